This is an optimization exercise on Yosys and OpenROAD, whose aim is small area and a short achievable clock period, not a production implementation. Function was checked by simulation only, so behaviour that the tests miss may differ from the original. Runs are listed by start time; runs that overlapped did not see each other's results, and the first one shown may already differ from the original design. Not every run is shown, and edits may drop behaviour that the tests do not exercise.

## flow/design.v

```verilog
module rlwe_alu (
    input  wire        clk,
    input  wire        rst,         
    input  wire        in_valid,
    input  wire [2:0]  in_op,
    input  wire [31:0] in_a,
    input  wire [31:0] in_b,
    input  wire [31:0] in_c,
    output reg         out_valid,
    output reg  [31:0] out_y0,
    output reg  [31:0] out_y1
);
    localparam integer Q    = 12289;
    localparam integer NINV = 12277;    
    localparam [2:0] OP_RED     = 3'd0;
    localparam [2:0] OP_SMUL    = 3'd1;
    localparam [2:0] OP_PMUL    = 3'd2;
    localparam [2:0] OP_PMULADD = 3'd3;
    localparam [2:0] OP_CT      = 3'd4;
    localparam [2:0] OP_GS      = 3'd5;
    localparam [2:0] OP_GSN     = 3'd6;
    function [13:0] modq32;
        input signed [31:0] x;
        reg signed [31:0] r;
        begin
            r = x % Q;
            if (r < 0)
                r = r + Q;
            modq32 = r[13:0];
        end
    endfunction
    function [13:0] modq28;
        input [27:0] x;
        reg [27:0] r;
        begin
            r = x % Q;
            modq28 = r[13:0];
        end
    endfunction
    reg        s0_valid;
    reg [2:0]  s0_op;
    reg [31:0] s0_a, s0_b, s0_c;
    always @(posedge clk) begin
        if (rst) begin
            s0_valid <= 1'b0;
        end else begin
            s0_valid <= in_valid;
        end
        s0_op <= in_op;
        s0_a  <= in_a;
        s0_b  <= in_b;
        s0_c  <= in_c;
    end
    wire [13:0] ra = modq32(s0_a);
    wire [13:0] rb = modq32(s0_b);
    wire [13:0] rc = modq32(s0_c);
    wire [14:0] sum_ab  = {1'b0, ra} + {1'b0, rb};
    wire [13:0] add_ab  = (sum_ab >= Q) ? (sum_ab - Q) : sum_ab[13:0];
    wire [13:0] sub_ab  = (ra >= rb) ? (ra - rb) : (ra + Q - rb);
    wire [31:0] smul = s0_a * {24'd0, s0_b[7:0]};
    reg        s1_valid;
    reg [2:0]  s1_op;
    reg [13:0] s1_ra, s1_rc, s1_add;
    reg [13:0] s1_m0, s1_m1;        
    reg [31:0] s1_smul;
    always @(posedge clk) begin
        if (rst) begin
            s1_valid <= 1'b0;
        end else begin
            s1_valid <= s0_valid;
        end
        s1_op   <= s0_op;
        s1_ra   <= ra;
        s1_rc   <= rc;
        s1_add  <= add_ab;
        s1_smul <= smul;
        case (s0_op)
            OP_CT: begin
                s1_m0 <= rb;
                s1_m1 <= rc;
            end
            OP_GS, OP_GSN: begin
                s1_m0 <= sub_ab;
                s1_m1 <= rc;
            end
            default: begin
                s1_m0 <= ra;
                s1_m1 <= rb;
            end
        endcase
    end
    wire [27:0] prod   = s1_m0 * s1_m1;
    wire [13:0] rprod  = modq28(prod);
    wire [27:0] prod_n = s1_add * NINV[13:0];
    wire [13:0] rprodn = modq28(prod_n);
    wire [14:0] sum_pa = {1'b0, s1_ra} + {1'b0, rprod};
    wire [13:0] add_pa = (sum_pa >= Q) ? (sum_pa - Q) : sum_pa[13:0];
    wire [13:0] sub_ap = (s1_ra >= rprod) ? (s1_ra - rprod) : (s1_ra + Q - rprod);
    wire [14:0] sum_pc = {1'b0, s1_rc} + {1'b0, rprod};
    wire [13:0] add_pc = (sum_pc >= Q) ? (sum_pc - Q) : sum_pc[13:0];
    reg [31:0] y0, y1;
    always @(*) begin
        y0 = 32'd0;
        y1 = 32'd0;
        case (s1_op)
            OP_RED:     y0 = {18'd0, s1_ra};
            OP_SMUL:    y0 = s1_smul;
            OP_PMUL:    y0 = {18'd0, rprod};
            OP_PMULADD: y0 = {18'd0, add_pc};
            OP_CT: begin
                y0 = {18'd0, add_pa};
                y1 = {18'd0, sub_ap};
            end
            OP_GS: begin
                y0 = {18'd0, s1_add};
                y1 = {18'd0, rprod};
            end
            OP_GSN: begin
                y0 = {18'd0, rprodn};
                y1 = {18'd0, rprod};
            end
            default: ;
        endcase
    end
    always @(posedge clk) begin
        if (rst) begin
            out_valid <= 1'b0;
        end else begin
            out_valid <= s1_valid;
        end
        out_y0 <= y0;
        out_y1 <= y1;
    end
endmodule
```

## flow/config.mk

```make
export PLATFORM = sky130hd
export DESIGN_NAME = rlwe_alu
export DESIGN_NICKNAME = rlwe_alu
export VERILOG_FILES = /design/flow/design.v
export SDC_FILE = /design/flow/constraint.sdc
export NUM_CORES = 4
export LEC_CHECK = 0
export CAP_MARGIN = 20
export CORE_MARGIN = 2
export CORE_UTILIZATION = 40
export SLEW_MARGIN = 20
```

## flow/run.sh

```bash
#!/bin/bash
# synth_recipe.tcl (not shown) runs the flow's synth.tcl, then flattens the netlist and writes it again
# the make line also repeats each setting of config.mk as NAME=value (left out here)
make -C /OpenROAD-flow-scripts/flow DESIGN_CONFIG=/design/flow/config.mk WORK_HOME=/design/flow/orfs CLKGATE_MAP_FILE= SYNTH_SCRIPT=/design/flow/synth_recipe.tcl finish
```

## flow/constraint.sdc

```tcl
create_clock -name core_clock -period 26.0 [get_ports {clk}]
set_input_delay 5.2000 -clock core_clock [delete_from_list [all_inputs] [get_ports {clk}]]
set_output_delay 5.2000 -clock core_clock [all_outputs]
set_load 0.01 [all_outputs]
```

==> out/metrics.yaml, run 1 <==
cts-root-buf: "clkbuf_16"
hold_violations: 0
cp_common_cell: "buf_4"
path_max_fanout: 10
cts_tree: "done"
finalMaxSlewViolations: 0
synth_warnings: 1
gp_congestion: 0.985
dr_total_vias: 84800
async_flop_share_pct: 0
yosysTopAreaCell: "fa_1"
ant_nets: 0
hold_slack_ps: 431
dp.cells: 14000
fin_skew_ps: 32.7
crit_path_start_kind: "flop"
postCtsHoldBufs: 0
r2r_cells: 109
start_util_pct: 40.2
drtPass1Iterations: 6
period_share_pct: 96.7
met2_usage_pct: 46.9
grt_pass1_wl_mm: 436
tns_ps: 0
fmax_mhz: 39.8
diodes: 0
hold_depth: 1
synth_commonest_cells: "nand2_1, nor2_1, inv_1, xnor2_1, a21oi_1"
grt.busiest_layer: "met2"
nets: 12500
worstMarginPinSlew_ps: 1090
setup_viol: 0
synth_cell_types: 156
avgSynthCellArea_um2: 7.32
first_global_vias: 81300
crit_arrival_ps: 25620
fill_cells: 18400
slew_headroom_pct: 26.9
clock_path_buffers: 3
synthesis.area_um2: 75400
yosysSeqAreaShare_pct: 6.72
grt.overflow.total: 0
dieArea_um2: 192000
wl_mm: 277
grt_max_degree: 36
cts_sinks: 253
max_stage_delay_ps: 590
antenna_found_initial: 6
track_usage_pct: 27.3
use_met3_pct: 2.33
dp_hpwl_mm: 228
rows: 159
synth_edf_count: 0
critPathKind: "flop to flop"
numCtsBuffers: 38
vias_per_cell: 6.01
fin_cells: 14100
layout-drive-gt1-share_pct: 20.9
dieHeight_um: 438
ctsHtreeMaxLevel: 2
period_minus_slack_ps: 25140
use_met1_pct: 36.3
drv_cap: 0
clk_pin_slew_ps: 70
synth_most_common_cell: "nand2_1"
wl_per_cell_um: 19.6
area_growth_pct: 24.4
hp-class: "flop to flop"
num_io_pins: 167
drt_iter0_drc: 6872
port_buffers: 148
synth_top_area_share_pct: 10.9
synthFlopType: "dfxtp_1"
core_area_um2: 188000
slowest_stage: "or4b_4"
synth_area_leaders: "fa_1, xnor2_1, dfxtp_1"
drc: 0
worstPathRequired_ps: 26480
final_util_pct: 50.0
die_w_um: 438
clk_latency_ps: 640
ys_ff_latch: 253
cp-end-kind: "flop"
synthCells: 10300
status: "no timing/DRC/antenna violations"
layout make-up:
class                   instances  area, µm²  area share (%)
multi-input cells            9021      69300            73.9
repair buffers               1579      12300            13.1
flip-flops and latches        253       5090            5.42
well taps                    2495       3120            3.33
inverters                     697       2620            2.79
clock buffers                  43       1020            1.09
clock inverters                24        335           0.358
registers in the layout (all words and copies together) (netlist names), 14 cells and up:
signal,cells
out_y0,32
s0_a,32
s0_b,32
s0_c,32
s1_smul,32
out_y1,14
s1_add,14
s1_m0,14
s1_m1,14
s1_ra,14
s1_rc,14
timing repair:
action / in CTS / in global routing
setup buffers: 0 / 87
setup endpoints to repair: 11 / 84
pin swaps: 1 / 167
cloned: 0 / 1
gates resized for setup: 9 / 589
cells in the final DEF (no fill, tap or decap), types with 116 or more instances in the layout:
| cell | count |
|---|---|
| buf_4 | 1422 |
| and2_1 | 355 |
| a31oi_1 | 167 |
| fa_1 | 412 |
| or3_1 | 126 |
| dfxtp_1 | 238 |
| mux2i_1 | 116 |
| nor3_1 | 285 |
| o21ai_0 | 392 |
| a21oi_1 | 527 |
| xor2_1 | 299 |
| xnor2_1 | 570 |
| inv_1 | 691 |
| o211ai_1 | 119 |
| clkdlybuf4s50_1 | 148 |
| nor2_1 | 794 |
| nand3_1 | 327 |
| a21o_1 | 143 |
| nand2_1 | 1027 |
| ha_1 | 374 |
| and3_1 | 138 |
| nand4_1 | 140 |
layer usage:
| metal | share of wire, % | vias up | routed length [µm] |
|---|---|---|---|
| met3 | 5.2 | 457 | 14500 |
| li1 | - | 40500 | - |
| met1 | 44 | 41000 | 122000 |
| met4 | 3.1 | 4 | 8700 |
| met2 | 47 | 2769 | 131000 |
| met5 | 0.0090 | - | 25 |
cells by family after synthesis:
logic type / Yosys count / share of synthesized area (%)
XOR/XNOR: 914 / 10.7
buffers and inverters: 1044 / 5.45
other: 1 / 0.00497
AND/OR/NAND/NOR: 4124 / 28.5
flip-flops: 253 / 6.72
multiplexers: 209 / 3.03
adder cells (fa/ha/maj): 809 / 17.5
AO/OA/AOI/OAI: 2947 / 28.1
stage by stage:
step	instance area, µm²	setup slack (ps)
after floorplan	75700	8.58
after global placement	89000	-4.38
after detailed placement	89000	-191
after CTS	90300	4.16
after global routing	93800	-192
final	93800	862
worst max-delay path: cells and delay by family (launching register included):
kind,cells,cell delay [ps]
simple gates,34,8450
compound gates,35,7110
fa+ha+maj,9,3950
buf+inv,20,2720
mux,4,1190
xor+xnor,7,1140
flops,1,370
final timing paths:
check	startpoint	to	slack (ps)
setup / recovery	s1_m0[7]$_DFF_P_	out_y0[3]$_DFF_P_	860
setup reg to reg	s1_m0[7]$_DFF_P_	out_y0[3]$_DFF_P_	860
hold / removal	s1_smul[24]$_DFF_P_	out_y0[24]$_DFF_P_	430
hold reg to reg	s1_smul[24]$_DFF_P_	out_y0[24]$_DFF_P_	430
Power of run 1 is left out: the tool's default activity adds up to more than one toggle a clock period on the data nets, which glitch-free logic cannot reach.
==> run 2: changes to the inputs <==
==> flow/design.v (replaced) <==
module rlwe_alu (
    input  wire        clk,
    input  wire        rst,         
    input  wire        in_valid,
    input  wire [2:0]  in_op,
    input  wire [31:0] in_a,
    input  wire [31:0] in_b,
    input  wire [31:0] in_c,
    output wire        out_valid,
    output wire [31:0] out_y0,
    output wire [31:0] out_y1
);
    wire [17:0] ta = 18'd11622
        + {17'd0, in_a[0]}
        + ({17'd0, in_a[1]} << 1)
        + ({17'd0, in_a[2]} << 2)
        + ({17'd0, in_a[3]} << 3)
        + ({17'd0, in_a[4]} << 4)
        + ({17'd0, in_a[5]} << 5)
        + ({17'd0, in_a[6]} << 6)
        + ({17'd0, in_a[7]} << 7)
        + ({17'd0, in_a[8]} << 8)
        + ({17'd0, in_a[9]} << 9)
        + ({17'd0, in_a[10]} << 10)
        + ({17'd0, in_a[11]} << 11)
        + ({17'd0, in_a[12]} << 12)
        + ({17'd0, in_a[13]} << 13)
        + {17'd0, ~in_a[14]}
        + ({17'd0, in_a[14]} << 12)
        + ({17'd0, ~in_a[15]} << 1)
        + ({17'd0, in_a[15]} << 13)
        + {17'd0, ~in_a[16]}
        + ({17'd0, ~in_a[16]} << 2)
        + ({17'd0, in_a[16]} << 12)
        + ({17'd0, ~in_a[17]} << 1)
        + ({17'd0, ~in_a[17]} << 3)
        + ({17'd0, in_a[17]} << 13)
        + {17'd0, ~in_a[18]}
        + ({17'd0, ~in_a[18]} << 2)
        + ({17'd0, ~in_a[18]} << 4)
        + ({17'd0, in_a[18]} << 12)
        + ({17'd0, ~in_a[19]} << 1)
        + ({17'd0, ~in_a[19]} << 3)
        + ({17'd0, ~in_a[19]} << 5)
        + ({17'd0, in_a[19]} << 13)
        + {17'd0, ~in_a[20]}
        + ({17'd0, ~in_a[20]} << 2)
        + ({17'd0, ~in_a[20]} << 4)
        + ({17'd0, ~in_a[20]} << 6)
        + ({17'd0, in_a[20]} << 12)
        + ({17'd0, ~in_a[21]} << 1)
        + ({17'd0, ~in_a[21]} << 3)
        + ({17'd0, ~in_a[21]} << 5)
        + ({17'd0, ~in_a[21]} << 7)
        + ({17'd0, in_a[21]} << 13)
        + {17'd0, ~in_a[22]}
        + ({17'd0, ~in_a[22]} << 2)
        + ({17'd0, ~in_a[22]} << 4)
        + ({17'd0, ~in_a[22]} << 6)
        + ({17'd0, ~in_a[22]} << 8)
        + ({17'd0, in_a[22]} << 12)
        + ({17'd0, ~in_a[23]} << 1)
        + ({17'd0, ~in_a[23]} << 3)
        + ({17'd0, ~in_a[23]} << 5)
        + ({17'd0, ~in_a[23]} << 7)
        + ({17'd0, ~in_a[23]} << 9)
        + ({17'd0, in_a[23]} << 13)
        + {17'd0, ~in_a[24]}
        + ({17'd0, ~in_a[24]} << 2)
        + ({17'd0, ~in_a[24]} << 4)
        + ({17'd0, ~in_a[24]} << 6)
        + ({17'd0, ~in_a[24]} << 8)
        + ({17'd0, ~in_a[24]} << 10)
        + ({17'd0, in_a[24]} << 12)
        + ({17'd0, ~in_a[25]} << 1)
        + ({17'd0, ~in_a[25]} << 3)
        + ({17'd0, ~in_a[25]} << 5)
        + ({17'd0, ~in_a[25]} << 7)
        + ({17'd0, ~in_a[25]} << 9)
        + ({17'd0, ~in_a[25]} << 11)
        + ({17'd0, in_a[25]} << 13)
        + {17'd0, ~in_a[26]}
        + ({17'd0, ~in_a[26]} << 2)
        + ({17'd0, ~in_a[26]} << 4)
        + ({17'd0, ~in_a[26]} << 6)
        + ({17'd0, ~in_a[26]} << 8)
        + ({17'd0, ~in_a[26]} << 10)
        + ({17'd0, ~in_a[27]} << 1)
        + ({17'd0, ~in_a[27]} << 3)
        + ({17'd0, ~in_a[27]} << 5)
        + ({17'd0, ~in_a[27]} << 7)
        + ({17'd0, ~in_a[27]} << 9)
        + ({17'd0, ~in_a[27]} << 11)
        + ({17'd0, ~in_a[28]} << 2)
        + ({17'd0, ~in_a[28]} << 4)
        + ({17'd0, ~in_a[28]} << 6)
        + ({17'd0, ~in_a[28]} << 8)
        + ({17'd0, ~in_a[28]} << 10)
        + ({17'd0, ~in_a[28]} << 12)
        + {17'd0, in_a[29]}
        + ({17'd0, ~in_a[29]} << 3)
        + ({17'd0, ~in_a[29]} << 5)
        + ({17'd0, ~in_a[29]} << 7)
        + ({17'd0, ~in_a[29]} << 9)
        + ({17'd0, in_a[29]} << 11)
        + ({17'd0, in_a[30]} << 1)
        + ({17'd0, ~in_a[30]} << 4)
        + ({17'd0, ~in_a[30]} << 6)
        + ({17'd0, ~in_a[30]} << 8)
        + ({17'd0, ~in_a[30]} << 10)
        + ({17'd0, in_a[30]} << 12)
        + ({17'd0, ~in_a[31]} << 2)
        + ({17'd0, in_a[31]} << 5)
        + ({17'd0, in_a[31]} << 7)
        + ({17'd0, in_a[31]} << 9)
        + ({17'd0, in_a[31]} << 11)
        + ({17'd0, ~in_a[31]} << 13);
    wire [17:0] tb = 18'd11622
        + {17'd0, in_b[0]}
        + ({17'd0, in_b[1]} << 1)
        + ({17'd0, in_b[2]} << 2)
        + ({17'd0, in_b[3]} << 3)
        + ({17'd0, in_b[4]} << 4)
        + ({17'd0, in_b[5]} << 5)
        + ({17'd0, in_b[6]} << 6)
        + ({17'd0, in_b[7]} << 7)
        + ({17'd0, in_b[8]} << 8)
        + ({17'd0, in_b[9]} << 9)
        + ({17'd0, in_b[10]} << 10)
        + ({17'd0, in_b[11]} << 11)
        + ({17'd0, in_b[12]} << 12)
        + ({17'd0, in_b[13]} << 13)
        + {17'd0, ~in_b[14]}
        + ({17'd0, in_b[14]} << 12)
        + ({17'd0, ~in_b[15]} << 1)
        + ({17'd0, in_b[15]} << 13)
        + {17'd0, ~in_b[16]}
        + ({17'd0, ~in_b[16]} << 2)
        + ({17'd0, in_b[16]} << 12)
        + ({17'd0, ~in_b[17]} << 1)
        + ({17'd0, ~in_b[17]} << 3)
        + ({17'd0, in_b[17]} << 13)
        + {17'd0, ~in_b[18]}
        + ({17'd0, ~in_b[18]} << 2)
        + ({17'd0, ~in_b[18]} << 4)
        + ({17'd0, in_b[18]} << 12)
        + ({17'd0, ~in_b[19]} << 1)
        + ({17'd0, ~in_b[19]} << 3)
        + ({17'd0, ~in_b[19]} << 5)
        + ({17'd0, in_b[19]} << 13)
        + {17'd0, ~in_b[20]}
        + ({17'd0, ~in_b[20]} << 2)
        + ({17'd0, ~in_b[20]} << 4)
        + ({17'd0, ~in_b[20]} << 6)
        + ({17'd0, in_b[20]} << 12)
        + ({17'd0, ~in_b[21]} << 1)
        + ({17'd0, ~in_b[21]} << 3)
        + ({17'd0, ~in_b[21]} << 5)
        + ({17'd0, ~in_b[21]} << 7)
        + ({17'd0, in_b[21]} << 13)
        + {17'd0, ~in_b[22]}
        + ({17'd0, ~in_b[22]} << 2)
        + ({17'd0, ~in_b[22]} << 4)
        + ({17'd0, ~in_b[22]} << 6)
        + ({17'd0, ~in_b[22]} << 8)
        + ({17'd0, in_b[22]} << 12)
        + ({17'd0, ~in_b[23]} << 1)
        + ({17'd0, ~in_b[23]} << 3)
        + ({17'd0, ~in_b[23]} << 5)
        + ({17'd0, ~in_b[23]} << 7)
        + ({17'd0, ~in_b[23]} << 9)
        + ({17'd0, in_b[23]} << 13)
        + {17'd0, ~in_b[24]}
        + ({17'd0, ~in_b[24]} << 2)
        + ({17'd0, ~in_b[24]} << 4)
        + ({17'd0, ~in_b[24]} << 6)
        + ({17'd0, ~in_b[24]} << 8)
        + ({17'd0, ~in_b[24]} << 10)
        + ({17'd0, in_b[24]} << 12)
        + ({17'd0, ~in_b[25]} << 1)
        + ({17'd0, ~in_b[25]} << 3)
        + ({17'd0, ~in_b[25]} << 5)
        + ({17'd0, ~in_b[25]} << 7)
        + ({17'd0, ~in_b[25]} << 9)
        + ({17'd0, ~in_b[25]} << 11)
        + ({17'd0, in_b[25]} << 13)
        + {17'd0, ~in_b[26]}
        + ({17'd0, ~in_b[26]} << 2)
        + ({17'd0, ~in_b[26]} << 4)
        + ({17'd0, ~in_b[26]} << 6)
        + ({17'd0, ~in_b[26]} << 8)
        + ({17'd0, ~in_b[26]} << 10)
        + ({17'd0, ~in_b[27]} << 1)
        + ({17'd0, ~in_b[27]} << 3)
        + ({17'd0, ~in_b[27]} << 5)
        + ({17'd0, ~in_b[27]} << 7)
        + ({17'd0, ~in_b[27]} << 9)
        + ({17'd0, ~in_b[27]} << 11)
        + ({17'd0, ~in_b[28]} << 2)
        + ({17'd0, ~in_b[28]} << 4)
        + ({17'd0, ~in_b[28]} << 6)
        + ({17'd0, ~in_b[28]} << 8)
        + ({17'd0, ~in_b[28]} << 10)
        + ({17'd0, ~in_b[28]} << 12)
        + {17'd0, in_b[29]}
        + ({17'd0, ~in_b[29]} << 3)
        + ({17'd0, ~in_b[29]} << 5)
        + ({17'd0, ~in_b[29]} << 7)
        + ({17'd0, ~in_b[29]} << 9)
        + ({17'd0, in_b[29]} << 11)
        + ({17'd0, in_b[30]} << 1)
        + ({17'd0, ~in_b[30]} << 4)
        + ({17'd0, ~in_b[30]} << 6)
        + ({17'd0, ~in_b[30]} << 8)
        + ({17'd0, ~in_b[30]} << 10)
        + ({17'd0, in_b[30]} << 12)
        + ({17'd0, ~in_b[31]} << 2)
        + ({17'd0, in_b[31]} << 5)
        + ({17'd0, in_b[31]} << 7)
        + ({17'd0, in_b[31]} << 9)
        + ({17'd0, in_b[31]} << 11)
        + ({17'd0, ~in_b[31]} << 13);
    wire [17:0] tc = 18'd11622
        + {17'd0, in_c[0]}
        + ({17'd0, in_c[1]} << 1)
        + ({17'd0, in_c[2]} << 2)
        + ({17'd0, in_c[3]} << 3)
        + ({17'd0, in_c[4]} << 4)
        + ({17'd0, in_c[5]} << 5)
        + ({17'd0, in_c[6]} << 6)
        + ({17'd0, in_c[7]} << 7)
        + ({17'd0, in_c[8]} << 8)
        + ({17'd0, in_c[9]} << 9)
        + ({17'd0, in_c[10]} << 10)
        + ({17'd0, in_c[11]} << 11)
        + ({17'd0, in_c[12]} << 12)
        + ({17'd0, in_c[13]} << 13)
        + {17'd0, ~in_c[14]}
        + ({17'd0, in_c[14]} << 12)
        + ({17'd0, ~in_c[15]} << 1)
        + ({17'd0, in_c[15]} << 13)
        + {17'd0, ~in_c[16]}
        + ({17'd0, ~in_c[16]} << 2)
        + ({17'd0, in_c[16]} << 12)
        + ({17'd0, ~in_c[17]} << 1)
        + ({17'd0, ~in_c[17]} << 3)
        + ({17'd0, in_c[17]} << 13)
        + {17'd0, ~in_c[18]}
        + ({17'd0, ~in_c[18]} << 2)
        + ({17'd0, ~in_c[18]} << 4)
        + ({17'd0, in_c[18]} << 12)
        + ({17'd0, ~in_c[19]} << 1)
        + ({17'd0, ~in_c[19]} << 3)
        + ({17'd0, ~in_c[19]} << 5)
        + ({17'd0, in_c[19]} << 13)
        + {17'd0, ~in_c[20]}
        + ({17'd0, ~in_c[20]} << 2)
        + ({17'd0, ~in_c[20]} << 4)
        + ({17'd0, ~in_c[20]} << 6)
        + ({17'd0, in_c[20]} << 12)
        + ({17'd0, ~in_c[21]} << 1)
        + ({17'd0, ~in_c[21]} << 3)
        + ({17'd0, ~in_c[21]} << 5)
        + ({17'd0, ~in_c[21]} << 7)
        + ({17'd0, in_c[21]} << 13)
        + {17'd0, ~in_c[22]}
        + ({17'd0, ~in_c[22]} << 2)
        + ({17'd0, ~in_c[22]} << 4)
        + ({17'd0, ~in_c[22]} << 6)
        + ({17'd0, ~in_c[22]} << 8)
        + ({17'd0, in_c[22]} << 12)
        + ({17'd0, ~in_c[23]} << 1)
        + ({17'd0, ~in_c[23]} << 3)
        + ({17'd0, ~in_c[23]} << 5)
        + ({17'd0, ~in_c[23]} << 7)
        + ({17'd0, ~in_c[23]} << 9)
        + ({17'd0, in_c[23]} << 13)
        + {17'd0, ~in_c[24]}
        + ({17'd0, ~in_c[24]} << 2)
        + ({17'd0, ~in_c[24]} << 4)
        + ({17'd0, ~in_c[24]} << 6)
        + ({17'd0, ~in_c[24]} << 8)
        + ({17'd0, ~in_c[24]} << 10)
        + ({17'd0, in_c[24]} << 12)
        + ({17'd0, ~in_c[25]} << 1)
        + ({17'd0, ~in_c[25]} << 3)
        + ({17'd0, ~in_c[25]} << 5)
        + ({17'd0, ~in_c[25]} << 7)
        + ({17'd0, ~in_c[25]} << 9)
        + ({17'd0, ~in_c[25]} << 11)
        + ({17'd0, in_c[25]} << 13)
        + {17'd0, ~in_c[26]}
        + ({17'd0, ~in_c[26]} << 2)
        + ({17'd0, ~in_c[26]} << 4)
        + ({17'd0, ~in_c[26]} << 6)
        + ({17'd0, ~in_c[26]} << 8)
        + ({17'd0, ~in_c[26]} << 10)
        + ({17'd0, ~in_c[27]} << 1)
        + ({17'd0, ~in_c[27]} << 3)
        + ({17'd0, ~in_c[27]} << 5)
        + ({17'd0, ~in_c[27]} << 7)
        + ({17'd0, ~in_c[27]} << 9)
        + ({17'd0, ~in_c[27]} << 11)
        + ({17'd0, ~in_c[28]} << 2)
        + ({17'd0, ~in_c[28]} << 4)
        + ({17'd0, ~in_c[28]} << 6)
        + ({17'd0, ~in_c[28]} << 8)
        + ({17'd0, ~in_c[28]} << 10)
        + ({17'd0, ~in_c[28]} << 12)
        + {17'd0, in_c[29]}
        + ({17'd0, ~in_c[29]} << 3)
        + ({17'd0, ~in_c[29]} << 5)
        + ({17'd0, ~in_c[29]} << 7)
        + ({17'd0, ~in_c[29]} << 9)
        + ({17'd0, in_c[29]} << 11)
        + ({17'd0, in_c[30]} << 1)
        + ({17'd0, ~in_c[30]} << 4)
        + ({17'd0, ~in_c[30]} << 6)
        + ({17'd0, ~in_c[30]} << 8)
        + ({17'd0, ~in_c[30]} << 10)
        + ({17'd0, in_c[30]} << 12)
        + ({17'd0, ~in_c[31]} << 2)
        + ({17'd0, in_c[31]} << 5)
        + ({17'd0, in_c[31]} << 7)
        + ({17'd0, in_c[31]} << 9)
        + ({17'd0, in_c[31]} << 11)
        + ({17'd0, ~in_c[31]} << 13);
    reg v1;
    always @(posedge clk) v1 <= rst ? 1'b0 : in_valid;
    reg  [2:0] op1;
    always @(posedge clk) op1 <= in_op;
    reg  [17:0] ta1;
    always @(posedge clk) ta1 <= ta;
    reg  [17:0] tb1;
    always @(posedge clk) tb1 <= tb;
    reg  [17:0] tc1;
    always @(posedge clk) tc1 <= tc;
    reg  [31:0] sa1;
    always @(posedge clk) sa1 <= in_a;
    reg  [7:0] sk1;
    always @(posedge clk) sk1 <= in_b[7:0];
    reg [13:0] ra_t;
    always @(*) begin
        case (ta1[17:13])
            5'd0: ra_t = 14'd0;
            5'd1: ra_t = 14'd8192;
            5'd2: ra_t = 14'd4095;
            5'd3: ra_t = 14'd12287;
            5'd4: ra_t = 14'd8190;
            5'd5: ra_t = 14'd4093;
            5'd6: ra_t = 14'd12285;
            5'd7: ra_t = 14'd8188;
            5'd8: ra_t = 14'd4091;
            5'd9: ra_t = 14'd12283;
            5'd10: ra_t = 14'd8186;
            5'd11: ra_t = 14'd4089;
            5'd12: ra_t = 14'd12281;
            5'd13: ra_t = 14'd8184;
            5'd14: ra_t = 14'd4087;
            5'd15: ra_t = 14'd12279;
            5'd16: ra_t = 14'd8182;
            5'd17: ra_t = 14'd4085;
            5'd18: ra_t = 14'd12277;
            5'd19: ra_t = 14'd8180;
            5'd20: ra_t = 14'd4083;
            5'd21: ra_t = 14'd12275;
            5'd22: ra_t = 14'd8178;
            5'd23: ra_t = 14'd4081;
            5'd24: ra_t = 14'd12273;
            5'd25: ra_t = 14'd8176;
            5'd26: ra_t = 14'd4079;
            5'd27: ra_t = 14'd12271;
            5'd28: ra_t = 14'd8174;
            5'd29: ra_t = 14'd4077;
            5'd30: ra_t = 14'd12269;
            5'd31: ra_t = 14'd8172;
            default: ra_t = 14'd0;
        endcase
    end
    wire [14:0] ra_s = {2'b0, ta1[12:0]} + {1'b0, ra_t};
    wire [15:0] ra_d = {1'b0, ra_s} - 16'd12289;
    wire [13:0] ra = ra_d[15] ? ra_s[13:0] : ra_d[13:0];
    reg [13:0] rb_t;
    always @(*) begin
        case (tb1[17:13])
            5'd0: rb_t = 14'd0;
            5'd1: rb_t = 14'd8192;
            5'd2: rb_t = 14'd4095;
            5'd3: rb_t = 14'd12287;
            5'd4: rb_t = 14'd8190;
            5'd5: rb_t = 14'd4093;
            5'd6: rb_t = 14'd12285;
            5'd7: rb_t = 14'd8188;
            5'd8: rb_t = 14'd4091;
            5'd9: rb_t = 14'd12283;
            5'd10: rb_t = 14'd8186;
            5'd11: rb_t = 14'd4089;
            5'd12: rb_t = 14'd12281;
            5'd13: rb_t = 14'd8184;
            5'd14: rb_t = 14'd4087;
            5'd15: rb_t = 14'd12279;
            5'd16: rb_t = 14'd8182;
            5'd17: rb_t = 14'd4085;
            5'd18: rb_t = 14'd12277;
            5'd19: rb_t = 14'd8180;
            5'd20: rb_t = 14'd4083;
            5'd21: rb_t = 14'd12275;
            5'd22: rb_t = 14'd8178;
            5'd23: rb_t = 14'd4081;
            5'd24: rb_t = 14'd12273;
            5'd25: rb_t = 14'd8176;
            5'd26: rb_t = 14'd4079;
            5'd27: rb_t = 14'd12271;
            5'd28: rb_t = 14'd8174;
            5'd29: rb_t = 14'd4077;
            5'd30: rb_t = 14'd12269;
            5'd31: rb_t = 14'd8172;
            default: rb_t = 14'd0;
        endcase
    end
    wire [14:0] rb_s = {2'b0, tb1[12:0]} + {1'b0, rb_t};
    wire [15:0] rb_d = {1'b0, rb_s} - 16'd12289;
    wire [13:0] rb = rb_d[15] ? rb_s[13:0] : rb_d[13:0];
    reg [13:0] rc_t;
    always @(*) begin
        case (tc1[17:13])
            5'd0: rc_t = 14'd0;
            5'd1: rc_t = 14'd8192;
            5'd2: rc_t = 14'd4095;
            5'd3: rc_t = 14'd12287;
            5'd4: rc_t = 14'd8190;
            5'd5: rc_t = 14'd4093;
            5'd6: rc_t = 14'd12285;
            5'd7: rc_t = 14'd8188;
            5'd8: rc_t = 14'd4091;
            5'd9: rc_t = 14'd12283;
            5'd10: rc_t = 14'd8186;
            5'd11: rc_t = 14'd4089;
            5'd12: rc_t = 14'd12281;
            5'd13: rc_t = 14'd8184;
            5'd14: rc_t = 14'd4087;
            5'd15: rc_t = 14'd12279;
            5'd16: rc_t = 14'd8182;
            5'd17: rc_t = 14'd4085;
            5'd18: rc_t = 14'd12277;
            5'd19: rc_t = 14'd8180;
            5'd20: rc_t = 14'd4083;
            5'd21: rc_t = 14'd12275;
            5'd22: rc_t = 14'd8178;
            5'd23: rc_t = 14'd4081;
            5'd24: rc_t = 14'd12273;
            5'd25: rc_t = 14'd8176;
            5'd26: rc_t = 14'd4079;
            5'd27: rc_t = 14'd12271;
            5'd28: rc_t = 14'd8174;
            5'd29: rc_t = 14'd4077;
            5'd30: rc_t = 14'd12269;
            5'd31: rc_t = 14'd8172;
            default: rc_t = 14'd0;
        endcase
    end
    wire [14:0] rc_s = {2'b0, tc1[12:0]} + {1'b0, rc_t};
    wire [15:0] rc_d = {1'b0, rc_s} - 16'd12289;
    wire [13:0] rc = rc_d[15] ? rc_s[13:0] : rc_d[13:0];
    wire [14:0] ab_s  = {1'b0, ra} + {1'b0, rb};
    wire [15:0] ab_d  = {1'b0, ab_s} - 16'd12289;
    wire [13:0] add_ab = ab_d[15] ? ab_s[13:0] : ab_d[13:0];
    wire [14:0] sb_d  = {1'b0, ra} - {1'b0, rb};
    wire [14:0] sb_e  = sb_d + 15'd12289;
    wire [13:0] sub_ab = sb_d[14] ? sb_e[13:0] : sb_d[13:0];
    wire [14:0] g_d = {11'd0, add_ab[13:10]} - {1'b0, add_ab[9:0], 3'b0} - {3'b0, add_ab[9:0], 2'b0};
    wire [14:0] g_e = g_d + 15'd12289;
    wire [13:0] gsn = g_d[14] ? g_e[13:0] : g_d[13:0];
    wire op_smul = op1 == 3'd1;
    wire op_ct   = op1 == 3'd4;
    wire op_gs   = op1 == 3'd5 || op1 == 3'd6;
    wire [13:0] m0 = op_ct ? rb : op_gs ? sub_ab : ra;
    wire [13:0] m1 = (op_ct || op_gs) ? rc : rb;
    wire [31:0] xm = op_smul ? sa1 : {18'd0, m0};
    wire [13:0] ym = op_smul ? {6'd0, sk1} : m1;
    reg  [13:0] zz;
    always @(*) begin
        case (op1)
            3'd0, 3'd4: zz = ra;
            3'd3:       zz = rc;
            3'd5:       zz = add_ab;
            3'd6:       zz = gsn;
            default:    zz = 14'd0;
        endcase
    end
    reg v2;
    always @(posedge clk) v2 <= rst ? 1'b0 : v1;
    reg  [2:0] op2;
    always @(posedge clk) op2 <= op1;
    reg  [31:0] x2;
    always @(posedge clk) x2 <= xm;
    reg  [13:0] y2;
    always @(posedge clk) y2 <= ym;
    reg  [13:0] z2;
    always @(posedge clk) z2 <= zz;
    wire [31:0] pm = x2 * {24'd0, y2[7:0]} + ({18'd0, x2[13:0]} * {26'd0, y2[13:8]} << 8);
    reg v3;
    always @(posedge clk) v3 <= rst ? 1'b0 : v2;
    reg  [2:0] op3;
    always @(posedge clk) op3 <= op2;
    reg  [31:0] p3;
    always @(posedge clk) p3 <= pm;
    reg  [13:0] z3;
    always @(posedge clk) z3 <= z2;
    wire [13:0] za = (op3 == 3'd3) ? z3 : 14'd0;
    wire [16:0] tp = 17'd2740
        + {16'd0, p3[0]}
        + ({16'd0, p3[1]} << 1)
        + ({16'd0, p3[2]} << 2)
        + ({16'd0, p3[3]} << 3)
        + ({16'd0, p3[4]} << 4)
        + ({16'd0, p3[5]} << 5)
        + ({16'd0, p3[6]} << 6)
        + ({16'd0, p3[7]} << 7)
        + ({16'd0, p3[8]} << 8)
        + ({16'd0, p3[9]} << 9)
        + ({16'd0, p3[10]} << 10)
        + ({16'd0, p3[11]} << 11)
        + ({16'd0, p3[12]} << 12)
        + ({16'd0, p3[13]} << 13)
        + {16'd0, ~p3[14]}
        + ({16'd0, p3[14]} << 12)
        + ({16'd0, ~p3[15]} << 1)
        + ({16'd0, p3[15]} << 13)
        + {16'd0, ~p3[16]}
        + ({16'd0, ~p3[16]} << 2)
        + ({16'd0, p3[16]} << 12)
        + ({16'd0, ~p3[17]} << 1)
        + ({16'd0, ~p3[17]} << 3)
        + ({16'd0, p3[17]} << 13)
        + {16'd0, ~p3[18]}
        + ({16'd0, ~p3[18]} << 2)
        + ({16'd0, ~p3[18]} << 4)
        + ({16'd0, p3[18]} << 12)
        + ({16'd0, ~p3[19]} << 1)
        + ({16'd0, ~p3[19]} << 3)
        + ({16'd0, ~p3[19]} << 5)
        + ({16'd0, p3[19]} << 13)
        + {16'd0, ~p3[20]}
        + ({16'd0, ~p3[20]} << 2)
        + ({16'd0, ~p3[20]} << 4)
        + ({16'd0, ~p3[20]} << 6)
        + ({16'd0, p3[20]} << 12)
        + ({16'd0, ~p3[21]} << 1)
        + ({16'd0, ~p3[21]} << 3)
        + ({16'd0, ~p3[21]} << 5)
        + ({16'd0, ~p3[21]} << 7)
        + ({16'd0, p3[21]} << 13)
        + {16'd0, ~p3[22]}
        + ({16'd0, ~p3[22]} << 2)
        + ({16'd0, ~p3[22]} << 4)
        + ({16'd0, ~p3[22]} << 6)
        + ({16'd0, ~p3[22]} << 8)
        + ({16'd0, p3[22]} << 12)
        + ({16'd0, ~p3[23]} << 1)
        + ({16'd0, ~p3[23]} << 3)
        + ({16'd0, ~p3[23]} << 5)
        + ({16'd0, ~p3[23]} << 7)
        + ({16'd0, ~p3[23]} << 9)
        + ({16'd0, p3[23]} << 13)
        + {16'd0, ~p3[24]}
        + ({16'd0, ~p3[24]} << 2)
        + ({16'd0, ~p3[24]} << 4)
        + ({16'd0, ~p3[24]} << 6)
        + ({16'd0, ~p3[24]} << 8)
        + ({16'd0, ~p3[24]} << 10)
        + ({16'd0, p3[24]} << 12)
        + ({16'd0, ~p3[25]} << 1)
        + ({16'd0, ~p3[25]} << 3)
        + ({16'd0, ~p3[25]} << 5)
        + ({16'd0, ~p3[25]} << 7)
        + ({16'd0, ~p3[25]} << 9)
        + ({16'd0, ~p3[25]} << 11)
        + ({16'd0, p3[25]} << 13)
        + {16'd0, ~p3[26]}
        + ({16'd0, ~p3[26]} << 2)
        + ({16'd0, ~p3[26]} << 4)
        + ({16'd0, ~p3[26]} << 6)
        + ({16'd0, ~p3[26]} << 8)
        + ({16'd0, ~p3[26]} << 10)
        + ({16'd0, ~p3[27]} << 1)
        + ({16'd0, ~p3[27]} << 3)
        + ({16'd0, ~p3[27]} << 5)
        + ({16'd0, ~p3[27]} << 7)
        + ({16'd0, ~p3[27]} << 9)
        + ({16'd0, ~p3[27]} << 11)
        + {16'd0, za[0]}
        + ({16'd0, za[1]} << 1)
        + ({16'd0, za[2]} << 2)
        + ({16'd0, za[3]} << 3)
        + ({16'd0, za[4]} << 4)
        + ({16'd0, za[5]} << 5)
        + ({16'd0, za[6]} << 6)
        + ({16'd0, za[7]} << 7)
        + ({16'd0, za[8]} << 8)
        + ({16'd0, za[9]} << 9)
        + ({16'd0, za[10]} << 10)
        + ({16'd0, za[11]} << 11)
        + ({16'd0, za[12]} << 12)
        + ({16'd0, za[13]} << 13);
    wire v4 = v3;
    wire [2:0] op4 = op3;
    wire [16:0] tp4 = tp;
    wire [13:0] z4 = z3;
    wire [31:0] p4 = p3;
    reg [13:0] vv_t;
    always @(*) begin
        case (tp4[16:13])
            4'd0: vv_t = 14'd0;
            4'd1: vv_t = 14'd8192;
            4'd2: vv_t = 14'd4095;
            4'd3: vv_t = 14'd12287;
            4'd4: vv_t = 14'd8190;
            4'd5: vv_t = 14'd4093;
            4'd6: vv_t = 14'd12285;
            4'd7: vv_t = 14'd8188;
            4'd8: vv_t = 14'd4091;
            4'd9: vv_t = 14'd12283;
            4'd10: vv_t = 14'd8186;
            4'd11: vv_t = 14'd4089;
            4'd12: vv_t = 14'd12281;
            4'd13: vv_t = 14'd8184;
            4'd14: vv_t = 14'd4087;
            4'd15: vv_t = 14'd12279;
            default: vv_t = 14'd0;
        endcase
    end
    wire [14:0] vv_s = {2'b0, tp4[12:0]} + {1'b0, vv_t};
    wire [15:0] vv_d = {1'b0, vv_s} - 16'd12289;
    wire [13:0] vv = vv_d[15] ? vv_s[13:0] : vv_d[13:0];
    reg v5;
    always @(posedge clk) v5 <= rst ? 1'b0 : v4;
    reg  [2:0] op5;
    always @(posedge clk) op5 <= op4;
    reg  [13:0] v5d;
    always @(posedge clk) v5d <= vv;
    reg  [13:0] z5;
    always @(posedge clk) z5 <= z4;
    reg  [31:0] p5;
    always @(posedge clk) p5 <= p4;
    wire [14:0] e_s = {1'b0, z5} + {1'b0, v5d};
    wire [15:0] e_d = {1'b0, e_s} - 16'd12289;
    wire [13:0] ct0 = e_d[15] ? e_s[13:0] : e_d[13:0];
    wire [14:0] f_d = {1'b0, z5} - {1'b0, v5d};
    wire [14:0] f_e = f_d + 15'd12289;
    wire [13:0] ct1 = f_d[14] ? f_e[13:0] : f_d[13:0];
    reg [31:0] y0, y1;
    always @(*) begin
        y0 = 32'd0;
        y1 = 32'd0;
        case (op5)
            3'd0:       y0 = {18'd0, z5};
            3'd1:       y0 = p5;
            3'd2, 3'd3: y0 = {18'd0, v5d};
            3'd4: begin
                y0 = {18'd0, ct0};
                y1 = {18'd0, ct1};
            end
            3'd5, 3'd6: begin
                y0 = {18'd0, z5};
                y1 = {18'd0, v5d};
            end
            default: ;
        endcase
    end
    reg v6;
    always @(posedge clk) v6 <= rst ? 1'b0 : v5;
    reg  [31:0] y06;
    always @(posedge clk) y06 <= y0;
    reg  [31:0] y16;
    always @(posedge clk) y16 <= y1;
    assign out_valid = v6;
    assign out_y0 = y06;
    assign out_y1 = y16;
endmodule
==> out/metrics.yaml, run 2 <==
synth_comb_area_leader: "adder cells"  # was simple AND/OR/NAND/NOR gates
vias_per_cell: 5.00  # was 6.01
grt_setup_unrepaired: "false"
synth_top_area_share_pct: 26.6  # was 10.9%
yosys.area_share.simple_pct: 13.2  # was 28.5%
tns_ps: 0  # unchanged
rows: 113  # was 159
nets: 5350  # was 12500
wl_mm: 93.1  # was 277 mm
postCtsHoldBufs: 0  # unchanged
fin_skew_ps: 37.2  # was 32.7 ps
final_cell_mix: "inv_1, fa_1, nand2_1, ha_1, dfxtp_1"  # was buf_4, nand2_1, nor2_1, inv_1, xnor2_1
ctsHtreeMaxLevel: 2  # unchanged
grt_pass1_wl_mm: 152  # was 436 mm
clk_pin_slew_ps: 60  # was 70 ps
cts_tree: "done"  # unchanged
drtPass1Iterations: 6  # unchanged
antenna_found_initial: 2  # was 6
crit_path_start_kind: "input pin"  # was flop
drt_iter0_drc: 1750  # was 6872
dieHeight_um: 314  # was 438 µm
cts-root-buf: "clkbuf_16"  # unchanged
synthFlopType: "dfxtp_1"  # unchanged
diodes: 0  # unchanged
cp-end-kind: "flop"  # unchanged
drc: 0  # unchanged
hold_violations: 0  # unchanged
grt_max_degree: 66  # was 36
synth_warnings: 1  # unchanged
period_share_pct: 45.5  # was 96.7%
worstMarginPinSlew_ps: 1130  # was 1090 ps
port_buffers: 148  # unchanged
synthXorXnorAreaFrac_pct: 6.78  # was 10.7%
start_util_pct: 40.4  # was 40.2%
synth_cell_types: 99  # was 156
area_growth_pct: 10.5  # was 24.4%
cp_common_cell: "o21ai_0"  # was buf_4
fmax_mhz: 84.5  # was 39.8 MHz
dieArea_um2: 98500  # was 192000 µm²
worstPathRequired_ps: 26500  # was 26480 ps
period_minus_slack_ps: 11830  # was 25140 ps
ant_nets: 0  # unchanged
synthCells: 4304  # was 10300
track_usage_pct: 19.1  # was 27.3%
synthMuxAreaShare_pct: 1.65  # was 3.03%
clock_path_buffers: 3  # unchanged
numCtsBuffers: 40  # was 38
synth_compound_area_share_pct: 13.4  # was 28.1%
yosysSeqAreaShare_pct: 17.3  # was 6.72%
cts_resized: 0  # was 9
synth_area_leaders: "fa_1, dfxtp_1, ha_1"  # was fa_1, xnor2_1, dfxtp_1
slew_headroom_pct: 24.2  # was 26.9%
wl_per_cell_um: 16.4  # was 19.6 µm
crit_arrival_ps: 12320  # was 25620 ps
postCtsSetupBuffers: 0  # unchanged
drv_cap: 0  # unchanged
gp_congestion: 0.908  # was 0.985
die_w_um: 314  # was 438 µm
async_flop_share_pct: 0  # unchanged
final_common_cell: "inv_1"  # was buf_4
synth_most_common_cell: "inv_1"  # was nand2_1
yosysTopAreaCell: "fa_1"  # unchanged
synth_edf_count: 0  # unchanged
grt.overflow.total: 0  # unchanged
slowest_stage: "clkdlybuf4s50_1"  # was or4b_4
synthAdderAreaFrac_pct: 38.6  # was 17.5%
avgSynthCellArea_um2: 8.92  # was 7.32 µm²
critPathKind: "input pin to flop"  # was flop to flop
dr_total_vias: 28300  # was 84800
path_max_fanout: 12  # was 10
synth_commonest_cells: "inv_1, fa_1, nand2_1, ha_1, dfxtp_1"  # was nand2_1, nor2_1, inv_1, xnor2_1, a21oi_1
clk_latency_ps: 600  # was 640 ps
num_io_pins: 167  # unchanged
core_area_um2: 95000  # was 188000 µm²
fill_cells: 9347  # was 18400
status: "no timing/DRC/antenna violations"  # unchanged
finalMaxSlewViolations: 0  # unchanged
max_stage_delay_ps: 660  # was 590 ps
ys_ff_latch: 332  # was 253
synthesis.area_um2: 38400  # was 75400 µm²
hp-class: "flop to flop"  # unchanged
setup_viol: 0  # unchanged
dp_hpwl_mm: 77.3  # was 228 mm
first_global_vias: 28800  # was 81300
cts_sinks: 332  # was 253
layout-drive-gt1-share_pct: 3.95  # was 20.9%
run 2: changes by cell type in the layout (fill, tap and decap cells not counted), moves of 134 or more:
cell and delta:
nand3_1 -273, o21ai_0 -216, a31oi_1 -156, and2_1 -193
xnor2_1 -360, nor2_1 -579, xor2_1 -222, nor3_1 -231
a21oi_1 -341, nand2_1 -636, buf_4 -1411, nand4_1 -134
run 2: worst max-delay path, delay by kind of cell:
family	cells	cell delay, ps
simple gates	3	800
xor+xnor	1	230
buf+inv	5	1140
fa+ha+maj	6	2310
compound gates	14	2630
run 2: logic make-up (layout without fill, tap and decap cells):
group | count (synthesis) | in the layout
buffers and inverters | 909 | 989
DFF | 332 | 332
muxes | 59 | 59
xor gates and xnor gates | 292 | 292
other | 1 | 18
AOI/OAI and AO/OA | 774 | 774
adders and majority gates | 879 | 879
and+or+nand+nor | 1058 | 1058
run 2: cell type report:
type | count | area, µm² | share of cell area [%]
clock buffers | 47 | 1080 | 2.54
clock inverters | 27 | 377 | 0.888
inverters | 756 | 2840 | 6.69
multi-input cells | 3080 | 28300 | 66.8
flip-flops and latches | 332 | 6650 | 15.7
well taps | 1265 | 1580 | 3.73
repair buffers | 159 | 1560 | 3.69
run 2: through the flow:
step / std cells / cell area [µm²] / util [%] / hold slack [ps] / setup WS (ps)
after floorplan: 4321 / 38500 / - / 310 / 14970
after global routing: 5666 / 42400 / 44.7 / 312 / 13240
after global placement: 5592 / 41000 / 43.1 / 311 / 13760
after CTS: 5666 / 42400 / 44.6 / 296 / 14250
final: 5666 / 42400 / 44.7 / 304 / 14170
after detailed placement: 5592 / 41000 / 43.1 / 312 / 13640
run 2: worst paths after layout:
path / from / endpoint / slack [ps] / depth (start not counted)
worst max-delay path: in_a[26] / ra_t[0]$_DFF_P_ / 14170 / 29
worst min-delay path: op2[2]$_DFF_P_ / op3[2]$_DFF_P_ / 300 / 0
worst max register to register: op3[1]$_DFF_P_ / v5d[12]$_DFF_P_ / 14390 / 49
worst min register to register: op2[2]$_DFF_P_ / op3[2]$_DFF_P_ / 300 / 0
run 2: routing by layer:
metal / vias up / track usage (%) / share of wire (%)
met5: - / 0 / 0.029
met4: 4 / 5.02 / 2.5
met3: 130 / 2.32 / 3.9
met2: 542 / 32.6 / 48
met1: 13700 / 25.6 / 46
li1: 14000 / - / -
Power of run 2 is left out for the same reason.
## Run 3: large edit since run 2, in outline
flow/design.v: 680 -> 1790 lines; modules unchanged: 0
  rlwe_alu: edited, 680 -> 1782 lines, shown in part
  rlwe_fa: new, 4 lines
  rlwe_ha: new, 4 lines
==> module rlwe_alu as of run 3, first 48 of 1782 lines <==
module rlwe_alu (
    input  wire        clk,
    input  wire        rst,         
    input  wire        in_valid,
    input  wire [2:0]  in_op,
    input  wire [31:0] in_a,
    input  wire [31:0] in_b,
    input  wire [31:0] in_c,
    output wire        out_valid,
    output wire [31:0] out_y0,
    output wire [31:0] out_y1
);
    reg v0;
    always @(posedge clk) v0 <= rst ? 1'b0 : in_valid;
    reg  [2:0] op0;
    always @(posedge clk) op0 <= in_op;
    reg  [31:0] a0;
    always @(posedge clk) a0 <= in_a;
    reg  [31:0] b0;
    always @(posedge clk) b0 <= in_b;
    reg  [31:0] c0;
    always @(posedge clk) c0 <= in_c;
    wire n1, n2;
    rlwe_ha u_n1 (.a(a0[2]), .b(~a0[16]), .s(n1), .co(n2));
    wire n3, n4;
    rlwe_ha u_n3 (.a(a0[3]), .b(~a0[17]), .s(n3), .co(n4));
    wire n5, n6;
    rlwe_fa u_n5 (.a(a0[1]), .b(~a0[15]), .c(~a0[17]), .s(n5), .co(n6));
    wire n7, n8;
    rlwe_fa u_n7 (.a(n1), .b(~a0[18]), .c(~a0[20]), .s(n7), .co(n8));
    wire n9, n10;
    rlwe_ha u_n9 (.a(~a0[22]), .b(~a0[24]), .s(n9), .co(n10));
    wire n11, n12;
    rlwe_fa u_n11 (.a(n3), .b(~a0[19]), .c(~a0[21]), .s(n11), .co(n12));
    wire n13, n14;
    rlwe_fa u_n13 (.a(~a0[23]), .b(~a0[25]), .c(~a0[27]), .s(n13), .co(n14));
    wire n15, n16;
    rlwe_fa u_n15 (.a(a0[4]), .b(~a0[18]), .c(~a0[20]), .s(n15), .co(n16));
    wire n17, n18;
    rlwe_fa u_n17 (.a(~a0[22]), .b(~a0[24]), .c(~a0[26]), .s(n17), .co(n18));
    wire n19, n20;
    rlwe_fa u_n19 (.a(a0[5]), .b(~a0[19]), .c(~a0[21]), .s(n19), .co(n20));
    wire n21, n22;
    rlwe_fa u_n21 (.a(~a0[23]), .b(~a0[25]), .c(~a0[27]), .s(n21), .co(n22));
    wire n23, n24;
    rlwe_fa u_n23 (.a(a0[6]), .b(~a0[20]), .c(~a0[22]), .s(n23), .co(n24));
    wire n25, n26;
    rlwe_ha u_n25 (.a(~a0[24]), .b(~a0[26]), .s(n25), .co(n26));
==> module rlwe_fa as of run 3 <==
module rlwe_fa (input wire a, input wire b, input wire c, output wire s, output wire co);
    assign s  = a ^ b ^ c;
    assign co = (a & b) | (a & c) | (b & c);
endmodule
==> module rlwe_ha as of run 3 <==
module rlwe_ha (input wire a, input wire b, output wire s, output wire co);
    assign s  = a ^ b;
    assign co = a & b;
endmodule
--- a/flow/config.mk
+++ b/flow/config.mk
@@ -9,3 +9,5 @@
 export CORE_MARGIN = 2
 export CORE_UTILIZATION = 40
 export SLEW_MARGIN = 20
+export SYNTH_HIERARCHICAL = 1
+export SYNTH_MINIMUM_KEEP_SIZE = 0
==> out/metrics.yaml, run 3 <==
status: "no timing/DRC/antenna violations"  # unchanged
final_cell_mix: "fa_1, ha_1, dfxtp_1, nor2_1, and2_1"  # was inv_1, fa_1, nand2_1, ha_1, dfxtp_1
fmax_mhz: 137  # was 84.5 MHz
worstReg2RegStart: "y2[1]$_DFF_P_"  # was op3[1]$_DFF_P_
worstMarginPinSlew_ps: 1130  # about the same
max_stage_delay_ps: 1020  # was 660 ps
port_buffers: 148  # unchanged
tns_ps: 0  # unchanged
wl_per_cell_um: 19.1  # was 16.4 µm
drv_cap: 0  # unchanged
synthCells: 4089  # was 4304
die_w_um: 319  # was 314 µm
path_max_fanout: 31  # was 12
dp_hpwl_mm: 84.9  # was 77.3 mm
numCtsBuffers: 44  # was 40
hold_violations: 0  # unchanged
fill_cells: 9577  # was 9347
core_area_um2: 98300  # was 95000 µm²
grt_pass1_wl_mm: 166  # was 152 mm
gp_congestion: 0.933  # was 0.908
grt.overflow.total: 0  # unchanged
holdCritStartpoint: "op0[0]$_DFF_P_"  # was op2[2]$_DFF_P_
critPathKind: "flop to flop"  # was input pin to flop
period_minus_slack_ps: 7310  # was 11830 ps
cts-root-buf: "clkbuf_16"  # unchanged
clk_latency_ps: 630  # was 600 ps
drt_iter0_drc: 1993  # was 1750
antenna_found_initial: 1  # was 2
synth_edf_count: 0  # unchanged
slowest_stage: "dfxtp_1"  # was clkdlybuf4s50_1
synth_commonest_cells: "fa_1, ha_1, dfxtp_1, nor2_1, and2_1"  # was inv_1, fa_1, nand2_1, ha_1, dfxtp_1
crit_start: "y2[1]$_DFF_P_"  # was in_a[26]
worstPathRequired_ps: 26520  # was 26500 ps
cts_sinks: 364  # was 332
synth_most_common_cell: "fa_1"  # was inv_1
synthFlopType: "dfxtp_1"  # unchanged
rows: 115  # was 113
dieHeight_um: 319  # was 314 µm
setup_viol: 0  # unchanged
cp.buffers_inverters: 0  # was 5
synthesis.area_um2: 39600  # was 38400 µm²
drtPass1Iterations: 6  # unchanged
async_flop_share_pct: 0  # unchanged
dieArea_um2: 101000  # was 98500 µm²
clk_pin_slew_ps: 60  # about the same
yosysTopAreaCell: "fa_1"  # unchanged
ant_nets: 0  # unchanged
grt_max_degree: 101  # was 66
fin_skew_ps: 49.5  # was 37.2 ps
ys_ff_latch: 364  # was 332
final-seq-area_um2: 7290  # was 6650 µm²
postCtsHoldBufs: 0  # unchanged
critPathTopFamily: "adder cells"  # was compound AO/OA/AOI/OAI gates
drc: 0  # unchanged
crit_arrival_ps: 7830  # was 12320 ps
period_share_pct: 28.1  # was 45.5%
nets: 5246  # was 5350
track_usage_pct: 20.7  # was 19.1%
cts_tree: "done"  # unchanged
area_growth_pct: 10.5  # about the same
postCtsSetupBuffers: 0  # unchanged
slew_headroom_pct: 24.1  # was 24.2%
synth_warnings: 7  # was 1
cp-end-kind: "flop"  # unchanged
finalMaxSlewViolations: 0  # unchanged
synth_cell_types: 87  # was 99
cts_resized: 0  # unchanged
synth_area_leaders: "fa_1, dfxtp_1, ha_1"  # unchanged
hp-class: "flop to flop"  # unchanged
cp_cell_sequence: "and2_1 -> fa_1 -> fa_1 -> fa_1 -> fa_1 -> fa_1 -> fa_1 -> fa_1 -> ha_1 -> o21ai_0 -> nor2_1 -> o21ai_0 -> o311ai_0 -> a21oi_1 -> o31ai_1 -> a31oi_1 -> nor2_1 -> a311oi_1"
cp_common_cell: "fa_1"  # was o21ai_0
diodes: 0  # unchanged
final_common_cell: "fa_1"  # was inv_1
ctsHtreeMaxLevel: 2  # unchanged
yosysSeqAreaShare_pct: 18.4  # was 17.3%
vias_per_cell: 5.39  # was 5.00
crit_path_start_kind: "flop"  # was input pin
clock_path_buffers: 3  # unchanged
avgSynthCellArea_um2: 9.68  # was 8.92 µm²
wl_mm: 105  # was 93.1 mm
synth_top_area_share_pct: 29.9  # was 26.6%
final_util_pct: 44.5  # was 44.7%
start_util_pct: 40.3  # was 40.4%
layout-drive-gt1-share_pct: 3.57  # was 3.95%
multi_input_area_um2: 30800  # was 28300 µm²
dr_total_vias: 29600  # was 28300
grt_setup_unrepaired: "false"  # unchanged
num_io_pins: 167  # unchanged
first_global_vias: 30300  # was 28800
-- run 3: cell count changes in the layout (fill, tap and decap cells not counted), moves of 34 or more --
| cell | delta |
|---|---|
| a221oi_1 | -34 |
| o21bai_1 | -35 |
| fa_1 | +81 |
| nand2_1 | -131 |
| inv_1 | -524 |
| dfxtp_1 | +34 |
| and2_1 | +100 |
| xnor2_1 | -94 |
| and3_1 | +92 |
| o21ai_0 | +53 |
| nor2_1 | +61 |
-- run 3: layout make-up --
type	count	area share (%)
multi-input cells	3362	70.6
flip-flops and latches	364	16.7
repair buffers	166	3.72
well taps	1287	3.68
clock buffers	52	2.68
inverters	226	1.94
clock inverters	30	0.724
-- run 3: routing by layer --
layer / GRT usage [%] / share of wire [%]
met2: 36.0 / 49
met3: 2.49 / 4.2
met4: 8.00 / 3.9
met5: 0 / 0
met1: 26.2 / 43
-- run 3: cell families (layout without fill, tap and decap cells) --
| logic type | Yosys count | after routing | share of synthesized area, % |
|---|---|---|---|
| simple gates | 1251 | 1251 | 16.2 |
| fa+ha+maj | 980 | 980 | 42.2 |
| compound gates | 861 | 861 | 14.0 |
| buf+inv | 412 | 474 | 4.15 |
| flops | 364 | 364 | 18.4 |
| xor+xnor | 193 | 193 | 4.31 |
| mux | 26 | 26 | 0.692 |
| other cells | 2 | 51 | 0.0190 |
-- run 3: worst paths after layout --
check,to,slack (ps),cells past startpoint
min reg2reg,op1[0]$_DFF_P_,370,0
max reg2reg,p3[31]$_DFF_P_,18690,18
min,op1[0]$_DFF_P_,370,0
max,p3[31]$_DFF_P_,18690,18
-- run 3: worst register-to-register path, delay by kind of cell (launching register included) --
kind | cells | cell delay (ps)
compound gates | 7 | 1840
fa+ha+maj | 8 | 3880
flops | 1 | 1020
simple gates | 3 | 470
-- run 3: metrics by stage --
stage | hold WS (ps) | area [µm²] | cells | setup slack (ps)
global placement | 348 | 42200 | 5403 | 18780
detailed placement | 353 | 42200 | 5403 | 18760
global route | 380 | 43700 | 5487 | 18230
finish | 366 | 43700 | 5487 | 18690
floorplan | 329 | 39800 | 4138 | 19250
CTS | 366 | 43700 | 5485 | 18710
-- run 3: Yosys stat by module, one instance, submodules excluded --
module    times used  cell area (µm²)  cells inside  flops+latches
rlwe_alu           1            26400          3382            364
rlwe_fa          576             20.0             1              0
rlwe_ha          131             12.5             1              0
Power of run 3 is left out for the same reason.
--- run 4: outline of the changes from run 3 ---
flow/design.v: 1790 -> 2895 lines; modules unchanged: 2
  rlwe_alu: edited, 1782 -> 2887 lines, shown in part
==> module rlwe_alu, changes in run 4, first 41 of 3487 lines <==
@@ -69,7 +69,7 @@
     wire n47, n48;
     rlwe_fa u_n47 (.a(n11), .b(n13), .c(~a0[29]), .s(n47), .co(n48));
     wire n49, n50;
-    rlwe_fa u_n49 (.a(1'b1), .b(n2), .c(n8), .s(n49), .co(n50));
+    rlwe_fa u_n49 (.a(n2), .b(n8), .c(n10), .s(n49), .co(n50));
     wire n51, n52;
     rlwe_fa u_n51 (.a(n15), .b(n17), .c(~a0[28]), .s(n51), .co(n52));
     wire n53, n54;
@@ -77,11 +77,11 @@
     wire n55, n56;
     rlwe_fa u_n55 (.a(n19), .b(n21), .c(~a0[29]), .s(n55), .co(n56));
     wire n57, n58;
-    rlwe_fa u_n57 (.a(a0[31]), .b(1'b1), .c(n16), .s(n57), .co(n58));
+    rlwe_fa u_n57 (.a(a0[31]), .b(n16), .c(n18), .s(n57), .co(n58));
     wire n59, n60;
     rlwe_fa u_n59 (.a(n23), .b(n25), .c(~a0[28]), .s(n59), .co(n60));
     wire n61, n62;
-    rlwe_fa u_n61 (.a(~a0[30]), .b(1'b1), .c(n20), .s(n61), .co(n62));
+    rlwe_fa u_n61 (.a(~a0[30]), .b(n20), .c(n22), .s(n61), .co(n62));
     wire n63, n64;
     rlwe_fa u_n63 (.a(n27), .b(~a0[25]), .c(~a0[27]), .s(n63), .co(n64));
     wire n65, n66;
@@ -89,7 +89,7 @@
     wire n67, n68;
     rlwe_fa u_n67 (.a(n29), .b(~a0[26]), .c(~a0[28]), .s(n67), .co(n68));
     wire n69, n70;
-    rlwe_ha u_n69 (.a(~a0[30]), .b(1'b1), .s(n69), .co(n70));
+    rlwe_ha u_n69 (.a(~a0[30]), .b(n28), .s(n69), .co(n70));
     wire n71, n72;
     rlwe_fa u_n71 (.a(n31), .b(~a0[25]), .c(~a0[27]), .s(n71), .co(n72));
     wire n73, n74;
@@ -97,11 +97,11 @@
     wire n75, n76;
     rlwe_fa u_n75 (.a(n33), .b(~a0[26]), .c(~a0[28]), .s(n75), .co(n76));
     wire n77, n78;
-    rlwe_ha u_n77 (.a(~a0[30]), .b(1'b1), .s(n77), .co(n78));
+    rlwe_ha u_n77 (.a(~a0[30]), .b(n32), .s(n77), .co(n78));
     wire n79, n80;
     rlwe_fa u_n79 (.a(n35), .b(~a0[27]), .c(a0[29]), .s(n79), .co(n80));
     wire n81, n82;
==> out/metrics.yaml, run 4 <==
status: "no timing/DRC/antenna violations"  # unchanged
worstMarginPinSlew_ps: 1150  # was 1130 ps
finalMaxSlewViolations: 0  # unchanged
min_to: "op3[0]$_DFF_P_"  # was op1[0]$_DFF_P_
layout-drive-gt1-share_pct: 5.05  # was 3.57%
synth_warnings: 7  # unchanged
ctsHtreeMaxLevel: 2  # unchanged
period_minus_slack_ps: 7900  # was 7310 ps
synth_top_area_share_pct: 30.7  # was 29.9%
num_io_pins: 167  # unchanged
grt.overflow.total: 0  # unchanged
slowest_stage: "dfxtp_1"  # unchanged
port_buffers: 148  # unchanged
avgSynthCellArea_um2: 10.3  # was 9.68 µm²
wl_per_cell_um: 19.0  # was 19.1 µm
worstReg2RegStart: "y2[0]$_DFF_P_"  # was y2[1]$_DFF_P_
max_stage_delay_ps: 1030  # was 1020 ps
ant_nets: 0  # unchanged
place_area_um2: 40700  # was 42200 µm²
cts_tree: "done"  # unchanged
dr_total_vias: 26500  # was 29600
async_flop_share_pct: 0  # unchanged
ys_ff_latch: 364  # unchanged
hold_depth: 0  # unchanged
crit_path_start_kind: "flop"  # unchanged
worstPathRequired_ps: 26560  # was 26520 ps
tns_ps: 0  # unchanged
setup_viol: 0  # unchanged
drv_cap: 0  # unchanged
drtPass1Iterations: 6  # unchanged
fin_skew_ps: 54.7  # was 49.5 ps
dieArea_um2: 97500  # was 101000 µm²
synth_cell_types: 84  # was 87
dp_hpwl_mm: 79.6  # was 84.9 mm
hold_violations: 0  # unchanged
drt_iter0_drc: 1503  # was 1993
core_area_um2: 94600  # was 98300 µm²
clk_pin_slew_ps: 70  # was 60 ps
synth_edf_count: 0  # unchanged
cp_cell_sequence: "and2_1 -> fa_1 -> fa_1 -> fa_1 -> fa_1 -> fa_1 -> fa_1 -> fa_1 -> ha_1 -> a21o_1 -> a21o_1 -> a21oi_1 -> o21ai_0 -> o21ai_0 -> o21ai_0 -> a221o_1 -> a41oi_1 -> a21oi_1 -> ha_1 -> nor2_1 -> xnor2_1"  # was and2_1 -> fa_1 -> fa_1 -> fa_1 -> fa_1 -> fa_1 -> fa_1 -> fa_1 -> ha_1 -> o21ai_0 -> nor2_1 -> o21ai_0 -> o311ai_0 -> a21oi_1 -> o31ai_1 -> a31oi_1 -> nor2_1 -> a311oi_1
cp-end-kind: "flop"  # unchanged
worst-path-stages: 21  # was 18
start_util_pct: 40.2  # was 40.3%
die_w_um: 312  # was 319 µm
area_growth_pct: 11.4  # was 10.5%
rrSetupSlack_ps: 18100  # was 18690 ps
nets: 4975  # was 5246
synth_most_common_cell: "fa_1"  # unchanged
yosysTopAreaCell: "fa_1"  # unchanged
crit_arrival_ps: 8460  # was 7830 ps
cts_sinks: 364  # unchanged
holdCritStartpoint: "op2[0]$_DFF_P_"  # was op0[0]$_DFF_P_
numCtsBuffers: 44  # unchanged
cp.buffers_inverters: 0  # unchanged
synthCells: 3697  # was 4089
fmax_mhz: 127  # was 137 MHz
track_usage_pct: 20.1  # was 20.7%
grt_pass1_wl_mm: 154  # was 166 mm
synthFlopType: "dfxtp_1"  # unchanged
cts-root-buf: "clkbuf_16"  # unchanged
grt_max_degree: 101  # unchanged
period_share_pct: 30.4  # was 28.1%
hp-class: "flop to flop"  # unchanged
first_global_vias: 27800  # was 30300
synthesis.area_um2: 38000  # was 39600 µm²
critPathTopFamily: "adder cells"  # unchanged
design_area_um2: 42300  # was 43700 µm²
antenna_found_initial: 0  # was 1
yosysSeqAreaShare_pct: 19.2  # was 18.4%
gp_congestion: 0.906  # was 0.933
slew_headroom_pct: 22.1  # was 24.1%
drc: 0  # unchanged
final_cell_mix: "fa_1, ha_1, dfxtp_1, and2_1, nor2_1"  # was fa_1, ha_1, dfxtp_1, nor2_1, and2_1
critPathKind: "flop to flop"  # unchanged
clk_latency_ps: 630  # about the same
r2r_cells: 21  # was 18
vias_per_cell: 5.22  # was 5.39
cp_common_cell: "fa_1"  # unchanged
dieHeight_um: 312  # was 319 µm
postCtsHoldBufs: 0  # unchanged
cts_resized: 0  # unchanged
final_common_cell: "fa_1"  # unchanged
postCtsSetupBuffers: 0  # unchanged
synth_area_leaders: "fa_1, dfxtp_1, ha_1"  # unchanged
wl_mm: 96.8  # was 105 mm
r2r_end: "p3[31]$_DFF_P_"  # unchanged
path_max_fanout: 32  # was 31
synth_commonest_cells: "fa_1, ha_1, dfxtp_1, and2_1, nor2_1"  # was fa_1, ha_1, dfxtp_1, nor2_1, and2_1
clock_path_buffers: 3  # unchanged
rows: 113  # was 115
grt_setup_unrepaired: "false"  # unchanged
## run 4: cell count changes in the layout (fill, tap and decap cells not counted), sizes merged, moves of 26 or more
cell   change
ha       +115
a21oi     -87
xnor2     -73
inv       -63
nor3      -37
nand2     -32
o21ai     -31
mux2      +26
## run 4: kinds of logic (layout without fill, tap and decap cells)
| group | Yosys count | in the layout | synth area share (%) |
|---|---|---|---|
| AOI/OAI and AO/OA | 614 | 614 | 10.5 |
| xor gates and xnor gates | 114 | 114 | 2.63 |
| adders and majority gates | 1086 | 1086 | 47.3 |
| buffers and inverters | 339 | 412 | 3.59 |
| DFF | 364 | 364 | 19.2 |
| muxes | 64 | 64 | 1.87 |
| other | 2 | 54 | 0.0198 |
| and+or+nand+nor | 1114 | 1114 | 15.0 |
## run 4: routing by layer
| metal | GRT usage [%] | routed length [µm] | vias to the layer above |
|---|---|---|---|
| li1 | - | - | 12700 |
| met1 | 25.3 | 41200 | 13000 |
| met2 | 34.4 | 47000 | 609 |
| met3 | 3.04 | 4120 | 190 |
| met4 | 8.87 | 4530 | 0 |
| met5 | 0 | 0 | - |
## run 4: through the flow
stage	setup WS (ps)	cells	utilization, %	hold WS, ps
after floorplan	19050	3747	-	329
after detailed placement	18080	5005	43.0	355
after global routing	17720	5085	44.8	372
after CTS	18050	5084	44.7	349
final	18100	5087	44.8	351
after global placement	18240	5005	43.0	343
## run 4: worst register-to-register path, stage by stage, from the launching register on
cell	delay, ps
dfxtp_1	1030
and2_1	310
fa_1	440
fa_1	520
fa_1	520
fa_1	520
fa_1	540
fa_1	530
fa_1	490
ha_1	360
a21o_1	200
a21o_1	170
a21oi_1	150
o21ai_0	120
o21ai_0	310
o21ai_0	350
a221o_1	450
a41oi_1	270
a21oi_1	110
ha_1	190
nor2_1	130
xnor2_1	120
## run 4: area by class of cell
| class | count | area (µm²) |
|---|---|---|
| inverters | 164 | 616 |
| clock inverters | 25 | 394 |
| multi-input cells | 3044 | 29600 |
| repair buffers | 169 | 1660 |
| fillers | 9027 | 52200 |
| clock buffers | 54 | 1220 |
| well taps | 1265 | 1580 |
| diodes | 2 | 5.00 |
| flip-flops and latches | 364 | 7290 |
## run 4: worst max-delay path by stage
stage / start / endpoint
after floorplan: op2[0]$_DFF_P_ / p3[31]$_DFF_P_
after global placement: y2[0]$_DFF_P_ / p3[31]$_DFF_P_
after detailed placement: y2[0]$_DFF_P_ / p3[31]$_DFF_P_
after CTS: y2[0]$_DFF_P_ / p3[31]$_DFF_P_
after global routing: y2[0]$_DFF_P_ / p3[31]$_DFF_P_
final: y2[0]$_DFF_P_ / p3[31]$_DFF_P_
## run 4: Yosys stat by module, one instance, submodules excluded
module / cells inside / area, µm² / copies in the design
rlwe_alu: 2744 / 21700 / 1
rlwe_fa: 1 / 20.0 / 583
rlwe_ha: 1 / 12.5 / 370
Power of run 4 is left out for the same reason.
==> run 5: too many edits to list; what changed since run 4 <==
flow/design.v: 2895 -> 2507 lines; modules unchanged: 2
  rlwe_alu: edited, 2887 -> 2499 lines, shown in part
==> module rlwe_alu, changes in run 5, first 36 of 2286 lines <==
@@ -1269,1264 +1269,876 @@
     always @(posedge clk) z12 <= z1m;
     wire smul2 = op2 == 3'd1;
     wire [31:0] xx = {smul2 ? z12 : 16'd0, x2};
+    wire [16:0] yb = {1'b0, y2, 1'b0};
+    wire bo0 = yb[1] ^ yb[0];
+    wire bt0 = (yb[2] & ~yb[1] & ~yb[0]) | (~yb[2] & yb[1] & yb[0]);
+    wire bn0 = yb[2];
+    wire bo1 = yb[3] ^ yb[2];
+    wire bt1 = (yb[4] & ~yb[3] & ~yb[2]) | (~yb[4] & yb[3] & yb[2]);
+    wire bn1 = yb[4];
+    wire bo2 = yb[5] ^ yb[4];
+    wire bt2 = (yb[6] & ~yb[5] & ~yb[4]) | (~yb[6] & yb[5] & yb[4]);
+    wire bn2 = yb[6];
+    wire bo3 = yb[7] ^ yb[6];
+    wire bt3 = (yb[8] & ~yb[7] & ~yb[6]) | (~yb[8] & yb[7] & yb[6]);
+    wire bn3 = yb[8];
+    wire bo4 = yb[9] ^ yb[8];
+    wire bt4 = (yb[10] & ~yb[9] & ~yb[8]) | (~yb[10] & yb[9] & yb[8]);
+    wire bn4 = yb[10];
+    wire bo5 = yb[11] ^ yb[10];
+    wire bt5 = (yb[12] & ~yb[11] & ~yb[10]) | (~yb[12] & yb[11] & yb[10]);
+    wire bn5 = yb[12];
+    wire bo6 = yb[13] ^ yb[12];
+    wire bt6 = (yb[14] & ~yb[13] & ~yb[12]) | (~yb[14] & yb[13] & yb[12]);
+    wire bn6 = yb[14];
+    wire bo7 = yb[15] ^ yb[14];
+    wire bt7 = (yb[16] & ~yb[15] & ~yb[14]) | (~yb[16] & yb[15] & yb[14]);
+    wire bn7 = yb[16];
     wire n823, n824;
-    rlwe_ha u_n823 (.a((xx[12] & y2[0])), .b((xx[11] & y2[1])), .s(n823), .co(n824));
+    rlwe_ha u_n823 (.a((((bo0 & xx[8]) | (bt0 & xx[7])) ^ bn0)), .b((((bo1 & xx[6]) | (bt1 & xx[5])) ^ bn1)), .s(n823), .co(n824));
     wire n825, n826;
-    rlwe_fa u_n825 (.a((xx[13] & y2[0])), .b((xx[12] & y2[1])), .c((xx[11] & y2[2])), .s(n825), .co(n826));
+    rlwe_ha u_n825 (.a((((bo0 & xx[9]) | (bt0 & xx[8])) ^ bn0)), .b((((bo1 & xx[7]) | (bt1 & xx[6])) ^ bn1)), .s(n825), .co(n826));
     wire n827, n828;
==> out/metrics.yaml, run 5 <==
track_usage_pct: 22.2  # was 20.1%
fin_cells: 5467  # was 5087
hold_depth: 0  # unchanged
dp.cells: 5387  # was 5005
antenna_found_initial: 2  # was 0
port_buffers: 148  # unchanged
postCtsSetupBuffers: 0  # unchanged
max_stage_delay_ps: 600  # was 1030 ps
worstMarginPinSlew_ps: 1110  # was 1150 ps
crit_arrival_ps: 7510  # was 8460 ps
postCtsHoldBufs: 0  # unchanged
drc: 0  # unchanged
crit_start: "y2[1]$_DFF_P_"  # was y2[0]$_DFF_P_
fmax_mhz: 142  # was 127 MHz
cts_resized: 0  # unchanged
hold_violations: 0  # unchanged
cp.buffers_inverters: 1  # was 0
crit_path_start_kind: "flop"  # unchanged
finalMaxSlewViolations: 0  # unchanged
synth_edf_count: 0  # unchanged
slowest_stage: "and2_1"  # was dfxtp_1
dp_hpwl_mm: 86.5  # was 79.6 mm
slew_headroom_pct: 26.3  # was 22.1%
layout-drive-gt1-share_pct: 5.47  # was 5.05%
topRoutingLayerUsed: "met5"  # was met4
nets: 5208  # was 4975
wl_per_cell_um: 20.0  # was 19.0 µm
ctsHtreeMaxLevel: 2  # unchanged
grt.overflow.total: 0  # unchanged
start_util_pct: 40.5  # was 40.2%
rrSetupSlack_ps: 18970  # was 18100 ps
final_util_pct: 44.7  # was 44.8%
rows: 113  # unchanged
cts_sinks: 364  # unchanged
clk_latency_ps: 610  # was 630 ps
cts-root-buf: "clkbuf_16"  # unchanged
core_area_um2: 95300  # was 94600 µm²
period_minus_slack_ps: 7030  # was 7900 ps
dr_wl_met3_mm: 6.26  # was 4.12 mm
dieArea_um2: 98900  # was 97500 µm²
period_share_pct: 27.1  # was 30.4%
r2r_cells: 19  # was 21
drv_cap: 0  # unchanged
final-seq-area_um2: 7290  # about the same
hp-class: "flop to flop"  # unchanged
grt_setup_unrepaired: "false"  # unchanged
synth_area_leaders: "fa_1, dfxtp_1, ha_1"  # unchanged
grt_pass1_wl_mm: 173  # was 154 mm
min_to: "op3[1]$_DFF_P_"  # was op3[0]$_DFF_P_
drt_iter0_drc: 2366  # was 1503
yosysTopAreaCell: "fa_1"  # unchanged
status: "no timing/DRC/antenna violations"  # unchanged
numCtsBuffers: 44  # unchanged
path_max_fanout: 53  # was 32
synth_warnings: 7  # unchanged
async_flop_share_pct: 0  # unchanged
synthesis.area_um2: 38600  # was 38000 µm²
cts_tree: "done"  # unchanged
design_area_um2: 42600  # was 42300 µm²
setup_viol: 0  # unchanged
synthCells: 4163  # was 3697
first_global_vias: 30400  # was 27800
vias_per_cell: 5.57  # was 5.22
dr_total_vias: 30400  # was 26500
final_common_cell: "ha_1"  # was fa_1
ys_ff_latch: 364  # unchanged
worstReg2RegStart: "y2[1]$_DFF_P_"  # was y2[0]$_DFF_P_
clock_path_buffers: 3  # unchanged
fin_skew_ps: 33.6  # was 54.7 ps
multi_input_area_um2: 29700  # was 29600 µm²
ant_nets: 0  # unchanged
place_area_um2: 41000  # was 40700 µm²
critPathKind: "flop to flop"  # unchanged
area_growth_pct: 10.4  # was 11.4%
die_w_um: 314  # was 312 µm
wl_mm: 110  # was 96.8 mm
gp_congestion: 0.933  # was 0.906
holdCritStartpoint: "op2[1]$_DFF_P_"  # was op2[0]$_DFF_P_
drtPass1Iterations: 6  # unchanged
cp-end-kind: "flop"  # unchanged
avgSynthCellArea_um2: 9.26  # was 10.3 µm²
worst-path-stages: 19  # was 21
synth_cell_types: 83  # was 84
tns_ps: 0  # unchanged
synth_commonest_cells: "ha_1, fa_1, nand2_1, dfxtp_1, nor2_1"  # was fa_1, ha_1, dfxtp_1, and2_1, nor2_1
worstPathRequired_ps: 26480  # was 26560 ps
yosysSeqAreaShare_pct: 18.9  # was 19.2%
r2r_end: "p3[27]$_DFF_P_"  # was p3[31]$_DFF_P_
final_cell_mix: "ha_1, fa_1, nand2_1, dfxtp_1, nor2_1"  # was fa_1, ha_1, dfxtp_1, and2_1, nor2_1
synth_top_area_share_pct: 23.5  # was 30.7%
num_io_pins: 167  # unchanged
drt-met1-wl_mm: 47.2  # was 41.2 mm
clk_pin_slew_ps: 60  # was 70 ps
fill_cells: 9263  # was 9027
synthFlopType: "dfxtp_1"  # unchanged
grt_max_degree: 74  # was 101
critPathTopFamily: "adder cells"  # unchanged
dieHeight_um: 314  # was 312 µm
route.met2.wl_mm: 52.5  # was 47.0 mm
cp_cell_sequence: "buf_4 -> xor2_1 -> and2_1 -> a221oi_1 -> ha_1 -> fa_1 -> fa_1 -> fa_1 -> fa_1 -> ha_1 -> a211o_1 -> or4_1 -> o211ai_1 -> nor3_1 -> o31ai_1 -> a31oi_1 -> o21a_1 -> o21ai_0 -> a31oi_1"  # was and2_1 -> fa_1 -> fa_1 -> fa_1 -> fa_1 -> fa_1 -> fa_1 -> fa_1 -> ha_1 -> a21o_1 -> a21o_1 -> a21oi_1 -> o21ai_0 -> o21ai_0 -> o21ai_0 -> a221o_1 -> a41oi_1 -> a21oi_1 -> ha_1 -> nor2_1 -> xnor2_1
synth_most_common_cell: "ha_1"  # was fa_1
cp_common_cell: "fa_1"  # unchanged
-- run 5: area by class of cell --
type                            instances  share of cell area, %
Multi-Input combinational cell       3395                   69.7
Sequential cell                       364                   17.1
Timing Repair Buffer                  207                   4.55
Tap cell                             1265                   3.72
Clock buffer                           58                   2.90
Inverter                              157                   1.38
Clock inverter                         20                  0.591
Antenna cell                            1                0.00588
-- run 5: worst reg2reg max path: stages (launching register included) --
cell and delay [ps]:
dfxtp_2 320, buf_4 490, xor2_1 280, and2_1 600
a221oi_1 180, ha_1 340, fa_1 520, fa_1 520
fa_1 520, fa_1 490, ha_1 330, a211o_1 300
or4_1 400, o211ai_1 310, nor3_1 120, o31ai_1 450
a31oi_1 250, o21a_1 250, o21ai_0 140, a31oi_1 90
-- run 5: logic make-up after synthesis --
| group | share of synthesized area [%] |
|---|---|
| flops | 18.9 |
| fa+ha+maj | 39.2 |
| buf+inv | 4.77 |
| simple gates | 12.7 |
| other cells | 0.0195 |
| mux | 3.75 |
| compound gates | 17.1 |
| xor+xnor | 3.51 |
-- run 5: routing by layer --
metal  track usage (%)  up-vias
met1              29.1    14800
met5                 0        -
li1                  -    14500
met3              3.08      184
met4              7.13        4
met2              37.6     1026
-- run 5: worst max-delay path by stage --
stage	endpoint	slack, ps
4_1_cts	p3[27]$_DFF_P_	19010
2_1_floorplan	p3[27]$_DFF_P_	19730
6_report	p3[27]$_DFF_P_	18970
3_5_place_dp	p3[27]$_DFF_P_	19060
5_1_grt	p3[29]$_DFF_P_	18560
3_3_place_gp	p3[27]$_DFF_P_	19070
-- run 5: per-stage QoR --
| step | worst slack (ps) | hold WS (ps) |
|---|---|---|
| floorplan | 19730 | 323 |
| global placement | 19070 | 360 |
| detailed placement | 19060 | 360 |
| CTS | 19010 | 363 |
| global route | 18560 | 369 |
| finish | 18970 | 361 |
-- run 5: modules after synthesis, one instance, submodules excluded --
module / copies in the design / flops+latches / area (µm²)
rlwe_fa: 451 / 0 / 20.0
rlwe_ha: 336 / 0 / 12.5
rlwe_alu: 1 / 364 / 25300
Power of run 5 is left out for the same reason.
==> run 6: changes to the inputs <==
--- a/flow/design.v
+++ b/flow/design.v
@@ -1257,43 +1257,60 @@
     end
     reg v2;
     always @(posedge clk) v2 <= rst ? 1'b0 : v1;
+    wire [16:0] ybm = {1'b0, ym, 1'b0};
+    wire bom0 = ybm[1] ^ ybm[0];
+    wire btm0 = (ybm[2] & ~ybm[1] & ~ybm[0]) | (~ybm[2] & ybm[1] & ybm[0]);
+    wire bom1 = ybm[3] ^ ybm[2];
+    wire btm1 = (ybm[4] & ~ybm[3] & ~ybm[2]) | (~ybm[4] & ybm[3] & ybm[2]);
+    wire bom2 = ybm[5] ^ ybm[4];
+    wire btm2 = (ybm[6] & ~ybm[5] & ~ybm[4]) | (~ybm[6] & ybm[5] & ybm[4]);
+    wire bom3 = ybm[7] ^ ybm[6];
+    wire btm3 = (ybm[8] & ~ybm[7] & ~ybm[6]) | (~ybm[8] & ybm[7] & ybm[6]);
+    wire bom4 = ybm[9] ^ ybm[8];
+    wire btm4 = (ybm[10] & ~ybm[9] & ~ybm[8]) | (~ybm[10] & ybm[9] & ybm[8]);
+    wire bom5 = ybm[11] ^ ybm[10];
+    wire btm5 = (ybm[12] & ~ybm[11] & ~ybm[10]) | (~ybm[12] & ybm[11] & ybm[10]);
+    wire bom6 = ybm[13] ^ ybm[12];
+    wire btm6 = (ybm[14] & ~ybm[13] & ~ybm[12]) | (~ybm[14] & ybm[13] & ybm[12]);
+    wire bom7 = ybm[15] ^ ybm[14];
+    wire btm7 = (ybm[16] & ~ybm[15] & ~ybm[14]) | (~ybm[16] & ybm[15] & ybm[14]);
+    wire [22:0] benc = {btm7, bom7, ybm[14], btm6, bom6, ybm[12], btm5, bom5, ybm[10], btm4, bom4, ybm[8], btm3, bom3, ybm[6], btm2, bom2, ybm[4], btm1, bom1, ybm[2], btm0, bom0};
     reg  [2:0] op2;
     always @(posedge clk) op2 <= op1;
     reg  [15:0] x2;
     always @(posedge clk) x2 <= xm;
-    reg  [14:0] y2;
-    always @(posedge clk) y2 <= ym;
+    reg  [22:0] be2;
+    always @(posedge clk) be2 <= benc;
     reg  [14:0] z02;
     always @(posedge clk) z02 <= z0m;
     reg  [15:0] z12;
     always @(posedge clk) z12 <= z1m;
+    wire bo0 = be2[0];
+    wire bt0 = be2[1];
+    wire bn0 = be2[2];
+    wire bo1 = be2[3];
+    wire bt1 = be2[4];
+    wire bn1 = be2[5];
+    wire bo2 = be2[6];
+    wire bt2 = be2[7];
+    wire bn2 = be2[8];
+    wire bo3 = be2[9];
+    wire bt3 = be2[10];
+    wire bn3 = be2[11];
+    wire bo4 = be2[12];
+    wire bt4 = be2[13];
+    wire bn4 = be2[14];
+    wire bo5 = be2[15];
+    wire bt5 = be2[16];
+    wire bn5 = be2[17];
+    wire bo6 = be2[18];
+    wire bt6 = be2[19];
+    wire bn6 = be2[20];
+    wire bo7 = be2[21];
+    wire bt7 = be2[22];
+    wire bn7 = 1'b0;
     wire smul2 = op2 == 3'd1;
     wire [31:0] xx = {smul2 ? z12 : 16'd0, x2};
-    wire [16:0] yb = {1'b0, y2, 1'b0};
-    wire bo0 = yb[1] ^ yb[0];
-    wire bt0 = (yb[2] & ~yb[1] & ~yb[0]) | (~yb[2] & yb[1] & yb[0]);
-    wire bn0 = yb[2];
-    wire bo1 = yb[3] ^ yb[2];
-    wire bt1 = (yb[4] & ~yb[3] & ~yb[2]) | (~yb[4] & yb[3] & yb[2]);
-    wire bn1 = yb[4];
-    wire bo2 = yb[5] ^ yb[4];
-    wire bt2 = (yb[6] & ~yb[5] & ~yb[4]) | (~yb[6] & yb[5] & yb[4]);
-    wire bn2 = yb[6];
-    wire bo3 = yb[7] ^ yb[6];
-    wire bt3 = (yb[8] & ~yb[7] & ~yb[6]) | (~yb[8] & yb[7] & yb[6]);
-    wire bn3 = yb[8];
-    wire bo4 = yb[9] ^ yb[8];
-    wire bt4 = (yb[10] & ~yb[9] & ~yb[8]) | (~yb[10] & yb[9] & yb[8]);
-    wire bn4 = yb[10];
-    wire bo5 = yb[11] ^ yb[10];
-    wire bt5 = (yb[12] & ~yb[11] & ~yb[10]) | (~yb[12] & yb[11] & yb[10]);
-    wire bn5 = yb[12];
-    wire bo6 = yb[13] ^ yb[12];
-    wire bt6 = (yb[14] & ~yb[13] & ~yb[12]) | (~yb[14] & yb[13] & yb[12]);
-    wire bn6 = yb[14];
-    wire bo7 = yb[15] ^ yb[14];
-    wire bt7 = (yb[16] & ~yb[15] & ~yb[14]) | (~yb[16] & yb[15] & yb[14]);
-    wire bn7 = yb[16];
     wire n823, n824;
     rlwe_ha u_n823 (.a((((bo0 & xx[8]) | (bt0 & xx[7])) ^ bn0)), .b((((bo1 & xx[6]) | (bt1 & xx[5])) ^ bn1)), .s(n823), .co(n824));
     wire n825, n826;
@@ -1983,8 +2000,7 @@
     wire k1392_27g = n1414 | (n1413 & k1392_17g);
     wire k1392_28g = n1418 | (n1417 & k1392_20g);
     wire k1392_29g = n1422 | (n1421 & k1392_16g);
-    wire k1392_30g = 1'b0 | (1'b0 & k1392_21g);
-    wire [18:0] t0 = {1'b0 ^ k1392_21g, 1'b0 ^ k1392_29g, n1421 ^ k1392_16g, n1419 ^ k1392_28g, n1417 ^ k1392_20g, n1415 ^ k1392_27g, n1413 ^ k1392_17g, n1411 ^ k1392_26g, n1409 ^ k1392_19g, n1407 ^ k1392_25g, n1405 ^ k1392_14g, n1403 ^ k1392_24g, n1401 ^ k1392_18g, n1399 ^ k1392_23g, n1397 ^ k1392_10g, n1395 ^ k1392_22g, n1393 ^ k1392_1g, ~n1362 ^ n1330, ~n1330};
+    wire [17:0] t0 = {1'b0 ^ k1392_29g, n1421 ^ k1392_16g, n1419 ^ k1392_28g, n1417 ^ k1392_20g, n1415 ^ k1392_27g, n1413 ^ k1392_17g, n1411 ^ k1392_26g, n1409 ^ k1392_19g, n1407 ^ k1392_25g, n1405 ^ k1392_14g, n1403 ^ k1392_24g, n1401 ^ k1392_18g, n1399 ^ k1392_23g, n1397 ^ k1392_10g, n1395 ^ k1392_22g, n1393 ^ k1392_1g, ~n1362 ^ n1330, ~n1330};
     wire sneg = op3 == 3'd4;
     wire n1423, n1424;
     rlwe_ha u_n1423 (.a((sneg & ~n1362)), .b((sneg & ~1'b1)), .s(n1423), .co(n1424));
@@ -2056,417 +2072,348 @@
     rlwe_fa u_n1489 (.a(n1453), .b(sneg), .c(n1452), .s(n1489), .co(n1490));
     wire n1491, n1492;
     rlwe_fa u_n1491 (.a(n1455), .b(sneg), .c(n1454), .s(n1491), .co(n1492));
-    wire n1493, n1494;
-    rlwe_fa u_n1493 (.a(sneg), .b(sneg), .c(n1456), .s(n1493), .co(n1494));
+    wire n1494, n1495;
+    rlwe_ha u_n1494 (.a(n1457), .b(z13[0]), .s(n1494), .co(n1495));
     wire n1496, n1497;
-    rlwe_ha u_n1496 (.a(n1457), .b(z13[0]), .s(n1496), .co(n1497));
+    rlwe_ha u_n1496 (.a(n1459), .b(n1458), .s(n1496), .co(n1497));
     wire n1498, n1499;
-    rlwe_ha u_n1498 (.a(n1459), .b(n1458), .s(n1498), .co(n1499));
+    rlwe_ha u_n1498 (.a(n1461), .b(n1460), .s(n1498), .co(n1499));
     wire n1500, n1501;
-    rlwe_ha u_n1500 (.a(n1461), .b(n1460), .s(n1500), .co(n1501));
+    rlwe_ha u_n1500 (.a(n1463), .b(n1462), .s(n1500), .co(n1501));
     wire n1502, n1503;
-    rlwe_ha u_n1502 (.a(n1463), .b(n1462), .s(n1502), .co(n1503));
+    rlwe_ha u_n1502 (.a(n1465), .b(n1464), .s(n1502), .co(n1503));
     wire n1504, n1505;
-    rlwe_ha u_n1504 (.a(n1465), .b(n1464), .s(n1504), .co(n1505));
+    rlwe_ha u_n1504 (.a(n1467), .b(n1466), .s(n1504), .co(n1505));
     wire n1506, n1507;
-    rlwe_ha u_n1506 (.a(n1467), .b(n1466), .s(n1506), .co(n1507));
+    rlwe_ha u_n1506 (.a(n1469), .b(n1468), .s(n1506), .co(n1507));
     wire n1508, n1509;
-    rlwe_ha u_n1508 (.a(n1469), .b(n1468), .s(n1508), .co(n1509));
+    rlwe_ha u_n1508 (.a(n1471), .b(n1470), .s(n1508), .co(n1509));
     wire n1510, n1511;
-    rlwe_ha u_n1510 (.a(n1471), .b(n1470), .s(n1510), .co(n1511));
+    rlwe_ha u_n1510 (.a(n1473), .b(n1472), .s(n1510), .co(n1511));
     wire n1512, n1513;
-    rlwe_ha u_n1512 (.a(n1473), .b(n1472), .s(n1512), .co(n1513));
+    rlwe_ha u_n1512 (.a(n1475), .b(n1474), .s(n1512), .co(n1513));
     wire n1514, n1515;
-    rlwe_ha u_n1514 (.a(n1475), .b(n1474), .s(n1514), .co(n1515));
+    rlwe_ha u_n1514 (.a(n1477), .b(n1476), .s(n1514), .co(n1515));
     wire n1516, n1517;
-    rlwe_ha u_n1516 (.a(n1477), .b(n1476), .s(n1516), .co(n1517));
+    rlwe_ha u_n1516 (.a(n1479), .b(n1478), .s(n1516), .co(n1517));
     wire n1518, n1519;
-    rlwe_ha u_n1518 (.a(n1479), .b(n1478), .s(n1518), .co(n1519));
+    rlwe_ha u_n1518 (.a(n1481), .b(n1480), .s(n1518), .co(n1519));
     wire n1520, n1521;
-    rlwe_ha u_n1520 (.a(n1481), .b(n1480), .s(n1520), .co(n1521));
+    rlwe_ha u_n1520 (.a(n1483), .b(n1482), .s(n1520), .co(n1521));
     wire n1522, n1523;
-    rlwe_ha u_n1522 (.a(n1483), .b(n1482), .s(n1522), .co(n1523));
+    rlwe_ha u_n1522 (.a(n1485), .b(n1484), .s(n1522), .co(n1523));
     wire n1524, n1525;
-    rlwe_ha u_n1524 (.a(n1485), .b(n1484), .s(n1524), .co(n1525));
+    rlwe_ha u_n1524 (.a(n1487), .b(n1486), .s(n1524), .co(n1525));
     wire n1526, n1527;
-    rlwe_ha u_n1526 (.a(n1487), .b(n1486), .s(n1526), .co(n1527));
+    rlwe_ha u_n1526 (.a(n1489), .b(n1488), .s(n1526), .co(n1527));
     wire n1528, n1529;
-    rlwe_ha u_n1528 (.a(n1489), .b(n1488), .s(n1528), .co(n1529));
-    wire n1530, n1531;
-    rlwe_ha u_n1530 (.a(n1491), .b(n1490), .s(n1530), .co(n1531));
-    wire n1532, n1533;
-    rlwe_ha u_n1532 (.a(n1493), .b(n1492), .s(n1532), .co(n1533));
-    wire k1495_1g = n1499 | (n1498 & n1497);
-    wire k1495_2g = n1503 | (n1502 & n1501);
-    wire k1495_2p = n1502 & n1500;
-    wire k1495_3g = n1507 | (n1506 & n1505);
-    wire k1495_3p = n1506 & n1504;
-    wire k1495_4g = n1511 | (n1510 & n1509);
-    wire k1495_4p = n1510 & n1508;
-    wire k1495_5g = n1515 | (n1514 & n1513);
-    wire k1495_5p = n1514 & n1512;
-    wire k1495_6g = n1519 | (n1518 & n1517);
-    wire k1495_6p = n1518 & n1516;
-    wire k1495_7g = n1523 | (n1522 & n1521);
-    wire k1495_7p = n1522 & n1520;
-    wire k1495_8g = n1527 | (n1526 & n1525);
-    wire k1495_8p = n1526 & n1524;
-    wire k1495_9g = n1531 | (n1530 & n1529);
-    wire k1495_9p = n1530 & n1528;
-    wire k1495_10g = k1495_2g | (k1495_2p & k1495_1g);
-    wire k1495_11g = k1495_4g | (k1495_4p & k1495_3g);
-    wire k1495_11p = k1495_4p & k1495_3p;
-    wire k1495_12g = k1495_6g | (k1495_6p & k1495_5g);
-    wire k1495_12p = k1495_6p & k1495_5p;
-    wire k1495_13g = k1495_8g | (k1495_8p & k1495_7g);
-    wire k1495_13p = k1495_8p & k1495_7p;
-    wire k1495_14g = k1495_11g | (k1495_11p & k1495_10g);
-    wire k1495_15g = k1495_13g | (k1495_13p & k1495_12g);
-    wire k1495_15p = k1495_13p & k1495_12p;
-    wire k1495_16g = k1495_15g | (k1495_15p & k1495_14g);
-    wire k1495_17g = k1495_12g | (k1495_12p & k1495_14g);
-    wire k1495_18g = k1495_3g | (k1495_3p & k1495_10g);
-    wire k1495_19g = k1495_5g | (k1495_5p & k1495_14g);
-    wire k1495_20g = k1495_7g | (k1495_7p & k1495_17g);
-    wire k1495_21g = k1495_9g | (k1495_9p & k1495_16g);
-    wire k1495_22g = n1501 | (n1500 & k1495_1g);
-    wire k1495_23g = n1505 | (n1504 & k1495_10g);
-    wire k1495_24g = n1509 | (n1508 & k1495_18g);
-    wire k1495_25g = n1513 | (n1512 & k1495_14g);
-    wire k1495_26g = n1517 | (n1516 & k1495_19g);
-    wire k1495_27g = n1521 | (n1520 & k1495_17g);
-    wire k1495_28g = n1525 | (n1524 & k1495_20g);
-    wire k1495_29g = n1529 | (n1528 & k1495_16g);
-    wire k1495_30g = n1533 | (n1532 & k1495_21g);
-    wire [18:0] t1 = {n1532 ^ k1495_21g, n1530 ^ k1495_29g, n1528 ^ k1495_16g, n1526 ^ k1495_28g, n1524 ^ k1495_20g, n1522 ^ k1495_27g, n1520 ^ k1495_17g, n1518 ^ k1495_26g, n1516 ^ k1495_19g, n1514 ^ k1495_25g, n1512 ^ k1495_14g, n1510 ^ k1495_24g, n1508 ^ k1495_18g, n1506 ^ k1495_23g, n1504 ^ k1495_10g, n1502 ^ k1495_22g, n1500 ^ k1495_1g, n1498 ^ n1497, n1496};
+    rlwe_ha u_n1528 (.a(n1491), .b(n1490), .s(n1528), .co(n1529));
+    wire k1493_1g = n1497 | (n1496 & n1495);
+    wire k1493_2g = n1501 | (n1500 & n1499);
+    wire k1493_2p = n1500 & n1498;
+    wire k1493_3g = n1505 | (n1504 & n1503);
+    wire k1493_3p = n1504 & n1502;
+    wire k1493_4g = n1509 | (n1508 & n1507);
+    wire k1493_4p = n1508 & n1506;
+    wire k1493_5g = n1513 | (n1512 & n1511);
+    wire k1493_5p = n1512 & n1510;
+    wire k1493_6g = n1517 | (n1516 & n1515);
+    wire k1493_6p = n1516 & n1514;
+    wire k1493_7g = n1521 | (n1520 & n1519);
+    wire k1493_7p = n1520 & n1518;
+    wire k1493_8g = n1525 | (n1524 & n1523);
+    wire k1493_8p = n1524 & n1522;
+    wire k1493_9g = n1529 | (n1528 & n1527);
+    wire k1493_9p = n1528 & n1526;
+    wire k1493_10g = k1493_2g | (k1493_2p & k1493_1g);
+    wire k1493_11g = k1493_4g | (k1493_4p & k1493_3g);
+    wire k1493_11p = k1493_4p & k1493_3p;
+    wire k1493_12g = k1493_6g | (k1493_6p & k1493_5g);
+    wire k1493_12p = k1493_6p & k1493_5p;
+    wire k1493_13g = k1493_8g | (k1493_8p & k1493_7g);
+    wire k1493_13p = k1493_8p & k1493_7p;
+    wire k1493_14g = k1493_11g | (k1493_11p & k1493_10g);
+    wire k1493_15g = k1493_13g | (k1493_13p & k1493_12g);
+    wire k1493_15p = k1493_13p & k1493_12p;
+    wire k1493_16g = k1493_15g | (k1493_15p & k1493_14g);
+    wire k1493_17g = k1493_12g | (k1493_12p & k1493_14g);
+    wire k1493_18g = k1493_3g | (k1493_3p & k1493_10g);
+    wire k1493_19g = k1493_5g | (k1493_5p & k1493_14g);
+    wire k1493_20g = k1493_7g | (k1493_7p & k1493_17g);
+    wire k1493_21g = k1493_9g | (k1493_9p & k1493_16g);
+    wire k1493_22g = n1499 | (n1498 & k1493_1g);
+    wire k1493_23g = n1503 | (n1502 & k1493_10g);
+    wire k1493_24g = n1507 | (n1506 & k1493_18g);
+    wire k1493_25g = n1511 | (n1510 & k1493_14g);
+    wire k1493_26g = n1515 | (n1514 & k1493_19g);
+    wire k1493_27g = n1519 | (n1518 & k1493_17g);
+    wire k1493_28g = n1523 | (n1522 & k1493_20g);
+    wire k1493_29g = n1527 | (n1526 & k1493_16g);
+    wire [17:0] t1 = {n1528 ^ k1493_29g, n1526 ^ k1493_16g, n1524 ^ k1493_28g, n1522 ^ k1493_20g, n1520 ^ k1493_27g, n1518 ^ k1493_17g, n1516 ^ k1493_26g, n1514 ^ k1493_19g, n1512 ^ k1493_25g, n1510 ^ k1493_14g, n1508 ^ k1493_24g, n1506 ^ k1493_18g, n1504 ^ k1493_23g, n1502 ^ k1493_10g, n1500 ^ k1493_22g, n1498 ^ k1493_1g, n1496 ^ n1495, n1494};
     reg v4;
     always @(posedge clk) v4 <= rst ? 1'b0 : v3;
     wire smul3 = op3 == 3'd1;
     reg  [2:0] op4;
     always @(posedge clk) op4 <= op3;
-    reg  [18:0] t04;
-    always @(posedge clk) t04 <= smul3 ? {3'd0, p3[15:0]} : t0;
-    reg  [18:0] t14;
-    always @(posedge clk) t14 <= smul3 ? {3'd0, p3[31:16]} : t1;
+    reg  [17:0] t04;
+    always @(posedge clk) t04 <= smul3 ? {2'd0, p3[15:0]} : t0;
+    reg  [17:0] t14;
+    always @(posedge clk) t14 <= smul3 ? {2'd0, p3[31:16]} : t1;
     wire [13:0] y0c_s_t =
-        ({14{t04[18:13] == 6'd1}} & 14'd8192) |
-        ({14{t04[18:13] == 6'd2}} & 14'd4095) |
-        ({14{t04[18:13] == 6'd3}} & 14'd12287) |
-        ({14{t04[18:13] == 6'd4}} & 14'd8190) |
-        ({14{t04[18:13] == 6'd5}} & 14'd4093) |
-        ({14{t04[18:13] == 6'd6}} & 14'd12285) |
-        ({14{t04[18:13] == 6'd7}} & 14'd8188) |
-        ({14{t04[18:13] == 6'd8}} & 14'd4091) |
-        ({14{t04[18:13] == 6'd9}} & 14'd12283) |
-        ({14{t04[18:13] == 6'd10}} & 14'd8186) |
-        ({14{t04[18:13] == 6'd11}} & 14'd4089) |
-        ({14{t04[18:13] == 6'd12}} & 14'd12281) |
-        ({14{t04[18:13] == 6'd13}} & 14'd8184) |
-        ({14{t04[18:13] == 6'd14}} & 14'd4087) |
-        ({14{t04[18:13] == 6'd15}} & 14'd12279) |
-        ({14{t04[18:13] == 6'd16}} & 14'd8182) |
-        ({14{t04[18:13] == 6'd17}} & 14'd4085) |
-        ({14{t04[18:13] == 6'd18}} & 14'd12277) |
-        ({14{t04[18:13] == 6'd19}} & 14'd8180) |
-        ({14{t04[18:13] == 6'd20}} & 14'd4083) |
-        ({14{t04[18:13] == 6'd21}} & 14'd12275) |
-        ({14{t04[18:13] == 6'd22}} & 14'd8178) |
-        ({14{t04[18:13] == 6'd23}} & 14'd4081) |
-        ({14{t04[18:13] == 6'd24}} & 14'd12273) |
-        ({14{t04[18:13] == 6'd25}} & 14'd8176) |
-        ({14{t04[18:13] == 6'd26}} & 14'd4079) |
-        ({14{t04[18:13] == 6'd27}} & 14'd12271) |
-        ({14{t04[18:13] == 6'd28}} & 14'd8174) |
-        ({14{t04[18:13] == 6'd29}} & 14'd4077) |
-        ({14{t04[18:13] == 6'd30}} & 14'd12269) |
-        ({14{t04[18:13] == 6'd31}} & 14'd8172) |
-        ({14{t04[18:13] == 6'd32}} & 14'd4075) |
-        ({14{t04[18:13] == 6'd33}} & 14'd12267) |
-        ({14{t04[18:13] == 6'd34}} & 14'd8170) |
-        ({14{t04[18:13] == 6'd35}} & 14'd4073) |
-        ({14{t04[18:13] == 6'd36}} & 14'd12265) |
-        ({14{t04[18:13] == 6'd37}} & 14'd8168) |
-        ({14{t04[18:13] == 6'd38}} & 14'd4071) |
-        ({14{t04[18:13] == 6'd39}} & 14'd12263) |
-        ({14{t04[18:13] == 6'd40}} & 14'd8166) |
-        ({14{t04[18:13] == 6'd41}} & 14'd4069) |
-        ({14{t04[18:13] == 6'd42}} & 14'd12261) |
-        ({14{t04[18:13] == 6'd43}} & 14'd8164) |
-        ({14{t04[18:13] == 6'd44}} & 14'd4067) |
-        ({14{t04[18:13] == 6'd45}} & 14'd12259) |
-        ({14{t04[18:13] == 6'd46}} & 14'd8162) |
-        ({14{t04[18:13] == 6'd47}} & 14'd4065) |
-        ({14{t04[18:13] == 6'd48}} & 14'd12257) |
-        ({14{t04[18:13] == 6'd49}} & 14'd8160) |
-        ({14{t04[18:13] == 6'd50}} & 14'd4063) |
-        ({14{t04[18:13] == 6'd51}} & 14'd12255) |
-        ({14{t04[18:13] == 6'd52}} & 14'd8158) |
-        ({14{t04[18:13] == 6'd53}} & 14'd4061) |
-        ({14{t04[18:13] == 6'd54}} & 14'd12253) |
-        ({14{t04[18:13] == 6'd55}} & 14'd8156) |
-        ({14{t04[18:13] == 6'd56}} & 14'd4059) |
-        ({14{t04[18:13] == 6'd57}} & 14'd12251) |
-        ({14{t04[18:13] == 6'd58}} & 14'd8154) |
-        ({14{t04[18:13] == 6'd59}} & 14'd4057) |
-        ({14{t04[18:13] == 6'd60}} & 14'd12249) |
-        ({14{t04[18:13] == 6'd61}} & 14'd8152) |
-        ({14{t04[18:13] == 6'd62}} & 14'd4055) |
-        ({14{t04[18:13] == 6'd63}} & 14'd12247);
+        ({14{t04[17:13] == 5'd1}} & 14'd8192) |
+        ({14{t04[17:13] == 5'd2}} & 14'd4095) |
+        ({14{t04[17:13] == 5'd3}} & 14'd12287) |
+        ({14{t04[17:13] == 5'd4}} & 14'd8190) |
+        ({14{t04[17:13] == 5'd5}} & 14'd4093) |
+        ({14{t04[17:13] == 5'd6}} & 14'd12285) |
+        ({14{t04[17:13] == 5'd7}} & 14'd8188) |
+        ({14{t04[17:13] == 5'd8}} & 14'd4091) |
+        ({14{t04[17:13] == 5'd9}} & 14'd12283) |
+        ({14{t04[17:13] == 5'd10}} & 14'd8186) |
+        ({14{t04[17:13] == 5'd11}} & 14'd4089) |
+        ({14{t04[17:13] == 5'd12}} & 14'd12281) |
+        ({14{t04[17:13] == 5'd13}} & 14'd8184) |
+        ({14{t04[17:13] == 5'd14}} & 14'd4087) |
+        ({14{t04[17:13] == 5'd15}} & 14'd12279) |
+        ({14{t04[17:13] == 5'd16}} & 14'd8182) |
+        ({14{t04[17:13] == 5'd17}} & 14'd4085) |
+        ({14{t04[17:13] == 5'd18}} & 14'd12277) |
+        ({14{t04[17:13] == 5'd19}} & 14'd8180) |
+        ({14{t04[17:13] == 5'd20}} & 14'd4083) |
+        ({14{t04[17:13] == 5'd21}} & 14'd12275) |
+        ({14{t04[17:13] == 5'd22}} & 14'd8178) |
+        ({14{t04[17:13] == 5'd23}} & 14'd4081) |
+        ({14{t04[17:13] == 5'd24}} & 14'd12273) |
+        ({14{t04[17:13] == 5'd25}} & 14'd8176) |
+        ({14{t04[17:13] == 5'd26}} & 14'd4079) |
+        ({14{t04[17:13] == 5'd27}} & 14'd12271) |
+        ({14{t04[17:13] == 5'd28}} & 14'd8174) |
+        ({14{t04[17:13] == 5'd29}} & 14'd4077) |
+        ({14{t04[17:13] == 5'd30}} & 14'd12269) |
+        ({14{t04[17:13] == 5'd31}} & 14'd8172);
+    wire n1531, n1532;
+    rlwe_ha u_n1531 (.a(t04[0]), .b(y0c_s_t[0]), .s(n1531), .co(n1532));
+    wire n1533, n1534;
+    rlwe_ha u_n1533 (.a(t04[1]), .b(y0c_s_t[1]), .s(n1533), .co(n1534));
     wire n1535, n1536;
-    rlwe_ha u_n1535 (.a(t04[0]), .b(y0c_s_t[0]), .s(n1535), .co(n1536));
+    rlwe_ha u_n1535 (.a(t04[2]), .b(y0c_s_t[2]), .s(n1535), .co(n1536));
     wire n1537, n1538;
-    rlwe_ha u_n1537 (.a(t04[1]), .b(y0c_s_t[1]), .s(n1537), .co(n1538));
+    rlwe_ha u_n1537 (.a(t04[3]), .b(y0c_s_t[3]), .s(n1537), .co(n1538));
     wire n1539, n1540;
-    rlwe_ha u_n1539 (.a(t04[2]), .b(y0c_s_t[2]), .s(n1539), .co(n1540));
+    rlwe_ha u_n1539 (.a(t04[4]), .b(y0c_s_t[4]), .s(n1539), .co(n1540));
     wire n1541, n1542;
-    rlwe_ha u_n1541 (.a(t04[3]), .b(y0c_s_t[3]), .s(n1541), .co(n1542));
+    rlwe_ha u_n1541 (.a(t04[5]), .b(y0c_s_t[5]), .s(n1541), .co(n1542));
     wire n1543, n1544;
-    rlwe_ha u_n1543 (.a(t04[4]), .b(y0c_s_t[4]), .s(n1543), .co(n1544));
+    rlwe_ha u_n1543 (.a(t04[6]), .b(y0c_s_t[6]), .s(n1543), .co(n1544));
     wire n1545, n1546;
-    rlwe_ha u_n1545 (.a(t04[5]), .b(y0c_s_t[5]), .s(n1545), .co(n1546));
+    rlwe_ha u_n1545 (.a(t04[7]), .b(y0c_s_t[7]), .s(n1545), .co(n1546));
     wire n1547, n1548;
-    rlwe_ha u_n1547 (.a(t04[6]), .b(y0c_s_t[6]), .s(n1547), .co(n1548));
+    rlwe_ha u_n1547 (.a(t04[8]), .b(y0c_s_t[8]), .s(n1547), .co(n1548));
     wire n1549, n1550;
-    rlwe_ha u_n1549 (.a(t04[7]), .b(y0c_s_t[7]), .s(n1549), .co(n1550));
+    rlwe_ha u_n1549 (.a(t04[9]), .b(y0c_s_t[9]), .s(n1549), .co(n1550));
     wire n1551, n1552;
-    rlwe_ha u_n1551 (.a(t04[8]), .b(y0c_s_t[8]), .s(n1551), .co(n1552));
+    rlwe_ha u_n1551 (.a(t04[10]), .b(y0c_s_t[10]), .s(n1551), .co(n1552));
     wire n1553, n1554;
-    rlwe_ha u_n1553 (.a(t04[9]), .b(y0c_s_t[9]), .s(n1553), .co(n1554));
+    rlwe_ha u_n1553 (.a(t04[11]), .b(y0c_s_t[11]), .s(n1553), .co(n1554));
     wire n1555, n1556;
-    rlwe_ha u_n1555 (.a(t04[10]), .b(y0c_s_t[10]), .s(n1555), .co(n1556));
-    wire n1557, n1558;
-    rlwe_ha u_n1557 (.a(t04[11]), .b(y0c_s_t[11]), .s(n1557), .co(n1558));
-    wire n1559, n1560;
-    rlwe_ha u_n1559 (.a(t04[12]), .b(y0c_s_t[12]), .s(n1559), .co(n1560));
-    wire k1534_1g = n1538 | (n1537 & n1536);
-    wire k1534_2g = n1542 | (n1541 & n1540);
-    wire k1534_2p = n1541 & n1539;
-    wire k1534_3g = n1546 | (n1545 & n1544);
-    wire k1534_3p = n1545 & n1543;
-    wire k1534_4g = n1550 | (n1549 & n1548);
-    wire k1534_4p = n1549 & n1547;
-    wire k1534_5g = n1554 | (n1553 & n1552);
-    wire k1534_5p = n1553 & n1551;
-    wire k1534_6g = n1558 | (n1557 & n1556);
-    wire k1534_6p = n1557 & n1555;
-    wire k1534_7g = 1'b0 | (y0c_s_t[13] & n1560);
-    wire k1534_7p = y0c_s_t[13] & n1559;
-    wire k1534_8g = k1534_2g | (k1534_2p & k1534_1g);
-    wire k1534_9g = k1534_4g | (k1534_4p & k1534_3g);
-    wire k1534_9p = k1534_4p & k1534_3p;
-    wire k1534_10g = k1534_6g | (k1534_6p & k1534_5g);
-    wire k1534_10p = k1534_6p & k1534_5p;
-    wire k1534_11g = k1534_9g | (k1534_9p & k1534_8g);
-    wire k1534_12g = k1534_10g | (k1534_10p & k1534_11g);
-    wire k1534_13g = k1534_3g | (k1534_3p & k1534_8g);
-    wire k1534_14g = k1534_5g | (k1534_5p & k1534_11g);
-    wire k1534_15g = k1534_7g | (k1534_7p & k1534_12g);
-    wire k1534_16g = n1540 | (n1539 & k1534_1g);
-    wire k1534_17g = n1544 | (n1543 & k1534_8g);
-    wire k1534_18g = n1548 | (n1547 & k1534_13g);
-    wire k1534_19g = n1552 | (n1551 & k1534_11g);
-    wire k1534_20g = n1556 | (n1555 & k1534_14g);
-    wire k1534_21g = n1560 | (n1559 & k1534_12g);
-    wire k1534_22g = 1'b0 | (1'b0 & k1534_15g);
-    wire [14:0] y0c_s = {1'b0 ^ k1534_15g, y0c_s_t[13] ^ k1534_21g, n1559 ^ k1534_12g, n1557 ^ k1534_20g, n1555 ^ k1534_14g, n1553 ^ k1534_19g, n1551 ^ k1534_11g, n1549 ^ k1534_18g, n1547 ^ k1534_13g, n1545 ^ k1534_17g, n1543 ^ k1534_8g, n1541 ^ k1534_16g, n1539 ^ k1534_1g, n1537 ^ n1536, n1535};
-    wire k1561_1g = y0c_s[1] | (~y0c_s[1] & y0c_s[0]);
-    wire k1561_2g = y0c_s[3] | (~y0c_s[3] & y0c_s[2]);
-    wire k1561_2p = ~y0c_s[3] & ~y0c_s[2];
-    wire k1561_3g = y0c_s[5] | (~y0c_s[5] & y0c_s[4]);
-    wire k1561_3p = ~y0c_s[5] & ~y0c_s[4];
-    wire k1561_4g = y0c_s[7] | (~y0c_s[7] & y0c_s[6]);
-    wire k1561_4p = ~y0c_s[7] & ~y0c_s[6];
-    wire k1561_5g = y0c_s[9] | (~y0c_s[9] & y0c_s[8]);
-    wire k1561_5p = ~y0c_s[9] & ~y0c_s[8];
-    wire k1561_6g = y0c_s[11] | (~y0c_s[11] & y0c_s[10]);
-    wire k1561_6p = ~y0c_s[11] & ~y0c_s[10];
-    wire k1561_7g = 1'b0 | (y0c_s[13] & 1'b0);
-    wire k1561_7p = y0c_s[13] & y0c_s[12];
-    wire k1561_8g = 1'b0 | (1'b1 & y0c_s[14]);
-    wire k1561_8p = 1'b1 & ~y0c_s[14];
-    wire k1561_9g = k1561_2g | (k1561_2p & k1561_1g);
-    wire k1561_10g = k1561_4g | (k1561_4p & k1561_3g);
-    wire k1561_10p = k1561_4p & k1561_3p;
-    wire k1561_11g = k1561_6g | (k1561_6p & k1561_5g);
-    wire k1561_11p = k1561_6p & k1561_5p;
-    wire k1561_12g = k1561_8g | (k1561_8p & k1561_7g);
-    wire k1561_12p = k1561_8p & k1561_7p;
-    wire k1561_13g = k1561_10g | (k1561_10p & k1561_9g);
-    wire k1561_14g = k1561_12g | (k1561_12p & k1561_11g);
-    wire k1561_14p = k1561_12p & k1561_11p;
-    wire k1561_15g = k1561_14g | (k1561_14p & k1561_13g);
-    wire k1561_16g = k1561_11g | (k1561_11p & k1561_13g);
-    wire k1561_17g = k1561_3g | (k1561_3p & k1561_9g);
-    wire k1561_18g = k1561_5g | (k1561_5p & k1561_13g);
-    wire k1561_19g = k1561_7g | (k1561_7p & k1561_16g);
-    wire k1561_20g = y0c_s[2] | (~y0c_s[2] & k1561_1g);
-    wire k1561_21g = y0c_s[4] | (~y0c_s[4] & k1561_9g);
-    wire k1561_22g = y0c_s[6] | (~y0c_s[6] & k1561_17g);
-    wire k1561_23g = y0c_s[8] | (~y0c_s[8] & k1561_13g);
-    wire k1561_24g = y0c_s[10] | (~y0c_s[10] & k1561_18g);
-    wire k1561_25g = 1'b0 | (y0c_s[12] & k1561_16g);
-    wire k1561_26g = y0c_s[14] | (~y0c_s[14] & k1561_19g);
-    wire [15:0] y0c_d = {1'b1 ^ k1561_26g, ~y0c_s[14] ^ k1561_19g, y0c_s[13] ^ k1561_25g, y0c_s[12] ^ k1561_16g, ~y0c_s[11] ^ k1561_24g, ~y0c_s[10] ^ k1561_18g, ~y0c_s[9] ^ k1561_23g, ~y0c_s[8] ^ k1561_13g, ~y0c_s[7] ^ k1561_22g, ~y0c_s[6] ^ k1561_17g, ~y0c_s[5] ^ k1561_21g, ~y0c_s[4] ^ k1561_9g, ~y0c_s[3] ^ k1561_20g, ~y0c_s[2] ^ k1561_1g, ~y0c_s[1] ^ y0c_s[0], ~y0c_s[0]};
+    rlwe_ha u_n1555 (.a(t04[12]), .b(y0c_s_t[12]), .s(n1555), .co(n1556));
+    wire k1530_1g = n1534 | (n1533 & n1532);
+    wire k1530_2g = n1538 | (n1537 & n1536);
+    wire k1530_2p = n1537 & n1535;
+    wire k1530_3g = n1542 | (n1541 & n1540);
+    wire k1530_3p = n1541 & n1539;
+    wire k1530_4g = n1546 | (n1545 & n1544);
+    wire k1530_4p = n1545 & n1543;
+    wire k1530_5g = n1550 | (n1549 & n1548);
+    wire k1530_5p = n1549 & n1547;
+    wire k1530_6g = n1554 | (n1553 & n1552);
+    wire k1530_6p = n1553 & n1551;
+    wire k1530_7g = 1'b0 | (y0c_s_t[13] & n1556);
+    wire k1530_7p = y0c_s_t[13] & n1555;
+    wire k1530_8g = k1530_2g | (k1530_2p & k1530_1g);
+    wire k1530_9g = k1530_4g | (k1530_4p & k1530_3g);
+    wire k1530_9p = k1530_4p & k1530_3p;
+    wire k1530_10g = k1530_6g | (k1530_6p & k1530_5g);
+    wire k1530_10p = k1530_6p & k1530_5p;
+    wire k1530_11g = k1530_9g | (k1530_9p & k1530_8g);
+    wire k1530_12g = k1530_10g | (k1530_10p & k1530_11g);
+    wire k1530_13g = k1530_3g | (k1530_3p & k1530_8g);
+    wire k1530_14g = k1530_5g | (k1530_5p & k1530_11g);
+    wire k1530_15g = k1530_7g | (k1530_7p & k1530_12g);
+    wire k1530_16g = n1536 | (n1535 & k1530_1g);
+    wire k1530_17g = n1540 | (n1539 & k1530_8g);
+    wire k1530_18g = n1544 | (n1543 & k1530_13g);
+    wire k1530_19g = n1548 | (n1547 & k1530_11g);
+    wire k1530_20g = n1552 | (n1551 & k1530_14g);
+    wire k1530_21g = n1556 | (n1555 & k1530_12g);
+    wire k1530_22g = 1'b0 | (1'b0 & k1530_15g);
+    wire [14:0] y0c_s = {1'b0 ^ k1530_15g, y0c_s_t[13] ^ k1530_21g, n1555 ^ k1530_12g, n1553 ^ k1530_20g, n1551 ^ k1530_14g, n1549 ^ k1530_19g, n1547 ^ k1530_11g, n1545 ^ k1530_18g, n1543 ^ k1530_13g, n1541 ^ k1530_17g, n1539 ^ k1530_8g, n1537 ^ k1530_16g, n1535 ^ k1530_1g, n1533 ^ n1532, n1531};
+    wire k1557_1g = y0c_s[1] | (~y0c_s[1] & y0c_s[0]);
+    wire k1557_2g = y0c_s[3] | (~y0c_s[3] & y0c_s[2]);
+    wire k1557_2p = ~y0c_s[3] & ~y0c_s[2];
+    wire k1557_3g = y0c_s[5] | (~y0c_s[5] & y0c_s[4]);
+    wire k1557_3p = ~y0c_s[5] & ~y0c_s[4];
+    wire k1557_4g = y0c_s[7] | (~y0c_s[7] & y0c_s[6]);
+    wire k1557_4p = ~y0c_s[7] & ~y0c_s[6];
+    wire k1557_5g = y0c_s[9] | (~y0c_s[9] & y0c_s[8]);
+    wire k1557_5p = ~y0c_s[9] & ~y0c_s[8];
+    wire k1557_6g = y0c_s[11] | (~y0c_s[11] & y0c_s[10]);
+    wire k1557_6p = ~y0c_s[11] & ~y0c_s[10];
+    wire k1557_7g = 1'b0 | (y0c_s[13] & 1'b0);
+    wire k1557_7p = y0c_s[13] & y0c_s[12];
+    wire k1557_8g = 1'b0 | (1'b1 & y0c_s[14]);
+    wire k1557_8p = 1'b1 & ~y0c_s[14];
+    wire k1557_9g = k1557_2g | (k1557_2p & k1557_1g);
+    wire k1557_10g = k1557_4g | (k1557_4p & k1557_3g);
+    wire k1557_10p = k1557_4p & k1557_3p;
+    wire k1557_11g = k1557_6g | (k1557_6p & k1557_5g);
+    wire k1557_11p = k1557_6p & k1557_5p;
+    wire k1557_12g = k1557_8g | (k1557_8p & k1557_7g);
+    wire k1557_12p = k1557_8p & k1557_7p;
+    wire k1557_13g = k1557_10g | (k1557_10p & k1557_9g);
+    wire k1557_14g = k1557_12g | (k1557_12p & k1557_11g);
+    wire k1557_14p = k1557_12p & k1557_11p;
+    wire k1557_15g = k1557_14g | (k1557_14p & k1557_13g);
+    wire k1557_16g = k1557_11g | (k1557_11p & k1557_13g);
+    wire k1557_17g = k1557_3g | (k1557_3p & k1557_9g);
+    wire k1557_18g = k1557_5g | (k1557_5p & k1557_13g);
+    wire k1557_19g = k1557_7g | (k1557_7p & k1557_16g);
+    wire k1557_20g = y0c_s[2] | (~y0c_s[2] & k1557_1g);
+    wire k1557_21g = y0c_s[4] | (~y0c_s[4] & k1557_9g);
+    wire k1557_22g = y0c_s[6] | (~y0c_s[6] & k1557_17g);
+    wire k1557_23g = y0c_s[8] | (~y0c_s[8] & k1557_13g);
+    wire k1557_24g = y0c_s[10] | (~y0c_s[10] & k1557_18g);
+    wire k1557_25g = 1'b0 | (y0c_s[12] & k1557_16g);
+    wire k1557_26g = y0c_s[14] | (~y0c_s[14] & k1557_19g);
+    wire [15:0] y0c_d = {1'b1 ^ k1557_26g, ~y0c_s[14] ^ k1557_19g, y0c_s[13] ^ k1557_25g, y0c_s[12] ^ k1557_16g, ~y0c_s[11] ^ k1557_24g, ~y0c_s[10] ^ k1557_18g, ~y0c_s[9] ^ k1557_23g, ~y0c_s[8] ^ k1557_13g, ~y0c_s[7] ^ k1557_22g, ~y0c_s[6] ^ k1557_17g, ~y0c_s[5] ^ k1557_21g, ~y0c_s[4] ^ k1557_9g, ~y0c_s[3] ^ k1557_20g, ~y0c_s[2] ^ k1557_1g, ~y0c_s[1] ^ y0c_s[0], ~y0c_s[0]};
     wire [13:0] y0c = y0c_d[15] ? y0c_s[13:0] : y0c_d[13:0];
     wire [13:0] y1c_s_t =
-        ({14{t14[18:13] == 6'd1}} & 14'd8192) |
-        ({14{t14[18:13] == 6'd2}} & 14'd4095) |
-        ({14{t14[18:13] == 6'd3}} & 14'd12287) |
-        ({14{t14[18:13] == 6'd4}} & 14'd8190) |
-        ({14{t14[18:13] == 6'd5}} & 14'd4093) |
-        ({14{t14[18:13] == 6'd6}} & 14'd12285) |
-        ({14{t14[18:13] == 6'd7}} & 14'd8188) |
-        ({14{t14[18:13] == 6'd8}} & 14'd4091) |
-        ({14{t14[18:13] == 6'd9}} & 14'd12283) |
-        ({14{t14[18:13] == 6'd10}} & 14'd8186) |
-        ({14{t14[18:13] == 6'd11}} & 14'd4089) |
-        ({14{t14[18:13] == 6'd12}} & 14'd12281) |
-        ({14{t14[18:13] == 6'd13}} & 14'd8184) |
-        ({14{t14[18:13] == 6'd14}} & 14'd4087) |
-        ({14{t14[18:13] == 6'd15}} & 14'd12279) |
-        ({14{t14[18:13] == 6'd16}} & 14'd8182) |
-        ({14{t14[18:13] == 6'd17}} & 14'd4085) |
-        ({14{t14[18:13] == 6'd18}} & 14'd12277) |
-        ({14{t14[18:13] == 6'd19}} & 14'd8180) |
-        ({14{t14[18:13] == 6'd20}} & 14'd4083) |
-        ({14{t14[18:13] == 6'd21}} & 14'd12275) |
-        ({14{t14[18:13] == 6'd22}} & 14'd8178) |
-        ({14{t14[18:13] == 6'd23}} & 14'd4081) |
-        ({14{t14[18:13] == 6'd24}} & 14'd12273) |
-        ({14{t14[18:13] == 6'd25}} & 14'd8176) |
-        ({14{t14[18:13] == 6'd26}} & 14'd4079) |
-        ({14{t14[18:13] == 6'd27}} & 14'd12271) |
-        ({14{t14[18:13] == 6'd28}} & 14'd8174) |
-        ({14{t14[18:13] == 6'd29}} & 14'd4077) |
-        ({14{t14[18:13] == 6'd30}} & 14'd12269) |
-        ({14{t14[18:13] == 6'd31}} & 14'd8172) |
-        ({14{t14[18:13] == 6'd32}} & 14'd4075) |
-        ({14{t14[18:13] == 6'd33}} & 14'd12267) |
-        ({14{t14[18:13] == 6'd34}} & 14'd8170) |
-        ({14{t14[18:13] == 6'd35}} & 14'd4073) |
-        ({14{t14[18:13] == 6'd36}} & 14'd12265) |
-        ({14{t14[18:13] == 6'd37}} & 14'd8168) |
-        ({14{t14[18:13] == 6'd38}} & 14'd4071) |
-        ({14{t14[18:13] == 6'd39}} & 14'd12263) |
-        ({14{t14[18:13] == 6'd40}} & 14'd8166) |
-        ({14{t14[18:13] == 6'd41}} & 14'd4069) |
-        ({14{t14[18:13] == 6'd42}} & 14'd12261) |
-        ({14{t14[18:13] == 6'd43}} & 14'd8164) |
-        ({14{t14[18:13] == 6'd44}} & 14'd4067) |
-        ({14{t14[18:13] == 6'd45}} & 14'd12259) |
-        ({14{t14[18:13] == 6'd46}} & 14'd8162) |
-        ({14{t14[18:13] == 6'd47}} & 14'd4065) |
-        ({14{t14[18:13] == 6'd48}} & 14'd12257) |
-        ({14{t14[18:13] == 6'd49}} & 14'd8160) |
-        ({14{t14[18:13] == 6'd50}} & 14'd4063) |
-        ({14{t14[18:13] == 6'd51}} & 14'd12255) |
-        ({14{t14[18:13] == 6'd52}} & 14'd8158) |
-        ({14{t14[18:13] == 6'd53}} & 14'd4061) |
-        ({14{t14[18:13] == 6'd54}} & 14'd12253) |
-        ({14{t14[18:13] == 6'd55}} & 14'd8156) |
-        ({14{t14[18:13] == 6'd56}} & 14'd4059) |
-        ({14{t14[18:13] == 6'd57}} & 14'd12251) |
-        ({14{t14[18:13] == 6'd58}} & 14'd8154) |
-        ({14{t14[18:13] == 6'd59}} & 14'd4057) |
-        ({14{t14[18:13] == 6'd60}} & 14'd12249) |
-        ({14{t14[18:13] == 6'd61}} & 14'd8152) |
-        ({14{t14[18:13] == 6'd62}} & 14'd4055) |
-        ({14{t14[18:13] == 6'd63}} & 14'd12247);
+        ({14{t14[17:13] == 5'd1}} & 14'd8192) |
+        ({14{t14[17:13] == 5'd2}} & 14'd4095) |
+        ({14{t14[17:13] == 5'd3}} & 14'd12287) |
+        ({14{t14[17:13] == 5'd4}} & 14'd8190) |
+        ({14{t14[17:13] == 5'd5}} & 14'd4093) |
+        ({14{t14[17:13] == 5'd6}} & 14'd12285) |
+        ({14{t14[17:13] == 5'd7}} & 14'd8188) |
+        ({14{t14[17:13] == 5'd8}} & 14'd4091) |
+        ({14{t14[17:13] == 5'd9}} & 14'd12283) |
+        ({14{t14[17:13] == 5'd10}} & 14'd8186) |
+        ({14{t14[17:13] == 5'd11}} & 14'd4089) |
+        ({14{t14[17:13] == 5'd12}} & 14'd12281) |
+        ({14{t14[17:13] == 5'd13}} & 14'd8184) |
+        ({14{t14[17:13] == 5'd14}} & 14'd4087) |
+        ({14{t14[17:13] == 5'd15}} & 14'd12279) |
+        ({14{t14[17:13] == 5'd16}} & 14'd8182) |
+        ({14{t14[17:13] == 5'd17}} & 14'd4085) |
+        ({14{t14[17:13] == 5'd18}} & 14'd12277) |
+        ({14{t14[17:13] == 5'd19}} & 14'd8180) |
+        ({14{t14[17:13] == 5'd20}} & 14'd4083) |
+        ({14{t14[17:13] == 5'd21}} & 14'd12275) |
+        ({14{t14[17:13] == 5'd22}} & 14'd8178) |
+        ({14{t14[17:13] == 5'd23}} & 14'd4081) |
+        ({14{t14[17:13] == 5'd24}} & 14'd12273) |
+        ({14{t14[17:13] == 5'd25}} & 14'd8176) |
+        ({14{t14[17:13] == 5'd26}} & 14'd4079) |
+        ({14{t14[17:13] == 5'd27}} & 14'd12271) |
+        ({14{t14[17:13] == 5'd28}} & 14'd8174) |
+        ({14{t14[17:13] == 5'd29}} & 14'd4077) |
+        ({14{t14[17:13] == 5'd30}} & 14'd12269) |
+        ({14{t14[17:13] == 5'd31}} & 14'd8172);
+    wire n1559, n1560;
+    rlwe_ha u_n1559 (.a(t14[0]), .b(y1c_s_t[0]), .s(n1559), .co(n1560));
+    wire n1561, n1562;
+    rlwe_ha u_n1561 (.a(t14[1]), .b(y1c_s_t[1]), .s(n1561), .co(n1562));
     wire n1563, n1564;
-    rlwe_ha u_n1563 (.a(t14[0]), .b(y1c_s_t[0]), .s(n1563), .co(n1564));
+    rlwe_ha u_n1563 (.a(t14[2]), .b(y1c_s_t[2]), .s(n1563), .co(n1564));
     wire n1565, n1566;
-    rlwe_ha u_n1565 (.a(t14[1]), .b(y1c_s_t[1]), .s(n1565), .co(n1566));
+    rlwe_ha u_n1565 (.a(t14[3]), .b(y1c_s_t[3]), .s(n1565), .co(n1566));
     wire n1567, n1568;
-    rlwe_ha u_n1567 (.a(t14[2]), .b(y1c_s_t[2]), .s(n1567), .co(n1568));
+    rlwe_ha u_n1567 (.a(t14[4]), .b(y1c_s_t[4]), .s(n1567), .co(n1568));
     wire n1569, n1570;
-    rlwe_ha u_n1569 (.a(t14[3]), .b(y1c_s_t[3]), .s(n1569), .co(n1570));
+    rlwe_ha u_n1569 (.a(t14[5]), .b(y1c_s_t[5]), .s(n1569), .co(n1570));
     wire n1571, n1572;
-    rlwe_ha u_n1571 (.a(t14[4]), .b(y1c_s_t[4]), .s(n1571), .co(n1572));
+    rlwe_ha u_n1571 (.a(t14[6]), .b(y1c_s_t[6]), .s(n1571), .co(n1572));
     wire n1573, n1574;
-    rlwe_ha u_n1573 (.a(t14[5]), .b(y1c_s_t[5]), .s(n1573), .co(n1574));
+    rlwe_ha u_n1573 (.a(t14[7]), .b(y1c_s_t[7]), .s(n1573), .co(n1574));
     wire n1575, n1576;
-    rlwe_ha u_n1575 (.a(t14[6]), .b(y1c_s_t[6]), .s(n1575), .co(n1576));
+    rlwe_ha u_n1575 (.a(t14[8]), .b(y1c_s_t[8]), .s(n1575), .co(n1576));
     wire n1577, n1578;
-    rlwe_ha u_n1577 (.a(t14[7]), .b(y1c_s_t[7]), .s(n1577), .co(n1578));
+    rlwe_ha u_n1577 (.a(t14[9]), .b(y1c_s_t[9]), .s(n1577), .co(n1578));
     wire n1579, n1580;
-    rlwe_ha u_n1579 (.a(t14[8]), .b(y1c_s_t[8]), .s(n1579), .co(n1580));
+    rlwe_ha u_n1579 (.a(t14[10]), .b(y1c_s_t[10]), .s(n1579), .co(n1580));
     wire n1581, n1582;
-    rlwe_ha u_n1581 (.a(t14[9]), .b(y1c_s_t[9]), .s(n1581), .co(n1582));
+    rlwe_ha u_n1581 (.a(t14[11]), .b(y1c_s_t[11]), .s(n1581), .co(n1582));
     wire n1583, n1584;
-    rlwe_ha u_n1583 (.a(t14[10]), .b(y1c_s_t[10]), .s(n1583), .co(n1584));
-    wire n1585, n1586;
-    rlwe_ha u_n1585 (.a(t14[11]), .b(y1c_s_t[11]), .s(n1585), .co(n1586));
-    wire n1587, n1588;
-    rlwe_ha u_n1587 (.a(t14[12]), .b(y1c_s_t[12]), .s(n1587), .co(n1588));
-    wire k1562_1g = n1566 | (n1565 & n1564);
-    wire k1562_2g = n1570 | (n1569 & n1568);
-    wire k1562_2p = n1569 & n1567;
-    wire k1562_3g = n1574 | (n1573 & n1572);
-    wire k1562_3p = n1573 & n1571;
-    wire k1562_4g = n1578 | (n1577 & n1576);
-    wire k1562_4p = n1577 & n1575;
-    wire k1562_5g = n1582 | (n1581 & n1580);
-    wire k1562_5p = n1581 & n1579;
-    wire k1562_6g = n1586 | (n1585 & n1584);
-    wire k1562_6p = n1585 & n1583;
-    wire k1562_7g = 1'b0 | (y1c_s_t[13] & n1588);
-    wire k1562_7p = y1c_s_t[13] & n1587;
-    wire k1562_8g = k1562_2g | (k1562_2p & k1562_1g);
-    wire k1562_9g = k1562_4g | (k1562_4p & k1562_3g);
-    wire k1562_9p = k1562_4p & k1562_3p;
-    wire k1562_10g = k1562_6g | (k1562_6p & k1562_5g);
-    wire k1562_10p = k1562_6p & k1562_5p;
-    wire k1562_11g = k1562_9g | (k1562_9p & k1562_8g);
-    wire k1562_12g = k1562_10g | (k1562_10p & k1562_11g);
-    wire k1562_13g = k1562_3g | (k1562_3p & k1562_8g);
-    wire k1562_14g = k1562_5g | (k1562_5p & k1562_11g);
-    wire k1562_15g = k1562_7g | (k1562_7p & k1562_12g);
-    wire k1562_16g = n1568 | (n1567 & k1562_1g);
-    wire k1562_17g = n1572 | (n1571 & k1562_8g);
-    wire k1562_18g = n1576 | (n1575 & k1562_13g);
-    wire k1562_19g = n1580 | (n1579 & k1562_11g);
-    wire k1562_20g = n1584 | (n1583 & k1562_14g);
-    wire k1562_21g = n1588 | (n1587 & k1562_12g);
-    wire k1562_22g = 1'b0 | (1'b0 & k1562_15g);
-    wire [14:0] y1c_s = {1'b0 ^ k1562_15g, y1c_s_t[13] ^ k1562_21g, n1587 ^ k1562_12g, n1585 ^ k1562_20g, n1583 ^ k1562_14g, n1581 ^ k1562_19g, n1579 ^ k1562_11g, n1577 ^ k1562_18g, n1575 ^ k1562_13g, n1573 ^ k1562_17g, n1571 ^ k1562_8g, n1569 ^ k1562_16g, n1567 ^ k1562_1g, n1565 ^ n1564, n1563};
-    wire k1589_1g = y1c_s[1] | (~y1c_s[1] & y1c_s[0]);
-    wire k1589_2g = y1c_s[3] | (~y1c_s[3] & y1c_s[2]);
-    wire k1589_2p = ~y1c_s[3] & ~y1c_s[2];
-    wire k1589_3g = y1c_s[5] | (~y1c_s[5] & y1c_s[4]);
-    wire k1589_3p = ~y1c_s[5] & ~y1c_s[4];
-    wire k1589_4g = y1c_s[7] | (~y1c_s[7] & y1c_s[6]);
-    wire k1589_4p = ~y1c_s[7] & ~y1c_s[6];
-    wire k1589_5g = y1c_s[9] | (~y1c_s[9] & y1c_s[8]);
-    wire k1589_5p = ~y1c_s[9] & ~y1c_s[8];
-    wire k1589_6g = y1c_s[11] | (~y1c_s[11] & y1c_s[10]);
-    wire k1589_6p = ~y1c_s[11] & ~y1c_s[10];
-    wire k1589_7g = 1'b0 | (y1c_s[13] & 1'b0);
-    wire k1589_7p = y1c_s[13] & y1c_s[12];
-    wire k1589_8g = 1'b0 | (1'b1 & y1c_s[14]);
-    wire k1589_8p = 1'b1 & ~y1c_s[14];
-    wire k1589_9g = k1589_2g | (k1589_2p & k1589_1g);
-    wire k1589_10g = k1589_4g | (k1589_4p & k1589_3g);
-    wire k1589_10p = k1589_4p & k1589_3p;
-    wire k1589_11g = k1589_6g | (k1589_6p & k1589_5g);
-    wire k1589_11p = k1589_6p & k1589_5p;
-    wire k1589_12g = k1589_8g | (k1589_8p & k1589_7g);
-    wire k1589_12p = k1589_8p & k1589_7p;
-    wire k1589_13g = k1589_10g | (k1589_10p & k1589_9g);
-    wire k1589_14g = k1589_12g | (k1589_12p & k1589_11g);
-    wire k1589_14p = k1589_12p & k1589_11p;
-    wire k1589_15g = k1589_14g | (k1589_14p & k1589_13g);
-    wire k1589_16g = k1589_11g | (k1589_11p & k1589_13g);
-    wire k1589_17g = k1589_3g | (k1589_3p & k1589_9g);
-    wire k1589_18g = k1589_5g | (k1589_5p & k1589_13g);
-    wire k1589_19g = k1589_7g | (k1589_7p & k1589_16g);
-    wire k1589_20g = y1c_s[2] | (~y1c_s[2] & k1589_1g);
-    wire k1589_21g = y1c_s[4] | (~y1c_s[4] & k1589_9g);
-    wire k1589_22g = y1c_s[6] | (~y1c_s[6] & k1589_17g);
-    wire k1589_23g = y1c_s[8] | (~y1c_s[8] & k1589_13g);
-    wire k1589_24g = y1c_s[10] | (~y1c_s[10] & k1589_18g);
-    wire k1589_25g = 1'b0 | (y1c_s[12] & k1589_16g);
-    wire k1589_26g = y1c_s[14] | (~y1c_s[14] & k1589_19g);
-    wire [15:0] y1c_d = {1'b1 ^ k1589_26g, ~y1c_s[14] ^ k1589_19g, y1c_s[13] ^ k1589_25g, y1c_s[12] ^ k1589_16g, ~y1c_s[11] ^ k1589_24g, ~y1c_s[10] ^ k1589_18g, ~y1c_s[9] ^ k1589_23g, ~y1c_s[8] ^ k1589_13g, ~y1c_s[7] ^ k1589_22g, ~y1c_s[6] ^ k1589_17g, ~y1c_s[5] ^ k1589_21g, ~y1c_s[4] ^ k1589_9g, ~y1c_s[3] ^ k1589_20g, ~y1c_s[2] ^ k1589_1g, ~y1c_s[1] ^ y1c_s[0], ~y1c_s[0]};
+    rlwe_ha u_n1583 (.a(t14[12]), .b(y1c_s_t[12]), .s(n1583), .co(n1584));
+    wire k1558_1g = n1562 | (n1561 & n1560);
+    wire k1558_2g = n1566 | (n1565 & n1564);
+    wire k1558_2p = n1565 & n1563;
+    wire k1558_3g = n1570 | (n1569 & n1568);
+    wire k1558_3p = n1569 & n1567;
+    wire k1558_4g = n1574 | (n1573 & n1572);
+    wire k1558_4p = n1573 & n1571;
+    wire k1558_5g = n1578 | (n1577 & n1576);
+    wire k1558_5p = n1577 & n1575;
+    wire k1558_6g = n1582 | (n1581 & n1580);
+    wire k1558_6p = n1581 & n1579;
+    wire k1558_7g = 1'b0 | (y1c_s_t[13] & n1584);
+    wire k1558_7p = y1c_s_t[13] & n1583;
+    wire k1558_8g = k1558_2g | (k1558_2p & k1558_1g);
+    wire k1558_9g = k1558_4g | (k1558_4p & k1558_3g);
+    wire k1558_9p = k1558_4p & k1558_3p;
+    wire k1558_10g = k1558_6g | (k1558_6p & k1558_5g);
+    wire k1558_10p = k1558_6p & k1558_5p;
+    wire k1558_11g = k1558_9g | (k1558_9p & k1558_8g);
+    wire k1558_12g = k1558_10g | (k1558_10p & k1558_11g);
+    wire k1558_13g = k1558_3g | (k1558_3p & k1558_8g);
+    wire k1558_14g = k1558_5g | (k1558_5p & k1558_11g);
+    wire k1558_15g = k1558_7g | (k1558_7p & k1558_12g);
+    wire k1558_16g = n1564 | (n1563 & k1558_1g);
+    wire k1558_17g = n1568 | (n1567 & k1558_8g);
+    wire k1558_18g = n1572 | (n1571 & k1558_13g);
+    wire k1558_19g = n1576 | (n1575 & k1558_11g);
+    wire k1558_20g = n1580 | (n1579 & k1558_14g);
+    wire k1558_21g = n1584 | (n1583 & k1558_12g);
+    wire k1558_22g = 1'b0 | (1'b0 & k1558_15g);
+    wire [14:0] y1c_s = {1'b0 ^ k1558_15g, y1c_s_t[13] ^ k1558_21g, n1583 ^ k1558_12g, n1581 ^ k1558_20g, n1579 ^ k1558_14g, n1577 ^ k1558_19g, n1575 ^ k1558_11g, n1573 ^ k1558_18g, n1571 ^ k1558_13g, n1569 ^ k1558_17g, n1567 ^ k1558_8g, n1565 ^ k1558_16g, n1563 ^ k1558_1g, n1561 ^ n1560, n1559};
+    wire k1585_1g = y1c_s[1] | (~y1c_s[1] & y1c_s[0]);
+    wire k1585_2g = y1c_s[3] | (~y1c_s[3] & y1c_s[2]);
+    wire k1585_2p = ~y1c_s[3] & ~y1c_s[2];
+    wire k1585_3g = y1c_s[5] | (~y1c_s[5] & y1c_s[4]);
+    wire k1585_3p = ~y1c_s[5] & ~y1c_s[4];
+    wire k1585_4g = y1c_s[7] | (~y1c_s[7] & y1c_s[6]);
+    wire k1585_4p = ~y1c_s[7] & ~y1c_s[6];
+    wire k1585_5g = y1c_s[9] | (~y1c_s[9] & y1c_s[8]);
+    wire k1585_5p = ~y1c_s[9] & ~y1c_s[8];
+    wire k1585_6g = y1c_s[11] | (~y1c_s[11] & y1c_s[10]);
+    wire k1585_6p = ~y1c_s[11] & ~y1c_s[10];
+    wire k1585_7g = 1'b0 | (y1c_s[13] & 1'b0);
+    wire k1585_7p = y1c_s[13] & y1c_s[12];
+    wire k1585_8g = 1'b0 | (1'b1 & y1c_s[14]);
+    wire k1585_8p = 1'b1 & ~y1c_s[14];
+    wire k1585_9g = k1585_2g | (k1585_2p & k1585_1g);
+    wire k1585_10g = k1585_4g | (k1585_4p & k1585_3g);
+    wire k1585_10p = k1585_4p & k1585_3p;
+    wire k1585_11g = k1585_6g | (k1585_6p & k1585_5g);
+    wire k1585_11p = k1585_6p & k1585_5p;
+    wire k1585_12g = k1585_8g | (k1585_8p & k1585_7g);
+    wire k1585_12p = k1585_8p & k1585_7p;
+    wire k1585_13g = k1585_10g | (k1585_10p & k1585_9g);
+    wire k1585_14g = k1585_12g | (k1585_12p & k1585_11g);
+    wire k1585_14p = k1585_12p & k1585_11p;
+    wire k1585_15g = k1585_14g | (k1585_14p & k1585_13g);
+    wire k1585_16g = k1585_11g | (k1585_11p & k1585_13g);
+    wire k1585_17g = k1585_3g | (k1585_3p & k1585_9g);
+    wire k1585_18g = k1585_5g | (k1585_5p & k1585_13g);
+    wire k1585_19g = k1585_7g | (k1585_7p & k1585_16g);
+    wire k1585_20g = y1c_s[2] | (~y1c_s[2] & k1585_1g);
+    wire k1585_21g = y1c_s[4] | (~y1c_s[4] & k1585_9g);
+    wire k1585_22g = y1c_s[6] | (~y1c_s[6] & k1585_17g);
+    wire k1585_23g = y1c_s[8] | (~y1c_s[8] & k1585_13g);
+    wire k1585_24g = y1c_s[10] | (~y1c_s[10] & k1585_18g);
+    wire k1585_25g = 1'b0 | (y1c_s[12] & k1585_16g);
+    wire k1585_26g = y1c_s[14] | (~y1c_s[14] & k1585_19g);
+    wire [15:0] y1c_d = {1'b1 ^ k1585_26g, ~y1c_s[14] ^ k1585_19g, y1c_s[13] ^ k1585_25g, y1c_s[12] ^ k1585_16g, ~y1c_s[11] ^ k1585_24g, ~y1c_s[10] ^ k1585_18g, ~y1c_s[9] ^ k1585_23g, ~y1c_s[8] ^ k1585_13g, ~y1c_s[7] ^ k1585_22g, ~y1c_s[6] ^ k1585_17g, ~y1c_s[5] ^ k1585_21g, ~y1c_s[4] ^ k1585_9g, ~y1c_s[3] ^ k1585_20g, ~y1c_s[2] ^ k1585_1g, ~y1c_s[1] ^ y1c_s[0], ~y1c_s[0]};
     wire [13:0] y1c = y1c_d[15] ? y1c_s[13:0] : y1c_d[13:0];
     reg [31:0] y0m, y1m;
     always @(*) begin
==> out/metrics.yaml, run 6 <==
status: "no timing/DRC/antenna violations"  # unchanged
cts_resized: 0  # unchanged
hold_violations: 0  # unchanged
crit_arrival_ps: 1490  # was 7510 ps
num_io_pins: 167  # unchanged
cp-end-kind: "output pin"  # was flop
min_to: "op1[0]$_DFF_P_"  # was op3[1]$_DFF_P_
slew_headroom_pct: 25.3  # was 26.3%
grt_pass1_wl_mm: 157  # was 173 mm
grt_setup_unrepaired: "false"  # unchanged
ctsHtreeMaxLevel: 2  # unchanged
rrSetupSlack_ps: 19320  # was 18970 ps
tns_ps: 0  # unchanged
worstReg2RegStart: "p3[17]$_DFF_P_"  # was y2[1]$_DFF_P_
postCtsHoldBufs: 0  # unchanged
grt_max_degree: 74  # unchanged
numCtsBuffers: 46  # was 44
worstPathRequired_ps: 20800  # was 26480 ps
period_share_pct: 25.7  # was 27.1%
critPathTopFamily: "buffers and inverters"  # was adder cells
clock_path_buffers: 3  # unchanged
clk_latency_ps: 620  # was 610 ps
cts-root-buf: "clkbuf_16"  # unchanged
slowest_stage: "clkdlybuf4s50_1"  # was and2_1
synth_area_leaders: "fa_1, dfxtp_1, ha_1"  # unchanged
port_buffers: 148  # unchanged
start_util_pct: 40.4  # was 40.5%
yosysTopAreaCell: "fa_1"  # unchanged
avgSynthCellArea_um2: 9.85  # was 9.26 µm²
wl_per_cell_um: 19.9  # was 20.0 µm
synth_top_area_share_pct: 24.4  # was 23.5%
drv_cap: 0  # unchanged
max_stage_delay_ps: 570  # was 600 ps
worstMarginPinSlew_ps: 1120  # was 1110 ps
drt_iter0_drc: 2182  # was 2366
diodes: 0  # was 1
synthFlopType: "dfxtp_1"  # unchanged
track_usage_pct: 21.3  # was 22.2%
rows: 111  # was 113
vias_per_cell: 5.43  # was 5.57
ant_nets: 0  # unchanged
layout-drive-gt1-share_pct: 5.14  # was 5.47%
drtPass1Iterations: 7  # was 6
path_max_fanout: 1  # was 53
drc: 0  # unchanged
dieHeight_um: 308  # was 314 µm
period_minus_slack_ps: 6690  # was 7030 ps
cts_sinks: 371  # was 364
area_growth_pct: 11.1  # was 10.4%
finalMaxSlewViolations: 0  # unchanged
antenna_found_initial: 2  # unchanged
synthCells: 3749  # was 4163
synth_cell_types: 82  # was 83
dieArea_um2: 94800  # was 98900 µm²
dp_hpwl_mm: 78.6  # was 86.5 mm
wl_mm: 100  # was 110 mm
gp_congestion: 0.939  # was 0.933
first_global_vias: 27600  # was 30400
fmax_mhz: 149  # was 142 MHz
setup_viol: 0  # unchanged
ys_ff_latch: 371  # was 364
async_flop_share_pct: 0  # unchanged
postCtsSetupBuffers: 0  # unchanged
synth_commonest_cells: "ha_1, fa_1, dfxtp_1, nor2_1, nand2_1"  # was ha_1, fa_1, nand2_1, dfxtp_1, nor2_1
synth_warnings: 7  # unchanged
core_area_um2: 91500  # was 95300 µm²
critPathKind: "flop to output pin"  # was flop to flop
yosysSeqAreaShare_pct: 20.1  # was 18.9%
hp-class: "flop to flop"  # unchanged
synth_edf_count: 0  # unchanged
r2r_cells: 24  # was 19
nets: 4836  # was 5208
hold_depth: 0  # unchanged
synth_most_common_cell: "ha_1"  # unchanged
r2r_end: "t14[17]$_SDFF_PP0_"  # was p3[27]$_DFF_P_
holdCritStartpoint: "op0[0]$_DFF_P_"  # was op2[1]$_DFF_P_
synthesis.area_um2: 36900  # was 38600 µm²
cp_cell_sequence: "clkdlybuf4s50_1"  # was buf_4 -> xor2_1 -> and2_1 -> a221oi_1 -> ha_1 -> fa_1 -> fa_1 -> fa_1 -> fa_1 -> ha_1 -> a211o_1 -> or4_1 -> o211ai_1 -> nor3_1 -> o31ai_1 -> a31oi_1 -> o21a_1 -> o21ai_0 -> a31oi_1
crit_path_start_kind: "flop"  # unchanged
grt.overflow.total: 0  # unchanged
fin_skew_ps: 31.7  # was 33.6 ps
cts_tree: "done"  # unchanged
final_common_cell: "ha_1"  # unchanged
cp.buffers_inverters: 1  # unchanged
dr_total_vias: 27300  # was 30400
final_cell_mix: "ha_1, fa_1, dfxtp_1, nor2_1, nand2_1"  # was ha_1, fa_1, nand2_1, dfxtp_1, nor2_1
clk_pin_slew_ps: 60  # about the same
die_w_um: 308  # was 314 µm
fill_cells: 8780  # was 9263
run 6: cell types whose count changed in the layout (fill, tap and decap cells not counted), sizes merged, moves of 23 or more:
cell / before / now
a21oi: 227 / 140
nor2: 359 / 294
xnor2: 75 / 179
o21ai: 276 / 200
a221oi: 97 / 1
nand2: 430 / 238
o22ai: 36 / 13
a22o: 60 / 30
a22oi: 49 / 166
xor2: 77 / 137
mux2i: 86 / 31
run 6: worst max-delay path by stage:
stage                                from            endpoint  slack, ps  cells past startpoint
after floorplan            be2[8]$_DFF_P_      p3[30]$_DFF_P_      19790                     18
after global placement     p3[15]$_DFF_P_  t14[17]$_SDFF_PP0_      19390                     24
after detailed placement   p3[17]$_DFF_P_     t14[15]$_DFF_P_      19330                     24
after CTS                 y15[11]$_DFF_P_          out_y1[11]      19250                      1
after global routing       p3[17]$_DFF_P_  t14[17]$_SDFF_PP0_      18810                     24
final                     y15[11]$_DFF_P_          out_y1[11]      19310                      1
run 6: per-module statistics from Yosys (local to each module, per instance):
module | times used | area (µm²)
rlwe_alu | 1 | 23700
rlwe_fa | 450 | 20.0
rlwe_ha | 335 | 12.5
run 6: through the flow:
step                hold WS, ps  util [%]  setup WS, ps  cells  cell area (µm²)
detailed placement          360      43.1         19330   4937            39400
finish                      366      44.8         19310   5022            41000
CTS                         372      44.8         19250   5022            41000
floorplan                   323         -         19790   3799            37100
global route                372      44.8         18810   5022            41000
global placement            356      43.1         19390   4937            39400
run 6: cells by family (layout without fill, tap and decap cells):
kind of cell | Yosys count | in the layout | synth area share [%]
muxes | 71 | 71 | 2.18
and+or+nand+nor | 854 | 854 | 10.6
DFF | 371 | 371 | 20.1
buffers and inverters | 403 | 440 | 4.32
AOI/OAI and AO/OA | 797 | 797 | 14.4
other | 2 | 52 | 0.0203
xor gates and xnor gates | 316 | 316 | 7.51
adders and majority gates | 935 | 935 | 40.8
run 6: per-layer routing:
layer	track usage (%)	part of all wire (%)	vias to the layer above
met4	7.78	3.9	4
met5	0	0.028	-
met3	3.41	6.0	208
met1	28.5	44	13100
met2	34.8	46	894
li1	-	-	13000
run 6: cell type report:
| type | instances | area (µm²) | area share [%] |
|---|---|---|---|
| Tap cell | 1186 | 1480 | 3.62 |
| Clock buffer | 58 | 1240 | 3.02 |
| Multi-Input combinational cell | 3025 | 28100 | 68.5 |
| Sequential cell | 371 | 7430 | 18.1 |
| Timing Repair Buffer | 185 | 1760 | 4.29 |
| Clock inverter | 27 | 357 | 0.869 |
| Inverter | 170 | 638 | 1.56 |
Power of run 6 is left out for the same reason.
==> run 7: changes to the inputs <==
--- a/flow/config.mk
+++ b/flow/config.mk
@@ -7,7 +7,8 @@
 export LEC_CHECK = 0
 export CAP_MARGIN = 20
 export CORE_MARGIN = 2
-export CORE_UTILIZATION = 40
+export CORE_UTILIZATION = 65
+export PLACE_DENSITY = 0.75
 export SLEW_MARGIN = 20
 export SYNTH_HIERARCHICAL = 1
 export SYNTH_MINIMUM_KEEP_SIZE = 0
==> out/metrics.yaml, run 7 <==
max_stage_delay_ps: 520  # was 570 ps
clk_latency_ps: 590  # was 620 ps
synth_most_common_cell: "ha_1"  # unchanged
design_area_um2: 40300  # was 41000 µm²
cts_resized: 0  # unchanged
cp_cell_sequence: "inv_1 -> fa_1 -> fa_1 -> fa_1 -> fa_1 -> ha_1 -> nor2_1 -> ha_1 -> fa_1 -> ha_1 -> ha_1 -> or2_2 -> a21oi_1 -> o21bai_1 -> a21oi_1 -> o21ai_0 -> o41ai_1 -> o21ai_0 -> nor4_1 -> o41ai_1 -> ha_1 -> nor2_1 -> xor2_1 -> nor2_1"  # was clkdlybuf4s50_1
grt_setup_unrepaired: "false"  # unchanged
hold_depth: 0  # unchanged
pre_cts_ws_ps: 19110  # was 19330 ps
period_minus_slack_ps: 6970  # was 6690 ps
setup_viol: 0  # unchanged
clk_pin_slew_ps: 60  # about the same
hold_slack_ps: 371  # was 366 ps
synthCells: 3749  # unchanged
layout-drive-gt1-share_pct: 4.71  # was 5.14%
synth_area_leaders: "fa_1, dfxtp_1, ha_1"  # unchanged
r2r_cells: 24  # unchanged
dr_total_vias: 28300  # was 27300
cts_sinks: 371  # unchanged
rrSetupSlack_ps: 19030  # was 19320 ps
antenna_found_initial: 1  # was 2
yosysSeqAreaShare_pct: 20.1  # unchanged
core_area_um2: 56300  # was 91500 µm²
dieHeight_um: 242  # was 308 µm
vias_per_cell: 6.17  # was 5.43
path_max_fanout: 2  # was 1
place_area_um2: 38900  # was 39400 µm²
track_usage_pct: 35.1  # was 21.3%
postCtsSetupBuffers: 0  # unchanged
synth_warnings: 7  # unchanged
synth_top_area_share_pct: 24.4  # unchanged
synth_commonest_cells: "ha_1, fa_1, dfxtp_1, nor2_1, nand2_1"  # unchanged
drt_iter0_drc: 2372  # was 2182
worstPathRequired_ps: 26400  # was 20800 ps
rows: 87  # was 111
first_global_vias: 29800  # was 27600
grt.overflow.total: 0  # unchanged
cts_tree: "done"  # unchanged
drtPass1Iterations: 10  # was 7
drc: 0  # unchanged
grt_max_degree: 74  # unchanged
diodes: 0  # unchanged
finalMaxSlewViolations: 0  # unchanged
final_cell_mix: "ha_1, fa_1, dfxtp_1, nor2_1, nand2_1"  # unchanged
status: "no timing/DRC/antenna violations"  # unchanged
numCtsBuffers: 42  # was 46
hold_violations: 0  # unchanged
async_flop_share_pct: 0  # unchanged
cp-end-kind: "flop"  # was output pin
clock_path_buffers: 3  # unchanged
fin_skew_ps: 41.0  # was 31.7 ps
cts-root-buf: "clkbuf_16"  # unchanged
synth_cell_types: 82  # unchanged
start_util_pct: 65.6  # was 40.4%
dieArea_um2: 58700  # was 94800 µm²
crit_path_start_kind: "flop"  # unchanged
crit_arrival_ps: 7370  # was 1490 ps
dp_hpwl_mm: 80.4  # was 78.6 mm
die_w_um: 242  # was 308 µm
avgSynthCellArea_um2: 9.85  # unchanged
postCtsHoldBufs: 0  # unchanged
hp-class: "flop to flop"  # unchanged
wl_per_cell_um: 22.3  # was 19.9 µm
fmax_mhz: 144  # was 149 MHz
port_buffers: 148  # unchanged
gp_congestion: 0.964  # was 0.939
wl_mm: 102  # was 100 mm
synthesis.area_um2: 36900  # unchanged
synth_edf_count: 0  # unchanged
ys_ff_latch: 371  # unchanged
nets: 4829  # was 4836
critPathTopFamily: "adder cells"  # was buffers and inverters
fin_ws_ps: 19030  # was 19310 ps
period_share_pct: 26.8  # was 25.7%
area_growth_pct: 9.06  # was 11.1%
final_common_cell: "ha_1"  # unchanged
ant_nets: 0  # unchanged
slew_headroom_pct: 26.2  # was 25.3%
tns_ps: 0  # unchanged
critPathKind: "flop to flop"  # was flop to output pin
yosysTopAreaCell: "fa_1"  # unchanged
ctsHtreeMaxLevel: 2  # unchanged
grt_pass1_wl_mm: 162  # was 157 mm
cp.buffers_inverters: 1  # unchanged
drv_cap: 0  # unchanged
num_io_pins: 167  # unchanged
synthFlopType: "dfxtp_1"  # unchanged
slowest_stage: "fa_1"  # was clkdlybuf4s50_1
worst-path-stages: 24  # was 1
worstMarginPinSlew_ps: 1110  # was 1120 ps
==> run 7: kinds of logic after synthesis <==
logic type               share of synthesized area, %
AO/OA/AOI/OAI                                    14.4
XOR/XNOR                                         7.51
adder cells (fa/ha/maj)                          40.8
buffers and inverters                            4.32
flip-flops                                       20.1
multiplexers                                     2.18
other                                          0.0203
AND/OR/NAND/NOR                                  10.6
==> run 7: worst register-to-register path, cell delays in order (launching register included) <==
cell and delay [ps]:
dfxtp_1 380, inv_1 90, fa_1 500, fa_1 520, fa_1 520, fa_1 500, ha_1 320, nor2_1 60
ha_1 330, fa_1 480, ha_1 300, ha_1 170, or2_2 280, a21oi_1 150, o21bai_1 100, a21oi_1 210
o21ai_0 160, o41ai_1 410, o21ai_0 250, nor4_1 340, o41ai_1 180, ha_1 210, nor2_1 140, xor2_1 150
nor2_1 50
==> run 7: worst paths after layout <==
path | startpoint | to
max | p3[15]$_DFF_P_ | t14[17]$_SDFF_PP0_
min | op2[1]$_DFF_P_ | op3[1]$_DFF_P_
max reg2reg | p3[15]$_DFF_P_ | t14[17]$_SDFF_PP0_
min reg2reg | op2[1]$_DFF_P_ | op3[1]$_DFF_P_
==> run 7: through the flow <==
| step | utilization, % | instances |
|---|---|---|
| 2_1_floorplan | - | 3799 |
| 3_3_place_gp | 69.0 | 4503 |
| 3_5_place_dp | 69.0 | 4503 |
| 4_1_cts | 71.5 | 4577 |
| 5_1_grt | 71.6 | 4578 |
| 6_report | 71.6 | 4578 |
==> run 7: final cells by class <==
cell class              count  area (µm²)
repair buffers            182        1740
flip-flops and latches    371        7430
well taps                 756         946
fillers                  4226       16000
clock inverters            14         215
inverters                 170         638
clock buffers              60        1190
multi-input cells        3025       28100
==> run 7: metal layers <==
metal  vias to the layer above  global-route usage (%)  part of all wire (%)
li1                      13000                       -                     -
met1                     13800                    42.7                    39
met2                      1178                    60.0                    49
met3                       267                    6.89                   7.7
met4                         0                    16.0                   5.1
met5                         -                       0                     0
==> run 7: per-module statistics from Yosys (local to each module, per instance) <==
module | times used | flip-flops and latches
rlwe_fa | 450 | 0
rlwe_alu | 1 | 371
rlwe_ha | 335 | 0
Power of run 7 is left out for the same reason.
==> run 8: changes to the inputs <==
--- a/flow/design.v
+++ b/flow/design.v
@@ -1763,393 +1763,402 @@
     wire [15:0] z1x = (op2 == 3'd6) ? gsn : z12;
     reg v3;
     always @(posedge clk) v3 <= rst ? 1'b0 : v2;
+    wire k1232_1g = z1x[1] | (~z1x[1] & 1'b0);
+    wire k1232_2g = 1'b0 | (z1x[3] & 1'b0);
+    wire k1232_2p = z1x[3] & z1x[2];
+    wire k1232_3g = 1'b0 | (z1x[5] & z1x[4]);
+    wire k1232_3p = z1x[5] & ~z1x[4];
+    wire k1232_4g = 1'b0 | (z1x[7] & 1'b0);
+    wire k1232_4p = z1x[7] & z1x[6];
+    wire k1232_5g = 1'b0 | (z1x[9] & 1'b0);
+    wire k1232_5p = z1x[9] & z1x[8];
+    wire k1232_6g = 1'b0 | (z1x[11] & 1'b0);
+    wire k1232_6p = z1x[11] & z1x[10];
+    wire k1232_7g = 1'b0 | (z1x[13] & 1'b0);
+    wire k1232_7p = z1x[13] & z1x[12];
+    wire k1232_8g = 1'b0 | (z1x[15] & 1'b0);
+    wire k1232_8p = z1x[15] & z1x[14];
+    wire k1232_9g = 1'b0 | (1'b1 & 1'b0);
+    wire k1232_9p = 1'b1 & 1'b1;
+    wire k1232_10g = k1232_2g | (k1232_2p & k1232_1g);
+    wire k1232_11g = k1232_4g | (k1232_4p & k1232_3g);
+    wire k1232_11p = k1232_4p & k1232_3p;
+    wire k1232_12g = k1232_6g | (k1232_6p & k1232_5g);
+    wire k1232_12p = k1232_6p & k1232_5p;
+    wire k1232_13g = k1232_8g | (k1232_8p & k1232_7g);
+    wire k1232_13p = k1232_8p & k1232_7p;
+    wire k1232_14g = k1232_11g | (k1232_11p & k1232_10g);
+    wire k1232_15g = k1232_13g | (k1232_13p & k1232_12g);
+    wire k1232_15p = k1232_13p & k1232_12p;
+    wire k1232_16g = k1232_15g | (k1232_15p & k1232_14g);
+    wire k1232_17g = k1232_12g | (k1232_12p & k1232_14g);
+    wire k1232_18g = k1232_3g | (k1232_3p & k1232_10g);
+    wire k1232_19g = k1232_5g | (k1232_5p & k1232_14g);
+    wire k1232_20g = k1232_7g | (k1232_7p & k1232_17g);
+    wire k1232_21g = k1232_9g | (k1232_9p & k1232_16g);
+    wire k1232_22g = 1'b0 | (z1x[2] & k1232_1g);
+    wire k1232_23g = z1x[4] | (~z1x[4] & k1232_10g);
+    wire k1232_24g = 1'b0 | (z1x[6] & k1232_18g);
+    wire k1232_25g = 1'b0 | (z1x[8] & k1232_14g);
+    wire k1232_26g = 1'b0 | (z1x[10] & k1232_19g);
+    wire k1232_27g = 1'b0 | (z1x[12] & k1232_17g);
+    wire k1232_28g = 1'b0 | (z1x[14] & k1232_20g);
+    wire k1232_29g = 1'b0 | (1'b1 & k1232_16g);
+    wire [17:0] z1k = {1'b1 ^ k1232_29g, 1'b1 ^ k1232_16g, z1x[15] ^ k1232_28g, z1x[14] ^ k1232_20g, z1x[13] ^ k1232_27g, z1x[12] ^ k1232_17g, z1x[11] ^ k1232_26g, z1x[10] ^ k1232_19g, z1x[9] ^ k1232_25g, z1x[8] ^ k1232_14g, z1x[7] ^ k1232_24g, z1x[6] ^ k1232_18g, z1x[5] ^ k1232_23g, ~z1x[4] ^ k1232_10g, z1x[3] ^ k1232_22g, z1x[2] ^ k1232_1g, ~z1x[1] ^ 1'b0, z1x[0]};
+    wire [17:0] z1y = (op2 == 3'd4) ? z1k : {2'd0, z1x};
     reg  [2:0] op3;
     always @(posedge clk) op3 <= op2;
     reg  [31:0] p3;
     always @(posedge clk) p3 <= pm;
-    reg  [15:0] z13;
-    always @(posedge clk) z13 <= z1x;
-    wire n1232, n1233;
-    rlwe_fa u_n1232 (.a(p3[1]), .b(~p3[15]), .c(~p3[17]), .s(n1232), .co(n1233));
-    wire n1234, n1235;
-    rlwe_fa u_n1234 (.a(p3[2]), .b(~p3[16]), .c(~p3[18]), .s(n1234), .co(n1235));
-    wire n1236, n1237;
-    rlwe_ha u_n1236 (.a(~p3[20]), .b(~p3[22]), .s(n1236), .co(n1237));
-    wire n1238, n1239;
-    rlwe_fa u_n1238 (.a(p3[3]), .b(~p3[17]), .c(~p3[19]), .s(n1238), .co(n1239));
-    wire n1240, n1241;
-    rlwe_fa u_n1240 (.a(~p3[21]), .b(~p3[23]), .c(~p3[25]), .s(n1240), .co(n1241));
-    wire n1242, n1243;
-    rlwe_fa u_n1242 (.a(p3[4]), .b(~p3[18]), .c(~p3[20]), .s(n1242), .co(n1243));
-    wire n1244, n1245;
-    rlwe_ha u_n1244 (.a(~p3[22]), .b(~p3[24]), .s(n1244), .co(n1245));
-    wire n1246, n1247;
-    rlwe_fa u_n1246 (.a(p3[5]), .b(~p3[19]), .c(~p3[21]), .s(n1246), .co(n1247));
-    wire n1248, n1249;
-    rlwe_ha u_n1248 (.a(~p3[23]), .b(~p3[25]), .s(n1248), .co(n1249));
-    wire n1250, n1251;
-    rlwe_fa u_n1250 (.a(p3[6]), .b(~p3[20]), .c(~p3[22]), .s(n1250), .co(n1251));
-    wire n1252, n1253;
-    rlwe_fa u_n1252 (.a(p3[7]), .b(~p3[21]), .c(~p3[23]), .s(n1252), .co(n1253));
-    wire n1254, n1255;
-    rlwe_fa u_n1254 (.a(p3[13]), .b(p3[15]), .c(p3[17]), .s(n1254), .co(n1255));
-    wire n1256, n1257;
-    rlwe_ha u_n1256 (.a(p3[14]), .b(p3[16]), .s(n1256), .co(n1257));
-    wire n1258, n1259;
-    rlwe_fa u_n1258 (.a(n1232), .b(~p3[19]), .c(~p3[21]), .s(n1258), .co(n1259));
-    wire n1260, n1261;
-    rlwe_fa u_n1260 (.a(n1234), .b(n1236), .c(~p3[24]), .s(n1260), .co(n1261));
-    wire n1262, n1263;
-    rlwe_ha u_n1262 (.a(~p3[26]), .b(~p3[28]), .s(n1262), .co(n1263));
-    wire n1264, n1265;
-    rlwe_fa u_n1264 (.a(n1238), .b(n1240), .c(~p3[27]), .s(n1264), .co(n1265));
-    wire n1266, n1267;
-    rlwe_fa u_n1266 (.a(~p3[29]), .b(n1235), .c(n1237), .s(n1266), .co(n1267));
-    wire n1268, n1269;
-    rlwe_fa u_n1268 (.a(n1242), .b(n1244), .c(~p3[26]), .s(n1268), .co(n1269));
-    wire n1270, n1271;
-    rlwe_fa u_n1270 (.a(~p3[28]), .b(n1239), .c(n1241), .s(n1270), .co(n1271));
-    wire n1272, n1273;
-    rlwe_fa u_n1272 (.a(n1246), .b(n1248), .c(~p3[27]), .s(n1272), .co(n1273));
-    wire n1274, n1275;
-    rlwe_fa u_n1274 (.a(~p3[29]), .b(n1243), .c(n1245), .s(n1274), .co(n1275));
-    wire n1276, n1277;
-    rlwe_fa u_n1276 (.a(n1250), .b(~p3[24]), .c(~p3[26]), .s(n1276), .co(n1277));
-    wire n1278, n1279;
-    rlwe_ha u_n1278 (.a(~p3[28]), .b(n1247), .s(n1278), .co(n1279));
-    wire n1280, n1281;
-    rlwe_fa u_n1280 (.a(n1252), .b(~p3[25]), .c(~p3[27]), .s(n1280), .co(n1281));
-    wire n1282, n1283;
-    rlwe_ha u_n1282 (.a(~p3[29]), .b(n1251), .s(n1282), .co(n1283));
-    wire n1284, n1285;
-    rlwe_fa u_n1284 (.a(p3[8]), .b(~p3[22]), .c(~p3[24]), .s(n1284), .co(n1285));
-    wire n1286, n1287;
-    rlwe_ha u_n1286 (.a(~p3[26]), .b(~p3[28]), .s(n1286), .co(n1287));
-    wire n1288, n1289;
-    rlwe_fa u_n1288 (.a(p3[9]), .b(~p3[23]), .c(~p3[25]), .s(n1288), .co(n1289));
-    wire n1290, n1291;
-    rlwe_ha u_n1290 (.a(~p3[27]), .b(~p3[29]), .s(n1290), .co(n1291));
-    wire n1292, n1293;
-    rlwe_fa u_n1292 (.a(p3[10]), .b(~p3[24]), .c(~p3[26]), .s(n1292), .co(n1293));
-    wire n1294, n1295;
-    rlwe_ha u_n1294 (.a(p3[11]), .b(~p3[25]), .s(n1294), .co(n1295));
-    wire n1296, n1297;
-    rlwe_fa u_n1296 (.a(n1254), .b(p3[19]), .c(p3[21]), .s(n1296), .co(n1297));
-    wire n1298, n1299;
-    rlwe_fa u_n1298 (.a(n1256), .b(p3[18]), .c(p3[20]), .s(n1298), .co(n1299));
-    wire n1300, n1301;
-    rlwe_ha u_n1300 (.a(p3[0]), .b(~p3[26]), .s(n1300), .co(n1301));
-    wire n1302, n1303;
-    rlwe_fa u_n1302 (.a(n1258), .b(~p3[23]), .c(~p3[25]), .s(n1302), .co(n1303));
-    wire n1304, n1305;
-    rlwe_fa u_n1304 (.a(n1260), .b(n1262), .c(n1233), .s(n1304), .co(n1305));
-    wire n1306, n1307;
-    rlwe_fa u_n1306 (.a(n1264), .b(n1266), .c(n1261), .s(n1306), .co(n1307));
-    wire n1308, n1309;
-    rlwe_fa u_n1308 (.a(n1268), .b(n1270), .c(n1265), .s(n1308), .co(n1309));
-    wire n1310, n1311;
-    rlwe_fa u_n1310 (.a(n1272), .b(n1274), .c(n1269), .s(n1310), .co(n1311));
-    wire n1312, n1313;
-    rlwe_fa u_n1312 (.a(n1276), .b(n1278), .c(n1249), .s(n1312), .co(n1313));
-    wire n1314, n1315;
-    rlwe_fa u_n1314 (.a(n1280), .b(n1282), .c(n1277), .s(n1314), .co(n1315));
-    wire n1316, n1317;
-    rlwe_fa u_n1316 (.a(n1284), .b(n1286), .c(n1253), .s(n1316), .co(n1317));
-    wire n1318, n1319;
-    rlwe_fa u_n1318 (.a(n1288), .b(n1290), .c(n1285), .s(n1318), .co(n1319));
-    wire n1320, n1321;
-    rlwe_fa u_n1320 (.a(n1292), .b(~p3[28]), .c(n1289), .s(n1320), .co(n1321));
-    wire n1322, n1323;
-    rlwe_fa u_n1322 (.a(n1294), .b(~p3[27]), .c(p3[29]), .s(n1322), .co(n1323));
-    wire n1324, n1325;
-    rlwe_ha u_n1324 (.a(p3[12]), .b(~p3[28]), .s(n1324), .co(n1325));
-    wire n1326, n1327;
-    rlwe_fa u_n1326 (.a(n1296), .b(p3[23]), .c(p3[25]), .s(n1326), .co(n1327));
-    wire n1328, n1329;
-    rlwe_fa u_n1328 (.a(n1298), .b(p3[22]), .c(p3[24]), .s(n1328), .co(n1329));
-    wire n1330, n1331;
-    rlwe_ha u_n1330 (.a(n1300), .b(p3[29]), .s(n1330), .co(n1331));
-    wire n1332, n1333;
-    rlwe_fa u_n1332 (.a(n1302), .b(~p3[27]), .c(n1301), .s(n1332), .co(n1333));
-    wire n1334, n1335;
-    rlwe_fa u_n1334 (.a(n1304), .b(n1259), .c(n1303), .s(n1334), .co(n1335));
-    wire n1336, n1337;
-    rlwe_fa u_n1336 (.a(n1306), .b(n1263), .c(n1305), .s(n1336), .co(n1337));
-    wire n1338, n1339;
-    rlwe_fa u_n1338 (.a(n1308), .b(n1267), .c(n1307), .s(n1338), .co(n1339));
-    wire n1340, n1341;
-    rlwe_fa u_n1340 (.a(n1310), .b(n1271), .c(n1309), .s(n1340), .co(n1341));
-    wire n1342, n1343;
-    rlwe_fa u_n1342 (.a(n1312), .b(n1273), .c(n1275), .s(n1342), .co(n1343));
-    wire n1344, n1345;
-    rlwe_fa u_n1344 (.a(n1314), .b(n1279), .c(n1313), .s(n1344), .co(n1345));
-    wire n1346, n1347;
-    rlwe_fa u_n1346 (.a(n1316), .b(n1281), .c(n1283), .s(n1346), .co(n1347));
-    wire n1348, n1349;
-    rlwe_fa u_n1348 (.a(n1318), .b(n1287), .c(n1317), .s(n1348), .co(n1349));
-    wire n1350, n1351;
-    rlwe_fa u_n1350 (.a(n1320), .b(n1291), .c(n1319), .s(n1350), .co(n1351));
-    wire n1352, n1353;
-    rlwe_fa u_n1352 (.a(n1322), .b(n1293), .c(n1321), .s(n1352), .co(n1353));
-    wire n1354, n1355;
-    rlwe_fa u_n1354 (.a(n1324), .b(n1295), .c(n1323), .s(n1354), .co(n1355));
-    wire n1356, n1357;
-    rlwe_fa u_n1356 (.a(n1326), .b(n1325), .c(1'b1), .s(n1356), .co(n1357));
-    wire n1358, n1359;
-    rlwe_fa u_n1358 (.a(n1328), .b(n1255), .c(n1297), .s(n1358), .co(n1359));
-    wire n1360, n1361;
-    rlwe_fa u_n1360 (.a(n1257), .b(n1299), .c(n1329), .s(n1360), .co(n1361));
-    wire n1362, n1363;
-    rlwe_ha u_n1362 (.a(n1332), .b(n1331), .s(n1362), .co(n1363));
-    wire n1364, n1365;
-    rlwe_fa u_n1364 (.a(n1334), .b(n1333), .c(1'b1), .s(n1364), .co(n1365));
-    wire n1366, n1367;
-    rlwe_fa u_n1366 (.a(n1336), .b(n1335), .c(1'b1), .s(n1366), .co(n1367));
-    wire n1368, n1369;
-    rlwe_fa u_n1368 (.a(n1338), .b(n1337), .c(1'b1), .s(n1368), .co(n1369));
-    wire n1370, n1371;
-    rlwe_fa u_n1370 (.a(n1340), .b(n1339), .c(1'b1), .s(n1370), .co(n1371));
-    wire n1372, n1373;
-    rlwe_fa u_n1372 (.a(n1342), .b(n1311), .c(n1341), .s(n1372), .co(n1373));
-    wire n1374, n1375;
-    rlwe_fa u_n1374 (.a(n1344), .b(n1343), .c(1'b1), .s(n1374), .co(n1375));
-    wire n1376, n1377;
-    rlwe_fa u_n1376 (.a(n1346), .b(n1315), .c(n1345), .s(n1376), .co(n1377));
-    wire n1378, n1379;
-    rlwe_fa u_n1378 (.a(n1348), .b(n1347), .c(1'b1), .s(n1378), .co(n1379));
-    wire n1380, n1381;
-    rlwe_ha u_n1380 (.a(n1350), .b(n1349), .s(n1380), .co(n1381));
-    wire n1382, n1383;
-    rlwe_ha u_n1382 (.a(n1352), .b(n1351), .s(n1382), .co(n1383));
-    wire n1384, n1385;
-    rlwe_ha u_n1384 (.a(n1354), .b(n1353), .s(n1384), .co(n1385));
-    wire n1386, n1387;
-    rlwe_ha u_n1386 (.a(n1356), .b(n1355), .s(n1386), .co(n1387));
-    wire n1388, n1389;
-    rlwe_fa u_n1388 (.a(n1358), .b(n1327), .c(n1357), .s(n1388), .co(n1389));
-    wire n1390, n1391;
-    rlwe_ha u_n1390 (.a(n1360), .b(n1359), .s(n1390), .co(n1391));
-    wire n1393, n1394;
-    rlwe_ha u_n1393 (.a(n1364), .b(n1363), .s(n1393), .co(n1394));
-    wire n1395, n1396;
-    rlwe_ha u_n1395 (.a(n1366), .b(n1365), .s(n1395), .co(n1396));
-    wire n1397, n1398;
-    rlwe_ha u_n1397 (.a(n1368), .b(n1367), .s(n1397), .co(n1398));
-    wire n1399, n1400;
-    rlwe_ha u_n1399 (.a(n1370), .b(n1369), .s(n1399), .co(n1400));
-    wire n1401, n1402;
-    rlwe_ha u_n1401 (.a(n1372), .b(n1371), .s(n1401), .co(n1402));
-    wire n1403, n1404;
-    rlwe_ha u_n1403 (.a(n1374), .b(n1373), .s(n1403), .co(n1404));
-    wire n1405, n1406;
-    rlwe_ha u_n1405 (.a(n1376), .b(n1375), .s(n1405), .co(n1406));
-    wire n1407, n1408;
-    rlwe_ha u_n1407 (.a(n1378), .b(n1377), .s(n1407), .co(n1408));
-    wire n1409, n1410;
-    rlwe_ha u_n1409 (.a(n1380), .b(n1379), .s(n1409), .co(n1410));
-    wire n1411, n1412;
-    rlwe_ha u_n1411 (.a(n1382), .b(n1381), .s(n1411), .co(n1412));
-    wire n1413, n1414;
-    rlwe_ha u_n1413 (.a(n1384), .b(n1383), .s(n1413), .co(n1414));
-    wire n1415, n1416;
-    rlwe_ha u_n1415 (.a(n1386), .b(n1385), .s(n1415), .co(n1416));
-    wire n1417, n1418;
-    rlwe_ha u_n1417 (.a(n1388), .b(n1387), .s(n1417), .co(n1418));
-    wire n1419, n1420;
-    rlwe_ha u_n1419 (.a(n1390), .b(n1389), .s(n1419), .co(n1420));
-    wire n1421, n1422;
-    rlwe_ha u_n1421 (.a(n1361), .b(n1391), .s(n1421), .co(n1422));
-    wire k1392_1g = n1362 | (~n1362 & n1330);
-    wire k1392_2g = n1396 | (n1395 & n1394);
-    wire k1392_2p = n1395 & n1393;
-    wire k1392_3g = n1400 | (n1399 & n1398);
-    wire k1392_3p = n1399 & n1397;
-    wire k1392_4g = n1404 | (n1403 & n1402);
-    wire k1392_4p = n1403 & n1401;
-    wire k1392_5g = n1408 | (n1407 & n1406);
-    wire k1392_5p = n1407 & n1405;
-    wire k1392_6g = n1412 | (n1411 & n1410);
-    wire k1392_6p = n1411 & n1409;
-    wire k1392_7g = n1416 | (n1415 & n1414);
-    wire k1392_7p = n1415 & n1413;
-    wire k1392_8g = n1420 | (n1419 & n1418);
-    wire k1392_8p = n1419 & n1417;
-    wire k1392_9g = 1'b0 | (1'b0 & n1422);
-    wire k1392_9p = 1'b0 & n1421;
-    wire k1392_10g = k1392_2g | (k1392_2p & k1392_1g);
-    wire k1392_11g = k1392_4g | (k1392_4p & k1392_3g);
-    wire k1392_11p = k1392_4p & k1392_3p;
-    wire k1392_12g = k1392_6g | (k1392_6p & k1392_5g);
-    wire k1392_12p = k1392_6p & k1392_5p;
-    wire k1392_13g = k1392_8g | (k1392_8p & k1392_7g);
-    wire k1392_13p = k1392_8p & k1392_7p;
-    wire k1392_14g = k1392_11g | (k1392_11p & k1392_10g);
-    wire k1392_15g = k1392_13g | (k1392_13p & k1392_12g);
-    wire k1392_15p = k1392_13p & k1392_12p;
-    wire k1392_16g = k1392_15g | (k1392_15p & k1392_14g);
-    wire k1392_17g = k1392_12g | (k1392_12p & k1392_14g);
-    wire k1392_18g = k1392_3g | (k1392_3p & k1392_10g);
-    wire k1392_19g = k1392_5g | (k1392_5p & k1392_14g);
-    wire k1392_20g = k1392_7g | (k1392_7p & k1392_17g);
-    wire k1392_21g = k1392_9g | (k1392_9p & k1392_16g);
-    wire k1392_22g = n1394 | (n1393 & k1392_1g);
-    wire k1392_23g = n1398 | (n1397 & k1392_10g);
-    wire k1392_24g = n1402 | (n1401 & k1392_18g);
-    wire k1392_25g = n1406 | (n1405 & k1392_14g);
-    wire k1392_26g = n1410 | (n1409 & k1392_19g);
-    wire k1392_27g = n1414 | (n1413 & k1392_17g);
-    wire k1392_28g = n1418 | (n1417 & k1392_20g);
-    wire k1392_29g = n1422 | (n1421 & k1392_16g);
-    wire [17:0] t0 = {1'b0 ^ k1392_29g, n1421 ^ k1392_16g, n1419 ^ k1392_28g, n1417 ^ k1392_20g, n1415 ^ k1392_27g, n1413 ^ k1392_17g, n1411 ^ k1392_26g, n1409 ^ k1392_19g, n1407 ^ k1392_25g, n1405 ^ k1392_14g, n1403 ^ k1392_24g, n1401 ^ k1392_18g, n1399 ^ k1392_23g, n1397 ^ k1392_10g, n1395 ^ k1392_22g, n1393 ^ k1392_1g, ~n1362 ^ n1330, ~n1330};
+    reg  [17:0] z13;
+    always @(posedge clk) z13 <= z1y;
+    wire n1233, n1234;
+    rlwe_fa u_n1233 (.a(p3[1]), .b(~p3[15]), .c(~p3[17]), .s(n1233), .co(n1234));
+    wire n1235, n1236;
+    rlwe_fa u_n1235 (.a(p3[2]), .b(~p3[16]), .c(~p3[18]), .s(n1235), .co(n1236));
+    wire n1237, n1238;
+    rlwe_ha u_n1237 (.a(~p3[20]), .b(~p3[22]), .s(n1237), .co(n1238));
+    wire n1239, n1240;
+    rlwe_fa u_n1239 (.a(p3[3]), .b(~p3[17]), .c(~p3[19]), .s(n1239), .co(n1240));
+    wire n1241, n1242;
+    rlwe_fa u_n1241 (.a(~p3[21]), .b(~p3[23]), .c(~p3[25]), .s(n1241), .co(n1242));
+    wire n1243, n1244;
+    rlwe_fa u_n1243 (.a(p3[4]), .b(~p3[18]), .c(~p3[20]), .s(n1243), .co(n1244));
+    wire n1245, n1246;
+    rlwe_ha u_n1245 (.a(~p3[22]), .b(~p3[24]), .s(n1245), .co(n1246));
+    wire n1247, n1248;
+    rlwe_fa u_n1247 (.a(p3[5]), .b(~p3[19]), .c(~p3[21]), .s(n1247), .co(n1248));
+    wire n1249, n1250;
+    rlwe_ha u_n1249 (.a(~p3[23]), .b(~p3[25]), .s(n1249), .co(n1250));
+    wire n1251, n1252;
+    rlwe_fa u_n1251 (.a(p3[6]), .b(~p3[20]), .c(~p3[22]), .s(n1251), .co(n1252));
+    wire n1253, n1254;
+    rlwe_fa u_n1253 (.a(p3[7]), .b(~p3[21]), .c(~p3[23]), .s(n1253), .co(n1254));
+    wire n1255, n1256;
+    rlwe_fa u_n1255 (.a(p3[13]), .b(p3[15]), .c(p3[17]), .s(n1255), .co(n1256));
+    wire n1257, n1258;
+    rlwe_ha u_n1257 (.a(p3[14]), .b(p3[16]), .s(n1257), .co(n1258));
+    wire n1259, n1260;
+    rlwe_fa u_n1259 (.a(n1233), .b(~p3[19]), .c(~p3[21]), .s(n1259), .co(n1260));
+    wire n1261, n1262;
+    rlwe_fa u_n1261 (.a(n1235), .b(n1237), .c(~p3[24]), .s(n1261), .co(n1262));
+    wire n1263, n1264;
+    rlwe_ha u_n1263 (.a(~p3[26]), .b(~p3[28]), .s(n1263), .co(n1264));
+    wire n1265, n1266;
+    rlwe_fa u_n1265 (.a(n1239), .b(n1241), .c(~p3[27]), .s(n1265), .co(n1266));
+    wire n1267, n1268;
+    rlwe_fa u_n1267 (.a(~p3[29]), .b(n1236), .c(n1238), .s(n1267), .co(n1268));
+    wire n1269, n1270;
+    rlwe_fa u_n1269 (.a(n1243), .b(n1245), .c(~p3[26]), .s(n1269), .co(n1270));
+    wire n1271, n1272;
+    rlwe_fa u_n1271 (.a(~p3[28]), .b(n1240), .c(n1242), .s(n1271), .co(n1272));
+    wire n1273, n1274;
+    rlwe_fa u_n1273 (.a(n1247), .b(n1249), .c(~p3[27]), .s(n1273), .co(n1274));
+    wire n1275, n1276;
+    rlwe_fa u_n1275 (.a(~p3[29]), .b(n1244), .c(n1246), .s(n1275), .co(n1276));
+    wire n1277, n1278;
+    rlwe_fa u_n1277 (.a(n1251), .b(~p3[24]), .c(~p3[26]), .s(n1277), .co(n1278));
+    wire n1279, n1280;
+    rlwe_ha u_n1279 (.a(~p3[28]), .b(n1248), .s(n1279), .co(n1280));
+    wire n1281, n1282;
+    rlwe_fa u_n1281 (.a(n1253), .b(~p3[25]), .c(~p3[27]), .s(n1281), .co(n1282));
+    wire n1283, n1284;
+    rlwe_ha u_n1283 (.a(~p3[29]), .b(n1252), .s(n1283), .co(n1284));
+    wire n1285, n1286;
+    rlwe_fa u_n1285 (.a(p3[8]), .b(~p3[22]), .c(~p3[24]), .s(n1285), .co(n1286));
+    wire n1287, n1288;
+    rlwe_ha u_n1287 (.a(~p3[26]), .b(~p3[28]), .s(n1287), .co(n1288));
+    wire n1289, n1290;
+    rlwe_fa u_n1289 (.a(p3[9]), .b(~p3[23]), .c(~p3[25]), .s(n1289), .co(n1290));
+    wire n1291, n1292;
+    rlwe_ha u_n1291 (.a(~p3[27]), .b(~p3[29]), .s(n1291), .co(n1292));
+    wire n1293, n1294;
+    rlwe_fa u_n1293 (.a(p3[10]), .b(~p3[24]), .c(~p3[26]), .s(n1293), .co(n1294));
+    wire n1295, n1296;
+    rlwe_ha u_n1295 (.a(p3[11]), .b(~p3[25]), .s(n1295), .co(n1296));
+    wire n1297, n1298;
+    rlwe_fa u_n1297 (.a(n1255), .b(p3[19]), .c(p3[21]), .s(n1297), .co(n1298));
+    wire n1299, n1300;
+    rlwe_fa u_n1299 (.a(n1257), .b(p3[18]), .c(p3[20]), .s(n1299), .co(n1300));
+    wire n1301, n1302;
+    rlwe_ha u_n1301 (.a(p3[0]), .b(~p3[26]), .s(n1301), .co(n1302));
+    wire n1303, n1304;
+    rlwe_fa u_n1303 (.a(n1259), .b(~p3[23]), .c(~p3[25]), .s(n1303), .co(n1304));
+    wire n1305, n1306;
+    rlwe_fa u_n1305 (.a(n1261), .b(n1263), .c(n1234), .s(n1305), .co(n1306));
+    wire n1307, n1308;
+    rlwe_fa u_n1307 (.a(n1265), .b(n1267), .c(n1262), .s(n1307), .co(n1308));
+    wire n1309, n1310;
+    rlwe_fa u_n1309 (.a(n1269), .b(n1271), .c(n1266), .s(n1309), .co(n1310));
+    wire n1311, n1312;
+    rlwe_fa u_n1311 (.a(n1273), .b(n1275), .c(n1270), .s(n1311), .co(n1312));
+    wire n1313, n1314;
+    rlwe_fa u_n1313 (.a(n1277), .b(n1279), .c(n1250), .s(n1313), .co(n1314));
+    wire n1315, n1316;
+    rlwe_fa u_n1315 (.a(n1281), .b(n1283), .c(n1278), .s(n1315), .co(n1316));
+    wire n1317, n1318;
+    rlwe_fa u_n1317 (.a(n1285), .b(n1287), .c(n1254), .s(n1317), .co(n1318));
+    wire n1319, n1320;
+    rlwe_fa u_n1319 (.a(n1289), .b(n1291), .c(n1286), .s(n1319), .co(n1320));
+    wire n1321, n1322;
+    rlwe_fa u_n1321 (.a(n1293), .b(~p3[28]), .c(n1290), .s(n1321), .co(n1322));
+    wire n1323, n1324;
+    rlwe_fa u_n1323 (.a(n1295), .b(~p3[27]), .c(p3[29]), .s(n1323), .co(n1324));
+    wire n1325, n1326;
+    rlwe_ha u_n1325 (.a(p3[12]), .b(~p3[28]), .s(n1325), .co(n1326));
+    wire n1327, n1328;
+    rlwe_fa u_n1327 (.a(n1297), .b(p3[23]), .c(p3[25]), .s(n1327), .co(n1328));
+    wire n1329, n1330;
+    rlwe_fa u_n1329 (.a(n1299), .b(p3[22]), .c(p3[24]), .s(n1329), .co(n1330));
+    wire n1331, n1332;
+    rlwe_ha u_n1331 (.a(n1301), .b(p3[29]), .s(n1331), .co(n1332));
+    wire n1333, n1334;
+    rlwe_fa u_n1333 (.a(n1303), .b(~p3[27]), .c(n1302), .s(n1333), .co(n1334));
+    wire n1335, n1336;
+    rlwe_fa u_n1335 (.a(n1305), .b(n1260), .c(n1304), .s(n1335), .co(n1336));
+    wire n1337, n1338;
+    rlwe_fa u_n1337 (.a(n1307), .b(n1264), .c(n1306), .s(n1337), .co(n1338));
+    wire n1339, n1340;
+    rlwe_fa u_n1339 (.a(n1309), .b(n1268), .c(n1308), .s(n1339), .co(n1340));
+    wire n1341, n1342;
+    rlwe_fa u_n1341 (.a(n1311), .b(n1272), .c(n1310), .s(n1341), .co(n1342));
+    wire n1343, n1344;
+    rlwe_fa u_n1343 (.a(n1313), .b(n1274), .c(n1276), .s(n1343), .co(n1344));
+    wire n1345, n1346;
+    rlwe_fa u_n1345 (.a(n1315), .b(n1280), .c(n1314), .s(n1345), .co(n1346));
+    wire n1347, n1348;
+    rlwe_fa u_n1347 (.a(n1317), .b(n1282), .c(n1284), .s(n1347), .co(n1348));
+    wire n1349, n1350;
+    rlwe_fa u_n1349 (.a(n1319), .b(n1288), .c(n1318), .s(n1349), .co(n1350));
+    wire n1351, n1352;
+    rlwe_fa u_n1351 (.a(n1321), .b(n1292), .c(n1320), .s(n1351), .co(n1352));
+    wire n1353, n1354;
+    rlwe_fa u_n1353 (.a(n1323), .b(n1294), .c(n1322), .s(n1353), .co(n1354));
+    wire n1355, n1356;
+    rlwe_fa u_n1355 (.a(n1325), .b(n1296), .c(n1324), .s(n1355), .co(n1356));
+    wire n1357, n1358;
+    rlwe_fa u_n1357 (.a(n1327), .b(n1326), .c(1'b1), .s(n1357), .co(n1358));
+    wire n1359, n1360;
+    rlwe_fa u_n1359 (.a(n1329), .b(n1256), .c(n1298), .s(n1359), .co(n1360));
+    wire n1361, n1362;
+    rlwe_fa u_n1361 (.a(n1258), .b(n1300), .c(n1330), .s(n1361), .co(n1362));
+    wire n1363, n1364;
+    rlwe_ha u_n1363 (.a(n1333), .b(n1332), .s(n1363), .co(n1364));
+    wire n1365, n1366;
+    rlwe_fa u_n1365 (.a(n1335), .b(n1334), .c(1'b1), .s(n1365), .co(n1366));
+    wire n1367, n1368;
+    rlwe_fa u_n1367 (.a(n1337), .b(n1336), .c(1'b1), .s(n1367), .co(n1368));
+    wire n1369, n1370;
+    rlwe_fa u_n1369 (.a(n1339), .b(n1338), .c(1'b1), .s(n1369), .co(n1370));
+    wire n1371, n1372;
+    rlwe_fa u_n1371 (.a(n1341), .b(n1340), .c(1'b1), .s(n1371), .co(n1372));
+    wire n1373, n1374;
+    rlwe_fa u_n1373 (.a(n1343), .b(n1312), .c(n1342), .s(n1373), .co(n1374));
+    wire n1375, n1376;
+    rlwe_fa u_n1375 (.a(n1345), .b(n1344), .c(1'b1), .s(n1375), .co(n1376));
+    wire n1377, n1378;
+    rlwe_fa u_n1377 (.a(n1347), .b(n1316), .c(n1346), .s(n1377), .co(n1378));
+    wire n1379, n1380;
+    rlwe_fa u_n1379 (.a(n1349), .b(n1348), .c(1'b1), .s(n1379), .co(n1380));
+    wire n1381, n1382;
+    rlwe_ha u_n1381 (.a(n1351), .b(n1350), .s(n1381), .co(n1382));
+    wire n1383, n1384;
+    rlwe_ha u_n1383 (.a(n1353), .b(n1352), .s(n1383), .co(n1384));
+    wire n1385, n1386;
+    rlwe_ha u_n1385 (.a(n1355), .b(n1354), .s(n1385), .co(n1386));
+    wire n1387, n1388;
+    rlwe_ha u_n1387 (.a(n1357), .b(n1356), .s(n1387), .co(n1388));
+    wire n1389, n1390;
+    rlwe_fa u_n1389 (.a(n1359), .b(n1328), .c(n1358), .s(n1389), .co(n1390));
+    wire n1391, n1392;
+    rlwe_ha u_n1391 (.a(n1361), .b(n1360), .s(n1391), .co(n1392));
+    wire n1394, n1395;
+    rlwe_ha u_n1394 (.a(n1365), .b(n1364), .s(n1394), .co(n1395));
+    wire n1396, n1397;
+    rlwe_ha u_n1396 (.a(n1367), .b(n1366), .s(n1396), .co(n1397));
+    wire n1398, n1399;
+    rlwe_ha u_n1398 (.a(n1369), .b(n1368), .s(n1398), .co(n1399));
+    wire n1400, n1401;
+    rlwe_ha u_n1400 (.a(n1371), .b(n1370), .s(n1400), .co(n1401));
+    wire n1402, n1403;
+    rlwe_ha u_n1402 (.a(n1373), .b(n1372), .s(n1402), .co(n1403));
+    wire n1404, n1405;
+    rlwe_ha u_n1404 (.a(n1375), .b(n1374), .s(n1404), .co(n1405));
+    wire n1406, n1407;
+    rlwe_ha u_n1406 (.a(n1377), .b(n1376), .s(n1406), .co(n1407));
+    wire n1408, n1409;
+    rlwe_ha u_n1408 (.a(n1379), .b(n1378), .s(n1408), .co(n1409));
+    wire n1410, n1411;
+    rlwe_ha u_n1410 (.a(n1381), .b(n1380), .s(n1410), .co(n1411));
+    wire n1412, n1413;
+    rlwe_ha u_n1412 (.a(n1383), .b(n1382), .s(n1412), .co(n1413));
+    wire n1414, n1415;
+    rlwe_ha u_n1414 (.a(n1385), .b(n1384), .s(n1414), .co(n1415));
+    wire n1416, n1417;
+    rlwe_ha u_n1416 (.a(n1387), .b(n1386), .s(n1416), .co(n1417));
+    wire n1418, n1419;
+    rlwe_ha u_n1418 (.a(n1389), .b(n1388), .s(n1418), .co(n1419));
+    wire n1420, n1421;
+    rlwe_ha u_n1420 (.a(n1391), .b(n1390), .s(n1420), .co(n1421));
+    wire n1422, n1423;
+    rlwe_ha u_n1422 (.a(n1362), .b(n1392), .s(n1422), .co(n1423));
+    wire k1393_1g = n1363 | (~n1363 & n1331);
+    wire k1393_2g = n1397 | (n1396 & n1395);
+    wire k1393_2p = n1396 & n1394;
+    wire k1393_3g = n1401 | (n1400 & n1399);
+    wire k1393_3p = n1400 & n1398;
+    wire k1393_4g = n1405 | (n1404 & n1403);
+    wire k1393_4p = n1404 & n1402;
+    wire k1393_5g = n1409 | (n1408 & n1407);
+    wire k1393_5p = n1408 & n1406;
+    wire k1393_6g = n1413 | (n1412 & n1411);
+    wire k1393_6p = n1412 & n1410;
+    wire k1393_7g = n1417 | (n1416 & n1415);
+    wire k1393_7p = n1416 & n1414;
+    wire k1393_8g = n1421 | (n1420 & n1419);
+    wire k1393_8p = n1420 & n1418;
+    wire k1393_9g = 1'b0 | (1'b0 & n1423);
+    wire k1393_9p = 1'b0 & n1422;
+    wire k1393_10g = k1393_2g | (k1393_2p & k1393_1g);
+    wire k1393_11g = k1393_4g | (k1393_4p & k1393_3g);
+    wire k1393_11p = k1393_4p & k1393_3p;
+    wire k1393_12g = k1393_6g | (k1393_6p & k1393_5g);
+    wire k1393_12p = k1393_6p & k1393_5p;
+    wire k1393_13g = k1393_8g | (k1393_8p & k1393_7g);
+    wire k1393_13p = k1393_8p & k1393_7p;
+    wire k1393_14g = k1393_11g | (k1393_11p & k1393_10g);
+    wire k1393_15g = k1393_13g | (k1393_13p & k1393_12g);
+    wire k1393_15p = k1393_13p & k1393_12p;
+    wire k1393_16g = k1393_15g | (k1393_15p & k1393_14g);
+    wire k1393_17g = k1393_12g | (k1393_12p & k1393_14g);
+    wire k1393_18g = k1393_3g | (k1393_3p & k1393_10g);
+    wire k1393_19g = k1393_5g | (k1393_5p & k1393_14g);
+    wire k1393_20g = k1393_7g | (k1393_7p & k1393_17g);
+    wire k1393_21g = k1393_9g | (k1393_9p & k1393_16g);
+    wire k1393_22g = n1395 | (n1394 & k1393_1g);
+    wire k1393_23g = n1399 | (n1398 & k1393_10g);
+    wire k1393_24g = n1403 | (n1402 & k1393_18g);
+    wire k1393_25g = n1407 | (n1406 & k1393_14g);
+    wire k1393_26g = n1411 | (n1410 & k1393_19g);
+    wire k1393_27g = n1415 | (n1414 & k1393_17g);
+    wire k1393_28g = n1419 | (n1418 & k1393_20g);
+    wire k1393_29g = n1423 | (n1422 & k1393_16g);
+    wire [17:0] t0 = {1'b0 ^ k1393_29g, n1422 ^ k1393_16g, n1420 ^ k1393_28g, n1418 ^ k1393_20g, n1416 ^ k1393_27g, n1414 ^ k1393_17g, n1412 ^ k1393_26g, n1410 ^ k1393_19g, n1408 ^ k1393_25g, n1406 ^ k1393_14g, n1404 ^ k1393_24g, n1402 ^ k1393_18g, n1400 ^ k1393_23g, n1398 ^ k1393_10g, n1396 ^ k1393_22g, n1394 ^ k1393_1g, ~n1363 ^ n1331, ~n1331};
     wire sneg = op3 == 3'd4;
-    wire n1423, n1424;
-    rlwe_ha u_n1423 (.a((sneg & ~n1362)), .b((sneg & ~1'b1)), .s(n1423), .co(n1424));
-    wire n1425, n1426;
-    rlwe_ha u_n1425 (.a((sneg & ~n1364)), .b((sneg & ~n1363)), .s(n1425), .co(n1426));
-    wire n1427, n1428;
-    rlwe_ha u_n1427 (.a((sneg & ~n1366)), .b((sneg & ~n1365)), .s(n1427), .co(n1428));
-    wire n1429, n1430;
-    rlwe_fa u_n1429 (.a((sneg & ~n1368)), .b((sneg & ~n1367)), .c(z13[4]), .s(n1429), .co(n1430));
-    wire n1431, n1432;
-    rlwe_ha u_n1431 (.a((sneg & ~n1370)), .b((sneg & ~n1369)), .s(n1431), .co(n1432));
-    wire n1433, n1434;
-    rlwe_ha u_n1433 (.a((sneg & ~n1372)), .b((sneg & ~n1371)), .s(n1433), .co(n1434));
-    wire n1435, n1436;
-    rlwe_ha u_n1435 (.a((sneg & ~n1374)), .b((sneg & ~n1373)), .s(n1435), .co(n1436));
-    wire n1437, n1438;
-    rlwe_ha u_n1437 (.a((sneg & ~n1376)), .b((sneg & ~n1375)), .s(n1437), .co(n1438));
-    wire n1439, n1440;
-    rlwe_ha u_n1439 (.a((sneg & ~n1378)), .b((sneg & ~n1377)), .s(n1439), .co(n1440));
-    wire n1441, n1442;
-    rlwe_ha u_n1441 (.a((sneg & ~n1380)), .b((sneg & ~n1379)), .s(n1441), .co(n1442));
-    wire n1443, n1444;
-    rlwe_ha u_n1443 (.a((sneg & ~n1382)), .b((sneg & ~n1381)), .s(n1443), .co(n1444));
-    wire n1445, n1446;
-    rlwe_ha u_n1445 (.a((sneg & ~n1384)), .b((sneg & ~n1383)), .s(n1445), .co(n1446));
-    wire n1447, n1448;
-    rlwe_ha u_n1447 (.a((sneg & ~n1386)), .b((sneg & ~n1385)), .s(n1447), .co(n1448));
-    wire n1449, n1450;
-    rlwe_ha u_n1449 (.a((sneg & ~n1388)), .b((sneg & ~n1387)), .s(n1449), .co(n1450));
-    wire n1451, n1452;
-    rlwe_ha u_n1451 (.a((sneg & ~n1390)), .b((sneg & ~n1389)), .s(n1451), .co(n1452));
-    wire n1453, n1454;
-    rlwe_ha u_n1453 (.a((sneg & ~n1361)), .b((sneg & ~n1391)), .s(n1453), .co(n1454));
-    wire n1455, n1456;
-    rlwe_ha u_n1455 (.a(sneg), .b(sneg), .s(n1455), .co(n1456));
-    wire n1457, n1458;
-    rlwe_ha u_n1457 (.a((sneg & ~n1330)), .b((sneg & ~1'b1)), .s(n1457), .co(n1458));
-    wire n1459, n1460;
-    rlwe_fa u_n1459 (.a(n1423), .b(z13[1]), .c(sneg), .s(n1459), .co(n1460));
+    wire n1424, n1425;
+    rlwe_ha u_n1424 (.a((sneg & ~n1331)), .b((sneg & ~1'b1)), .s(n1424), .co(n1425));
+    wire n1426, n1427;
+    rlwe_fa u_n1426 (.a((sneg & ~n1363)), .b((sneg & ~1'b1)), .c(z13[1]), .s(n1426), .co(n1427));
+    wire n1428, n1429;
+    rlwe_fa u_n1428 (.a((sneg & ~n1365)), .b((sneg & ~n1364)), .c(z13[2]), .s(n1428), .co(n1429));
+    wire n1430, n1431;
+    rlwe_fa u_n1430 (.a((sneg & ~n1367)), .b((sneg & ~n1366)), .c(z13[3]), .s(n1430), .co(n1431));
+    wire n1432, n1433;
+    rlwe_fa u_n1432 (.a((sneg & ~n1369)), .b((sneg & ~n1368)), .c(z13[4]), .s(n1432), .co(n1433));
+    wire n1434, n1435;
+    rlwe_fa u_n1434 (.a((sneg & ~n1371)), .b((sneg & ~n1370)), .c(z13[5]), .s(n1434), .co(n1435));
+    wire n1436, n1437;
+    rlwe_fa u_n1436 (.a((sneg & ~n1373)), .b((sneg & ~n1372)), .c(z13[6]), .s(n1436), .co(n1437));
+    wire n1438, n1439;
+    rlwe_fa u_n1438 (.a((sneg & ~n1375)), .b((sneg & ~n1374)), .c(z13[7]), .s(n1438), .co(n1439));
+    wire n1440, n1441;
+    rlwe_fa u_n1440 (.a((sneg & ~n1377)), .b((sneg & ~n1376)), .c(z13[8]), .s(n1440), .co(n1441));
+    wire n1442, n1443;
+    rlwe_fa u_n1442 (.a((sneg & ~n1379)), .b((sneg & ~n1378)), .c(z13[9]), .s(n1442), .co(n1443));
+    wire n1444, n1445;
+    rlwe_fa u_n1444 (.a((sneg & ~n1381)), .b((sneg & ~n1380)), .c(z13[10]), .s(n1444), .co(n1445));
+    wire n1446, n1447;
+    rlwe_fa u_n1446 (.a((sneg & ~n1383)), .b((sneg & ~n1382)), .c(z13[11]), .s(n1446), .co(n1447));
+    wire n1448, n1449;
+    rlwe_fa u_n1448 (.a((sneg & ~n1385)), .b((sneg & ~n1384)), .c(z13[12]), .s(n1448), .co(n1449));
+    wire n1450, n1451;
+    rlwe_fa u_n1450 (.a((sneg & ~n1387)), .b((sneg & ~n1386)), .c(z13[13]), .s(n1450), .co(n1451));
+    wire n1452, n1453;
+    rlwe_fa u_n1452 (.a((sneg & ~n1389)), .b((sneg & ~n1388)), .c(z13[14]), .s(n1452), .co(n1453));
+    wire n1454, n1455;
+    rlwe_fa u_n1454 (.a((sneg & ~n1391)), .b((sneg & ~n1390)), .c(z13[15]), .s(n1454), .co(n1455));
+    wire n1456, n1457;
+    rlwe_fa u_n1456 (.a((sneg & ~n1362)), .b((sneg & ~n1392)), .c(z13[16]), .s(n1456), .co(n1457));
+    wire n1458, n1459;
+    rlwe_fa u_n1458 (.a(sneg), .b(sneg), .c(z13[17]), .s(n1458), .co(n1459));
     wire n1461, n1462;
-    rlwe_fa u_n1461 (.a(n1425), .b(z13[2]), .c(n1424), .s(n1461), .co(n1462));
+    rlwe_ha u_n1461 (.a(n1424), .b(z13[0]), .s(n1461), .co(n1462));
     wire n1463, n1464;
-    rlwe_fa u_n1463 (.a(n1427), .b(z13[3]), .c(n1426), .s(n1463), .co(n1464));
+    rlwe_ha u_n1463 (.a(n1426), .b(n1425), .s(n1463), .co(n1464));
     wire n1465, n1466;
-    rlwe_fa u_n1465 (.a(n1429), .b(sneg), .c(n1428), .s(n1465), .co(n1466));
+    rlwe_ha u_n1465 (.a(n1428), .b(n1427), .s(n1465), .co(n1466));
     wire n1467, n1468;
-    rlwe_fa u_n1467 (.a(n1431), .b(z13[5]), .c(n1430), .s(n1467), .co(n1468));
+    rlwe_ha u_n1467 (.a(n1430), .b(n1429), .s(n1467), .co(n1468));
     wire n1469, n1470;
-    rlwe_fa u_n1469 (.a(n1433), .b(z13[6]), .c(n1432), .s(n1469), .co(n1470));
+    rlwe_ha u_n1469 (.a(n1432), .b(n1431), .s(n1469), .co(n1470));
     wire n1471, n1472;
-    rlwe_fa u_n1471 (.a(n1435), .b(z13[7]), .c(n1434), .s(n1471), .co(n1472));
+    rlwe_ha u_n1471 (.a(n1434), .b(n1433), .s(n1471), .co(n1472));
     wire n1473, n1474;
-    rlwe_fa u_n1473 (.a(n1437), .b(z13[8]), .c(n1436), .s(n1473), .co(n1474));
+    rlwe_ha u_n1473 (.a(n1436), .b(n1435), .s(n1473), .co(n1474));
     wire n1475, n1476;
-    rlwe_fa u_n1475 (.a(n1439), .b(z13[9]), .c(n1438), .s(n1475), .co(n1476));
+    rlwe_ha u_n1475 (.a(n1438), .b(n1437), .s(n1475), .co(n1476));
     wire n1477, n1478;
-    rlwe_fa u_n1477 (.a(n1441), .b(z13[10]), .c(n1440), .s(n1477), .co(n1478));
+    rlwe_ha u_n1477 (.a(n1440), .b(n1439), .s(n1477), .co(n1478));
     wire n1479, n1480;
-    rlwe_fa u_n1479 (.a(n1443), .b(z13[11]), .c(n1442), .s(n1479), .co(n1480));
+    rlwe_ha u_n1479 (.a(n1442), .b(n1441), .s(n1479), .co(n1480));
     wire n1481, n1482;
-    rlwe_fa u_n1481 (.a(n1445), .b(z13[12]), .c(n1444), .s(n1481), .co(n1482));
+    rlwe_ha u_n1481 (.a(n1444), .b(n1443), .s(n1481), .co(n1482));
     wire n1483, n1484;
-    rlwe_fa u_n1483 (.a(n1447), .b(z13[13]), .c(n1446), .s(n1483), .co(n1484));
+    rlwe_ha u_n1483 (.a(n1446), .b(n1445), .s(n1483), .co(n1484));
     wire n1485, n1486;
-    rlwe_fa u_n1485 (.a(n1449), .b(z13[14]), .c(n1448), .s(n1485), .co(n1486));
+    rlwe_ha u_n1485 (.a(n1448), .b(n1447), .s(n1485), .co(n1486));
     wire n1487, n1488;
-    rlwe_fa u_n1487 (.a(n1451), .b(z13[15]), .c(n1450), .s(n1487), .co(n1488));
+    rlwe_ha u_n1487 (.a(n1450), .b(n1449), .s(n1487), .co(n1488));
     wire n1489, n1490;
-    rlwe_fa u_n1489 (.a(n1453), .b(sneg), .c(n1452), .s(n1489), .co(n1490));
+    rlwe_ha u_n1489 (.a(n1452), .b(n1451), .s(n1489), .co(n1490));
     wire n1491, n1492;
-    rlwe_fa u_n1491 (.a(n1455), .b(sneg), .c(n1454), .s(n1491), .co(n1492));
-    wire n1494, n1495;
-    rlwe_ha u_n1494 (.a(n1457), .b(z13[0]), .s(n1494), .co(n1495));
-    wire n1496, n1497;
-    rlwe_ha u_n1496 (.a(n1459), .b(n1458), .s(n1496), .co(n1497));
-    wire n1498, n1499;
-    rlwe_ha u_n1498 (.a(n1461), .b(n1460), .s(n1498), .co(n1499));
-    wire n1500, n1501;
-    rlwe_ha u_n1500 (.a(n1463), .b(n1462), .s(n1500), .co(n1501));
-    wire n1502, n1503;
-    rlwe_ha u_n1502 (.a(n1465), .b(n1464), .s(n1502), .co(n1503));
-    wire n1504, n1505;
-    rlwe_ha u_n1504 (.a(n1467), .b(n1466), .s(n1504), .co(n1505));
-    wire n1506, n1507;
-    rlwe_ha u_n1506 (.a(n1469), .b(n1468), .s(n1506), .co(n1507));
-    wire n1508, n1509;
-    rlwe_ha u_n1508 (.a(n1471), .b(n1470), .s(n1508), .co(n1509));
-    wire n1510, n1511;
-    rlwe_ha u_n1510 (.a(n1473), .b(n1472), .s(n1510), .co(n1511));
-    wire n1512, n1513;
-    rlwe_ha u_n1512 (.a(n1475), .b(n1474), .s(n1512), .co(n1513));
-    wire n1514, n1515;
-    rlwe_ha u_n1514 (.a(n1477), .b(n1476), .s(n1514), .co(n1515));
-    wire n1516, n1517;
-    rlwe_ha u_n1516 (.a(n1479), .b(n1478), .s(n1516), .co(n1517));
-    wire n1518, n1519;
-    rlwe_ha u_n1518 (.a(n1481), .b(n1480), .s(n1518), .co(n1519));
-    wire n1520, n1521;
-    rlwe_ha u_n1520 (.a(n1483), .b(n1482), .s(n1520), .co(n1521));
-    wire n1522, n1523;
-    rlwe_ha u_n1522 (.a(n1485), .b(n1484), .s(n1522), .co(n1523));
-    wire n1524, n1525;
-    rlwe_ha u_n1524 (.a(n1487), .b(n1486), .s(n1524), .co(n1525));
-    wire n1526, n1527;
-    rlwe_ha u_n1526 (.a(n1489), .b(n1488), .s(n1526), .co(n1527));
-    wire n1528, n1529;
-    rlwe_ha u_n1528 (.a(n1491), .b(n1490), .s(n1528), .co(n1529));
-    wire k1493_1g = n1497 | (n1496 & n1495);
-    wire k1493_2g = n1501 | (n1500 & n1499);
-    wire k1493_2p = n1500 & n1498;
-    wire k1493_3g = n1505 | (n1504 & n1503);
-    wire k1493_3p = n1504 & n1502;
-    wire k1493_4g = n1509 | (n1508 & n1507);
-    wire k1493_4p = n1508 & n1506;
-    wire k1493_5g = n1513 | (n1512 & n1511);
-    wire k1493_5p = n1512 & n1510;
-    wire k1493_6g = n1517 | (n1516 & n1515);
-    wire k1493_6p = n1516 & n1514;
-    wire k1493_7g = n1521 | (n1520 & n1519);
-    wire k1493_7p = n1520 & n1518;
-    wire k1493_8g = n1525 | (n1524 & n1523);
-    wire k1493_8p = n1524 & n1522;
-    wire k1493_9g = n1529 | (n1528 & n1527);
-    wire k1493_9p = n1528 & n1526;
-    wire k1493_10g = k1493_2g | (k1493_2p & k1493_1g);
-    wire k1493_11g = k1493_4g | (k1493_4p & k1493_3g);
-    wire k1493_11p = k1493_4p & k1493_3p;
-    wire k1493_12g = k1493_6g | (k1493_6p & k1493_5g);
-    wire k1493_12p = k1493_6p & k1493_5p;
-    wire k1493_13g = k1493_8g | (k1493_8p & k1493_7g);
-    wire k1493_13p = k1493_8p & k1493_7p;
-    wire k1493_14g = k1493_11g | (k1493_11p & k1493_10g);
-    wire k1493_15g = k1493_13g | (k1493_13p & k1493_12g);
-    wire k1493_15p = k1493_13p & k1493_12p;
-    wire k1493_16g = k1493_15g | (k1493_15p & k1493_14g);
-    wire k1493_17g = k1493_12g | (k1493_12p & k1493_14g);
-    wire k1493_18g = k1493_3g | (k1493_3p & k1493_10g);
-    wire k1493_19g = k1493_5g | (k1493_5p & k1493_14g);
-    wire k1493_20g = k1493_7g | (k1493_7p & k1493_17g);
-    wire k1493_21g = k1493_9g | (k1493_9p & k1493_16g);
-    wire k1493_22g = n1499 | (n1498 & k1493_1g);
-    wire k1493_23g = n1503 | (n1502 & k1493_10g);
-    wire k1493_24g = n1507 | (n1506 & k1493_18g);
-    wire k1493_25g = n1511 | (n1510 & k1493_14g);
-    wire k1493_26g = n1515 | (n1514 & k1493_19g);
-    wire k1493_27g = n1519 | (n1518 & k1493_17g);
-    wire k1493_28g = n1523 | (n1522 & k1493_20g);
-    wire k1493_29g = n1527 | (n1526 & k1493_16g);
-    wire [17:0] t1 = {n1528 ^ k1493_29g, n1526 ^ k1493_16g, n1524 ^ k1493_28g, n1522 ^ k1493_20g, n1520 ^ k1493_27g, n1518 ^ k1493_17g, n1516 ^ k1493_26g, n1514 ^ k1493_19g, n1512 ^ k1493_25g, n1510 ^ k1493_14g, n1508 ^ k1493_24g, n1506 ^ k1493_18g, n1504 ^ k1493_23g, n1502 ^ k1493_10g, n1500 ^ k1493_22g, n1498 ^ k1493_1g, n1496 ^ n1495, n1494};
+    rlwe_ha u_n1491 (.a(n1454), .b(n1453), .s(n1491), .co(n1492));
+    wire n1493, n1494;
+    rlwe_ha u_n1493 (.a(n1456), .b(n1455), .s(n1493), .co(n1494));
+    wire n1495, n1496;
+    rlwe_ha u_n1495 (.a(n1458), .b(n1457), .s(n1495), .co(n1496));
+    wire k1460_1g = n1464 | (n1463 & n1462);
+    wire k1460_2g = n1468 | (n1467 & n1466);
+    wire k1460_2p = n1467 & n1465;
+    wire k1460_3g = n1472 | (n1471 & n1470);
+    wire k1460_3p = n1471 & n1469;
+    wire k1460_4g = n1476 | (n1475 & n1474);
+    wire k1460_4p = n1475 & n1473;
+    wire k1460_5g = n1480 | (n1479 & n1478);
+    wire k1460_5p = n1479 & n1477;
+    wire k1460_6g = n1484 | (n1483 & n1482);
+    wire k1460_6p = n1483 & n1481;
+    wire k1460_7g = n1488 | (n1487 & n1486);
+    wire k1460_7p = n1487 & n1485;
+    wire k1460_8g = n1492 | (n1491 & n1490);
+    wire k1460_8p = n1491 & n1489;
+    wire k1460_9g = n1496 | (n1495 & n1494);
+    wire k1460_9p = n1495 & n1493;
+    wire k1460_10g = k1460_2g | (k1460_2p & k1460_1g);
+    wire k1460_11g = k1460_4g | (k1460_4p & k1460_3g);
+    wire k1460_11p = k1460_4p & k1460_3p;
+    wire k1460_12g = k1460_6g | (k1460_6p & k1460_5g);
+    wire k1460_12p = k1460_6p & k1460_5p;
+    wire k1460_13g = k1460_8g | (k1460_8p & k1460_7g);
+    wire k1460_13p = k1460_8p & k1460_7p;
+    wire k1460_14g = k1460_11g | (k1460_11p & k1460_10g);
+    wire k1460_15g = k1460_13g | (k1460_13p & k1460_12g);
+    wire k1460_15p = k1460_13p & k1460_12p;
+    wire k1460_16g = k1460_15g | (k1460_15p & k1460_14g);
+    wire k1460_17g = k1460_12g | (k1460_12p & k1460_14g);
+    wire k1460_18g = k1460_3g | (k1460_3p & k1460_10g);
+    wire k1460_19g = k1460_5g | (k1460_5p & k1460_14g);
+    wire k1460_20g = k1460_7g | (k1460_7p & k1460_17g);
+    wire k1460_21g = k1460_9g | (k1460_9p & k1460_16g);
+    wire k1460_22g = n1466 | (n1465 & k1460_1g);
+    wire k1460_23g = n1470 | (n1469 & k1460_10g);
+    wire k1460_24g = n1474 | (n1473 & k1460_18g);
+    wire k1460_25g = n1478 | (n1477 & k1460_14g);
+    wire k1460_26g = n1482 | (n1481 & k1460_19g);
+    wire k1460_27g = n1486 | (n1485 & k1460_17g);
+    wire k1460_28g = n1490 | (n1489 & k1460_20g);
+    wire k1460_29g = n1494 | (n1493 & k1460_16g);
+    wire [17:0] t1 = {n1495 ^ k1460_29g, n1493 ^ k1460_16g, n1491 ^ k1460_28g, n1489 ^ k1460_20g, n1487 ^ k1460_27g, n1485 ^ k1460_17g, n1483 ^ k1460_26g, n1481 ^ k1460_19g, n1479 ^ k1460_25g, n1477 ^ k1460_14g, n1475 ^ k1460_24g, n1473 ^ k1460_18g, n1471 ^ k1460_23g, n1469 ^ k1460_10g, n1467 ^ k1460_22g, n1465 ^ k1460_1g, n1463 ^ n1462, n1461};
     reg v4;
     always @(posedge clk) v4 <= rst ? 1'b0 : v3;
     wire smul3 = op3 == 3'd1;
@@ -2191,101 +2200,101 @@
         ({14{t04[17:13] == 5'd29}} & 14'd4077) |
         ({14{t04[17:13] == 5'd30}} & 14'd12269) |
         ({14{t04[17:13] == 5'd31}} & 14'd8172);
-    wire n1531, n1532;
-    rlwe_ha u_n1531 (.a(t04[0]), .b(y0c_s_t[0]), .s(n1531), .co(n1532));
-    wire n1533, n1534;
-    rlwe_ha u_n1533 (.a(t04[1]), .b(y0c_s_t[1]), .s(n1533), .co(n1534));
-    wire n1535, n1536;
-    rlwe_ha u_n1535 (.a(t04[2]), .b(y0c_s_t[2]), .s(n1535), .co(n1536));
-    wire n1537, n1538;
-    rlwe_ha u_n1537 (.a(t04[3]), .b(y0c_s_t[3]), .s(n1537), .co(n1538));
-    wire n1539, n1540;
-    rlwe_ha u_n1539 (.a(t04[4]), .b(y0c_s_t[4]), .s(n1539), .co(n1540));
-    wire n1541, n1542;
-    rlwe_ha u_n1541 (.a(t04[5]), .b(y0c_s_t[5]), .s(n1541), .co(n1542));
-    wire n1543, n1544;
-    rlwe_ha u_n1543 (.a(t04[6]), .b(y0c_s_t[6]), .s(n1543), .co(n1544));
-    wire n1545, n1546;
-    rlwe_ha u_n1545 (.a(t04[7]), .b(y0c_s_t[7]), .s(n1545), .co(n1546));
-    wire n1547, n1548;
-    rlwe_ha u_n1547 (.a(t04[8]), .b(y0c_s_t[8]), .s(n1547), .co(n1548));
-    wire n1549, n1550;
-    rlwe_ha u_n1549 (.a(t04[9]), .b(y0c_s_t[9]), .s(n1549), .co(n1550));
-    wire n1551, n1552;
-    rlwe_ha u_n1551 (.a(t04[10]), .b(y0c_s_t[10]), .s(n1551), .co(n1552));
-    wire n1553, n1554;
-    rlwe_ha u_n1553 (.a(t04[11]), .b(y0c_s_t[11]), .s(n1553), .co(n1554));
-    wire n1555, n1556;
-    rlwe_ha u_n1555 (.a(t04[12]), .b(y0c_s_t[12]), .s(n1555), .co(n1556));
-    wire k1530_1g = n1534 | (n1533 & n1532);
-    wire k1530_2g = n1538 | (n1537 & n1536);
-    wire k1530_2p = n1537 & n1535;
-    wire k1530_3g = n1542 | (n1541 & n1540);
-    wire k1530_3p = n1541 & n1539;
-    wire k1530_4g = n1546 | (n1545 & n1544);
-    wire k1530_4p = n1545 & n1543;
-    wire k1530_5g = n1550 | (n1549 & n1548);
-    wire k1530_5p = n1549 & n1547;
-    wire k1530_6g = n1554 | (n1553 & n1552);
-    wire k1530_6p = n1553 & n1551;
-    wire k1530_7g = 1'b0 | (y0c_s_t[13] & n1556);
-    wire k1530_7p = y0c_s_t[13] & n1555;
-    wire k1530_8g = k1530_2g | (k1530_2p & k1530_1g);
-    wire k1530_9g = k1530_4g | (k1530_4p & k1530_3g);
-    wire k1530_9p = k1530_4p & k1530_3p;
-    wire k1530_10g = k1530_6g | (k1530_6p & k1530_5g);
-    wire k1530_10p = k1530_6p & k1530_5p;
-    wire k1530_11g = k1530_9g | (k1530_9p & k1530_8g);
-    wire k1530_12g = k1530_10g | (k1530_10p & k1530_11g);
-    wire k1530_13g = k1530_3g | (k1530_3p & k1530_8g);
-    wire k1530_14g = k1530_5g | (k1530_5p & k1530_11g);
-    wire k1530_15g = k1530_7g | (k1530_7p & k1530_12g);
-    wire k1530_16g = n1536 | (n1535 & k1530_1g);
-    wire k1530_17g = n1540 | (n1539 & k1530_8g);
-    wire k1530_18g = n1544 | (n1543 & k1530_13g);
-    wire k1530_19g = n1548 | (n1547 & k1530_11g);
-    wire k1530_20g = n1552 | (n1551 & k1530_14g);
-    wire k1530_21g = n1556 | (n1555 & k1530_12g);
-    wire k1530_22g = 1'b0 | (1'b0 & k1530_15g);
-    wire [14:0] y0c_s = {1'b0 ^ k1530_15g, y0c_s_t[13] ^ k1530_21g, n1555 ^ k1530_12g, n1553 ^ k1530_20g, n1551 ^ k1530_14g, n1549 ^ k1530_19g, n1547 ^ k1530_11g, n1545 ^ k1530_18g, n1543 ^ k1530_13g, n1541 ^ k1530_17g, n1539 ^ k1530_8g, n1537 ^ k1530_16g, n1535 ^ k1530_1g, n1533 ^ n1532, n1531};
-    wire k1557_1g = y0c_s[1] | (~y0c_s[1] & y0c_s[0]);
-    wire k1557_2g = y0c_s[3] | (~y0c_s[3] & y0c_s[2]);
-    wire k1557_2p = ~y0c_s[3] & ~y0c_s[2];
-    wire k1557_3g = y0c_s[5] | (~y0c_s[5] & y0c_s[4]);
-    wire k1557_3p = ~y0c_s[5] & ~y0c_s[4];
-    wire k1557_4g = y0c_s[7] | (~y0c_s[7] & y0c_s[6]);
-    wire k1557_4p = ~y0c_s[7] & ~y0c_s[6];
-    wire k1557_5g = y0c_s[9] | (~y0c_s[9] & y0c_s[8]);
-    wire k1557_5p = ~y0c_s[9] & ~y0c_s[8];
-    wire k1557_6g = y0c_s[11] | (~y0c_s[11] & y0c_s[10]);
-    wire k1557_6p = ~y0c_s[11] & ~y0c_s[10];
-    wire k1557_7g = 1'b0 | (y0c_s[13] & 1'b0);
-    wire k1557_7p = y0c_s[13] & y0c_s[12];
-    wire k1557_8g = 1'b0 | (1'b1 & y0c_s[14]);
-    wire k1557_8p = 1'b1 & ~y0c_s[14];
-    wire k1557_9g = k1557_2g | (k1557_2p & k1557_1g);
-    wire k1557_10g = k1557_4g | (k1557_4p & k1557_3g);
-    wire k1557_10p = k1557_4p & k1557_3p;
-    wire k1557_11g = k1557_6g | (k1557_6p & k1557_5g);
-    wire k1557_11p = k1557_6p & k1557_5p;
-    wire k1557_12g = k1557_8g | (k1557_8p & k1557_7g);
-    wire k1557_12p = k1557_8p & k1557_7p;
-    wire k1557_13g = k1557_10g | (k1557_10p & k1557_9g);
-    wire k1557_14g = k1557_12g | (k1557_12p & k1557_11g);
-    wire k1557_14p = k1557_12p & k1557_11p;
-    wire k1557_15g = k1557_14g | (k1557_14p & k1557_13g);
-    wire k1557_16g = k1557_11g | (k1557_11p & k1557_13g);
-    wire k1557_17g = k1557_3g | (k1557_3p & k1557_9g);
-    wire k1557_18g = k1557_5g | (k1557_5p & k1557_13g);
-    wire k1557_19g = k1557_7g | (k1557_7p & k1557_16g);
-    wire k1557_20g = y0c_s[2] | (~y0c_s[2] & k1557_1g);
-    wire k1557_21g = y0c_s[4] | (~y0c_s[4] & k1557_9g);
-    wire k1557_22g = y0c_s[6] | (~y0c_s[6] & k1557_17g);
-    wire k1557_23g = y0c_s[8] | (~y0c_s[8] & k1557_13g);
-    wire k1557_24g = y0c_s[10] | (~y0c_s[10] & k1557_18g);
-    wire k1557_25g = 1'b0 | (y0c_s[12] & k1557_16g);
-    wire k1557_26g = y0c_s[14] | (~y0c_s[14] & k1557_19g);
-    wire [15:0] y0c_d = {1'b1 ^ k1557_26g, ~y0c_s[14] ^ k1557_19g, y0c_s[13] ^ k1557_25g, y0c_s[12] ^ k1557_16g, ~y0c_s[11] ^ k1557_24g, ~y0c_s[10] ^ k1557_18g, ~y0c_s[9] ^ k1557_23g, ~y0c_s[8] ^ k1557_13g, ~y0c_s[7] ^ k1557_22g, ~y0c_s[6] ^ k1557_17g, ~y0c_s[5] ^ k1557_21g, ~y0c_s[4] ^ k1557_9g, ~y0c_s[3] ^ k1557_20g, ~y0c_s[2] ^ k1557_1g, ~y0c_s[1] ^ y0c_s[0], ~y0c_s[0]};
+    wire n1498, n1499;
+    rlwe_ha u_n1498 (.a(t04[0]), .b(y0c_s_t[0]), .s(n1498), .co(n1499));
+    wire n1500, n1501;
+    rlwe_ha u_n1500 (.a(t04[1]), .b(y0c_s_t[1]), .s(n1500), .co(n1501));
+    wire n1502, n1503;
+    rlwe_ha u_n1502 (.a(t04[2]), .b(y0c_s_t[2]), .s(n1502), .co(n1503));
+    wire n1504, n1505;
+    rlwe_ha u_n1504 (.a(t04[3]), .b(y0c_s_t[3]), .s(n1504), .co(n1505));
+    wire n1506, n1507;
+    rlwe_ha u_n1506 (.a(t04[4]), .b(y0c_s_t[4]), .s(n1506), .co(n1507));
+    wire n1508, n1509;
+    rlwe_ha u_n1508 (.a(t04[5]), .b(y0c_s_t[5]), .s(n1508), .co(n1509));
+    wire n1510, n1511;
+    rlwe_ha u_n1510 (.a(t04[6]), .b(y0c_s_t[6]), .s(n1510), .co(n1511));
+    wire n1512, n1513;
+    rlwe_ha u_n1512 (.a(t04[7]), .b(y0c_s_t[7]), .s(n1512), .co(n1513));
+    wire n1514, n1515;
+    rlwe_ha u_n1514 (.a(t04[8]), .b(y0c_s_t[8]), .s(n1514), .co(n1515));
+    wire n1516, n1517;
+    rlwe_ha u_n1516 (.a(t04[9]), .b(y0c_s_t[9]), .s(n1516), .co(n1517));
+    wire n1518, n1519;
+    rlwe_ha u_n1518 (.a(t04[10]), .b(y0c_s_t[10]), .s(n1518), .co(n1519));
+    wire n1520, n1521;
+    rlwe_ha u_n1520 (.a(t04[11]), .b(y0c_s_t[11]), .s(n1520), .co(n1521));
+    wire n1522, n1523;
+    rlwe_ha u_n1522 (.a(t04[12]), .b(y0c_s_t[12]), .s(n1522), .co(n1523));
+    wire k1497_1g = n1501 | (n1500 & n1499);
+    wire k1497_2g = n1505 | (n1504 & n1503);
+    wire k1497_2p = n1504 & n1502;
+    wire k1497_3g = n1509 | (n1508 & n1507);
+    wire k1497_3p = n1508 & n1506;
+    wire k1497_4g = n1513 | (n1512 & n1511);
+    wire k1497_4p = n1512 & n1510;
+    wire k1497_5g = n1517 | (n1516 & n1515);
+    wire k1497_5p = n1516 & n1514;
+    wire k1497_6g = n1521 | (n1520 & n1519);
+    wire k1497_6p = n1520 & n1518;
+    wire k1497_7g = 1'b0 | (y0c_s_t[13] & n1523);
+    wire k1497_7p = y0c_s_t[13] & n1522;
+    wire k1497_8g = k1497_2g | (k1497_2p & k1497_1g);
+    wire k1497_9g = k1497_4g | (k1497_4p & k1497_3g);
+    wire k1497_9p = k1497_4p & k1497_3p;
+    wire k1497_10g = k1497_6g | (k1497_6p & k1497_5g);
+    wire k1497_10p = k1497_6p & k1497_5p;
+    wire k1497_11g = k1497_9g | (k1497_9p & k1497_8g);
+    wire k1497_12g = k1497_10g | (k1497_10p & k1497_11g);
+    wire k1497_13g = k1497_3g | (k1497_3p & k1497_8g);
+    wire k1497_14g = k1497_5g | (k1497_5p & k1497_11g);
+    wire k1497_15g = k1497_7g | (k1497_7p & k1497_12g);
+    wire k1497_16g = n1503 | (n1502 & k1497_1g);
+    wire k1497_17g = n1507 | (n1506 & k1497_8g);
+    wire k1497_18g = n1511 | (n1510 & k1497_13g);
+    wire k1497_19g = n1515 | (n1514 & k1497_11g);
+    wire k1497_20g = n1519 | (n1518 & k1497_14g);
+    wire k1497_21g = n1523 | (n1522 & k1497_12g);
+    wire k1497_22g = 1'b0 | (1'b0 & k1497_15g);
+    wire [14:0] y0c_s = {1'b0 ^ k1497_15g, y0c_s_t[13] ^ k1497_21g, n1522 ^ k1497_12g, n1520 ^ k1497_20g, n1518 ^ k1497_14g, n1516 ^ k1497_19g, n1514 ^ k1497_11g, n1512 ^ k1497_18g, n1510 ^ k1497_13g, n1508 ^ k1497_17g, n1506 ^ k1497_8g, n1504 ^ k1497_16g, n1502 ^ k1497_1g, n1500 ^ n1499, n1498};
+    wire k1524_1g = y0c_s[1] | (~y0c_s[1] & y0c_s[0]);
+    wire k1524_2g = y0c_s[3] | (~y0c_s[3] & y0c_s[2]);
+    wire k1524_2p = ~y0c_s[3] & ~y0c_s[2];
+    wire k1524_3g = y0c_s[5] | (~y0c_s[5] & y0c_s[4]);
+    wire k1524_3p = ~y0c_s[5] & ~y0c_s[4];
+    wire k1524_4g = y0c_s[7] | (~y0c_s[7] & y0c_s[6]);
+    wire k1524_4p = ~y0c_s[7] & ~y0c_s[6];
+    wire k1524_5g = y0c_s[9] | (~y0c_s[9] & y0c_s[8]);
+    wire k1524_5p = ~y0c_s[9] & ~y0c_s[8];
+    wire k1524_6g = y0c_s[11] | (~y0c_s[11] & y0c_s[10]);
+    wire k1524_6p = ~y0c_s[11] & ~y0c_s[10];
+    wire k1524_7g = 1'b0 | (y0c_s[13] & 1'b0);
+    wire k1524_7p = y0c_s[13] & y0c_s[12];
+    wire k1524_8g = 1'b0 | (1'b1 & y0c_s[14]);
+    wire k1524_8p = 1'b1 & ~y0c_s[14];
+    wire k1524_9g = k1524_2g | (k1524_2p & k1524_1g);
+    wire k1524_10g = k1524_4g | (k1524_4p & k1524_3g);
+    wire k1524_10p = k1524_4p & k1524_3p;
+    wire k1524_11g = k1524_6g | (k1524_6p & k1524_5g);
+    wire k1524_11p = k1524_6p & k1524_5p;
+    wire k1524_12g = k1524_8g | (k1524_8p & k1524_7g);
+    wire k1524_12p = k1524_8p & k1524_7p;
+    wire k1524_13g = k1524_10g | (k1524_10p & k1524_9g);
+    wire k1524_14g = k1524_12g | (k1524_12p & k1524_11g);
+    wire k1524_14p = k1524_12p & k1524_11p;
+    wire k1524_15g = k1524_14g | (k1524_14p & k1524_13g);
+    wire k1524_16g = k1524_11g | (k1524_11p & k1524_13g);
+    wire k1524_17g = k1524_3g | (k1524_3p & k1524_9g);
+    wire k1524_18g = k1524_5g | (k1524_5p & k1524_13g);
+    wire k1524_19g = k1524_7g | (k1524_7p & k1524_16g);
+    wire k1524_20g = y0c_s[2] | (~y0c_s[2] & k1524_1g);
+    wire k1524_21g = y0c_s[4] | (~y0c_s[4] & k1524_9g);
+    wire k1524_22g = y0c_s[6] | (~y0c_s[6] & k1524_17g);
+    wire k1524_23g = y0c_s[8] | (~y0c_s[8] & k1524_13g);
+    wire k1524_24g = y0c_s[10] | (~y0c_s[10] & k1524_18g);
+    wire k1524_25g = 1'b0 | (y0c_s[12] & k1524_16g);
+    wire k1524_26g = y0c_s[14] | (~y0c_s[14] & k1524_19g);
+    wire [15:0] y0c_d = {1'b1 ^ k1524_26g, ~y0c_s[14] ^ k1524_19g, y0c_s[13] ^ k1524_25g, y0c_s[12] ^ k1524_16g, ~y0c_s[11] ^ k1524_24g, ~y0c_s[10] ^ k1524_18g, ~y0c_s[9] ^ k1524_23g, ~y0c_s[8] ^ k1524_13g, ~y0c_s[7] ^ k1524_22g, ~y0c_s[6] ^ k1524_17g, ~y0c_s[5] ^ k1524_21g, ~y0c_s[4] ^ k1524_9g, ~y0c_s[3] ^ k1524_20g, ~y0c_s[2] ^ k1524_1g, ~y0c_s[1] ^ y0c_s[0], ~y0c_s[0]};
     wire [13:0] y0c = y0c_d[15] ? y0c_s[13:0] : y0c_d[13:0];
     wire [13:0] y1c_s_t =
         ({14{t14[17:13] == 5'd1}} & 14'd8192) |
@@ -2319,101 +2328,101 @@
         ({14{t14[17:13] == 5'd29}} & 14'd4077) |
         ({14{t14[17:13] == 5'd30}} & 14'd12269) |
         ({14{t14[17:13] == 5'd31}} & 14'd8172);
-    wire n1559, n1560;
-    rlwe_ha u_n1559 (.a(t14[0]), .b(y1c_s_t[0]), .s(n1559), .co(n1560));
-    wire n1561, n1562;
-    rlwe_ha u_n1561 (.a(t14[1]), .b(y1c_s_t[1]), .s(n1561), .co(n1562));
-    wire n1563, n1564;
-    rlwe_ha u_n1563 (.a(t14[2]), .b(y1c_s_t[2]), .s(n1563), .co(n1564));
-    wire n1565, n1566;
-    rlwe_ha u_n1565 (.a(t14[3]), .b(y1c_s_t[3]), .s(n1565), .co(n1566));
-    wire n1567, n1568;
-    rlwe_ha u_n1567 (.a(t14[4]), .b(y1c_s_t[4]), .s(n1567), .co(n1568));
-    wire n1569, n1570;
-    rlwe_ha u_n1569 (.a(t14[5]), .b(y1c_s_t[5]), .s(n1569), .co(n1570));
-    wire n1571, n1572;
-    rlwe_ha u_n1571 (.a(t14[6]), .b(y1c_s_t[6]), .s(n1571), .co(n1572));
-    wire n1573, n1574;
-    rlwe_ha u_n1573 (.a(t14[7]), .b(y1c_s_t[7]), .s(n1573), .co(n1574));
-    wire n1575, n1576;
-    rlwe_ha u_n1575 (.a(t14[8]), .b(y1c_s_t[8]), .s(n1575), .co(n1576));
-    wire n1577, n1578;
-    rlwe_ha u_n1577 (.a(t14[9]), .b(y1c_s_t[9]), .s(n1577), .co(n1578));
-    wire n1579, n1580;
-    rlwe_ha u_n1579 (.a(t14[10]), .b(y1c_s_t[10]), .s(n1579), .co(n1580));
-    wire n1581, n1582;
-    rlwe_ha u_n1581 (.a(t14[11]), .b(y1c_s_t[11]), .s(n1581), .co(n1582));
-    wire n1583, n1584;
-    rlwe_ha u_n1583 (.a(t14[12]), .b(y1c_s_t[12]), .s(n1583), .co(n1584));
-    wire k1558_1g = n1562 | (n1561 & n1560);
-    wire k1558_2g = n1566 | (n1565 & n1564);
-    wire k1558_2p = n1565 & n1563;
-    wire k1558_3g = n1570 | (n1569 & n1568);
-    wire k1558_3p = n1569 & n1567;
-    wire k1558_4g = n1574 | (n1573 & n1572);
-    wire k1558_4p = n1573 & n1571;
-    wire k1558_5g = n1578 | (n1577 & n1576);
-    wire k1558_5p = n1577 & n1575;
-    wire k1558_6g = n1582 | (n1581 & n1580);
-    wire k1558_6p = n1581 & n1579;
-    wire k1558_7g = 1'b0 | (y1c_s_t[13] & n1584);
-    wire k1558_7p = y1c_s_t[13] & n1583;
-    wire k1558_8g = k1558_2g | (k1558_2p & k1558_1g);
-    wire k1558_9g = k1558_4g | (k1558_4p & k1558_3g);
-    wire k1558_9p = k1558_4p & k1558_3p;
-    wire k1558_10g = k1558_6g | (k1558_6p & k1558_5g);
-    wire k1558_10p = k1558_6p & k1558_5p;
-    wire k1558_11g = k1558_9g | (k1558_9p & k1558_8g);
-    wire k1558_12g = k1558_10g | (k1558_10p & k1558_11g);
-    wire k1558_13g = k1558_3g | (k1558_3p & k1558_8g);
-    wire k1558_14g = k1558_5g | (k1558_5p & k1558_11g);
-    wire k1558_15g = k1558_7g | (k1558_7p & k1558_12g);
-    wire k1558_16g = n1564 | (n1563 & k1558_1g);
-    wire k1558_17g = n1568 | (n1567 & k1558_8g);
-    wire k1558_18g = n1572 | (n1571 & k1558_13g);
-    wire k1558_19g = n1576 | (n1575 & k1558_11g);
-    wire k1558_20g = n1580 | (n1579 & k1558_14g);
-    wire k1558_21g = n1584 | (n1583 & k1558_12g);
-    wire k1558_22g = 1'b0 | (1'b0 & k1558_15g);
-    wire [14:0] y1c_s = {1'b0 ^ k1558_15g, y1c_s_t[13] ^ k1558_21g, n1583 ^ k1558_12g, n1581 ^ k1558_20g, n1579 ^ k1558_14g, n1577 ^ k1558_19g, n1575 ^ k1558_11g, n1573 ^ k1558_18g, n1571 ^ k1558_13g, n1569 ^ k1558_17g, n1567 ^ k1558_8g, n1565 ^ k1558_16g, n1563 ^ k1558_1g, n1561 ^ n1560, n1559};
-    wire k1585_1g = y1c_s[1] | (~y1c_s[1] & y1c_s[0]);
-    wire k1585_2g = y1c_s[3] | (~y1c_s[3] & y1c_s[2]);
-    wire k1585_2p = ~y1c_s[3] & ~y1c_s[2];
-    wire k1585_3g = y1c_s[5] | (~y1c_s[5] & y1c_s[4]);
-    wire k1585_3p = ~y1c_s[5] & ~y1c_s[4];
-    wire k1585_4g = y1c_s[7] | (~y1c_s[7] & y1c_s[6]);
-    wire k1585_4p = ~y1c_s[7] & ~y1c_s[6];
-    wire k1585_5g = y1c_s[9] | (~y1c_s[9] & y1c_s[8]);
-    wire k1585_5p = ~y1c_s[9] & ~y1c_s[8];
-    wire k1585_6g = y1c_s[11] | (~y1c_s[11] & y1c_s[10]);
-    wire k1585_6p = ~y1c_s[11] & ~y1c_s[10];
-    wire k1585_7g = 1'b0 | (y1c_s[13] & 1'b0);
-    wire k1585_7p = y1c_s[13] & y1c_s[12];
-    wire k1585_8g = 1'b0 | (1'b1 & y1c_s[14]);
-    wire k1585_8p = 1'b1 & ~y1c_s[14];
-    wire k1585_9g = k1585_2g | (k1585_2p & k1585_1g);
-    wire k1585_10g = k1585_4g | (k1585_4p & k1585_3g);
-    wire k1585_10p = k1585_4p & k1585_3p;
-    wire k1585_11g = k1585_6g | (k1585_6p & k1585_5g);
-    wire k1585_11p = k1585_6p & k1585_5p;
-    wire k1585_12g = k1585_8g | (k1585_8p & k1585_7g);
-    wire k1585_12p = k1585_8p & k1585_7p;
-    wire k1585_13g = k1585_10g | (k1585_10p & k1585_9g);
-    wire k1585_14g = k1585_12g | (k1585_12p & k1585_11g);
-    wire k1585_14p = k1585_12p & k1585_11p;
-    wire k1585_15g = k1585_14g | (k1585_14p & k1585_13g);
-    wire k1585_16g = k1585_11g | (k1585_11p & k1585_13g);
-    wire k1585_17g = k1585_3g | (k1585_3p & k1585_9g);
-    wire k1585_18g = k1585_5g | (k1585_5p & k1585_13g);
-    wire k1585_19g = k1585_7g | (k1585_7p & k1585_16g);
-    wire k1585_20g = y1c_s[2] | (~y1c_s[2] & k1585_1g);
-    wire k1585_21g = y1c_s[4] | (~y1c_s[4] & k1585_9g);
-    wire k1585_22g = y1c_s[6] | (~y1c_s[6] & k1585_17g);
-    wire k1585_23g = y1c_s[8] | (~y1c_s[8] & k1585_13g);
-    wire k1585_24g = y1c_s[10] | (~y1c_s[10] & k1585_18g);
-    wire k1585_25g = 1'b0 | (y1c_s[12] & k1585_16g);
-    wire k1585_26g = y1c_s[14] | (~y1c_s[14] & k1585_19g);
-    wire [15:0] y1c_d = {1'b1 ^ k1585_26g, ~y1c_s[14] ^ k1585_19g, y1c_s[13] ^ k1585_25g, y1c_s[12] ^ k1585_16g, ~y1c_s[11] ^ k1585_24g, ~y1c_s[10] ^ k1585_18g, ~y1c_s[9] ^ k1585_23g, ~y1c_s[8] ^ k1585_13g, ~y1c_s[7] ^ k1585_22g, ~y1c_s[6] ^ k1585_17g, ~y1c_s[5] ^ k1585_21g, ~y1c_s[4] ^ k1585_9g, ~y1c_s[3] ^ k1585_20g, ~y1c_s[2] ^ k1585_1g, ~y1c_s[1] ^ y1c_s[0], ~y1c_s[0]};
+    wire n1526, n1527;
+    rlwe_ha u_n1526 (.a(t14[0]), .b(y1c_s_t[0]), .s(n1526), .co(n1527));
+    wire n1528, n1529;
+    rlwe_ha u_n1528 (.a(t14[1]), .b(y1c_s_t[1]), .s(n1528), .co(n1529));
+    wire n1530, n1531;
+    rlwe_ha u_n1530 (.a(t14[2]), .b(y1c_s_t[2]), .s(n1530), .co(n1531));
+    wire n1532, n1533;
+    rlwe_ha u_n1532 (.a(t14[3]), .b(y1c_s_t[3]), .s(n1532), .co(n1533));
+    wire n1534, n1535;
+    rlwe_ha u_n1534 (.a(t14[4]), .b(y1c_s_t[4]), .s(n1534), .co(n1535));
+    wire n1536, n1537;
+    rlwe_ha u_n1536 (.a(t14[5]), .b(y1c_s_t[5]), .s(n1536), .co(n1537));
+    wire n1538, n1539;
+    rlwe_ha u_n1538 (.a(t14[6]), .b(y1c_s_t[6]), .s(n1538), .co(n1539));
+    wire n1540, n1541;
+    rlwe_ha u_n1540 (.a(t14[7]), .b(y1c_s_t[7]), .s(n1540), .co(n1541));
+    wire n1542, n1543;
+    rlwe_ha u_n1542 (.a(t14[8]), .b(y1c_s_t[8]), .s(n1542), .co(n1543));
+    wire n1544, n1545;
+    rlwe_ha u_n1544 (.a(t14[9]), .b(y1c_s_t[9]), .s(n1544), .co(n1545));
+    wire n1546, n1547;
+    rlwe_ha u_n1546 (.a(t14[10]), .b(y1c_s_t[10]), .s(n1546), .co(n1547));
+    wire n1548, n1549;
+    rlwe_ha u_n1548 (.a(t14[11]), .b(y1c_s_t[11]), .s(n1548), .co(n1549));
+    wire n1550, n1551;
+    rlwe_ha u_n1550 (.a(t14[12]), .b(y1c_s_t[12]), .s(n1550), .co(n1551));
+    wire k1525_1g = n1529 | (n1528 & n1527);
+    wire k1525_2g = n1533 | (n1532 & n1531);
+    wire k1525_2p = n1532 & n1530;
+    wire k1525_3g = n1537 | (n1536 & n1535);
+    wire k1525_3p = n1536 & n1534;
+    wire k1525_4g = n1541 | (n1540 & n1539);
+    wire k1525_4p = n1540 & n1538;
+    wire k1525_5g = n1545 | (n1544 & n1543);
+    wire k1525_5p = n1544 & n1542;
+    wire k1525_6g = n1549 | (n1548 & n1547);
+    wire k1525_6p = n1548 & n1546;
+    wire k1525_7g = 1'b0 | (y1c_s_t[13] & n1551);
+    wire k1525_7p = y1c_s_t[13] & n1550;
+    wire k1525_8g = k1525_2g | (k1525_2p & k1525_1g);
+    wire k1525_9g = k1525_4g | (k1525_4p & k1525_3g);
+    wire k1525_9p = k1525_4p & k1525_3p;
+    wire k1525_10g = k1525_6g | (k1525_6p & k1525_5g);
+    wire k1525_10p = k1525_6p & k1525_5p;
+    wire k1525_11g = k1525_9g | (k1525_9p & k1525_8g);
+    wire k1525_12g = k1525_10g | (k1525_10p & k1525_11g);
+    wire k1525_13g = k1525_3g | (k1525_3p & k1525_8g);
+    wire k1525_14g = k1525_5g | (k1525_5p & k1525_11g);
+    wire k1525_15g = k1525_7g | (k1525_7p & k1525_12g);
+    wire k1525_16g = n1531 | (n1530 & k1525_1g);
+    wire k1525_17g = n1535 | (n1534 & k1525_8g);
+    wire k1525_18g = n1539 | (n1538 & k1525_13g);
+    wire k1525_19g = n1543 | (n1542 & k1525_11g);
+    wire k1525_20g = n1547 | (n1546 & k1525_14g);
+    wire k1525_21g = n1551 | (n1550 & k1525_12g);
+    wire k1525_22g = 1'b0 | (1'b0 & k1525_15g);
+    wire [14:0] y1c_s = {1'b0 ^ k1525_15g, y1c_s_t[13] ^ k1525_21g, n1550 ^ k1525_12g, n1548 ^ k1525_20g, n1546 ^ k1525_14g, n1544 ^ k1525_19g, n1542 ^ k1525_11g, n1540 ^ k1525_18g, n1538 ^ k1525_13g, n1536 ^ k1525_17g, n1534 ^ k1525_8g, n1532 ^ k1525_16g, n1530 ^ k1525_1g, n1528 ^ n1527, n1526};
+    wire k1552_1g = y1c_s[1] | (~y1c_s[1] & y1c_s[0]);
+    wire k1552_2g = y1c_s[3] | (~y1c_s[3] & y1c_s[2]);
+    wire k1552_2p = ~y1c_s[3] & ~y1c_s[2];
+    wire k1552_3g = y1c_s[5] | (~y1c_s[5] & y1c_s[4]);
+    wire k1552_3p = ~y1c_s[5] & ~y1c_s[4];
+    wire k1552_4g = y1c_s[7] | (~y1c_s[7] & y1c_s[6]);
+    wire k1552_4p = ~y1c_s[7] & ~y1c_s[6];
+    wire k1552_5g = y1c_s[9] | (~y1c_s[9] & y1c_s[8]);
+    wire k1552_5p = ~y1c_s[9] & ~y1c_s[8];
+    wire k1552_6g = y1c_s[11] | (~y1c_s[11] & y1c_s[10]);
+    wire k1552_6p = ~y1c_s[11] & ~y1c_s[10];
+    wire k1552_7g = 1'b0 | (y1c_s[13] & 1'b0);
+    wire k1552_7p = y1c_s[13] & y1c_s[12];
+    wire k1552_8g = 1'b0 | (1'b1 & y1c_s[14]);
+    wire k1552_8p = 1'b1 & ~y1c_s[14];
+    wire k1552_9g = k1552_2g | (k1552_2p & k1552_1g);
+    wire k1552_10g = k1552_4g | (k1552_4p & k1552_3g);
+    wire k1552_10p = k1552_4p & k1552_3p;
+    wire k1552_11g = k1552_6g | (k1552_6p & k1552_5g);
+    wire k1552_11p = k1552_6p & k1552_5p;
+    wire k1552_12g = k1552_8g | (k1552_8p & k1552_7g);
+    wire k1552_12p = k1552_8p & k1552_7p;
+    wire k1552_13g = k1552_10g | (k1552_10p & k1552_9g);
+    wire k1552_14g = k1552_12g | (k1552_12p & k1552_11g);
+    wire k1552_14p = k1552_12p & k1552_11p;
+    wire k1552_15g = k1552_14g | (k1552_14p & k1552_13g);
+    wire k1552_16g = k1552_11g | (k1552_11p & k1552_13g);
+    wire k1552_17g = k1552_3g | (k1552_3p & k1552_9g);
+    wire k1552_18g = k1552_5g | (k1552_5p & k1552_13g);
+    wire k1552_19g = k1552_7g | (k1552_7p & k1552_16g);
+    wire k1552_20g = y1c_s[2] | (~y1c_s[2] & k1552_1g);
+    wire k1552_21g = y1c_s[4] | (~y1c_s[4] & k1552_9g);
+    wire k1552_22g = y1c_s[6] | (~y1c_s[6] & k1552_17g);
+    wire k1552_23g = y1c_s[8] | (~y1c_s[8] & k1552_13g);
+    wire k1552_24g = y1c_s[10] | (~y1c_s[10] & k1552_18g);
+    wire k1552_25g = 1'b0 | (y1c_s[12] & k1552_16g);
+    wire k1552_26g = y1c_s[14] | (~y1c_s[14] & k1552_19g);
+    wire [15:0] y1c_d = {1'b1 ^ k1552_26g, ~y1c_s[14] ^ k1552_19g, y1c_s[13] ^ k1552_25g, y1c_s[12] ^ k1552_16g, ~y1c_s[11] ^ k1552_24g, ~y1c_s[10] ^ k1552_18g, ~y1c_s[9] ^ k1552_23g, ~y1c_s[8] ^ k1552_13g, ~y1c_s[7] ^ k1552_22g, ~y1c_s[6] ^ k1552_17g, ~y1c_s[5] ^ k1552_21g, ~y1c_s[4] ^ k1552_9g, ~y1c_s[3] ^ k1552_20g, ~y1c_s[2] ^ k1552_1g, ~y1c_s[1] ^ y1c_s[0], ~y1c_s[0]};
     wire [13:0] y1c = y1c_d[15] ? y1c_s[13:0] : y1c_d[13:0];
     reg [31:0] y0m, y1m;
     always @(*) begin
--- a/flow/config.mk
+++ b/flow/config.mk
@@ -7,8 +7,7 @@
 export LEC_CHECK = 0
 export CAP_MARGIN = 20
 export CORE_MARGIN = 2
-export CORE_UTILIZATION = 65
-export PLACE_DENSITY = 0.75
+export CORE_UTILIZATION = 40
 export SLEW_MARGIN = 20
 export SYNTH_HIERARCHICAL = 1
 export SYNTH_MINIMUM_KEEP_SIZE = 0
==> out/metrics.yaml, run 8 <==
status: "no timing/DRC/antenna violations"  # unchanged
tns_ps: 0  # unchanged
slowest_stage: "clkdlybuf4s50_1"  # was fa_1
hp-class: "flop to flop"  # unchanged
worstReg2RegStart: "p3[15]$_DFF_P_"  # unchanged
max_stage_delay_ps: 530  # was 520 ps
fmax_mhz: 149  # was 144 MHz
cts-root-buf: "clkbuf_16"  # unchanged
clock_path_buffers: 3  # unchanged
rrSetupSlack_ps: 19510  # was 19030 ps
grt_pass1_wl_mm: 153  # was 162 mm
synth_area_leaders: "fa_1, dfxtp_1, ha_1"  # unchanged
avgSynthCellArea_um2: 9.97  # was 9.85 µm²
clk_pin_slew_ps: 60  # about the same
final_common_cell: "ha_1"  # unchanged
nets: 4786  # was 4829
ctsHtreeMaxLevel: 2  # unchanged
synth_edf_count: 0  # unchanged
yosysSeqAreaShare_pct: 20.2  # was 20.1%
synth_commonest_cells: "ha_1, fa_1, dfxtp_1, nor2_1, nand2_1"  # unchanged
crit_path_start_kind: "flop"  # unchanged
synth_top_area_share_pct: 24.4  # about the same
diodes: 0  # unchanged
clk_latency_ps: 640  # was 590 ps
rows: 111  # was 87
period_minus_slack_ps: 6700  # was 6970 ps
critPathTopFamily: "buffers and inverters"  # was adder cells
worstMarginPinSlew_ps: 1050  # was 1110 ps
synthFlopType: "dfxtp_1"  # unchanged
cts_tree: "done"  # unchanged
worstPathRequired_ps: 20800  # was 26400 ps
synth_most_common_cell: "ha_1"  # unchanged
synthesis.area_um2: 36900  # about the same
finalMaxSlewViolations: 0  # unchanged
path_max_fanout: 1  # was 2
fin_skew_ps: 36.3  # was 41.0 ps
first_global_vias: 27300  # was 29800
drt_iter0_drc: 1728  # was 2372
vias_per_cell: 5.38  # was 6.17
num_io_pins: 167  # unchanged
postCtsSetupBuffers: 0  # unchanged
cp-end-kind: "output pin"  # was flop
async_flop_share_pct: 0  # unchanged
hold_depth: 0  # unchanged
port_buffers: 148  # unchanged
start_util_pct: 40.3  # was 65.6%
final_cell_mix: "ha_1, fa_1, dfxtp_1, nor2_1, nand2_1"  # unchanged
ant_nets: 0  # unchanged
die_w_um: 308  # was 242 µm
cp_cell_sequence: "clkdlybuf4s50_1"  # was inv_1 -> fa_1 -> fa_1 -> fa_1 -> fa_1 -> ha_1 -> nor2_1 -> ha_1 -> fa_1 -> ha_1 -> ha_1 -> or2_2 -> a21oi_1 -> o21bai_1 -> a21oi_1 -> o21ai_0 -> o41ai_1 -> o21ai_0 -> nor4_1 -> o41ai_1 -> ha_1 -> nor2_1 -> xor2_1 -> nor2_1
holdCritStartpoint: "op0[0]$_DFF_P_"  # was op2[1]$_DFF_P_
ys_ff_latch: 372  # was 371
gp_congestion: 0.882  # was 0.964
synth_warnings: 7  # unchanged
numCtsBuffers: 47  # was 42
area_growth_pct: 10.7  # was 9.06%
crit_arrival_ps: 1500  # was 7370 ps
grt_max_degree: 74  # unchanged
critPathKind: "flop to output pin"  # was flop to flop
drv_cap: 0  # unchanged
layout-drive-gt1-share_pct: 5.74  # was 4.71%
cp.buffers_inverters: 1  # unchanged
cts_sinks: 372  # was 371
dieArea_um2: 94800  # was 58700 µm²
postCtsHoldBufs: 0  # unchanged
grt.overflow.total: 0  # unchanged
wl_mm: 96.0  # was 102 mm
dp_hpwl_mm: 77.3  # was 80.4 mm
cts_resized: 0  # unchanged
period_share_pct: 25.8  # was 26.8%
yosysTopAreaCell: "fa_1"  # unchanged
hold_violations: 0  # unchanged
slew_headroom_pct: 30.2  # was 26.2%
setup_viol: 0  # unchanged
synthCells: 3706  # was 3749
dieHeight_um: 308  # was 242 µm
grt_setup_unrepaired: "false"  # unchanged
wl_per_cell_um: 19.3  # was 22.3 µm
core_area_um2: 91700  # was 56300 µm²
antenna_found_initial: 0  # was 1
drc: 0  # unchanged
track_usage_pct: 20.6  # was 35.1%
drtPass1Iterations: 7  # was 10
r2r_end: "t14[17]$_SDFF_PP0_"  # unchanged
worst-path-stages: 1  # was 24
dr_total_vias: 26800  # was 28300
synth_cell_types: 89  # was 82
r2r_cells: 23  # was 24
min_to: "op1[0]$_DFF_P_"  # was op3[1]$_DFF_P_
-- run 8: cell count changes after synthesis, sizes merged, moves of 13 or more --
cell	delta
nor3	-13
o21ai	-22
nand2	-22
and3	-14
a21oi	+14
mux2	+16
-- run 8: per-module statistics from Yosys, one instance, submodules excluded --
module | flip-flops and latches | cells | times used | cell area (µm²)
rlwe_alu | 372 | 2938 | 1 | 24000
rlwe_fa | 0 | 1 | 449 | 20.0
rlwe_ha | 0 | 1 | 319 | 12.5
-- run 8: area by class of cell --
cell class,instances,area (µm²)
clock buffers,61,1340
flip-flops and latches,372,7450
fillers,8764,50800
multi-input cells,2990,28000
repair buffers,181,1730
inverters,167,627
well taps,1186,1480
clock inverters,26,256
-- run 8: cells by family (layout without fill, tap and decap cells) --
family	Yosys count	in the layout	synth area share, %
flops	372	372	20.2
fa+ha+maj	925	925	40.5
compound gates	782	782	14.2
buf+inv	394	435	4.53
xor+xnor	318	318	7.54
mux	96	96	2.88
simple gates	817	817	10.2
other cells	2	52	0.0203
-- run 8: routing by layer --
metal	routed length [µm]	GRT usage (%)	share of wire (%)
met1	40500	25.5	42
met2	47900	36.7	50
met3	4490	2.76	4.7
met4	3070	6.81	3.2
met5	0	0	0
-- run 8: worst register-to-register path, cell delays in order (launching register included) --
cell      delay [ps]
dfxtp_1          380
inv_1             80
fa_1             480
fa_1             530
fa_1             540
fa_1             490
ha_1             320
nor2_1           160
fa_1             410
ha_1             310
ha_1             170
or2_2            280
a21oi_1          150
o21bai_1          90
a21oi_1          190
o21ai_0          150
o41ai_1          460
o21ai_0          220
nor4_1           290
o41ai_1          150
ha_1             190
nor2_1           140
xor2_1           170
nor2_1            50
-- run 8: metrics by stage --
step                      hold WS (ps)  instances  setup WS [ps]  instance area (µm²)  utilization [%]
final                              348       4983          19300                40900             44.6
after global placement             342       4896          19500                39300             42.9
after global routing               361       4983          18990                40900             44.6
after floorplan                    323       3756          20020                37100                -
after CTS                          355       4983          19260                40900             44.6
after detailed placement           338       4896          19430                39300             42.9
-- run 8: worst max path at each step --
| stage | end | startpoint | slack, ps |
|---|---|---|---|
| 3_5_place_dp | t14[17]$_SDFF_PP0_ | p3[15]$_DFF_P_ | 19430 |
| 3_3_place_gp | t14[17]$_SDFF_PP0_ | p3[15]$_DFF_P_ | 19500 |
| 2_1_floorplan | p3[28]$_DFF_P_ | be2[17]$_DFF_P_ | 20020 |
| 5_1_grt | t14[17]$_SDFF_PP0_ | p3[15]$_DFF_P_ | 18990 |
| 6_report | out_y1[1] | y15[1]$_DFF_P_ | 19300 |
| 4_1_cts | out_y1[1] | y15[1]$_DFF_P_ | 19260 |
Power of run 8 is left out for the same reason.
==> run 9: changes to the inputs <==
==> flow/flow/run.sh (new file) <==
#!/bin/bash
# The standard layout, with every port buffered by a plain buf_2 instead of
# the delay buffer buffer_ports picks by default.
set -euo pipefail
export BUFFER_PORTS_ARGS="-buffer_cell sky130_fd_sc_hd__buf_2"
bash standard.sh > standard_make.log 2>&1
==> flow/standard.sh (new file) <==
#!/bin/bash
# synth_recipe.tcl (not shown) runs the flow's synth.tcl, then flattens the netlist and writes it again
# the make line also repeats each setting of config.mk as NAME=value (left out here)
make -C /OpenROAD-flow-scripts/flow DESIGN_CONFIG=/design/flow/config.mk WORK_HOME=/design/flow/orfs CLKGATE_MAP_FILE= SYNTH_SCRIPT=/design/flow/synth_recipe.tcl "${@:-finish}"
removed: flow/run.sh
==> out/metrics.yaml, run 9 <==
synthesis.area_um2: 36900  # unchanged
route.met2.wl_mm: 46.7  # was 47.9 mm
rows: 111  # unchanged
grt_pass1_wl_mm: 152  # was 153 mm
synth_commonest_cells: "ha_1, fa_1, dfxtp_1, nor2_1, nand2_1"  # unchanged
gp_congestion: 0.876  # was 0.882
wl_per_cell_um: 19.3  # about the same
hold_violations: 0  # unchanged
avgSynthCellArea_um2: 9.97  # unchanged
num_io_pins: 167  # unchanged
synth_edf_count: 0  # unchanged
port_buffers: 148  # unchanged
yosysTopAreaCell: "fa_1"  # unchanged
drtPass1Iterations: 7  # unchanged
grt_max_degree: 74  # unchanged
synthCells: 3706  # unchanged
nets: 4784  # was 4786
fin_skew_ps: 61.7  # was 36.3 ps
worstMarginPinSlew_ps: 1100  # was 1050 ps
drt_iter0_drc: 1910  # was 1728
postCtsSetupBuffers: 0  # unchanged
core_area_um2: 91700  # unchanged
numCtsBuffers: 47  # unchanged
critPathKind: "flop to flop"  # was flop to output pin
rrSetupSlack_ps: 19390  # was 19510 ps
cts_resized: 0  # unchanged
period_share_pct: 25.4  # was 25.8%
die_w_um: 308  # unchanged
finalMaxSlewViolations: 0  # unchanged
synthXorXnorAreaFrac_pct: 7.54  # unchanged
cts_tree: "done"  # unchanged
worstPathRequired_ps: 26550  # was 20800 ps
crit_path_start_kind: "flop"  # unchanged
topRoutingLayerUsed: "met5"  # was met4
ctsHtreeMaxLevel: 2  # unchanged
grt_setup_unrepaired: "false"  # unchanged
async_flop_share_pct: 0  # unchanged
status: "no timing/DRC/antenna violations"  # unchanged
ant_nets: 0  # unchanged
dp_hpwl_mm: 77.4  # was 77.3 mm
grt.overflow.total: 0  # unchanged
ys_ff_latch: 372  # unchanged
yosys.area_share.simple_pct: 10.2  # unchanged
final_cell_mix: "ha_1, fa_1, dfxtp_1, nor2_1, nand2_1"  # unchanged
drv_cap: 0  # unchanged
slowest_stage: "dfxtp_1"  # was clkdlybuf4s50_1
layout-drive-gt1-share_pct: 9.54  # was 5.74%
dr_wl_met3_mm: 4.82  # was 4.49 mm
synth_cell_types: 89  # unchanged
synthAdderAreaFrac_pct: 40.5  # unchanged
vias_per_cell: 5.40  # was 5.38
hp-class: "flop to flop"  # unchanged
diodes: 0  # unchanged
wl_mm: 96.2  # was 96.0 mm
synth_top_area_share_pct: 24.4  # unchanged
cp_common_cell: "ha_1"
synth_most_common_cell: "ha_1"  # unchanged
synth_warnings: 7  # unchanged
dr_total_vias: 26900  # was 26800
cp-end-kind: "flop"  # was output pin
clk_pin_slew_ps: 70  # was 60 ps
synth_compound_area_share_pct: 14.2  # unchanged
dieHeight_um: 308  # unchanged
max_stage_delay_ps: 650  # was 530 ps
area_growth_pct: 8.66  # was 10.7%
crit_arrival_ps: 7150  # was 1500 ps
clk_latency_ps: 660  # was 640 ps
synth_area_leaders: "fa_1, dfxtp_1, ha_1"  # unchanged
synth_comb_area_leader: "adder cells"  # unchanged
synthMuxAreaShare_pct: 2.88  # unchanged
setup_viol: 0  # unchanged
slew_headroom_pct: 27.0  # was 30.2%
start_util_pct: 40.3  # unchanged
period_minus_slack_ps: 6610  # was 6700 ps
fmax_mhz: 151  # was 149 MHz
drc: 0  # unchanged
drt-met1-wl_mm: 40.3  # was 40.5 mm
dieArea_um2: 94800  # unchanged
yosysSeqAreaShare_pct: 20.2  # unchanged
first_global_vias: 27500  # was 27300
postCtsHoldBufs: 0  # unchanged
cts_sinks: 372  # unchanged
tns_ps: 0  # unchanged
synthFlopType: "dfxtp_1"  # unchanged
antenna_found_initial: 1  # was 0
track_usage_pct: 20.5  # was 20.6%
path_max_fanout: 13  # was 1
final_common_cell: "ha_1"  # unchanged
clock_path_buffers: 3  # unchanged
cts-root-buf: "clkbuf_16"  # unchanged
fill_cells: 8815  # was 8764
run 9: cells by family after synthesis:
group                    Yosys count
adder cells (fa/ha/maj)          925
AND/OR/NAND/NOR                  817
AO/OA/AOI/OAI                    782
buffers and inverters            394
flip-flops                       372
XOR/XNOR                         318
multiplexers                      96
other                              2
run 9: Yosys stat by module (local to each module, per instance):
| module | cells | times used |
|---|---|---|
| rlwe_fa | 1 | 449 |
| rlwe_ha | 1 | 319 |
| rlwe_alu | 2938 | 1 |
run 9: worst max-delay path, delay by kind of cell (launching register included):
family / cells / cell delay, ps
AO/OA/AOI/OAI: 12 / 2290
adder cells (fa/ha/maj): 6 / 1690
AND/OR/NAND/NOR: 9 / 970
flip-flops: 1 / 650
XOR/XNOR: 1 / 480
buffers and inverters: 3 / 420
run 9: path summary, 6_finish.rpt:
| path | to | from | cells past startpoint |
|---|---|---|---|
| worst min register to register | op1[0]$_DFF_P_ | op0[0]$_DFF_P_ | 0 |
| worst max-delay path | x2[14]$_DFF_P_ | fa1[16]$_DFF_P_ | 31 |
| worst min-delay path | op1[0]$_DFF_P_ | op0[0]$_DFF_P_ | 0 |
| worst max register to register | x2[14]$_DFF_P_ | fa1[16]$_DFF_P_ | 31 |
run 9: per-layer routing:
layer,global-route usage [%],vias to the layer above
li1,-,12900
met1,25.5,13000
met2,35.6,833
met3,2.63,184
met4,9.20,2
met5,0,-
run 9: cell type report:
cell class | instances | area [µm²] | area share [%]
Multi-Input combinational cell | 2990 | 28000 | 69.8
Sequential cell | 372 | 7450 | 18.6
Clock buffer | 59 | 1300 | 3.24
Timing Repair Buffer | 179 | 973 | 2.42
Inverter | 167 | 627 | 1.56
Clock inverter | 27 | 287 | 0.714
Tap cell | 1186 | 1480 | 3.70
run 9: stage by stage:
stage	std cells	setup WS (ps)	utilization (%)	hold WS [ps]	instance area, µm²
after floorplan	3756	20020	-	323	37100
after global placement	4894	19470	42.1	353	38600
after detailed placement	4894	19410	42.1	347	38600
after CTS	4980	19430	43.8	353	40100
after global routing	4980	18980	43.8	356	40100
final	4980	19390	43.8	346	40100
Power of run 9 is left out for the same reason.
## Run 10: large edit since run 9, in outline
flow/design.v: 2463 -> 2608 lines; modules unchanged: 2
  rlwe_alu: edited, 2455 -> 2600 lines, shown in part
==> module rlwe_alu, changes in run 10, first 28 of 1448 lines <==
@@ -1673,492 +1673,637 @@
     rlwe_fa u_n1181 (.a(n1129), .b(n1064), .c(n1128), .s(n1181), .co(n1182));
     wire n1183, n1184;
     rlwe_fa u_n1183 (.a(n1131), .b(n1066), .c(n1130), .s(n1183), .co(n1184));
-    wire [31:0] pm_r0 = {n1183, n1181, n1179, n1177, n1175, n1173, n1171, n1169, n1167, n1165, n1163, n1161, n1159, n1157, n1155, n1153, n1151, n1149, n1147, n1145, n1143, n1141, n1139, n1137, n1135, n1133, n1079, n1077, n1075, n1073, n1071, n1069};
-    wire [31:0] pm_r1 = {n1182, n1180, n1178, n1176, n1174, n1172, n1170, n1168, n1166, n1164, n1162, n1160, n1158, n1156, n1154, n1152, n1150, n1148, n1146, n1144, n1142, n1140, n1138, n1136, n1134, n1080, n1078, n1076, n1074, n1072, n1070, z02[0]};
-    wire [31:0] pm = pm_r0 + pm_r1;
-    wire n1185, n1186;
-    rlwe_ha u_n1185 (.a(z12[13]), .b(~z12[0]), .s(n1185), .co(n1186));
-    wire n1187, n1188;
-    rlwe_ha u_n1187 (.a(z12[14]), .b(~z12[1]), .s(n1187), .co(n1188));
-    wire n1189, n1190;
-    rlwe_ha u_n1189 (.a(z12[15]), .b(~z12[2]), .s(n1189), .co(n1190));
-    wire n1191, n1192;
-    rlwe_ha u_n1191 (.a(z12[12]), .b(~z12[0]), .s(n1191), .co(n1192));
-    wire n1193, n1194;
-    rlwe_fa u_n1193 (.a(n1185), .b(~z12[1]), .c(1'b1), .s(n1193), .co(n1194));
-    wire n1195, n1196;
-    rlwe_fa u_n1195 (.a(n1187), .b(~z12[2]), .c(n1186), .s(n1195), .co(n1196));
-    wire n1197, n1198;
-    rlwe_fa u_n1197 (.a(n1189), .b(~z12[3]), .c(n1188), .s(n1197), .co(n1198));
-    wire n1199, n1200;
-    rlwe_fa u_n1199 (.a(~z12[3]), .b(~z12[4]), .c(n1190), .s(n1199), .co(n1200));
-    wire n1201, n1202;
-    rlwe_ha u_n1201 (.a(~z12[4]), .b(~z12[5]), .s(n1201), .co(n1202));
-    wire n1203, n1204;
-    rlwe_ha u_n1203 (.a(~z12[5]), .b(~z12[6]), .s(n1203), .co(n1204));
-    wire n1205, n1206;
removed: flow/flow/run.sh
removed: flow/standard.sh
==> flow/run.sh (new file) <==
#!/bin/bash
# synth_recipe.tcl (not shown) runs the flow's synth.tcl, then flattens the netlist and writes it again
# the make line also repeats each setting of config.mk as NAME=value (left out here)
make -C /OpenROAD-flow-scripts/flow DESIGN_CONFIG=/design/flow/config.mk WORK_HOME=/design/flow/orfs CLKGATE_MAP_FILE= SYNTH_SCRIPT=/design/flow/synth_recipe.tcl finish
==> out/metrics.yaml, run 10 <==
critPathTopFamily: "buffers and inverters"  # was compound AO/OA/AOI/OAI gates
finalMaxSlewViolations: 0  # unchanged
antenna_found_initial: 0  # was 1
tns_ps: 0  # unchanged
dieArea_um2: 93700  # was 94800 µm²
core_area_um2: 90100  # was 91700 µm²
drc: 0  # unchanged
vias_per_cell: 5.40  # about the same
drt_iter0_drc: 1822  # was 1910
dr_total_vias: 26700  # was 26900
final_common_cell: "ha_1"  # unchanged
numCtsBuffers: 45  # was 47
path_max_fanout: 1  # was 13
ctsHtreeMaxLevel: 2  # unchanged
drtPass1Iterations: 5  # was 7
ys_ff_latch: 372  # unchanged
final-seq-area_um2: 7450  # about the same
grt.overflow.total: 0  # unchanged
layout-drive-gt1-share_pct: 5.05  # was 9.54%
multi_input_area_um2: 27700  # was 28000 µm²
postCtsSetupBuffers: 0  # unchanged
worstPathRequired_ps: 20800  # was 26550 ps
setup_viol: 0  # unchanged
async_flop_share_pct: 0  # unchanged
slew_headroom_pct: 26.2  # was 27.0%
yosysTopAreaCell: "fa_1"  # unchanged
synth_top_area_share_pct: 24.6  # was 24.4%
nets: 4787  # was 4784
grt_pass1_wl_mm: 155  # was 152 mm
cts-root-buf: "clkbuf_16"  # unchanged
synth_most_common_cell: "ha_1"  # unchanged
clock_path_buffers: 3  # unchanged
hold_violations: 0  # unchanged
hold_depth: 0  # unchanged
diodes: 0  # unchanged
rows: 110  # was 111
period_minus_slack_ps: 6710  # was 6610 ps
grt_setup_unrepaired: "false"  # unchanged
cts_sinks: 372  # unchanged
yosysSeqAreaShare_pct: 20.4  # was 20.2%
cp-end-kind: "output pin"  # was flop
slowest_stage: "clkdlybuf4s50_1"  # was dfxtp_1
avgSynthCellArea_um2: 9.88  # was 9.97 µm²
hp-class: "flop to flop"  # unchanged
fill_cells: 8592  # was 8815
max_stage_delay_ps: 540  # was 650 ps
synth_commonest_cells: "ha_1, fa_1, dfxtp_1, nor2_1, nand2_1"  # unchanged
dieHeight_um: 306  # was 308 µm
holdCritStartpoint: "op0[0]$_DFF_P_"  # unchanged
cts_resized: 0  # unchanged
area_growth_pct: 11.1  # was 8.66%
drv_cap: 0  # unchanged
fmax_mhz: 149  # was 151 MHz
dp_hpwl_mm: 77.4  # about the same
synth_edf_count: 0  # unchanged
worstMarginPinSlew_ps: 1100  # about the same
r2r_end: "p3[31]$_DFF_P_"  # was x2[14]$_DFF_P_
crit_path_start_kind: "flop"  # unchanged
ant_nets: 0  # unchanged
final_cell_mix: "ha_1, fa_1, dfxtp_1, nor2_1, nand2_1"  # unchanged
synth_warnings: 7  # unchanged
worstReg2RegStart: "be2[6]$_DFF_P_"  # was fa1[16]$_DFF_P_
critPathKind: "flop to output pin"  # was flop to flop
status: "no timing/DRC/antenna violations"  # unchanged
first_global_vias: 26900  # was 27500
min_to: "op1[0]$_DFF_P_"  # unchanged
port_buffers: 148  # unchanged
wl_mm: 98.4  # was 96.2 mm
r2r_cells: 20  # was 31
cp.buffers_inverters: 1  # was 3
cp_cell_sequence: "clkdlybuf4s50_1"
die_w_um: 306  # was 308 µm
rrSetupSlack_ps: 19310  # was 19390 ps
synthCells: 3695  # was 3706
wl_per_cell_um: 19.9  # was 19.3 µm
start_util_pct: 40.5  # was 40.3%
clk_pin_slew_ps: 60  # was 70 ps
synthesis.area_um2: 36500  # was 36900 µm²
gp_congestion: 0.916  # was 0.876
clk_latency_ps: 640  # was 660 ps
grt_max_degree: 60  # was 74
postCtsHoldBufs: 0  # unchanged
crit_arrival_ps: 1510  # was 7150 ps
synth_cell_types: 80  # was 89
period_share_pct: 25.8  # was 25.4%
synth_area_leaders: "fa_1, dfxtp_1, ha_1"  # unchanged
cts_tree: "done"  # unchanged
track_usage_pct: 21.2  # was 20.5%
num_io_pins: 167  # unchanged
fin_skew_ps: 29.9  # was 61.7 ps
synthFlopType: "dfxtp_1"  # unchanged
==> run 10: changes by cell type in the layout (fill, tap and decap cells not counted), moves of 17 or more <==
cell and change:
buf_2 -148, clkdlybuf4s50_1 +148, o22ai_1 +32, mux2_2 -19
nand2_1 +39, o21ai_0 -18, ha_1 +17
==> run 10: per-module statistics from Yosys (local to each module, per instance) <==
module	times used	flip-flops and latches	cells inside
rlwe_alu	1	372	2895
rlwe_fa	449	0	1
rlwe_ha	351	0	1
==> run 10: metrics by stage <==
| stage | hold slack (ps) | util (%) | cells | cell area (µm²) | setup WS, ps |
|---|---|---|---|---|---|
| 5_1_grt | 411 | 45.0 | 4956 | 40500 | 18860 |
| 2_1_floorplan | 337 | - | 3745 | 36700 | 19860 |
| 3_3_place_gp | 377 | 43.2 | 4873 | 38900 | 19460 |
| 6_report | 386 | 45.0 | 4956 | 40500 | 19290 |
| 4_1_cts | 397 | 45.0 | 4956 | 40500 | 19250 |
| 3_5_place_dp | 385 | 43.2 | 4873 | 38900 | 19340 |
==> run 10: layout make-up <==
class,count,area share [%]
Clock buffer,54,2.99
Clock inverter,29,0.960
Inverter,169,1.57
Multi-Input combinational cell,2980,68.3
Sequential cell,372,18.4
Tap cell,1176,3.63
Timing Repair Buffer,176,4.17
==> run 10: how the worst max path moves through the flow <==
stage                       start             end  slack, ps  cells past startpoint
3_3_place_gp       be2[6]$_DFF_P_  p3[31]$_DFF_P_      19460                     20
4_1_cts            y05[2]$_DFF_P_       out_y0[2]      19250                      1
3_5_place_dp       be2[6]$_DFF_P_  p3[31]$_DFF_P_      19340                     20
5_1_grt        fb1[16]$_SDFF_PP0_  x2[14]$_DFF_P_      18860                     29
2_1_floorplan      be2[8]$_DFF_P_  p3[31]$_DFF_P_      19860                     21
6_report           y05[2]$_DFF_P_       out_y0[2]      19290                      1
==> run 10: cell families (layout without fill, tap and decap cells) <==
family | after synthesis | in the layout | synth area share, %
DFF | 372 | 372 | 20.4
adders and majority gates | 941 | 941 | 41.5
other | 2 | 52 | 0.0206
buffers and inverters | 393 | 428 | 4.30
xor gates and xnor gates | 310 | 310 | 7.44
and+or+nand+nor | 852 | 852 | 10.6
muxes | 61 | 61 | 1.86
AOI/OAI and AO/OA | 764 | 764 | 13.9
==> run 10: metal layers <==
metal | vias up | global-route usage, % | wire [µm]
li1 | 12800 | - | -
met1 | 12900 | 27.3 | 42200
met2 | 851 | 35.5 | 46400
met3 | 166 | 3.03 | 5620
met4 | 0 | 8.82 | 4250
met5 | - | 0 | 0
Power of run 10 is left out for the same reason.
## Run 11: large edit since run 10, in outline
flow/design.v: 2608 -> 2809 lines; modules unchanged: 2
  rlwe_alu: edited, 2600 -> 2794 lines, shown in part
  rlwe_gp: new, 4 lines
  rlwe_g: new, 3 lines
==> module rlwe_alu, changes in run 11, first 34 of 4497 lines <==
@@ -21,1227 +21,1248 @@
     reg  [31:0] c0;
     always @(posedge clk) c0 <= in_c;
     wire n1, n2;
-    rlwe_ha u_n1 (.a(a0[2]), .b(~a0[16]), .s(n1), .co(n2));
+    rlwe_fa u_n1 (.a(a0[0]), .b(~a0[14]), .c(~a0[16]), .s(n1), .co(n2));
     wire n3, n4;
-    rlwe_ha u_n3 (.a(a0[3]), .b(~a0[17]), .s(n3), .co(n4));
+    rlwe_fa u_n3 (.a(~a0[18]), .b(~a0[20]), .c(~a0[22]), .s(n3), .co(n4));
     wire n5, n6;
-    rlwe_fa u_n5 (.a(a0[1]), .b(~a0[15]), .c(~a0[17]), .s(n5), .co(n6));
+    rlwe_fa u_n5 (.a(a0[23]), .b(~a0[24]), .c(~a0[26]), .s(n5), .co(n6));
     wire n7, n8;
-    rlwe_fa u_n7 (.a(n1), .b(~a0[18]), .c(~a0[20]), .s(n7), .co(n8));
+    rlwe_fa u_n7 (.a(a0[29]), .b(n1), .c(n3), .s(n7), .co(n8));
     wire n9, n10;
-    rlwe_ha u_n9 (.a(~a0[22]), .b(~a0[24]), .s(n9), .co(n10));
+    rlwe_fa u_n9 (.a(a0[1]), .b(~a0[15]), .c(~a0[17]), .s(n9), .co(n10));
     wire n11, n12;
-    rlwe_fa u_n11 (.a(n3), .b(~a0[19]), .c(~a0[21]), .s(n11), .co(n12));
+    rlwe_fa u_n11 (.a(~a0[19]), .b(~a0[21]), .c(~a0[25]), .s(n11), .co(n12));
     wire n13, n14;
-    rlwe_fa u_n13 (.a(~a0[23]), .b(~a0[25]), .c(~a0[27]), .s(n13), .co(n14));
+    rlwe_fa u_n13 (.a(~a0[27]), .b(a0[30]), .c(n2), .s(n13), .co(n14));
     wire n15, n16;
-    rlwe_fa u_n15 (.a(a0[4]), .b(~a0[18]), .c(~a0[20]), .s(n15), .co(n16));
+    rlwe_fa u_n15 (.a(n4), .b(n6), .c(n9), .s(n15), .co(n16));
     wire n17, n18;
-    rlwe_fa u_n17 (.a(~a0[22]), .b(~a0[24]), .c(~a0[26]), .s(n17), .co(n18));
+    rlwe_fa u_n17 (.a(n11), .b(n8), .c(n13), .s(n17), .co(n18));
     wire n19, n20;
-    rlwe_fa u_n19 (.a(a0[5]), .b(~a0[19]), .c(~a0[21]), .s(n19), .co(n20));
+    rlwe_fa u_n19 (.a(a0[2]), .b(~a0[16]), .c(~a0[18]), .s(n19), .co(n20));
     wire n21, n22;
==> module rlwe_gp as of run 11 <==
module rlwe_gp (input wire gh, input wire ph, input wire gl, input wire pl, output wire g, output wire p);
    assign g = gh | (ph & gl);
    assign p = ph & pl;
endmodule
==> module rlwe_g as of run 11 <==
module rlwe_g (input wire gh, input wire ph, input wire gl, output wire g);
    assign g = gh | (ph & gl);
endmodule
==> out/metrics.yaml, run 11 <==
status: "no timing/DRC/antenna violations"  # unchanged
dieArea_um2: 95200  # was 93700 µm²
async_flop_share_pct: 0  # unchanged
crit_path_start_kind: "flop"  # unchanged
dieHeight_um: 308  # was 306 µm
port_buffers: 148  # unchanged
drt_iter0_drc: 1600  # was 1822
track_usage_pct: 20.3  # was 21.2%
fmax_mhz: 148  # was 149 MHz
cts-root-buf: "clkbuf_16"  # unchanged
hp-class: "flop to flop"  # unchanged
antenna_found_initial: 0  # unchanged
worstMarginPinSlew_ps: 1060  # was 1100 ps
critPathKind: "flop to output pin"  # unchanged
area_growth_pct: 11.5  # was 11.1%
rows: 111  # was 110
core_area_um2: 91800  # was 90100 µm²
synth_cell_types: 62  # was 80
synthAdderAreaFrac_pct: 36.4  # was 41.5%
grt.overflow.total: 0  # unchanged
yosysSeqAreaShare_pct: 20.8  # was 20.4%
dp_hpwl_mm: 74.1  # was 77.4 mm
nets: 4662  # was 4787
synth_edf_count: 0  # unchanged
wl_per_cell_um: 18.6  # was 19.9 µm
cp.buffers_inverters: 1  # unchanged
final_cell_mix: "fa_1, a21o_1, dfxtp_1, ha_1, nor2_1"  # was ha_1, fa_1, dfxtp_1, nor2_1, nand2_1
worstPathRequired_ps: 20800  # about the same
grt_pass1_wl_mm: 151  # was 155 mm
synth_comb_area_leader: "adder cells"  # unchanged
synth_top_area_share_pct: 26.2  # was 24.6%
grt_setup_unrepaired: "false"  # unchanged
finalMaxSlewViolations: 0  # unchanged
die_w_um: 308  # was 306 µm
ant_nets: 0  # unchanged
drtPass1Iterations: 6  # was 5
synth_compound_area_share_pct: 18.8  # was 13.9%
crit_arrival_ps: 1530  # was 1510 ps
drc: 0  # unchanged
worstReg2RegStart: "t14[16]$_DFF_P_"  # was be2[6]$_DFF_P_
diodes: 0  # unchanged
cts_resized: 0  # unchanged
final_common_cell: "fa_1"  # was ha_1
setup_viol: 0  # unchanged
numCtsBuffers: 47  # was 45
start_util_pct: 40.4  # was 40.5%
synth_area_leaders: "fa_1, dfxtp_1, ha_1"  # unchanged
clk_pin_slew_ps: 60  # about the same
worst-path-stages: 1  # unchanged
path_max_fanout: 1  # unchanged
period_share_pct: 25.9  # was 25.8%
tns_ps: 0  # unchanged
fill_cells: 8842  # was 8592
gp_congestion: 0.885  # was 0.916
layout-drive-gt1-share_pct: 3.81  # was 5.05%
drv_cap: 0  # unchanged
hold_violations: 0  # unchanged
synthXorXnorAreaFrac_pct: 10.6  # was 7.44%
synthCells: 3684  # was 3695
critPathTopFamily: "buffers and inverters"  # unchanged
ctsHtreeMaxLevel: 2  # unchanged
postCtsSetupBuffers: 0  # unchanged
r2r_end: "y05[5]$_DFF_P_"  # was p3[31]$_DFF_P_
slowest_stage: "clkdlybuf4s50_1"  # unchanged
synth_most_common_cell: "fa_1"  # was ha_1
crit_end: "out_y0[13]"  # was out_y0[2]
synth_warnings: 7  # unchanged
crit_start: "y05[13]$_DFF_P_"  # was y05[2]$_DFF_P_
grt_max_degree: 89  # was 60
rrSetupSlack_ps: 19590  # was 19310 ps
cts_tree: "done"  # unchanged
clk_latency_ps: 640  # about the same
pre_cts_ws_ps: 19610  # was 19340 ps
synthesis.area_um2: 37100  # was 36500 µm²
cp_cell_sequence: "clkdlybuf4s50_1"  # unchanged
synth_commonest_cells: "fa_1, a21o_1, dfxtp_1, ha_1, nor2_1"  # was ha_1, fa_1, dfxtp_1, nor2_1, nand2_1
final-seq-area_um2: 7730  # was 7450 µm²
postCtsHoldBufs: 0  # unchanged
yosys.area_share.simple_pct: 8.56  # was 10.6%
vias_per_cell: 5.18  # was 5.40
clock_path_buffers: 3  # unchanged
avgSynthCellArea_um2: 10.1  # was 9.88 µm²
r2r_cells: 25  # was 20
period_minus_slack_ps: 6730  # was 6710 ps
dr_total_vias: 26100  # was 26700
max_stage_delay_ps: 560  # was 540 ps
slew_headroom_pct: 29.1  # was 26.2%
multi_input_area_um2: 28100  # was 27700 µm²
synthFlopType: "dfxtp_1"  # unchanged
cp-end-kind: "output pin"  # unchanged
ys_ff_latch: 386  # was 372
num_io_pins: 167  # unchanged
fin_skew_ps: 23.5  # was 29.9 ps
wl_mm: 93.8  # was 98.4 mm
synthMuxAreaShare_pct: 0.462  # was 1.86%
cts_sinks: 386  # was 372
yosysTopAreaCell: "fa_1"  # unchanged
first_global_vias: 26900  # about the same
fin_ws_ps: 19270  # was 19290 ps
run 11: cell count changes after synthesis, sizes merged, moves of 29 or more:
cell and change:
a21o +378, and2 +160, nand3 -43, nand2b -29, xnor2 +56, a21oi -44, ha -189, nor2 -43
nand2 -124, xor2 +82, or3 -40, fa +36, o21ai -53, a211oi +46
run 11: cell families (layout without fill, tap and decap cells):
family                   after synthesis  after routing
other                                  2             91
flip-flops                           386            386
XOR/XNOR                             448            448
AND/OR/NAND/NOR                      665            665
multiplexers                          16             16
AO/OA/AOI/OAI                        992            992
buffers and inverters                387            418
adder cells (fa/ha/maj)              788            788
run 11: Yosys stat by module, one instance, submodules excluded:
module    area, µm²  flip-flops and latches
rlwe_g         7.51                       0
rlwe_alu      19300                     386
rlwe_fa        20.0                       0
rlwe_gp        13.8                       0
rlwe_ha        12.5                       0
run 11: worst min-delay path by stage:
stage | to | slack [ps] | cells past startpoint | startpoint
4_1_cts | s4h[15]$_DFF_P_ | 330 | 0 | p3[31]$_DFF_P_
2_1_floorplan | s4h[14]$_DFF_P_ | 310 | 0 | p3[30]$_DFF_P_
6_report | s4h[15]$_DFF_P_ | 330 | 0 | p3[31]$_DFF_P_
5_1_grt | s4h[15]$_DFF_P_ | 340 | 0 | p3[31]$_DFF_P_
3_3_place_gp | s4h[15]$_DFF_P_ | 310 | 0 | p3[31]$_DFF_P_
3_5_place_dp | s4h[15]$_DFF_P_ | 310 | 0 | p3[31]$_DFF_P_
run 11: per-layer routing:
layer | vias up | track usage, % | routed length [µm]
met3 | 177 | 3.53 | 5040
met5 | - | 0 | 0
li1 | 12500 | - | -
met1 | 12700 | 26.4 | 40300
met2 | 670 | 33.6 | 44500
met4 | 0 | 8.10 | 4030
run 11: stage by stage:
stage	hold WS [ps]	area, µm²	instances	utilization (%)
4_1_cts	330	41300	5047	45.0
5_1_grt	344	41300	5047	45.0
2_1_floorplan	310	37400	3773	-
6_report	327	41300	5047	45.0
3_5_place_dp	314	39700	4966	43.3
3_3_place_gp	313	39700	4966	43.3
run 11: final cells by class:
class / count / share of cell area (%)
clock buffers: 61 / 3.20
clock inverters: 20 / 0.753
inverters: 160 / 1.45
multi-input cells: 3000 / 68.0
flip-flops and latches: 386 / 18.7
well taps: 1243 / 3.76
repair buffers: 177 / 4.11
Power of run 11 is left out for the same reason.
==> run 12: changes to the inputs <==
==> flow/flow/run.sh (new file) <==
#!/bin/bash
# The standard layout, with every port buffered by a plain buf_2 instead of
# the delay buffer buffer_ports picks by default.
set -euo pipefail
export BUFFER_PORTS_ARGS="-buffer_cell sky130_fd_sc_hd__buf_2"
bash standard.sh > standard_make.log 2>&1
==> flow/standard.sh (new file) <==
#!/bin/bash
# synth_recipe.tcl (not shown) runs the flow's synth.tcl, then flattens the netlist and writes it again
# the make line also repeats each setting of config.mk as NAME=value (left out here)
make -C /OpenROAD-flow-scripts/flow DESIGN_CONFIG=/design/flow/config.mk WORK_HOME=/design/flow/orfs CLKGATE_MAP_FILE= SYNTH_SCRIPT=/design/flow/synth_recipe.tcl "${@:-finish}"
removed: flow/run.sh
==> out/metrics.yaml, run 12 <==
status: "no timing/DRC/antenna violations"  # unchanged
cts_tree: "done"  # unchanged
cts-root-buf: "clkbuf_16"  # unchanged
cp-end-kind: "output pin"  # unchanged
topRoutingLayerUsed: "met4"  # unchanged
drtPass1Iterations: 6  # unchanged
slowest_stage: "dfxtp_1"  # was clkdlybuf4s50_1
track_usage_pct: 20.2  # was 20.3%
ys_ff_latch: 386  # unchanged
fin_ws_ps: 19660  # was 19270 ps
dp_hpwl_mm: 74.3  # was 74.1 mm
area_growth_pct: 9.99  # was 11.5%
gp_congestion: 0.893  # was 0.885
port_buffers: 148  # unchanged
fin_skew_ps: 40.3  # was 23.5 ps
slew_headroom_pct: 29.2  # was 29.1%
antenna_found_initial: 1  # was 0
drt-met1-wl_mm: 40.9  # was 40.3 mm
die_w_um: 308  # unchanged
synth_top_area_share_pct: 26.2  # unchanged
fin_cells: 5064  # was 5047
period_share_pct: 24.4  # was 25.9%
wl_mm: 93.6  # was 93.8 mm
diodes: 0  # unchanged
vias_per_cell: 5.13  # was 5.18
setup_viol: 0  # unchanged
dieArea_um2: 95200  # unchanged
worstPathRequired_ps: 20800  # about the same
critPathTopFamily: "flip-flops"  # was buffers and inverters
async_flop_share_pct: 0  # unchanged
numCtsBuffers: 49  # was 47
synth_area_leaders: "fa_1, dfxtp_1, ha_1"  # unchanged
synth_commonest_cells: "fa_1, a21o_1, dfxtp_1, ha_1, nor2_1"  # unchanged
hold_violations: 0  # unchanged
postCtsSetupBuffers: 0  # unchanged
cp.buffers_inverters: 1  # unchanged
hp-class: "flop to flop"  # unchanged
finalMaxSlewViolations: 0  # unchanged
max_stage_delay_ps: 360  # was 560 ps
num_io_pins: 167  # unchanged
ctsHtreeMaxLevel: 2  # unchanged
worstMarginPinSlew_ps: 1060  # about the same
fmax_mhz: 158  # was 148 MHz
grt_max_degree: 89  # unchanged
start_util_pct: 40.4  # unchanged
grt.overflow.total: 0  # unchanged
crit_path_start_kind: "flop"  # unchanged
dieHeight_um: 308  # unchanged
cts_resized: 0  # unchanged
ant_nets: 0  # unchanged
cp_cell_sequence: "buf_2"  # was clkdlybuf4s50_1
yosysSeqAreaShare_pct: 20.8  # unchanged
avgSynthCellArea_um2: 10.1  # unchanged
rows: 111  # unchanged
crit_arrival_ps: 1140  # was 1530 ps
drt_iter0_drc: 1552  # was 1600
clock_path_buffers: 3  # unchanged
core_area_um2: 91800  # unchanged
final_common_cell: "fa_1"  # unchanged
dr_total_vias: 26000  # was 26100
synth_most_common_cell: "fa_1"  # unchanged
synth_cell_types: 62  # unchanged
pre_cts_ws_ps: 19920  # was 19610 ps
yosysTopAreaCell: "fa_1"  # unchanged
postCtsHoldBufs: 0  # unchanged
grt_setup_unrepaired: "false"  # unchanged
path_max_fanout: 1  # unchanged
synth_warnings: 7  # unchanged
fill_cells: 8943  # was 8842
wl_per_cell_um: 18.5  # was 18.6 µm
nets: 4670  # was 4662
synthCells: 3684  # unchanged
route.met2.wl_mm: 45.5  # was 44.5 mm
dr_wl_met3_mm: 4.07  # was 5.04 mm
grt_pass1_wl_mm: 150  # was 151 mm
hold_slack_ps: 364  # was 327 ps
final_cell_mix: "fa_1, a21o_1, dfxtp_1, ha_1, nor2_1"  # unchanged
first_global_vias: 26700  # was 26900
critPathKind: "flop to output pin"  # unchanged
synth_edf_count: 0  # unchanged
drv_cap: 0  # unchanged
cts_sinks: 386  # unchanged
synthesis.area_um2: 37100  # unchanged
period_minus_slack_ps: 6340  # was 6730 ps
clk_pin_slew_ps: 60  # about the same
synthFlopType: "dfxtp_1"  # unchanged
dp.cells: 4972  # was 4966
clk_latency_ps: 640  # about the same
layout-drive-gt1-share_pct: 8.22  # was 3.81%
drc: 0  # unchanged
tns_ps: 0  # unchanged
-- run 12: Yosys stat by module, one instance, submodules excluded --
module	copies in the design	flip-flops and latches	cells
rlwe_alu	1	386	2303
rlwe_fa	485	0	1
rlwe_g	258	0	1
rlwe_gp	168	0	2
rlwe_ha	302	0	1
-- run 12: final cells by class --
| class | instances | area [µm²] | share of cell area, % |
|---|---|---|---|
| repair buffers | 183 | 1000 | 2.46 |
| multi-input cells | 3000 | 28100 | 69.0 |
| flip-flops and latches | 386 | 7730 | 19.0 |
| well taps | 1243 | 1560 | 3.81 |
| clock buffers | 56 | 1300 | 3.19 |
| clock inverters | 36 | 467 | 1.14 |
| inverters | 160 | 601 | 1.47 |
-- run 12: kinds of logic (layout without fill, tap and decap cells) --
group                      after synthesis  count (layout)  synth area share (%)
buffers and inverters                  387             435                  4.27
other                                    2              91                0.0203
DFF                                    386             386                  20.8
AOI/OAI and AO/OA                      992             992                  18.8
adders and majority gates              788             788                  36.4
and+or+nand+nor                        665             665                  8.56
xor gates and xnor gates               448             448                  10.6
muxes                                   16              16                 0.462
-- run 12: final timing paths --
path	start	end	slack, ps	cells past startpoint
worst min-delay path	op0[2]$_DFF_P_	op1[2]$_DFF_P_	360	0
worst max-delay path	y05[7]$_DFF_P_	out_y0[7]	19660	1
worst min register to register	op0[2]$_DFF_P_	op1[2]$_DFF_P_	360	0
worst max register to register	t14[16]$_DFF_P_	y05[13]$_DFF_P_	19940	25
-- run 12: routing by layer --
| metal | track usage, % | vias to the layer above |
|---|---|---|
| li1 | - | 12600 |
| met5 | 0 | - |
| met1 | 26.4 | 12600 |
| met4 | 6.97 | 0 |
| met3 | 2.44 | 138 |
| met2 | 34.5 | 607 |
-- run 12: stage by stage --
stage	instance area, µm²	util [%]
finish	40800	44.4
global route	40800	44.4
CTS	40800	44.4
detailed placement	39000	42.5
global placement	39000	42.5
floorplan	37400	-
Power of run 12 is left out for the same reason.
==> run 13: changes to the inputs <==
--- a/flow/design.v
+++ b/flow/design.v
@@ -2398,9 +2398,7 @@
     reg  [17:0] t04;
     always @(posedge clk) t04 <= smul3 ? {2'd0, p3[15:0]} : t0;
     reg  [17:0] t14;
-    always @(posedge clk) t14 <= t1;
-    reg  [15:0] s4h;
-    always @(posedge clk) s4h <= p3[31:16];
+    always @(posedge clk) t14 <= smul3 ? {2'd0, p3[31:16]} : t1;
     wire [13:0] y0c_s_t =
         ({14{t04[17:13] == 5'd1}} & 14'd8192) |
         ({14{t04[17:13] == 5'd2}} & 14'd4095) |
@@ -2769,7 +2767,7 @@
         y1m = 32'd0;
         case (op4)
             3'd0:       y0m = {18'd0, y1c};
-            3'd1:       y0m = {s4h, t04[15:0]};
+            3'd1:       y0m = {t14[15:0], t04[15:0]};
             3'd2, 3'd3: y0m = {18'd0, y0c};
             3'd4: begin
                 y0m = {18'd0, y0c};
==> out/metrics.yaml, run 13 <==
synthFlopType: "dfxtp_1"  # unchanged
cts_sinks: 370  # was 386
synthesis.area_um2: 36800  # was 37100 µm²
clk_pin_slew_ps: 60  # about the same
clk_latency_ps: 620  # was 640 ps
finalMaxSlewViolations: 0  # unchanged
core_area_um2: 91400  # was 91800 µm²
fin_skew_ps: 35.5  # was 40.3 ps
rows: 111  # unchanged
first_global_vias: 27000  # was 26700
dr_total_vias: 26200  # was 26000
drc: 0  # unchanged
yosysTopAreaCell: "fa_1"  # unchanged
die_w_um: 307  # was 308 µm
start_util_pct: 40.3  # was 40.4%
ctsHtreeMaxLevel: 2  # unchanged
drt_iter0_drc: 1362  # was 1552
layout-drive-gt1-share_pct: 7.70  # was 8.22%
tns_ps: 0  # unchanged
fmax_mhz: 158  # about the same
synth_edf_count: 0  # unchanged
wl_per_cell_um: 19.0  # was 18.5 µm
grt_pass1_wl_mm: 151  # was 150 mm
ant_nets: 0  # unchanged
port_buffers: 148  # unchanged
period_minus_slack_ps: 6320  # was 6340 ps
synth_cell_types: 57  # was 62
yosysSeqAreaShare_pct: 20.1  # was 20.8%
nets: 4674  # was 4670
num_io_pins: 167  # unchanged
avgSynthCellArea_um2: 9.97  # was 10.1 µm²
grt_setup_unrepaired: "false"  # unchanged
hp-class: "flop to flop"  # unchanged
gp_congestion: 0.893  # unchanged
synth_top_area_share_pct: 26.4  # was 26.2%
ys_ff_latch: 370  # was 386
fill_cells: 8842  # was 8943
diodes: 0  # unchanged
status: "no timing/DRC/antenna violations"  # unchanged
synth_area_leaders: "fa_1, dfxtp_1, ha_1"  # unchanged
cts-root-buf: "clkbuf_16"  # unchanged
final_common_cell: "fa_1"  # unchanged
area_growth_pct: 9.23  # was 9.99%
worstPathRequired_ps: 26560  # was 20800 ps
worstMarginPinSlew_ps: 1030  # was 1060 ps
dp_hpwl_mm: 75.3  # was 74.3 mm
drv_cap: 0  # unchanged
path_max_fanout: 26  # was 1
dieArea_um2: 94500  # was 95200 µm²
hold_violations: 0  # unchanged
vias_per_cell: 5.23  # was 5.13
drtPass1Iterations: 5  # was 6
period_share_pct: 24.3  # was 24.4%
synth_most_common_cell: "fa_1"  # unchanged
grt_max_degree: 89  # unchanged
synthCells: 3694  # was 3684
async_flop_share_pct: 0  # unchanged
synth_warnings: 7  # unchanged
grt.overflow.total: 0  # unchanged
crit_arrival_ps: 6880  # was 1140 ps
antenna_found_initial: 2  # was 1
slew_headroom_pct: 31.2  # was 29.2%
cp-end-kind: "flop"  # was output pin
cts_tree: "done"  # unchanged
crit_path_start_kind: "flop"  # unchanged
clock_path_buffers: 3  # unchanged
synth_commonest_cells: "fa_1, a21o_1, dfxtp_1, ha_1, nor2_1"  # unchanged
dieHeight_um: 307  # was 308 µm
numCtsBuffers: 44  # was 49
critPathKind: "flop to flop"  # was flop to output pin
track_usage_pct: 20.4  # was 20.2%
wl_mm: 94.8  # was 93.6 mm
postCtsHoldBufs: 0  # unchanged
cts_resized: 0  # unchanged
final_cell_mix: "fa_1, a21o_1, dfxtp_1, ha_1, nor2_1"  # unchanged
setup_viol: 0  # unchanged
postCtsSetupBuffers: 0  # unchanged
[run 13: cell count changes after synthesis, sizes merged, moves of 4 or more]
| cell | before | now |
|---|---|---|
| dfxtp | 386 | 370 |
| buf | 73 | 66 |
| nor2 | 268 | 272 |
| nor2b | 16 | 12 |
| a21oi | 110 | 127 |
| clkbuf | 154 | 163 |
| nand2 | 132 | 136 |
[run 13: logic make-up after synthesis]
logic type	share of synthesized area (%)
AOI/OAI and AO/OA	19.3
xor gates and xnor gates	10.7
adders and majority gates	36.7
buffers and inverters	4.25
DFF	20.1
muxes	0.469
other	0.0204
and+or+nand+nor	8.54
[run 13: path summary, 6_finish.rpt]
kind / from / end / slack (ps) / depth (start not counted)
worst max-delay path: t14[16]$_SDFF_PP0_ / y05[13]$_DFF_P_ / 19680 / 27
worst min-delay path: op0[0]$_DFF_P_ / op1[0]$_DFF_P_ / 370 / 0
worst max register to register: t14[16]$_SDFF_PP0_ / y05[13]$_DFF_P_ / 19680 / 27
worst min register to register: op0[0]$_DFF_P_ / op1[0]$_DFF_P_ / 370 / 0
[run 13: stage by stage]
| step | instance area (µm²) | hold slack (ps) | utilization [%] | worst slack, ps | cells |
|---|---|---|---|---|---|
| final | 40200 | 368 | 44.0 | 19680 | 5002 |
| after global routing | 40200 | 379 | 44.0 | 19020 | 5002 |
| after CTS | 40200 | 363 | 44.0 | 19640 | 5002 |
| after detailed placement | 38700 | 353 | 42.4 | 19720 | 4924 |
| after global placement | 38700 | 350 | 42.4 | 19810 | 4924 |
| after floorplan | 37200 | 323 | - | 20410 | 3783 |
[run 13: worst max-delay path: stages, from the launching register on]
cell      delay (ps)
dfxtp_1          720
nand2b_1         250
nand2_1           70
nand2_1           80
nor2_1            40
nor3_1           170
o22ai_1          100
ha_1             320
a21o_1           220
a21o_1           210
a21o_1           190
a21o_1           170
xor2_1           280
inv_1             80
ha_1             320
and2_1           180
and2_1           150
a21o_1           220
a21o_1           210
a21o_1           160
a21o_1           180
xor2_2           830
nand2_1          150
xor2_1           190
xnor2_1          290
mux2i_1          130
a21oi_1          180
a22o_1           150
[run 13: per-module statistics from Yosys (local to each module, per instance)]
module    cells inside  flops+latches  copies in the design
rlwe_fa              1              0                   485
rlwe_g               1              0                   258
rlwe_ha              1              0                   302
rlwe_gp              2              0                   168
rlwe_alu          2313            370                     1
[run 13: cell type report]
class                      instances  area [µm²]  area share (%)
clock inverter                    28         335           0.834
clock buffer                      50        1160            2.89
multi-input combinational       3022       28200            70.1
timing repair buffer             184        1010            2.51
tap                             1186        1480            3.69
inverter                         162         608            1.51
sequential                       370        7410            18.4
[run 13: routing by layer]
layer / part of all wire (%) / track usage, % / vias to the layer above
li1: - / - / 12600
met1: 43 / 26.3 / 12700
met2: 48 / 34.4 / 675
met3: 4.9 / 3.00 / 179
met4: 4.1 / 8.05 / 0
met5: 0 / 0 / -
Power of run 13 is left out for the same reason.
==> run 14: changes to the inputs <==
--- a/flow/design.v
+++ b/flow/design.v
@@ -224,18 +224,18 @@
     rlwe_ha u_n202 (.a(n174), .b(n175), .s(n202), .co(n203));
     wire k177_1g;
     rlwe_g u_k177_1 (.gh(n181), .ph(n180), .gl(n179), .g(k177_1g));
-    wire k177_2g, k177_2p;
-    rlwe_gp u_k177_2 (.gh(n183), .ph(n182), .gl(1'b0), .pl(n31), .g(k177_2g), .p(k177_2p));
-    wire k177_3g, k177_3p;
-    rlwe_gp u_k177_3 (.gh(n185), .ph(n184), .gl(1'b0), .pl(n57), .g(k177_3g), .p(k177_3p));
+    wire k177_2g = n183;
+    wire k177_2p = (n182 & n31);
+    wire k177_3g = n185;
+    wire k177_3p = (n184 & n57);
     wire k177_4g, k177_4p;
     rlwe_gp u_k177_4 (.gh(n189), .ph(n188), .gl(n187), .pl(n186), .g(k177_4g), .p(k177_4p));
     wire k177_5g, k177_5p;
     rlwe_gp u_k177_5 (.gh(n193), .ph(n192), .gl(n191), .pl(n190), .g(k177_5g), .p(k177_5p));
     wire k177_6g, k177_6p;
     rlwe_gp u_k177_6 (.gh(n197), .ph(n196), .gl(n195), .pl(n194), .g(k177_6g), .p(k177_6p));
-    wire k177_7g, k177_7p;
-    rlwe_gp u_k177_7 (.gh(1'b0), .ph(n167), .gl(n199), .pl(n198), .g(k177_7g), .p(k177_7p));
+    wire k177_7g = (n167 & n199);
+    wire k177_7p = (n167 & n198);
     wire k177_8g, k177_8p;
     rlwe_gp u_k177_8 (.gh(n203), .ph(n202), .gl(n201), .pl(n200), .g(k177_8g), .p(k177_8p));
     wire k177_9g;
@@ -260,10 +260,8 @@
     rlwe_g u_k177_18 (.gh(k177_5g), .ph(k177_5p), .gl(k177_13g), .g(k177_18g));
     wire k177_19g;
     rlwe_g u_k177_19 (.gh(k177_7g), .ph(k177_7p), .gl(k177_16g), .g(k177_19g));
-    wire k177_20g;
-    rlwe_g u_k177_20 (.gh(1'b0), .ph(n31), .gl(k177_1g), .g(k177_20g));
-    wire k177_21g;
-    rlwe_g u_k177_21 (.gh(1'b0), .ph(n57), .gl(k177_9g), .g(k177_21g));
+    wire k177_20g = (n31 & k177_1g);
+    wire k177_21g = (n57 & k177_9g);
     wire k177_22g;
     rlwe_g u_k177_22 (.gh(n187), .ph(n186), .gl(k177_17g), .g(k177_22g));
     wire k177_23g;
@@ -274,8 +272,7 @@
     rlwe_g u_k177_25 (.gh(n199), .ph(n198), .gl(k177_16g), .g(k177_25g));
     wire k177_26g;
     rlwe_g u_k177_26 (.gh(n201), .ph(n200), .gl(k177_19g), .g(k177_26g));
-    wire k177_27g;
-    rlwe_g u_k177_27 (.gh(1'b0), .ph(n176), .gl(k177_15g), .g(k177_27g));
+    wire k177_27g = (n176 & k177_15g);
     wire [16:0] fa = {n176 ^ k177_15g, n202 ^ k177_26g, n200 ^ k177_19g, n167 ^ k177_25g, n198 ^ k177_16g, n196 ^ k177_24g, n194 ^ k177_18g, n192 ^ k177_23g, n190 ^ k177_13g, n188 ^ k177_22g, n186 ^ k177_17g, n184 ^ k177_21g, n57 ^ k177_9g, n182 ^ k177_20g, n31 ^ k177_1g, n180 ^ n179, n178};
     wire n204, n205;
     rlwe_fa u_n204 (.a(b0[0]), .b(~b0[14]), .c(~b0[16]), .s(n204), .co(n205));
@@ -481,18 +478,18 @@
     rlwe_ha u_n405 (.a(n377), .b(n378), .s(n405), .co(n406));
     wire k380_1g;
     rlwe_g u_k380_1 (.gh(n384), .ph(n383), .gl(n382), .g(k380_1g));
-    wire k380_2g, k380_2p;
-    rlwe_gp u_k380_2 (.gh(n386), .ph(n385), .gl(1'b0), .pl(n234), .g(k380_2g), .p(k380_2p));
-    wire k380_3g, k380_3p;
-    rlwe_gp u_k380_3 (.gh(n388), .ph(n387), .gl(1'b0), .pl(n260), .g(k380_3g), .p(k380_3p));
+    wire k380_2g = n386;
+    wire k380_2p = (n385 & n234);
+    wire k380_3g = n388;
+    wire k380_3p = (n387 & n260);
     wire k380_4g, k380_4p;
     rlwe_gp u_k380_4 (.gh(n392), .ph(n391), .gl(n390), .pl(n389), .g(k380_4g), .p(k380_4p));
     wire k380_5g, k380_5p;
     rlwe_gp u_k380_5 (.gh(n396), .ph(n395), .gl(n394), .pl(n393), .g(k380_5g), .p(k380_5p));
     wire k380_6g, k380_6p;
     rlwe_gp u_k380_6 (.gh(n400), .ph(n399), .gl(n398), .pl(n397), .g(k380_6g), .p(k380_6p));
-    wire k380_7g, k380_7p;
-    rlwe_gp u_k380_7 (.gh(1'b0), .ph(n370), .gl(n402), .pl(n401), .g(k380_7g), .p(k380_7p));
+    wire k380_7g = (n370 & n402);
+    wire k380_7p = (n370 & n401);
     wire k380_8g, k380_8p;
     rlwe_gp u_k380_8 (.gh(n406), .ph(n405), .gl(n404), .pl(n403), .g(k380_8g), .p(k380_8p));
     wire k380_9g;
@@ -517,10 +514,8 @@
     rlwe_g u_k380_18 (.gh(k380_5g), .ph(k380_5p), .gl(k380_13g), .g(k380_18g));
     wire k380_19g;
     rlwe_g u_k380_19 (.gh(k380_7g), .ph(k380_7p), .gl(k380_16g), .g(k380_19g));
-    wire k380_20g;
-    rlwe_g u_k380_20 (.gh(1'b0), .ph(n234), .gl(k380_1g), .g(k380_20g));
-    wire k380_21g;
-    rlwe_g u_k380_21 (.gh(1'b0), .ph(n260), .gl(k380_9g), .g(k380_21g));
+    wire k380_20g = (n234 & k380_1g);
+    wire k380_21g = (n260 & k380_9g);
     wire k380_22g;
     rlwe_g u_k380_22 (.gh(n390), .ph(n389), .gl(k380_17g), .g(k380_22g));
     wire k380_23g;
@@ -531,8 +526,7 @@
     rlwe_g u_k380_25 (.gh(n402), .ph(n401), .gl(k380_16g), .g(k380_25g));
     wire k380_26g;
     rlwe_g u_k380_26 (.gh(n404), .ph(n403), .gl(k380_19g), .g(k380_26g));
-    wire k380_27g;
-    rlwe_g u_k380_27 (.gh(1'b0), .ph(n379), .gl(k380_15g), .g(k380_27g));
+    wire k380_27g = (n379 & k380_15g);
     wire [16:0] fb = {n379 ^ k380_15g, n405 ^ k380_26g, n403 ^ k380_19g, n370 ^ k380_25g, n401 ^ k380_16g, n399 ^ k380_24g, n397 ^ k380_18g, n395 ^ k380_23g, n393 ^ k380_13g, n391 ^ k380_22g, n389 ^ k380_17g, n387 ^ k380_21g, n260 ^ k380_9g, n385 ^ k380_20g, n234 ^ k380_1g, n383 ^ n382, n381};
     wire n407, n408;
     rlwe_fa u_n407 (.a(c0[0]), .b(~c0[14]), .c(~c0[16]), .s(n407), .co(n408));
@@ -738,18 +732,18 @@
     rlwe_ha u_n608 (.a(n580), .b(n581), .s(n608), .co(n609));
     wire k583_1g;
     rlwe_g u_k583_1 (.gh(n587), .ph(n586), .gl(n585), .g(k583_1g));
-    wire k583_2g, k583_2p;
-    rlwe_gp u_k583_2 (.gh(n589), .ph(n588), .gl(1'b0), .pl(n437), .g(k583_2g), .p(k583_2p));
-    wire k583_3g, k583_3p;
-    rlwe_gp u_k583_3 (.gh(n591), .ph(n590), .gl(1'b0), .pl(n463), .g(k583_3g), .p(k583_3p));
+    wire k583_2g = n589;
+    wire k583_2p = (n588 & n437);
+    wire k583_3g = n591;
+    wire k583_3p = (n590 & n463);
     wire k583_4g, k583_4p;
     rlwe_gp u_k583_4 (.gh(n595), .ph(n594), .gl(n593), .pl(n592), .g(k583_4g), .p(k583_4p));
     wire k583_5g, k583_5p;
     rlwe_gp u_k583_5 (.gh(n599), .ph(n598), .gl(n597), .pl(n596), .g(k583_5g), .p(k583_5p));
     wire k583_6g, k583_6p;
     rlwe_gp u_k583_6 (.gh(n603), .ph(n602), .gl(n601), .pl(n600), .g(k583_6g), .p(k583_6p));
-    wire k583_7g, k583_7p;
-    rlwe_gp u_k583_7 (.gh(1'b0), .ph(n573), .gl(n605), .pl(n604), .g(k583_7g), .p(k583_7p));
+    wire k583_7g = (n573 & n605);
+    wire k583_7p = (n573 & n604);
     wire k583_8g, k583_8p;
     rlwe_gp u_k583_8 (.gh(n609), .ph(n608), .gl(n607), .pl(n606), .g(k583_8g), .p(k583_8p));
     wire k583_9g;
@@ -774,10 +768,8 @@
     rlwe_g u_k583_18 (.gh(k583_5g), .ph(k583_5p), .gl(k583_13g), .g(k583_18g));
     wire k583_19g;
     rlwe_g u_k583_19 (.gh(k583_7g), .ph(k583_7p), .gl(k583_16g), .g(k583_19g));
-    wire k583_20g;
-    rlwe_g u_k583_20 (.gh(1'b0), .ph(n437), .gl(k583_1g), .g(k583_20g));
-    wire k583_21g;
-    rlwe_g u_k583_21 (.gh(1'b0), .ph(n463), .gl(k583_9g), .g(k583_21g));
+    wire k583_20g = (n437 & k583_1g);
+    wire k583_21g = (n463 & k583_9g);
     wire k583_22g;
     rlwe_g u_k583_22 (.gh(n593), .ph(n592), .gl(k583_17g), .g(k583_22g));
     wire k583_23g;
@@ -788,8 +780,7 @@
     rlwe_g u_k583_25 (.gh(n605), .ph(n604), .gl(k583_16g), .g(k583_25g));
     wire k583_26g;
     rlwe_g u_k583_26 (.gh(n607), .ph(n606), .gl(k583_19g), .g(k583_26g));
-    wire k583_27g;
-    rlwe_g u_k583_27 (.gh(1'b0), .ph(n582), .gl(k583_15g), .g(k583_27g));
+    wire k583_27g = (n582 & k583_15g);
     wire [16:0] fc = {n582 ^ k583_15g, n608 ^ k583_26g, n606 ^ k583_19g, n573 ^ k583_25g, n604 ^ k583_16g, n602 ^ k583_24g, n600 ^ k583_18g, n598 ^ k583_23g, n596 ^ k583_13g, n594 ^ k583_22g, n592 ^ k583_17g, n590 ^ k583_21g, n463 ^ k583_9g, n588 ^ k583_20g, n437 ^ k583_1g, n586 ^ n585, n584};
     reg v1;
     always @(posedge clk) v1 <= rst ? 1'b0 : v0;
@@ -856,8 +847,8 @@
     rlwe_gp u_k610_5 (.gh(n630), .ph(n629), .gl(n628), .pl(n627), .g(k610_5g), .p(k610_5p));
     wire k610_6g, k610_6p;
     rlwe_gp u_k610_6 (.gh(n634), .ph(n633), .gl(n632), .pl(n631), .g(k610_6g), .p(k610_6p));
-    wire k610_7g, k610_7p;
-    rlwe_gp u_k610_7 (.gh(1'b0), .ph(ha_t[13]), .gl(n636), .pl(n635), .g(k610_7g), .p(k610_7p));
+    wire k610_7g = (ha_t[13] & n636);
+    wire k610_7p = (ha_t[13] & n635);
     wire k610_8g;
     rlwe_g u_k610_8 (.gh(k610_2g), .ph(k610_2p), .gl(k610_1g), .g(k610_8g));
     wire k610_9g, k610_9p;
@@ -886,8 +877,7 @@
     rlwe_g u_k610_20 (.gh(n632), .ph(n631), .gl(k610_14g), .g(k610_20g));
     wire k610_21g;
     rlwe_g u_k610_21 (.gh(n636), .ph(n635), .gl(k610_12g), .g(k610_21g));
-    wire k610_22g;
-    rlwe_g u_k610_22 (.gh(1'b0), .ph(1'b0), .gl(k610_15g), .g(k610_22g));
+    wire k610_22g = 1'b0;
     wire [14:0] ha = {1'b0 ^ k610_15g, ha_t[13] ^ k610_21g, n635 ^ k610_12g, n633 ^ k610_20g, n631 ^ k610_14g, n629 ^ k610_19g, n627 ^ k610_11g, n625 ^ k610_18g, n623 ^ k610_13g, n621 ^ k610_17g, n619 ^ k610_8g, n617 ^ k610_16g, n615 ^ k610_1g, n613 ^ n612, n611};
     wire [13:0] hb_t =
         ({14{fb1[16:13] == 4'd1}} & 14'd8192) |
@@ -943,8 +933,8 @@
     rlwe_gp u_k637_5 (.gh(n657), .ph(n656), .gl(n655), .pl(n654), .g(k637_5g), .p(k637_5p));
     wire k637_6g, k637_6p;
     rlwe_gp u_k637_6 (.gh(n661), .ph(n660), .gl(n659), .pl(n658), .g(k637_6g), .p(k637_6p));
-    wire k637_7g, k637_7p;
-    rlwe_gp u_k637_7 (.gh(1'b0), .ph(hb_t[13]), .gl(n663), .pl(n662), .g(k637_7g), .p(k637_7p));
+    wire k637_7g = (hb_t[13] & n663);
+    wire k637_7p = (hb_t[13] & n662);
     wire k637_8g;
     rlwe_g u_k637_8 (.gh(k637_2g), .ph(k637_2p), .gl(k637_1g), .g(k637_8g));
     wire k637_9g, k637_9p;
@@ -973,8 +963,7 @@
     rlwe_g u_k637_20 (.gh(n659), .ph(n658), .gl(k637_14g), .g(k637_20g));
     wire k637_21g;
     rlwe_g u_k637_21 (.gh(n663), .ph(n662), .gl(k637_12g), .g(k637_21g));
-    wire k637_22g;
-    rlwe_g u_k637_22 (.gh(1'b0), .ph(1'b0), .gl(k637_15g), .g(k637_22g));
+    wire k637_22g = 1'b0;
     wire [14:0] hb = {1'b0 ^ k637_15g, hb_t[13] ^ k637_21g, n662 ^ k637_12g, n660 ^ k637_20g, n658 ^ k637_14g, n656 ^ k637_19g, n654 ^ k637_11g, n652 ^ k637_18g, n650 ^ k637_13g, n648 ^ k637_17g, n646 ^ k637_8g, n644 ^ k637_16g, n642 ^ k637_1g, n640 ^ n639, n638};
     wire [13:0] hc_t =
         ({14{fc1[16:13] == 4'd1}} & 14'd8192) |
@@ -1030,8 +1019,8 @@
     rlwe_gp u_k664_5 (.gh(n684), .ph(n683), .gl(n682), .pl(n681), .g(k664_5g), .p(k664_5p));
     wire k664_6g, k664_6p;
     rlwe_gp u_k664_6 (.gh(n688), .ph(n687), .gl(n686), .pl(n685), .g(k664_6g), .p(k664_6p));
-    wire k664_7g, k664_7p;
-    rlwe_gp u_k664_7 (.gh(1'b0), .ph(hc_t[13]), .gl(n690), .pl(n689), .g(k664_7g), .p(k664_7p));
+    wire k664_7g = (hc_t[13] & n690);
+    wire k664_7p = (hc_t[13] & n689);
     wire k664_8g;
     rlwe_g u_k664_8 (.gh(k664_2g), .ph(k664_2p), .gl(k664_1g), .g(k664_8g));
     wire k664_9g, k664_9p;
@@ -1060,8 +1049,7 @@
     rlwe_g u_k664_20 (.gh(n686), .ph(n685), .gl(k664_14g), .g(k664_20g));
     wire k664_21g;
     rlwe_g u_k664_21 (.gh(n690), .ph(n689), .gl(k664_12g), .g(k664_21g));
-    wire k664_22g;
-    rlwe_g u_k664_22 (.gh(1'b0), .ph(1'b0), .gl(k664_15g), .g(k664_22g));
+    wire k664_22g = 1'b0;
     wire [14:0] hc = {1'b0 ^ k664_15g, hc_t[13] ^ k664_21g, n689 ^ k664_12g, n687 ^ k664_20g, n685 ^ k664_14g, n683 ^ k664_19g, n681 ^ k664_11g, n679 ^ k664_18g, n677 ^ k664_13g, n675 ^ k664_17g, n673 ^ k664_8g, n671 ^ k664_16g, n669 ^ k664_1g, n667 ^ n666, n665};
     wire n691, n692;
     rlwe_fa u_n691 (.a(~hb[1]), .b(ha[0]), .c(~ha[1]), .s(n691), .co(n692));
@@ -1121,8 +1109,7 @@
     rlwe_ha u_n746 (.a(n716), .b(n717), .s(n746), .co(n747));
     wire n748, n749;
     rlwe_ha u_n748 (.a(~ha[14]), .b(n718), .s(n748), .co(n749));
-    wire k719_1g;
-    rlwe_g u_k719_1 (.gh(1'b0), .ph(n691), .gl(n721), .g(k719_1g));
+    wire k719_1g = (n691 & n721);
     wire k719_2g, k719_2p;
     rlwe_gp u_k719_2 (.gh(n725), .ph(n724), .gl(n723), .pl(n722), .g(k719_2g), .p(k719_2p));
     wire k719_3g, k719_3p;
@@ -1218,8 +1205,8 @@
     rlwe_gp u_k750_6 (.gh(n774), .ph(n773), .gl(n772), .pl(n771), .g(k750_6g), .p(k750_6p));
     wire k750_7g, k750_7p;
     rlwe_gp u_k750_7 (.gh(n778), .ph(n777), .gl(n776), .pl(n775), .g(k750_7g), .p(k750_7p));
-    wire k750_8g, k750_8p;
-    rlwe_gp u_k750_8 (.gh(1'b0), .ph(1'b0), .gl(n780), .pl(n779), .g(k750_8g), .p(k750_8p));
+    wire k750_8g = 1'b0;
+    wire k750_8p = 1'b0;
     wire k750_9g;
     rlwe_g u_k750_9 (.gh(k750_2g), .ph(k750_2p), .gl(k750_1g), .g(k750_9g));
     wire k750_10g, k750_10p;
@@ -1748,18 +1735,17 @@
     rlwe_ha u_n1194 (.a(n1116), .b(n1129), .s(n1194), .co(n1195));
     wire n1196, n1197;
     rlwe_ha u_n1196 (.a(n1130), .b(n1141), .s(n1196), .co(n1197));
-    wire k1143_1g;
-    rlwe_g u_k1143_1 (.gh(n1145), .ph(n1144), .gl(1'b0), .g(k1143_1g));
-    wire k1143_2g, k1143_2p;
-    rlwe_gp u_k1143_2 (.gh(n1147), .ph(n1146), .gl(1'b0), .pl(n787), .g(k1143_2g), .p(k1143_2p));
-    wire k1143_3g, k1143_3p;
-    rlwe_gp u_k1143_3 (.gh(n1149), .ph(n1148), .gl(1'b0), .pl(n797), .g(k1143_3g), .p(k1143_3p));
-    wire k1143_4g, k1143_4p;
-    rlwe_gp u_k1143_4 (.gh(1'b0), .ph(n819), .gl(n1151), .pl(n1150), .g(k1143_4g), .p(k1143_4p));
+    wire k1143_1g = n1145;
+    wire k1143_2g = n1147;
+    wire k1143_2p = (n1146 & n787);
+    wire k1143_3g = n1149;
+    wire k1143_3p = (n1148 & n797);
+    wire k1143_4g = (n819 & n1151);
+    wire k1143_4p = (n819 & n1150);
     wire k1143_5g, k1143_5p;
     rlwe_gp u_k1143_5 (.gh(n1155), .ph(n1154), .gl(n1153), .pl(n1152), .g(k1143_5g), .p(k1143_5p));
-    wire k1143_6g, k1143_6p;
-    rlwe_gp u_k1143_6 (.gh(1'b0), .ph(n863), .gl(n1157), .pl(n1156), .g(k1143_6g), .p(k1143_6p));
+    wire k1143_6g = (n863 & n1157);
+    wire k1143_6p = (n863 & n1156);
     wire k1143_7g, k1143_7p;
     rlwe_gp u_k1143_7 (.gh(n1161), .ph(n1160), .gl(n1159), .pl(n1158), .g(k1143_7g), .p(k1143_7p));
     wire k1143_8g, k1143_8p;
@@ -1832,10 +1818,8 @@
     rlwe_g u_k1143_41 (.gh(k1143_13g), .ph(k1143_13p), .gl(k1143_32g), .g(k1143_41g));
     wire k1143_42g;
     rlwe_g u_k1143_42 (.gh(k1143_15g), .ph(k1143_15p), .gl(k1143_35g), .g(k1143_42g));
-    wire k1143_43g;
-    rlwe_g u_k1143_43 (.gh(1'b0), .ph(n787), .gl(k1143_1g), .g(k1143_43g));
-    wire k1143_44g;
-    rlwe_g u_k1143_44 (.gh(1'b0), .ph(n797), .gl(k1143_17g), .g(k1143_44g));
+    wire k1143_43g = (n787 & k1143_1g);
+    wire k1143_44g = (n797 & k1143_17g);
     wire k1143_45g;
     rlwe_g u_k1143_45 (.gh(n1151), .ph(n1150), .gl(k1143_36g), .g(k1143_45g));
     wire k1143_46g;
@@ -1907,22 +1891,21 @@
     rlwe_ha u_n1239 (.a(n1217), .b(n1218), .s(n1239), .co(n1240));
     wire n1241, n1242;
     rlwe_ha u_n1241 (.a(~z12[9]), .b(n1219), .s(n1241), .co(n1242));
-    wire k1220_1g;
-    rlwe_g u_k1220_1 (.gh(n1222), .ph(n1221), .gl(1'b0), .g(k1220_1g));
+    wire k1220_1g = n1222;
     wire k1220_2g, k1220_2p;
     rlwe_gp u_k1220_2 (.gh(n1226), .ph(n1225), .gl(n1224), .pl(n1223), .g(k1220_2g), .p(k1220_2p));
-    wire k1220_3g, k1220_3p;
-    rlwe_gp u_k1220_3 (.gh(n1228), .ph(n1227), .gl(1'b0), .pl(n1202), .g(k1220_3g), .p(k1220_3p));
+    wire k1220_3g = n1228;
+    wire k1220_3p = (n1227 & n1202);
     wire k1220_4g, k1220_4p;
     rlwe_gp u_k1220_4 (.gh(n1232), .ph(n1231), .gl(n1230), .pl(n1229), .g(k1220_4g), .p(k1220_4p));
     wire k1220_5g, k1220_5p;
     rlwe_gp u_k1220_5 (.gh(n1236), .ph(n1235), .gl(n1234), .pl(n1233), .g(k1220_5g), .p(k1220_5p));
     wire k1220_6g, k1220_6p;
     rlwe_gp u_k1220_6 (.gh(n1240), .ph(n1239), .gl(n1238), .pl(n1237), .g(k1220_6g), .p(k1220_6p));
-    wire k1220_7g, k1220_7p;
-    rlwe_gp u_k1220_7 (.gh(1'b0), .ph(1'b0), .gl(n1242), .pl(n1241), .g(k1220_7g), .p(k1220_7p));
-    wire k1220_8g, k1220_8p;
-    rlwe_gp u_k1220_8 (.gh(1'b0), .ph(1'b0), .gl(1'b0), .pl(1'b0), .g(k1220_8g), .p(k1220_8p));
+    wire k1220_7g = 1'b0;
+    wire k1220_7p = 1'b0;
+    wire k1220_8g = 1'b0;
+    wire k1220_8p = 1'b0;
     wire k1220_9g;
     rlwe_g u_k1220_9 (.gh(k1220_2g), .ph(k1220_2p), .gl(k1220_1g), .g(k1220_9g));
     wire k1220_10g, k1220_10p;
@@ -1947,8 +1930,7 @@
     rlwe_g u_k1220_19 (.gh(k1220_7g), .ph(k1220_7p), .gl(k1220_16g), .g(k1220_19g));
     wire k1220_20g;
     rlwe_g u_k1220_20 (.gh(n1224), .ph(n1223), .gl(k1220_1g), .g(k1220_20g));
-    wire k1220_21g;
-    rlwe_g u_k1220_21 (.gh(1'b0), .ph(n1202), .gl(k1220_9g), .g(k1220_21g));
+    wire k1220_21g = (n1202 & k1220_9g);
     wire k1220_22g;
     rlwe_g u_k1220_22 (.gh(n1230), .ph(n1229), .gl(k1220_17g), .g(k1220_22g));
     wire k1220_23g;
@@ -1957,8 +1939,7 @@
     rlwe_g u_k1220_24 (.gh(n1238), .ph(n1237), .gl(k1220_18g), .g(k1220_24g));
     wire k1220_25g;
     rlwe_g u_k1220_25 (.gh(n1242), .ph(n1241), .gl(k1220_16g), .g(k1220_25g));
-    wire k1220_26g;
-    rlwe_g u_k1220_26 (.gh(1'b0), .ph(1'b0), .gl(k1220_19g), .g(k1220_26g));
+    wire k1220_26g = 1'b0;
     wire [15:0] gsn = {1'b0 ^ k1220_26g, 1'b0 ^ k1220_19g, 1'b0 ^ k1220_25g, n1241 ^ k1220_16g, n1239 ^ k1220_24g, n1237 ^ k1220_18g, n1235 ^ k1220_23g, n1233 ^ k1220_13g, n1231 ^ k1220_22g, n1229 ^ k1220_17g, n1227 ^ k1220_21g, n1202 ^ k1220_9g, n1225 ^ k1220_20g, n1223 ^ k1220_1g, n1221 ^ 1'b0, ~z12[10]};
     wire [15:0] z1x = (op2 == 3'd6) ? gsn : z12;
     reg v3;
@@ -1967,24 +1948,23 @@
     rlwe_ha u_n1244 (.a(z1x[2]), .b(z1x[1]), .s(n1244), .co(n1245));
     wire n1246, n1247;
     rlwe_ha u_n1246 (.a(z1x[5]), .b(z1x[4]), .s(n1246), .co(n1247));
-    wire k1243_1g;
-    rlwe_g u_k1243_1 (.gh(1'b0), .ph(~z1x[1]), .gl(1'b0), .g(k1243_1g));
-    wire k1243_2g, k1243_2p;
-    rlwe_gp u_k1243_2 (.gh(1'b0), .ph(z1x[3]), .gl(n1245), .pl(n1244), .g(k1243_2g), .p(k1243_2p));
-    wire k1243_3g, k1243_3p;
-    rlwe_gp u_k1243_3 (.gh(n1247), .ph(n1246), .gl(1'b0), .pl(~z1x[4]), .g(k1243_3g), .p(k1243_3p));
-    wire k1243_4g, k1243_4p;
-    rlwe_gp u_k1243_4 (.gh(1'b0), .ph(z1x[7]), .gl(1'b0), .pl(z1x[6]), .g(k1243_4g), .p(k1243_4p));
-    wire k1243_5g, k1243_5p;
-    rlwe_gp u_k1243_5 (.gh(1'b0), .ph(z1x[9]), .gl(1'b0), .pl(z1x[8]), .g(k1243_5g), .p(k1243_5p));
-    wire k1243_6g, k1243_6p;
-    rlwe_gp u_k1243_6 (.gh(1'b0), .ph(z1x[11]), .gl(1'b0), .pl(z1x[10]), .g(k1243_6g), .p(k1243_6p));
-    wire k1243_7g, k1243_7p;
-    rlwe_gp u_k1243_7 (.gh(1'b0), .ph(z1x[13]), .gl(1'b0), .pl(z1x[12]), .g(k1243_7g), .p(k1243_7p));
-    wire k1243_8g, k1243_8p;
-    rlwe_gp u_k1243_8 (.gh(1'b0), .ph(z1x[15]), .gl(1'b0), .pl(z1x[14]), .g(k1243_8g), .p(k1243_8p));
-    wire k1243_9g, k1243_9p;
-    rlwe_gp u_k1243_9 (.gh(1'b0), .ph(1'b1), .gl(1'b0), .pl(1'b1), .g(k1243_9g), .p(k1243_9p));
+    wire k1243_1g = 1'b0;
+    wire k1243_2g = (z1x[3] & n1245);
+    wire k1243_2p = (z1x[3] & n1244);
+    wire k1243_3g = n1247;
+    wire k1243_3p = (n1246 & ~z1x[4]);
+    wire k1243_4g = 1'b0;
+    wire k1243_4p = (z1x[7] & z1x[6]);
+    wire k1243_5g = 1'b0;
+    wire k1243_5p = (z1x[9] & z1x[8]);
+    wire k1243_6g = 1'b0;
+    wire k1243_6p = (z1x[11] & z1x[10]);
+    wire k1243_7g = 1'b0;
+    wire k1243_7p = (z1x[13] & z1x[12]);
+    wire k1243_8g = 1'b0;
+    wire k1243_8p = (z1x[15] & z1x[14]);
+    wire k1243_9g = 1'b0;
+    wire k1243_9p = (1'b1 & 1'b1);
     wire k1243_10g;
     rlwe_g u_k1243_10 (.gh(k1243_2g), .ph(k1243_2p), .gl(k1243_1g), .g(k1243_10g));
     wire k1243_11g, k1243_11p;
@@ -2011,20 +1991,13 @@
     rlwe_g u_k1243_21 (.gh(k1243_9g), .ph(k1243_9p), .gl(k1243_16g), .g(k1243_21g));
     wire k1243_22g;
     rlwe_g u_k1243_22 (.gh(n1245), .ph(n1244), .gl(k1243_1g), .g(k1243_22g));
-    wire k1243_23g;
-    rlwe_g u_k1243_23 (.gh(1'b0), .ph(~z1x[4]), .gl(k1243_10g), .g(k1243_23g));
-    wire k1243_24g;
-    rlwe_g u_k1243_24 (.gh(1'b0), .ph(z1x[6]), .gl(k1243_18g), .g(k1243_24g));
-    wire k1243_25g;
-    rlwe_g u_k1243_25 (.gh(1'b0), .ph(z1x[8]), .gl(k1243_14g), .g(k1243_25g));
-    wire k1243_26g;
-    rlwe_g u_k1243_26 (.gh(1'b0), .ph(z1x[10]), .gl(k1243_19g), .g(k1243_26g));
-    wire k1243_27g;
-    rlwe_g u_k1243_27 (.gh(1'b0), .ph(z1x[12]), .gl(k1243_17g), .g(k1243_27g));
-    wire k1243_28g;
-    rlwe_g u_k1243_28 (.gh(1'b0), .ph(z1x[14]), .gl(k1243_20g), .g(k1243_28g));
-    wire k1243_29g;
-    rlwe_g u_k1243_29 (.gh(1'b0), .ph(1'b1), .gl(k1243_16g), .g(k1243_29g));
+    wire k1243_23g = (~z1x[4] & k1243_10g);
+    wire k1243_24g = (z1x[6] & k1243_18g);
+    wire k1243_25g = (z1x[8] & k1243_14g);
+    wire k1243_26g = (z1x[10] & k1243_19g);
+    wire k1243_27g = (z1x[12] & k1243_17g);
+    wire k1243_28g = (z1x[14] & k1243_20g);
+    wire k1243_29g = (1'b1 & k1243_16g);
     wire [17:0] z1k = {1'b1 ^ k1243_29g, 1'b1 ^ k1243_16g, z1x[15] ^ k1243_28g, z1x[14] ^ k1243_20g, z1x[13] ^ k1243_27g, z1x[12] ^ k1243_17g, z1x[11] ^ k1243_26g, z1x[10] ^ k1243_19g, z1x[9] ^ k1243_25g, z1x[8] ^ k1243_14g, z1x[7] ^ k1243_24g, z1x[6] ^ k1243_18g, n1246 ^ k1243_23g, ~z1x[4] ^ k1243_10g, z1x[3] ^ k1243_22g, n1244 ^ k1243_1g, ~z1x[1] ^ 1'b0, z1x[0]};
     wire [17:0] z1y = (op2 == 3'd4) ? z1k : {2'd0, z1x};
     reg  [2:0] op3;
@@ -2201,12 +2174,11 @@
     rlwe_ha u_n1413 (.a(n1387), .b(n1390), .s(n1413), .co(n1414));
     wire n1415, n1416;
     rlwe_ha u_n1415 (.a(n1389), .b(n1391), .s(n1415), .co(n1416));
-    wire k1392_1g;
-    rlwe_g u_k1392_1 (.gh(n1394), .ph(n1393), .gl(1'b0), .g(k1392_1g));
-    wire k1392_2g, k1392_2p;
-    rlwe_gp u_k1392_2 (.gh(1'b0), .ph(n1282), .gl(1'b0), .pl(n1268), .g(k1392_2g), .p(k1392_2p));
-    wire k1392_3g, k1392_3p;
-    rlwe_gp u_k1392_3 (.gh(n1396), .ph(n1395), .gl(1'b0), .pl(n1296), .g(k1392_3g), .p(k1392_3p));
+    wire k1392_1g = n1394;
+    wire k1392_2g = 1'b0;
+    wire k1392_2p = (n1282 & n1268);
+    wire k1392_3g = n1396;
+    wire k1392_3p = (n1395 & n1296);
     wire k1392_4g, k1392_4p;
     rlwe_gp u_k1392_4 (.gh(n1400), .ph(n1399), .gl(n1398), .pl(n1397), .g(k1392_4g), .p(k1392_4p));
     wire k1392_5g, k1392_5p;
@@ -2215,10 +2187,10 @@
     rlwe_gp u_k1392_6 (.gh(n1408), .ph(n1407), .gl(n1406), .pl(n1405), .g(k1392_6g), .p(k1392_6p));
     wire k1392_7g, k1392_7p;
     rlwe_gp u_k1392_7 (.gh(n1412), .ph(n1411), .gl(n1410), .pl(n1409), .g(k1392_7g), .p(k1392_7p));
-    wire k1392_8g, k1392_8p;
-    rlwe_gp u_k1392_8 (.gh(n1414), .ph(n1413), .gl(1'b0), .pl(n1386), .g(k1392_8g), .p(k1392_8p));
-    wire k1392_9g, k1392_9p;
-    rlwe_gp u_k1392_9 (.gh(1'b0), .ph(1'b0), .gl(n1416), .pl(n1415), .g(k1392_9g), .p(k1392_9p));
+    wire k1392_8g = n1414;
+    wire k1392_8p = (n1413 & n1386);
+    wire k1392_9g = 1'b0;
+    wire k1392_9p = 1'b0;
     wire k1392_10g;
     rlwe_g u_k1392_10 (.gh(k1392_2g), .ph(k1392_2p), .gl(k1392_1g), .g(k1392_10g));
     wire k1392_11g, k1392_11p;
@@ -2243,10 +2215,8 @@
     rlwe_g u_k1392_20 (.gh(k1392_7g), .ph(k1392_7p), .gl(k1392_17g), .g(k1392_20g));
     wire k1392_21g;
     rlwe_g u_k1392_21 (.gh(k1392_9g), .ph(k1392_9p), .gl(k1392_16g), .g(k1392_21g));
-    wire k1392_22g;
-    rlwe_g u_k1392_22 (.gh(1'b0), .ph(n1268), .gl(k1392_1g), .g(k1392_22g));
-    wire k1392_23g;
-    rlwe_g u_k1392_23 (.gh(1'b0), .ph(n1296), .gl(k1392_10g), .g(k1392_23g));
+    wire k1392_22g = (n1268 & k1392_1g);
+    wire k1392_23g = (n1296 & k1392_10g);
     wire k1392_24g;
     rlwe_g u_k1392_24 (.gh(n1398), .ph(n1397), .gl(k1392_18g), .g(k1392_24g));
     wire k1392_25g;
@@ -2255,8 +2225,7 @@
     rlwe_g u_k1392_26 (.gh(n1406), .ph(n1405), .gl(k1392_19g), .g(k1392_26g));
     wire k1392_27g;
     rlwe_g u_k1392_27 (.gh(n1410), .ph(n1409), .gl(k1392_17g), .g(k1392_27g));
-    wire k1392_28g;
-    rlwe_g u_k1392_28 (.gh(1'b0), .ph(n1386), .gl(k1392_20g), .g(k1392_28g));
+    wire k1392_28g = (n1386 & k1392_20g);
     wire k1392_29g;
     rlwe_g u_k1392_29 (.gh(n1416), .ph(n1415), .gl(k1392_16g), .g(k1392_29g));
     wire [17:0] t0 = {1'b0 ^ k1392_29g, n1415 ^ k1392_16g, n1413 ^ k1392_28g, n1386 ^ k1392_20g, n1411 ^ k1392_27g, n1409 ^ k1392_17g, n1407 ^ k1392_26g, n1405 ^ k1392_19g, n1403 ^ k1392_25g, n1401 ^ k1392_14g, n1399 ^ k1392_24g, n1397 ^ k1392_18g, n1395 ^ k1392_23g, n1296 ^ k1392_10g, n1282 ^ k1392_22g, n1268 ^ k1392_1g, n1393 ^ 1'b0, n1248};
@@ -2331,8 +2300,7 @@
     rlwe_ha u_n1484 (.a(n1448), .b(n1449), .s(n1484), .co(n1485));
     wire n1486, n1487;
     rlwe_ha u_n1486 (.a(n1450), .b(n1451), .s(n1486), .co(n1487));
-    wire k1453_1g;
-    rlwe_g u_k1453_1 (.gh(n1455), .ph(n1454), .gl(1'b0), .g(k1453_1g));
+    wire k1453_1g = n1455;
     wire k1453_2g, k1453_2p;
     rlwe_gp u_k1453_2 (.gh(n1459), .ph(n1458), .gl(n1457), .pl(n1456), .g(k1453_2g), .p(k1453_2p));
     wire k1453_3g, k1453_3p;
@@ -2469,8 +2437,8 @@
     rlwe_gp u_k1488_5 (.gh(n1508), .ph(n1507), .gl(n1506), .pl(n1505), .g(k1488_5g), .p(k1488_5p));
     wire k1488_6g, k1488_6p;
     rlwe_gp u_k1488_6 (.gh(n1512), .ph(n1511), .gl(n1510), .pl(n1509), .g(k1488_6g), .p(k1488_6p));
-    wire k1488_7g, k1488_7p;
-    rlwe_gp u_k1488_7 (.gh(1'b0), .ph(y0c_s_t[13]), .gl(n1514), .pl(n1513), .g(k1488_7g), .p(k1488_7p));
+    wire k1488_7g = (y0c_s_t[13] & n1514);
+    wire k1488_7p = (y0c_s_t[13] & n1513);
     wire k1488_8g;
     rlwe_g u_k1488_8 (.gh(k1488_2g), .ph(k1488_2p), .gl(k1488_1g), .g(k1488_8g));
     wire k1488_9g, k1488_9p;
@@ -2499,8 +2467,7 @@
     rlwe_g u_k1488_20 (.gh(n1510), .ph(n1509), .gl(k1488_14g), .g(k1488_20g));
     wire k1488_21g;
     rlwe_g u_k1488_21 (.gh(n1514), .ph(n1513), .gl(k1488_12g), .g(k1488_21g));
-    wire k1488_22g;
-    rlwe_g u_k1488_22 (.gh(1'b0), .ph(1'b0), .gl(k1488_15g), .g(k1488_22g));
+    wire k1488_22g = 1'b0;
     wire [14:0] y0c_s = {1'b0 ^ k1488_15g, y0c_s_t[13] ^ k1488_21g, n1513 ^ k1488_12g, n1511 ^ k1488_20g, n1509 ^ k1488_14g, n1507 ^ k1488_19g, n1505 ^ k1488_11g, n1503 ^ k1488_18g, n1501 ^ k1488_13g, n1499 ^ k1488_17g, n1497 ^ k1488_8g, n1495 ^ k1488_16g, n1493 ^ k1488_1g, n1491 ^ n1490, n1489};
     wire n1516, n1517;
     rlwe_ha u_n1516 (.a(y0c_s[0]), .b(~y0c_s[1]), .s(n1516), .co(n1517));
@@ -2526,8 +2493,7 @@
     rlwe_ha u_n1536 (.a(y0c_s[10]), .b(~y0c_s[11]), .s(n1536), .co(n1537));
     wire n1538, n1539;
     rlwe_ha u_n1538 (.a(y0c_s[12]), .b(y0c_s[11]), .s(n1538), .co(n1539));
-    wire k1515_1g;
-    rlwe_g u_k1515_1 (.gh(n1517), .ph(n1516), .gl(1'b0), .g(k1515_1g));
+    wire k1515_1g = n1517;
     wire k1515_2g, k1515_2p;
     rlwe_gp u_k1515_2 (.gh(n1521), .ph(n1520), .gl(n1519), .pl(n1518), .g(k1515_2g), .p(k1515_2p));
     wire k1515_3g, k1515_3p;
@@ -2538,10 +2504,10 @@
     rlwe_gp u_k1515_5 (.gh(n1533), .ph(n1532), .gl(n1531), .pl(n1530), .g(k1515_5g), .p(k1515_5p));
     wire k1515_6g, k1515_6p;
     rlwe_gp u_k1515_6 (.gh(n1537), .ph(n1536), .gl(n1535), .pl(n1534), .g(k1515_6g), .p(k1515_6p));
-    wire k1515_7g, k1515_7p;
-    rlwe_gp u_k1515_7 (.gh(1'b0), .ph(y0c_s[13]), .gl(n1539), .pl(n1538), .g(k1515_7g), .p(k1515_7p));
-    wire k1515_8g, k1515_8p;
-    rlwe_gp u_k1515_8 (.gh(1'b0), .ph(~y0c_s[14]), .gl(1'b0), .pl(~y0c_s[14]), .g(k1515_8g), .p(k1515_8p));
+    wire k1515_7g = (y0c_s[13] & n1539);
+    wire k1515_7p = (y0c_s[13] & n1538);
+    wire k1515_8g = 1'b0;
+    wire k1515_8p = (~y0c_s[14] & ~y0c_s[14]);
     wire k1515_9g;
     rlwe_g u_k1515_9 (.gh(k1515_2g), .ph(k1515_2p), .gl(k1515_1g), .g(k1515_9g));
     wire k1515_10g, k1515_10p;
@@ -2576,8 +2542,7 @@
     rlwe_g u_k1515_24 (.gh(n1535), .ph(n1534), .gl(k1515_18g), .g(k1515_24g));
     wire k1515_25g;
     rlwe_g u_k1515_25 (.gh(n1539), .ph(n1538), .gl(k1515_16g), .g(k1515_25g));
-    wire k1515_26g;
-    rlwe_g u_k1515_26 (.gh(1'b0), .ph(~y0c_s[14]), .gl(k1515_19g), .g(k1515_26g));
+    wire k1515_26g = (~y0c_s[14] & k1515_19g);
     wire [15:0] y0c_d = {~y0c_s[14] ^ k1515_26g, ~y0c_s[14] ^ k1515_19g, y0c_s[13] ^ k1515_25g, n1538 ^ k1515_16g, n1536 ^ k1515_24g, n1534 ^ k1515_18g, n1532 ^ k1515_23g, n1530 ^ k1515_13g, n1528 ^ k1515_22g, n1526 ^ k1515_17g, n1524 ^ k1515_21g, n1522 ^ k1515_9g, n1520 ^ k1515_20g, n1518 ^ k1515_1g, n1516 ^ 1'b0, ~y0c_s[0]};
     wire [13:0] y0c = y0c_d[15] ? y0c_s[13:0] : y0c_d[13:0];
     wire [13:0] y1c_s_t =
@@ -2650,8 +2615,8 @@
     rlwe_gp u_k1540_5 (.gh(n1560), .ph(n1559), .gl(n1558), .pl(n1557), .g(k1540_5g), .p(k1540_5p));
     wire k1540_6g, k1540_6p;
     rlwe_gp u_k1540_6 (.gh(n1564), .ph(n1563), .gl(n1562), .pl(n1561), .g(k1540_6g), .p(k1540_6p));
-    wire k1540_7g, k1540_7p;
-    rlwe_gp u_k1540_7 (.gh(1'b0), .ph(y1c_s_t[13]), .gl(n1566), .pl(n1565), .g(k1540_7g), .p(k1540_7p));
+    wire k1540_7g = (y1c_s_t[13] & n1566);
+    wire k1540_7p = (y1c_s_t[13] & n1565);
     wire k1540_8g;
     rlwe_g u_k1540_8 (.gh(k1540_2g), .ph(k1540_2p), .gl(k1540_1g), .g(k1540_8g));
     wire k1540_9g, k1540_9p;
@@ -2680,8 +2645,7 @@
     rlwe_g u_k1540_20 (.gh(n1562), .ph(n1561), .gl(k1540_14g), .g(k1540_20g));
     wire k1540_21g;
     rlwe_g u_k1540_21 (.gh(n1566), .ph(n1565), .gl(k1540_12g), .g(k1540_21g));
-    wire k1540_22g;
-    rlwe_g u_k1540_22 (.gh(1'b0), .ph(1'b0), .gl(k1540_15g), .g(k1540_22g));
+    wire k1540_22g = 1'b0;
     wire [14:0] y1c_s = {1'b0 ^ k1540_15g, y1c_s_t[13] ^ k1540_21g, n1565 ^ k1540_12g, n1563 ^ k1540_20g, n1561 ^ k1540_14g, n1559 ^ k1540_19g, n1557 ^ k1540_11g, n1555 ^ k1540_18g, n1553 ^ k1540_13g, n1551 ^ k1540_17g, n1549 ^ k1540_8g, n1547 ^ k1540_16g, n1545 ^ k1540_1g, n1543 ^ n1542, n1541};
     wire n1568, n1569;
     rlwe_ha u_n1568 (.a(y1c_s[0]), .b(~y1c_s[1]), .s(n1568), .co(n1569));
@@ -2707,8 +2671,7 @@
     rlwe_ha u_n1588 (.a(y1c_s[10]), .b(~y1c_s[11]), .s(n1588), .co(n1589));
     wire n1590, n1591;
     rlwe_ha u_n1590 (.a(y1c_s[12]), .b(y1c_s[11]), .s(n1590), .co(n1591));
-    wire k1567_1g;
-    rlwe_g u_k1567_1 (.gh(n1569), .ph(n1568), .gl(1'b0), .g(k1567_1g));
+    wire k1567_1g = n1569;
     wire k1567_2g, k1567_2p;
     rlwe_gp u_k1567_2 (.gh(n1573), .ph(n1572), .gl(n1571), .pl(n1570), .g(k1567_2g), .p(k1567_2p));
     wire k1567_3g, k1567_3p;
@@ -2719,10 +2682,10 @@
     rlwe_gp u_k1567_5 (.gh(n1585), .ph(n1584), .gl(n1583), .pl(n1582), .g(k1567_5g), .p(k1567_5p));
     wire k1567_6g, k1567_6p;
     rlwe_gp u_k1567_6 (.gh(n1589), .ph(n1588), .gl(n1587), .pl(n1586), .g(k1567_6g), .p(k1567_6p));
-    wire k1567_7g, k1567_7p;
-    rlwe_gp u_k1567_7 (.gh(1'b0), .ph(y1c_s[13]), .gl(n1591), .pl(n1590), .g(k1567_7g), .p(k1567_7p));
-    wire k1567_8g, k1567_8p;
-    rlwe_gp u_k1567_8 (.gh(1'b0), .ph(~y1c_s[14]), .gl(1'b0), .pl(~y1c_s[14]), .g(k1567_8g), .p(k1567_8p));
+    wire k1567_7g = (y1c_s[13] & n1591);
+    wire k1567_7p = (y1c_s[13] & n1590);
+    wire k1567_8g = 1'b0;
+    wire k1567_8p = (~y1c_s[14] & ~y1c_s[14]);
     wire k1567_9g;
     rlwe_g u_k1567_9 (.gh(k1567_2g), .ph(k1567_2p), .gl(k1567_1g), .g(k1567_9g));
     wire k1567_10g, k1567_10p;
@@ -2757,8 +2720,7 @@
     rlwe_g u_k1567_24 (.gh(n1587), .ph(n1586), .gl(k1567_18g), .g(k1567_24g));
     wire k1567_25g;
     rlwe_g u_k1567_25 (.gh(n1591), .ph(n1590), .gl(k1567_16g), .g(k1567_25g));
-    wire k1567_26g;
-    rlwe_g u_k1567_26 (.gh(1'b0), .ph(~y1c_s[14]), .gl(k1567_19g), .g(k1567_26g));
+    wire k1567_26g = (~y1c_s[14] & k1567_19g);
     wire [15:0] y1c_d = {~y1c_s[14] ^ k1567_26g, ~y1c_s[14] ^ k1567_19g, y1c_s[13] ^ k1567_25g, n1590 ^ k1567_16g, n1588 ^ k1567_24g, n1586 ^ k1567_18g, n1584 ^ k1567_23g, n1582 ^ k1567_13g, n1580 ^ k1567_22g, n1578 ^ k1567_17g, n1576 ^ k1567_21g, n1574 ^ k1567_9g, n1572 ^ k1567_20g, n1570 ^ k1567_1g, n1568 ^ 1'b0, ~y1c_s[0]};
     wire [13:0] y1c = y1c_d[15] ? y1c_s[13:0] : y1c_d[13:0];
     reg [31:0] y0m, y1m;
==> out/metrics.yaml, run 14 <==
tns_ps: 0  # unchanged
hp-class: "flop to flop"  # unchanged
wl_per_cell_um: 19.2  # was 19.0 µm
first_global_vias: 26600  # was 27000
final_common_cell: "fa_1"  # unchanged
path_max_fanout: 1  # was 26
nets: 4515  # was 4674
cts_resized: 0  # unchanged
clock_path_buffers: 3  # unchanged
ctsHtreeMaxLevel: 2  # unchanged
period_share_pct: 24.0  # was 24.3%
synthFlopType: "dfxtp_1"  # unchanged
cts-root-buf: "clkbuf_16"  # unchanged
area_growth_pct: 8.75  # was 9.23%
drc: 0  # unchanged
critPathTopFamily: "flip-flops"  # was compound AO/OA/AOI/OAI gates
clk_latency_ps: 640  # was 620 ps
synth_most_common_cell: "fa_1"  # unchanged
cp.buffers_inverters: 1  # unchanged
drt_iter0_drc: 1379  # was 1362
fmax_mhz: 160  # was 158 MHz
num_io_pins: 167  # unchanged
worstMarginPinSlew_ps: 1110  # was 1030 ps
ant_nets: 0  # unchanged
synthCells: 3572  # was 3694
max_stage_delay_ps: 310  # was 830 ps
grt.overflow.total: 0  # unchanged
die_w_um: 306  # was 307 µm
gp_congestion: 0.862  # was 0.893
slew_headroom_pct: 26.1  # was 31.2%
antenna_found_initial: 1  # was 2
grt_max_degree: 83  # was 89
cp-end-kind: "output pin"  # was flop
start_util_pct: 40.4  # was 40.3%
synth_cell_types: 71  # was 57
avgSynthCellArea_um2: 10.2  # was 9.97 µm²
worstPathRequired_ps: 20800  # was 26560 ps
synth_warnings: 7  # unchanged
cts_sinks: 369  # was 370
postCtsHoldBufs: 0  # unchanged
synth_commonest_cells: "fa_1, a21o_1, dfxtp_1, ha_1, nor2_1"  # unchanged
status: "no timing/DRC/antenna violations"  # unchanged
period_minus_slack_ps: 6250  # was 6320 ps
hold_violations: 0  # unchanged
clk_pin_slew_ps: 60  # about the same
dp_hpwl_mm: 73.5  # was 75.3 mm
synth_top_area_share_pct: 26.7  # was 26.4%
final_cell_mix: "fa_1, a21o_1, dfxtp_1, ha_1, nor2_1"  # unchanged
grt_setup_unrepaired: "false"  # unchanged
wl_mm: 92.3  # was 94.8 mm
finalMaxSlewViolations: 0  # unchanged
fin_skew_ps: 38.4  # was 35.5 ps
cp_cell_sequence: "buf_2"
grt_pass1_wl_mm: 147  # was 151 mm
dr_total_vias: 25400  # was 26200
track_usage_pct: 20.0  # was 20.4%
synth_edf_count: 0  # unchanged
ys_ff_latch: 369  # was 370
yosysSeqAreaShare_pct: 20.3  # was 20.1%
critPathKind: "flop to output pin"  # was flop to flop
dieArea_um2: 93400  # was 94500 µm²
setup_viol: 0  # unchanged
async_flop_share_pct: 0  # unchanged
drv_cap: 0  # unchanged
synth_area_leaders: "fa_1, dfxtp_1, ha_1"  # unchanged
drtPass1Iterations: 5  # unchanged
port_buffers: 148  # unchanged
crit_arrival_ps: 1050  # was 6880 ps
postCtsSetupBuffers: 0  # unchanged
core_area_um2: 90100  # was 91400 µm²
dieHeight_um: 306  # was 307 µm
numCtsBuffers: 44  # unchanged
crit_path_start_kind: "flop"  # unchanged
yosysTopAreaCell: "fa_1"  # unchanged
slowest_stage: "dfxtp_1"  # was xor2_2
vias_per_cell: 5.27  # was 5.23
diodes: 0  # unchanged
rows: 110  # was 111
cts_tree: "done"  # unchanged
layout-drive-gt1-share_pct: 8.49  # was 7.70%
synthesis.area_um2: 36400  # was 36800 µm²
[run 14: cell types whose count changed after synthesis, moves of 13 or more]
cell / change
o22a_1: -13
a21oi_1: +13
o21ai_1: +54
and2_1: +16
mux2_1: +18
nand2_1: -44
o21a_1: -14
ha_1: +19
o21ai_0: -83
nor3_1: +13
inv_2: +14
a211oi_1: -13
o22ai_1: -16
a21o_1: -65
[run 14: cell families (layout without fill, tap and decap cells)]
group	after synthesis	count (layout)	synth area share [%]
other cells	1	30	0.0103
buf+inv	387	426	4.28
mux	49	49	1.83
flops	369	369	20.3
fa+ha+maj	808	808	37.8
compound gates	884	884	16.9
xor+xnor	425	425	10.2
simple gates	649	649	8.68
[run 14: metal layers]
metal	vias to the layer above	global-route usage [%]	wire, µm	share of wire [%]
met4	2	5.92	2490	2.7
met5	-	0	13	0.014
li1	12100	-	-	-
met3	133	2.97	4380	4.7
met2	666	35.6	46500	50
met1	12400	25.0	39000	42
[run 14: layout make-up]
cell class              instances  area [µm²]
inverters                     164         616
multi-input cells            2845       27600
fillers                      8620       50600
repair buffers                182         996
well taps                    1176        1470
clock inverters                25         317
clock buffers                  55        1210
flip-flops and latches        369        7390
[run 14: final timing paths]
| kind | from | end | slack, ps | cells after the start |
|---|---|---|---|---|
| worst min-delay path | op0[0]$_DFF_P_ | op1[0]$_DFF_P_ | 370 | 0 |
| worst min register to register | op0[0]$_DFF_P_ | op1[0]$_DFF_P_ | 370 | 0 |
| worst max register to register | be2[12]$_DFF_P_ | p3[31]$_DFF_P_ | 20090 | 17 |
| worst max-delay path | y05[8]$_DFF_P_ | out_y0[8] | 19760 | 1 |
[run 14: per-module statistics from Yosys, one instance, submodules excluded]
module,cells inside,cell area (µm²),times used
rlwe_fa,1,20.0,485
rlwe_gp,2,13.8,136
rlwe_g,1,7.51,228
rlwe_ha,1,12.5,302
rlwe_alu,2285,19300,1
[run 14: through the flow]
step	std cells	hold slack, ps	worst slack [ps]	util, %	cell area, µm²
after global placement	4736	361	20080	42.2	38100
after floorplan	3601	323	20410	-	36500
after detailed placement	4736	359	20170	42.2	38100
after CTS	4816	368	19690	43.9	39600
final	4816	365	19760	43.9	39600
after global routing	4816	371	19670	43.9	39600
[run 14: worst reg2reg max path, delay by kind of cell, from the launching register on]
family                     cells  cell delay, ps
DFF                            1            1010
xor gates and xnor gates       2             360
AOI/OAI and AO/OA              6            1330
and+or+nand+nor                3             470
adders and majority gates      6            2620
Power of run 14 is left out for the same reason.
==> run 15: changes to the inputs <==
--- a/flow/config.mk
+++ b/flow/config.mk
@@ -8,6 +8,7 @@
 export CAP_MARGIN = 20
 export CORE_MARGIN = 2
 export CORE_UTILIZATION = 40
+export CTS_BUF_LIST = sky130_fd_sc_hd__clkbuf_8
 export SLEW_MARGIN = 20
 export SYNTH_HIERARCHICAL = 1
 export SYNTH_MINIMUM_KEEP_SIZE = 0
==> out/metrics.yaml, run 15 <==
met2_usage_pct: 35.6  # about the same
synth_most_common_cell: "fa_1"  # unchanged
fmax_mhz: 158  # was 160 MHz
clk_latency_ps: 700  # was 640 ps
antenna_found_initial: 1  # unchanged
dp_hpwl_mm: 73.5  # unchanged
numCtsBuffers: 69  # was 44
path_max_fanout: 1  # unchanged
ys_ff_latch: 369  # unchanged
clock_path_buffers: 3  # unchanged
synthFlopType: "dfxtp_1"  # unchanged
use_met3_pct: 3.02  # was 2.97%
critPathTopFamily: "flip-flops"  # unchanged
cts_tree: "done"  # unchanged
use_met1_pct: 25.0  # about the same
synth_warnings: 7  # unchanged
drc: 0  # unchanged
hp-class: "flop to flop"  # unchanged
status: "no timing/DRC/antenna violations"  # unchanged
grt.overflow.total: 0  # unchanged
period_share_pct: 24.3  # was 24.0%
rows: 110  # unchanged
synthesis.area_um2: 36400  # unchanged
synth_commonest_cells: "fa_1, a21o_1, dfxtp_1, ha_1, nor2_1"  # unchanged
grt.busiest_layer: "met2"  # unchanged
port_buffers: 148  # unchanged
tns_ps: 0  # unchanged
track_usage_pct: 20.1  # was 20.0%
wl_mm: 92.6  # was 92.3 mm
cp_cell_sequence: "buf_2"  # unchanged
crit_path_start_kind: "flop"  # unchanged
cts_resized: 0  # unchanged
vias_per_cell: 5.23  # was 5.27
max_stage_delay_ps: 310  # about the same
gp_congestion: 0.862  # unchanged
synth_top_area_share_pct: 26.7  # unchanged
core_area_um2: 90100  # unchanged
synthCells: 3572  # unchanged
drt_iter0_drc: 1434  # was 1379
first_global_vias: 26800  # was 26600
period_minus_slack_ps: 6310  # was 6250 ps
num_io_pins: 167  # unchanged
final_common_cell: "fa_1"  # unchanged
synth_cell_types: 71  # unchanged
synth_edf_count: 0  # unchanged
slowest_stage: "dfxtp_1"  # unchanged
synth_area_leaders: "fa_1, dfxtp_1, ha_1"  # unchanged
avgSynthCellArea_um2: 10.2  # unchanged
cp.buffers_inverters: 1  # unchanged
drtPass1Iterations: 5  # unchanged
design_area_um2: 39600  # about the same
wl_per_cell_um: 19.1  # was 19.2 µm
cts-root-buf: "clkbuf_8"  # was clkbuf_16
yosysTopAreaCell: "fa_1"  # unchanged
die_w_um: 306  # unchanged
postCtsHoldBufs: 0  # unchanged
hold_violations: 0  # unchanged
slew_headroom_pct: 25.2  # was 26.1%
crit_arrival_ps: 1110  # was 1050 ps
finalMaxSlewViolations: 0  # unchanged
ctsHtreeMaxLevel: 3  # was 2
async_flop_share_pct: 0  # unchanged
critPathKind: "flop to output pin"  # unchanged
cp-end-kind: "output pin"  # unchanged
place_area_um2: 38100  # unchanged
dieArea_um2: 93400  # unchanged
final_cell_mix: "fa_1, a21o_1, dfxtp_1, ha_1, nor2_1"  # unchanged
yosysSeqAreaShare_pct: 20.3  # unchanged
drv_cap: 0  # unchanged
dieHeight_um: 306  # unchanged
setup_viol: 0  # unchanged
grt_pass1_wl_mm: 148  # was 147 mm
start_util_pct: 40.4  # unchanged
ant_nets: 0  # unchanged
clk_pin_slew_ps: 60  # about the same
layout-drive-gt1-share_pct: 9.26  # was 8.49%
area_growth_pct: 8.75  # about the same
fin_skew_ps: 35.1  # was 38.4 ps
fill_cells: 8670  # was 8620
grt_setup_unrepaired: "false"  # unchanged
cts_sinks: 369  # unchanged
nets: 4540  # was 4515
dr_total_vias: 25400  # about the same
worstPathRequired_ps: 20800  # about the same
postCtsSetupBuffers: 0  # unchanged
grt_max_degree: 83  # unchanged
worstMarginPinSlew_ps: 1120  # was 1110 ps
run 15: path summary, 6_finish.rpt:
| check | from | endpoint | slack [ps] | cells after the start |
|---|---|---|---|---|
| max reg2reg | be2[12]$_DFF_P_ | p3[31]$_DFF_P_ | 20080 | 17 |
| min | op0[0]$_DFF_P_ | op1[0]$_DFF_P_ | 370 | 0 |
| min reg2reg | op0[0]$_DFF_P_ | op1[0]$_DFF_P_ | 370 | 0 |
| max | y05[26]$_DFF_P_ | out_y0[26] | 19690 | 1 |
run 15: logic make-up after synthesis:
logic type / after synthesis / synth area share (%)
flip-flops: 369 / 20.3
buffers and inverters: 387 / 4.28
AO/OA/AOI/OAI: 884 / 16.9
multiplexers: 49 / 1.83
other: 1 / 0.0103
AND/OR/NAND/NOR: 649 / 8.68
XOR/XNOR: 425 / 10.2
adder cells (fa/ha/maj): 808 / 37.8
run 15: cell type report:
type	count	area, µm²	area share (%)
Tap cell	1176	1470	3.72
Timing Repair Buffer	182	996	2.52
Multi-Input combinational cell	2845	27600	69.7
Clock inverter	37	368	0.929
Inverter	164	616	1.55
Antenna cell	2	5.00	0.0126
Sequential cell	369	7390	18.7
Clock buffer	84	1160	2.92
run 15: per-stage QoR:
step / util (%) / worst slack, ps / hold slack [ps] / std cells
final: 43.9 / 19690 / 369 / 4859
after global routing: 43.9 / 19590 / 365 / 4859
after CTS: 43.9 / 19610 / 369 / 4857
after detailed placement: 42.2 / 20170 / 359 / 4736
after global placement: 42.2 / 20080 / 361 / 4736
after floorplan: - / 20410 / 323 / 3601
run 15: Yosys stat by module, one instance, submodules excluded:
| module | cell area (µm²) | flip-flops and latches | times used |
|---|---|---|---|
| rlwe_alu | 19300 | 369 | 1 |
| rlwe_fa | 20.0 | 0 | 485 |
| rlwe_g | 7.51 | 0 | 228 |
| rlwe_gp | 13.8 | 0 | 136 |
| rlwe_ha | 12.5 | 0 | 302 |
run 15: metal layers:
metal  vias to the layer above  part of all wire (%)
li1                      12200                     -
met1                     12500                    42
met2                       650                    50
met3                       151                   4.5
met4                         0                   3.0
met5                         -                     0
Power of run 15 is left out for the same reason.
==> run 16: changes to the inputs <==
--- a/flow/config.mk
+++ b/flow/config.mk
@@ -8,7 +8,7 @@
 export CAP_MARGIN = 20
 export CORE_MARGIN = 2
 export CORE_UTILIZATION = 40
-export CTS_BUF_LIST = sky130_fd_sc_hd__clkbuf_8
+export CTS_BUF_LIST = sky130_fd_sc_hd__clkbuf_4 sky130_fd_sc_hd__clkbuf_8
 export SLEW_MARGIN = 20
 export SYNTH_HIERARCHICAL = 1
 export SYNTH_MINIMUM_KEEP_SIZE = 0
==> out/metrics.yaml, run 16 <==
status: "no timing/DRC/antenna violations"  # unchanged
max_stage_delay_ps: 320  # was 310 ps
multi_input_area_um2: 27600  # unchanged
antenna_found_initial: 1  # unchanged
ctsHtreeMaxLevel: 3  # unchanged
clk_pin_slew_ps: 60  # about the same
fmax_mhz: 158  # about the same
grt_setup_unrepaired: "false"  # unchanged
die_w_um: 306  # unchanged
cp-end-kind: "output pin"  # unchanged
drt_iter0_drc: 1430  # was 1434
setup_viol: 0  # unchanged
drc: 0  # unchanged
drv_cap: 0  # unchanged
critPathTopFamily: "flip-flops"  # unchanged
ys_ff_latch: 369  # unchanged
final-seq-area_um2: 7390  # unchanged
nets: 4540  # unchanged
yosysTopAreaCell: "fa_1"  # unchanged
yosysSeqAreaShare_pct: 20.3  # unchanged
vias_per_cell: 5.24  # was 5.23
dp.cells: 4736  # unchanged
ant_nets: 0  # unchanged
clk_latency_ps: 700  # about the same
worstPathRequired_ps: 20800  # about the same
wl_per_cell_um: 19.0  # was 19.1 µm
cp_cell_sequence: "buf_2"  # unchanged
dp_hpwl_mm: 73.5  # unchanged
synthCells: 3572  # unchanged
core_area_um2: 90100  # unchanged
cts-root-buf: "clkbuf_8"  # unchanged
hold_violations: 0  # unchanged
hp-class: "flop to flop"  # unchanged
fin_skew_ps: 37.1  # was 35.1 ps
fill_cells: 8654  # was 8670
async_flop_share_pct: 0  # unchanged
grt_max_degree: 83  # unchanged
track_usage_pct: 20.1  # about the same
layout-drive-gt1-share_pct: 9.64  # was 9.26%
synth_commonest_cells: "fa_1, a21o_1, dfxtp_1, ha_1, nor2_1"  # unchanged
grt.overflow.total: 0  # unchanged
num_io_pins: 167  # unchanged
crit_arrival_ps: 1110  # about the same
synth_edf_count: 0  # unchanged
dr_total_vias: 25500  # was 25400
cts_sinks: 369  # unchanged
synth_warnings: 7  # unchanged
final_common_cell: "fa_1"  # unchanged
fin_cells: 4860  # was 4859
clock_path_buffers: 3  # unchanged
tns_ps: 0  # unchanged
synth_area_leaders: "fa_1, dfxtp_1, ha_1"  # unchanged
slowest_stage: "dfxtp_1"  # unchanged
wl_mm: 92.5  # was 92.6 mm
avgSynthCellArea_um2: 10.2  # unchanged
postCtsHoldBufs: 0  # unchanged
cts_resized: 0  # unchanged
grt_pass1_wl_mm: 148  # about the same
final_cell_mix: "fa_1, a21o_1, dfxtp_1, ha_1, nor2_1"  # unchanged
numCtsBuffers: 69  # unchanged
synthFlopType: "dfxtp_1"  # unchanged
area_growth_pct: 8.90  # was 8.75%
cts_tree: "done"  # unchanged
period_share_pct: 24.3  # about the same
dieHeight_um: 306  # unchanged
dieArea_um2: 93400  # unchanged
crit_path_start_kind: "flop"  # unchanged
synth_cell_types: 71  # unchanged
rows: 110  # unchanged
hold_slack_ps: 369  # about the same
worstMarginPinSlew_ps: 1120  # about the same
synth_top_area_share_pct: 26.7  # unchanged
synth_most_common_cell: "fa_1"  # unchanged
drtPass1Iterations: 6  # was 5
final_util_pct: 44.0  # was 43.9%
gp_congestion: 0.862  # unchanged
postCtsSetupBuffers: 0  # unchanged
cp.buffers_inverters: 1  # unchanged
slew_headroom_pct: 25.2  # about the same
port_buffers: 148  # unchanged
start_util_pct: 40.4  # unchanged
path_max_fanout: 1  # unchanged
synthesis.area_um2: 36400  # unchanged
first_global_vias: 26800  # about the same
finalMaxSlewViolations: 0  # unchanged
period_minus_slack_ps: 6310  # about the same
critPathKind: "flop to output pin"  # unchanged
==> run 16: cell types whose count changed in the layout (fill, tap and decap cells not counted), sizes merged <==
cell | previous run | this run
clkbuf | 84 | 98
inv | 182 | 168
diode | 2 | 3
==> run 16: final timing paths <==
path,from,to,slack (ps),cells past startpoint
hold reg to reg,op0[0]$_DFF_P_,op1[0]$_DFF_P_,370,0
setup / recovery,y05[8]$_DFF_P_,out_y0[8],19690,1
setup reg to reg,be2[12]$_DFF_P_,p3[31]$_DFF_P_,20100,17
hold / removal,op0[0]$_DFF_P_,op1[0]$_DFF_P_,370,0
==> run 16: logic make-up after synthesis <==
| group | share of synthesized area (%) |
|---|---|
| AO/OA/AOI/OAI | 16.9 |
| adder cells (fa/ha/maj) | 37.8 |
| AND/OR/NAND/NOR | 8.68 |
| XOR/XNOR | 10.2 |
| buffers and inverters | 4.28 |
| flip-flops | 20.3 |
| multiplexers | 1.83 |
| other | 0.0103 |
==> run 16: per-stage QoR <==
step	setup WS (ps)	instance area [µm²]
finish	19690	39600
global route	19590	39600
CTS	19610	39600
detailed placement	20170	38100
global placement	20080	38100
floorplan	20410	36500
==> run 16: final cells by class <==
class                           instances  share of cell area [%]
Clock inverter                         23                   0.795
Timing Repair Buffer                  182                    2.51
Antenna cell                            3                  0.0189
Multi-Input combinational cell       2845                    69.6
Sequential cell                       369                    18.6
Clock buffer                           98                    3.18
Tap cell                             1176                    3.71
Inverter                              164                    1.55
==> run 16: Yosys stat by module, one instance, submodules excluded <==
module / flops+latches / times used
rlwe_alu: 369 / 1
rlwe_fa: 0 / 485
rlwe_g: 0 / 228
rlwe_gp: 0 / 136
rlwe_ha: 0 / 302
==> run 16: layer usage <==
metal | routed length [µm] | vias up | global-route usage, %
met5 | 0 | - | 0
met4 | 2770 | 0 | 6.39
met3 | 4530 | 149 | 3.02
met2 | 46400 | 716 | 35.6
met1 | 38800 | 12400 | 25.0
li1 | - | 12200 | -
Power of run 16 is left out for the same reason.
==> run 17: changes to the inputs <==
--- a/flow/config.mk
+++ b/flow/config.mk
@@ -8,7 +8,8 @@
 export CAP_MARGIN = 20
 export CORE_MARGIN = 2
 export CORE_UTILIZATION = 40
-export CTS_BUF_LIST = sky130_fd_sc_hd__clkbuf_4 sky130_fd_sc_hd__clkbuf_8
+export CTS_CLUSTER_DIAMETER = 100
+export CTS_CLUSTER_SIZE = 50
 export SLEW_MARGIN = 20
 export SYNTH_HIERARCHICAL = 1
 export SYNTH_MINIMUM_KEEP_SIZE = 0
==> out/metrics.yaml, run 17 <==
start_util_pct: 40.4  # unchanged
grt.overflow.total: 0  # unchanged
drc: 0  # unchanged
numCtsBuffers: 25  # was 69
path_max_fanout: 1  # unchanged
worstMarginPinSlew_ps: 1110  # was 1120 ps
setup_viol: 0  # unchanged
ys_ff_latch: 369  # unchanged
rows: 110  # unchanged
synth_warnings: 7  # unchanged
fill_cells: 8669  # was 8654
cts_sinks: 369  # unchanged
gp_congestion: 0.862  # unchanged
drt_iter0_drc: 1388  # was 1430
cp-end-kind: "output pin"  # unchanged
fin_skew_ps: 55.4  # was 37.1 ps
diodes: 0  # was 3
worstReg2RegStart: "be2[12]$_DFF_P_"  # unchanged
dieHeight_um: 306  # unchanged
wl_per_cell_um: 19.1  # was 19.0 µm
layout-drive-gt1-share_pct: 7.71  # was 9.64%
crit_start: "v5$_SDFF_PP0_"  # was y05[8]$_DFF_P_
max_stage_delay_ps: 300  # was 320 ps
crit_arrival_ps: 1060  # was 1110 ps
ctsHtreeMaxLevel: 1  # was 3
synth_most_common_cell: "fa_1"  # unchanged
port_buffers: 148  # unchanged
synthFlopType: "dfxtp_1"  # unchanged
synth_cell_types: 71  # unchanged
holdCritStartpoint: "op0[0]$_DFF_P_"  # unchanged
slew_headroom_pct: 25.8  # was 25.2%
fmax_mhz: 160  # was 158 MHz
ant_nets: 0  # unchanged
synthCells: 3572  # unchanged
grt_setup_unrepaired: "false"  # unchanged
num_io_pins: 167  # unchanged
clk_latency_ps: 650  # was 700 ps
drtPass1Iterations: 5  # was 6
hold_violations: 0  # unchanged
clk_pin_slew_ps: 100  # was 60 ps
postCtsHoldBufs: 0  # unchanged
dp_hpwl_mm: 73.5  # unchanged
slowest_stage: "dfxtp_1"  # unchanged
final_cell_mix: "fa_1, a21o_1, dfxtp_1, ha_1, nor2_1"  # unchanged
status: "no timing/DRC/antenna violations"  # unchanged
drv_cap: 0  # unchanged
postCtsSetupBuffers: 0  # unchanged
area_growth_pct: 7.19  # was 8.90%
first_global_vias: 26400  # was 26800
pre_cts_ws_ps: 20170  # unchanged
period_share_pct: 24.1  # was 24.3%
synth_top_area_share_pct: 26.7  # unchanged
critPathKind: "flop to output pin"  # unchanged
dieArea_um2: 93400  # unchanged
clock_path_buffers: 3  # unchanged
grt_max_degree: 83  # unchanged
cts_tree: "done"  # unchanged
core_area_um2: 90100  # unchanged
wl_mm: 91.1  # was 92.5 mm
hp-class: "flop to flop"  # unchanged
synth_area_leaders: "fa_1, dfxtp_1, ha_1"  # unchanged
synth_edf_count: 0  # unchanged
cts-root-buf: "clkbuf_16"  # was clkbuf_8
synth_commonest_cells: "fa_1, a21o_1, dfxtp_1, ha_1, nor2_1"  # unchanged
fin_ws_ps: 19740  # was 19690 ps
design_area_um2: 39000  # was 39600 µm²
cts_resized: 0  # unchanged
period_minus_slack_ps: 6260  # was 6310 ps
async_flop_share_pct: 0  # unchanged
yosysSeqAreaShare_pct: 20.3  # unchanged
tns_ps: 0  # unchanged
die_w_um: 306  # unchanged
antenna_found_initial: 1  # unchanged
crit_path_start_kind: "flop"  # unchanged
yosysTopAreaCell: "fa_1"  # unchanged
dr_total_vias: 25200  # was 25500
track_usage_pct: 19.6  # was 20.1%
avgSynthCellArea_um2: 10.2  # unchanged
nets: 4496  # was 4540
cp.buffers_inverters: 1  # unchanged
worstPathRequired_ps: 20800  # about the same
critPathTopFamily: "flip-flops"  # unchanged
finalMaxSlewViolations: 0  # unchanged
synthesis.area_um2: 36400  # unchanged
place_area_um2: 38100  # unchanged
final_common_cell: "fa_1"  # unchanged
vias_per_cell: 5.26  # was 5.24
cp_cell_sequence: "buf_2"  # unchanged
grt_pass1_wl_mm: 146  # was 148 mm
[run 17: per-module statistics from Yosys, one instance, submodules excluded]
module,flip-flops and latches,area [µm²],copies in the design
rlwe_alu,369,19300,1
rlwe_fa,0,20.0,485
rlwe_gp,0,13.8,136
rlwe_ha,0,12.5,302
rlwe_g,0,7.51,228
[run 17: path summary, 6_finish.rpt]
kind / endpoint / slack, ps / cells past startpoint
max: out_valid / 19740 / 1
min: op1[0]$_DFF_P_ / 360 / 0
min reg2reg: op1[0]$_DFF_P_ / 360 / 0
max reg2reg: p3[31]$_DFF_P_ / 20060 / 17
[run 17: metrics by stage]
stage | hold slack, ps | std cells | util (%)
2_1_floorplan | 323 | 3601 | -
3_3_place_gp | 361 | 4736 | 42.2
3_5_place_dp | 359 | 4736 | 42.2
4_1_cts | 373 | 4782 | 43.3
5_1_grt | 372 | 4782 | 43.3
6_report | 360 | 4782 | 43.3
[run 17: metal layers]
layer,share of wire [%],vias up,track usage (%)
met3,4.0,117,1.86
met4,2.8,2,5.38
li1,-,12100,-
met2,51,651,35.4
met5,0.014,-,0
met1,43,12300,25.0
[run 17: cell type report]
type | count | area, µm² | share of cell area [%]
Timing Repair Buffer | 182 | 996 | 2.55
Clock inverter | 19 | 328 | 0.840
Multi-Input combinational cell | 2845 | 27600 | 70.7
Sequential cell | 369 | 7390 | 18.9
Inverter | 164 | 616 | 1.58
Clock buffer | 27 | 633 | 1.62
Tap cell | 1176 | 1470 | 3.77
[run 17: logic make-up (layout without fill, tap and decap cells)]
| group | count (synthesis) | after routing | share of synthesized area, % |
|---|---|---|---|
| AOI/OAI and AO/OA | 884 | 884 | 16.9 |
| adders and majority gates | 808 | 808 | 37.8 |
| and+or+nand+nor | 649 | 649 | 8.68 |
| xor gates and xnor gates | 425 | 425 | 10.2 |
| buffers and inverters | 387 | 392 | 4.28 |
| DFF | 369 | 369 | 20.3 |
| muxes | 49 | 49 | 1.83 |
| other | 1 | 30 | 0.0103 |
Power of run 17 is left out for the same reason.
==> run 18: changes to the inputs <==
--- a/flow/config.mk
+++ b/flow/config.mk
@@ -5,11 +5,11 @@
 export SDC_FILE = /design/flow/constraint.sdc
 export NUM_CORES = 4
 export LEC_CHECK = 0
-export CAP_MARGIN = 20
+export CAP_MARGIN = 0
 export CORE_MARGIN = 2
 export CORE_UTILIZATION = 40
 export CTS_CLUSTER_DIAMETER = 100
 export CTS_CLUSTER_SIZE = 50
-export SLEW_MARGIN = 20
+export SLEW_MARGIN = 0
 export SYNTH_HIERARCHICAL = 1
 export SYNTH_MINIMUM_KEEP_SIZE = 0
==> out/metrics.yaml, run 18 <==
cts_tree: "done"  # unchanged
use_met1_pct: 24.9  # was 25.0%
grt_pass1_wl_mm: 146  # about the same
period_share_pct: 24.1  # about the same
status: "no timing/DRC/antenna violations"  # unchanged
first_global_vias: 26300  # was 26400
core_area_um2: 90100  # unchanged
max_stage_delay_ps: 330  # was 300 ps
synth_cell_types: 71  # unchanged
tns_ps: 0  # unchanged
hold_violations: 0  # unchanged
fin_ws_ps: 19730  # was 19740 ps
fmax_mhz: 160  # about the same
vias_per_cell: 5.25  # was 5.26
antenna_found_initial: 0  # was 1
use_met3_pct: 2.25  # was 1.86%
layout-drive-gt1-share_pct: 7.71  # unchanged
grt.overflow.total: 0  # unchanged
met2_usage_pct: 35.6  # was 35.4%
cts_resized: 0  # unchanged
wl_per_cell_um: 19.0  # was 19.1 µm
grt_setup_unrepaired: "false"  # unchanged
worstReg2RegStart: "op2[1]$_DFF_P_"  # was be2[12]$_DFF_P_
dieHeight_um: 306  # unchanged
synthesis.area_um2: 36400  # unchanged
postCtsSetupBuffers: 0  # unchanged
grt_max_degree: 83  # unchanged
synth_area_leaders: "fa_1, dfxtp_1, ha_1"  # unchanged
clock_path_buffers: 3  # unchanged
path_max_fanout: 1  # unchanged
critPathKind: "flop to output pin"  # unchanged
async_flop_share_pct: 0  # unchanged
drv_cap: 0  # unchanged
postCtsHoldBufs: 0  # unchanged
clk_latency_ps: 630  # was 650 ps
rrSetupSlack_ps: 20030  # was 20060 ps
fin_skew_ps: 39.3  # was 55.4 ps
cts-root-buf: "clkbuf_16"  # unchanged
start_util_pct: 40.4  # unchanged
area_growth_pct: 7.32  # was 7.19%
hp-class: "flop to flop"  # unchanged
dieArea_um2: 93400  # unchanged
track_usage_pct: 19.7  # was 19.6%
dp_hpwl_mm: 73.4  # was 73.5 mm
nets: 4496  # unchanged
diodes: 0  # unchanged
drtPass1Iterations: 7  # was 5
worstMarginPinSlew_ps: 1180  # was 1110 ps
ctsHtreeMaxLevel: 1  # unchanged
numCtsBuffers: 25  # unchanged
worst-path-stages: 1  # unchanged
setup_viol: 0  # unchanged
rows: 110  # unchanged
clk_pin_slew_ps: 110  # was 100 ps
ant_nets: 0  # unchanged
slew_headroom_pct: 21.0  # was 25.8%
finalMaxSlewViolations: 0  # unchanged
period_minus_slack_ps: 6270  # was 6260 ps
die_w_um: 306  # unchanged
drc: 0  # unchanged
crit_arrival_ps: 1070  # was 1060 ps
synthFlopType: "dfxtp_1"  # unchanged
r2r_cells: 17  # unchanged
gp_congestion: 0.862  # unchanged
cp-end-kind: "output pin"  # unchanged
yosysTopAreaCell: "fa_1"  # unchanged
final_common_cell: "fa_1"  # unchanged
grt.busiest_layer: "met2"  # unchanged
cts_sinks: 369  # unchanged
crit_end: "out_y0[5]"  # was out_valid
synth_most_common_cell: "fa_1"  # unchanged
worstPathRequired_ps: 20800  # about the same
drt_iter0_drc: 1307  # was 1388
synth_top_area_share_pct: 26.7  # unchanged
cp.buffers_inverters: 1  # unchanged
port_buffers: 148  # unchanged
ys_ff_latch: 369  # unchanged
crit_start: "y05[5]$_DFF_P_"  # was v5$_SDFF_PP0_
pre_cts_ws_ps: 20070  # was 20170 ps
synth_edf_count: 0  # unchanged
num_io_pins: 167  # unchanged
slowest_stage: "dfxtp_1"  # unchanged
yosysSeqAreaShare_pct: 20.3  # unchanged
synthCells: 3572  # unchanged
crit_path_start_kind: "flop"  # unchanged
cp_cell_sequence: "buf_2"  # unchanged
critPathTopFamily: "flip-flops"  # unchanged
r2r_end: "p3[31]$_DFF_P_"  # unchanged
synth_warnings: 7  # unchanged
final_cell_mix: "fa_1, a21o_1, dfxtp_1, ha_1, nor2_1"  # unchanged
avgSynthCellArea_um2: 10.2  # unchanged
dr_total_vias: 25100  # was 25200
synth_commonest_cells: "fa_1, a21o_1, dfxtp_1, ha_1, nor2_1"  # unchanged
wl_mm: 90.9  # was 91.1 mm
-- run 18: cell counts after synthesis --
Identical to the previous run, type by type.
-- run 18: area by class of cell --
type | count | area (µm²)
Fill cell | 8694 | 51100
Multi-Input combinational cell | 2845 | 27600
Sequential cell | 369 | 7390
Tap cell | 1176 | 1470
Timing Repair Buffer | 182 | 996
Clock buffer | 26 | 629
Inverter | 164 | 616
Clock inverter | 20 | 385
-- run 18: cells by family (layout without fill, tap and decap cells) --
| family | after synthesis | in the layout | synth area share, % |
|---|---|---|---|
| adder cells (fa/ha/maj) | 808 | 808 | 37.8 |
| AND/OR/NAND/NOR | 649 | 649 | 8.68 |
| XOR/XNOR | 425 | 425 | 10.2 |
| other | 1 | 30 | 0.0103 |
| AO/OA/AOI/OAI | 884 | 884 | 16.9 |
| flip-flops | 369 | 369 | 20.3 |
| buffers and inverters | 387 | 392 | 4.28 |
| multiplexers | 49 | 49 | 1.83 |
-- run 18: Yosys stat by module (local to each module, per instance) --
module,cells inside,copies in the design
rlwe_fa,1,485
rlwe_g,1,228
rlwe_alu,2285,1
rlwe_gp,2,136
rlwe_ha,1,302
-- run 18: stage by stage --
stage	instances	hold slack (ps)	area (µm²)	util (%)
final	4782	367	39100	43.3
after global routing	4782	375	39100	43.3
after CTS	4782	373	39100	43.3
after detailed placement	4736	359	38100	42.2
after global placement	4736	361	38100	42.2
after floorplan	3601	323	36500	-
-- run 18: per-layer routing --
layer / wire length, µm / share of wire (%)
met2: 46200 / 51
met4: 2230 / 2.5
met5: 0 / 0
met3: 4350 / 4.8
met1: 38100 / 42
-- run 18: how the worst min path moves through the flow --
stage,cells after the start,startpoint,end
detailed placement,0,op0[1]$_DFF_P_,op1[1]$_DFF_P_
CTS,0,op0[1]$_DFF_P_,op1[1]$_DFF_P_
floorplan,0,op0[0]$_DFF_P_,op1[0]$_DFF_P_
finish,0,op0[0]$_DFF_P_,op1[0]$_DFF_P_
global route,0,op0[1]$_DFF_P_,op1[1]$_DFF_P_
global placement,0,op0[1]$_DFF_P_,op1[1]$_DFF_P_
Power of run 18 is left out for the same reason.
## Run 19: large edit since run 18, in outline
flow/design.v: 2769 -> 2743 lines; modules unchanged: 4
  rlwe_alu: edited, 2754 -> 2728 lines, shown in part
==> module rlwe_alu, changes in run 19, first 38 of 1678 lines <==
@@ -1258,8 +1258,9 @@
         case (op1)
             3'd0:       z1m = {1'b0, ha};
             3'd1:       z1m = smul_a[31:16];
-            3'd4:       z1m = {ha, 1'b0};
+            3'd4:       z1m = {1'b0, ha};
             3'd5, 3'd6: z1m = sab;
+            3'd3:       z1m = {1'b0, hc};
             default:    z1m = 16'd0;
         endcase
     end
@@ -1289,8 +1290,6 @@
     always @(posedge clk) x2 <= xm;
     reg  [22:0] be2;
     always @(posedge clk) be2 <= benc;
-    reg  [14:0] z02;
-    always @(posedge clk) z02 <= z0m;
     reg  [15:0] z12;
     always @(posedge clk) z12 <= z1m;
     wire bo0 = be2[0];
@@ -1319,34 +1318,35 @@
     wire bn7 = 1'b0;
     wire smul2 = op2 == 3'd1;
     wire [31:0] xx = {smul2 ? z12 : 16'd0, x2};
+    wire za2 = op2 == 3'd4 || op2 == 3'd3;
     wire n781, n782;
-    rlwe_fa u_n781 (.a((((bo0 & xx[0]) | (bt0 & 1'b0)) ^ bn0)), .b(bn0), .c(z02[0]), .s(n781), .co(n782));
+    rlwe_fa u_n781 (.a((((bo0 & xx[0]) | (bt0 & 1'b0)) ^ bn0)), .b(bn0), .c((za2 & z12[0])), .s(n781), .co(n782));
     wire n783, n784;
-    rlwe_ha u_n783 (.a((((bo0 & xx[1]) | (bt0 & xx[0])) ^ bn0)), .b(z02[1]), .s(n783), .co(n784));
+    rlwe_ha u_n783 (.a((((bo0 & xx[1]) | (bt0 & xx[0])) ^ bn0)), .b((za2 & z12[1])), .s(n783), .co(n784));
     wire n785, n786;
     rlwe_fa u_n785 (.a((((bo0 & xx[2]) | (bt0 & xx[1])) ^ bn0)), .b((((bo1 & xx[0]) | (bt1 & 1'b0)) ^ bn1)), .c(bn1), .s(n785), .co(n786));
     wire n787, n788;
-    rlwe_fa u_n787 (.a(z02[2]), .b(n784), .c(n785), .s(n787), .co(n788));
+    rlwe_fa u_n787 (.a((za2 & z12[2])), .b(n784), .c(n785), .s(n787), .co(n788));
     wire n789, n790;
-    rlwe_fa u_n789 (.a((((bo0 & xx[3]) | (bt0 & xx[2])) ^ bn0)), .b((((bo1 & xx[1]) | (bt1 & xx[0])) ^ bn1)), .c(z02[3]), .s(n789), .co(n790));
==> flow/config.mk (replaced) <==
export PLATFORM = sky130hd
export DESIGN_NAME = rlwe_alu
export DESIGN_NICKNAME = rlwe_alu
export VERILOG_FILES = /design/flow/design.v
export SDC_FILE = /design/flow/constraint.sdc
export NUM_CORES = 4
export LEC_CHECK = 0
export CAP_MARGIN = 20
export CORE_MARGIN = 2
export CORE_UTILIZATION = 40
export CTS_CLUSTER_DIAMETER = 80
export CTS_CLUSTER_SIZE = 35
export SLEW_MARGIN = 20
export SYNTH_HIERARCHICAL = 1
export SYNTH_MINIMUM_KEEP_SIZE = 0
==> out/metrics.yaml, run 19 <==
status: "no timing/DRC/antenna violations"  # unchanged
drt_iter0_drc: 1780  # was 1307
area_growth_pct: 7.84  # was 7.32%
clk_pin_slew_ps: 100  # was 110 ps
core_area_um2: 90000  # was 90100 µm²
cts_sinks: 355  # was 369
track_usage_pct: 20.4  # was 19.7%
worstReg2RegStart: "t14[17]$_SDFF_PP0_"  # was op2[1]$_DFF_P_
cts_resized: 0  # unchanged
dieArea_um2: 93100  # was 93400 µm²
antenna_found_initial: 1  # was 0
fin_cells: 4758  # was 4782
gp_congestion: 0.902  # was 0.862
avgSynthCellArea_um2: 10.3  # was 10.2 µm²
nets: 4469  # was 4496
wl_per_cell_um: 20.0  # was 19.0 µm
ctsHtreeMaxLevel: 1  # unchanged
synth_most_common_cell: "fa_1"  # unchanged
rows: 110  # unchanged
hold_depth: 0  # unchanged
synth_cell_types: 72  # was 71
grt_pass1_wl_mm: 150  # was 146 mm
async_flop_share_pct: 0  # unchanged
synthesis.area_um2: 36300  # was 36400 µm²
finalMaxSlewViolations: 0  # unchanged
synthCells: 3538  # was 3572
port_buffers: 148  # unchanged
grt.overflow.total: 0  # unchanged
yosysTopAreaCell: "fa_1"  # unchanged
rrSetupSlack_ps: 19780  # was 20030 ps
postCtsHoldBufs: 0  # unchanged
cp_cell_sequence: "buf_2"  # unchanged
critPathKind: "flop to output pin"  # unchanged
postCtsSetupBuffers: 0  # unchanged
num_io_pins: 167  # unchanged
tns_ps: 0  # unchanged
fmax_mhz: 158  # was 160 MHz
start_util_pct: 40.3  # was 40.4%
crit_path_start_kind: "flop"  # unchanged
final_common_cell: "fa_1"  # unchanged
critPathTopFamily: "flip-flops"  # unchanged
clock_path_buffers: 3  # unchanged
synth_area_leaders: "fa_1, dfxtp_1, ha_1"  # unchanged
r2r_cells: 24  # was 17
period_minus_slack_ps: 6340  # was 6270 ps
max_stage_delay_ps: 340  # was 330 ps
fill_cells: 8643  # was 8694
hp-class: "flop to flop"  # unchanged
dp.cells: 4701  # was 4736
slowest_stage: "dfxtp_1"  # unchanged
min_to: "op1[0]$_DFF_P_"  # unchanged
drtPass1Iterations: 6  # was 7
dieHeight_um: 305  # was 306 µm
clk_latency_ps: 670  # was 630 ps
synth_top_area_share_pct: 27.2  # was 26.7%
dp_hpwl_mm: 75.3  # was 73.4 mm
path_max_fanout: 1  # unchanged
first_global_vias: 26600  # was 26300
crit_arrival_ps: 1140  # was 1070 ps
numCtsBuffers: 29  # was 25
ant_nets: 0  # unchanged
layout-drive-gt1-share_pct: 8.75  # was 7.71%
wl_mm: 95.0  # was 90.9 mm
cp.buffers_inverters: 1  # unchanged
synth_commonest_cells: "fa_1, a21o_1, dfxtp_1, ha_1, nor2_1"  # unchanged
period_share_pct: 24.4  # was 24.1%
hold_violations: 0  # unchanged
drv_cap: 0  # unchanged
die_w_um: 305  # was 306 µm
slew_headroom_pct: 33.5  # was 21.0%
grt_setup_unrepaired: "false"  # unchanged
vias_per_cell: 5.32  # was 5.25
synthFlopType: "dfxtp_1"  # unchanged
holdCritStartpoint: "op0[0]$_DFF_P_"  # unchanged
final_cell_mix: "fa_1, a21o_1, dfxtp_1, ha_1, nor2_1"  # unchanged
drc: 0  # unchanged
ys_ff_latch: 355  # was 369
dr_total_vias: 25300  # was 25100
yosysSeqAreaShare_pct: 19.6  # was 20.3%
synth_edf_count: 0  # unchanged
fin_skew_ps: 48.9  # was 39.3 ps
worstPathRequired_ps: 20800  # about the same
r2r_end: "y05[11]$_DFF_P_"  # was p3[31]$_DFF_P_
worstMarginPinSlew_ps: 997  # was 1180 ps
synth_warnings: 7  # unchanged
cts-root-buf: "clkbuf_16"  # unchanged
cts_tree: "done"  # unchanged
cp-end-kind: "output pin"  # unchanged
setup_viol: 0  # unchanged
grt_max_degree: 83  # unchanged
-- run 19: cell count changes after synthesis, sizes merged, moves of 10 or more --
cell,delta
nand2b,+10
xor2,+13
xnor2,-13
and2,+12
inv,-15
dfxtp,-14
buf,+18
a21oi,-17
clkbuf,-19
-- run 19: how the worst max path moves through the flow --
stage / depth (start not counted) / to / startpoint
after global routing: 22 / y05[11]$_DFF_P_ / t04[17]$_SDFF_PP0_
after detailed placement: 24 / y05[11]$_DFF_P_ / t14[17]$_SDFF_PP0_
final: 1 / out_y0[29] / y05[29]$_DFF_P_
after floorplan: 0 / out_valid / v5$_SDFF_PP0_
after global placement: 24 / y05[11]$_DFF_P_ / t14[17]$_SDFF_PP0_
after CTS: 1 / out_y0[29] / y05[29]$_DFF_P_
-- run 19: cell type report --
cell class	instances	area, µm²	area share [%]
well taps	1176	1470	3.76
inverters	149	559	1.43
repair buffers	189	1050	2.68
clock buffers	30	739	1.89
diodes	3	7.51	0.0192
multi-input cells	2832	27700	70.8
flip-flops and latches	355	7110	18.2
clock inverters	24	470	1.20
-- run 19: Yosys stat by module, one instance, submodules excluded --
module	times used	area (µm²)	flops+latches	cells inside
rlwe_alu	1	19100	355	2249
rlwe_fa	493	20.0	0	1
rlwe_gp	135	13.8	0	2
rlwe_ha	303	12.5	0	1
rlwe_g	223	7.51	0	1
-- run 19: layer usage --
layer	part of all wire (%)	GRT usage, %	up-vias
met5	0	0	-
met4	4.2	8.25	0
met3	5.8	2.52	178
met2	48	35.2	854
met1	42	26.0	12300
li1	-	-	12000
-- run 19: cells by family after synthesis --
| logic type | synth area share (%) |
|---|---|
| mux | 1.87 |
| buf+inv | 4.28 |
| simple gates | 9.07 |
| flops | 19.6 |
| fa+ha+maj | 38.2 |
| other cells | 0.0103 |
| xor+xnor | 10.3 |
| compound gates | 16.7 |
-- run 19: per-stage QoR --
stage	hold WS (ps)	worst slack (ps)	instance area, µm²	util, %
finish	369	19660	39100	43.5
floorplan	323	20470	36300	-
CTS	370	19610	39100	43.4
global placement	343	19940	37900	42.1
detailed placement	356	19850	37900	42.1
global route	381	19310	39100	43.5
-- run 19: worst reg2reg max path, cell delays in order, from the launching register on --
cell	delay (ps)
dfxtp_1	590
nand2b_1	240
nor2_1	60
a21oi_1	200
o21ai_0	110
o21ai_0	140
o21ai_0	120
ha_1	320
a21o_1	220
a21o_1	210
a21o_1	190
a21o_1	170
xor2_1	210
inv_1	80
ha_1	320
and2_1	180
and2_1	150
a21o_1	220
a21o_1	200
a21o_1	180
nor2_2	710
a21oi_1	360
and2_1	310
a21o_1	160
mux4_2	460
Power of run 19 is left out for the same reason.
==> run 20: changes to the inputs <==
--- a/flow/config.mk
+++ b/flow/config.mk
@@ -8,8 +8,6 @@
 export CAP_MARGIN = 20
 export CORE_MARGIN = 2
 export CORE_UTILIZATION = 40
-export CTS_CLUSTER_DIAMETER = 80
-export CTS_CLUSTER_SIZE = 35
 export SLEW_MARGIN = 20
 export SYNTH_HIERARCHICAL = 1
 export SYNTH_MINIMUM_KEEP_SIZE = 0
==> out/metrics.yaml, run 20 <==
grt_pass1_wl_mm: 151  # was 150 mm
dp_hpwl_mm: 75.3  # unchanged
postCtsSetupBuffers: 0  # unchanged
diodes: 0  # was 3
cp-end-kind: "output pin"  # unchanged
status: "no timing/DRC/antenna violations"  # unchanged
first_global_vias: 26700  # was 26600
synth_comb_area_leader: "adder cells"  # unchanged
yosysTopAreaCell: "fa_1"  # unchanged
drv_cap: 0  # unchanged
cts_sinks: 355  # unchanged
crit_path_start_kind: "flop"  # unchanged
critPathKind: "flop to output pin"  # unchanged
synth_area_leaders: "fa_1, dfxtp_1, ha_1"  # unchanged
synthCells: 3538  # unchanged
drt_iter0_drc: 1651  # was 1780
fmax_mhz: 159  # was 158 MHz
antenna_found_initial: 1  # unchanged
numCtsBuffers: 44  # was 29
min_to: "op1[0]$_DFF_P_"  # unchanged
clock_path_buffers: 3  # unchanged
r2r_end: "y05[11]$_DFF_P_"  # unchanged
async_flop_share_pct: 0  # unchanged
synth_commonest_cells: "fa_1, a21o_1, dfxtp_1, ha_1, nor2_1"  # unchanged
port_buffers: 148  # unchanged
setup_viol: 0  # unchanged
tns_ps: 0  # unchanged
rrSetupSlack_ps: 19790  # was 19780 ps
hold_slack_ps: 360  # was 369 ps
worstPathRequired_ps: 20800  # about the same
cts_tree: "done"  # unchanged
dieArea_um2: 93100  # unchanged
fin_skew_ps: 69.5  # was 48.9 ps
synth_top_area_share_pct: 27.2  # unchanged
finalMaxSlewViolations: 0  # unchanged
synth_edf_count: 0  # unchanged
yosys.area_share.simple_pct: 9.07  # unchanged
rows: 110  # unchanged
hold_depth: 0  # unchanged
ys_ff_latch: 355  # unchanged
holdCritStartpoint: "op0[0]$_DFF_P_"  # unchanged
synthFlopType: "dfxtp_1"  # unchanged
topRoutingLayerUsed: "met5"  # was met4
yosysSeqAreaShare_pct: 19.6  # unchanged
avgSynthCellArea_um2: 10.3  # unchanged
ant_nets: 0  # unchanged
crit_arrival_ps: 1090  # was 1140 ps
final_cell_mix: "fa_1, a21o_1, dfxtp_1, ha_1, nor2_1"  # unchanged
start_util_pct: 40.3  # unchanged
num_io_pins: 167  # unchanged
slowest_stage: "dfxtp_1"  # unchanged
slew_headroom_pct: 33.1  # was 33.5%
route.met2.wl_mm: 45.8  # was 46.0 mm
synth_warnings: 7  # unchanged
die_w_um: 305  # unchanged
synth_most_common_cell: "fa_1"  # unchanged
cp.buffers_inverters: 1  # unchanged
final_util_pct: 43.8  # was 43.5%
synthXorXnorAreaFrac_pct: 10.3  # unchanged
cts-root-buf: "clkbuf_16"  # unchanged
synth_compound_area_share_pct: 16.7  # unchanged
period_minus_slack_ps: 6290  # was 6340 ps
grt.overflow.total: 0  # unchanged
dr_wl_met3_mm: 5.22  # was 5.50 mm
synthesis.area_um2: 36300  # unchanged
dr_total_vias: 25500  # was 25300
gp_congestion: 0.902  # unchanged
worst-path-stages: 1  # unchanged
synthAdderAreaFrac_pct: 38.2  # unchanged
critPathTopFamily: "flip-flops"  # unchanged
clk_pin_slew_ps: 60  # was 100 ps
worstReg2RegStart: "t14[17]$_SDFF_PP0_"  # unchanged
r2r_cells: 24  # unchanged
layout-drive-gt1-share_pct: 9.13  # was 8.75%
drt-met1-wl_mm: 40.1  # was 39.5 mm
period_share_pct: 24.2  # was 24.4%
final_common_cell: "fa_1"  # unchanged
dieHeight_um: 305  # unchanged
synthMuxAreaShare_pct: 1.87  # unchanged
grt_max_degree: 83  # unchanged
area_growth_pct: 8.62  # was 7.84%
vias_per_cell: 5.34  # was 5.32
grt_setup_unrepaired: "false"  # unchanged
drtPass1Iterations: 7  # was 6
cts_resized: 0  # unchanged
clk_latency_ps: 650  # was 670 ps
worstMarginPinSlew_ps: 1000  # was 997 ps
postCtsHoldBufs: 0  # unchanged
max_stage_delay_ps: 330  # was 340 ps
core_area_um2: 90000  # unchanged
synth_cell_types: 72  # unchanged
hp-class: "flop to flop"  # unchanged
path_max_fanout: 1  # unchanged
drc: 0  # unchanged
nets: 4484  # was 4469
wl_mm: 95.6  # was 95.0 mm
track_usage_pct: 20.7  # was 20.4%
wl_per_cell_um: 20.0  # about the same
hold_violations: 0  # unchanged
ctsHtreeMaxLevel: 2  # was 1
cp_cell_sequence: "buf_2"  # unchanged
-- run 20: cell counts after synthesis --
No cell type changed its count.
-- run 20: cell families after synthesis --
group,after synthesis
flops,355
buf+inv,371
compound gates,863
simple gates,662
fa+ha+maj,811
xor+xnor,425
mux,50
other cells,1
-- run 20: area by class of cell --
type                            count  area, µm²
Sequential cell                   355       7110
Clock buffer                       60       1240
Fill cell                        8640      50600
Inverter                          149        559
Clock inverter                     18        260
Multi-Input combinational cell   2832      27700
Tap cell                         1176       1470
Timing Repair Buffer              189       1050
-- run 20: layer usage --
layer / GRT usage, % / vias to the layer above
met1: 26.1 / 12400
met5: 0 / -
li1: - / 12000
met2: 35.1 / 862
met4: 9.74 / 2
met3: 2.77 / 193
-- run 20: modules after synthesis (local to each module, per instance) --
module	area (µm²)	times used
rlwe_fa	20.0	493
rlwe_gp	13.8	135
rlwe_ha	12.5	303
rlwe_alu	19100	1
rlwe_g	7.51	223
-- run 20: through the flow --
step | std cells | setup slack [ps] | instance area, µm²
floorplan | 3558 | 20470 | 36300
global placement | 4701 | 19940 | 37900
detailed placement | 4701 | 19850 | 37900
CTS | 4779 | 19650 | 39400
global route | 4779 | 19360 | 39400
finish | 4779 | 19710 | 39400
-- run 20: how the worst max path moves through the flow --
stage	start	slack [ps]	end
after detailed placement	t14[17]$_SDFF_PP0_	19850	y05[11]$_DFF_P_
final	y05[15]$_DFF_P_	19710	out_y0[15]
after floorplan	v5$_SDFF_PP0_	20470	out_valid
after global placement	t14[17]$_SDFF_PP0_	19940	y05[11]$_DFF_P_
after CTS	y05[21]$_DFF_P_	19650	out_y0[21]
after global routing	t04[17]$_SDFF_PP0_	19360	y05[9]$_DFF_P_
Power of run 20 is left out for the same reason.
==> run 21: changes to the inputs <==
--- a/flow/config.mk
+++ b/flow/config.mk
@@ -7,7 +7,7 @@
 export LEC_CHECK = 0
 export CAP_MARGIN = 20
 export CORE_MARGIN = 2
-export CORE_UTILIZATION = 40
+export CORE_UTILIZATION = 60
 export SLEW_MARGIN = 20
 export SYNTH_HIERARCHICAL = 1
 export SYNTH_MINIMUM_KEEP_SIZE = 0
==> out/metrics.yaml, run 21 <==
cts_tree: "done"  # unchanged
vias_per_cell: 5.99  # was 5.34
cp_cell_sequence: "buf_2"  # unchanged
finalMaxSlewViolations: 0  # unchanged
fin_skew_ps: 36.8  # was 69.5 ps
track_usage_pct: 31.6  # was 20.7%
num_io_pins: 167  # unchanged
holdCritStartpoint: "op3[0]$_DFF_P_"  # was op0[0]$_DFF_P_
cts_resized: 0  # unchanged
drt-met1-wl_mm: 39.5  # was 40.1 mm
hp-class: "flop to flop"  # unchanged
worstPathRequired_ps: 20800  # about the same
rows: 90  # was 110
synthesis.area_um2: 36300  # unchanged
dp_hpwl_mm: 77.1  # was 75.3 mm
critPathTopFamily: "flip-flops"  # unchanged
fmax_mhz: 159  # about the same
area_growth_pct: 7.15  # was 8.62%
slowest_stage: "dfxtp_1"  # unchanged
dr_total_vias: 26300  # was 25500
crit_path_start_kind: "flop"  # unchanged
async_flop_share_pct: 0  # unchanged
grt.overflow.total: 0  # unchanged
dr_wl_met3_mm: 6.59  # was 5.22 mm
synth_edf_count: 0  # unchanged
dieHeight_um: 250  # was 305 µm
cts-root-buf: "clkbuf_16"  # unchanged
final_common_cell: "fa_1"  # unchanged
synth_commonest_cells: "fa_1, a21o_1, dfxtp_1, ha_1, nor2_1"  # unchanged
route.met2.wl_mm: 47.1  # was 45.8 mm
design_area_um2: 38900  # was 39400 µm²
multi_input_area_um2: 27700  # about the same
dieArea_um2: 62400  # was 93100 µm²
grt_setup_unrepaired: "false"  # unchanged
avgSynthCellArea_um2: 10.3  # unchanged
status: "no timing/DRC/antenna violations"  # unchanged
setup_viol: 0  # unchanged
cp-end-kind: "output pin"  # unchanged
nets: 4487  # was 4484
crit_start: "y05[3]$_DFF_P_"  # was y05[15]$_DFF_P_
hold_violations: 0  # unchanged
grt_pass1_wl_mm: 154  # was 151 mm
wl_per_cell_um: 22.2  # was 20.0 µm
final-seq-area_um2: 7110  # unchanged
synth_area_leaders: "fa_1, dfxtp_1, ha_1"  # unchanged
die_w_um: 250  # was 305 µm
first_global_vias: 28000  # was 26700
yosysTopAreaCell: "fa_1"  # unchanged
start_util_pct: 60.4  # was 40.3%
synth_warnings: 7  # unchanged
cp.buffers_inverters: 1  # unchanged
clock_path_buffers: 3  # unchanged
postCtsHoldBufs: 0  # unchanged
synthCells: 3538  # unchanged
wl_mm: 97.3  # was 95.6 mm
antenna_found_initial: 1  # unchanged
synthFlopType: "dfxtp_1"  # unchanged
drt_iter0_drc: 2065  # was 1651
clk_latency_ps: 580  # was 650 ps
yosysSeqAreaShare_pct: 19.6  # unchanged
period_minus_slack_ps: 6310  # was 6290 ps
core_area_um2: 60000  # was 90000 µm²
synth_cell_types: 72  # unchanged
fill_cells: 4836  # was 8640
drtPass1Iterations: 6  # was 7
period_share_pct: 24.3  # was 24.2%
synth_most_common_cell: "fa_1"  # unchanged
ys_ff_latch: 355  # unchanged
topRoutingLayerUsed: "met4"  # was met5
worstReg2RegStart: "op2[0]$_DFF_P_"  # was t14[17]$_SDFF_PP0_
tns_ps: 0  # unchanged
path_max_fanout: 1  # unchanged
drc: 0  # unchanged
crit_arrival_ps: 1110  # was 1090 ps
clk_pin_slew_ps: 70  # was 60 ps
place_area_um2: 37400  # was 37900 µm²
synth_top_area_share_pct: 27.2  # unchanged
grt_max_degree: 83  # unchanged
critPathKind: "flop to output pin"  # unchanged
slew_headroom_pct: 28.7  # was 33.1%
drv_cap: 0  # unchanged
ctsHtreeMaxLevel: 2  # unchanged
postCtsSetupBuffers: 0  # unchanged
port_buffers: 148  # unchanged
cts_sinks: 355  # unchanged
ant_nets: 0  # unchanged
numCtsBuffers: 41  # was 44
layout-drive-gt1-share_pct: 9.32  # was 9.13%
final_cell_mix: "fa_1, a21o_1, dfxtp_1, ha_1, nor2_1"  # unchanged
worstMarginPinSlew_ps: 1070  # was 1000 ps
max_stage_delay_ps: 370  # was 330 ps
gp_congestion: 0.980  # was 0.902
[run 21: logic make-up (layout without fill, tap and decap cells)]
family	count (synthesis)	in the layout	share of synthesized area, %
mux	50	50	1.87
compound gates	863	863	16.7
fa+ha+maj	811	811	38.2
xor+xnor	425	425	10.3
flops	355	355	19.6
buf+inv	371	419	4.28
simple gates	662	662	9.07
other cells	1	23	0.0103
[run 21: per-module statistics from Yosys (local to each module, per instance)]
module	cells	copies in the design	cell area, µm²	flops+latches
rlwe_gp	2	135	13.8	0
rlwe_alu	2249	1	19100	355
rlwe_ha	1	303	12.5	0
rlwe_fa	1	493	20.0	0
rlwe_g	1	223	7.51	0
[run 21: worst paths after layout]
path | slack [ps] | cells after the start | to
min | 400 | 0 | op4[0]$_DFF_P_
min reg2reg | 400 | 0 | op4[0]$_DFF_P_
max | 19690 | 1 | out_y0[3]
max reg2reg | 19790 | 18 | p3[29]$_DFF_P_
[run 21: layout make-up]
cell class | instances | area share, %
diodes | 2 | 0.0129
clock buffers | 53 | 2.99
clock inverters | 22 | 0.653
inverters | 149 | 1.44
multi-input cells | 2832 | 71.3
flip-flops and latches | 355 | 18.3
well taps | 782 | 2.52
repair buffers | 195 | 2.81
[run 21: per-layer routing]
layer | up-vias | track usage [%]
met5 | - | 0
met4 | 0 | 12.4
met3 | 218 | 5.76
met2 | 976 | 52.9
met1 | 13100 | 40.7
li1 | 12000 | -
[run 21: metrics by stage]
stage	std cells	hold WS (ps)	util, %	setup slack, ps
3_3_place_gp	4313	377	62.4	20030
2_1_floorplan	3558	323	-	20470
3_5_place_dp	4313	388	62.4	19860
4_1_cts	4388	392	64.8	19650
5_1_grt	4388	403	64.8	19300
6_report	4390	396	64.8	19690
Power of run 21 is left out for the same reason.
==> run 22: changes to the inputs <==
--- a/flow/config.mk
+++ b/flow/config.mk
@@ -7,7 +7,9 @@
 export LEC_CHECK = 0
 export CAP_MARGIN = 20
 export CORE_MARGIN = 2
-export CORE_UTILIZATION = 60
+export CORE_UTILIZATION = 40
+export CTS_CLUSTER_DIAMETER = 90
+export CTS_CLUSTER_SIZE = 40
 export SLEW_MARGIN = 20
 export SYNTH_HIERARCHICAL = 1
 export SYNTH_MINIMUM_KEEP_SIZE = 0
==> out/metrics.yaml, run 22 <==
status: "no timing/DRC/antenna violations"  # unchanged
crit_start: "y05[15]$_DFF_P_"  # was y05[3]$_DFF_P_
drt_iter0_drc: 1688  # was 2065
hold_violations: 0  # unchanged
cts_resized: 0  # unchanged
synth_warnings: 7  # unchanged
yosysSeqAreaShare_pct: 19.6  # unchanged
synth_edf_count: 0  # unchanged
postCtsHoldBufs: 0  # unchanged
track_usage_pct: 20.4  # was 31.6%
core_area_um2: 90000  # was 60000 µm²
cts-root-buf: "clkbuf_16"  # unchanged
fin_ws_ps: 19650  # was 19690 ps
drt-met1-wl_mm: 39.9  # was 39.5 mm
hp-class: "flop to flop"  # unchanged
path_max_fanout: 1  # unchanged
antenna_found_initial: 2  # was 1
slowest_stage: "dfxtp_1"  # unchanged
avgSynthCellArea_um2: 10.3  # unchanged
period_minus_slack_ps: 6350  # was 6310 ps
grt_setup_unrepaired: "false"  # unchanged
cp_cell_sequence: "buf_2"  # unchanged
worstPathRequired_ps: 20800  # about the same
synthCells: 3538  # unchanged
nets: 4467  # was 4487
num_io_pins: 167  # unchanged
setup_viol: 0  # unchanged
fin_skew_ps: 78.2  # was 36.8 ps
worstReg2RegStart: "t14[17]$_SDFF_PP0_"  # was op2[0]$_DFF_P_
crit_path_start_kind: "flop"  # unchanged
drc: 0  # unchanged
synth_commonest_cells: "fa_1, a21o_1, dfxtp_1, ha_1, nor2_1"  # unchanged
async_flop_share_pct: 0  # unchanged
yosysTopAreaCell: "fa_1"  # unchanged
max_stage_delay_ps: 350  # was 370 ps
synth_cell_types: 72  # unchanged
first_global_vias: 26600  # was 28000
clock_path_buffers: 3  # unchanged
layout-drive-gt1-share_pct: 8.62  # was 9.32%
clk_latency_ps: 680  # was 580 ps
crit_arrival_ps: 1150  # was 1110 ps
drtPass1Iterations: 6  # unchanged
port_buffers: 148  # unchanged
synth_area_leaders: "fa_1, dfxtp_1, ha_1"  # unchanged
ant_nets: 0  # unchanged
fill_cells: 8659  # was 4836
cts_tree: "done"  # unchanged
critPathTopFamily: "flip-flops"  # unchanged
die_w_um: 305  # was 250 µm
numCtsBuffers: 27  # was 41
route.met2.wl_mm: 46.1  # was 47.1 mm
holdCritStartpoint: "op0[0]$_DFF_P_"  # was op3[0]$_DFF_P_
final_cell_mix: "fa_1, a21o_1, dfxtp_1, ha_1, nor2_1"  # unchanged
grt_pass1_wl_mm: 150  # was 154 mm
clk_pin_slew_ps: 110  # was 70 ps
synthesis.area_um2: 36300  # unchanged
postCtsSetupBuffers: 0  # unchanged
critPathKind: "flop to output pin"  # unchanged
pre_cts_ws_ps: 19850  # was 19860 ps
vias_per_cell: 5.34  # was 5.99
period_share_pct: 24.4  # was 24.3%
slew_headroom_pct: 33.9  # was 28.7%
topRoutingLayerUsed: "met5"  # was met4
final_common_cell: "fa_1"  # unchanged
cp-end-kind: "output pin"  # unchanged
dr_wl_met3_mm: 5.04  # was 6.59 mm
dieArea_um2: 93100  # was 62400 µm²
wl_per_cell_um: 20.0  # was 22.2 µm
fmax_mhz: 157  # was 159 MHz
dr_total_vias: 25400  # was 26300
rows: 110  # was 90
start_util_pct: 40.3  # was 60.4%
area_growth_pct: 7.52  # was 7.15%
ys_ff_latch: 355  # unchanged
dp_hpwl_mm: 75.3  # was 77.1 mm
synthFlopType: "dfxtp_1"  # unchanged
ctsHtreeMaxLevel: 1  # was 2
synth_top_area_share_pct: 27.2  # unchanged
cp.buffers_inverters: 1  # unchanged
wl_mm: 94.9  # was 97.3 mm
tns_ps: 0  # unchanged
drv_cap: 0  # unchanged
grt_max_degree: 83  # unchanged
cts_sinks: 355  # unchanged
worstMarginPinSlew_ps: 992  # was 1070 ps
finalMaxSlewViolations: 0  # unchanged
synth_most_common_cell: "fa_1"  # unchanged
rrSetupSlack_ps: 19750  # was 19790 ps
gp_congestion: 0.902  # was 0.980
grt.overflow.total: 0  # unchanged
dieHeight_um: 305  # was 250 µm
run 22: final timing paths:
kind	end	cells after the start
setup / recovery	out_y0[15]	1
hold / removal	op1[0]$_DFF_P_	0
setup reg to reg	y05[11]$_DFF_P_	24
hold reg to reg	op1[0]$_DFF_P_	0
run 22: layout make-up:
cell class	instances	area [µm²]	area share, %
antenna	1	2.50	0.00642
tap	1176	1470	3.77
sequential	355	7110	18.2
inverter	149	559	1.43
clock inverter	20	394	1.01
timing repair buffer	189	1050	2.69
multi-input combinational	2832	27700	71.0
clock buffer	30	707	1.81
run 22: cells by family (layout without fill, tap and decap cells):
logic type	after synthesis	in the layout	share of synthesized area, %
AO/OA/AOI/OAI	863	863	16.7
adder cells (fa/ha/maj)	811	811	38.2
AND/OR/NAND/NOR	662	662	9.07
XOR/XNOR	425	425	10.3
buffers and inverters	371	388	4.28
flip-flops	355	355	19.6
multiplexers	50	50	1.87
other	1	22	0.0103
run 22: metal layers:
| layer | up-vias | GRT usage [%] |
|---|---|---|
| li1 | 12000 | - |
| met1 | 12400 | 25.9 |
| met2 | 861 | 35.2 |
| met3 | 168 | 2.45 |
| met4 | 2 | 8.26 |
| met5 | - | 0 |
run 22: metrics by stage:
stage | hold WS, ps | cells | instance area, µm² | utilization [%]
3_3_place_gp | 343 | 4701 | 37900 | 42.1
2_1_floorplan | 323 | 3558 | 36300 | -
6_report | 375 | 4752 | 39000 | 43.3
5_1_grt | 394 | 4751 | 39000 | 43.3
4_1_cts | 381 | 4751 | 39000 | 43.3
3_5_place_dp | 356 | 4701 | 37900 | 42.1
run 22: Yosys stat by module (local to each module, per instance):
module | copies in the design | flops+latches
rlwe_fa | 493 | 0
rlwe_ha | 303 | 0
rlwe_g | 223 | 0
rlwe_gp | 135 | 0
rlwe_alu | 1 | 355
Power of run 22 is left out for the same reason.
==> run 23: changes to the inputs <==
--- a/flow/design.v
+++ b/flow/design.v
@@ -2335,8 +2335,13 @@
     reg v4;
     always @(posedge clk) v4 <= rst ? 1'b0 : v3;
     wire smul3 = op3 == 3'd1;
-    reg  [2:0] op4;
-    always @(posedge clk) op4 <= op3;
+    wire [4:0] sel3 = {op3 == 3'd1,
+                       op3 == 3'd5 || op3 == 3'd6,
+                       op3 == 3'd4,
+                       op3 == 3'd0 || op3 == 3'd5 || op3 == 3'd6,
+                       op3 == 3'd2 || op3 == 3'd3 || op3 == 3'd4};
+    reg  [4:0] sel4;
+    always @(posedge clk) sel4 <= sel3;
     reg  [17:0] t04;
     always @(posedge clk) t04 <= smul3 ? {2'd0, p3[15:0]} : t0;
     reg  [17:0] t14;
@@ -2697,25 +2702,10 @@
     wire k1584_26g = (~y1c_s[14] & k1584_19g);
     wire [15:0] y1c_d = {~y1c_s[14] ^ k1584_26g, ~y1c_s[14] ^ k1584_19g, y1c_s[13] ^ k1584_25g, n1607 ^ k1584_16g, n1605 ^ k1584_24g, n1603 ^ k1584_18g, n1601 ^ k1584_23g, n1599 ^ k1584_13g, n1597 ^ k1584_22g, n1595 ^ k1584_17g, n1593 ^ k1584_21g, n1591 ^ k1584_9g, n1589 ^ k1584_20g, n1587 ^ k1584_1g, n1585 ^ 1'b0, ~y1c_s[0]};
     wire [13:0] y1c = y1c_d[15] ? y1c_s[13:0] : y1c_d[13:0];
-    reg [31:0] y0m, y1m;
-    always @(*) begin
-        y0m = 32'd0;
-        y1m = 32'd0;
-        case (op4)
-            3'd0:       y0m = {18'd0, y1c};
-            3'd1:       y0m = {t14[15:0], t04[15:0]};
-            3'd2, 3'd3: y0m = {18'd0, y0c};
-            3'd4: begin
-                y0m = {18'd0, y0c};
-                y1m = {18'd0, y1c};
-            end
-            3'd5, 3'd6: begin
-                y0m = {18'd0, y1c};
-                y1m = {18'd0, y0c};
-            end
-            default: ;
-        endcase
-    end
+    wire [13:0] y0r = ({14{sel4[0]}} & y0c) | ({14{sel4[1]}} & y1c);
+    wire [13:0] y1r = ({14{sel4[2]}} & y1c) | ({14{sel4[3]}} & y0c);
+    wire [31:0] y0m = sel4[4] ? {t14[15:0], t04[15:0]} : {18'd0, y0r};
+    wire [31:0] y1m = {18'd0, y1r};
     reg v5;
     always @(posedge clk) v5 <= rst ? 1'b0 : v4;
     reg  [31:0] y05;
--- a/flow/config.mk
+++ b/flow/config.mk
@@ -8,8 +8,6 @@
 export CAP_MARGIN = 20
 export CORE_MARGIN = 2
 export CORE_UTILIZATION = 40
-export CTS_CLUSTER_DIAMETER = 90
-export CTS_CLUSTER_SIZE = 40
 export SLEW_MARGIN = 20
 export SYNTH_HIERARCHICAL = 1
 export SYNTH_MINIMUM_KEEP_SIZE = 0
==> out/metrics.yaml, run 23 <==
pre_cts_ws_ps: 19810  # was 19850 ps
antenna_found_initial: 5  # was 2
ys_ff_latch: 357  # was 355
dr_total_vias: 24900  # was 25400
worstPathRequired_ps: 20800  # about the same
crit_arrival_ps: 1110  # was 1150 ps
critPathTopFamily: "flip-flops"  # unchanged
finalMaxSlewViolations: 0  # unchanged
synth_warnings: 7  # unchanged
cts-root-buf: "clkbuf_16"  # unchanged
rrSetupSlack_ps: 19970  # was 19750 ps
status: "no timing/DRC/antenna violations"  # unchanged
hp-class: "flop to flop"  # unchanged
die_w_um: 303  # was 305 µm
ant_nets: 0  # unchanged
fin_ws_ps: 19690  # was 19650 ps
hold_violations: 0  # unchanged
clk_pin_slew_ps: 60  # was 110 ps
vias_per_cell: 5.30  # was 5.34
drt_iter0_drc: 1644  # was 1688
path_max_fanout: 1  # unchanged
crit_start: "y05[15]$_SDFF_PN0_"  # was y05[15]$_DFF_P_
drc: 0  # unchanged
layout-drive-gt1-share_pct: 8.34  # was 8.62%
worst-path-stages: 1  # unchanged
gp_congestion: 0.883  # was 0.902
synthFlopType: "dfxtp_1"  # unchanged
slew_headroom_pct: 25.5  # was 33.9%
dieArea_um2: 91600  # was 93100 µm²
slowest_stage: "dfxtp_1"  # unchanged
dp_hpwl_mm: 73.0  # was 75.3 mm
crit_end: "out_y0[15]"  # unchanged
worstReg2RegStart: "op2[0]$_DFF_P_"  # was t14[17]$_SDFF_PP0_
track_usage_pct: 20.5  # was 20.4%
worstMarginPinSlew_ps: 1120  # was 992 ps
tns_ps: 0  # unchanged
first_global_vias: 26300  # was 26600
synth_commonest_cells: "fa_1, a21o_1, dfxtp_1, ha_1, nor2_1"  # unchanged
synthesis.area_um2: 35700  # was 36300 µm²
clk_latency_ps: 600  # was 680 ps
grt.overflow.total: 0  # unchanged
cts_sinks: 357  # was 355
cp.buffers_inverters: 1  # unchanged
place_area_um2: 37300  # was 37900 µm²
drtPass1Iterations: 6  # unchanged
crit_path_start_kind: "flop"  # unchanged
cp-end-kind: "output pin"  # unchanged
drv_cap: 0  # unchanged
nets: 4404  # was 4467
wl_per_cell_um: 19.6  # was 20.0 µm
grt_max_degree: 83  # unchanged
cts_resized: 0  # unchanged
synthCells: 3460  # was 3538
postCtsHoldBufs: 0  # unchanged
synth_most_common_cell: "fa_1"  # unchanged
wl_mm: 91.8  # was 94.9 mm
postCtsSetupBuffers: 0  # unchanged
final_cell_mix: "fa_1, a21o_1, dfxtp_1, ha_1, nor2_1"  # unchanged
cp_cell_sequence: "buf_2"  # unchanged
max_stage_delay_ps: 370  # was 350 ps
avgSynthCellArea_um2: 10.3  # about the same
yosysSeqAreaShare_pct: 20.0  # was 19.6%
dieHeight_um: 303  # was 305 µm
fin_skew_ps: 17.8  # was 78.2 ps
setup_viol: 0  # unchanged
fmax_mhz: 159  # was 157 MHz
area_growth_pct: 8.81  # was 7.52%
num_io_pins: 167  # unchanged
numCtsBuffers: 45  # was 27
clock_path_buffers: 3  # unchanged
r2r_end: "p3[31]$_DFF_P_"  # was y05[11]$_DFF_P_
critPathKind: "flop to output pin"  # unchanged
ctsHtreeMaxLevel: 2  # was 1
period_minus_slack_ps: 6310  # was 6350 ps
design_area_um2: 38800  # was 39000 µm²
r2r_cells: 19  # was 24
grt_setup_unrepaired: "false"  # unchanged
rows: 109  # was 110
synth_edf_count: 0  # unchanged
async_flop_share_pct: 0  # unchanged
synth_area_leaders: "fa_1, dfxtp_1, ha_1"  # unchanged
synth_cell_types: 66  # was 72
period_share_pct: 24.3  # was 24.4%
cts_tree: "done"  # unchanged
port_buffers: 148  # unchanged
yosysTopAreaCell: "fa_1"  # unchanged
grt_pass1_wl_mm: 146  # was 150 mm
core_area_um2: 88400  # was 90000 µm²
synth_top_area_share_pct: 27.7  # was 27.2%
final_common_cell: "fa_1"  # unchanged
start_util_pct: 40.4  # was 40.3%
## run 23: cell types whose count changed in the layout (fill, tap and decap cells not counted), moves of 12 or more
| cell | previous run | this run |
|---|---|---|
| a211oi_1 | 33 | 21 |
| a22o_1 | 17 | 38 |
| buf_4 | 41 | 26 |
| clkbuf_16 | 27 | 46 |
| nor2_1 | 258 | 242 |
| nor3_1 | 25 | 9 |
## run 23: final cells by class
| type | count | area, µm² |
|---|---|---|
| flip-flops and latches | 357 | 7160 |
| diodes | 2 | 5.00 |
| multi-input cells | 2768 | 27200 |
| repair buffers | 174 | 936 |
| clock inverters | 28 | 303 |
| clock buffers | 55 | 1240 |
| fillers | 8466 | 49600 |
| well taps | 1165 | 1460 |
| inverters | 145 | 544 |
## run 23: per-stage QoR
step | hold WS [ps] | util, % | cells
2_1_floorplan | 323 | - | 3480
3_3_place_gp | 342 | 42.2 | 4609
3_5_place_dp | 338 | 42.2 | 4609
4_1_cts | 368 | 43.9 | 4692
5_1_grt | 376 | 43.9 | 4693
6_report | 367 | 43.9 | 4694
## run 23: cells by family after synthesis
kind of cell / share of synthesized area, %
AO/OA/AOI/OAI: 16.8
XOR/XNOR: 10.5
adder cells (fa/ha/maj): 38.8
buffers and inverters: 4.06
flip-flops: 20.0
multiplexers: 1.10
other: 0.0105
AND/OR/NAND/NOR: 8.68
## run 23: worst min-delay path by stage
stage | startpoint | to | slack, ps | depth (start not counted)
3_3_place_gp | op0[0]$_DFF_P_ | op1[0]$_DFF_P_ | 340 | 0
5_1_grt | op0[1]$_DFF_P_ | op1[1]$_DFF_P_ | 380 | 0
2_1_floorplan | op0[0]$_DFF_P_ | op1[0]$_DFF_P_ | 320 | 0
4_1_cts | op0[0]$_DFF_P_ | op1[0]$_DFF_P_ | 370 | 0
6_report | op0[0]$_DFF_P_ | op1[0]$_DFF_P_ | 370 | 0
3_5_place_dp | op0[0]$_DFF_P_ | op1[0]$_DFF_P_ | 340 | 0
## run 23: modules after synthesis (local to each module, per instance)
module    flops+latches  cells inside  area (µm²)  times used
rlwe_fa               0             1        20.0         493
rlwe_gp               0             2        13.8         135
rlwe_ha               0             1        12.5         303
rlwe_alu            357          2171       18500           1
rlwe_g                0             1        7.51         223
## run 23: layer usage
layer	vias to the layer above	global-route usage (%)	wire (µm)	share of wire, %
met1	12200	26.2	38800	42
met3	138	3.02	5180	5.6
li1	11700	-	-	-
met2	741	35.7	45200	49
met5	-	0	0	0
met4	0	6.18	2690	2.9
Power of run 23 is left out for the same reason.
==> run 24: changes to the inputs <==
--- a/flow/config.mk
+++ b/flow/config.mk
@@ -8,6 +8,8 @@
 export CAP_MARGIN = 20
 export CORE_MARGIN = 2
 export CORE_UTILIZATION = 40
+export CTS_CLUSTER_DIAMETER = 70
+export CTS_CLUSTER_SIZE = 30
 export SLEW_MARGIN = 20
 export SYNTH_HIERARCHICAL = 1
 export SYNTH_MINIMUM_KEEP_SIZE = 0
==> out/metrics.yaml, run 24 <==
synthFlopType: "dfxtp_1"  # unchanged
gp_congestion: 0.883  # unchanged
critPathKind: "flop to output pin"  # unchanged
yosysSeqAreaShare_pct: 20.0  # unchanged
drtPass1Iterations: 7  # was 6
cts_tree: "done"  # unchanged
ant_nets: 0  # unchanged
path_max_fanout: 1  # unchanged
nets: 4394  # was 4404
slew_headroom_pct: 27.1  # was 25.5%
crit_path_start_kind: "flop"  # unchanged
postCtsHoldBufs: 0  # unchanged
fin_cells: 4671  # was 4694
wl_per_cell_um: 19.5  # was 19.6 µm
port_buffers: 148  # unchanged
grt.overflow.total: 0  # unchanged
synthesis.area_um2: 35700  # unchanged
tns_ps: 0  # unchanged
cts_resized: 0  # unchanged
rrSetupSlack_ps: 19980  # was 19970 ps
async_flop_share_pct: 0  # unchanged
finalMaxSlewViolations: 0  # unchanged
synth_edf_count: 0  # unchanged
max_stage_delay_ps: 380  # was 370 ps
dr_total_vias: 24600  # was 24900
vias_per_cell: 5.28  # was 5.30
synth_top_area_share_pct: 27.7  # unchanged
wl_mm: 90.9  # was 91.8 mm
slowest_stage: "dfxtp_1"  # unchanged
synth_warnings: 7  # unchanged
cp-end-kind: "output pin"  # unchanged
status: "no timing/DRC/antenna violations"  # unchanged
core_area_um2: 88400  # unchanged
ys_ff_latch: 357  # unchanged
period_minus_slack_ps: 6310  # about the same
final_common_cell: "fa_1"  # unchanged
dieHeight_um: 303  # unchanged
grt_max_degree: 83  # unchanged
fin_skew_ps: 45.1  # was 17.8 ps
track_usage_pct: 20.3  # was 20.5%
cts-root-buf: "clkbuf_16"  # unchanged
critPathTopFamily: "flip-flops"  # unchanged
drv_cap: 0  # unchanged
clk_pin_slew_ps: 80  # was 60 ps
synthCells: 3460  # unchanged
final_cell_mix: "fa_1, a21o_1, dfxtp_1, ha_1, nor2_1"  # unchanged
area_growth_pct: 8.09  # was 8.81%
dieArea_um2: 91600  # unchanged
avgSynthCellArea_um2: 10.3  # unchanged
hold_slack_ps: 361  # was 367 ps
hold_violations: 0  # unchanged
cts_sinks: 357  # unchanged
crit_arrival_ps: 1110  # about the same
synth_commonest_cells: "fa_1, a21o_1, dfxtp_1, ha_1, nor2_1"  # unchanged
first_global_vias: 26100  # was 26300
worstMarginPinSlew_ps: 1090  # was 1120 ps
synth_most_common_cell: "fa_1"  # unchanged
period_share_pct: 24.3  # about the same
fmax_mhz: 159  # about the same
clock_path_buffers: 3  # unchanged
postCtsSetupBuffers: 0  # unchanged
start_util_pct: 40.4  # unchanged
clk_latency_ps: 590  # was 600 ps
setup_viol: 0  # unchanged
synth_area_leaders: "fa_1, dfxtp_1, ha_1"  # unchanged
fin_ws_ps: 19690  # about the same
numCtsBuffers: 35  # was 45
dp.cells: 4609  # unchanged
grt_setup_unrepaired: "false"  # unchanged
num_io_pins: 167  # unchanged
antenna_found_initial: 5  # unchanged
hp-class: "flop to flop"  # unchanged
rows: 109  # unchanged
layout-drive-gt1-share_pct: 7.79  # was 8.34%
drc: 0  # unchanged
dp_hpwl_mm: 73.0  # unchanged
worstPathRequired_ps: 20800  # about the same
synth_cell_types: 66  # unchanged
drt_iter0_drc: 1634  # was 1644
cp_cell_sequence: "buf_2"  # unchanged
grt_pass1_wl_mm: 145  # was 146 mm
yosysTopAreaCell: "fa_1"  # unchanged
ctsHtreeMaxLevel: 2  # unchanged
cp.buffers_inverters: 1  # unchanged
die_w_um: 303  # unchanged
pre_cts_ws_ps: 19810  # unchanged
## run 24: layout make-up
type,count,area [µm²]
clock inverter,24,410
antenna,1,2.50
tap,1165,1460
sequential,357,7160
fill,8467,49800
clock buffer,37,883
multi-input combinational,2768,27200
inverter,145,544
timing repair buffer,174,936
## run 24: cells by family (layout without fill, tap and decap cells)
group | after synthesis | in the layout | synth area share, %
AOI/OAI and AO/OA | 850 | 850 | 16.8
xor gates and xnor gates | 424 | 424 | 10.5
adders and majority gates | 811 | 811 | 38.8
buffers and inverters | 355 | 380 | 4.06
DFF | 357 | 357 | 20.0
muxes | 37 | 37 | 1.10
other | 1 | 22 | 0.0105
and+or+nand+nor | 625 | 625 | 8.68
## run 24: final timing paths
check / from / endpoint / depth (start not counted)
worst max register to register: op2[0]$_DFF_P_ / p3[31]$_DFF_P_ / 19
worst max-delay path: y05[15]$_SDFF_PN0_ / out_y0[15] / 1
worst min-delay path: op0[0]$_DFF_P_ / op1[0]$_DFF_P_ / 0
worst min register to register: op0[0]$_DFF_P_ / op1[0]$_DFF_P_ / 0
## run 24: worst register-to-register path, delay by kind of cell, from the launching register on
family / cells / cell delay [ps]
flops: 1 / 390
fa+ha+maj: 6 / 2510
compound gates: 6 / 1200
simple gates: 5 / 1410
xor+xnor: 1 / 150
buf+inv: 1 / 230
## run 24: metal layers
| metal | GRT usage (%) | vias to the layer above | part of all wire [%] |
|---|---|---|---|
| li1 | - | 11700 | - |
| met1 | 26.1 | 12100 | 42 |
| met2 | 35.4 | 696 | 49 |
| met3 | 2.89 | 143 | 5.5 |
| met4 | 5.95 | 0 | 2.9 |
| met5 | 0 | - | 0 |
## run 24: modules after synthesis, one instance, submodules excluded
module    flops+latches  area (µm²)  cells inside  times used
rlwe_alu            357       18500          2171           1
rlwe_fa               0        20.0             1         493
rlwe_g                0        7.51             1         223
rlwe_gp               0        13.8             2         135
rlwe_ha               0        12.5             1         303
## run 24: metrics by stage
stage          instance area [µm²]  utilization [%]
5_1_grt                      38600             43.6
4_1_cts                      38500             43.6
3_5_place_dp                 37300             42.2
2_1_floorplan                35700                -
3_3_place_gp                 37300             42.2
6_report                     38600             43.6
Power of run 24 is left out for the same reason.
==> run 25: changes to the inputs <==
--- a/flow/config.mk
+++ b/flow/config.mk
@@ -8,8 +8,8 @@
 export CAP_MARGIN = 20
 export CORE_MARGIN = 2
 export CORE_UTILIZATION = 40
-export CTS_CLUSTER_DIAMETER = 70
-export CTS_CLUSTER_SIZE = 30
+export CTS_CLUSTER_DIAMETER = 80
+export CTS_CLUSTER_SIZE = 35
 export SLEW_MARGIN = 20
 export SYNTH_HIERARCHICAL = 1
 export SYNTH_MINIMUM_KEEP_SIZE = 0
==> out/metrics.yaml, run 25 <==
synth_most_common_cell: "fa_1"  # unchanged
clk_pin_slew_ps: 90  # was 80 ps
area_growth_pct: 7.96  # was 8.09%
layout-drive-gt1-share_pct: 7.74  # was 7.79%
wl_mm: 90.9  # about the same
core_area_um2: 88400  # unchanged
cts-root-buf: "clkbuf_16"  # unchanged
die_w_um: 303  # unchanged
cts_tree: "done"  # unchanged
dp_hpwl_mm: 73.0  # unchanged
ctsHtreeMaxLevel: 1  # was 2
port_buffers: 148  # unchanged
grt.overflow.total: 0  # unchanged
antenna_found_initial: 4  # was 5
synth_edf_count: 0  # unchanged
tns_ps: 0  # unchanged
drt_iter0_drc: 1513  # was 1634
period_minus_slack_ps: 6360  # was 6310 ps
worstMarginPinSlew_ps: 1110  # was 1090 ps
final_cell_mix: "fa_1, a21o_1, dfxtp_1, ha_1, nor2_1"  # unchanged
clk_latency_ps: 640  # was 590 ps
async_flop_share_pct: 0  # unchanged
worstPathRequired_ps: 20800  # about the same
synthMuxAreaShare_pct: 1.10  # unchanged
synth_top_area_share_pct: 27.7  # unchanged
finalMaxSlewViolations: 0  # unchanged
fill_cells: 8459  # was 8467
max_stage_delay_ps: 390  # was 380 ps
yosysTopAreaCell: "fa_1"  # unchanged
grt_pass1_wl_mm: 145  # about the same
cts_resized: 0  # unchanged
wl_per_cell_um: 19.5  # about the same
fin_skew_ps: 32.3  # was 45.1 ps
synthXorXnorAreaFrac_pct: 10.5  # unchanged
dp.cells: 4609  # unchanged
synthFlopType: "dfxtp_1"  # unchanged
crit_path_start_kind: "flop"  # unchanged
hold_violations: 0  # unchanged
crit_arrival_ps: 1160  # was 1110 ps
critPathKind: "flop to output pin"  # unchanged
start_util_pct: 40.4  # unchanged
ys_ff_latch: 357  # unchanged
drtPass1Iterations: 6  # was 7
path_max_fanout: 1  # unchanged
nets: 4390  # was 4394
final_common_cell: "fa_1"  # unchanged
setup_viol: 0  # unchanged
rows: 109  # unchanged
grt_setup_unrepaired: "false"  # unchanged
cp_cell_sequence: "buf_2"  # unchanged
grt_max_degree: 83  # unchanged
period_share_pct: 24.5  # was 24.3%
rrSetupSlack_ps: 19990  # was 19980 ps
synth_compound_area_share_pct: 16.8  # unchanged
synth_cell_types: 66  # unchanged
gp_congestion: 0.883  # unchanged
numCtsBuffers: 31  # was 35
yosysSeqAreaShare_pct: 20.0  # unchanged
synth_warnings: 7  # unchanged
drc: 0  # unchanged
critPathTopFamily: "flip-flops"  # unchanged
hp-class: "flop to flop"  # unchanged
status: "no timing/DRC/antenna violations"  # unchanged
avgSynthCellArea_um2: 10.3  # unchanged
final_util_pct: 43.6  # about the same
fin_cells: 4668  # was 4671
ant_nets: 0  # unchanged
first_global_vias: 26200  # was 26100
slew_headroom_pct: 26.1  # was 27.1%
track_usage_pct: 20.2  # was 20.3%
vias_per_cell: 5.29  # was 5.28
synthAdderAreaFrac_pct: 38.8  # unchanged
cts_sinks: 357  # unchanged
fmax_mhz: 157  # was 159 MHz
synth_area_leaders: "fa_1, dfxtp_1, ha_1"  # unchanged
dieArea_um2: 91600  # unchanged
yosys.area_share.simple_pct: 8.68  # unchanged
dr_total_vias: 24700  # was 24600
cp.buffers_inverters: 1  # unchanged
drv_cap: 0  # unchanged
synthesis.area_um2: 35700  # unchanged
postCtsSetupBuffers: 0  # unchanged
slowest_stage: "dfxtp_1"  # unchanged
cp-end-kind: "output pin"  # unchanged
postCtsHoldBufs: 0  # unchanged
synthCells: 3460  # unchanged
clock_path_buffers: 3  # unchanged
num_io_pins: 167  # unchanged
synth_comb_area_leader: "adder cells"  # unchanged
dieHeight_um: 303  # unchanged
synth_commonest_cells: "fa_1, a21o_1, dfxtp_1, ha_1, nor2_1"  # unchanged
==> run 25: per-module statistics from Yosys, one instance, submodules excluded <==
module | copies in the design | flip-flops and latches | cells inside | cell area [µm²]
rlwe_fa | 493 | 0 | 1 | 20.0
rlwe_alu | 1 | 357 | 2171 | 18500
rlwe_g | 223 | 0 | 1 | 7.51
rlwe_gp | 135 | 0 | 2 | 13.8
rlwe_ha | 303 | 0 | 1 | 12.5
==> run 25: layout make-up <==
cell class	instances	area, µm²	share of cell area [%]
sequential	357	7160	18.6
timing repair buffer	174	936	2.43
inverter	145	544	1.41
tap	1165	1460	3.79
clock buffer	31	776	2.01
multi-input combinational	2768	27200	70.5
antenna	2	5.00	0.0130
clock inverter	26	469	1.22
==> run 25: path summary, 6_finish.rpt <==
| kind | startpoint | endpoint | cells after the start |
|---|---|---|---|
| setup / recovery | y05[15]$_SDFF_PN0_ | out_y0[15] | 1 |
| hold / removal | op0[0]$_DFF_P_ | op1[0]$_DFF_P_ | 0 |
| setup reg to reg | op2[0]$_DFF_P_ | p3[31]$_DFF_P_ | 19 |
| hold reg to reg | op0[0]$_DFF_P_ | op1[0]$_DFF_P_ | 0 |
==> run 25: cells by family after synthesis <==
family	after synthesis
and+or+nand+nor	625
DFF	357
adders and majority gates	811
muxes	37
AOI/OAI and AO/OA	850
buffers and inverters	355
xor gates and xnor gates	424
other	1
==> run 25: layer usage <==
layer	routed length (µm)	track usage, %	vias up
met4	2420	5.14	0
met2	45000	35.7	690
met5	0	0	-
met1	38600	26.1	12200
li1	-	-	11700
met3	4820	2.60	123
==> run 25: metrics by stage <==
stage,setup slack (ps),hold slack [ps],cell area [µm²]
2_1_floorplan,20410,323,35700
5_1_grt,19560,380,38500
3_5_place_dp,19810,338,37300
3_3_place_gp,19860,342,37300
6_report,19640,366,38500
4_1_cts,19620,366,38500
Power of run 25 is left out for the same reason.

-- afterwards: timing with drivers on the ports --
In the flow no input, the clock included, has a driving cell. The finished layouts below were timed again as built, in two steps. Step 1: set_driving_cell puts a clkbuf_16 on clk and a buf_2 on each other input, an assumption about the parent block. Step 2, shift: input delay + t, output delay - t, t = (earliest + latest rising clock arrival at the registers) / 2. This alone moves slack from input paths to output paths. Slacks: ideal ports / drivers / drivers and shift; pairs: ideal ports / drivers.
| run | shift t [ns] | slack for setup (ns) | worst setup path at the end | cell pins on the clock port's net |
|---|---|---|---|---|
| run 1 | 0.692 | 0.862 / 0.862 / 0.862 | register to register | 1 |
| run 2 | 0.647 | 14.171 / 14.208 / 13.561 | input to register | 1 |
| run 3 | 0.680 | 18.691 / 18.691 / 18.691 | register to register | 1 |
| run 4 | 0.679 | 18.103 / 18.103 / 18.103 | register to register | 1 |
| run 5 | 0.653 | 18.967 / 18.967 / 18.967 | register to register | 1 |
| run 6 | 0.674 | 19.307 / 19.240 / 19.317 | register to register | 1 |
| run 7 | 0.633 | 19.034 / 19.034 / 19.034 | register to register | 1 |
| run 8 | 0.688 | 19.302 / 19.235 / 19.510 | register to register | 1 |
| run 9 | 0.691 | 19.393 / 19.393 / 19.393 | register to register | 1 |
| run 10 | 0.689 | 19.294 / 19.229 / 19.307 | register to register | 1 |
| run 11 | 0.688 | 19.265 / 19.204 / 19.587 | register to register | 1 |
| run 12 | 0.694 | 19.659 / 19.591 / 19.936 | register to register | 1 |
| run 13 | 0.674 | 19.682 / 19.615 / 19.682 | register to register | 1 |
| run 14 | 0.683 | 19.755 / 19.687 / 20.094 | register to register | 1 |
| run 15 | 0.761 | 19.686 / 19.618 / 20.083 | register to register | 1 |
| run 16 | 0.760 | 19.687 / 19.620 / 20.098 | register to register | 1 |
| run 17 | 0.684 | 19.738 / 19.675 / 20.057 | register to register | 1 |
| run 18 | 0.672 | 19.735 / 19.671 / 20.034 | register to register | 1 |
| run 19 | 0.707 | 19.662 / 19.601 / 19.776 | register to register | 1 |
| run 20 | 0.682 | 19.709 / 19.644 / 19.795 | register to register | 1 |
| run 21 | 0.629 | 19.691 / 19.630 / 19.790 | register to register | 1 |
| run 22 | 0.701 | 19.646 / 19.586 / 19.749 | register to register | 1 |
| run 23 | 0.661 | 19.693 / 19.627 / 19.970 | register to register | 1 |
| run 24 | 0.635 | 19.693 / 19.627 / 19.985 | register to register | 1 |
| run 25 | 0.685 | 19.638 / 19.573 / 19.987 | register to register | 1 |
After both steps setup and hold are still met in every run listed. For run 2, which loses most, drivers alone change the setup slack by +0.037 ns; drivers and shift together by -0.610 ns.
